Source: an optimization exercise on an open RTL-to-GDS flow (aim: small area, a short achievable clock period and few clock cycles). Production flows keep margins and buffers that such runs may drop.
Function was checked by simulation only, so behaviour that the tests miss may differ from the original.
The runs stand in the order in which they began. Some may have run side by side, so a run need not build on the results above it, and the first need not be the original design.
Not every run is shown, and edits may drop behaviour that the tests do not exercise.
Power and IR drop assume default switching activity.

[design.v]
module mmrc_mix (
    input  wire        clk,
    input  wire        rst,           
    input  wire        cmd_valid,
    output wire        cmd_ready,
    input  wire [31:0] cmd_word,
    output wire        resp_valid,
    output wire [31:0] resp_word
);
    localparam [4:0] OP_NOP       = 5'h00;
    localparam [4:0] OP_ERR_READ  = 5'h06;
    localparam [4:0] OP_ERR_CLEAR = 5'h07;
    localparam [4:0] OP_CFG_WRITE = 5'h0C;
    localparam [4:0] OP_CFG_READ  = 5'h0D;
    localparam [4:0] OP_MIX_RATE  = 5'h18;
    localparam [4:0] OP_MIX_LEVEL = 5'h19;
    localparam [4:0] OP_MIX_COMB  = 5'h1A;
    localparam [4:0] OP_MIX_READ  = 5'h1B;
    function is_lfo(input [2:0] m);
        is_lfo = (m == 3'd3) | (m == 3'd4) | (m == 3'd6);
    endfunction
    function is_act(input [2:0] m);
        is_act = (m != 3'd0) & (m != 3'd7);
    endfunction
    function [1:0] kind_code(input [2:0] m);
        kind_code = {is_lfo(m), is_act(m) & ~is_lfo(m)};
    endfunction
    function [15:0] clamp15(input [18:0] x);
        clamp15 = x[18] ? 16'd0 : (x[17:15] != 3'd0) ? 16'h7FFF : {1'b0, x[14:0]};
    endfunction
    function [15:0] clamp16(input [18:0] x);
        clamp16 = x[18] ? 16'd0 : (x[17:16] != 2'd0) ? 16'hFFFF : x[15:0];
    endfunction
    reg  [3:0]  ctrl0, ctrl1;
    reg  [6:0]  mrate0, mrate1, ratio0, ratio1;
    reg  [15:0] dt0, dt1, dc0, dc1, dv0, dv1, dg0, dg1;
    reg  [15:0] xdep;
    reg  [3:0]  route;
    reg  [15:0] base_t, base_c, base_g;
    reg  [15:0] lvl0, lvl1;
    reg  [6:0]  rate0, rate1, atk0, atk1, dec0, dec1;
    reg  [15:0] out_t, out_c, out_g;
    reg  [17:0] out_v;
    reg         pend;     
    reg  [4:0]  err;
    reg         vq;       
    reg         eq;       
    reg         q_err, q_cfg, q_rate, q_comb, q_rd;    
    reg  [6:0]  aq;       
    reg  [6:0]  rq;       
    reg  [17:0] g0, t0, c0, v0;
    reg  [18:0] g1, t1, c1, v1;
    reg  [3:0]  va;       
    reg  [3:0]  vb;       
    reg  [9:0]  xterm;    
    reg         xv;
    reg  [3:0]  sa, sb;
    reg         sx;
    wire [4:0]  op = cmd_word[31:27];
    wire [10:0] A  = cmd_word[26:16];
    wire [15:0] D  = cmd_word[15:0];
    wire is_nop  = op == OP_NOP;
    wire is_erd  = op == OP_ERR_READ;
    wire is_ecl  = op == OP_ERR_CLEAR;
    wire is_cw   = op == OP_CFG_WRITE;
    wire is_cr   = op == OP_CFG_READ;
    wire is_rate = op == OP_MIX_RATE;
    wire is_lvl  = op == OP_MIX_LEVEL;
    wire is_comb = op == OP_MIX_COMB;
    wire is_rd   = op == OP_MIX_READ;
    reg mapped, ro;
    always @* begin
        mapped = 1'b1;
        ro     = 1'b0;
        case (A)
            11'h000, 11'h001, 11'h002, 11'h003: ro = 1'b1;
            11'h300, 11'h301, 11'h302, 11'h303, 11'h304, 11'h305, 11'h306,
            11'h310, 11'h311, 11'h312, 11'h313, 11'h314, 11'h315, 11'h316,
            11'h320, 11'h321, 11'h330, 11'h331, 11'h332: ;
            default: mapped = 1'b0;
        endcase
    end
    wire a_lt2 = A < 11'd2;
    wire e_ill = ~(is_nop | is_erd | is_ecl | is_cw | is_cr | is_rate | is_lvl | is_comb | is_rd);
    wire e_rng = ((is_cw | is_cr) & ~mapped) | ((is_rate | is_lvl) & ~a_lt2) |
                 (is_rd & (A > 11'd8));
    wire e_row = is_cw & mapped & ro;
    wire cw_ok = is_cw & mapped & ~ro;
    wire lv_ok = is_lvl & a_lt2;
    wire [2:0] mode0 = ctrl0[2:0], mode1 = ctrl1[2:0];
    wire act0 = is_act(mode0), act1 = is_act(mode1);
    wire sub0 = mode0 == 3'd2, sub1 = mode1 == 3'd2;
    wire        a_s1  = sa[2] | sa[3];
    wire        a_t   = sa[1] | sa[3];
    wire [16:0] ma_a  = {1'b0, ({16{sx | sa[0] | sa[1]}} & lvl0) | ({16{a_s1}} & lvl1)};
    wire [15:0] ma_b  = ({16{sx}} & xdep) | ({16{sa[0]}} & dg0) | ({16{sa[1]}} & dt0) |
                        ({16{sa[2]}} & dg1) | ({16{sa[3]}} & dt1);
    wire        ma_en = sx | ((sa[0] | sa[1]) & act0) | (a_s1 & act1);
    wire        ma_ng = ((sa[0] | sa[1]) & sub0) | (a_s1 & sub1);
    wire [15:0] ma_r1 = a_t ? base_t : base_g;
    wire [17:0] ma_r2 = a_t ? t0 : g0;
    wire [33:0] pa;
    mmx_mula u_ma (.a(ma_a), .b(ma_b), .en(ma_en), .ng(ma_ng), .xr({7{sx}} & mrate1),
                   .ren(a_s1), .r1(ma_r1), .r2(ma_r2), .p(pa));
    wire        b_s1  = sb[2] | sb[3];
    wire        b_v   = sb[1] | sb[3];
    wire [15:0] mb_l  = ({16{sb[0] | sb[1]}} & lvl0) | ({16{b_s1}} & lvl1);
    wire [16:0] mb_a  = b_v ? {~mb_l[15], ~mb_l[15], mb_l[14:0]} : {1'b0, mb_l};
    wire [15:0] mb_b  = ({16{sb[0]}} & dc0) | ({16{sb[1]}} & dv0) |
                        ({16{sb[2]}} & dc1) | ({16{sb[3]}} & dv1);
    wire        mb_en = ((sb[0] | sb[1]) & act0) | (b_s1 & act1);
    wire        mb_ng = ((sb[0] | sb[1]) & sub0) | (b_s1 & sub1);
    wire [17:0] mb_r2 = b_v ? v0 : c0;
    wire [33:0] pb;
    mmx_mulb u_mb (.a(mb_a), .b(mb_b), .en(mb_en), .ng(mb_ng), .isv(b_v),
                   .ren1(sb[2]), .ren(b_s1), .r1(base_c), .r2(mb_r2), .p(pb));
    wire [9:0]  xb_eff = sx ? pa[33:24] : xterm;
    wire        rk     = A[0];
    wire signed [9:0] rbase = rk ? $signed(xb_eff) : $signed({3'b000, mrate0});
    wire        rmatch = rk ? (route == 4'd2) : (route == 4'd1);
    wire signed [17:0] rx = rbase + (rmatch ? $signed(D) : 18'sd0);
    wire [6:0]  rcl    = rx[17] ? 7'd0 : (|rx[16:7]) ? 7'd127 : rx[6:0];
    wire [3:0]  rctl   = rk ? ctrl1 : ctrl0;
    wire [6:0]  r_new  = (is_lfo(rctl[2:0]) & rctl[3]) ? ~rcl : rcl;
    wire qk = aq[0];
    wire [6:0]  q_ratio = qk ? ratio1 : ratio0;
    wire [13:0] ta, td;
    mmx_rmul u_ra (.r(rq), .q(q_ratio),  .p(ta));
    mmx_rmul u_rd (.r(rq), .q(~q_ratio), .p(td));
    wire [6:0]  atk_n = ta[13:7];
    wire [6:0]  dec_n = td[13:7];
    wire [1:0]  qkind = kind_code(qk ? ctrl1[2:0] : ctrl0[2:0]);
    wire comb_ok = va[2] & ~pend & (va[3] | sa[3]) & (vb[2] | sb[2]) & (vb[3] | sb[3]);
    wire exec_ok = eq | ~q_comb | comb_ok;
    wire exec    = vq & exec_ok;
    assign cmd_ready  = ~vq | exec_ok;
    assign resp_valid = exec;
    reg [15:0] cfg_rd;
    always @* begin
        case (aq)
            7'h00: cfg_rd = 16'h4D4D;
            7'h01: cfg_rd = 16'd4;
            7'h02: cfg_rd = 16'd24;
            7'h03: cfg_rd = 16'd8;
            7'h40: cfg_rd = {12'd0, ctrl0};
            7'h41: cfg_rd = {9'd0, mrate0};
            7'h42: cfg_rd = {9'd0, ratio0};
            7'h43: cfg_rd = dt0;
            7'h44: cfg_rd = dc0;
            7'h45: cfg_rd = dv0;
            7'h46: cfg_rd = dg0;
            7'h50: cfg_rd = {12'd0, ctrl1};
            7'h51: cfg_rd = {9'd0, mrate1};
            7'h52: cfg_rd = {9'd0, ratio1};
            7'h53: cfg_rd = dt1;
            7'h54: cfg_rd = dc1;
            7'h55: cfg_rd = dv1;
            7'h56: cfg_rd = dg1;
            7'h60: cfg_rd = xdep;
            7'h61: cfg_rd = {12'd0, route};
            7'h70: cfg_rd = base_t;
            7'h71: cfg_rd = base_c;
            default: cfg_rd = base_g;
        endcase
    end
    wire [15:0] cur_t = pend ? clamp15(t1) : out_t;
    wire [15:0] cur_c = pend ? clamp15(c1) : out_c;
    wire [17:0] cur_v = pend ? v1[17:0] : out_v;
    reg [31:0] rd_val;
    always @* begin
        case (aq[3:0])
            4'd0: rd_val = {16'd0, cur_t};
            4'd1: rd_val = {16'd0, cur_c};
            4'd2: rd_val = {16'd0, out_g};
            4'd3: rd_val = {16'd0, cur_v[15:0]};
            4'd4: rd_val = {16'd0, {14{cur_v[17]}}, cur_v[17:16]};
            4'd5: rd_val = {9'd0, dec0, 1'b0, atk0, 1'b0, rate0};
            4'd6: rd_val = {9'd0, dec1, 1'b0, atk1, 1'b0, rate1};
            4'd7: rd_val = {16'd0, lvl0};
            default: rd_val = {16'd0, lvl1};
        endcase
    end
    assign resp_word = eq     ? 32'h8000_0000 :
                       q_err  ? {27'd0, err} :
                       q_cfg  ? {16'd0, cfg_rd} :
                       q_rate ? {6'd0, qkind, 1'b0, dec_n, 1'b0, atk_n, 1'b0, rq} :
                       q_comb ? {16'd0, clamp16(g1)} :
                       q_rd   ? rd_val : 32'd0;
    wire fire = cmd_valid & cmd_ready;
    reg [3:0] kla, klb;
    reg       klx;
    always @* begin
        kla = 4'd0;
        klb = 4'd0;
        klx = 1'b0;
        if (fire & lv_ok) begin
            kla = A[0] ? 4'b1100 : 4'b1111;
            klb = A[0] ? 4'b1100 : 4'b1111;
            klx = ~A[0];
        end
        if (fire & cw_ok) begin
            case (A)
                11'h300: begin kla = 4'b1111; klb = 4'b1111; end
                11'h310: begin kla = 4'b1100; klb = 4'b1100; end
                11'h306: kla = 4'b0101;
                11'h316: kla = 4'b0100;
                11'h303: kla = 4'b1010;
                11'h313: kla = 4'b1000;
                11'h304: klb = 4'b0101;
                11'h314: klb = 4'b0100;
                11'h305: klb = 4'b1010;
                11'h315: klb = 4'b1000;
                11'h332: kla = 4'b0100;
                11'h330: kla = 4'b1000;
                11'h331: klb = 4'b0100;
                11'h311, 11'h320: klx = 1'b1;
                default: ;
            endcase
        end
    end
    wire [3:0] va_n = (va | sa) & ~kla;
    wire [3:0] vb_n = (vb | sb) & ~klb;
    wire       xv_n = (xv | sx) & ~klx;
    function [3:0] pick(input [3:0] v);    
        reg [3:0] e;
        begin
            e = ~v & {v[1], v[0], 2'b11};
            pick = e[0] ? 4'b0001 : e[1] ? 4'b0010 : e[2] ? 4'b0100 : e[3] ? 4'b1000 : 4'b0000;
        end
    endfunction
    always @(posedge clk) begin
        if (rst) begin
            ctrl0 <= 4'd0; ctrl1 <= 4'd0;
            mrate0 <= 7'd0; mrate1 <= 7'd0; ratio0 <= 7'd0; ratio1 <= 7'd0;
            dt0 <= 16'd0; dt1 <= 16'd0; dc0 <= 16'd0; dc1 <= 16'd0;
            dv0 <= 16'd0; dv1 <= 16'd0; dg0 <= 16'd0; dg1 <= 16'd0;
            xdep <= 16'd0; route <= 4'd0;
            base_t <= 16'd0; base_c <= 16'd0; base_g <= 16'd0;
            lvl0 <= 16'd0; lvl1 <= 16'd0;
            rate0 <= 7'd0; rate1 <= 7'd0; atk0 <= 7'd0; atk1 <= 7'd0; dec0 <= 7'd0; dec1 <= 7'd0;
            out_t <= 16'd0; out_c <= 16'd0; out_g <= 16'd0; out_v <= 18'd0; pend <= 1'b0;
            err <= 5'd0;
            vq <= 1'b0;
            va <= 4'd0; vb <= 4'd0; xv <= 1'b0;
            sa <= 4'd0; sb <= 4'd0; sx <= 1'b0;
        end else begin
            vq <= fire | (vq & ~exec_ok);
            if (fire) begin
                eq     <= e_ill | e_rng | e_row;
                q_err  <= is_erd | is_ecl;
                q_cfg  <= is_cw | is_cr;
                q_rate <= is_rate;
                q_comb <= is_comb;
                q_rd   <= is_rd;
                aq     <= {A[8], A[5:0]};
                rq     <= r_new;
                if (is_ecl)
                    err <= err & ~D[4:0];
                else
                    err <= err | {e_row, 1'b0, e_rng, 1'b0, e_ill};
                if (cw_ok) begin
                    case (A)
                        11'h300: ctrl0  <= D[3:0];
                        11'h310: ctrl1  <= D[3:0];
                        11'h301: mrate0 <= D[6:0];
                        11'h311: mrate1 <= D[6:0];
                        11'h302: ratio0 <= D[6:0];
                        11'h312: ratio1 <= D[6:0];
                        11'h303: dt0 <= D;
                        11'h313: dt1 <= D;
                        11'h304: dc0 <= D;
                        11'h314: dc1 <= D;
                        11'h305: dv0 <= D;
                        11'h315: dv1 <= D;
                        11'h306: dg0 <= D;
                        11'h316: dg1 <= D;
                        11'h320: xdep <= D;
                        11'h321: route <= D[3:0];
                        11'h330: base_t <= D;
                        11'h331: base_c <= D;
                        11'h332: base_g <= D;
                        default: ;
                    endcase
                end
                if (lv_ok) begin
                    if (A[0]) lvl1 <= D;
                    else      lvl0 <= D;
                end
            end
            if (exec & ~eq & q_rate) begin
                if (qk) begin rate1 <= rq; atk1 <= atk_n; dec1 <= dec_n; end
                else    begin rate0 <= rq; atk0 <= atk_n; dec0 <= dec_n; end
            end
            if (exec & ~eq & q_comb) begin
                out_g <= clamp16(g1);
                pend  <= 1'b1;
            end else if (pend) begin
                out_t <= clamp15(t1);
                out_c <= clamp15(c1);
                out_v <= v1[17:0];
                pend  <= 1'b0;
            end
            va <= va_n;
            vb <= vb_n;
            xv <= xv_n;
            sx <= ~xv_n;
            sa <= xv_n ? pick(va_n) : 4'd0;
            sb <= pick(vb_n);
        end
        if (sa[0]) g0 <= pa[32:15];
        if (sa[1]) t0 <= pa[32:15];
        if (sa[2]) g1 <= pa[33:15];
        if (sa[3]) t1 <= pa[33:15];
        if (sb[0]) c0 <= pb[32:15];
        if (sb[1]) v0 <= pb[32:15];
        if (sb[2]) c1 <= pb[33:15];
        if (sb[3]) v1 <= pb[33:15];
        if (sx)    xterm <= pa[33:24];
    end
endmodule
module mmx_mula (input wire [16:0] a, input wire [15:0] b, input wire en, input wire ng, input wire [6:0] xr, input wire ren, input wire [15:0] r1, input wire [17:0] r2, output wire [33:0] p);
    wire mmx_mula_w0 = en & (b[0] ^ 1'b0);
    wire mmx_mula_w1 = en & ((b[1] & ~b[0] & ~1'b0) | (~b[1] & b[0] & 1'b0));
    wire mmx_mula_w2 = en & (b[1] ^ ng);
    wire mmx_mula_w3 = ((mmx_mula_w0 & a[0]) | (mmx_mula_w1 & 1'b0)) ^ mmx_mula_w2;
    wire mmx_mula_w4 = ((mmx_mula_w0 & a[1]) | (mmx_mula_w1 & a[0])) ^ mmx_mula_w2;
    wire mmx_mula_w5 = ((mmx_mula_w0 & a[2]) | (mmx_mula_w1 & a[1])) ^ mmx_mula_w2;
    wire mmx_mula_w6 = ((mmx_mula_w0 & a[3]) | (mmx_mula_w1 & a[2])) ^ mmx_mula_w2;
    wire mmx_mula_w7 = ((mmx_mula_w0 & a[4]) | (mmx_mula_w1 & a[3])) ^ mmx_mula_w2;
    wire mmx_mula_w8 = ((mmx_mula_w0 & a[5]) | (mmx_mula_w1 & a[4])) ^ mmx_mula_w2;
    wire mmx_mula_w9 = ((mmx_mula_w0 & a[6]) | (mmx_mula_w1 & a[5])) ^ mmx_mula_w2;
    wire mmx_mula_w10 = ((mmx_mula_w0 & a[7]) | (mmx_mula_w1 & a[6])) ^ mmx_mula_w2;
    wire mmx_mula_w11 = ((mmx_mula_w0 & a[8]) | (mmx_mula_w1 & a[7])) ^ mmx_mula_w2;
    wire mmx_mula_w12 = ((mmx_mula_w0 & a[9]) | (mmx_mula_w1 & a[8])) ^ mmx_mula_w2;
    wire mmx_mula_w13 = ((mmx_mula_w0 & a[10]) | (mmx_mula_w1 & a[9])) ^ mmx_mula_w2;
    wire mmx_mula_w14 = ((mmx_mula_w0 & a[11]) | (mmx_mula_w1 & a[10])) ^ mmx_mula_w2;
    wire mmx_mula_w15 = ((mmx_mula_w0 & a[12]) | (mmx_mula_w1 & a[11])) ^ mmx_mula_w2;
    wire mmx_mula_w16 = ((mmx_mula_w0 & a[13]) | (mmx_mula_w1 & a[12])) ^ mmx_mula_w2;
    wire mmx_mula_w17 = ((mmx_mula_w0 & a[14]) | (mmx_mula_w1 & a[13])) ^ mmx_mula_w2;
    wire mmx_mula_w18 = ((mmx_mula_w0 & a[15]) | (mmx_mula_w1 & a[14])) ^ mmx_mula_w2;
    wire mmx_mula_w19 = ((mmx_mula_w0 & a[16]) | (mmx_mula_w1 & a[15])) ^ mmx_mula_w2;
    wire mmx_mula_w20 = ~(((mmx_mula_w0 & a[16]) | (mmx_mula_w1 & a[16])) ^ mmx_mula_w2);
    wire mmx_mula_w21 = en & (b[2] ^ b[1]);
    wire mmx_mula_w22 = en & ((b[3] & ~b[2] & ~b[1]) | (~b[3] & b[2] & b[1]));
    wire mmx_mula_w23 = en & (b[3] ^ ng);
    wire mmx_mula_w24 = ((mmx_mula_w21 & a[0]) | (mmx_mula_w22 & 1'b0)) ^ mmx_mula_w23;
    wire mmx_mula_w25 = ((mmx_mula_w21 & a[1]) | (mmx_mula_w22 & a[0])) ^ mmx_mula_w23;
    wire mmx_mula_w26 = ((mmx_mula_w21 & a[2]) | (mmx_mula_w22 & a[1])) ^ mmx_mula_w23;
    wire mmx_mula_w27 = ((mmx_mula_w21 & a[3]) | (mmx_mula_w22 & a[2])) ^ mmx_mula_w23;
    wire mmx_mula_w28 = ((mmx_mula_w21 & a[4]) | (mmx_mula_w22 & a[3])) ^ mmx_mula_w23;
    wire mmx_mula_w29 = ((mmx_mula_w21 & a[5]) | (mmx_mula_w22 & a[4])) ^ mmx_mula_w23;
    wire mmx_mula_w30 = ((mmx_mula_w21 & a[6]) | (mmx_mula_w22 & a[5])) ^ mmx_mula_w23;
    wire mmx_mula_w31 = ((mmx_mula_w21 & a[7]) | (mmx_mula_w22 & a[6])) ^ mmx_mula_w23;
    wire mmx_mula_w32 = ((mmx_mula_w21 & a[8]) | (mmx_mula_w22 & a[7])) ^ mmx_mula_w23;
    wire mmx_mula_w33 = ((mmx_mula_w21 & a[9]) | (mmx_mula_w22 & a[8])) ^ mmx_mula_w23;
    wire mmx_mula_w34 = ((mmx_mula_w21 & a[10]) | (mmx_mula_w22 & a[9])) ^ mmx_mula_w23;
    wire mmx_mula_w35 = ((mmx_mula_w21 & a[11]) | (mmx_mula_w22 & a[10])) ^ mmx_mula_w23;
    wire mmx_mula_w36 = ((mmx_mula_w21 & a[12]) | (mmx_mula_w22 & a[11])) ^ mmx_mula_w23;
    wire mmx_mula_w37 = ((mmx_mula_w21 & a[13]) | (mmx_mula_w22 & a[12])) ^ mmx_mula_w23;
    wire mmx_mula_w38 = ((mmx_mula_w21 & a[14]) | (mmx_mula_w22 & a[13])) ^ mmx_mula_w23;
    wire mmx_mula_w39 = ((mmx_mula_w21 & a[15]) | (mmx_mula_w22 & a[14])) ^ mmx_mula_w23;
    wire mmx_mula_w40 = ((mmx_mula_w21 & a[16]) | (mmx_mula_w22 & a[15])) ^ mmx_mula_w23;
    wire mmx_mula_w41 = ~(((mmx_mula_w21 & a[16]) | (mmx_mula_w22 & a[16])) ^ mmx_mula_w23);
    wire mmx_mula_w42 = en & (b[4] ^ b[3]);
    wire mmx_mula_w43 = en & ((b[5] & ~b[4] & ~b[3]) | (~b[5] & b[4] & b[3]));
    wire mmx_mula_w44 = en & (b[5] ^ ng);
    wire mmx_mula_w45 = ((mmx_mula_w42 & a[0]) | (mmx_mula_w43 & 1'b0)) ^ mmx_mula_w44;
    wire mmx_mula_w46 = ((mmx_mula_w42 & a[1]) | (mmx_mula_w43 & a[0])) ^ mmx_mula_w44;
    wire mmx_mula_w47 = ((mmx_mula_w42 & a[2]) | (mmx_mula_w43 & a[1])) ^ mmx_mula_w44;
    wire mmx_mula_w48 = ((mmx_mula_w42 & a[3]) | (mmx_mula_w43 & a[2])) ^ mmx_mula_w44;
    wire mmx_mula_w49 = ((mmx_mula_w42 & a[4]) | (mmx_mula_w43 & a[3])) ^ mmx_mula_w44;
    wire mmx_mula_w50 = ((mmx_mula_w42 & a[5]) | (mmx_mula_w43 & a[4])) ^ mmx_mula_w44;
    wire mmx_mula_w51 = ((mmx_mula_w42 & a[6]) | (mmx_mula_w43 & a[5])) ^ mmx_mula_w44;
    wire mmx_mula_w52 = ((mmx_mula_w42 & a[7]) | (mmx_mula_w43 & a[6])) ^ mmx_mula_w44;
    wire mmx_mula_w53 = ((mmx_mula_w42 & a[8]) | (mmx_mula_w43 & a[7])) ^ mmx_mula_w44;
    wire mmx_mula_w54 = ((mmx_mula_w42 & a[9]) | (mmx_mula_w43 & a[8])) ^ mmx_mula_w44;
    wire mmx_mula_w55 = ((mmx_mula_w42 & a[10]) | (mmx_mula_w43 & a[9])) ^ mmx_mula_w44;
    wire mmx_mula_w56 = ((mmx_mula_w42 & a[11]) | (mmx_mula_w43 & a[10])) ^ mmx_mula_w44;
    wire mmx_mula_w57 = ((mmx_mula_w42 & a[12]) | (mmx_mula_w43 & a[11])) ^ mmx_mula_w44;
    wire mmx_mula_w58 = ((mmx_mula_w42 & a[13]) | (mmx_mula_w43 & a[12])) ^ mmx_mula_w44;
    wire mmx_mula_w59 = ((mmx_mula_w42 & a[14]) | (mmx_mula_w43 & a[13])) ^ mmx_mula_w44;
    wire mmx_mula_w60 = ((mmx_mula_w42 & a[15]) | (mmx_mula_w43 & a[14])) ^ mmx_mula_w44;
    wire mmx_mula_w61 = ((mmx_mula_w42 & a[16]) | (mmx_mula_w43 & a[15])) ^ mmx_mula_w44;
    wire mmx_mula_w62 = ~(((mmx_mula_w42 & a[16]) | (mmx_mula_w43 & a[16])) ^ mmx_mula_w44);
    wire mmx_mula_w63 = en & (b[6] ^ b[5]);
    wire mmx_mula_w64 = en & ((b[7] & ~b[6] & ~b[5]) | (~b[7] & b[6] & b[5]));
    wire mmx_mula_w65 = en & (b[7] ^ ng);
    wire mmx_mula_w66 = ((mmx_mula_w63 & a[0]) | (mmx_mula_w64 & 1'b0)) ^ mmx_mula_w65;
    wire mmx_mula_w67 = ((mmx_mula_w63 & a[1]) | (mmx_mula_w64 & a[0])) ^ mmx_mula_w65;
    wire mmx_mula_w68 = ((mmx_mula_w63 & a[2]) | (mmx_mula_w64 & a[1])) ^ mmx_mula_w65;
    wire mmx_mula_w69 = ((mmx_mula_w63 & a[3]) | (mmx_mula_w64 & a[2])) ^ mmx_mula_w65;
    wire mmx_mula_w70 = ((mmx_mula_w63 & a[4]) | (mmx_mula_w64 & a[3])) ^ mmx_mula_w65;
    wire mmx_mula_w71 = ((mmx_mula_w63 & a[5]) | (mmx_mula_w64 & a[4])) ^ mmx_mula_w65;
    wire mmx_mula_w72 = ((mmx_mula_w63 & a[6]) | (mmx_mula_w64 & a[5])) ^ mmx_mula_w65;
    wire mmx_mula_w73 = ((mmx_mula_w63 & a[7]) | (mmx_mula_w64 & a[6])) ^ mmx_mula_w65;
    wire mmx_mula_w74 = ((mmx_mula_w63 & a[8]) | (mmx_mula_w64 & a[7])) ^ mmx_mula_w65;
    wire mmx_mula_w75 = ((mmx_mula_w63 & a[9]) | (mmx_mula_w64 & a[8])) ^ mmx_mula_w65;
    wire mmx_mula_w76 = ((mmx_mula_w63 & a[10]) | (mmx_mula_w64 & a[9])) ^ mmx_mula_w65;
    wire mmx_mula_w77 = ((mmx_mula_w63 & a[11]) | (mmx_mula_w64 & a[10])) ^ mmx_mula_w65;
    wire mmx_mula_w78 = ((mmx_mula_w63 & a[12]) | (mmx_mula_w64 & a[11])) ^ mmx_mula_w65;
    wire mmx_mula_w79 = ((mmx_mula_w63 & a[13]) | (mmx_mula_w64 & a[12])) ^ mmx_mula_w65;
    wire mmx_mula_w80 = ((mmx_mula_w63 & a[14]) | (mmx_mula_w64 & a[13])) ^ mmx_mula_w65;
    wire mmx_mula_w81 = ((mmx_mula_w63 & a[15]) | (mmx_mula_w64 & a[14])) ^ mmx_mula_w65;
    wire mmx_mula_w82 = ((mmx_mula_w63 & a[16]) | (mmx_mula_w64 & a[15])) ^ mmx_mula_w65;
    wire mmx_mula_w83 = ~(((mmx_mula_w63 & a[16]) | (mmx_mula_w64 & a[16])) ^ mmx_mula_w65);
    wire mmx_mula_w84 = en & (b[8] ^ b[7]);
    wire mmx_mula_w85 = en & ((b[9] & ~b[8] & ~b[7]) | (~b[9] & b[8] & b[7]));
    wire mmx_mula_w86 = en & (b[9] ^ ng);
    wire mmx_mula_w87 = ((mmx_mula_w84 & a[0]) | (mmx_mula_w85 & 1'b0)) ^ mmx_mula_w86;
    wire mmx_mula_w88 = ((mmx_mula_w84 & a[1]) | (mmx_mula_w85 & a[0])) ^ mmx_mula_w86;
    wire mmx_mula_w89 = ((mmx_mula_w84 & a[2]) | (mmx_mula_w85 & a[1])) ^ mmx_mula_w86;
    wire mmx_mula_w90 = ((mmx_mula_w84 & a[3]) | (mmx_mula_w85 & a[2])) ^ mmx_mula_w86;
    wire mmx_mula_w91 = ((mmx_mula_w84 & a[4]) | (mmx_mula_w85 & a[3])) ^ mmx_mula_w86;
    wire mmx_mula_w92 = ((mmx_mula_w84 & a[5]) | (mmx_mula_w85 & a[4])) ^ mmx_mula_w86;
    wire mmx_mula_w93 = ((mmx_mula_w84 & a[6]) | (mmx_mula_w85 & a[5])) ^ mmx_mula_w86;
    wire mmx_mula_w94 = ((mmx_mula_w84 & a[7]) | (mmx_mula_w85 & a[6])) ^ mmx_mula_w86;
    wire mmx_mula_w95 = ((mmx_mula_w84 & a[8]) | (mmx_mula_w85 & a[7])) ^ mmx_mula_w86;
    wire mmx_mula_w96 = ((mmx_mula_w84 & a[9]) | (mmx_mula_w85 & a[8])) ^ mmx_mula_w86;
    wire mmx_mula_w97 = ((mmx_mula_w84 & a[10]) | (mmx_mula_w85 & a[9])) ^ mmx_mula_w86;
    wire mmx_mula_w98 = ((mmx_mula_w84 & a[11]) | (mmx_mula_w85 & a[10])) ^ mmx_mula_w86;
    wire mmx_mula_w99 = ((mmx_mula_w84 & a[12]) | (mmx_mula_w85 & a[11])) ^ mmx_mula_w86;
    wire mmx_mula_w100 = ((mmx_mula_w84 & a[13]) | (mmx_mula_w85 & a[12])) ^ mmx_mula_w86;
    wire mmx_mula_w101 = ((mmx_mula_w84 & a[14]) | (mmx_mula_w85 & a[13])) ^ mmx_mula_w86;
    wire mmx_mula_w102 = ((mmx_mula_w84 & a[15]) | (mmx_mula_w85 & a[14])) ^ mmx_mula_w86;
    wire mmx_mula_w103 = ((mmx_mula_w84 & a[16]) | (mmx_mula_w85 & a[15])) ^ mmx_mula_w86;
    wire mmx_mula_w104 = ~(((mmx_mula_w84 & a[16]) | (mmx_mula_w85 & a[16])) ^ mmx_mula_w86);
    wire mmx_mula_w105 = en & (b[10] ^ b[9]);
    wire mmx_mula_w106 = en & ((b[11] & ~b[10] & ~b[9]) | (~b[11] & b[10] & b[9]));
    wire mmx_mula_w107 = en & (b[11] ^ ng);
    wire mmx_mula_w108 = ((mmx_mula_w105 & a[0]) | (mmx_mula_w106 & 1'b0)) ^ mmx_mula_w107;
    wire mmx_mula_w109 = ((mmx_mula_w105 & a[1]) | (mmx_mula_w106 & a[0])) ^ mmx_mula_w107;
    wire mmx_mula_w110 = ((mmx_mula_w105 & a[2]) | (mmx_mula_w106 & a[1])) ^ mmx_mula_w107;
    wire mmx_mula_w111 = ((mmx_mula_w105 & a[3]) | (mmx_mula_w106 & a[2])) ^ mmx_mula_w107;
    wire mmx_mula_w112 = ((mmx_mula_w105 & a[4]) | (mmx_mula_w106 & a[3])) ^ mmx_mula_w107;
    wire mmx_mula_w113 = ((mmx_mula_w105 & a[5]) | (mmx_mula_w106 & a[4])) ^ mmx_mula_w107;
    wire mmx_mula_w114 = ((mmx_mula_w105 & a[6]) | (mmx_mula_w106 & a[5])) ^ mmx_mula_w107;
    wire mmx_mula_w115 = ((mmx_mula_w105 & a[7]) | (mmx_mula_w106 & a[6])) ^ mmx_mula_w107;
    wire mmx_mula_w116 = ((mmx_mula_w105 & a[8]) | (mmx_mula_w106 & a[7])) ^ mmx_mula_w107;
    wire mmx_mula_w117 = ((mmx_mula_w105 & a[9]) | (mmx_mula_w106 & a[8])) ^ mmx_mula_w107;
    wire mmx_mula_w118 = ((mmx_mula_w105 & a[10]) | (mmx_mula_w106 & a[9])) ^ mmx_mula_w107;
    wire mmx_mula_w119 = ((mmx_mula_w105 & a[11]) | (mmx_mula_w106 & a[10])) ^ mmx_mula_w107;
    wire mmx_mula_w120 = ((mmx_mula_w105 & a[12]) | (mmx_mula_w106 & a[11])) ^ mmx_mula_w107;
    wire mmx_mula_w121 = ((mmx_mula_w105 & a[13]) | (mmx_mula_w106 & a[12])) ^ mmx_mula_w107;
    wire mmx_mula_w122 = ((mmx_mula_w105 & a[14]) | (mmx_mula_w106 & a[13])) ^ mmx_mula_w107;
    wire mmx_mula_w123 = ((mmx_mula_w105 & a[15]) | (mmx_mula_w106 & a[14])) ^ mmx_mula_w107;
    wire mmx_mula_w124 = ((mmx_mula_w105 & a[16]) | (mmx_mula_w106 & a[15])) ^ mmx_mula_w107;
    wire mmx_mula_w125 = ~(((mmx_mula_w105 & a[16]) | (mmx_mula_w106 & a[16])) ^ mmx_mula_w107);
    wire mmx_mula_w126 = en & (b[12] ^ b[11]);
    wire mmx_mula_w127 = en & ((b[13] & ~b[12] & ~b[11]) | (~b[13] & b[12] & b[11]));
    wire mmx_mula_w128 = en & (b[13] ^ ng);
    wire mmx_mula_w129 = ((mmx_mula_w126 & a[0]) | (mmx_mula_w127 & 1'b0)) ^ mmx_mula_w128;
    wire mmx_mula_w130 = ((mmx_mula_w126 & a[1]) | (mmx_mula_w127 & a[0])) ^ mmx_mula_w128;
    wire mmx_mula_w131 = ((mmx_mula_w126 & a[2]) | (mmx_mula_w127 & a[1])) ^ mmx_mula_w128;
    wire mmx_mula_w132 = ((mmx_mula_w126 & a[3]) | (mmx_mula_w127 & a[2])) ^ mmx_mula_w128;
    wire mmx_mula_w133 = ((mmx_mula_w126 & a[4]) | (mmx_mula_w127 & a[3])) ^ mmx_mula_w128;
    wire mmx_mula_w134 = ((mmx_mula_w126 & a[5]) | (mmx_mula_w127 & a[4])) ^ mmx_mula_w128;
    wire mmx_mula_w135 = ((mmx_mula_w126 & a[6]) | (mmx_mula_w127 & a[5])) ^ mmx_mula_w128;
    wire mmx_mula_w136 = ((mmx_mula_w126 & a[7]) | (mmx_mula_w127 & a[6])) ^ mmx_mula_w128;
    wire mmx_mula_w137 = ((mmx_mula_w126 & a[8]) | (mmx_mula_w127 & a[7])) ^ mmx_mula_w128;
    wire mmx_mula_w138 = ((mmx_mula_w126 & a[9]) | (mmx_mula_w127 & a[8])) ^ mmx_mula_w128;
    wire mmx_mula_w139 = ((mmx_mula_w126 & a[10]) | (mmx_mula_w127 & a[9])) ^ mmx_mula_w128;
    wire mmx_mula_w140 = ((mmx_mula_w126 & a[11]) | (mmx_mula_w127 & a[10])) ^ mmx_mula_w128;
    wire mmx_mula_w141 = ((mmx_mula_w126 & a[12]) | (mmx_mula_w127 & a[11])) ^ mmx_mula_w128;
    wire mmx_mula_w142 = ((mmx_mula_w126 & a[13]) | (mmx_mula_w127 & a[12])) ^ mmx_mula_w128;
    wire mmx_mula_w143 = ((mmx_mula_w126 & a[14]) | (mmx_mula_w127 & a[13])) ^ mmx_mula_w128;
    wire mmx_mula_w144 = ((mmx_mula_w126 & a[15]) | (mmx_mula_w127 & a[14])) ^ mmx_mula_w128;
    wire mmx_mula_w145 = ((mmx_mula_w126 & a[16]) | (mmx_mula_w127 & a[15])) ^ mmx_mula_w128;
    wire mmx_mula_w146 = ~(((mmx_mula_w126 & a[16]) | (mmx_mula_w127 & a[16])) ^ mmx_mula_w128);
    wire mmx_mula_w147 = en & (b[14] ^ b[13]);
    wire mmx_mula_w148 = en & ((b[15] & ~b[14] & ~b[13]) | (~b[15] & b[14] & b[13]));
    wire mmx_mula_w149 = en & (b[15] ^ ng);
    wire mmx_mula_w150 = ((mmx_mula_w147 & a[0]) | (mmx_mula_w148 & 1'b0)) ^ mmx_mula_w149;
    wire mmx_mula_w151 = ((mmx_mula_w147 & a[1]) | (mmx_mula_w148 & a[0])) ^ mmx_mula_w149;
    wire mmx_mula_w152 = ((mmx_mula_w147 & a[2]) | (mmx_mula_w148 & a[1])) ^ mmx_mula_w149;
    wire mmx_mula_w153 = ((mmx_mula_w147 & a[3]) | (mmx_mula_w148 & a[2])) ^ mmx_mula_w149;
    wire mmx_mula_w154 = ((mmx_mula_w147 & a[4]) | (mmx_mula_w148 & a[3])) ^ mmx_mula_w149;
    wire mmx_mula_w155 = ((mmx_mula_w147 & a[5]) | (mmx_mula_w148 & a[4])) ^ mmx_mula_w149;
    wire mmx_mula_w156 = ((mmx_mula_w147 & a[6]) | (mmx_mula_w148 & a[5])) ^ mmx_mula_w149;
    wire mmx_mula_w157 = ((mmx_mula_w147 & a[7]) | (mmx_mula_w148 & a[6])) ^ mmx_mula_w149;
    wire mmx_mula_w158 = ((mmx_mula_w147 & a[8]) | (mmx_mula_w148 & a[7])) ^ mmx_mula_w149;
    wire mmx_mula_w159 = ((mmx_mula_w147 & a[9]) | (mmx_mula_w148 & a[8])) ^ mmx_mula_w149;
    wire mmx_mula_w160 = ((mmx_mula_w147 & a[10]) | (mmx_mula_w148 & a[9])) ^ mmx_mula_w149;
    wire mmx_mula_w161 = ((mmx_mula_w147 & a[11]) | (mmx_mula_w148 & a[10])) ^ mmx_mula_w149;
    wire mmx_mula_w162 = ((mmx_mula_w147 & a[12]) | (mmx_mula_w148 & a[11])) ^ mmx_mula_w149;
    wire mmx_mula_w163 = ((mmx_mula_w147 & a[13]) | (mmx_mula_w148 & a[12])) ^ mmx_mula_w149;
    wire mmx_mula_w164 = ((mmx_mula_w147 & a[14]) | (mmx_mula_w148 & a[13])) ^ mmx_mula_w149;
    wire mmx_mula_w165 = ((mmx_mula_w147 & a[15]) | (mmx_mula_w148 & a[14])) ^ mmx_mula_w149;
    wire mmx_mula_w166 = ((mmx_mula_w147 & a[16]) | (mmx_mula_w148 & a[15])) ^ mmx_mula_w149;
    wire mmx_mula_w167 = ~(((mmx_mula_w147 & a[16]) | (mmx_mula_w148 & a[16])) ^ mmx_mula_w149);
    wire mmx_mula_w168 = en & ng;
    wire mmx_mula_w169 = en & ng;
    wire mmx_mula_w170 = en & ng;
    wire mmx_mula_w171 = en & ng;
    wire mmx_mula_w172 = en & ng;
    wire mmx_mula_w173 = en & ng;
    wire mmx_mula_w174 = en & ng;
    wire mmx_mula_w175 = en & ng;
    wire mmx_mula_w176 = en & ng;
    wire mmx_mula_w177 = en & ng;
    wire mmx_mula_w178 = en & ng;
    wire mmx_mula_w179 = en & ng;
    wire mmx_mula_w180 = en & ng;
    wire mmx_mula_w181 = en & ng;
    wire mmx_mula_w182 = en & ng;
    wire mmx_mula_w183 = 1'b1 & xr[0];
    wire mmx_mula_w184 = 1'b1 & xr[1];
    wire mmx_mula_w185 = 1'b1 & xr[2];
    wire mmx_mula_w186 = 1'b1 & xr[3];
    wire mmx_mula_w187 = 1'b1 & xr[4];
    wire mmx_mula_w188 = 1'b1 & xr[5];
    wire mmx_mula_w189 = 1'b1 & xr[6];
    wire mmx_mula_w190 = ren & r1[0];
    wire mmx_mula_w191 = ren & r1[1];
    wire mmx_mula_w192 = ren & r1[2];
    wire mmx_mula_w193 = ren & r1[3];
    wire mmx_mula_w194 = ren & r1[4];
    wire mmx_mula_w195 = ren & r1[5];
    wire mmx_mula_w196 = ren & r1[6];
    wire mmx_mula_w197 = ren & r1[7];
    wire mmx_mula_w198 = ren & r1[8];
    wire mmx_mula_w199 = ren & r1[9];
    wire mmx_mula_w200 = ren & r1[10];
    wire mmx_mula_w201 = ren & r1[11];
    wire mmx_mula_w202 = ren & r1[12];
    wire mmx_mula_w203 = ren & r1[13];
    wire mmx_mula_w204 = ren & r1[14];
    wire mmx_mula_w205 = ren & r1[15];
    wire mmx_mula_w206 = ren & r2[0];
    wire mmx_mula_w207 = ren & r2[1];
    wire mmx_mula_w208 = ren & r2[2];
    wire mmx_mula_w209 = ren & r2[3];
    wire mmx_mula_w210 = ren & r2[4];
    wire mmx_mula_w211 = ren & r2[5];
    wire mmx_mula_w212 = ren & r2[6];
    wire mmx_mula_w213 = ren & r2[7];
    wire mmx_mula_w214 = ren & r2[8];
    wire mmx_mula_w215 = ren & r2[9];
    wire mmx_mula_w216 = ren & r2[10];
    wire mmx_mula_w217 = ren & r2[11];
    wire mmx_mula_w218 = ren & r2[12];
    wire mmx_mula_w219 = ren & r2[13];
    wire mmx_mula_w220 = ren & r2[14];
    wire mmx_mula_w221 = ren & r2[15];
    wire mmx_mula_w222 = ren & r2[16];
    wire mmx_mula_w223 = ~(ren & r2[17]);
    wire mmx_mula_s224 = mmx_mula_w168 ^ mmx_mula_w2;
    wire mmx_mula_c224 = mmx_mula_w168 & mmx_mula_w2;
    wire mmx_mula_s225 = mmx_mula_w169 ^ mmx_mula_c224;
    wire mmx_mula_c225 = mmx_mula_w169 & mmx_mula_c224;
    wire mmx_mula_s226 = mmx_mula_w170 ^ mmx_mula_w23 ^ mmx_mula_w5;
    wire mmx_mula_c226 = (mmx_mula_w170 & mmx_mula_w23) | (mmx_mula_w170 & mmx_mula_w5) | (mmx_mula_w23 & mmx_mula_w5);
    wire mmx_mula_s227 = mmx_mula_w24 ^ mmx_mula_c225;
    wire mmx_mula_c227 = mmx_mula_w24 & mmx_mula_c225;
    wire mmx_mula_s228 = mmx_mula_w171 ^ mmx_mula_w6 ^ mmx_mula_w25;
    wire mmx_mula_c228 = (mmx_mula_w171 & mmx_mula_w6) | (mmx_mula_w171 & mmx_mula_w25) | (mmx_mula_w6 & mmx_mula_w25);
    wire mmx_mula_s229 = mmx_mula_c227 ^ mmx_mula_c226;
    wire mmx_mula_c229 = mmx_mula_c227 & mmx_mula_c226;
    wire mmx_mula_s230 = mmx_mula_w172 ^ mmx_mula_w44 ^ mmx_mula_w7;
    wire mmx_mula_c230 = (mmx_mula_w172 & mmx_mula_w44) | (mmx_mula_w172 & mmx_mula_w7) | (mmx_mula_w44 & mmx_mula_w7);
    wire mmx_mula_s231 = mmx_mula_w26 ^ mmx_mula_w45 ^ mmx_mula_c228;
    wire mmx_mula_c231 = (mmx_mula_w26 & mmx_mula_w45) | (mmx_mula_w26 & mmx_mula_c228) | (mmx_mula_w45 & mmx_mula_c228);
    wire mmx_mula_s232 = mmx_mula_s230 ^ mmx_mula_c229;
    wire mmx_mula_c232 = mmx_mula_s230 & mmx_mula_c229;
    wire mmx_mula_s233 = mmx_mula_w173 ^ mmx_mula_w8 ^ mmx_mula_w27;
    wire mmx_mula_c233 = (mmx_mula_w173 & mmx_mula_w8) | (mmx_mula_w173 & mmx_mula_w27) | (mmx_mula_w8 & mmx_mula_w27);
    wire mmx_mula_s234 = mmx_mula_w46 ^ mmx_mula_c230 ^ mmx_mula_s233;
    wire mmx_mula_c234 = (mmx_mula_w46 & mmx_mula_c230) | (mmx_mula_w46 & mmx_mula_s233) | (mmx_mula_c230 & mmx_mula_s233);
    wire mmx_mula_s235 = mmx_mula_c232 ^ mmx_mula_c231;
    wire mmx_mula_c235 = mmx_mula_c232 & mmx_mula_c231;
    wire mmx_mula_s236 = mmx_mula_w174 ^ mmx_mula_w65 ^ mmx_mula_w9;
    wire mmx_mula_c236 = (mmx_mula_w174 & mmx_mula_w65) | (mmx_mula_w174 & mmx_mula_w9) | (mmx_mula_w65 & mmx_mula_w9);
    wire mmx_mula_s237 = mmx_mula_w28 ^ mmx_mula_w47 ^ mmx_mula_w66;
    wire mmx_mula_c237 = (mmx_mula_w28 & mmx_mula_w47) | (mmx_mula_w28 & mmx_mula_w66) | (mmx_mula_w47 & mmx_mula_w66);
    wire mmx_mula_s238 = mmx_mula_c233 ^ mmx_mula_s236 ^ mmx_mula_s237;
    wire mmx_mula_c238 = (mmx_mula_c233 & mmx_mula_s236) | (mmx_mula_c233 & mmx_mula_s237) | (mmx_mula_s236 & mmx_mula_s237);
    wire mmx_mula_s239 = mmx_mula_c234 ^ mmx_mula_c235;
    wire mmx_mula_c239 = mmx_mula_c234 & mmx_mula_c235;
    wire mmx_mula_s240 = mmx_mula_w175 ^ mmx_mula_w10 ^ mmx_mula_w29;
    wire mmx_mula_c240 = (mmx_mula_w175 & mmx_mula_w10) | (mmx_mula_w175 & mmx_mula_w29) | (mmx_mula_w10 & mmx_mula_w29);
    wire mmx_mula_s241 = mmx_mula_w48 ^ mmx_mula_w67 ^ mmx_mula_c236;
    wire mmx_mula_c241 = (mmx_mula_w48 & mmx_mula_w67) | (mmx_mula_w48 & mmx_mula_c236) | (mmx_mula_w67 & mmx_mula_c236);
    wire mmx_mula_s242 = mmx_mula_c237 ^ mmx_mula_s240 ^ mmx_mula_c238;
    wire mmx_mula_c242 = (mmx_mula_c237 & mmx_mula_s240) | (mmx_mula_c237 & mmx_mula_c238) | (mmx_mula_s240 & mmx_mula_c238);
    wire mmx_mula_s243 = mmx_mula_s241 ^ mmx_mula_c239;
    wire mmx_mula_c243 = mmx_mula_s241 & mmx_mula_c239;
    wire mmx_mula_s244 = mmx_mula_w176 ^ mmx_mula_w86 ^ mmx_mula_w11;
    wire mmx_mula_c244 = (mmx_mula_w176 & mmx_mula_w86) | (mmx_mula_w176 & mmx_mula_w11) | (mmx_mula_w86 & mmx_mula_w11);
    wire mmx_mula_s245 = mmx_mula_w30 ^ mmx_mula_w49 ^ mmx_mula_w68;
    wire mmx_mula_c245 = (mmx_mula_w30 & mmx_mula_w49) | (mmx_mula_w30 & mmx_mula_w68) | (mmx_mula_w49 & mmx_mula_w68);
    wire mmx_mula_s246 = mmx_mula_w87 ^ mmx_mula_c240 ^ mmx_mula_s244;
    wire mmx_mula_c246 = (mmx_mula_w87 & mmx_mula_c240) | (mmx_mula_w87 & mmx_mula_s244) | (mmx_mula_c240 & mmx_mula_s244);
    wire mmx_mula_s247 = mmx_mula_s245 ^ mmx_mula_c241 ^ mmx_mula_s246;
    wire mmx_mula_c247 = (mmx_mula_s245 & mmx_mula_c241) | (mmx_mula_s245 & mmx_mula_s246) | (mmx_mula_c241 & mmx_mula_s246);
    wire mmx_mula_s248 = mmx_mula_c242 ^ mmx_mula_c243;
    wire mmx_mula_c248 = mmx_mula_c242 & mmx_mula_c243;
    wire mmx_mula_s249 = mmx_mula_w177 ^ mmx_mula_w12 ^ mmx_mula_w31;
    wire mmx_mula_c249 = (mmx_mula_w177 & mmx_mula_w12) | (mmx_mula_w177 & mmx_mula_w31) | (mmx_mula_w12 & mmx_mula_w31);
    wire mmx_mula_s250 = mmx_mula_w50 ^ mmx_mula_w69 ^ mmx_mula_w88;
    wire mmx_mula_c250 = (mmx_mula_w50 & mmx_mula_w69) | (mmx_mula_w50 & mmx_mula_w88) | (mmx_mula_w69 & mmx_mula_w88);
    wire mmx_mula_s251 = mmx_mula_c244 ^ mmx_mula_c245 ^ mmx_mula_s249;
    wire mmx_mula_c251 = (mmx_mula_c244 & mmx_mula_c245) | (mmx_mula_c244 & mmx_mula_s249) | (mmx_mula_c245 & mmx_mula_s249);
    wire mmx_mula_s252 = mmx_mula_s250 ^ mmx_mula_c246 ^ mmx_mula_s251;
    wire mmx_mula_c252 = (mmx_mula_s250 & mmx_mula_c246) | (mmx_mula_s250 & mmx_mula_s251) | (mmx_mula_c246 & mmx_mula_s251);
    wire mmx_mula_s253 = mmx_mula_c247 ^ mmx_mula_s252;
    wire mmx_mula_c253 = mmx_mula_c247 & mmx_mula_s252;
    wire mmx_mula_s254 = mmx_mula_w178 ^ mmx_mula_w107 ^ mmx_mula_w13;
    wire mmx_mula_c254 = (mmx_mula_w178 & mmx_mula_w107) | (mmx_mula_w178 & mmx_mula_w13) | (mmx_mula_w107 & mmx_mula_w13);
    wire mmx_mula_s255 = mmx_mula_w32 ^ mmx_mula_w51 ^ mmx_mula_w70;
    wire mmx_mula_c255 = (mmx_mula_w32 & mmx_mula_w51) | (mmx_mula_w32 & mmx_mula_w70) | (mmx_mula_w51 & mmx_mula_w70);
    wire mmx_mula_s256 = mmx_mula_w89 ^ mmx_mula_w108 ^ mmx_mula_c249;
    wire mmx_mula_c256 = (mmx_mula_w89 & mmx_mula_w108) | (mmx_mula_w89 & mmx_mula_c249) | (mmx_mula_w108 & mmx_mula_c249);
    wire mmx_mula_s257 = mmx_mula_c250 ^ mmx_mula_s254 ^ mmx_mula_s255;
    wire mmx_mula_c257 = (mmx_mula_c250 & mmx_mula_s254) | (mmx_mula_c250 & mmx_mula_s255) | (mmx_mula_s254 & mmx_mula_s255);
    wire mmx_mula_s258 = mmx_mula_c251 ^ mmx_mula_s256 ^ mmx_mula_s257;
    wire mmx_mula_c258 = (mmx_mula_c251 & mmx_mula_s256) | (mmx_mula_c251 & mmx_mula_s257) | (mmx_mula_s256 & mmx_mula_s257);
    wire mmx_mula_s259 = mmx_mula_c252 ^ mmx_mula_s258;
    wire mmx_mula_c259 = mmx_mula_c252 & mmx_mula_s258;
    wire mmx_mula_s260 = mmx_mula_w179 ^ mmx_mula_w14 ^ mmx_mula_w33;
    wire mmx_mula_c260 = (mmx_mula_w179 & mmx_mula_w14) | (mmx_mula_w179 & mmx_mula_w33) | (mmx_mula_w14 & mmx_mula_w33);
    wire mmx_mula_s261 = mmx_mula_w52 ^ mmx_mula_w71 ^ mmx_mula_w90;
    wire mmx_mula_c261 = (mmx_mula_w52 & mmx_mula_w71) | (mmx_mula_w52 & mmx_mula_w90) | (mmx_mula_w71 & mmx_mula_w90);
    wire mmx_mula_s262 = mmx_mula_w109 ^ mmx_mula_c254 ^ mmx_mula_c255;
    wire mmx_mula_c262 = (mmx_mula_w109 & mmx_mula_c254) | (mmx_mula_w109 & mmx_mula_c255) | (mmx_mula_c254 & mmx_mula_c255);
    wire mmx_mula_s263 = mmx_mula_s260 ^ mmx_mula_s261 ^ mmx_mula_c256;
    wire mmx_mula_c263 = (mmx_mula_s260 & mmx_mula_s261) | (mmx_mula_s260 & mmx_mula_c256) | (mmx_mula_s261 & mmx_mula_c256);
    wire mmx_mula_s264 = mmx_mula_c257 ^ mmx_mula_s262 ^ mmx_mula_s263;
    wire mmx_mula_c264 = (mmx_mula_c257 & mmx_mula_s262) | (mmx_mula_c257 & mmx_mula_s263) | (mmx_mula_s262 & mmx_mula_s263);
    wire mmx_mula_s265 = mmx_mula_c258 ^ mmx_mula_c259;
    wire mmx_mula_c265 = mmx_mula_c258 & mmx_mula_c259;
    wire mmx_mula_s266 = mmx_mula_w180 ^ mmx_mula_w128 ^ mmx_mula_w15;
    wire mmx_mula_c266 = (mmx_mula_w180 & mmx_mula_w128) | (mmx_mula_w180 & mmx_mula_w15) | (mmx_mula_w128 & mmx_mula_w15);
    wire mmx_mula_s267 = mmx_mula_w34 ^ mmx_mula_w53 ^ mmx_mula_w72;
    wire mmx_mula_c267 = (mmx_mula_w34 & mmx_mula_w53) | (mmx_mula_w34 & mmx_mula_w72) | (mmx_mula_w53 & mmx_mula_w72);
    wire mmx_mula_s268 = mmx_mula_w91 ^ mmx_mula_w110 ^ mmx_mula_w129;
    wire mmx_mula_c268 = (mmx_mula_w91 & mmx_mula_w110) | (mmx_mula_w91 & mmx_mula_w129) | (mmx_mula_w110 & mmx_mula_w129);
    wire mmx_mula_s269 = mmx_mula_c260 ^ mmx_mula_c261 ^ mmx_mula_s266;
    wire mmx_mula_c269 = (mmx_mula_c260 & mmx_mula_c261) | (mmx_mula_c260 & mmx_mula_s266) | (mmx_mula_c261 & mmx_mula_s266);
    wire mmx_mula_s270 = mmx_mula_s267 ^ mmx_mula_s268 ^ mmx_mula_c262;
    wire mmx_mula_c270 = (mmx_mula_s267 & mmx_mula_s268) | (mmx_mula_s267 & mmx_mula_c262) | (mmx_mula_s268 & mmx_mula_c262);
    wire mmx_mula_s271 = mmx_mula_s269 ^ mmx_mula_c263 ^ mmx_mula_s270;
    wire mmx_mula_c271 = (mmx_mula_s269 & mmx_mula_c263) | (mmx_mula_s269 & mmx_mula_s270) | (mmx_mula_c263 & mmx_mula_s270);
    wire mmx_mula_s272 = mmx_mula_c264 ^ mmx_mula_s271;
    wire mmx_mula_c272 = mmx_mula_c264 & mmx_mula_s271;
    wire mmx_mula_s273 = mmx_mula_w181 ^ mmx_mula_w16 ^ mmx_mula_w35;
    wire mmx_mula_c273 = (mmx_mula_w181 & mmx_mula_w16) | (mmx_mula_w181 & mmx_mula_w35) | (mmx_mula_w16 & mmx_mula_w35);
    wire mmx_mula_s274 = mmx_mula_w54 ^ mmx_mula_w73 ^ mmx_mula_w92;
    wire mmx_mula_c274 = (mmx_mula_w54 & mmx_mula_w73) | (mmx_mula_w54 & mmx_mula_w92) | (mmx_mula_w73 & mmx_mula_w92);
    wire mmx_mula_s275 = mmx_mula_w111 ^ mmx_mula_w130 ^ mmx_mula_c266;
    wire mmx_mula_c275 = (mmx_mula_w111 & mmx_mula_w130) | (mmx_mula_w111 & mmx_mula_c266) | (mmx_mula_w130 & mmx_mula_c266);
    wire mmx_mula_s276 = mmx_mula_c267 ^ mmx_mula_c268 ^ mmx_mula_s273;
    wire mmx_mula_c276 = (mmx_mula_c267 & mmx_mula_c268) | (mmx_mula_c267 & mmx_mula_s273) | (mmx_mula_c268 & mmx_mula_s273);
    wire mmx_mula_s277 = mmx_mula_s274 ^ mmx_mula_c269 ^ mmx_mula_s275;
    wire mmx_mula_c277 = (mmx_mula_s274 & mmx_mula_c269) | (mmx_mula_s274 & mmx_mula_s275) | (mmx_mula_c269 & mmx_mula_s275);
    wire mmx_mula_s278 = mmx_mula_s276 ^ mmx_mula_c270 ^ mmx_mula_s277;
    wire mmx_mula_c278 = (mmx_mula_s276 & mmx_mula_c270) | (mmx_mula_s276 & mmx_mula_s277) | (mmx_mula_c270 & mmx_mula_s277);
    wire mmx_mula_s279 = mmx_mula_c271 ^ mmx_mula_s278;
    wire mmx_mula_c279 = mmx_mula_c271 & mmx_mula_s278;
    wire mmx_mula_s280 = mmx_mula_w182 ^ mmx_mula_w149 ^ mmx_mula_w17;
    wire mmx_mula_c280 = (mmx_mula_w182 & mmx_mula_w149) | (mmx_mula_w182 & mmx_mula_w17) | (mmx_mula_w149 & mmx_mula_w17);
    wire mmx_mula_s281 = mmx_mula_w36 ^ mmx_mula_w55 ^ mmx_mula_w74;
    wire mmx_mula_c281 = (mmx_mula_w36 & mmx_mula_w55) | (mmx_mula_w36 & mmx_mula_w74) | (mmx_mula_w55 & mmx_mula_w74);
    wire mmx_mula_s282 = mmx_mula_w93 ^ mmx_mula_w112 ^ mmx_mula_w131;
    wire mmx_mula_c282 = (mmx_mula_w93 & mmx_mula_w112) | (mmx_mula_w93 & mmx_mula_w131) | (mmx_mula_w112 & mmx_mula_w131);
    wire mmx_mula_s283 = mmx_mula_w150 ^ mmx_mula_c273 ^ mmx_mula_c274;
    wire mmx_mula_c283 = (mmx_mula_w150 & mmx_mula_c273) | (mmx_mula_w150 & mmx_mula_c274) | (mmx_mula_c273 & mmx_mula_c274);
    wire mmx_mula_s284 = mmx_mula_s280 ^ mmx_mula_s281 ^ mmx_mula_s282;
    wire mmx_mula_c284 = (mmx_mula_s280 & mmx_mula_s281) | (mmx_mula_s280 & mmx_mula_s282) | (mmx_mula_s281 & mmx_mula_s282);
    wire mmx_mula_s285 = mmx_mula_c275 ^ mmx_mula_c276 ^ mmx_mula_s283;
    wire mmx_mula_c285 = (mmx_mula_c275 & mmx_mula_c276) | (mmx_mula_c275 & mmx_mula_s283) | (mmx_mula_c276 & mmx_mula_s283);
    wire mmx_mula_s286 = mmx_mula_s284 ^ mmx_mula_c277 ^ mmx_mula_s285;
    wire mmx_mula_c286 = (mmx_mula_s284 & mmx_mula_c277) | (mmx_mula_s284 & mmx_mula_s285) | (mmx_mula_c277 & mmx_mula_s285);
    wire mmx_mula_s287 = mmx_mula_c278 ^ mmx_mula_s286;
    wire mmx_mula_c287 = mmx_mula_c278 & mmx_mula_s286;
    wire mmx_mula_s288 = mmx_mula_w190 ^ mmx_mula_w206 ^ mmx_mula_w18;
    wire mmx_mula_c288 = (mmx_mula_w190 & mmx_mula_w206) | (mmx_mula_w190 & mmx_mula_w18) | (mmx_mula_w206 & mmx_mula_w18);
    wire mmx_mula_s289 = mmx_mula_w37 ^ mmx_mula_w56 ^ mmx_mula_w75;
    wire mmx_mula_c289 = (mmx_mula_w37 & mmx_mula_w56) | (mmx_mula_w37 & mmx_mula_w75) | (mmx_mula_w56 & mmx_mula_w75);
    wire mmx_mula_s290 = mmx_mula_w94 ^ mmx_mula_w113 ^ mmx_mula_w132;
    wire mmx_mula_c290 = (mmx_mula_w94 & mmx_mula_w113) | (mmx_mula_w94 & mmx_mula_w132) | (mmx_mula_w113 & mmx_mula_w132);
    wire mmx_mula_s291 = mmx_mula_w151 ^ mmx_mula_c280 ^ mmx_mula_c281;
    wire mmx_mula_c291 = (mmx_mula_w151 & mmx_mula_c280) | (mmx_mula_w151 & mmx_mula_c281) | (mmx_mula_c280 & mmx_mula_c281);
    wire mmx_mula_s292 = mmx_mula_c282 ^ mmx_mula_s288 ^ mmx_mula_s289;
    wire mmx_mula_c292 = (mmx_mula_c282 & mmx_mula_s288) | (mmx_mula_c282 & mmx_mula_s289) | (mmx_mula_s288 & mmx_mula_s289);
    wire mmx_mula_s293 = mmx_mula_s290 ^ mmx_mula_c283 ^ mmx_mula_c284;
    wire mmx_mula_c293 = (mmx_mula_s290 & mmx_mula_c283) | (mmx_mula_s290 & mmx_mula_c284) | (mmx_mula_c283 & mmx_mula_c284);
    wire mmx_mula_s294 = mmx_mula_s291 ^ mmx_mula_s292 ^ mmx_mula_c285;
    wire mmx_mula_c294 = (mmx_mula_s291 & mmx_mula_s292) | (mmx_mula_s291 & mmx_mula_c285) | (mmx_mula_s292 & mmx_mula_c285);
    wire mmx_mula_s295 = mmx_mula_s293 ^ mmx_mula_c286 ^ mmx_mula_s294;
    wire mmx_mula_c295 = (mmx_mula_s293 & mmx_mula_c286) | (mmx_mula_s293 & mmx_mula_s294) | (mmx_mula_c286 & mmx_mula_s294);
    wire mmx_mula_s296 = mmx_mula_w191 ^ mmx_mula_w207 ^ mmx_mula_w19;
    wire mmx_mula_c296 = (mmx_mula_w191 & mmx_mula_w207) | (mmx_mula_w191 & mmx_mula_w19) | (mmx_mula_w207 & mmx_mula_w19);
    wire mmx_mula_s297 = mmx_mula_w38 ^ mmx_mula_w57 ^ mmx_mula_w76;
    wire mmx_mula_c297 = (mmx_mula_w38 & mmx_mula_w57) | (mmx_mula_w38 & mmx_mula_w76) | (mmx_mula_w57 & mmx_mula_w76);
    wire mmx_mula_s298 = mmx_mula_w95 ^ mmx_mula_w114 ^ mmx_mula_w133;
    wire mmx_mula_c298 = (mmx_mula_w95 & mmx_mula_w114) | (mmx_mula_w95 & mmx_mula_w133) | (mmx_mula_w114 & mmx_mula_w133);
    wire mmx_mula_s299 = mmx_mula_w152 ^ mmx_mula_c288 ^ mmx_mula_c289;
    wire mmx_mula_c299 = (mmx_mula_w152 & mmx_mula_c288) | (mmx_mula_w152 & mmx_mula_c289) | (mmx_mula_c288 & mmx_mula_c289);
    wire mmx_mula_s300 = mmx_mula_c290 ^ mmx_mula_s296 ^ mmx_mula_s297;
    wire mmx_mula_c300 = (mmx_mula_c290 & mmx_mula_s296) | (mmx_mula_c290 & mmx_mula_s297) | (mmx_mula_s296 & mmx_mula_s297);
    wire mmx_mula_s301 = mmx_mula_s298 ^ mmx_mula_c291 ^ mmx_mula_c292;
    wire mmx_mula_c301 = (mmx_mula_s298 & mmx_mula_c291) | (mmx_mula_s298 & mmx_mula_c292) | (mmx_mula_c291 & mmx_mula_c292);
    wire mmx_mula_s302 = mmx_mula_s299 ^ mmx_mula_s300 ^ mmx_mula_c293;
    wire mmx_mula_c302 = (mmx_mula_s299 & mmx_mula_s300) | (mmx_mula_s299 & mmx_mula_c293) | (mmx_mula_s300 & mmx_mula_c293);
    wire mmx_mula_s303 = mmx_mula_s301 ^ mmx_mula_c294 ^ mmx_mula_s302;
    wire mmx_mula_c303 = (mmx_mula_s301 & mmx_mula_c294) | (mmx_mula_s301 & mmx_mula_s302) | (mmx_mula_c294 & mmx_mula_s302);
    wire mmx_mula_s304 = 1'b1 ^ mmx_mula_w192 ^ mmx_mula_w208;
    wire mmx_mula_c304 = (1'b1 & mmx_mula_w192) | (1'b1 & mmx_mula_w208) | (mmx_mula_w192 & mmx_mula_w208);
    wire mmx_mula_s305 = mmx_mula_w20 ^ mmx_mula_w39 ^ mmx_mula_w58;
    wire mmx_mula_c305 = (mmx_mula_w20 & mmx_mula_w39) | (mmx_mula_w20 & mmx_mula_w58) | (mmx_mula_w39 & mmx_mula_w58);
    wire mmx_mula_s306 = mmx_mula_w77 ^ mmx_mula_w96 ^ mmx_mula_w115;
    wire mmx_mula_c306 = (mmx_mula_w77 & mmx_mula_w96) | (mmx_mula_w77 & mmx_mula_w115) | (mmx_mula_w96 & mmx_mula_w115);
    wire mmx_mula_s307 = mmx_mula_w134 ^ mmx_mula_w153 ^ mmx_mula_s304;
    wire mmx_mula_c307 = (mmx_mula_w134 & mmx_mula_w153) | (mmx_mula_w134 & mmx_mula_s304) | (mmx_mula_w153 & mmx_mula_s304);
    wire mmx_mula_s308 = mmx_mula_c296 ^ mmx_mula_c297 ^ mmx_mula_c298;
    wire mmx_mula_c308 = (mmx_mula_c296 & mmx_mula_c297) | (mmx_mula_c296 & mmx_mula_c298) | (mmx_mula_c297 & mmx_mula_c298);
    wire mmx_mula_s309 = mmx_mula_s305 ^ mmx_mula_s306 ^ mmx_mula_s307;
    wire mmx_mula_c309 = (mmx_mula_s305 & mmx_mula_s306) | (mmx_mula_s305 & mmx_mula_s307) | (mmx_mula_s306 & mmx_mula_s307);
    wire mmx_mula_s310 = mmx_mula_c299 ^ mmx_mula_c300 ^ mmx_mula_s308;
    wire mmx_mula_c310 = (mmx_mula_c299 & mmx_mula_c300) | (mmx_mula_c299 & mmx_mula_s308) | (mmx_mula_c300 & mmx_mula_s308);
    wire mmx_mula_s311 = mmx_mula_s309 ^ mmx_mula_c301 ^ mmx_mula_s310;
    wire mmx_mula_c311 = (mmx_mula_s309 & mmx_mula_c301) | (mmx_mula_s309 & mmx_mula_s310) | (mmx_mula_c301 & mmx_mula_s310);
    wire mmx_mula_s312 = mmx_mula_c302 ^ mmx_mula_s311;
    wire mmx_mula_c312 = mmx_mula_c302 & mmx_mula_s311;
    wire mmx_mula_s313 = 1'b1 ^ mmx_mula_w193 ^ mmx_mula_w209;
    wire mmx_mula_c313 = (1'b1 & mmx_mula_w193) | (1'b1 & mmx_mula_w209) | (mmx_mula_w193 & mmx_mula_w209);
    wire mmx_mula_s314 = mmx_mula_w40 ^ mmx_mula_w59 ^ mmx_mula_w78;
    wire mmx_mula_c314 = (mmx_mula_w40 & mmx_mula_w59) | (mmx_mula_w40 & mmx_mula_w78) | (mmx_mula_w59 & mmx_mula_w78);
    wire mmx_mula_s315 = mmx_mula_w97 ^ mmx_mula_w116 ^ mmx_mula_w135;
    wire mmx_mula_c315 = (mmx_mula_w97 & mmx_mula_w116) | (mmx_mula_w97 & mmx_mula_w135) | (mmx_mula_w116 & mmx_mula_w135);
    wire mmx_mula_s316 = mmx_mula_w154 ^ mmx_mula_c304 ^ mmx_mula_s313;
    wire mmx_mula_c316 = (mmx_mula_w154 & mmx_mula_c304) | (mmx_mula_w154 & mmx_mula_s313) | (mmx_mula_c304 & mmx_mula_s313);
    wire mmx_mula_s317 = mmx_mula_c305 ^ mmx_mula_c306 ^ mmx_mula_s314;
    wire mmx_mula_c317 = (mmx_mula_c305 & mmx_mula_c306) | (mmx_mula_c305 & mmx_mula_s314) | (mmx_mula_c306 & mmx_mula_s314);
    wire mmx_mula_s318 = mmx_mula_s315 ^ mmx_mula_c307 ^ mmx_mula_s316;
    wire mmx_mula_c318 = (mmx_mula_s315 & mmx_mula_c307) | (mmx_mula_s315 & mmx_mula_s316) | (mmx_mula_c307 & mmx_mula_s316);
    wire mmx_mula_s319 = mmx_mula_c308 ^ mmx_mula_s317 ^ mmx_mula_c309;
    wire mmx_mula_c319 = (mmx_mula_c308 & mmx_mula_s317) | (mmx_mula_c308 & mmx_mula_c309) | (mmx_mula_s317 & mmx_mula_c309);
    wire mmx_mula_s320 = mmx_mula_s318 ^ mmx_mula_c310 ^ mmx_mula_s319;
    wire mmx_mula_c320 = (mmx_mula_s318 & mmx_mula_c310) | (mmx_mula_s318 & mmx_mula_s319) | (mmx_mula_c310 & mmx_mula_s319);
    wire mmx_mula_s321 = mmx_mula_c311 ^ mmx_mula_c312;
    wire mmx_mula_c321 = mmx_mula_c311 & mmx_mula_c312;
    wire mmx_mula_s322 = mmx_mula_w194 ^ mmx_mula_w210 ^ mmx_mula_w41;
    wire mmx_mula_c322 = (mmx_mula_w194 & mmx_mula_w210) | (mmx_mula_w194 & mmx_mula_w41) | (mmx_mula_w210 & mmx_mula_w41);
    wire mmx_mula_s323 = mmx_mula_w60 ^ mmx_mula_w79 ^ mmx_mula_w98;
    wire mmx_mula_c323 = (mmx_mula_w60 & mmx_mula_w79) | (mmx_mula_w60 & mmx_mula_w98) | (mmx_mula_w79 & mmx_mula_w98);
    wire mmx_mula_s324 = mmx_mula_w117 ^ mmx_mula_w136 ^ mmx_mula_w155;
    wire mmx_mula_c324 = (mmx_mula_w117 & mmx_mula_w136) | (mmx_mula_w117 & mmx_mula_w155) | (mmx_mula_w136 & mmx_mula_w155);
    wire mmx_mula_s325 = mmx_mula_c313 ^ mmx_mula_c314 ^ mmx_mula_c315;
    wire mmx_mula_c325 = (mmx_mula_c313 & mmx_mula_c314) | (mmx_mula_c313 & mmx_mula_c315) | (mmx_mula_c314 & mmx_mula_c315);
    wire mmx_mula_s326 = mmx_mula_s322 ^ mmx_mula_s323 ^ mmx_mula_s324;
    wire mmx_mula_c326 = (mmx_mula_s322 & mmx_mula_s323) | (mmx_mula_s322 & mmx_mula_s324) | (mmx_mula_s323 & mmx_mula_s324);
    wire mmx_mula_s327 = mmx_mula_c316 ^ mmx_mula_c317 ^ mmx_mula_s325;
    wire mmx_mula_c327 = (mmx_mula_c316 & mmx_mula_c317) | (mmx_mula_c316 & mmx_mula_s325) | (mmx_mula_c317 & mmx_mula_s325);
    wire mmx_mula_s328 = mmx_mula_s326 ^ mmx_mula_c318 ^ mmx_mula_s327;
    wire mmx_mula_c328 = (mmx_mula_s326 & mmx_mula_c318) | (mmx_mula_s326 & mmx_mula_s327) | (mmx_mula_c318 & mmx_mula_s327);
    wire mmx_mula_s329 = mmx_mula_c319 ^ mmx_mula_s328 ^ mmx_mula_c320;
    wire mmx_mula_c329 = (mmx_mula_c319 & mmx_mula_s328) | (mmx_mula_c319 & mmx_mula_c320) | (mmx_mula_s328 & mmx_mula_c320);
    wire mmx_mula_s330 = 1'b1 ^ mmx_mula_w195 ^ mmx_mula_w211;
    wire mmx_mula_c330 = (1'b1 & mmx_mula_w195) | (1'b1 & mmx_mula_w211) | (mmx_mula_w195 & mmx_mula_w211);
    wire mmx_mula_s331 = mmx_mula_w61 ^ mmx_mula_w80 ^ mmx_mula_w99;
    wire mmx_mula_c331 = (mmx_mula_w61 & mmx_mula_w80) | (mmx_mula_w61 & mmx_mula_w99) | (mmx_mula_w80 & mmx_mula_w99);
    wire mmx_mula_s332 = mmx_mula_w118 ^ mmx_mula_w137 ^ mmx_mula_w156;
    wire mmx_mula_c332 = (mmx_mula_w118 & mmx_mula_w137) | (mmx_mula_w118 & mmx_mula_w156) | (mmx_mula_w137 & mmx_mula_w156);
    wire mmx_mula_s333 = mmx_mula_s330 ^ mmx_mula_c322 ^ mmx_mula_c323;
    wire mmx_mula_c333 = (mmx_mula_s330 & mmx_mula_c322) | (mmx_mula_s330 & mmx_mula_c323) | (mmx_mula_c322 & mmx_mula_c323);
    wire mmx_mula_s334 = mmx_mula_c324 ^ mmx_mula_s331 ^ mmx_mula_s332;
    wire mmx_mula_c334 = (mmx_mula_c324 & mmx_mula_s331) | (mmx_mula_c324 & mmx_mula_s332) | (mmx_mula_s331 & mmx_mula_s332);
    wire mmx_mula_s335 = mmx_mula_c325 ^ mmx_mula_c326 ^ mmx_mula_s333;
    wire mmx_mula_c335 = (mmx_mula_c325 & mmx_mula_c326) | (mmx_mula_c325 & mmx_mula_s333) | (mmx_mula_c326 & mmx_mula_s333);
    wire mmx_mula_s336 = mmx_mula_s334 ^ mmx_mula_c327 ^ mmx_mula_s335;
    wire mmx_mula_c336 = (mmx_mula_s334 & mmx_mula_c327) | (mmx_mula_s334 & mmx_mula_s335) | (mmx_mula_c327 & mmx_mula_s335);
    wire mmx_mula_s337 = mmx_mula_c328 ^ mmx_mula_s336;
    wire mmx_mula_c337 = mmx_mula_c328 & mmx_mula_s336;
    wire mmx_mula_s338 = mmx_mula_w196 ^ mmx_mula_w212 ^ mmx_mula_w62;
    wire mmx_mula_c338 = (mmx_mula_w196 & mmx_mula_w212) | (mmx_mula_w196 & mmx_mula_w62) | (mmx_mula_w212 & mmx_mula_w62);
    wire mmx_mula_s339 = mmx_mula_w81 ^ mmx_mula_w100 ^ mmx_mula_w119;
    wire mmx_mula_c339 = (mmx_mula_w81 & mmx_mula_w100) | (mmx_mula_w81 & mmx_mula_w119) | (mmx_mula_w100 & mmx_mula_w119);
    wire mmx_mula_s340 = mmx_mula_w138 ^ mmx_mula_w157 ^ mmx_mula_c330;
    wire mmx_mula_c340 = (mmx_mula_w138 & mmx_mula_w157) | (mmx_mula_w138 & mmx_mula_c330) | (mmx_mula_w157 & mmx_mula_c330);
    wire mmx_mula_s341 = mmx_mula_c331 ^ mmx_mula_c332 ^ mmx_mula_s338;
    wire mmx_mula_c341 = (mmx_mula_c331 & mmx_mula_c332) | (mmx_mula_c331 & mmx_mula_s338) | (mmx_mula_c332 & mmx_mula_s338);
    wire mmx_mula_s342 = mmx_mula_s339 ^ mmx_mula_s340 ^ mmx_mula_c333;
    wire mmx_mula_c342 = (mmx_mula_s339 & mmx_mula_s340) | (mmx_mula_s339 & mmx_mula_c333) | (mmx_mula_s340 & mmx_mula_c333);
    wire mmx_mula_s343 = mmx_mula_c334 ^ mmx_mula_s341 ^ mmx_mula_c335;
    wire mmx_mula_c343 = (mmx_mula_c334 & mmx_mula_s341) | (mmx_mula_c334 & mmx_mula_c335) | (mmx_mula_s341 & mmx_mula_c335);
    wire mmx_mula_s344 = mmx_mula_s342 ^ mmx_mula_c336 ^ mmx_mula_s343;
    wire mmx_mula_c344 = (mmx_mula_s342 & mmx_mula_c336) | (mmx_mula_s342 & mmx_mula_s343) | (mmx_mula_c336 & mmx_mula_s343);
    wire mmx_mula_s345 = 1'b1 ^ mmx_mula_w197 ^ mmx_mula_w213;
    wire mmx_mula_c345 = (1'b1 & mmx_mula_w197) | (1'b1 & mmx_mula_w213) | (mmx_mula_w197 & mmx_mula_w213);
    wire mmx_mula_s346 = mmx_mula_w82 ^ mmx_mula_w101 ^ mmx_mula_w120;
    wire mmx_mula_c346 = (mmx_mula_w82 & mmx_mula_w101) | (mmx_mula_w82 & mmx_mula_w120) | (mmx_mula_w101 & mmx_mula_w120);
    wire mmx_mula_s347 = mmx_mula_w139 ^ mmx_mula_w158 ^ mmx_mula_s345;
    wire mmx_mula_c347 = (mmx_mula_w139 & mmx_mula_w158) | (mmx_mula_w139 & mmx_mula_s345) | (mmx_mula_w158 & mmx_mula_s345);
    wire mmx_mula_s348 = mmx_mula_c338 ^ mmx_mula_c339 ^ mmx_mula_c340;
    wire mmx_mula_c348 = (mmx_mula_c338 & mmx_mula_c339) | (mmx_mula_c338 & mmx_mula_c340) | (mmx_mula_c339 & mmx_mula_c340);
    wire mmx_mula_s349 = mmx_mula_s346 ^ mmx_mula_s347 ^ mmx_mula_c341;
    wire mmx_mula_c349 = (mmx_mula_s346 & mmx_mula_s347) | (mmx_mula_s346 & mmx_mula_c341) | (mmx_mula_s347 & mmx_mula_c341);
    wire mmx_mula_s350 = mmx_mula_s348 ^ mmx_mula_c342 ^ mmx_mula_s349;
    wire mmx_mula_c350 = (mmx_mula_s348 & mmx_mula_c342) | (mmx_mula_s348 & mmx_mula_s349) | (mmx_mula_c342 & mmx_mula_s349);
    wire mmx_mula_s351 = mmx_mula_c343 ^ mmx_mula_s350;
    wire mmx_mula_c351 = mmx_mula_c343 & mmx_mula_s350;
    wire mmx_mula_s352 = mmx_mula_w198 ^ mmx_mula_w214 ^ mmx_mula_w83;
    wire mmx_mula_c352 = (mmx_mula_w198 & mmx_mula_w214) | (mmx_mula_w198 & mmx_mula_w83) | (mmx_mula_w214 & mmx_mula_w83);
    wire mmx_mula_s353 = mmx_mula_w102 ^ mmx_mula_w121 ^ mmx_mula_w140;
    wire mmx_mula_c353 = (mmx_mula_w102 & mmx_mula_w121) | (mmx_mula_w102 & mmx_mula_w140) | (mmx_mula_w121 & mmx_mula_w140);
    wire mmx_mula_s354 = mmx_mula_w159 ^ mmx_mula_c345 ^ mmx_mula_c346;
    wire mmx_mula_c354 = (mmx_mula_w159 & mmx_mula_c345) | (mmx_mula_w159 & mmx_mula_c346) | (mmx_mula_c345 & mmx_mula_c346);
    wire mmx_mula_s355 = mmx_mula_s352 ^ mmx_mula_s353 ^ mmx_mula_c347;
    wire mmx_mula_c355 = (mmx_mula_s352 & mmx_mula_s353) | (mmx_mula_s352 & mmx_mula_c347) | (mmx_mula_s353 & mmx_mula_c347);
    wire mmx_mula_s356 = mmx_mula_c348 ^ mmx_mula_s354 ^ mmx_mula_s355;
    wire mmx_mula_c356 = (mmx_mula_c348 & mmx_mula_s354) | (mmx_mula_c348 & mmx_mula_s355) | (mmx_mula_s354 & mmx_mula_s355);
    wire mmx_mula_s357 = mmx_mula_c349 ^ mmx_mula_s356 ^ mmx_mula_c350;
    wire mmx_mula_c357 = (mmx_mula_c349 & mmx_mula_s356) | (mmx_mula_c349 & mmx_mula_c350) | (mmx_mula_s356 & mmx_mula_c350);
    wire mmx_mula_s358 = 1'b1 ^ mmx_mula_w183 ^ mmx_mula_w199;
    wire mmx_mula_c358 = (1'b1 & mmx_mula_w183) | (1'b1 & mmx_mula_w199) | (mmx_mula_w183 & mmx_mula_w199);
    wire mmx_mula_s359 = mmx_mula_w215 ^ mmx_mula_w103 ^ mmx_mula_w122;
    wire mmx_mula_c359 = (mmx_mula_w215 & mmx_mula_w103) | (mmx_mula_w215 & mmx_mula_w122) | (mmx_mula_w103 & mmx_mula_w122);
    wire mmx_mula_s360 = mmx_mula_w141 ^ mmx_mula_w160 ^ mmx_mula_s358;
    wire mmx_mula_c360 = (mmx_mula_w141 & mmx_mula_w160) | (mmx_mula_w141 & mmx_mula_s358) | (mmx_mula_w160 & mmx_mula_s358);
    wire mmx_mula_s361 = mmx_mula_c352 ^ mmx_mula_c353 ^ mmx_mula_s359;
    wire mmx_mula_c361 = (mmx_mula_c352 & mmx_mula_c353) | (mmx_mula_c352 & mmx_mula_s359) | (mmx_mula_c353 & mmx_mula_s359);
    wire mmx_mula_s362 = mmx_mula_s360 ^ mmx_mula_c354 ^ mmx_mula_c355;
    wire mmx_mula_c362 = (mmx_mula_s360 & mmx_mula_c354) | (mmx_mula_s360 & mmx_mula_c355) | (mmx_mula_c354 & mmx_mula_c355);
    wire mmx_mula_s363 = mmx_mula_s361 ^ mmx_mula_c356 ^ mmx_mula_s362;
    wire mmx_mula_c363 = (mmx_mula_s361 & mmx_mula_c356) | (mmx_mula_s361 & mmx_mula_s362) | (mmx_mula_c356 & mmx_mula_s362);
    wire mmx_mula_s364 = mmx_mula_w184 ^ mmx_mula_w200 ^ mmx_mula_w216;
    wire mmx_mula_c364 = (mmx_mula_w184 & mmx_mula_w200) | (mmx_mula_w184 & mmx_mula_w216) | (mmx_mula_w200 & mmx_mula_w216);
    wire mmx_mula_s365 = mmx_mula_w104 ^ mmx_mula_w123 ^ mmx_mula_w142;
    wire mmx_mula_c365 = (mmx_mula_w104 & mmx_mula_w123) | (mmx_mula_w104 & mmx_mula_w142) | (mmx_mula_w123 & mmx_mula_w142);
    wire mmx_mula_s366 = mmx_mula_w161 ^ mmx_mula_c358 ^ mmx_mula_s364;
    wire mmx_mula_c366 = (mmx_mula_w161 & mmx_mula_c358) | (mmx_mula_w161 & mmx_mula_s364) | (mmx_mula_c358 & mmx_mula_s364);
    wire mmx_mula_s367 = mmx_mula_c359 ^ mmx_mula_s365 ^ mmx_mula_c360;
    wire mmx_mula_c367 = (mmx_mula_c359 & mmx_mula_s365) | (mmx_mula_c359 & mmx_mula_c360) | (mmx_mula_s365 & mmx_mula_c360);
    wire mmx_mula_s368 = mmx_mula_s366 ^ mmx_mula_c361 ^ mmx_mula_s367;
    wire mmx_mula_c368 = (mmx_mula_s366 & mmx_mula_c361) | (mmx_mula_s366 & mmx_mula_s367) | (mmx_mula_c361 & mmx_mula_s367);
    wire mmx_mula_s369 = mmx_mula_c362 ^ mmx_mula_s368;
    wire mmx_mula_c369 = mmx_mula_c362 & mmx_mula_s368;
    wire mmx_mula_s370 = 1'b1 ^ mmx_mula_w185 ^ mmx_mula_w201;
    wire mmx_mula_c370 = (1'b1 & mmx_mula_w185) | (1'b1 & mmx_mula_w201) | (mmx_mula_w185 & mmx_mula_w201);
    wire mmx_mula_s371 = mmx_mula_w217 ^ mmx_mula_w124 ^ mmx_mula_w143;
    wire mmx_mula_c371 = (mmx_mula_w217 & mmx_mula_w124) | (mmx_mula_w217 & mmx_mula_w143) | (mmx_mula_w124 & mmx_mula_w143);
    wire mmx_mula_s372 = mmx_mula_w162 ^ mmx_mula_c364 ^ mmx_mula_s370;
    wire mmx_mula_c372 = (mmx_mula_w162 & mmx_mula_c364) | (mmx_mula_w162 & mmx_mula_s370) | (mmx_mula_c364 & mmx_mula_s370);
    wire mmx_mula_s373 = mmx_mula_c365 ^ mmx_mula_s371 ^ mmx_mula_c366;
    wire mmx_mula_c373 = (mmx_mula_c365 & mmx_mula_s371) | (mmx_mula_c365 & mmx_mula_c366) | (mmx_mula_s371 & mmx_mula_c366);
    wire mmx_mula_s374 = mmx_mula_s372 ^ mmx_mula_c367 ^ mmx_mula_s373;
    wire mmx_mula_c374 = (mmx_mula_s372 & mmx_mula_c367) | (mmx_mula_s372 & mmx_mula_s373) | (mmx_mula_c367 & mmx_mula_s373);
    wire mmx_mula_s375 = mmx_mula_c368 ^ mmx_mula_s374;
    wire mmx_mula_c375 = mmx_mula_c368 & mmx_mula_s374;
    wire mmx_mula_s376 = mmx_mula_w186 ^ mmx_mula_w202 ^ mmx_mula_w218;
    wire mmx_mula_c376 = (mmx_mula_w186 & mmx_mula_w202) | (mmx_mula_w186 & mmx_mula_w218) | (mmx_mula_w202 & mmx_mula_w218);
    wire mmx_mula_s377 = mmx_mula_w125 ^ mmx_mula_w144 ^ mmx_mula_w163;
    wire mmx_mula_c377 = (mmx_mula_w125 & mmx_mula_w144) | (mmx_mula_w125 & mmx_mula_w163) | (mmx_mula_w144 & mmx_mula_w163);
    wire mmx_mula_s378 = mmx_mula_c370 ^ mmx_mula_s376 ^ mmx_mula_c371;
    wire mmx_mula_c378 = (mmx_mula_c370 & mmx_mula_s376) | (mmx_mula_c370 & mmx_mula_c371) | (mmx_mula_s376 & mmx_mula_c371);
    wire mmx_mula_s379 = mmx_mula_s377 ^ mmx_mula_c372 ^ mmx_mula_s378;
    wire mmx_mula_c379 = (mmx_mula_s377 & mmx_mula_c372) | (mmx_mula_s377 & mmx_mula_s378) | (mmx_mula_c372 & mmx_mula_s378);
    wire mmx_mula_s380 = mmx_mula_c373 ^ mmx_mula_s379 ^ mmx_mula_c374;
    wire mmx_mula_c380 = (mmx_mula_c373 & mmx_mula_s379) | (mmx_mula_c373 & mmx_mula_c374) | (mmx_mula_s379 & mmx_mula_c374);
    wire mmx_mula_s381 = 1'b1 ^ mmx_mula_w187 ^ mmx_mula_w203;
    wire mmx_mula_c381 = (1'b1 & mmx_mula_w187) | (1'b1 & mmx_mula_w203) | (mmx_mula_w187 & mmx_mula_w203);
    wire mmx_mula_s382 = mmx_mula_w219 ^ mmx_mula_w145 ^ mmx_mula_w164;
    wire mmx_mula_c382 = (mmx_mula_w219 & mmx_mula_w145) | (mmx_mula_w219 & mmx_mula_w164) | (mmx_mula_w145 & mmx_mula_w164);
    wire mmx_mula_s383 = mmx_mula_c376 ^ mmx_mula_s381 ^ mmx_mula_c377;
    wire mmx_mula_c383 = (mmx_mula_c376 & mmx_mula_s381) | (mmx_mula_c376 & mmx_mula_c377) | (mmx_mula_s381 & mmx_mula_c377);
    wire mmx_mula_s384 = mmx_mula_s382 ^ mmx_mula_c378 ^ mmx_mula_s383;
    wire mmx_mula_c384 = (mmx_mula_s382 & mmx_mula_c378) | (mmx_mula_s382 & mmx_mula_s383) | (mmx_mula_c378 & mmx_mula_s383);
    wire mmx_mula_s385 = mmx_mula_c379 ^ mmx_mula_s384;
    wire mmx_mula_c385 = mmx_mula_c379 & mmx_mula_s384;
    wire mmx_mula_s386 = mmx_mula_w188 ^ mmx_mula_w204 ^ mmx_mula_w220;
    wire mmx_mula_c386 = (mmx_mula_w188 & mmx_mula_w204) | (mmx_mula_w188 & mmx_mula_w220) | (mmx_mula_w204 & mmx_mula_w220);
    wire mmx_mula_s387 = mmx_mula_w146 ^ mmx_mula_w165 ^ mmx_mula_c381;
    wire mmx_mula_c387 = (mmx_mula_w146 & mmx_mula_w165) | (mmx_mula_w146 & mmx_mula_c381) | (mmx_mula_w165 & mmx_mula_c381);
    wire mmx_mula_s388 = mmx_mula_s386 ^ mmx_mula_c382 ^ mmx_mula_s387;
    wire mmx_mula_c388 = (mmx_mula_s386 & mmx_mula_c382) | (mmx_mula_s386 & mmx_mula_s387) | (mmx_mula_c382 & mmx_mula_s387);
    wire mmx_mula_s389 = mmx_mula_c383 ^ mmx_mula_s388 ^ mmx_mula_c384;
    wire mmx_mula_c389 = (mmx_mula_c383 & mmx_mula_s388) | (mmx_mula_c383 & mmx_mula_c384) | (mmx_mula_s388 & mmx_mula_c384);
    wire mmx_mula_s390 = 1'b1 ^ mmx_mula_w189 ^ mmx_mula_w205;
    wire mmx_mula_c390 = (1'b1 & mmx_mula_w189) | (1'b1 & mmx_mula_w205) | (mmx_mula_w189 & mmx_mula_w205);
    wire mmx_mula_s391 = mmx_mula_w221 ^ mmx_mula_w166 ^ mmx_mula_c386;
    wire mmx_mula_c391 = (mmx_mula_w221 & mmx_mula_w166) | (mmx_mula_w221 & mmx_mula_c386) | (mmx_mula_w166 & mmx_mula_c386);
    wire mmx_mula_s392 = mmx_mula_s390 ^ mmx_mula_c387 ^ mmx_mula_s391;
    wire mmx_mula_c392 = (mmx_mula_s390 & mmx_mula_c387) | (mmx_mula_s390 & mmx_mula_s391) | (mmx_mula_c387 & mmx_mula_s391);
    wire mmx_mula_s393 = mmx_mula_c388 ^ mmx_mula_s392;
    wire mmx_mula_c393 = mmx_mula_c388 & mmx_mula_s392;
    wire mmx_mula_s394 = mmx_mula_w222 ^ mmx_mula_w167 ^ mmx_mula_c390;
    wire mmx_mula_c394 = (mmx_mula_w222 & mmx_mula_w167) | (mmx_mula_w222 & mmx_mula_c390) | (mmx_mula_w167 & mmx_mula_c390);
    wire mmx_mula_s395 = mmx_mula_c391 ^ mmx_mula_s394 ^ mmx_mula_c392;
    wire mmx_mula_c395 = (mmx_mula_c391 & mmx_mula_s394) | (mmx_mula_c391 & mmx_mula_c392) | (mmx_mula_s394 & mmx_mula_c392);
    wire mmx_mula_s396 = mmx_mula_w223 ^ mmx_mula_c394;
    wire mmx_mula_c396 = mmx_mula_w223 & mmx_mula_c394;
    wire [33:0] sum0 = {1'b1, mmx_mula_c395, mmx_mula_c393, mmx_mula_c389, mmx_mula_c385, mmx_mula_c380, mmx_mula_c375, mmx_mula_c369, mmx_mula_c363, mmx_mula_c357, mmx_mula_c351, mmx_mula_c344, mmx_mula_c337, mmx_mula_c329, mmx_mula_c321, mmx_mula_s320, mmx_mula_c303, mmx_mula_c295, mmx_mula_c287, mmx_mula_c279, mmx_mula_c272, mmx_mula_c265, mmx_mula_s264, mmx_mula_c253, mmx_mula_c248, mmx_mula_s247, mmx_mula_s242, mmx_mula_s238, mmx_mula_s234, mmx_mula_s231, mmx_mula_s228, mmx_mula_s226, mmx_mula_w4, mmx_mula_w3};
    wire [33:0] sum1 = {mmx_mula_c396, mmx_mula_s396, mmx_mula_s395, mmx_mula_s393, mmx_mula_s389, mmx_mula_s385, mmx_mula_s380, mmx_mula_s375, mmx_mula_s369, mmx_mula_s363, mmx_mula_s357, mmx_mula_s351, mmx_mula_s344, mmx_mula_s337, mmx_mula_s329, mmx_mula_s321, mmx_mula_s312, mmx_mula_s303, mmx_mula_s295, mmx_mula_s287, mmx_mula_s279, mmx_mula_s272, mmx_mula_s265, mmx_mula_s259, mmx_mula_s253, mmx_mula_s248, mmx_mula_s243, mmx_mula_s239, mmx_mula_s235, mmx_mula_s232, mmx_mula_s229, mmx_mula_s227, mmx_mula_s225, mmx_mula_s224};
    assign p = sum0 + sum1;
endmodule
module mmx_mulb (input wire [16:0] a, input wire [15:0] b, input wire en, input wire ng, input wire isv, input wire ren1, input wire ren, input wire [15:0] r1, input wire [17:0] r2, output wire [33:0] p);
    wire mmx_mulb_w0 = en & (b[0] ^ 1'b0);
    wire mmx_mulb_w1 = en & ((b[1] & ~b[0] & ~1'b0) | (~b[1] & b[0] & 1'b0));
    wire mmx_mulb_w2 = en & (b[1] ^ ng);
    wire mmx_mulb_w3 = ((mmx_mulb_w0 & a[0]) | (mmx_mulb_w1 & 1'b0)) ^ mmx_mulb_w2;
    wire mmx_mulb_w4 = ((mmx_mulb_w0 & a[1]) | (mmx_mulb_w1 & a[0])) ^ mmx_mulb_w2;
    wire mmx_mulb_w5 = ((mmx_mulb_w0 & a[2]) | (mmx_mulb_w1 & a[1])) ^ mmx_mulb_w2;
    wire mmx_mulb_w6 = ((mmx_mulb_w0 & a[3]) | (mmx_mulb_w1 & a[2])) ^ mmx_mulb_w2;
    wire mmx_mulb_w7 = ((mmx_mulb_w0 & a[4]) | (mmx_mulb_w1 & a[3])) ^ mmx_mulb_w2;
    wire mmx_mulb_w8 = ((mmx_mulb_w0 & a[5]) | (mmx_mulb_w1 & a[4])) ^ mmx_mulb_w2;
    wire mmx_mulb_w9 = ((mmx_mulb_w0 & a[6]) | (mmx_mulb_w1 & a[5])) ^ mmx_mulb_w2;
    wire mmx_mulb_w10 = ((mmx_mulb_w0 & a[7]) | (mmx_mulb_w1 & a[6])) ^ mmx_mulb_w2;
    wire mmx_mulb_w11 = ((mmx_mulb_w0 & a[8]) | (mmx_mulb_w1 & a[7])) ^ mmx_mulb_w2;
    wire mmx_mulb_w12 = ((mmx_mulb_w0 & a[9]) | (mmx_mulb_w1 & a[8])) ^ mmx_mulb_w2;
    wire mmx_mulb_w13 = ((mmx_mulb_w0 & a[10]) | (mmx_mulb_w1 & a[9])) ^ mmx_mulb_w2;
    wire mmx_mulb_w14 = ((mmx_mulb_w0 & a[11]) | (mmx_mulb_w1 & a[10])) ^ mmx_mulb_w2;
    wire mmx_mulb_w15 = ((mmx_mulb_w0 & a[12]) | (mmx_mulb_w1 & a[11])) ^ mmx_mulb_w2;
    wire mmx_mulb_w16 = ((mmx_mulb_w0 & a[13]) | (mmx_mulb_w1 & a[12])) ^ mmx_mulb_w2;
    wire mmx_mulb_w17 = ((mmx_mulb_w0 & a[14]) | (mmx_mulb_w1 & a[13])) ^ mmx_mulb_w2;
    wire mmx_mulb_w18 = ((mmx_mulb_w0 & a[15]) | (mmx_mulb_w1 & a[14])) ^ mmx_mulb_w2;
    wire mmx_mulb_w19 = ((mmx_mulb_w0 & a[16]) | (mmx_mulb_w1 & a[15])) ^ mmx_mulb_w2;
    wire mmx_mulb_w20 = ~(((mmx_mulb_w0 & a[16]) | (mmx_mulb_w1 & a[16])) ^ mmx_mulb_w2);
    wire mmx_mulb_w21 = en & (b[2] ^ b[1]);
    wire mmx_mulb_w22 = en & ((b[3] & ~b[2] & ~b[1]) | (~b[3] & b[2] & b[1]));
    wire mmx_mulb_w23 = en & (b[3] ^ ng);
    wire mmx_mulb_w24 = ((mmx_mulb_w21 & a[0]) | (mmx_mulb_w22 & 1'b0)) ^ mmx_mulb_w23;
    wire mmx_mulb_w25 = ((mmx_mulb_w21 & a[1]) | (mmx_mulb_w22 & a[0])) ^ mmx_mulb_w23;
    wire mmx_mulb_w26 = ((mmx_mulb_w21 & a[2]) | (mmx_mulb_w22 & a[1])) ^ mmx_mulb_w23;
    wire mmx_mulb_w27 = ((mmx_mulb_w21 & a[3]) | (mmx_mulb_w22 & a[2])) ^ mmx_mulb_w23;
    wire mmx_mulb_w28 = ((mmx_mulb_w21 & a[4]) | (mmx_mulb_w22 & a[3])) ^ mmx_mulb_w23;
    wire mmx_mulb_w29 = ((mmx_mulb_w21 & a[5]) | (mmx_mulb_w22 & a[4])) ^ mmx_mulb_w23;
    wire mmx_mulb_w30 = ((mmx_mulb_w21 & a[6]) | (mmx_mulb_w22 & a[5])) ^ mmx_mulb_w23;
    wire mmx_mulb_w31 = ((mmx_mulb_w21 & a[7]) | (mmx_mulb_w22 & a[6])) ^ mmx_mulb_w23;
    wire mmx_mulb_w32 = ((mmx_mulb_w21 & a[8]) | (mmx_mulb_w22 & a[7])) ^ mmx_mulb_w23;
    wire mmx_mulb_w33 = ((mmx_mulb_w21 & a[9]) | (mmx_mulb_w22 & a[8])) ^ mmx_mulb_w23;
    wire mmx_mulb_w34 = ((mmx_mulb_w21 & a[10]) | (mmx_mulb_w22 & a[9])) ^ mmx_mulb_w23;
    wire mmx_mulb_w35 = ((mmx_mulb_w21 & a[11]) | (mmx_mulb_w22 & a[10])) ^ mmx_mulb_w23;
    wire mmx_mulb_w36 = ((mmx_mulb_w21 & a[12]) | (mmx_mulb_w22 & a[11])) ^ mmx_mulb_w23;
    wire mmx_mulb_w37 = ((mmx_mulb_w21 & a[13]) | (mmx_mulb_w22 & a[12])) ^ mmx_mulb_w23;
    wire mmx_mulb_w38 = ((mmx_mulb_w21 & a[14]) | (mmx_mulb_w22 & a[13])) ^ mmx_mulb_w23;
    wire mmx_mulb_w39 = ((mmx_mulb_w21 & a[15]) | (mmx_mulb_w22 & a[14])) ^ mmx_mulb_w23;
    wire mmx_mulb_w40 = ((mmx_mulb_w21 & a[16]) | (mmx_mulb_w22 & a[15])) ^ mmx_mulb_w23;
    wire mmx_mulb_w41 = ~(((mmx_mulb_w21 & a[16]) | (mmx_mulb_w22 & a[16])) ^ mmx_mulb_w23);
    wire mmx_mulb_w42 = en & (b[4] ^ b[3]);
    wire mmx_mulb_w43 = en & ((b[5] & ~b[4] & ~b[3]) | (~b[5] & b[4] & b[3]));
    wire mmx_mulb_w44 = en & (b[5] ^ ng);
    wire mmx_mulb_w45 = ((mmx_mulb_w42 & a[0]) | (mmx_mulb_w43 & 1'b0)) ^ mmx_mulb_w44;
    wire mmx_mulb_w46 = ((mmx_mulb_w42 & a[1]) | (mmx_mulb_w43 & a[0])) ^ mmx_mulb_w44;
    wire mmx_mulb_w47 = ((mmx_mulb_w42 & a[2]) | (mmx_mulb_w43 & a[1])) ^ mmx_mulb_w44;
    wire mmx_mulb_w48 = ((mmx_mulb_w42 & a[3]) | (mmx_mulb_w43 & a[2])) ^ mmx_mulb_w44;
    wire mmx_mulb_w49 = ((mmx_mulb_w42 & a[4]) | (mmx_mulb_w43 & a[3])) ^ mmx_mulb_w44;
    wire mmx_mulb_w50 = ((mmx_mulb_w42 & a[5]) | (mmx_mulb_w43 & a[4])) ^ mmx_mulb_w44;
    wire mmx_mulb_w51 = ((mmx_mulb_w42 & a[6]) | (mmx_mulb_w43 & a[5])) ^ mmx_mulb_w44;
    wire mmx_mulb_w52 = ((mmx_mulb_w42 & a[7]) | (mmx_mulb_w43 & a[6])) ^ mmx_mulb_w44;
    wire mmx_mulb_w53 = ((mmx_mulb_w42 & a[8]) | (mmx_mulb_w43 & a[7])) ^ mmx_mulb_w44;
    wire mmx_mulb_w54 = ((mmx_mulb_w42 & a[9]) | (mmx_mulb_w43 & a[8])) ^ mmx_mulb_w44;
    wire mmx_mulb_w55 = ((mmx_mulb_w42 & a[10]) | (mmx_mulb_w43 & a[9])) ^ mmx_mulb_w44;
    wire mmx_mulb_w56 = ((mmx_mulb_w42 & a[11]) | (mmx_mulb_w43 & a[10])) ^ mmx_mulb_w44;
    wire mmx_mulb_w57 = ((mmx_mulb_w42 & a[12]) | (mmx_mulb_w43 & a[11])) ^ mmx_mulb_w44;
    wire mmx_mulb_w58 = ((mmx_mulb_w42 & a[13]) | (mmx_mulb_w43 & a[12])) ^ mmx_mulb_w44;
    wire mmx_mulb_w59 = ((mmx_mulb_w42 & a[14]) | (mmx_mulb_w43 & a[13])) ^ mmx_mulb_w44;
    wire mmx_mulb_w60 = ((mmx_mulb_w42 & a[15]) | (mmx_mulb_w43 & a[14])) ^ mmx_mulb_w44;
    wire mmx_mulb_w61 = ((mmx_mulb_w42 & a[16]) | (mmx_mulb_w43 & a[15])) ^ mmx_mulb_w44;
    wire mmx_mulb_w62 = ~(((mmx_mulb_w42 & a[16]) | (mmx_mulb_w43 & a[16])) ^ mmx_mulb_w44);
    wire mmx_mulb_w63 = en & (b[6] ^ b[5]);
    wire mmx_mulb_w64 = en & ((b[7] & ~b[6] & ~b[5]) | (~b[7] & b[6] & b[5]));
    wire mmx_mulb_w65 = en & (b[7] ^ ng);
    wire mmx_mulb_w66 = ((mmx_mulb_w63 & a[0]) | (mmx_mulb_w64 & 1'b0)) ^ mmx_mulb_w65;
    wire mmx_mulb_w67 = ((mmx_mulb_w63 & a[1]) | (mmx_mulb_w64 & a[0])) ^ mmx_mulb_w65;
    wire mmx_mulb_w68 = ((mmx_mulb_w63 & a[2]) | (mmx_mulb_w64 & a[1])) ^ mmx_mulb_w65;
    wire mmx_mulb_w69 = ((mmx_mulb_w63 & a[3]) | (mmx_mulb_w64 & a[2])) ^ mmx_mulb_w65;
    wire mmx_mulb_w70 = ((mmx_mulb_w63 & a[4]) | (mmx_mulb_w64 & a[3])) ^ mmx_mulb_w65;
    wire mmx_mulb_w71 = ((mmx_mulb_w63 & a[5]) | (mmx_mulb_w64 & a[4])) ^ mmx_mulb_w65;
    wire mmx_mulb_w72 = ((mmx_mulb_w63 & a[6]) | (mmx_mulb_w64 & a[5])) ^ mmx_mulb_w65;
    wire mmx_mulb_w73 = ((mmx_mulb_w63 & a[7]) | (mmx_mulb_w64 & a[6])) ^ mmx_mulb_w65;
    wire mmx_mulb_w74 = ((mmx_mulb_w63 & a[8]) | (mmx_mulb_w64 & a[7])) ^ mmx_mulb_w65;
    wire mmx_mulb_w75 = ((mmx_mulb_w63 & a[9]) | (mmx_mulb_w64 & a[8])) ^ mmx_mulb_w65;
    wire mmx_mulb_w76 = ((mmx_mulb_w63 & a[10]) | (mmx_mulb_w64 & a[9])) ^ mmx_mulb_w65;
    wire mmx_mulb_w77 = ((mmx_mulb_w63 & a[11]) | (mmx_mulb_w64 & a[10])) ^ mmx_mulb_w65;
    wire mmx_mulb_w78 = ((mmx_mulb_w63 & a[12]) | (mmx_mulb_w64 & a[11])) ^ mmx_mulb_w65;
    wire mmx_mulb_w79 = ((mmx_mulb_w63 & a[13]) | (mmx_mulb_w64 & a[12])) ^ mmx_mulb_w65;
    wire mmx_mulb_w80 = ((mmx_mulb_w63 & a[14]) | (mmx_mulb_w64 & a[13])) ^ mmx_mulb_w65;
    wire mmx_mulb_w81 = ((mmx_mulb_w63 & a[15]) | (mmx_mulb_w64 & a[14])) ^ mmx_mulb_w65;
    wire mmx_mulb_w82 = ((mmx_mulb_w63 & a[16]) | (mmx_mulb_w64 & a[15])) ^ mmx_mulb_w65;
    wire mmx_mulb_w83 = ~(((mmx_mulb_w63 & a[16]) | (mmx_mulb_w64 & a[16])) ^ mmx_mulb_w65);
    wire mmx_mulb_w84 = en & (b[8] ^ b[7]);
    wire mmx_mulb_w85 = en & ((b[9] & ~b[8] & ~b[7]) | (~b[9] & b[8] & b[7]));
    wire mmx_mulb_w86 = en & (b[9] ^ ng);
    wire mmx_mulb_w87 = ((mmx_mulb_w84 & a[0]) | (mmx_mulb_w85 & 1'b0)) ^ mmx_mulb_w86;
    wire mmx_mulb_w88 = ((mmx_mulb_w84 & a[1]) | (mmx_mulb_w85 & a[0])) ^ mmx_mulb_w86;
    wire mmx_mulb_w89 = ((mmx_mulb_w84 & a[2]) | (mmx_mulb_w85 & a[1])) ^ mmx_mulb_w86;
    wire mmx_mulb_w90 = ((mmx_mulb_w84 & a[3]) | (mmx_mulb_w85 & a[2])) ^ mmx_mulb_w86;
    wire mmx_mulb_w91 = ((mmx_mulb_w84 & a[4]) | (mmx_mulb_w85 & a[3])) ^ mmx_mulb_w86;
    wire mmx_mulb_w92 = ((mmx_mulb_w84 & a[5]) | (mmx_mulb_w85 & a[4])) ^ mmx_mulb_w86;
    wire mmx_mulb_w93 = ((mmx_mulb_w84 & a[6]) | (mmx_mulb_w85 & a[5])) ^ mmx_mulb_w86;
    wire mmx_mulb_w94 = ((mmx_mulb_w84 & a[7]) | (mmx_mulb_w85 & a[6])) ^ mmx_mulb_w86;
    wire mmx_mulb_w95 = ((mmx_mulb_w84 & a[8]) | (mmx_mulb_w85 & a[7])) ^ mmx_mulb_w86;
    wire mmx_mulb_w96 = ((mmx_mulb_w84 & a[9]) | (mmx_mulb_w85 & a[8])) ^ mmx_mulb_w86;
    wire mmx_mulb_w97 = ((mmx_mulb_w84 & a[10]) | (mmx_mulb_w85 & a[9])) ^ mmx_mulb_w86;
    wire mmx_mulb_w98 = ((mmx_mulb_w84 & a[11]) | (mmx_mulb_w85 & a[10])) ^ mmx_mulb_w86;
    wire mmx_mulb_w99 = ((mmx_mulb_w84 & a[12]) | (mmx_mulb_w85 & a[11])) ^ mmx_mulb_w86;
    wire mmx_mulb_w100 = ((mmx_mulb_w84 & a[13]) | (mmx_mulb_w85 & a[12])) ^ mmx_mulb_w86;
    wire mmx_mulb_w101 = ((mmx_mulb_w84 & a[14]) | (mmx_mulb_w85 & a[13])) ^ mmx_mulb_w86;
    wire mmx_mulb_w102 = ((mmx_mulb_w84 & a[15]) | (mmx_mulb_w85 & a[14])) ^ mmx_mulb_w86;
    wire mmx_mulb_w103 = ((mmx_mulb_w84 & a[16]) | (mmx_mulb_w85 & a[15])) ^ mmx_mulb_w86;
    wire mmx_mulb_w104 = ~(((mmx_mulb_w84 & a[16]) | (mmx_mulb_w85 & a[16])) ^ mmx_mulb_w86);
    wire mmx_mulb_w105 = en & (b[10] ^ b[9]);
    wire mmx_mulb_w106 = en & ((b[11] & ~b[10] & ~b[9]) | (~b[11] & b[10] & b[9]));
    wire mmx_mulb_w107 = en & (b[11] ^ ng);
    wire mmx_mulb_w108 = ((mmx_mulb_w105 & a[0]) | (mmx_mulb_w106 & 1'b0)) ^ mmx_mulb_w107;
    wire mmx_mulb_w109 = ((mmx_mulb_w105 & a[1]) | (mmx_mulb_w106 & a[0])) ^ mmx_mulb_w107;
    wire mmx_mulb_w110 = ((mmx_mulb_w105 & a[2]) | (mmx_mulb_w106 & a[1])) ^ mmx_mulb_w107;
    wire mmx_mulb_w111 = ((mmx_mulb_w105 & a[3]) | (mmx_mulb_w106 & a[2])) ^ mmx_mulb_w107;
    wire mmx_mulb_w112 = ((mmx_mulb_w105 & a[4]) | (mmx_mulb_w106 & a[3])) ^ mmx_mulb_w107;
    wire mmx_mulb_w113 = ((mmx_mulb_w105 & a[5]) | (mmx_mulb_w106 & a[4])) ^ mmx_mulb_w107;
    wire mmx_mulb_w114 = ((mmx_mulb_w105 & a[6]) | (mmx_mulb_w106 & a[5])) ^ mmx_mulb_w107;
    wire mmx_mulb_w115 = ((mmx_mulb_w105 & a[7]) | (mmx_mulb_w106 & a[6])) ^ mmx_mulb_w107;
    wire mmx_mulb_w116 = ((mmx_mulb_w105 & a[8]) | (mmx_mulb_w106 & a[7])) ^ mmx_mulb_w107;
    wire mmx_mulb_w117 = ((mmx_mulb_w105 & a[9]) | (mmx_mulb_w106 & a[8])) ^ mmx_mulb_w107;
    wire mmx_mulb_w118 = ((mmx_mulb_w105 & a[10]) | (mmx_mulb_w106 & a[9])) ^ mmx_mulb_w107;
    wire mmx_mulb_w119 = ((mmx_mulb_w105 & a[11]) | (mmx_mulb_w106 & a[10])) ^ mmx_mulb_w107;
    wire mmx_mulb_w120 = ((mmx_mulb_w105 & a[12]) | (mmx_mulb_w106 & a[11])) ^ mmx_mulb_w107;
    wire mmx_mulb_w121 = ((mmx_mulb_w105 & a[13]) | (mmx_mulb_w106 & a[12])) ^ mmx_mulb_w107;
    wire mmx_mulb_w122 = ((mmx_mulb_w105 & a[14]) | (mmx_mulb_w106 & a[13])) ^ mmx_mulb_w107;
    wire mmx_mulb_w123 = ((mmx_mulb_w105 & a[15]) | (mmx_mulb_w106 & a[14])) ^ mmx_mulb_w107;
    wire mmx_mulb_w124 = ((mmx_mulb_w105 & a[16]) | (mmx_mulb_w106 & a[15])) ^ mmx_mulb_w107;
    wire mmx_mulb_w125 = ~(((mmx_mulb_w105 & a[16]) | (mmx_mulb_w106 & a[16])) ^ mmx_mulb_w107);
    wire mmx_mulb_w126 = en & (b[12] ^ b[11]);
    wire mmx_mulb_w127 = en & ((b[13] & ~b[12] & ~b[11]) | (~b[13] & b[12] & b[11]));
    wire mmx_mulb_w128 = en & (b[13] ^ ng);
    wire mmx_mulb_w129 = ((mmx_mulb_w126 & a[0]) | (mmx_mulb_w127 & 1'b0)) ^ mmx_mulb_w128;
    wire mmx_mulb_w130 = ((mmx_mulb_w126 & a[1]) | (mmx_mulb_w127 & a[0])) ^ mmx_mulb_w128;
    wire mmx_mulb_w131 = ((mmx_mulb_w126 & a[2]) | (mmx_mulb_w127 & a[1])) ^ mmx_mulb_w128;
    wire mmx_mulb_w132 = ((mmx_mulb_w126 & a[3]) | (mmx_mulb_w127 & a[2])) ^ mmx_mulb_w128;
    wire mmx_mulb_w133 = ((mmx_mulb_w126 & a[4]) | (mmx_mulb_w127 & a[3])) ^ mmx_mulb_w128;
    wire mmx_mulb_w134 = ((mmx_mulb_w126 & a[5]) | (mmx_mulb_w127 & a[4])) ^ mmx_mulb_w128;
    wire mmx_mulb_w135 = ((mmx_mulb_w126 & a[6]) | (mmx_mulb_w127 & a[5])) ^ mmx_mulb_w128;
    wire mmx_mulb_w136 = ((mmx_mulb_w126 & a[7]) | (mmx_mulb_w127 & a[6])) ^ mmx_mulb_w128;
    wire mmx_mulb_w137 = ((mmx_mulb_w126 & a[8]) | (mmx_mulb_w127 & a[7])) ^ mmx_mulb_w128;
    wire mmx_mulb_w138 = ((mmx_mulb_w126 & a[9]) | (mmx_mulb_w127 & a[8])) ^ mmx_mulb_w128;
    wire mmx_mulb_w139 = ((mmx_mulb_w126 & a[10]) | (mmx_mulb_w127 & a[9])) ^ mmx_mulb_w128;
    wire mmx_mulb_w140 = ((mmx_mulb_w126 & a[11]) | (mmx_mulb_w127 & a[10])) ^ mmx_mulb_w128;
    wire mmx_mulb_w141 = ((mmx_mulb_w126 & a[12]) | (mmx_mulb_w127 & a[11])) ^ mmx_mulb_w128;
    wire mmx_mulb_w142 = ((mmx_mulb_w126 & a[13]) | (mmx_mulb_w127 & a[12])) ^ mmx_mulb_w128;
    wire mmx_mulb_w143 = ((mmx_mulb_w126 & a[14]) | (mmx_mulb_w127 & a[13])) ^ mmx_mulb_w128;
    wire mmx_mulb_w144 = ((mmx_mulb_w126 & a[15]) | (mmx_mulb_w127 & a[14])) ^ mmx_mulb_w128;
    wire mmx_mulb_w145 = ((mmx_mulb_w126 & a[16]) | (mmx_mulb_w127 & a[15])) ^ mmx_mulb_w128;
    wire mmx_mulb_w146 = ~(((mmx_mulb_w126 & a[16]) | (mmx_mulb_w127 & a[16])) ^ mmx_mulb_w128);
    wire mmx_mulb_w147 = en & (b[14] ^ b[13]);
    wire mmx_mulb_w148 = en & ((b[15] & ~b[14] & ~b[13]) | (~b[15] & b[14] & b[13]));
    wire mmx_mulb_w149 = en & (b[15] ^ ng);
    wire mmx_mulb_w150 = ((mmx_mulb_w147 & a[0]) | (mmx_mulb_w148 & 1'b0)) ^ mmx_mulb_w149;
    wire mmx_mulb_w151 = ((mmx_mulb_w147 & a[1]) | (mmx_mulb_w148 & a[0])) ^ mmx_mulb_w149;
    wire mmx_mulb_w152 = ((mmx_mulb_w147 & a[2]) | (mmx_mulb_w148 & a[1])) ^ mmx_mulb_w149;
    wire mmx_mulb_w153 = ((mmx_mulb_w147 & a[3]) | (mmx_mulb_w148 & a[2])) ^ mmx_mulb_w149;
    wire mmx_mulb_w154 = ((mmx_mulb_w147 & a[4]) | (mmx_mulb_w148 & a[3])) ^ mmx_mulb_w149;
    wire mmx_mulb_w155 = ((mmx_mulb_w147 & a[5]) | (mmx_mulb_w148 & a[4])) ^ mmx_mulb_w149;
    wire mmx_mulb_w156 = ((mmx_mulb_w147 & a[6]) | (mmx_mulb_w148 & a[5])) ^ mmx_mulb_w149;
    wire mmx_mulb_w157 = ((mmx_mulb_w147 & a[7]) | (mmx_mulb_w148 & a[6])) ^ mmx_mulb_w149;
    wire mmx_mulb_w158 = ((mmx_mulb_w147 & a[8]) | (mmx_mulb_w148 & a[7])) ^ mmx_mulb_w149;
    wire mmx_mulb_w159 = ((mmx_mulb_w147 & a[9]) | (mmx_mulb_w148 & a[8])) ^ mmx_mulb_w149;
    wire mmx_mulb_w160 = ((mmx_mulb_w147 & a[10]) | (mmx_mulb_w148 & a[9])) ^ mmx_mulb_w149;
    wire mmx_mulb_w161 = ((mmx_mulb_w147 & a[11]) | (mmx_mulb_w148 & a[10])) ^ mmx_mulb_w149;
    wire mmx_mulb_w162 = ((mmx_mulb_w147 & a[12]) | (mmx_mulb_w148 & a[11])) ^ mmx_mulb_w149;
    wire mmx_mulb_w163 = ((mmx_mulb_w147 & a[13]) | (mmx_mulb_w148 & a[12])) ^ mmx_mulb_w149;
    wire mmx_mulb_w164 = ((mmx_mulb_w147 & a[14]) | (mmx_mulb_w148 & a[13])) ^ mmx_mulb_w149;
    wire mmx_mulb_w165 = ((mmx_mulb_w147 & a[15]) | (mmx_mulb_w148 & a[14])) ^ mmx_mulb_w149;
    wire mmx_mulb_w166 = ((mmx_mulb_w147 & a[16]) | (mmx_mulb_w148 & a[15])) ^ mmx_mulb_w149;
    wire mmx_mulb_w167 = ~(((mmx_mulb_w147 & a[16]) | (mmx_mulb_w148 & a[16])) ^ mmx_mulb_w149);
    wire mmx_mulb_w168 = en & isv & (b[0] ^ ng);
    wire mmx_mulb_w169 = en & isv & (b[1] ^ ng);
    wire mmx_mulb_w170 = en & isv & (b[2] ^ ng);
    wire mmx_mulb_w171 = en & isv & (b[3] ^ ng);
    wire mmx_mulb_w172 = en & isv & (b[4] ^ ng);
    wire mmx_mulb_w173 = en & isv & (b[5] ^ ng);
    wire mmx_mulb_w174 = en & isv & (b[6] ^ ng);
    wire mmx_mulb_w175 = en & isv & (b[7] ^ ng);
    wire mmx_mulb_w176 = en & isv & (b[8] ^ ng);
    wire mmx_mulb_w177 = en & isv & (b[9] ^ ng);
    wire mmx_mulb_w178 = en & isv & (b[10] ^ ng);
    wire mmx_mulb_w179 = en & isv & (b[11] ^ ng);
    wire mmx_mulb_w180 = en & isv & (b[12] ^ ng);
    wire mmx_mulb_w181 = en & isv & (b[13] ^ ng);
    wire mmx_mulb_w182 = en & isv & (b[14] ^ ng);
    wire mmx_mulb_w183 = ~(en & isv & (b[15] ^ ng));
    wire mmx_mulb_w184 = en & isv & ng;
    wire mmx_mulb_w185 = en & ng;
    wire mmx_mulb_w186 = en & ng;
    wire mmx_mulb_w187 = en & ng;
    wire mmx_mulb_w188 = en & ng;
    wire mmx_mulb_w189 = en & ng;
    wire mmx_mulb_w190 = en & ng;
    wire mmx_mulb_w191 = en & ng;
    wire mmx_mulb_w192 = en & ng;
    wire mmx_mulb_w193 = en & ng;
    wire mmx_mulb_w194 = en & ng;
    wire mmx_mulb_w195 = en & ng;
    wire mmx_mulb_w196 = en & ng;
    wire mmx_mulb_w197 = en & ng;
    wire mmx_mulb_w198 = en & ng;
    wire mmx_mulb_w199 = en & ng;
    wire mmx_mulb_w200 = ren1 & r1[0];
    wire mmx_mulb_w201 = ren1 & r1[1];
    wire mmx_mulb_w202 = ren1 & r1[2];
    wire mmx_mulb_w203 = ren1 & r1[3];
    wire mmx_mulb_w204 = ren1 & r1[4];
    wire mmx_mulb_w205 = ren1 & r1[5];
    wire mmx_mulb_w206 = ren1 & r1[6];
    wire mmx_mulb_w207 = ren1 & r1[7];
    wire mmx_mulb_w208 = ren1 & r1[8];
    wire mmx_mulb_w209 = ren1 & r1[9];
    wire mmx_mulb_w210 = ren1 & r1[10];
    wire mmx_mulb_w211 = ren1 & r1[11];
    wire mmx_mulb_w212 = ren1 & r1[12];
    wire mmx_mulb_w213 = ren1 & r1[13];
    wire mmx_mulb_w214 = ren1 & r1[14];
    wire mmx_mulb_w215 = ren1 & r1[15];
    wire mmx_mulb_w216 = ren & r2[0];
    wire mmx_mulb_w217 = ren & r2[1];
    wire mmx_mulb_w218 = ren & r2[2];
    wire mmx_mulb_w219 = ren & r2[3];
    wire mmx_mulb_w220 = ren & r2[4];
    wire mmx_mulb_w221 = ren & r2[5];
    wire mmx_mulb_w222 = ren & r2[6];
    wire mmx_mulb_w223 = ren & r2[7];
    wire mmx_mulb_w224 = ren & r2[8];
    wire mmx_mulb_w225 = ren & r2[9];
    wire mmx_mulb_w226 = ren & r2[10];
    wire mmx_mulb_w227 = ren & r2[11];
    wire mmx_mulb_w228 = ren & r2[12];
    wire mmx_mulb_w229 = ren & r2[13];
    wire mmx_mulb_w230 = ren & r2[14];
    wire mmx_mulb_w231 = ren & r2[15];
    wire mmx_mulb_w232 = ren & r2[16];
    wire mmx_mulb_w233 = ~(ren & r2[17]);
    wire mmx_mulb_s234 = mmx_mulb_w184 ^ mmx_mulb_w185 ^ mmx_mulb_w168;
    wire mmx_mulb_c234 = (mmx_mulb_w184 & mmx_mulb_w185) | (mmx_mulb_w184 & mmx_mulb_w168) | (mmx_mulb_w185 & mmx_mulb_w168);
    wire mmx_mulb_s235 = mmx_mulb_w2 ^ mmx_mulb_w3;
    wire mmx_mulb_c235 = mmx_mulb_w2 & mmx_mulb_w3;
    wire mmx_mulb_s236 = mmx_mulb_w186 ^ mmx_mulb_w169 ^ mmx_mulb_c234;
    wire mmx_mulb_c236 = (mmx_mulb_w186 & mmx_mulb_w169) | (mmx_mulb_w186 & mmx_mulb_c234) | (mmx_mulb_w169 & mmx_mulb_c234);
    wire mmx_mulb_s237 = mmx_mulb_w4 ^ mmx_mulb_c235;
    wire mmx_mulb_c237 = mmx_mulb_w4 & mmx_mulb_c235;
    wire mmx_mulb_s238 = mmx_mulb_w187 ^ mmx_mulb_w170 ^ mmx_mulb_w23;
    wire mmx_mulb_c238 = (mmx_mulb_w187 & mmx_mulb_w170) | (mmx_mulb_w187 & mmx_mulb_w23) | (mmx_mulb_w170 & mmx_mulb_w23);
    wire mmx_mulb_s239 = mmx_mulb_w5 ^ mmx_mulb_w24 ^ mmx_mulb_s238;
    wire mmx_mulb_c239 = (mmx_mulb_w5 & mmx_mulb_w24) | (mmx_mulb_w5 & mmx_mulb_s238) | (mmx_mulb_w24 & mmx_mulb_s238);
    wire mmx_mulb_s240 = mmx_mulb_c236 ^ mmx_mulb_c237;
    wire mmx_mulb_c240 = mmx_mulb_c236 & mmx_mulb_c237;
    wire mmx_mulb_s241 = mmx_mulb_w188 ^ mmx_mulb_w171 ^ mmx_mulb_w6;
    wire mmx_mulb_c241 = (mmx_mulb_w188 & mmx_mulb_w171) | (mmx_mulb_w188 & mmx_mulb_w6) | (mmx_mulb_w171 & mmx_mulb_w6);
    wire mmx_mulb_s242 = mmx_mulb_w25 ^ mmx_mulb_c238 ^ mmx_mulb_s241;
    wire mmx_mulb_c242 = (mmx_mulb_w25 & mmx_mulb_c238) | (mmx_mulb_w25 & mmx_mulb_s241) | (mmx_mulb_c238 & mmx_mulb_s241);
    wire mmx_mulb_s243 = mmx_mulb_c239 ^ mmx_mulb_c240;
    wire mmx_mulb_c243 = mmx_mulb_c239 & mmx_mulb_c240;
    wire mmx_mulb_s244 = mmx_mulb_w189 ^ mmx_mulb_w172 ^ mmx_mulb_w44;
    wire mmx_mulb_c244 = (mmx_mulb_w189 & mmx_mulb_w172) | (mmx_mulb_w189 & mmx_mulb_w44) | (mmx_mulb_w172 & mmx_mulb_w44);
    wire mmx_mulb_s245 = mmx_mulb_w7 ^ mmx_mulb_w26 ^ mmx_mulb_w45;
    wire mmx_mulb_c245 = (mmx_mulb_w7 & mmx_mulb_w26) | (mmx_mulb_w7 & mmx_mulb_w45) | (mmx_mulb_w26 & mmx_mulb_w45);
    wire mmx_mulb_s246 = mmx_mulb_s244 ^ mmx_mulb_c241 ^ mmx_mulb_s245;
    wire mmx_mulb_c246 = (mmx_mulb_s244 & mmx_mulb_c241) | (mmx_mulb_s244 & mmx_mulb_s245) | (mmx_mulb_c241 & mmx_mulb_s245);
    wire mmx_mulb_s247 = mmx_mulb_c243 ^ mmx_mulb_c242;
    wire mmx_mulb_c247 = mmx_mulb_c243 & mmx_mulb_c242;
    wire mmx_mulb_s248 = mmx_mulb_w190 ^ mmx_mulb_w173 ^ mmx_mulb_w8;
    wire mmx_mulb_c248 = (mmx_mulb_w190 & mmx_mulb_w173) | (mmx_mulb_w190 & mmx_mulb_w8) | (mmx_mulb_w173 & mmx_mulb_w8);
    wire mmx_mulb_s249 = mmx_mulb_w27 ^ mmx_mulb_w46 ^ mmx_mulb_c244;
    wire mmx_mulb_c249 = (mmx_mulb_w27 & mmx_mulb_w46) | (mmx_mulb_w27 & mmx_mulb_c244) | (mmx_mulb_w46 & mmx_mulb_c244);
    wire mmx_mulb_s250 = mmx_mulb_c245 ^ mmx_mulb_s248 ^ mmx_mulb_s249;
    wire mmx_mulb_c250 = (mmx_mulb_c245 & mmx_mulb_s248) | (mmx_mulb_c245 & mmx_mulb_s249) | (mmx_mulb_s248 & mmx_mulb_s249);
    wire mmx_mulb_s251 = mmx_mulb_c246 ^ mmx_mulb_s250;
    wire mmx_mulb_c251 = mmx_mulb_c246 & mmx_mulb_s250;
    wire mmx_mulb_s252 = mmx_mulb_w191 ^ mmx_mulb_w174 ^ mmx_mulb_w65;
    wire mmx_mulb_c252 = (mmx_mulb_w191 & mmx_mulb_w174) | (mmx_mulb_w191 & mmx_mulb_w65) | (mmx_mulb_w174 & mmx_mulb_w65);
    wire mmx_mulb_s253 = mmx_mulb_w9 ^ mmx_mulb_w28 ^ mmx_mulb_w47;
    wire mmx_mulb_c253 = (mmx_mulb_w9 & mmx_mulb_w28) | (mmx_mulb_w9 & mmx_mulb_w47) | (mmx_mulb_w28 & mmx_mulb_w47);
    wire mmx_mulb_s254 = mmx_mulb_w66 ^ mmx_mulb_s252 ^ mmx_mulb_c248;
    wire mmx_mulb_c254 = (mmx_mulb_w66 & mmx_mulb_s252) | (mmx_mulb_w66 & mmx_mulb_c248) | (mmx_mulb_s252 & mmx_mulb_c248);
    wire mmx_mulb_s255 = mmx_mulb_c249 ^ mmx_mulb_s253 ^ mmx_mulb_s254;
    wire mmx_mulb_c255 = (mmx_mulb_c249 & mmx_mulb_s253) | (mmx_mulb_c249 & mmx_mulb_s254) | (mmx_mulb_s253 & mmx_mulb_s254);
    wire mmx_mulb_s256 = mmx_mulb_c250 ^ mmx_mulb_c251;
    wire mmx_mulb_c256 = mmx_mulb_c250 & mmx_mulb_c251;
    wire mmx_mulb_s257 = mmx_mulb_w192 ^ mmx_mulb_w175 ^ mmx_mulb_w10;
    wire mmx_mulb_c257 = (mmx_mulb_w192 & mmx_mulb_w175) | (mmx_mulb_w192 & mmx_mulb_w10) | (mmx_mulb_w175 & mmx_mulb_w10);
    wire mmx_mulb_s258 = mmx_mulb_w29 ^ mmx_mulb_w48 ^ mmx_mulb_w67;
    wire mmx_mulb_c258 = (mmx_mulb_w29 & mmx_mulb_w48) | (mmx_mulb_w29 & mmx_mulb_w67) | (mmx_mulb_w48 & mmx_mulb_w67);
    wire mmx_mulb_s259 = mmx_mulb_c252 ^ mmx_mulb_c253 ^ mmx_mulb_s257;
    wire mmx_mulb_c259 = (mmx_mulb_c252 & mmx_mulb_c253) | (mmx_mulb_c252 & mmx_mulb_s257) | (mmx_mulb_c253 & mmx_mulb_s257);
    wire mmx_mulb_s260 = mmx_mulb_s258 ^ mmx_mulb_c254 ^ mmx_mulb_s259;
    wire mmx_mulb_c260 = (mmx_mulb_s258 & mmx_mulb_c254) | (mmx_mulb_s258 & mmx_mulb_s259) | (mmx_mulb_c254 & mmx_mulb_s259);
    wire mmx_mulb_s261 = mmx_mulb_c255 ^ mmx_mulb_c256;
    wire mmx_mulb_c261 = mmx_mulb_c255 & mmx_mulb_c256;
    wire mmx_mulb_s262 = mmx_mulb_w193 ^ mmx_mulb_w176 ^ mmx_mulb_w86;
    wire mmx_mulb_c262 = (mmx_mulb_w193 & mmx_mulb_w176) | (mmx_mulb_w193 & mmx_mulb_w86) | (mmx_mulb_w176 & mmx_mulb_w86);
    wire mmx_mulb_s263 = mmx_mulb_w11 ^ mmx_mulb_w30 ^ mmx_mulb_w49;
    wire mmx_mulb_c263 = (mmx_mulb_w11 & mmx_mulb_w30) | (mmx_mulb_w11 & mmx_mulb_w49) | (mmx_mulb_w30 & mmx_mulb_w49);
    wire mmx_mulb_s264 = mmx_mulb_w68 ^ mmx_mulb_w87 ^ mmx_mulb_s262;
    wire mmx_mulb_c264 = (mmx_mulb_w68 & mmx_mulb_w87) | (mmx_mulb_w68 & mmx_mulb_s262) | (mmx_mulb_w87 & mmx_mulb_s262);
    wire mmx_mulb_s265 = mmx_mulb_c257 ^ mmx_mulb_c258 ^ mmx_mulb_s263;
    wire mmx_mulb_c265 = (mmx_mulb_c257 & mmx_mulb_c258) | (mmx_mulb_c257 & mmx_mulb_s263) | (mmx_mulb_c258 & mmx_mulb_s263);
    wire mmx_mulb_s266 = mmx_mulb_s264 ^ mmx_mulb_c259 ^ mmx_mulb_s265;
    wire mmx_mulb_c266 = (mmx_mulb_s264 & mmx_mulb_c259) | (mmx_mulb_s264 & mmx_mulb_s265) | (mmx_mulb_c259 & mmx_mulb_s265);
    wire mmx_mulb_s267 = mmx_mulb_c260 ^ mmx_mulb_s266;
    wire mmx_mulb_c267 = mmx_mulb_c260 & mmx_mulb_s266;
    wire mmx_mulb_s268 = mmx_mulb_w194 ^ mmx_mulb_w177 ^ mmx_mulb_w12;
    wire mmx_mulb_c268 = (mmx_mulb_w194 & mmx_mulb_w177) | (mmx_mulb_w194 & mmx_mulb_w12) | (mmx_mulb_w177 & mmx_mulb_w12);
    wire mmx_mulb_s269 = mmx_mulb_w31 ^ mmx_mulb_w50 ^ mmx_mulb_w69;
    wire mmx_mulb_c269 = (mmx_mulb_w31 & mmx_mulb_w50) | (mmx_mulb_w31 & mmx_mulb_w69) | (mmx_mulb_w50 & mmx_mulb_w69);
    wire mmx_mulb_s270 = mmx_mulb_w88 ^ mmx_mulb_c262 ^ mmx_mulb_c263;
    wire mmx_mulb_c270 = (mmx_mulb_w88 & mmx_mulb_c262) | (mmx_mulb_w88 & mmx_mulb_c263) | (mmx_mulb_c262 & mmx_mulb_c263);
    wire mmx_mulb_s271 = mmx_mulb_s268 ^ mmx_mulb_s269 ^ mmx_mulb_c264;
    wire mmx_mulb_c271 = (mmx_mulb_s268 & mmx_mulb_s269) | (mmx_mulb_s268 & mmx_mulb_c264) | (mmx_mulb_s269 & mmx_mulb_c264);
    wire mmx_mulb_s272 = mmx_mulb_c265 ^ mmx_mulb_s270 ^ mmx_mulb_s271;
    wire mmx_mulb_c272 = (mmx_mulb_c265 & mmx_mulb_s270) | (mmx_mulb_c265 & mmx_mulb_s271) | (mmx_mulb_s270 & mmx_mulb_s271);
    wire mmx_mulb_s273 = mmx_mulb_c266 ^ mmx_mulb_s272;
    wire mmx_mulb_c273 = mmx_mulb_c266 & mmx_mulb_s272;
    wire mmx_mulb_s274 = mmx_mulb_w195 ^ mmx_mulb_w178 ^ mmx_mulb_w107;
    wire mmx_mulb_c274 = (mmx_mulb_w195 & mmx_mulb_w178) | (mmx_mulb_w195 & mmx_mulb_w107) | (mmx_mulb_w178 & mmx_mulb_w107);
    wire mmx_mulb_s275 = mmx_mulb_w13 ^ mmx_mulb_w32 ^ mmx_mulb_w51;
    wire mmx_mulb_c275 = (mmx_mulb_w13 & mmx_mulb_w32) | (mmx_mulb_w13 & mmx_mulb_w51) | (mmx_mulb_w32 & mmx_mulb_w51);
    wire mmx_mulb_s276 = mmx_mulb_w70 ^ mmx_mulb_w89 ^ mmx_mulb_w108;
    wire mmx_mulb_c276 = (mmx_mulb_w70 & mmx_mulb_w89) | (mmx_mulb_w70 & mmx_mulb_w108) | (mmx_mulb_w89 & mmx_mulb_w108);
    wire mmx_mulb_s277 = mmx_mulb_s274 ^ mmx_mulb_c268 ^ mmx_mulb_c269;
    wire mmx_mulb_c277 = (mmx_mulb_s274 & mmx_mulb_c268) | (mmx_mulb_s274 & mmx_mulb_c269) | (mmx_mulb_c268 & mmx_mulb_c269);
    wire mmx_mulb_s278 = mmx_mulb_s275 ^ mmx_mulb_s276 ^ mmx_mulb_c270;
    wire mmx_mulb_c278 = (mmx_mulb_s275 & mmx_mulb_s276) | (mmx_mulb_s275 & mmx_mulb_c270) | (mmx_mulb_s276 & mmx_mulb_c270);
    wire mmx_mulb_s279 = mmx_mulb_s277 ^ mmx_mulb_c271 ^ mmx_mulb_s278;
    wire mmx_mulb_c279 = (mmx_mulb_s277 & mmx_mulb_c271) | (mmx_mulb_s277 & mmx_mulb_s278) | (mmx_mulb_c271 & mmx_mulb_s278);
    wire mmx_mulb_s280 = mmx_mulb_c272 ^ mmx_mulb_c273;
    wire mmx_mulb_c280 = mmx_mulb_c272 & mmx_mulb_c273;
    wire mmx_mulb_s281 = mmx_mulb_w196 ^ mmx_mulb_w179 ^ mmx_mulb_w14;
    wire mmx_mulb_c281 = (mmx_mulb_w196 & mmx_mulb_w179) | (mmx_mulb_w196 & mmx_mulb_w14) | (mmx_mulb_w179 & mmx_mulb_w14);
    wire mmx_mulb_s282 = mmx_mulb_w33 ^ mmx_mulb_w52 ^ mmx_mulb_w71;
    wire mmx_mulb_c282 = (mmx_mulb_w33 & mmx_mulb_w52) | (mmx_mulb_w33 & mmx_mulb_w71) | (mmx_mulb_w52 & mmx_mulb_w71);
    wire mmx_mulb_s283 = mmx_mulb_w90 ^ mmx_mulb_w109 ^ mmx_mulb_c274;
    wire mmx_mulb_c283 = (mmx_mulb_w90 & mmx_mulb_w109) | (mmx_mulb_w90 & mmx_mulb_c274) | (mmx_mulb_w109 & mmx_mulb_c274);
    wire mmx_mulb_s284 = mmx_mulb_c275 ^ mmx_mulb_c276 ^ mmx_mulb_s281;
    wire mmx_mulb_c284 = (mmx_mulb_c275 & mmx_mulb_c276) | (mmx_mulb_c275 & mmx_mulb_s281) | (mmx_mulb_c276 & mmx_mulb_s281);
    wire mmx_mulb_s285 = mmx_mulb_s282 ^ mmx_mulb_s283 ^ mmx_mulb_c277;
    wire mmx_mulb_c285 = (mmx_mulb_s282 & mmx_mulb_s283) | (mmx_mulb_s282 & mmx_mulb_c277) | (mmx_mulb_s283 & mmx_mulb_c277);
    wire mmx_mulb_s286 = mmx_mulb_s284 ^ mmx_mulb_c278 ^ mmx_mulb_s285;
    wire mmx_mulb_c286 = (mmx_mulb_s284 & mmx_mulb_c278) | (mmx_mulb_s284 & mmx_mulb_s285) | (mmx_mulb_c278 & mmx_mulb_s285);
    wire mmx_mulb_s287 = mmx_mulb_c279 ^ mmx_mulb_s286;
    wire mmx_mulb_c287 = mmx_mulb_c279 & mmx_mulb_s286;
    wire mmx_mulb_s288 = mmx_mulb_w197 ^ mmx_mulb_w180 ^ mmx_mulb_w128;
    wire mmx_mulb_c288 = (mmx_mulb_w197 & mmx_mulb_w180) | (mmx_mulb_w197 & mmx_mulb_w128) | (mmx_mulb_w180 & mmx_mulb_w128);
    wire mmx_mulb_s289 = mmx_mulb_w15 ^ mmx_mulb_w34 ^ mmx_mulb_w53;
    wire mmx_mulb_c289 = (mmx_mulb_w15 & mmx_mulb_w34) | (mmx_mulb_w15 & mmx_mulb_w53) | (mmx_mulb_w34 & mmx_mulb_w53);
    wire mmx_mulb_s290 = mmx_mulb_w72 ^ mmx_mulb_w91 ^ mmx_mulb_w110;
    wire mmx_mulb_c290 = (mmx_mulb_w72 & mmx_mulb_w91) | (mmx_mulb_w72 & mmx_mulb_w110) | (mmx_mulb_w91 & mmx_mulb_w110);
    wire mmx_mulb_s291 = mmx_mulb_w129 ^ mmx_mulb_s288 ^ mmx_mulb_c281;
    wire mmx_mulb_c291 = (mmx_mulb_w129 & mmx_mulb_s288) | (mmx_mulb_w129 & mmx_mulb_c281) | (mmx_mulb_s288 & mmx_mulb_c281);
    wire mmx_mulb_s292 = mmx_mulb_c282 ^ mmx_mulb_c283 ^ mmx_mulb_s289;
    wire mmx_mulb_c292 = (mmx_mulb_c282 & mmx_mulb_c283) | (mmx_mulb_c282 & mmx_mulb_s289) | (mmx_mulb_c283 & mmx_mulb_s289);
    wire mmx_mulb_s293 = mmx_mulb_s290 ^ mmx_mulb_c284 ^ mmx_mulb_s291;
    wire mmx_mulb_c293 = (mmx_mulb_s290 & mmx_mulb_c284) | (mmx_mulb_s290 & mmx_mulb_s291) | (mmx_mulb_c284 & mmx_mulb_s291);
    wire mmx_mulb_s294 = mmx_mulb_s292 ^ mmx_mulb_c285 ^ mmx_mulb_s293;
    wire mmx_mulb_c294 = (mmx_mulb_s292 & mmx_mulb_c285) | (mmx_mulb_s292 & mmx_mulb_s293) | (mmx_mulb_c285 & mmx_mulb_s293);
    wire mmx_mulb_s295 = mmx_mulb_c286 ^ mmx_mulb_s294;
    wire mmx_mulb_c295 = mmx_mulb_c286 & mmx_mulb_s294;
    wire mmx_mulb_s296 = mmx_mulb_w198 ^ mmx_mulb_w181 ^ mmx_mulb_w16;
    wire mmx_mulb_c296 = (mmx_mulb_w198 & mmx_mulb_w181) | (mmx_mulb_w198 & mmx_mulb_w16) | (mmx_mulb_w181 & mmx_mulb_w16);
    wire mmx_mulb_s297 = mmx_mulb_w35 ^ mmx_mulb_w54 ^ mmx_mulb_w73;
    wire mmx_mulb_c297 = (mmx_mulb_w35 & mmx_mulb_w54) | (mmx_mulb_w35 & mmx_mulb_w73) | (mmx_mulb_w54 & mmx_mulb_w73);
    wire mmx_mulb_s298 = mmx_mulb_w92 ^ mmx_mulb_w111 ^ mmx_mulb_w130;
    wire mmx_mulb_c298 = (mmx_mulb_w92 & mmx_mulb_w111) | (mmx_mulb_w92 & mmx_mulb_w130) | (mmx_mulb_w111 & mmx_mulb_w130);
    wire mmx_mulb_s299 = mmx_mulb_c288 ^ mmx_mulb_c289 ^ mmx_mulb_c290;
    wire mmx_mulb_c299 = (mmx_mulb_c288 & mmx_mulb_c289) | (mmx_mulb_c288 & mmx_mulb_c290) | (mmx_mulb_c289 & mmx_mulb_c290);
    wire mmx_mulb_s300 = mmx_mulb_s296 ^ mmx_mulb_s297 ^ mmx_mulb_s298;
    wire mmx_mulb_c300 = (mmx_mulb_s296 & mmx_mulb_s297) | (mmx_mulb_s296 & mmx_mulb_s298) | (mmx_mulb_s297 & mmx_mulb_s298);
    wire mmx_mulb_s301 = mmx_mulb_c291 ^ mmx_mulb_c292 ^ mmx_mulb_s299;
    wire mmx_mulb_c301 = (mmx_mulb_c291 & mmx_mulb_c292) | (mmx_mulb_c291 & mmx_mulb_s299) | (mmx_mulb_c292 & mmx_mulb_s299);
    wire mmx_mulb_s302 = mmx_mulb_s300 ^ mmx_mulb_c293 ^ mmx_mulb_s301;
    wire mmx_mulb_c302 = (mmx_mulb_s300 & mmx_mulb_c293) | (mmx_mulb_s300 & mmx_mulb_s301) | (mmx_mulb_c293 & mmx_mulb_s301);
    wire mmx_mulb_s303 = mmx_mulb_c294 ^ mmx_mulb_s302;
    wire mmx_mulb_c303 = mmx_mulb_c294 & mmx_mulb_s302;
    wire mmx_mulb_s304 = mmx_mulb_w199 ^ mmx_mulb_w182 ^ mmx_mulb_w149;
    wire mmx_mulb_c304 = (mmx_mulb_w199 & mmx_mulb_w182) | (mmx_mulb_w199 & mmx_mulb_w149) | (mmx_mulb_w182 & mmx_mulb_w149);
    wire mmx_mulb_s305 = mmx_mulb_w17 ^ mmx_mulb_w36 ^ mmx_mulb_w55;
    wire mmx_mulb_c305 = (mmx_mulb_w17 & mmx_mulb_w36) | (mmx_mulb_w17 & mmx_mulb_w55) | (mmx_mulb_w36 & mmx_mulb_w55);
    wire mmx_mulb_s306 = mmx_mulb_w74 ^ mmx_mulb_w93 ^ mmx_mulb_w112;
    wire mmx_mulb_c306 = (mmx_mulb_w74 & mmx_mulb_w93) | (mmx_mulb_w74 & mmx_mulb_w112) | (mmx_mulb_w93 & mmx_mulb_w112);
    wire mmx_mulb_s307 = mmx_mulb_w131 ^ mmx_mulb_w150 ^ mmx_mulb_s304;
    wire mmx_mulb_c307 = (mmx_mulb_w131 & mmx_mulb_w150) | (mmx_mulb_w131 & mmx_mulb_s304) | (mmx_mulb_w150 & mmx_mulb_s304);
    wire mmx_mulb_s308 = mmx_mulb_c296 ^ mmx_mulb_c297 ^ mmx_mulb_c298;
    wire mmx_mulb_c308 = (mmx_mulb_c296 & mmx_mulb_c297) | (mmx_mulb_c296 & mmx_mulb_c298) | (mmx_mulb_c297 & mmx_mulb_c298);
    wire mmx_mulb_s309 = mmx_mulb_s305 ^ mmx_mulb_s306 ^ mmx_mulb_s307;
    wire mmx_mulb_c309 = (mmx_mulb_s305 & mmx_mulb_s306) | (mmx_mulb_s305 & mmx_mulb_s307) | (mmx_mulb_s306 & mmx_mulb_s307);
    wire mmx_mulb_s310 = mmx_mulb_c299 ^ mmx_mulb_c300 ^ mmx_mulb_s308;
    wire mmx_mulb_c310 = (mmx_mulb_c299 & mmx_mulb_c300) | (mmx_mulb_c299 & mmx_mulb_s308) | (mmx_mulb_c300 & mmx_mulb_s308);
    wire mmx_mulb_s311 = mmx_mulb_s309 ^ mmx_mulb_c301 ^ mmx_mulb_s310;
    wire mmx_mulb_c311 = (mmx_mulb_s309 & mmx_mulb_c301) | (mmx_mulb_s309 & mmx_mulb_s310) | (mmx_mulb_c301 & mmx_mulb_s310);
    wire mmx_mulb_s312 = mmx_mulb_c302 ^ mmx_mulb_s311;
    wire mmx_mulb_c312 = mmx_mulb_c302 & mmx_mulb_s311;
    wire mmx_mulb_s313 = 1'b1 ^ mmx_mulb_w183 ^ mmx_mulb_w200;
    wire mmx_mulb_c313 = (1'b1 & mmx_mulb_w183) | (1'b1 & mmx_mulb_w200) | (mmx_mulb_w183 & mmx_mulb_w200);
    wire mmx_mulb_s314 = mmx_mulb_w216 ^ mmx_mulb_w18 ^ mmx_mulb_w37;
    wire mmx_mulb_c314 = (mmx_mulb_w216 & mmx_mulb_w18) | (mmx_mulb_w216 & mmx_mulb_w37) | (mmx_mulb_w18 & mmx_mulb_w37);
    wire mmx_mulb_s315 = mmx_mulb_w56 ^ mmx_mulb_w75 ^ mmx_mulb_w94;
    wire mmx_mulb_c315 = (mmx_mulb_w56 & mmx_mulb_w75) | (mmx_mulb_w56 & mmx_mulb_w94) | (mmx_mulb_w75 & mmx_mulb_w94);
    wire mmx_mulb_s316 = mmx_mulb_w113 ^ mmx_mulb_w132 ^ mmx_mulb_w151;
    wire mmx_mulb_c316 = (mmx_mulb_w113 & mmx_mulb_w132) | (mmx_mulb_w113 & mmx_mulb_w151) | (mmx_mulb_w132 & mmx_mulb_w151);
    wire mmx_mulb_s317 = mmx_mulb_c304 ^ mmx_mulb_s313 ^ mmx_mulb_c305;
    wire mmx_mulb_c317 = (mmx_mulb_c304 & mmx_mulb_s313) | (mmx_mulb_c304 & mmx_mulb_c305) | (mmx_mulb_s313 & mmx_mulb_c305);
    wire mmx_mulb_s318 = mmx_mulb_c306 ^ mmx_mulb_s314 ^ mmx_mulb_s315;
    wire mmx_mulb_c318 = (mmx_mulb_c306 & mmx_mulb_s314) | (mmx_mulb_c306 & mmx_mulb_s315) | (mmx_mulb_s314 & mmx_mulb_s315);
    wire mmx_mulb_s319 = mmx_mulb_s316 ^ mmx_mulb_c307 ^ mmx_mulb_c308;
    wire mmx_mulb_c319 = (mmx_mulb_s316 & mmx_mulb_c307) | (mmx_mulb_s316 & mmx_mulb_c308) | (mmx_mulb_c307 & mmx_mulb_c308);
    wire mmx_mulb_s320 = mmx_mulb_s317 ^ mmx_mulb_s318 ^ mmx_mulb_c309;
    wire mmx_mulb_c320 = (mmx_mulb_s317 & mmx_mulb_s318) | (mmx_mulb_s317 & mmx_mulb_c309) | (mmx_mulb_s318 & mmx_mulb_c309);
    wire mmx_mulb_s321 = mmx_mulb_c310 ^ mmx_mulb_s319 ^ mmx_mulb_s320;
    wire mmx_mulb_c321 = (mmx_mulb_c310 & mmx_mulb_s319) | (mmx_mulb_c310 & mmx_mulb_s320) | (mmx_mulb_s319 & mmx_mulb_s320);
    wire mmx_mulb_s322 = mmx_mulb_c311 ^ mmx_mulb_s321;
    wire mmx_mulb_c322 = mmx_mulb_c311 & mmx_mulb_s321;
    wire mmx_mulb_s323 = 1'b1 ^ mmx_mulb_w201 ^ mmx_mulb_w217;
    wire mmx_mulb_c323 = (1'b1 & mmx_mulb_w201) | (1'b1 & mmx_mulb_w217) | (mmx_mulb_w201 & mmx_mulb_w217);
    wire mmx_mulb_s324 = mmx_mulb_w19 ^ mmx_mulb_w38 ^ mmx_mulb_w57;
    wire mmx_mulb_c324 = (mmx_mulb_w19 & mmx_mulb_w38) | (mmx_mulb_w19 & mmx_mulb_w57) | (mmx_mulb_w38 & mmx_mulb_w57);
    wire mmx_mulb_s325 = mmx_mulb_w76 ^ mmx_mulb_w95 ^ mmx_mulb_w114;
    wire mmx_mulb_c325 = (mmx_mulb_w76 & mmx_mulb_w95) | (mmx_mulb_w76 & mmx_mulb_w114) | (mmx_mulb_w95 & mmx_mulb_w114);
    wire mmx_mulb_s326 = mmx_mulb_w133 ^ mmx_mulb_w152 ^ mmx_mulb_c313;
    wire mmx_mulb_c326 = (mmx_mulb_w133 & mmx_mulb_w152) | (mmx_mulb_w133 & mmx_mulb_c313) | (mmx_mulb_w152 & mmx_mulb_c313);
    wire mmx_mulb_s327 = mmx_mulb_s323 ^ mmx_mulb_c314 ^ mmx_mulb_c315;
    wire mmx_mulb_c327 = (mmx_mulb_s323 & mmx_mulb_c314) | (mmx_mulb_s323 & mmx_mulb_c315) | (mmx_mulb_c314 & mmx_mulb_c315);
    wire mmx_mulb_s328 = mmx_mulb_c316 ^ mmx_mulb_s324 ^ mmx_mulb_s325;
    wire mmx_mulb_c328 = (mmx_mulb_c316 & mmx_mulb_s324) | (mmx_mulb_c316 & mmx_mulb_s325) | (mmx_mulb_s324 & mmx_mulb_s325);
    wire mmx_mulb_s329 = mmx_mulb_s326 ^ mmx_mulb_c317 ^ mmx_mulb_c318;
    wire mmx_mulb_c329 = (mmx_mulb_s326 & mmx_mulb_c317) | (mmx_mulb_s326 & mmx_mulb_c318) | (mmx_mulb_c317 & mmx_mulb_c318);
    wire mmx_mulb_s330 = mmx_mulb_s327 ^ mmx_mulb_s328 ^ mmx_mulb_c319;
    wire mmx_mulb_c330 = (mmx_mulb_s327 & mmx_mulb_s328) | (mmx_mulb_s327 & mmx_mulb_c319) | (mmx_mulb_s328 & mmx_mulb_c319);
    wire mmx_mulb_s331 = mmx_mulb_s329 ^ mmx_mulb_c320 ^ mmx_mulb_s330;
    wire mmx_mulb_c331 = (mmx_mulb_s329 & mmx_mulb_c320) | (mmx_mulb_s329 & mmx_mulb_s330) | (mmx_mulb_c320 & mmx_mulb_s330);
    wire mmx_mulb_s332 = mmx_mulb_c321 ^ mmx_mulb_s331;
    wire mmx_mulb_c332 = mmx_mulb_c321 & mmx_mulb_s331;
    wire mmx_mulb_s333 = mmx_mulb_w202 ^ mmx_mulb_w218 ^ mmx_mulb_w20;
    wire mmx_mulb_c333 = (mmx_mulb_w202 & mmx_mulb_w218) | (mmx_mulb_w202 & mmx_mulb_w20) | (mmx_mulb_w218 & mmx_mulb_w20);
    wire mmx_mulb_s334 = mmx_mulb_w39 ^ mmx_mulb_w58 ^ mmx_mulb_w77;
    wire mmx_mulb_c334 = (mmx_mulb_w39 & mmx_mulb_w58) | (mmx_mulb_w39 & mmx_mulb_w77) | (mmx_mulb_w58 & mmx_mulb_w77);
    wire mmx_mulb_s335 = mmx_mulb_w96 ^ mmx_mulb_w115 ^ mmx_mulb_w134;
    wire mmx_mulb_c335 = (mmx_mulb_w96 & mmx_mulb_w115) | (mmx_mulb_w96 & mmx_mulb_w134) | (mmx_mulb_w115 & mmx_mulb_w134);
    wire mmx_mulb_s336 = mmx_mulb_w153 ^ mmx_mulb_c323 ^ mmx_mulb_c324;
    wire mmx_mulb_c336 = (mmx_mulb_w153 & mmx_mulb_c323) | (mmx_mulb_w153 & mmx_mulb_c324) | (mmx_mulb_c323 & mmx_mulb_c324);
    wire mmx_mulb_s337 = mmx_mulb_c325 ^ mmx_mulb_c326 ^ mmx_mulb_s333;
    wire mmx_mulb_c337 = (mmx_mulb_c325 & mmx_mulb_c326) | (mmx_mulb_c325 & mmx_mulb_s333) | (mmx_mulb_c326 & mmx_mulb_s333);
    wire mmx_mulb_s338 = mmx_mulb_s334 ^ mmx_mulb_s335 ^ mmx_mulb_c327;
    wire mmx_mulb_c338 = (mmx_mulb_s334 & mmx_mulb_s335) | (mmx_mulb_s334 & mmx_mulb_c327) | (mmx_mulb_s335 & mmx_mulb_c327);
    wire mmx_mulb_s339 = mmx_mulb_c328 ^ mmx_mulb_s336 ^ mmx_mulb_s337;
    wire mmx_mulb_c339 = (mmx_mulb_c328 & mmx_mulb_s336) | (mmx_mulb_c328 & mmx_mulb_s337) | (mmx_mulb_s336 & mmx_mulb_s337);
    wire mmx_mulb_s340 = mmx_mulb_c329 ^ mmx_mulb_s338 ^ mmx_mulb_s339;
    wire mmx_mulb_c340 = (mmx_mulb_c329 & mmx_mulb_s338) | (mmx_mulb_c329 & mmx_mulb_s339) | (mmx_mulb_s338 & mmx_mulb_s339);
    wire mmx_mulb_s341 = mmx_mulb_c330 ^ mmx_mulb_s340 ^ mmx_mulb_c331;
    wire mmx_mulb_c341 = (mmx_mulb_c330 & mmx_mulb_s340) | (mmx_mulb_c330 & mmx_mulb_c331) | (mmx_mulb_s340 & mmx_mulb_c331);
    wire mmx_mulb_s342 = 1'b1 ^ mmx_mulb_w203 ^ mmx_mulb_w219;
    wire mmx_mulb_c342 = (1'b1 & mmx_mulb_w203) | (1'b1 & mmx_mulb_w219) | (mmx_mulb_w203 & mmx_mulb_w219);
    wire mmx_mulb_s343 = mmx_mulb_w40 ^ mmx_mulb_w59 ^ mmx_mulb_w78;
    wire mmx_mulb_c343 = (mmx_mulb_w40 & mmx_mulb_w59) | (mmx_mulb_w40 & mmx_mulb_w78) | (mmx_mulb_w59 & mmx_mulb_w78);
    wire mmx_mulb_s344 = mmx_mulb_w97 ^ mmx_mulb_w116 ^ mmx_mulb_w135;
    wire mmx_mulb_c344 = (mmx_mulb_w97 & mmx_mulb_w116) | (mmx_mulb_w97 & mmx_mulb_w135) | (mmx_mulb_w116 & mmx_mulb_w135);
    wire mmx_mulb_s345 = mmx_mulb_w154 ^ mmx_mulb_s342 ^ mmx_mulb_c333;
    wire mmx_mulb_c345 = (mmx_mulb_w154 & mmx_mulb_s342) | (mmx_mulb_w154 & mmx_mulb_c333) | (mmx_mulb_s342 & mmx_mulb_c333);
    wire mmx_mulb_s346 = mmx_mulb_c334 ^ mmx_mulb_c335 ^ mmx_mulb_s343;
    wire mmx_mulb_c346 = (mmx_mulb_c334 & mmx_mulb_c335) | (mmx_mulb_c334 & mmx_mulb_s343) | (mmx_mulb_c335 & mmx_mulb_s343);
    wire mmx_mulb_s347 = mmx_mulb_s344 ^ mmx_mulb_c336 ^ mmx_mulb_c337;
    wire mmx_mulb_c347 = (mmx_mulb_s344 & mmx_mulb_c336) | (mmx_mulb_s344 & mmx_mulb_c337) | (mmx_mulb_c336 & mmx_mulb_c337);
    wire mmx_mulb_s348 = mmx_mulb_s345 ^ mmx_mulb_s346 ^ mmx_mulb_c338;
    wire mmx_mulb_c348 = (mmx_mulb_s345 & mmx_mulb_s346) | (mmx_mulb_s345 & mmx_mulb_c338) | (mmx_mulb_s346 & mmx_mulb_c338);
    wire mmx_mulb_s349 = mmx_mulb_s347 ^ mmx_mulb_c339 ^ mmx_mulb_s348;
    wire mmx_mulb_c349 = (mmx_mulb_s347 & mmx_mulb_c339) | (mmx_mulb_s347 & mmx_mulb_s348) | (mmx_mulb_c339 & mmx_mulb_s348);
    wire mmx_mulb_s350 = mmx_mulb_c340 ^ mmx_mulb_s349;
    wire mmx_mulb_c350 = mmx_mulb_c340 & mmx_mulb_s349;
    wire mmx_mulb_s351 = mmx_mulb_w204 ^ mmx_mulb_w220 ^ mmx_mulb_w41;
    wire mmx_mulb_c351 = (mmx_mulb_w204 & mmx_mulb_w220) | (mmx_mulb_w204 & mmx_mulb_w41) | (mmx_mulb_w220 & mmx_mulb_w41);
    wire mmx_mulb_s352 = mmx_mulb_w60 ^ mmx_mulb_w79 ^ mmx_mulb_w98;
    wire mmx_mulb_c352 = (mmx_mulb_w60 & mmx_mulb_w79) | (mmx_mulb_w60 & mmx_mulb_w98) | (mmx_mulb_w79 & mmx_mulb_w98);
    wire mmx_mulb_s353 = mmx_mulb_w117 ^ mmx_mulb_w136 ^ mmx_mulb_w155;
    wire mmx_mulb_c353 = (mmx_mulb_w117 & mmx_mulb_w136) | (mmx_mulb_w117 & mmx_mulb_w155) | (mmx_mulb_w136 & mmx_mulb_w155);
    wire mmx_mulb_s354 = mmx_mulb_c342 ^ mmx_mulb_c343 ^ mmx_mulb_c344;
    wire mmx_mulb_c354 = (mmx_mulb_c342 & mmx_mulb_c343) | (mmx_mulb_c342 & mmx_mulb_c344) | (mmx_mulb_c343 & mmx_mulb_c344);
    wire mmx_mulb_s355 = mmx_mulb_s351 ^ mmx_mulb_s352 ^ mmx_mulb_s353;
    wire mmx_mulb_c355 = (mmx_mulb_s351 & mmx_mulb_s352) | (mmx_mulb_s351 & mmx_mulb_s353) | (mmx_mulb_s352 & mmx_mulb_s353);
    wire mmx_mulb_s356 = mmx_mulb_c345 ^ mmx_mulb_c346 ^ mmx_mulb_s354;
    wire mmx_mulb_c356 = (mmx_mulb_c345 & mmx_mulb_c346) | (mmx_mulb_c345 & mmx_mulb_s354) | (mmx_mulb_c346 & mmx_mulb_s354);
    wire mmx_mulb_s357 = mmx_mulb_s355 ^ mmx_mulb_c347 ^ mmx_mulb_s356;
    wire mmx_mulb_c357 = (mmx_mulb_s355 & mmx_mulb_c347) | (mmx_mulb_s355 & mmx_mulb_s356) | (mmx_mulb_c347 & mmx_mulb_s356);
    wire mmx_mulb_s358 = mmx_mulb_c348 ^ mmx_mulb_s357 ^ mmx_mulb_c349;
    wire mmx_mulb_c358 = (mmx_mulb_c348 & mmx_mulb_s357) | (mmx_mulb_c348 & mmx_mulb_c349) | (mmx_mulb_s357 & mmx_mulb_c349);
    wire mmx_mulb_s359 = 1'b1 ^ mmx_mulb_w205 ^ mmx_mulb_w221;
    wire mmx_mulb_c359 = (1'b1 & mmx_mulb_w205) | (1'b1 & mmx_mulb_w221) | (mmx_mulb_w205 & mmx_mulb_w221);
    wire mmx_mulb_s360 = mmx_mulb_w61 ^ mmx_mulb_w80 ^ mmx_mulb_w99;
    wire mmx_mulb_c360 = (mmx_mulb_w61 & mmx_mulb_w80) | (mmx_mulb_w61 & mmx_mulb_w99) | (mmx_mulb_w80 & mmx_mulb_w99);
    wire mmx_mulb_s361 = mmx_mulb_w118 ^ mmx_mulb_w137 ^ mmx_mulb_w156;
    wire mmx_mulb_c361 = (mmx_mulb_w118 & mmx_mulb_w137) | (mmx_mulb_w118 & mmx_mulb_w156) | (mmx_mulb_w137 & mmx_mulb_w156);
    wire mmx_mulb_s362 = mmx_mulb_s359 ^ mmx_mulb_c351 ^ mmx_mulb_c352;
    wire mmx_mulb_c362 = (mmx_mulb_s359 & mmx_mulb_c351) | (mmx_mulb_s359 & mmx_mulb_c352) | (mmx_mulb_c351 & mmx_mulb_c352);
    wire mmx_mulb_s363 = mmx_mulb_c353 ^ mmx_mulb_s360 ^ mmx_mulb_s361;
    wire mmx_mulb_c363 = (mmx_mulb_c353 & mmx_mulb_s360) | (mmx_mulb_c353 & mmx_mulb_s361) | (mmx_mulb_s360 & mmx_mulb_s361);
    wire mmx_mulb_s364 = mmx_mulb_c354 ^ mmx_mulb_c355 ^ mmx_mulb_s362;
    wire mmx_mulb_c364 = (mmx_mulb_c354 & mmx_mulb_c355) | (mmx_mulb_c354 & mmx_mulb_s362) | (mmx_mulb_c355 & mmx_mulb_s362);
    wire mmx_mulb_s365 = mmx_mulb_s363 ^ mmx_mulb_c356 ^ mmx_mulb_s364;
    wire mmx_mulb_c365 = (mmx_mulb_s363 & mmx_mulb_c356) | (mmx_mulb_s363 & mmx_mulb_s364) | (mmx_mulb_c356 & mmx_mulb_s364);
    wire mmx_mulb_s366 = mmx_mulb_c357 ^ mmx_mulb_s365;
    wire mmx_mulb_c366 = mmx_mulb_c357 & mmx_mulb_s365;
    wire mmx_mulb_s367 = mmx_mulb_w206 ^ mmx_mulb_w222 ^ mmx_mulb_w62;
    wire mmx_mulb_c367 = (mmx_mulb_w206 & mmx_mulb_w222) | (mmx_mulb_w206 & mmx_mulb_w62) | (mmx_mulb_w222 & mmx_mulb_w62);
    wire mmx_mulb_s368 = mmx_mulb_w81 ^ mmx_mulb_w100 ^ mmx_mulb_w119;
    wire mmx_mulb_c368 = (mmx_mulb_w81 & mmx_mulb_w100) | (mmx_mulb_w81 & mmx_mulb_w119) | (mmx_mulb_w100 & mmx_mulb_w119);
    wire mmx_mulb_s369 = mmx_mulb_w138 ^ mmx_mulb_w157 ^ mmx_mulb_c359;
    wire mmx_mulb_c369 = (mmx_mulb_w138 & mmx_mulb_w157) | (mmx_mulb_w138 & mmx_mulb_c359) | (mmx_mulb_w157 & mmx_mulb_c359);
    wire mmx_mulb_s370 = mmx_mulb_c360 ^ mmx_mulb_c361 ^ mmx_mulb_s367;
    wire mmx_mulb_c370 = (mmx_mulb_c360 & mmx_mulb_c361) | (mmx_mulb_c360 & mmx_mulb_s367) | (mmx_mulb_c361 & mmx_mulb_s367);
    wire mmx_mulb_s371 = mmx_mulb_s368 ^ mmx_mulb_s369 ^ mmx_mulb_c362;
    wire mmx_mulb_c371 = (mmx_mulb_s368 & mmx_mulb_s369) | (mmx_mulb_s368 & mmx_mulb_c362) | (mmx_mulb_s369 & mmx_mulb_c362);
    wire mmx_mulb_s372 = mmx_mulb_c363 ^ mmx_mulb_s370 ^ mmx_mulb_c364;
    wire mmx_mulb_c372 = (mmx_mulb_c363 & mmx_mulb_s370) | (mmx_mulb_c363 & mmx_mulb_c364) | (mmx_mulb_s370 & mmx_mulb_c364);
    wire mmx_mulb_s373 = mmx_mulb_s371 ^ mmx_mulb_c365 ^ mmx_mulb_s372;
    wire mmx_mulb_c373 = (mmx_mulb_s371 & mmx_mulb_c365) | (mmx_mulb_s371 & mmx_mulb_s372) | (mmx_mulb_c365 & mmx_mulb_s372);
    wire mmx_mulb_s374 = 1'b1 ^ mmx_mulb_w207 ^ mmx_mulb_w223;
    wire mmx_mulb_c374 = (1'b1 & mmx_mulb_w207) | (1'b1 & mmx_mulb_w223) | (mmx_mulb_w207 & mmx_mulb_w223);
    wire mmx_mulb_s375 = mmx_mulb_w82 ^ mmx_mulb_w101 ^ mmx_mulb_w120;
    wire mmx_mulb_c375 = (mmx_mulb_w82 & mmx_mulb_w101) | (mmx_mulb_w82 & mmx_mulb_w120) | (mmx_mulb_w101 & mmx_mulb_w120);
    wire mmx_mulb_s376 = mmx_mulb_w139 ^ mmx_mulb_w158 ^ mmx_mulb_s374;
    wire mmx_mulb_c376 = (mmx_mulb_w139 & mmx_mulb_w158) | (mmx_mulb_w139 & mmx_mulb_s374) | (mmx_mulb_w158 & mmx_mulb_s374);
    wire mmx_mulb_s377 = mmx_mulb_c367 ^ mmx_mulb_c368 ^ mmx_mulb_c369;
    wire mmx_mulb_c377 = (mmx_mulb_c367 & mmx_mulb_c368) | (mmx_mulb_c367 & mmx_mulb_c369) | (mmx_mulb_c368 & mmx_mulb_c369);
    wire mmx_mulb_s378 = mmx_mulb_s375 ^ mmx_mulb_s376 ^ mmx_mulb_c370;
    wire mmx_mulb_c378 = (mmx_mulb_s375 & mmx_mulb_s376) | (mmx_mulb_s375 & mmx_mulb_c370) | (mmx_mulb_s376 & mmx_mulb_c370);
    wire mmx_mulb_s379 = mmx_mulb_s377 ^ mmx_mulb_c371 ^ mmx_mulb_s378;
    wire mmx_mulb_c379 = (mmx_mulb_s377 & mmx_mulb_c371) | (mmx_mulb_s377 & mmx_mulb_s378) | (mmx_mulb_c371 & mmx_mulb_s378);
    wire mmx_mulb_s380 = mmx_mulb_c372 ^ mmx_mulb_s379;
    wire mmx_mulb_c380 = mmx_mulb_c372 & mmx_mulb_s379;
    wire mmx_mulb_s381 = mmx_mulb_w208 ^ mmx_mulb_w224 ^ mmx_mulb_w83;
    wire mmx_mulb_c381 = (mmx_mulb_w208 & mmx_mulb_w224) | (mmx_mulb_w208 & mmx_mulb_w83) | (mmx_mulb_w224 & mmx_mulb_w83);
    wire mmx_mulb_s382 = mmx_mulb_w102 ^ mmx_mulb_w121 ^ mmx_mulb_w140;
    wire mmx_mulb_c382 = (mmx_mulb_w102 & mmx_mulb_w121) | (mmx_mulb_w102 & mmx_mulb_w140) | (mmx_mulb_w121 & mmx_mulb_w140);
    wire mmx_mulb_s383 = mmx_mulb_w159 ^ mmx_mulb_c374 ^ mmx_mulb_c375;
    wire mmx_mulb_c383 = (mmx_mulb_w159 & mmx_mulb_c374) | (mmx_mulb_w159 & mmx_mulb_c375) | (mmx_mulb_c374 & mmx_mulb_c375);
    wire mmx_mulb_s384 = mmx_mulb_s381 ^ mmx_mulb_s382 ^ mmx_mulb_c376;
    wire mmx_mulb_c384 = (mmx_mulb_s381 & mmx_mulb_s382) | (mmx_mulb_s381 & mmx_mulb_c376) | (mmx_mulb_s382 & mmx_mulb_c376);
    wire mmx_mulb_s385 = mmx_mulb_c377 ^ mmx_mulb_s383 ^ mmx_mulb_s384;
    wire mmx_mulb_c385 = (mmx_mulb_c377 & mmx_mulb_s383) | (mmx_mulb_c377 & mmx_mulb_s384) | (mmx_mulb_s383 & mmx_mulb_s384);
    wire mmx_mulb_s386 = mmx_mulb_c378 ^ mmx_mulb_s385 ^ mmx_mulb_c379;
    wire mmx_mulb_c386 = (mmx_mulb_c378 & mmx_mulb_s385) | (mmx_mulb_c378 & mmx_mulb_c379) | (mmx_mulb_s385 & mmx_mulb_c379);
    wire mmx_mulb_s387 = 1'b1 ^ mmx_mulb_w209 ^ mmx_mulb_w225;
    wire mmx_mulb_c387 = (1'b1 & mmx_mulb_w209) | (1'b1 & mmx_mulb_w225) | (mmx_mulb_w209 & mmx_mulb_w225);
    wire mmx_mulb_s388 = mmx_mulb_w103 ^ mmx_mulb_w122 ^ mmx_mulb_w141;
    wire mmx_mulb_c388 = (mmx_mulb_w103 & mmx_mulb_w122) | (mmx_mulb_w103 & mmx_mulb_w141) | (mmx_mulb_w122 & mmx_mulb_w141);
    wire mmx_mulb_s389 = mmx_mulb_w160 ^ mmx_mulb_s387 ^ mmx_mulb_c381;
    wire mmx_mulb_c389 = (mmx_mulb_w160 & mmx_mulb_s387) | (mmx_mulb_w160 & mmx_mulb_c381) | (mmx_mulb_s387 & mmx_mulb_c381);
    wire mmx_mulb_s390 = mmx_mulb_c382 ^ mmx_mulb_s388 ^ mmx_mulb_c383;
    wire mmx_mulb_c390 = (mmx_mulb_c382 & mmx_mulb_s388) | (mmx_mulb_c382 & mmx_mulb_c383) | (mmx_mulb_s388 & mmx_mulb_c383);
    wire mmx_mulb_s391 = mmx_mulb_s389 ^ mmx_mulb_c384 ^ mmx_mulb_s390;
    wire mmx_mulb_c391 = (mmx_mulb_s389 & mmx_mulb_c384) | (mmx_mulb_s389 & mmx_mulb_s390) | (mmx_mulb_c384 & mmx_mulb_s390);
    wire mmx_mulb_s392 = mmx_mulb_c385 ^ mmx_mulb_s391;
    wire mmx_mulb_c392 = mmx_mulb_c385 & mmx_mulb_s391;
    wire mmx_mulb_s393 = mmx_mulb_w210 ^ mmx_mulb_w226 ^ mmx_mulb_w104;
    wire mmx_mulb_c393 = (mmx_mulb_w210 & mmx_mulb_w226) | (mmx_mulb_w210 & mmx_mulb_w104) | (mmx_mulb_w226 & mmx_mulb_w104);
    wire mmx_mulb_s394 = mmx_mulb_w123 ^ mmx_mulb_w142 ^ mmx_mulb_w161;
    wire mmx_mulb_c394 = (mmx_mulb_w123 & mmx_mulb_w142) | (mmx_mulb_w123 & mmx_mulb_w161) | (mmx_mulb_w142 & mmx_mulb_w161);
    wire mmx_mulb_s395 = mmx_mulb_c387 ^ mmx_mulb_c388 ^ mmx_mulb_s393;
    wire mmx_mulb_c395 = (mmx_mulb_c387 & mmx_mulb_c388) | (mmx_mulb_c387 & mmx_mulb_s393) | (mmx_mulb_c388 & mmx_mulb_s393);
    wire mmx_mulb_s396 = mmx_mulb_s394 ^ mmx_mulb_c389 ^ mmx_mulb_s395;
    wire mmx_mulb_c396 = (mmx_mulb_s394 & mmx_mulb_c389) | (mmx_mulb_s394 & mmx_mulb_s395) | (mmx_mulb_c389 & mmx_mulb_s395);
    wire mmx_mulb_s397 = mmx_mulb_c390 ^ mmx_mulb_s396 ^ mmx_mulb_c391;
    wire mmx_mulb_c397 = (mmx_mulb_c390 & mmx_mulb_s396) | (mmx_mulb_c390 & mmx_mulb_c391) | (mmx_mulb_s396 & mmx_mulb_c391);
    wire mmx_mulb_s398 = 1'b1 ^ mmx_mulb_w211 ^ mmx_mulb_w227;
    wire mmx_mulb_c398 = (1'b1 & mmx_mulb_w211) | (1'b1 & mmx_mulb_w227) | (mmx_mulb_w211 & mmx_mulb_w227);
    wire mmx_mulb_s399 = mmx_mulb_w124 ^ mmx_mulb_w143 ^ mmx_mulb_w162;
    wire mmx_mulb_c399 = (mmx_mulb_w124 & mmx_mulb_w143) | (mmx_mulb_w124 & mmx_mulb_w162) | (mmx_mulb_w143 & mmx_mulb_w162);
    wire mmx_mulb_s400 = mmx_mulb_s398 ^ mmx_mulb_c393 ^ mmx_mulb_c394;
    wire mmx_mulb_c400 = (mmx_mulb_s398 & mmx_mulb_c393) | (mmx_mulb_s398 & mmx_mulb_c394) | (mmx_mulb_c393 & mmx_mulb_c394);
    wire mmx_mulb_s401 = mmx_mulb_s399 ^ mmx_mulb_c395 ^ mmx_mulb_s400;
    wire mmx_mulb_c401 = (mmx_mulb_s399 & mmx_mulb_c395) | (mmx_mulb_s399 & mmx_mulb_s400) | (mmx_mulb_c395 & mmx_mulb_s400);
    wire mmx_mulb_s402 = mmx_mulb_s401 ^ mmx_mulb_c396;
    wire mmx_mulb_c402 = mmx_mulb_s401 & mmx_mulb_c396;
    wire mmx_mulb_s403 = mmx_mulb_w212 ^ mmx_mulb_w228 ^ mmx_mulb_w125;
    wire mmx_mulb_c403 = (mmx_mulb_w212 & mmx_mulb_w228) | (mmx_mulb_w212 & mmx_mulb_w125) | (mmx_mulb_w228 & mmx_mulb_w125);
    wire mmx_mulb_s404 = mmx_mulb_w144 ^ mmx_mulb_w163 ^ mmx_mulb_c398;
    wire mmx_mulb_c404 = (mmx_mulb_w144 & mmx_mulb_w163) | (mmx_mulb_w144 & mmx_mulb_c398) | (mmx_mulb_w163 & mmx_mulb_c398);
    wire mmx_mulb_s405 = mmx_mulb_c399 ^ mmx_mulb_s403 ^ mmx_mulb_s404;
    wire mmx_mulb_c405 = (mmx_mulb_c399 & mmx_mulb_s403) | (mmx_mulb_c399 & mmx_mulb_s404) | (mmx_mulb_s403 & mmx_mulb_s404);
    wire mmx_mulb_s406 = mmx_mulb_c400 ^ mmx_mulb_s405 ^ mmx_mulb_c401;
    wire mmx_mulb_c406 = (mmx_mulb_c400 & mmx_mulb_s405) | (mmx_mulb_c400 & mmx_mulb_c401) | (mmx_mulb_s405 & mmx_mulb_c401);
    wire mmx_mulb_s407 = 1'b1 ^ mmx_mulb_w213 ^ mmx_mulb_w229;
    wire mmx_mulb_c407 = (1'b1 & mmx_mulb_w213) | (1'b1 & mmx_mulb_w229) | (mmx_mulb_w213 & mmx_mulb_w229);
    wire mmx_mulb_s408 = mmx_mulb_w145 ^ mmx_mulb_w164 ^ mmx_mulb_s407;
    wire mmx_mulb_c408 = (mmx_mulb_w145 & mmx_mulb_w164) | (mmx_mulb_w145 & mmx_mulb_s407) | (mmx_mulb_w164 & mmx_mulb_s407);
    wire mmx_mulb_s409 = mmx_mulb_c403 ^ mmx_mulb_c404 ^ mmx_mulb_s408;
    wire mmx_mulb_c409 = (mmx_mulb_c403 & mmx_mulb_c404) | (mmx_mulb_c403 & mmx_mulb_s408) | (mmx_mulb_c404 & mmx_mulb_s408);
    wire mmx_mulb_s410 = mmx_mulb_c405 ^ mmx_mulb_s409;
    wire mmx_mulb_c410 = mmx_mulb_c405 & mmx_mulb_s409;
    wire mmx_mulb_s411 = mmx_mulb_w214 ^ mmx_mulb_w230 ^ mmx_mulb_w146;
    wire mmx_mulb_c411 = (mmx_mulb_w214 & mmx_mulb_w230) | (mmx_mulb_w214 & mmx_mulb_w146) | (mmx_mulb_w230 & mmx_mulb_w146);
    wire mmx_mulb_s412 = mmx_mulb_w165 ^ mmx_mulb_c407 ^ mmx_mulb_s411;
    wire mmx_mulb_c412 = (mmx_mulb_w165 & mmx_mulb_c407) | (mmx_mulb_w165 & mmx_mulb_s411) | (mmx_mulb_c407 & mmx_mulb_s411);
    wire mmx_mulb_s413 = mmx_mulb_c408 ^ mmx_mulb_s412 ^ mmx_mulb_c409;
    wire mmx_mulb_c413 = (mmx_mulb_c408 & mmx_mulb_s412) | (mmx_mulb_c408 & mmx_mulb_c409) | (mmx_mulb_s412 & mmx_mulb_c409);
    wire mmx_mulb_s414 = 1'b1 ^ mmx_mulb_w215 ^ mmx_mulb_w231;
    wire mmx_mulb_c414 = (1'b1 & mmx_mulb_w215) | (1'b1 & mmx_mulb_w231) | (mmx_mulb_w215 & mmx_mulb_w231);
    wire mmx_mulb_s415 = mmx_mulb_w166 ^ mmx_mulb_s414 ^ mmx_mulb_c411;
    wire mmx_mulb_c415 = (mmx_mulb_w166 & mmx_mulb_s414) | (mmx_mulb_w166 & mmx_mulb_c411) | (mmx_mulb_s414 & mmx_mulb_c411);
    wire mmx_mulb_s416 = mmx_mulb_c412 ^ mmx_mulb_s415;
    wire mmx_mulb_c416 = mmx_mulb_c412 & mmx_mulb_s415;
    wire mmx_mulb_s417 = mmx_mulb_w232 ^ mmx_mulb_w167 ^ mmx_mulb_c414;
    wire mmx_mulb_c417 = (mmx_mulb_w232 & mmx_mulb_w167) | (mmx_mulb_w232 & mmx_mulb_c414) | (mmx_mulb_w167 & mmx_mulb_c414);
    wire mmx_mulb_s418 = mmx_mulb_s417 ^ mmx_mulb_c415;
    wire mmx_mulb_c418 = mmx_mulb_s417 & mmx_mulb_c415;
    wire mmx_mulb_s419 = mmx_mulb_w233 ^ mmx_mulb_c417;
    wire mmx_mulb_c419 = mmx_mulb_w233 & mmx_mulb_c417;
    wire [33:0] sum0 = {1'b1, mmx_mulb_c418, mmx_mulb_c416, mmx_mulb_c413, mmx_mulb_c410, mmx_mulb_c406, mmx_mulb_c402, mmx_mulb_c397, mmx_mulb_c392, mmx_mulb_c386, mmx_mulb_c380, mmx_mulb_c373, mmx_mulb_c366, mmx_mulb_c358, mmx_mulb_c350, mmx_mulb_c341, mmx_mulb_c332, mmx_mulb_c322, mmx_mulb_c312, mmx_mulb_c303, mmx_mulb_c295, mmx_mulb_c287, mmx_mulb_c280, mmx_mulb_s279, mmx_mulb_c267, mmx_mulb_c261, mmx_mulb_s260, mmx_mulb_s255, mmx_mulb_c247, mmx_mulb_s246, mmx_mulb_s242, mmx_mulb_s239, mmx_mulb_s236, mmx_mulb_s234};
    wire [33:0] sum1 = {mmx_mulb_c419, mmx_mulb_s419, mmx_mulb_s418, mmx_mulb_s416, mmx_mulb_s413, mmx_mulb_s410, mmx_mulb_s406, mmx_mulb_s402, mmx_mulb_s397, mmx_mulb_s392, mmx_mulb_s386, mmx_mulb_s380, mmx_mulb_s373, mmx_mulb_s366, mmx_mulb_s358, mmx_mulb_s350, mmx_mulb_s341, mmx_mulb_s332, mmx_mulb_s322, mmx_mulb_s312, mmx_mulb_s303, mmx_mulb_s295, mmx_mulb_s287, mmx_mulb_s280, mmx_mulb_s273, mmx_mulb_s267, mmx_mulb_s261, mmx_mulb_s256, mmx_mulb_s251, mmx_mulb_s247, mmx_mulb_s243, mmx_mulb_s240, mmx_mulb_s237, mmx_mulb_s235};
    assign p = sum0 + sum1;
endmodule
module mmx_rmul (input wire [6:0] r, input wire [6:0] q, output wire [13:0] p);
    wire mmx_rmul_w0 = r[0] & q[0];
    wire mmx_rmul_w1 = r[1] & q[0];
    wire mmx_rmul_w2 = r[2] & q[0];
    wire mmx_rmul_w3 = r[3] & q[0];
    wire mmx_rmul_w4 = r[4] & q[0];
    wire mmx_rmul_w5 = r[5] & q[0];
    wire mmx_rmul_w6 = r[6] & q[0];
    wire mmx_rmul_w7 = r[0] & q[1];
    wire mmx_rmul_w8 = r[1] & q[1];
    wire mmx_rmul_w9 = r[2] & q[1];
    wire mmx_rmul_w10 = r[3] & q[1];
    wire mmx_rmul_w11 = r[4] & q[1];
    wire mmx_rmul_w12 = r[5] & q[1];
    wire mmx_rmul_w13 = r[6] & q[1];
    wire mmx_rmul_w14 = r[0] & q[2];
    wire mmx_rmul_w15 = r[1] & q[2];
    wire mmx_rmul_w16 = r[2] & q[2];
    wire mmx_rmul_w17 = r[3] & q[2];
    wire mmx_rmul_w18 = r[4] & q[2];
    wire mmx_rmul_w19 = r[5] & q[2];
    wire mmx_rmul_w20 = r[6] & q[2];
    wire mmx_rmul_w21 = r[0] & q[3];
    wire mmx_rmul_w22 = r[1] & q[3];
    wire mmx_rmul_w23 = r[2] & q[3];
    wire mmx_rmul_w24 = r[3] & q[3];
    wire mmx_rmul_w25 = r[4] & q[3];
    wire mmx_rmul_w26 = r[5] & q[3];
    wire mmx_rmul_w27 = r[6] & q[3];
    wire mmx_rmul_w28 = r[0] & q[4];
    wire mmx_rmul_w29 = r[1] & q[4];
    wire mmx_rmul_w30 = r[2] & q[4];
    wire mmx_rmul_w31 = r[3] & q[4];
    wire mmx_rmul_w32 = r[4] & q[4];
    wire mmx_rmul_w33 = r[5] & q[4];
    wire mmx_rmul_w34 = r[6] & q[4];
    wire mmx_rmul_w35 = r[0] & q[5];
    wire mmx_rmul_w36 = r[1] & q[5];
    wire mmx_rmul_w37 = r[2] & q[5];
    wire mmx_rmul_w38 = r[3] & q[5];
    wire mmx_rmul_w39 = r[4] & q[5];
    wire mmx_rmul_w40 = r[5] & q[5];
    wire mmx_rmul_w41 = r[6] & q[5];
    wire mmx_rmul_w42 = r[0] & q[6];
    wire mmx_rmul_w43 = r[1] & q[6];
    wire mmx_rmul_w44 = r[2] & q[6];
    wire mmx_rmul_w45 = r[3] & q[6];
    wire mmx_rmul_w46 = r[4] & q[6];
    wire mmx_rmul_w47 = r[5] & q[6];
    wire mmx_rmul_w48 = r[6] & q[6];
    wire mmx_rmul_s49 = r[1] ^ mmx_rmul_w1;
    wire mmx_rmul_c49 = r[1] & mmx_rmul_w1;
    wire mmx_rmul_s50 = r[2] ^ mmx_rmul_w2 ^ mmx_rmul_w8;
    wire mmx_rmul_c50 = (r[2] & mmx_rmul_w2) | (r[2] & mmx_rmul_w8) | (mmx_rmul_w2 & mmx_rmul_w8);
    wire mmx_rmul_s51 = mmx_rmul_w14 ^ mmx_rmul_c49;
    wire mmx_rmul_c51 = mmx_rmul_w14 & mmx_rmul_c49;
    wire mmx_rmul_s52 = r[3] ^ mmx_rmul_w3 ^ mmx_rmul_w9;
    wire mmx_rmul_c52 = (r[3] & mmx_rmul_w3) | (r[3] & mmx_rmul_w9) | (mmx_rmul_w3 & mmx_rmul_w9);
    wire mmx_rmul_s53 = mmx_rmul_w15 ^ mmx_rmul_w21 ^ mmx_rmul_c51;
    wire mmx_rmul_c53 = (mmx_rmul_w15 & mmx_rmul_w21) | (mmx_rmul_w15 & mmx_rmul_c51) | (mmx_rmul_w21 & mmx_rmul_c51);
    wire mmx_rmul_s54 = mmx_rmul_c50 ^ mmx_rmul_s52;
    wire mmx_rmul_c54 = mmx_rmul_c50 & mmx_rmul_s52;
    wire mmx_rmul_s55 = r[4] ^ mmx_rmul_w4 ^ mmx_rmul_w10;
    wire mmx_rmul_c55 = (r[4] & mmx_rmul_w4) | (r[4] & mmx_rmul_w10) | (mmx_rmul_w4 & mmx_rmul_w10);
    wire mmx_rmul_s56 = mmx_rmul_w16 ^ mmx_rmul_w22 ^ mmx_rmul_w28;
    wire mmx_rmul_c56 = (mmx_rmul_w16 & mmx_rmul_w22) | (mmx_rmul_w16 & mmx_rmul_w28) | (mmx_rmul_w22 & mmx_rmul_w28);
    wire mmx_rmul_s57 = mmx_rmul_c52 ^ mmx_rmul_s55 ^ mmx_rmul_s56;
    wire mmx_rmul_c57 = (mmx_rmul_c52 & mmx_rmul_s55) | (mmx_rmul_c52 & mmx_rmul_s56) | (mmx_rmul_s55 & mmx_rmul_s56);
    wire mmx_rmul_s58 = mmx_rmul_c54 ^ mmx_rmul_c53;
    wire mmx_rmul_c58 = mmx_rmul_c54 & mmx_rmul_c53;
    wire mmx_rmul_s59 = r[5] ^ mmx_rmul_w5 ^ mmx_rmul_w11;
    wire mmx_rmul_c59 = (r[5] & mmx_rmul_w5) | (r[5] & mmx_rmul_w11) | (mmx_rmul_w5 & mmx_rmul_w11);
    wire mmx_rmul_s60 = mmx_rmul_w17 ^ mmx_rmul_w23 ^ mmx_rmul_w29;
    wire mmx_rmul_c60 = (mmx_rmul_w17 & mmx_rmul_w23) | (mmx_rmul_w17 & mmx_rmul_w29) | (mmx_rmul_w23 & mmx_rmul_w29);
    wire mmx_rmul_s61 = mmx_rmul_w35 ^ mmx_rmul_c55 ^ mmx_rmul_c56;
    wire mmx_rmul_c61 = (mmx_rmul_w35 & mmx_rmul_c55) | (mmx_rmul_w35 & mmx_rmul_c56) | (mmx_rmul_c55 & mmx_rmul_c56);
    wire mmx_rmul_s62 = mmx_rmul_s59 ^ mmx_rmul_s60 ^ mmx_rmul_s61;
    wire mmx_rmul_c62 = (mmx_rmul_s59 & mmx_rmul_s60) | (mmx_rmul_s59 & mmx_rmul_s61) | (mmx_rmul_s60 & mmx_rmul_s61);
    wire mmx_rmul_s63 = mmx_rmul_c57 ^ mmx_rmul_c58;
    wire mmx_rmul_c63 = mmx_rmul_c57 & mmx_rmul_c58;
    wire mmx_rmul_s64 = r[6] ^ mmx_rmul_w6 ^ mmx_rmul_w12;
    wire mmx_rmul_c64 = (r[6] & mmx_rmul_w6) | (r[6] & mmx_rmul_w12) | (mmx_rmul_w6 & mmx_rmul_w12);
    wire mmx_rmul_s65 = mmx_rmul_w18 ^ mmx_rmul_w24 ^ mmx_rmul_w30;
    wire mmx_rmul_c65 = (mmx_rmul_w18 & mmx_rmul_w24) | (mmx_rmul_w18 & mmx_rmul_w30) | (mmx_rmul_w24 & mmx_rmul_w30);
    wire mmx_rmul_s66 = mmx_rmul_w36 ^ mmx_rmul_w42 ^ mmx_rmul_c59;
    wire mmx_rmul_c66 = (mmx_rmul_w36 & mmx_rmul_w42) | (mmx_rmul_w36 & mmx_rmul_c59) | (mmx_rmul_w42 & mmx_rmul_c59);
    wire mmx_rmul_s67 = mmx_rmul_c60 ^ mmx_rmul_s64 ^ mmx_rmul_s65;
    wire mmx_rmul_c67 = (mmx_rmul_c60 & mmx_rmul_s64) | (mmx_rmul_c60 & mmx_rmul_s65) | (mmx_rmul_s64 & mmx_rmul_s65);
    wire mmx_rmul_s68 = mmx_rmul_c61 ^ mmx_rmul_s66 ^ mmx_rmul_s67;
    wire mmx_rmul_c68 = (mmx_rmul_c61 & mmx_rmul_s66) | (mmx_rmul_c61 & mmx_rmul_s67) | (mmx_rmul_s66 & mmx_rmul_s67);
    wire mmx_rmul_s69 = mmx_rmul_c63 ^ mmx_rmul_c62;
    wire mmx_rmul_c69 = mmx_rmul_c63 & mmx_rmul_c62;
    wire mmx_rmul_s70 = mmx_rmul_w13 ^ mmx_rmul_w19 ^ mmx_rmul_w25;
    wire mmx_rmul_c70 = (mmx_rmul_w13 & mmx_rmul_w19) | (mmx_rmul_w13 & mmx_rmul_w25) | (mmx_rmul_w19 & mmx_rmul_w25);
    wire mmx_rmul_s71 = mmx_rmul_w31 ^ mmx_rmul_w37 ^ mmx_rmul_w43;
    wire mmx_rmul_c71 = (mmx_rmul_w31 & mmx_rmul_w37) | (mmx_rmul_w31 & mmx_rmul_w43) | (mmx_rmul_w37 & mmx_rmul_w43);
    wire mmx_rmul_s72 = mmx_rmul_c64 ^ mmx_rmul_c65 ^ mmx_rmul_s70;
    wire mmx_rmul_c72 = (mmx_rmul_c64 & mmx_rmul_c65) | (mmx_rmul_c64 & mmx_rmul_s70) | (mmx_rmul_c65 & mmx_rmul_s70);
    wire mmx_rmul_s73 = mmx_rmul_s71 ^ mmx_rmul_c66 ^ mmx_rmul_c67;
    wire mmx_rmul_c73 = (mmx_rmul_s71 & mmx_rmul_c66) | (mmx_rmul_s71 & mmx_rmul_c67) | (mmx_rmul_c66 & mmx_rmul_c67);
    wire mmx_rmul_s74 = mmx_rmul_s72 ^ mmx_rmul_c68 ^ mmx_rmul_s73;
    wire mmx_rmul_c74 = (mmx_rmul_s72 & mmx_rmul_c68) | (mmx_rmul_s72 & mmx_rmul_s73) | (mmx_rmul_c68 & mmx_rmul_s73);
    wire mmx_rmul_s75 = mmx_rmul_w20 ^ mmx_rmul_w26 ^ mmx_rmul_w32;
    wire mmx_rmul_c75 = (mmx_rmul_w20 & mmx_rmul_w26) | (mmx_rmul_w20 & mmx_rmul_w32) | (mmx_rmul_w26 & mmx_rmul_w32);
    wire mmx_rmul_s76 = mmx_rmul_w38 ^ mmx_rmul_w44 ^ mmx_rmul_c70;
    wire mmx_rmul_c76 = (mmx_rmul_w38 & mmx_rmul_w44) | (mmx_rmul_w38 & mmx_rmul_c70) | (mmx_rmul_w44 & mmx_rmul_c70);
    wire mmx_rmul_s77 = mmx_rmul_c71 ^ mmx_rmul_s75 ^ mmx_rmul_s76;
    wire mmx_rmul_c77 = (mmx_rmul_c71 & mmx_rmul_s75) | (mmx_rmul_c71 & mmx_rmul_s76) | (mmx_rmul_s75 & mmx_rmul_s76);
    wire mmx_rmul_s78 = mmx_rmul_c72 ^ mmx_rmul_c73 ^ mmx_rmul_s77;
    wire mmx_rmul_c78 = (mmx_rmul_c72 & mmx_rmul_c73) | (mmx_rmul_c72 & mmx_rmul_s77) | (mmx_rmul_c73 & mmx_rmul_s77);
    wire mmx_rmul_s79 = mmx_rmul_w27 ^ mmx_rmul_w33 ^ mmx_rmul_w39;
    wire mmx_rmul_c79 = (mmx_rmul_w27 & mmx_rmul_w33) | (mmx_rmul_w27 & mmx_rmul_w39) | (mmx_rmul_w33 & mmx_rmul_w39);
    wire mmx_rmul_s80 = mmx_rmul_w45 ^ mmx_rmul_c75 ^ mmx_rmul_s79;
    wire mmx_rmul_c80 = (mmx_rmul_w45 & mmx_rmul_c75) | (mmx_rmul_w45 & mmx_rmul_s79) | (mmx_rmul_c75 & mmx_rmul_s79);
    wire mmx_rmul_s81 = mmx_rmul_c76 ^ mmx_rmul_s80 ^ mmx_rmul_c77;
    wire mmx_rmul_c81 = (mmx_rmul_c76 & mmx_rmul_s80) | (mmx_rmul_c76 & mmx_rmul_c77) | (mmx_rmul_s80 & mmx_rmul_c77);
    wire mmx_rmul_s82 = mmx_rmul_w34 ^ mmx_rmul_w40 ^ mmx_rmul_w46;
    wire mmx_rmul_c82 = (mmx_rmul_w34 & mmx_rmul_w40) | (mmx_rmul_w34 & mmx_rmul_w46) | (mmx_rmul_w40 & mmx_rmul_w46);
    wire mmx_rmul_s83 = mmx_rmul_c79 ^ mmx_rmul_s82 ^ mmx_rmul_c80;
    wire mmx_rmul_c83 = (mmx_rmul_c79 & mmx_rmul_s82) | (mmx_rmul_c79 & mmx_rmul_c80) | (mmx_rmul_s82 & mmx_rmul_c80);
    wire mmx_rmul_s84 = mmx_rmul_w41 ^ mmx_rmul_w47 ^ mmx_rmul_c82;
    wire mmx_rmul_c84 = (mmx_rmul_w41 & mmx_rmul_w47) | (mmx_rmul_w41 & mmx_rmul_c82) | (mmx_rmul_w47 & mmx_rmul_c82);
    wire [13:0] sum0 = {1'b0, mmx_rmul_w48, mmx_rmul_c83, mmx_rmul_c81, mmx_rmul_c78, mmx_rmul_c74, mmx_rmul_c69, mmx_rmul_s68, mmx_rmul_s62, mmx_rmul_s57, mmx_rmul_s53, mmx_rmul_s50, mmx_rmul_w7, mmx_rmul_w0};
    wire [13:0] sum1 = {1'b0, mmx_rmul_c84, mmx_rmul_s84, mmx_rmul_s83, mmx_rmul_s81, mmx_rmul_s78, mmx_rmul_s74, mmx_rmul_s69, mmx_rmul_s63, mmx_rmul_s58, mmx_rmul_s54, mmx_rmul_s51, mmx_rmul_s49, r[0]};
    assign p = sum0 + sum1;
endmodule
[run.sh]
#!/bin/bash
# synth_recipe.tcl (not shown) runs the flow's synth.tcl, then flattens the netlist and writes it again
# the make line also repeats each setting of config.mk as NAME=value (left out here)
make -C /OpenROAD-flow-scripts/flow DESIGN_CONFIG=/design/flow/config.mk WORK_HOME=/design/flow/orfs CLKGATE_MAP_FILE= SYNTH_SCRIPT=/design/flow/synth_recipe.tcl finish
[config.mk]
export PLATFORM = sky130hd
export DESIGN_NAME = mmrc_mix
export DESIGN_NICKNAME = mmrc_mix
export VERILOG_FILES = /design/flow/design.v
export SDC_FILE = /design/flow/constraint.sdc
export NUM_CORES = 4
export LEC_CHECK = 0
export CAP_MARGIN = 20
export CORE_MARGIN = 2
export CORE_UTILIZATION = 40
export SLEW_MARGIN = 20
[constraint.sdc]
create_clock -name core_clock -period 16.0 [get_ports {clk}]
set_input_delay 3.2000 -clock core_clock [delete_from_list [all_inputs] [get_ports {clk}]]
set_output_delay 3.2000 -clock core_clock [all_outputs]
set_load 0.01 [all_outputs]
==> results.json, run 1 <==
{
  "ir_drop_mv": 0.0989,
  "dp_slack_ns": 4.52,
  "h-tree-depth": 2,
  "async_reset_ff_share_pct": 0,
  "root_buffer": "clkbuf_16",
  "wl_per_cell_um": 26.3,
  "fin_crit_sh_pct": 72.7,
  "cts.clk_slew.worst_paths_ns": 0.06,
  "fin_area_um2": 49500,
  "synth_cell_types": 101,
  "yosys.area.top_type_share_pct": 18.0,
  "rsz0062_at_grt": "no",
  "placed_area_um2": 47400,
  "vias": 39339,
  "track_usage_pct": 29.0,
  "die_area_um2": 116000,
  "hold_viol": 0,
  "clockBufferDepth": 3,
  "clkPwrFrac_pct": 36.7,
  "synth_area_um2": 45400,
  "ctsHoldBuffers": 0,
  "grt_pass1_vias": 36679,
  "drive_gt1_share_pct": 6.84,
  "drt_iter0_markers": 5953,
  "gr-max-usage-layer": "met2",
  "yosysTopAreaCell": "dfxtp_1",
  "antenna_found_initial": 10,
  "netlist_instances": 5126,
  "dp_hpwl_mm": 129,
  "avgViaCountPerCell": 5.98,
  "drc": 0,
  "p_int_mw": 2.66,
  "p_sw_mw": 1.21,
  "min_path_type": "flip-flop to flip-flop",
  "start_util_pct": 40.3,
  "drv_slew": 0,
  "num_rows": 123,
  "setup_viol": 0,
  "period_needed_ns": 11.63,
  "synth_common_cells": "621 x nand2_1, 493 x nor2_1, 417 x inv_1",
  "yosysSeqAreaShare_pct": 29.0,
  "crit_required_ns": 16.39,
  "synthFlopType": "dfxtp_1",
  "slowest_stage": "nand3_1",
  "grt_max_degree": 104,
  "cp.arrival_ns": 12.02,
  "relSlewSlack_pct": 16.5,
  "port-buffer-count": 62,
  "use_met1_pct": 41.5,
  "grt-ovfl-total": 0,
  "fmax_mhz": 86.0,
  "dieWidth_um": 341,
  "holdWs_ns": 0.453,
  "dieHeight_um": 341,
  "fin_tns_setup_ns": 0,
  "tightestPinTransition_ns": 1.24,
  "place_congestion": 0.996,
  "cts_made_buffers": 61,
  "grt_use_met3_pct": 5.93,
  "yosys-top-cells-area": "dfxtp_1 18%, fa_1 15%, edfxtp_1 11%",
  "layout_setup_ws_ns": 4.37,
  "drt_wl_total_mm": 173,
  "finClkSkew_ns": 0.0691,
  "power_density_nw_per_um2": 78.2,
  "start_kind": "flip-flop",
  "fill_cells": 11047,
  "synth_edf_count": 167,
  "grt_pass1_wl_mm": 253,
  "clock_sinks": 574,
  "cts_resized": 0,
  "syn2layout_area_growth_pct": 9.05,
  "synth.avg_cell_area_um2": 8.85,
  "status": "no timing/DRC/antenna violations",
  "met2_usage_pct": 43.2,
  "max-cap-violations": 0,
  "first_pass_iters": 10,
  "drt.antenna.violating_nets": 0,
  "nNetsFinal": 5581,
  "cts_tree": "done",
  "postCtsSetupRepairBufs": 0,
  "synth_seq_cells": 574,
  "combPwrFrac_pct": 20.5,
  "yosysWarningCount": 1,
  "io_pins": 69,
  "critPathCaptureType": "flip-flop",
  "core-area_um2": 112000,
  "clk_latency_ns": 0.70,
  "sequentialPowerShare_pct": 42.8,
  "cellLeakagePower_nw": 18.9,
  "worstPathMaxFanout": 29,
  "p_sw_share_pct": 31.2,
  "slowest_delay_ns": 0.64,
  "yosysMostFrequentCell": "nand2_1",
  "criticalPathCategory": "flip-flop to flip-flop"
}
-- per-layer routing --
metal	vias to the layer above	share of wire, %
met5	-	0.045
met4	12	4.4
met3	413	11
met2	2351	43
met1	19236	42
li1	17327	-
-- worst max-delay path: cells and delay by family (launching register included) --
kind	cells	cell delay, ns
xor+xnor	1	0.19
simple gates	11	3.38
compound gates	12	2.36
mux	3	0.92
buf+inv	4	0.83
fa+ha+maj	8	3.03
flops	1	0.58
-- final timing paths --
kind                         from              endpoint  slack [ns]  cells after the start
max reg2reg      sa[2]$_SDFF_PP0_       rq[5]$_DFFE_PP_        4.37                     39
max              sa[2]$_SDFF_PP0_       rq[5]$_DFFE_PP_        4.37                     39
min          dec1[0]$_SDFFE_PP0P_  dec1[0]$_SDFFE_PP0P_        0.45                      2
min reg2reg  dec1[0]$_SDFFE_PP0P_  dec1[0]$_SDFFE_PP0P_        0.45                      2
-- power by group through the flow --
stage,sequential (mW),combinational (mW),clock [mW]
3_5_place_dp,1.69,0.781,0
2_1_floorplan,1.66,0.541,0
5_1_grt,1.66,0.876,1.48
6_report,1.66,0.792,1.42
4_1_cts,1.65,0.786,1.43
3_3_place_gp,1.68,0.771,0
-- cells by family (layout without fill, tap and decap cells) --
family	count (synthesis)	in the layout	synth area share (%)
other	1	9	0.00827
DFF	574	574	29.0
adders and majority gates	523	523	20.1
buffers and inverters	777	717	6.63
AOI/OAI and AO/OA	1082	1082	16.2
and+or+nand+nor	1534	1534	15.0
muxes	262	262	5.87
xor gates and xnor gates	373	373	7.22
-- layout by cell type, fill, tap and decap left out, types with 77 or more instances in the layout --
cell,count
nand2_1,620
a22oi_1,252
mux2i_1,228
inv_1,417
xnor2_1,278
a21oi_1,291
and2_1,78
o22ai_1,160
dfxtp_1,400
fa_1,341
edfxtp_1,167
ha_1,182
buf_4,118
o21ai_0,77
nor2_1,485
xor2_1,93
-- flip-flops by register name, summed over array words and instances, names as in the netlist, 18 cells and up --
signal / count
out_v: 18
c1: 19
c0: 18
t0: 18
g1: 19
t1: 19
v0: 18
g0: 18
v1: 18
-- through the flow --
step / util, % / total power [mW] / cells
after detailed placement: 42.2 / 2.47 / 6459
after global placement: 42.2 / 2.45 / 6459
final: 44.0 / 3.87 / 6574
after floorplan: - / 2.20 / 5131
after global routing: 44.0 / 4.02 / 6571
after CTS: 43.9 / 3.87 / 6570
-- area by class of cell --
| cell class | count | area, um^2 | area share [%] |
|---|---|---|---|
| antenna | 3 | 7.51 | 0.0152 |
| clock buffer | 84 | 1720 | 3.47 |
| clock inverter | 27 | 272 | 0.549 |
| inverter | 425 | 1600 | 3.22 |
| multi-input combinational | 3780 | 29300 | 59.3 |
| sequential | 574 | 13200 | 26.6 |
| tap | 1500 | 1880 | 3.79 |
| timing repair buffer | 181 | 1510 | 3.06 |
Testbench counts, summed over its fixed seeds: cycles 18,407.
==> inputs of run 2 (changes only) <==
==> design.v (replaced) <==
module mmrc_mix (
    input  wire        clk,
    input  wire        rst,           
    input  wire        cmd_valid,
    output wire        cmd_ready,
    input  wire [31:0] cmd_word,
    output wire        resp_valid,
    output wire [31:0] resp_word
);
    localparam [4:0] OP_NOP       = 5'h00;
    localparam [4:0] OP_ERR_READ  = 5'h06;
    localparam [4:0] OP_ERR_CLEAR = 5'h07;
    localparam [4:0] OP_CFG_WRITE = 5'h0C;
    localparam [4:0] OP_CFG_READ  = 5'h0D;
    localparam [4:0] OP_MIX_RATE  = 5'h18;
    localparam [4:0] OP_MIX_LEVEL = 5'h19;
    localparam [4:0] OP_MIX_COMB  = 5'h1A;
    localparam [4:0] OP_MIX_READ  = 5'h1B;
    function is_lfo(input [2:0] m);
        is_lfo = (m == 3'd3) | (m == 3'd4) | (m == 3'd6);
    endfunction
    function is_act(input [2:0] m);
        is_act = (m != 3'd0) & (m != 3'd7);
    endfunction
    function [1:0] kind_code(input [2:0] m);
        kind_code = {is_lfo(m), is_act(m) & ~is_lfo(m)};
    endfunction
    function [15:0] clamp15(input [18:0] x);
        clamp15 = x[18] ? 16'd0 : (x[17:15] != 3'd0) ? 16'h7FFF : {1'b0, x[14:0]};
    endfunction
    function [15:0] clamp16(input [18:0] x);
        clamp16 = x[18] ? 16'd0 : (x[17:16] != 2'd0) ? 16'hFFFF : x[15:0];
    endfunction
    reg  [3:0]  ctrl0, ctrl1;
    reg  [6:0]  mrate0, mrate1, ratio0, ratio1;
    reg  [15:0] dt0, dt1, dc0, dc1, dv0, dv1, dg0, dg1;
    reg  [15:0] xdep;
    reg  [3:0]  route;
    reg  [15:0] base_t, base_c, base_g;
    reg  [15:0] lvl0, lvl1;
    reg  [6:0]  rate0, rate1, atk0, atk1, dec0, dec1;
    reg  [15:0] out_t, out_c, out_g;
    reg  [17:0] out_v;
    reg         pend;     
    reg  [4:0]  err;
    reg         vq;       
    reg         eq;       
    reg         q_err, q_cfg, q_rate, q_comb, q_rd;    
    reg  [6:0]  aq;       
    reg  [6:0]  rq;       
    reg  [7:0]  qa, qd;   
    reg  [9:0]  qa3, qd3;   
    reg  [3:0]  dx1, dx2, dx3, nx1, nx2, nx3;
    reg  [1:0]  qkind;    
    reg  [17:0] g0, t0, c0, v0;
    reg  [18:0] g1, t1, c1, v1;
    reg  [3:0]  va;       
    reg  [3:0]  vb;       
    reg  [9:0]  xterm;    
    reg         xv;
    reg  [3:0]  sa, sb;
    reg         sx;
    wire [4:0]  op = cmd_word[31:27];
    wire [10:0] A  = cmd_word[26:16];
    wire [15:0] D  = cmd_word[15:0];
    wire is_nop  = op == OP_NOP;
    wire is_erd  = op == OP_ERR_READ;
    wire is_ecl  = op == OP_ERR_CLEAR;
    wire is_cw   = op == OP_CFG_WRITE;
    wire is_cr   = op == OP_CFG_READ;
    wire is_rate = op == OP_MIX_RATE;
    wire is_lvl  = op == OP_MIX_LEVEL;
    wire is_comb = op == OP_MIX_COMB;
    wire is_rd   = op == OP_MIX_READ;
    reg mapped, ro;
    always @* begin
        mapped = 1'b1;
        ro     = 1'b0;
        case (A)
            11'h000, 11'h001, 11'h002, 11'h003: ro = 1'b1;
            11'h300, 11'h301, 11'h302, 11'h303, 11'h304, 11'h305, 11'h306,
            11'h310, 11'h311, 11'h312, 11'h313, 11'h314, 11'h315, 11'h316,
            11'h320, 11'h321, 11'h330, 11'h331, 11'h332: ;
            default: mapped = 1'b0;
        endcase
    end
    wire a_lt2 = A < 11'd2;
    wire e_ill = ~(is_nop | is_erd | is_ecl | is_cw | is_cr | is_rate | is_lvl | is_comb | is_rd);
    wire e_rng = ((is_cw | is_cr) & ~mapped) | ((is_rate | is_lvl) & ~a_lt2) |
                 (is_rd & (A > 11'd8));
    wire e_row = is_cw & mapped & ro;
    wire cw_ok = is_cw & mapped & ~ro;
    wire lv_ok = is_lvl & a_lt2;
    wire [2:0] mode0 = ctrl0[2:0], mode1 = ctrl1[2:0];
    wire act0 = is_act(mode0), act1 = is_act(mode1);
    wire sub0 = mode0 == 3'd2, sub1 = mode1 == 3'd2;
    reg  [16:0] ma_a;
    reg  [7:0]  ma_one, ma_two, ma_neg;
    reg         ma_eng;
    reg  [18:0] ma_rw;
    wire [33:0] pa, as0, as1;
    mmx_mul3 u_ma (.a(ma_a), .one(ma_one), .two(ma_two), .neg(ma_neg), .eng(ma_eng), .rw(ma_rw),
                   .p(pa), .s0(as0), .s1(as1));
    reg  [16:0] mb_a;
    reg  [7:0]  mb_one, mb_two, mb_neg;
    reg         mb_eng;
    reg  [18:0] mb_rw;
    wire [33:0] pb, bs0, bs1;
    mmx_mul3 u_mb (.a(mb_a), .one(mb_one), .two(mb_two), .neg(mb_neg), .eng(mb_eng), .rw(mb_rw),
                   .p(pb), .s0(bs0), .s1(bs1));
    wire        rk     = A[0];
    wire        dsmall = (D[15:8] == 8'h00) | (D[15:8] == 8'hFF);
    wire        m0     = route == 4'd1;
    wire        m1     = route == 4'd2;
    wire [9:0]  dm0    = {10{m0}} & D[9:0];
    wire [9:0]  dm1    = {10{m1}} & D[9:0];
    function [6:0] rclamp(input [9:0] x, input m, input sm, input neg);
        rclamp = (m & ~sm) ? (neg ? 7'd0 : 7'd127) :
                 x[9] ? 7'd0 : (x[8:7] != 2'd0) ? 7'd127 : x[6:0];
    endfunction
    wire [9:0]  x0     = {3'b000, mrate0} + dm0;
    wire [9:0]  x1     = xterm + dm1;
    wire [24:0] x_lo   = {1'b0, as0[23:0]} + {1'b0, as1[23:0]};
    wire [9:0]  xs     = as0[33:24] ^ as1[33:24] ^ dm1;
    wire [9:0]  xk     = (as0[33:24] & as1[33:24]) | (as0[33:24] & dm1) | (as1[33:24] & dm1);
    wire [9:0]  x_f0   = xs + {xk[8:0], 1'b0};
    wire [9:0]  x_f1   = xs + {xk[8:0], 1'b1};
    wire        inv0   = is_lfo(ctrl0[2:0]) & ctrl0[3];
    wire        inv1   = is_lfo(ctrl1[2:0]) & ctrl1[3];
    wire [6:0]  r0     = rclamp(x0, m0, dsmall, D[15]) ^ {7{inv0}};
    wire [6:0]  r1f    = x_lo[24] ? rclamp(x_f1, m1, dsmall, D[15]) : rclamp(x_f0, m1, dsmall, D[15]);
    wire [6:0]  r1     = (sx ? r1f : rclamp(x1, m1, dsmall, D[15])) ^ {7{inv1}};
    wire [6:0]  r_new  = rk ? r1 : r0;
    wire [3:0]  rctl   = rk ? ctrl1 : ctrl0;
    function [11:0] rdigits(input [6:0] r);    
        reg [7:0] rr;
        reg [3:0] a1, a2, a3;
        integer i;
        begin
            rr = {1'b0, r};
            for (i = 0; i < 4; i = i + 1) begin
                a1[i] = ~rr[2*i+1] &  rr[2*i];
                a2[i] =  rr[2*i+1] & ~rr[2*i];
                a3[i] =  rr[2*i+1] &  rr[2*i];
            end
            rdigits = {a3, a2, a1};
        end
    endfunction
    wire qk = aq[0];
    wire [15:0] ta, td;
    mmx_r4 u_ra (.x1(dx1), .x2(dx2), .x3(dx3), .q(qa), .q3(qa3), .p(ta));
    mmx_r4 u_rd (.x1(~nx1), .x2(~nx2), .x3(~nx3), .q(qd), .q3(qd3), .p(td));
    wire [6:0]  atk_n = ta[13:7];
    wire [6:0]  dec_n = td[13:7];
    wire [6:0]  r_ratio = rk ? ratio1 : ratio0;
    wire comb_ok = va[2] & ~pend & (va[3] | sa[3]) & (vb[2] | sb[2]) & (vb[3] | sb[3]);
    wire exec_ok = ~q_comb | comb_ok;
    wire exec    = vq & exec_ok;
    assign cmd_ready  = ~vq | exec_ok;
    assign resp_valid = exec;
    reg [15:0] cfg_rd;
    always @* begin
        case (aq)
            7'h00: cfg_rd = 16'h4D4D;
            7'h01: cfg_rd = 16'd4;
            7'h02: cfg_rd = 16'd24;
            7'h03: cfg_rd = 16'd8;
            7'h40: cfg_rd = {12'd0, ctrl0};
            7'h41: cfg_rd = {9'd0, mrate0};
            7'h42: cfg_rd = {9'd0, ratio0};
            7'h43: cfg_rd = dt0;
            7'h44: cfg_rd = dc0;
            7'h45: cfg_rd = dv0;
            7'h46: cfg_rd = dg0;
            7'h50: cfg_rd = {12'd0, ctrl1};
            7'h51: cfg_rd = {9'd0, mrate1};
            7'h52: cfg_rd = {9'd0, ratio1};
            7'h53: cfg_rd = dt1;
            7'h54: cfg_rd = dc1;
            7'h55: cfg_rd = dv1;
            7'h56: cfg_rd = dg1;
            7'h60: cfg_rd = xdep;
            7'h61: cfg_rd = {12'd0, route};
            7'h70: cfg_rd = base_t;
            7'h71: cfg_rd = base_c;
            default: cfg_rd = base_g;
        endcase
    end
    wire [15:0] cur_t = pend ? clamp15(t1) : out_t;
    wire [15:0] cur_c = pend ? clamp15(c1) : out_c;
    wire [17:0] cur_v = pend ? v1[17:0] : out_v;
    reg [31:0] rd_val;
    always @* begin
        case (aq[3:0])
            4'd0: rd_val = {16'd0, cur_t};
            4'd1: rd_val = {16'd0, cur_c};
            4'd2: rd_val = {16'd0, out_g};
            4'd3: rd_val = {16'd0, cur_v[15:0]};
            4'd4: rd_val = {16'd0, {14{cur_v[17]}}, cur_v[17:16]};
            4'd5: rd_val = {9'd0, dec0, 1'b0, atk0, 1'b0, rate0};
            4'd6: rd_val = {9'd0, dec1, 1'b0, atk1, 1'b0, rate1};
            4'd7: rd_val = {16'd0, lvl0};
            default: rd_val = {16'd0, lvl1};
        endcase
    end
    assign resp_word = {eq, 31'd0} |
                       ({32{q_err}}  & {27'd0, err}) |
                       ({32{q_cfg}}  & {16'd0, cfg_rd}) |
                       ({32{q_rate}} & {6'd0, qkind, 1'b0, dec_n, 1'b0, atk_n, 1'b0, rq}) |
                       ({32{q_comb}} & {16'd0, clamp16(g1)}) |
                       ({32{q_rd}}   & rd_val);
    wire fire = cmd_valid & cmd_ready;
    reg [3:0] kla, klb;
    reg       klx;
    always @* begin
        kla = 4'd0;
        klb = 4'd0;
        klx = 1'b0;
        if (fire & lv_ok) begin
            kla = A[0] ? 4'b1100 : 4'b1111;
            klb = A[0] ? 4'b1100 : 4'b1111;
            klx = ~A[0];
        end
        if (fire & cw_ok) begin
            case (A)
                11'h300: begin kla = 4'b1111; klb = 4'b1111; end
                11'h310: begin kla = 4'b1100; klb = 4'b1100; end
                11'h306: kla = 4'b0101;
                11'h316: kla = 4'b0100;
                11'h303: kla = 4'b1010;
                11'h313: kla = 4'b1000;
                11'h304: klb = 4'b0101;
                11'h314: klb = 4'b0100;
                11'h305: klb = 4'b1010;
                11'h315: klb = 4'b1000;
                11'h332: kla = 4'b0100;
                11'h330: kla = 4'b1000;
                11'h331: klb = 4'b0100;
                11'h311, 11'h320: klx = 1'b1;
                default: ;
            endcase
        end
    end
    wire [3:0] va_n = (va | sa) & ~kla;
    wire [3:0] vb_n = (vb | sb) & ~klb;
    wire       xv_n = (xv | sx) & ~klx;
    function [3:0] pick(input [3:0] v, input [3:0] vc);    
        reg [3:0] e;
        begin
            e = ~v & {v[1] & vc[1], v[0] & vc[0], 2'b11};
            pick = e[0] ? 4'b0001 : e[1] ? 4'b0010 : e[2] ? 4'b0100 : e[3] ? 4'b1000 : 4'b0000;
        end
    endfunction
    wire        wr_cfg  = fire & cw_ok;
    function [15:0] nx(input hit, input [15:0] d, input [15:0] q);
        nx = hit ? d : q;
    endfunction
    wire [15:0] lvl0_n  = nx(fire & lv_ok & ~A[0], D, lvl0);
    wire [15:0] lvl1_n  = nx(fire & lv_ok &  A[0], D, lvl1);
    wire [15:0] xdep_n  = nx(wr_cfg & (A == 11'h320), D, xdep);
    wire        cfgw    = fire & is_cw;
    wire        act0_n  = is_act(ctrl0[2:0]), act1_n = is_act(ctrl1[2:0]);
    wire        sub0_n  = ctrl0[2:0] == 3'd2, sub1_n = ctrl1[2:0] == 3'd2;
    wire        sx_n    = ~xv_n;
    wire [3:0]  sa_n    = (xv_n & ~cfgw) ? pick(va_n, va) : 4'd0;
    wire [3:0]  sb_n    = ~cfgw ? pick(vb_n, vb) : 4'd0;
    function [23:0] booth(input [15:0] b, input en, input ng);    
        integer i;
        reg b2, b1, b0;
        reg [7:0] o, t, n;
        begin
            for (i = 0; i < 8; i = i + 1) begin
                b2 = b[2*i+1];
                b1 = b[2*i];
                b0 = (i == 0) ? 1'b0 : b[2*i-1];
                o[i] = en & (b1 ^ b0);
                t[i] = en & ((b2 & ~b1 & ~b0) | (~b2 & b1 & b0));
                n[i] = en & (b2 ^ ng);
            end
            booth = {n, t, o};
        end
    endfunction
    wire [6:0]  mrate1_n = (wr_cfg & (A == 11'h311)) ? D[6:0] : mrate1;
    wire        a1_n    = sa_n[2] | sa_n[3];
    wire        a0_n    = sa_n[0] | sa_n[1];
    wire [15:0] ma_l_n  = a1_n ? lvl1_n : lvl0_n;
    wire [15:0] ma_b_n  = ({16{sx_n}} & xdep_n) | ({16{sa_n[0]}} & dg0) | ({16{sa_n[1]}} & dt0) |
                          ({16{sa_n[2]}} & dg1) | ({16{sa_n[3]}} & dt1);
    wire        ma_en_n = sx_n | (a0_n & act0_n) | (a1_n & act1_n);
    wire        ma_ng_n = (a0_n & sub0_n) | (a1_n & sub1_n);
    wire [18:0] ma_rg_n = {3'b000, base_g} + {g0[17], g0};
    wire [18:0] ma_rt_n = {3'b000, base_t} + {t0[17], t0};
    wire [18:0] ma_rw_n = ({19{sx_n}} & {3'b000, mrate1_n, 9'd0}) | ({19{sa_n[2]}} & ma_rg_n) |
                          ({19{sa_n[3]}} & ma_rt_n);
    wire        b1_n    = sb_n[2] | sb_n[3];
    wire        b0_n    = sb_n[0] | sb_n[1];
    wire        bv_n    = sb_n[1] | sb_n[3];
    wire [15:0] mb_l_n  = b1_n ? lvl1_n : lvl0_n;
    wire [15:0] mb_b_n  = ({16{sb_n[0]}} & dc0) | ({16{sb_n[1]}} & dv0) |
                          ({16{sb_n[2]}} & dc1) | ({16{sb_n[3]}} & dv1);
    wire        mb_en_n = (b0_n & act0_n) | (b1_n & act1_n);
    wire        mb_ng_n = (b0_n & sub0_n) | (b1_n & sub1_n);
    wire [18:0] mb_rc_n = {3'b000, base_c} + {c0[17], c0};
    wire [18:0] mb_rw_n = ({19{sb_n[2]}} & mb_rc_n) | ({19{sb_n[3]}} & {v0[17], v0});
    always @(posedge clk) begin
        ma_a <= {1'b0, ma_l_n};
        {ma_neg, ma_two, ma_one} <= booth(ma_b_n, ma_en_n, ma_ng_n);
        ma_eng <= ma_en_n & ma_ng_n;
        ma_rw <= ma_rw_n;
        mb_a <= bv_n ? ({1'b0, mb_l_n} - 17'd32767) : {1'b0, mb_l_n};
        {mb_neg, mb_two, mb_one} <= booth(mb_b_n, mb_en_n, mb_ng_n);
        mb_eng <= mb_en_n & mb_ng_n;
        mb_rw <= mb_rw_n;
    end
    always @(posedge clk) begin
        if (rst) begin
            ctrl0 <= 4'd0; ctrl1 <= 4'd0;
            mrate0 <= 7'd0; mrate1 <= 7'd0; ratio0 <= 7'd0; ratio1 <= 7'd0;
            dt0 <= 16'd0; dt1 <= 16'd0; dc0 <= 16'd0; dc1 <= 16'd0;
            dv0 <= 16'd0; dv1 <= 16'd0; dg0 <= 16'd0; dg1 <= 16'd0;
            xdep <= 16'd0; route <= 4'd0;
            base_t <= 16'd0; base_c <= 16'd0; base_g <= 16'd0;
            lvl0 <= 16'd0; lvl1 <= 16'd0;
            rate0 <= 7'd0; rate1 <= 7'd0; atk0 <= 7'd0; atk1 <= 7'd0; dec0 <= 7'd0; dec1 <= 7'd0;
            out_t <= 16'd0; out_c <= 16'd0; out_g <= 16'd0; out_v <= 18'd0; pend <= 1'b0;
            err <= 5'd0;
            vq <= 1'b0;
            va <= 4'd0; vb <= 4'd0; xv <= 1'b0;
            sa <= 4'd0; sb <= 4'd0; sx <= 1'b0;
        end else begin
            vq <= fire | (vq & ~exec_ok);
            if (fire) begin
                eq     <= e_ill | e_rng | e_row;
                q_err  <= is_erd | is_ecl;
                q_cfg  <= (is_cw | is_cr) & mapped & ~e_row;
                q_rate <= is_rate & a_lt2;
                q_comb <= is_comb;
                q_rd   <= is_rd & (A <= 11'd8);
                aq     <= {A[8], A[5:0]};
                if (is_ecl)
                    err <= err & ~D[4:0];
                else
                    err <= err | {e_row, 1'b0, e_rng, 1'b0, e_ill};
                if (cw_ok) begin
                    case (A)
                        11'h300: ctrl0  <= D[3:0];
                        11'h310: ctrl1  <= D[3:0];
                        11'h301: mrate0 <= D[6:0];
                        11'h311: mrate1 <= D[6:0];
                        11'h302: ratio0 <= D[6:0];
                        11'h312: ratio1 <= D[6:0];
                        11'h303: dt0 <= D;
                        11'h313: dt1 <= D;
                        11'h304: dc0 <= D;
                        11'h314: dc1 <= D;
                        11'h305: dv0 <= D;
                        11'h315: dv1 <= D;
                        11'h306: dg0 <= D;
                        11'h316: dg1 <= D;
                        11'h320: xdep <= D;
                        11'h321: route <= D[3:0];
                        11'h330: base_t <= D;
                        11'h331: base_c <= D;
                        11'h332: base_g <= D;
                        default: ;
                    endcase
                end
                if (lv_ok) begin
                    if (A[0]) lvl1 <= D;
                    else      lvl0 <= D;
                end
            end
            if (exec & q_rate) begin
                if (qk) begin rate1 <= rq; atk1 <= atk_n; dec1 <= dec_n; end
                else    begin rate0 <= rq; atk0 <= atk_n; dec0 <= dec_n; end
            end
            if (exec & q_comb) begin
                out_g <= clamp16(g1);
                pend  <= 1'b1;
            end else if (pend) begin
                out_t <= clamp15(t1);
                out_c <= clamp15(c1);
                out_v <= v1[17:0];
                pend  <= 1'b0;
            end
            va <= va_n;
            vb <= vb_n;
            xv <= xv_n;
            sx <= sx_n;
            sa <= sa_n;
            sb <= sb_n;
        end
        rq     <= r_new;
        {dx3, dx2, dx1} <= rdigits(r_new);
        {nx3, nx2, nx1} <= ~rdigits(r_new);
        qa     <= {1'b0, r_ratio} + 8'd1;
        qd     <= 8'd128 - {1'b0, r_ratio};
        qa3    <= {3'b000, r_ratio} + {2'b00, r_ratio, 1'b0} + 10'd3;
        qd3    <= 10'd384 - {3'b000, r_ratio} - {2'b00, r_ratio, 1'b0};
        qkind  <= kind_code(rctl[2:0]);
        if (sa[0]) g0 <= pa[32:15];
        if (sa[1]) t0 <= pa[32:15];
        if (sa[2]) g1 <= pa[33:15];
        if (sa[3]) t1 <= pa[33:15];
        if (sb[0]) c0 <= pb[32:15];
        if (sb[1]) v0 <= pb[32:15];
        if (sb[2]) c1 <= pb[33:15];
        if (sb[3]) v1 <= pb[33:15];
        if (sx)    xterm <= pa[33:24];
    end
endmodule
module mmx_mul3 (input wire [16:0] a, input wire [7:0] one, input wire [7:0] two, input wire [7:0] neg, input wire eng, input wire [18:0] rw, output wire [33:0] p, output wire [33:0] s0, output wire [33:0] s1);
    wire mmx_mul3_w0 = ((one[0] & a[0]) | (two[0] & 1'b0)) ^ neg[0];
    wire mmx_mul3_w1 = ((one[0] & a[1]) | (two[0] & a[0])) ^ neg[0];
    wire mmx_mul3_w2 = ((one[0] & a[2]) | (two[0] & a[1])) ^ neg[0];
    wire mmx_mul3_w3 = ((one[0] & a[3]) | (two[0] & a[2])) ^ neg[0];
    wire mmx_mul3_w4 = ((one[0] & a[4]) | (two[0] & a[3])) ^ neg[0];
    wire mmx_mul3_w5 = ((one[0] & a[5]) | (two[0] & a[4])) ^ neg[0];
    wire mmx_mul3_w6 = ((one[0] & a[6]) | (two[0] & a[5])) ^ neg[0];
    wire mmx_mul3_w7 = ((one[0] & a[7]) | (two[0] & a[6])) ^ neg[0];
    wire mmx_mul3_w8 = ((one[0] & a[8]) | (two[0] & a[7])) ^ neg[0];
    wire mmx_mul3_w9 = ((one[0] & a[9]) | (two[0] & a[8])) ^ neg[0];
    wire mmx_mul3_w10 = ((one[0] & a[10]) | (two[0] & a[9])) ^ neg[0];
    wire mmx_mul3_w11 = ((one[0] & a[11]) | (two[0] & a[10])) ^ neg[0];
    wire mmx_mul3_w12 = ((one[0] & a[12]) | (two[0] & a[11])) ^ neg[0];
    wire mmx_mul3_w13 = ((one[0] & a[13]) | (two[0] & a[12])) ^ neg[0];
    wire mmx_mul3_w14 = ((one[0] & a[14]) | (two[0] & a[13])) ^ neg[0];
    wire mmx_mul3_w15 = ((one[0] & a[15]) | (two[0] & a[14])) ^ neg[0];
    wire mmx_mul3_w16 = ((one[0] & a[16]) | (two[0] & a[15])) ^ neg[0];
    wire mmx_mul3_w17 = ~(((one[0] & a[16]) | (two[0] & a[16])) ^ neg[0]);
    wire mmx_mul3_w18 = ((one[1] & a[0]) | (two[1] & 1'b0)) ^ neg[1];
    wire mmx_mul3_w19 = ((one[1] & a[1]) | (two[1] & a[0])) ^ neg[1];
    wire mmx_mul3_w20 = ((one[1] & a[2]) | (two[1] & a[1])) ^ neg[1];
    wire mmx_mul3_w21 = ((one[1] & a[3]) | (two[1] & a[2])) ^ neg[1];
    wire mmx_mul3_w22 = ((one[1] & a[4]) | (two[1] & a[3])) ^ neg[1];
    wire mmx_mul3_w23 = ((one[1] & a[5]) | (two[1] & a[4])) ^ neg[1];
    wire mmx_mul3_w24 = ((one[1] & a[6]) | (two[1] & a[5])) ^ neg[1];
    wire mmx_mul3_w25 = ((one[1] & a[7]) | (two[1] & a[6])) ^ neg[1];
    wire mmx_mul3_w26 = ((one[1] & a[8]) | (two[1] & a[7])) ^ neg[1];
    wire mmx_mul3_w27 = ((one[1] & a[9]) | (two[1] & a[8])) ^ neg[1];
    wire mmx_mul3_w28 = ((one[1] & a[10]) | (two[1] & a[9])) ^ neg[1];
    wire mmx_mul3_w29 = ((one[1] & a[11]) | (two[1] & a[10])) ^ neg[1];
    wire mmx_mul3_w30 = ((one[1] & a[12]) | (two[1] & a[11])) ^ neg[1];
    wire mmx_mul3_w31 = ((one[1] & a[13]) | (two[1] & a[12])) ^ neg[1];
    wire mmx_mul3_w32 = ((one[1] & a[14]) | (two[1] & a[13])) ^ neg[1];
    wire mmx_mul3_w33 = ((one[1] & a[15]) | (two[1] & a[14])) ^ neg[1];
    wire mmx_mul3_w34 = ((one[1] & a[16]) | (two[1] & a[15])) ^ neg[1];
    wire mmx_mul3_w35 = ~(((one[1] & a[16]) | (two[1] & a[16])) ^ neg[1]);
    wire mmx_mul3_w36 = ((one[2] & a[0]) | (two[2] & 1'b0)) ^ neg[2];
    wire mmx_mul3_w37 = ((one[2] & a[1]) | (two[2] & a[0])) ^ neg[2];
    wire mmx_mul3_w38 = ((one[2] & a[2]) | (two[2] & a[1])) ^ neg[2];
    wire mmx_mul3_w39 = ((one[2] & a[3]) | (two[2] & a[2])) ^ neg[2];
    wire mmx_mul3_w40 = ((one[2] & a[4]) | (two[2] & a[3])) ^ neg[2];
    wire mmx_mul3_w41 = ((one[2] & a[5]) | (two[2] & a[4])) ^ neg[2];
    wire mmx_mul3_w42 = ((one[2] & a[6]) | (two[2] & a[5])) ^ neg[2];
    wire mmx_mul3_w43 = ((one[2] & a[7]) | (two[2] & a[6])) ^ neg[2];
    wire mmx_mul3_w44 = ((one[2] & a[8]) | (two[2] & a[7])) ^ neg[2];
    wire mmx_mul3_w45 = ((one[2] & a[9]) | (two[2] & a[8])) ^ neg[2];
    wire mmx_mul3_w46 = ((one[2] & a[10]) | (two[2] & a[9])) ^ neg[2];
    wire mmx_mul3_w47 = ((one[2] & a[11]) | (two[2] & a[10])) ^ neg[2];
    wire mmx_mul3_w48 = ((one[2] & a[12]) | (two[2] & a[11])) ^ neg[2];
    wire mmx_mul3_w49 = ((one[2] & a[13]) | (two[2] & a[12])) ^ neg[2];
    wire mmx_mul3_w50 = ((one[2] & a[14]) | (two[2] & a[13])) ^ neg[2];
    wire mmx_mul3_w51 = ((one[2] & a[15]) | (two[2] & a[14])) ^ neg[2];
    wire mmx_mul3_w52 = ((one[2] & a[16]) | (two[2] & a[15])) ^ neg[2];
    wire mmx_mul3_w53 = ~(((one[2] & a[16]) | (two[2] & a[16])) ^ neg[2]);
    wire mmx_mul3_w54 = ((one[3] & a[0]) | (two[3] & 1'b0)) ^ neg[3];
    wire mmx_mul3_w55 = ((one[3] & a[1]) | (two[3] & a[0])) ^ neg[3];
    wire mmx_mul3_w56 = ((one[3] & a[2]) | (two[3] & a[1])) ^ neg[3];
    wire mmx_mul3_w57 = ((one[3] & a[3]) | (two[3] & a[2])) ^ neg[3];
    wire mmx_mul3_w58 = ((one[3] & a[4]) | (two[3] & a[3])) ^ neg[3];
    wire mmx_mul3_w59 = ((one[3] & a[5]) | (two[3] & a[4])) ^ neg[3];
    wire mmx_mul3_w60 = ((one[3] & a[6]) | (two[3] & a[5])) ^ neg[3];
    wire mmx_mul3_w61 = ((one[3] & a[7]) | (two[3] & a[6])) ^ neg[3];
    wire mmx_mul3_w62 = ((one[3] & a[8]) | (two[3] & a[7])) ^ neg[3];
    wire mmx_mul3_w63 = ((one[3] & a[9]) | (two[3] & a[8])) ^ neg[3];
    wire mmx_mul3_w64 = ((one[3] & a[10]) | (two[3] & a[9])) ^ neg[3];
    wire mmx_mul3_w65 = ((one[3] & a[11]) | (two[3] & a[10])) ^ neg[3];
    wire mmx_mul3_w66 = ((one[3] & a[12]) | (two[3] & a[11])) ^ neg[3];
    wire mmx_mul3_w67 = ((one[3] & a[13]) | (two[3] & a[12])) ^ neg[3];
    wire mmx_mul3_w68 = ((one[3] & a[14]) | (two[3] & a[13])) ^ neg[3];
    wire mmx_mul3_w69 = ((one[3] & a[15]) | (two[3] & a[14])) ^ neg[3];
    wire mmx_mul3_w70 = ((one[3] & a[16]) | (two[3] & a[15])) ^ neg[3];
    wire mmx_mul3_w71 = ~(((one[3] & a[16]) | (two[3] & a[16])) ^ neg[3]);
    wire mmx_mul3_w72 = ((one[4] & a[0]) | (two[4] & 1'b0)) ^ neg[4];
    wire mmx_mul3_w73 = ((one[4] & a[1]) | (two[4] & a[0])) ^ neg[4];
    wire mmx_mul3_w74 = ((one[4] & a[2]) | (two[4] & a[1])) ^ neg[4];
    wire mmx_mul3_w75 = ((one[4] & a[3]) | (two[4] & a[2])) ^ neg[4];
    wire mmx_mul3_w76 = ((one[4] & a[4]) | (two[4] & a[3])) ^ neg[4];
    wire mmx_mul3_w77 = ((one[4] & a[5]) | (two[4] & a[4])) ^ neg[4];
    wire mmx_mul3_w78 = ((one[4] & a[6]) | (two[4] & a[5])) ^ neg[4];
    wire mmx_mul3_w79 = ((one[4] & a[7]) | (two[4] & a[6])) ^ neg[4];
    wire mmx_mul3_w80 = ((one[4] & a[8]) | (two[4] & a[7])) ^ neg[4];
    wire mmx_mul3_w81 = ((one[4] & a[9]) | (two[4] & a[8])) ^ neg[4];
    wire mmx_mul3_w82 = ((one[4] & a[10]) | (two[4] & a[9])) ^ neg[4];
    wire mmx_mul3_w83 = ((one[4] & a[11]) | (two[4] & a[10])) ^ neg[4];
    wire mmx_mul3_w84 = ((one[4] & a[12]) | (two[4] & a[11])) ^ neg[4];
    wire mmx_mul3_w85 = ((one[4] & a[13]) | (two[4] & a[12])) ^ neg[4];
    wire mmx_mul3_w86 = ((one[4] & a[14]) | (two[4] & a[13])) ^ neg[4];
    wire mmx_mul3_w87 = ((one[4] & a[15]) | (two[4] & a[14])) ^ neg[4];
    wire mmx_mul3_w88 = ((one[4] & a[16]) | (two[4] & a[15])) ^ neg[4];
    wire mmx_mul3_w89 = ~(((one[4] & a[16]) | (two[4] & a[16])) ^ neg[4]);
    wire mmx_mul3_w90 = ((one[5] & a[0]) | (two[5] & 1'b0)) ^ neg[5];
    wire mmx_mul3_w91 = ((one[5] & a[1]) | (two[5] & a[0])) ^ neg[5];
    wire mmx_mul3_w92 = ((one[5] & a[2]) | (two[5] & a[1])) ^ neg[5];
    wire mmx_mul3_w93 = ((one[5] & a[3]) | (two[5] & a[2])) ^ neg[5];
    wire mmx_mul3_w94 = ((one[5] & a[4]) | (two[5] & a[3])) ^ neg[5];
    wire mmx_mul3_w95 = ((one[5] & a[5]) | (two[5] & a[4])) ^ neg[5];
    wire mmx_mul3_w96 = ((one[5] & a[6]) | (two[5] & a[5])) ^ neg[5];
    wire mmx_mul3_w97 = ((one[5] & a[7]) | (two[5] & a[6])) ^ neg[5];
    wire mmx_mul3_w98 = ((one[5] & a[8]) | (two[5] & a[7])) ^ neg[5];
    wire mmx_mul3_w99 = ((one[5] & a[9]) | (two[5] & a[8])) ^ neg[5];
    wire mmx_mul3_w100 = ((one[5] & a[10]) | (two[5] & a[9])) ^ neg[5];
    wire mmx_mul3_w101 = ((one[5] & a[11]) | (two[5] & a[10])) ^ neg[5];
    wire mmx_mul3_w102 = ((one[5] & a[12]) | (two[5] & a[11])) ^ neg[5];
    wire mmx_mul3_w103 = ((one[5] & a[13]) | (two[5] & a[12])) ^ neg[5];
    wire mmx_mul3_w104 = ((one[5] & a[14]) | (two[5] & a[13])) ^ neg[5];
    wire mmx_mul3_w105 = ((one[5] & a[15]) | (two[5] & a[14])) ^ neg[5];
    wire mmx_mul3_w106 = ((one[5] & a[16]) | (two[5] & a[15])) ^ neg[5];
    wire mmx_mul3_w107 = ~(((one[5] & a[16]) | (two[5] & a[16])) ^ neg[5]);
    wire mmx_mul3_w108 = ((one[6] & a[0]) | (two[6] & 1'b0)) ^ neg[6];
    wire mmx_mul3_w109 = ((one[6] & a[1]) | (two[6] & a[0])) ^ neg[6];
    wire mmx_mul3_w110 = ((one[6] & a[2]) | (two[6] & a[1])) ^ neg[6];
    wire mmx_mul3_w111 = ((one[6] & a[3]) | (two[6] & a[2])) ^ neg[6];
    wire mmx_mul3_w112 = ((one[6] & a[4]) | (two[6] & a[3])) ^ neg[6];
    wire mmx_mul3_w113 = ((one[6] & a[5]) | (two[6] & a[4])) ^ neg[6];
    wire mmx_mul3_w114 = ((one[6] & a[6]) | (two[6] & a[5])) ^ neg[6];
    wire mmx_mul3_w115 = ((one[6] & a[7]) | (two[6] & a[6])) ^ neg[6];
    wire mmx_mul3_w116 = ((one[6] & a[8]) | (two[6] & a[7])) ^ neg[6];
    wire mmx_mul3_w117 = ((one[6] & a[9]) | (two[6] & a[8])) ^ neg[6];
    wire mmx_mul3_w118 = ((one[6] & a[10]) | (two[6] & a[9])) ^ neg[6];
    wire mmx_mul3_w119 = ((one[6] & a[11]) | (two[6] & a[10])) ^ neg[6];
    wire mmx_mul3_w120 = ((one[6] & a[12]) | (two[6] & a[11])) ^ neg[6];
    wire mmx_mul3_w121 = ((one[6] & a[13]) | (two[6] & a[12])) ^ neg[6];
    wire mmx_mul3_w122 = ((one[6] & a[14]) | (two[6] & a[13])) ^ neg[6];
    wire mmx_mul3_w123 = ((one[6] & a[15]) | (two[6] & a[14])) ^ neg[6];
    wire mmx_mul3_w124 = ((one[6] & a[16]) | (two[6] & a[15])) ^ neg[6];
    wire mmx_mul3_w125 = ~(((one[6] & a[16]) | (two[6] & a[16])) ^ neg[6]);
    wire mmx_mul3_w126 = ((one[7] & a[0]) | (two[7] & 1'b0)) ^ neg[7];
    wire mmx_mul3_w127 = ((one[7] & a[1]) | (two[7] & a[0])) ^ neg[7];
    wire mmx_mul3_w128 = ((one[7] & a[2]) | (two[7] & a[1])) ^ neg[7];
    wire mmx_mul3_w129 = ((one[7] & a[3]) | (two[7] & a[2])) ^ neg[7];
    wire mmx_mul3_w130 = ((one[7] & a[4]) | (two[7] & a[3])) ^ neg[7];
    wire mmx_mul3_w131 = ((one[7] & a[5]) | (two[7] & a[4])) ^ neg[7];
    wire mmx_mul3_w132 = ((one[7] & a[6]) | (two[7] & a[5])) ^ neg[7];
    wire mmx_mul3_w133 = ((one[7] & a[7]) | (two[7] & a[6])) ^ neg[7];
    wire mmx_mul3_w134 = ((one[7] & a[8]) | (two[7] & a[7])) ^ neg[7];
    wire mmx_mul3_w135 = ((one[7] & a[9]) | (two[7] & a[8])) ^ neg[7];
    wire mmx_mul3_w136 = ((one[7] & a[10]) | (two[7] & a[9])) ^ neg[7];
    wire mmx_mul3_w137 = ((one[7] & a[11]) | (two[7] & a[10])) ^ neg[7];
    wire mmx_mul3_w138 = ((one[7] & a[12]) | (two[7] & a[11])) ^ neg[7];
    wire mmx_mul3_w139 = ((one[7] & a[13]) | (two[7] & a[12])) ^ neg[7];
    wire mmx_mul3_w140 = ((one[7] & a[14]) | (two[7] & a[13])) ^ neg[7];
    wire mmx_mul3_w141 = ((one[7] & a[15]) | (two[7] & a[14])) ^ neg[7];
    wire mmx_mul3_w142 = ((one[7] & a[16]) | (two[7] & a[15])) ^ neg[7];
    wire mmx_mul3_w143 = ~(((one[7] & a[16]) | (two[7] & a[16])) ^ neg[7]);
    wire mmx_mul3_w144 = rw[0];
    wire mmx_mul3_w145 = rw[1];
    wire mmx_mul3_w146 = rw[2];
    wire mmx_mul3_w147 = rw[3];
    wire mmx_mul3_w148 = rw[4];
    wire mmx_mul3_w149 = rw[5];
    wire mmx_mul3_w150 = rw[6];
    wire mmx_mul3_w151 = rw[7];
    wire mmx_mul3_w152 = rw[8];
    wire mmx_mul3_w153 = rw[9];
    wire mmx_mul3_w154 = rw[10];
    wire mmx_mul3_w155 = rw[11];
    wire mmx_mul3_w156 = rw[12];
    wire mmx_mul3_w157 = rw[13];
    wire mmx_mul3_w158 = rw[14];
    wire mmx_mul3_w159 = rw[15];
    wire mmx_mul3_w160 = rw[16];
    wire mmx_mul3_w161 = rw[17];
    wire mmx_mul3_w162 = ~rw[18];
    wire mmx_mul3_s163 = neg[0] ^ eng;
    wire mmx_mul3_c163 = neg[0] & eng;
    wire mmx_mul3_s164 = eng ^ mmx_mul3_c163;
    wire mmx_mul3_c164 = eng & mmx_mul3_c163;
    wire mmx_mul3_s165 = neg[1] ^ eng ^ mmx_mul3_c164;
    wire mmx_mul3_c165 = (neg[1] & eng) | (neg[1] & mmx_mul3_c164) | (eng & mmx_mul3_c164);
    wire mmx_mul3_s166 = mmx_mul3_w2 ^ mmx_mul3_w18;
    wire mmx_mul3_c166 = mmx_mul3_w2 & mmx_mul3_w18;
    wire mmx_mul3_s167 = eng ^ mmx_mul3_w3 ^ mmx_mul3_w19;
    wire mmx_mul3_c167 = (eng & mmx_mul3_w3) | (eng & mmx_mul3_w19) | (mmx_mul3_w3 & mmx_mul3_w19);
    wire mmx_mul3_s168 = mmx_mul3_c166 ^ mmx_mul3_c165;
    wire mmx_mul3_c168 = mmx_mul3_c166 & mmx_mul3_c165;
    wire mmx_mul3_s169 = neg[2] ^ eng ^ mmx_mul3_w4;
    wire mmx_mul3_c169 = (neg[2] & eng) | (neg[2] & mmx_mul3_w4) | (eng & mmx_mul3_w4);
    wire mmx_mul3_s170 = mmx_mul3_w20 ^ mmx_mul3_w36 ^ mmx_mul3_c167;
    wire mmx_mul3_c170 = (mmx_mul3_w20 & mmx_mul3_w36) | (mmx_mul3_w20 & mmx_mul3_c167) | (mmx_mul3_w36 & mmx_mul3_c167);
    wire mmx_mul3_s171 = mmx_mul3_c168 ^ mmx_mul3_s169;
    wire mmx_mul3_c171 = mmx_mul3_c168 & mmx_mul3_s169;
    wire mmx_mul3_s172 = eng ^ mmx_mul3_w5 ^ mmx_mul3_w21;
    wire mmx_mul3_c172 = (eng & mmx_mul3_w5) | (eng & mmx_mul3_w21) | (mmx_mul3_w5 & mmx_mul3_w21);
    wire mmx_mul3_s173 = mmx_mul3_w37 ^ mmx_mul3_c169 ^ mmx_mul3_s172;
    wire mmx_mul3_c173 = (mmx_mul3_w37 & mmx_mul3_c169) | (mmx_mul3_w37 & mmx_mul3_s172) | (mmx_mul3_c169 & mmx_mul3_s172);
    wire mmx_mul3_s174 = mmx_mul3_c171 ^ mmx_mul3_c170;
    wire mmx_mul3_c174 = mmx_mul3_c171 & mmx_mul3_c170;
    wire mmx_mul3_s175 = neg[3] ^ eng ^ mmx_mul3_w6;
    wire mmx_mul3_c175 = (neg[3] & eng) | (neg[3] & mmx_mul3_w6) | (eng & mmx_mul3_w6);
    wire mmx_mul3_s176 = mmx_mul3_w22 ^ mmx_mul3_w38 ^ mmx_mul3_w54;
    wire mmx_mul3_c176 = (mmx_mul3_w22 & mmx_mul3_w38) | (mmx_mul3_w22 & mmx_mul3_w54) | (mmx_mul3_w38 & mmx_mul3_w54);
    wire mmx_mul3_s177 = mmx_mul3_c172 ^ mmx_mul3_s175 ^ mmx_mul3_s176;
    wire mmx_mul3_c177 = (mmx_mul3_c172 & mmx_mul3_s175) | (mmx_mul3_c172 & mmx_mul3_s176) | (mmx_mul3_s175 & mmx_mul3_s176);
    wire mmx_mul3_s178 = mmx_mul3_c173 ^ mmx_mul3_c174;
    wire mmx_mul3_c178 = mmx_mul3_c173 & mmx_mul3_c174;
    wire mmx_mul3_s179 = eng ^ mmx_mul3_w7 ^ mmx_mul3_w23;
    wire mmx_mul3_c179 = (eng & mmx_mul3_w7) | (eng & mmx_mul3_w23) | (mmx_mul3_w7 & mmx_mul3_w23);
    wire mmx_mul3_s180 = mmx_mul3_w39 ^ mmx_mul3_w55 ^ mmx_mul3_c175;
    wire mmx_mul3_c180 = (mmx_mul3_w39 & mmx_mul3_w55) | (mmx_mul3_w39 & mmx_mul3_c175) | (mmx_mul3_w55 & mmx_mul3_c175);
    wire mmx_mul3_s181 = mmx_mul3_c176 ^ mmx_mul3_s179 ^ mmx_mul3_s180;
    wire mmx_mul3_c181 = (mmx_mul3_c176 & mmx_mul3_s179) | (mmx_mul3_c176 & mmx_mul3_s180) | (mmx_mul3_s179 & mmx_mul3_s180);
    wire mmx_mul3_s182 = mmx_mul3_c177 ^ mmx_mul3_c178;
    wire mmx_mul3_c182 = mmx_mul3_c177 & mmx_mul3_c178;
    wire mmx_mul3_s183 = neg[4] ^ eng ^ mmx_mul3_w8;
    wire mmx_mul3_c183 = (neg[4] & eng) | (neg[4] & mmx_mul3_w8) | (eng & mmx_mul3_w8);
    wire mmx_mul3_s184 = mmx_mul3_w24 ^ mmx_mul3_w40 ^ mmx_mul3_w56;
    wire mmx_mul3_c184 = (mmx_mul3_w24 & mmx_mul3_w40) | (mmx_mul3_w24 & mmx_mul3_w56) | (mmx_mul3_w40 & mmx_mul3_w56);
    wire mmx_mul3_s185 = mmx_mul3_w72 ^ mmx_mul3_c179 ^ mmx_mul3_s183;
    wire mmx_mul3_c185 = (mmx_mul3_w72 & mmx_mul3_c179) | (mmx_mul3_w72 & mmx_mul3_s183) | (mmx_mul3_c179 & mmx_mul3_s183);
    wire mmx_mul3_s186 = mmx_mul3_s184 ^ mmx_mul3_c180 ^ mmx_mul3_s185;
    wire mmx_mul3_c186 = (mmx_mul3_s184 & mmx_mul3_c180) | (mmx_mul3_s184 & mmx_mul3_s185) | (mmx_mul3_c180 & mmx_mul3_s185);
    wire mmx_mul3_s187 = mmx_mul3_c181 ^ mmx_mul3_c182;
    wire mmx_mul3_c187 = mmx_mul3_c181 & mmx_mul3_c182;
    wire mmx_mul3_s188 = eng ^ mmx_mul3_w9 ^ mmx_mul3_w25;
    wire mmx_mul3_c188 = (eng & mmx_mul3_w9) | (eng & mmx_mul3_w25) | (mmx_mul3_w9 & mmx_mul3_w25);
    wire mmx_mul3_s189 = mmx_mul3_w41 ^ mmx_mul3_w57 ^ mmx_mul3_w73;
    wire mmx_mul3_c189 = (mmx_mul3_w41 & mmx_mul3_w57) | (mmx_mul3_w41 & mmx_mul3_w73) | (mmx_mul3_w57 & mmx_mul3_w73);
    wire mmx_mul3_s190 = mmx_mul3_c183 ^ mmx_mul3_c184 ^ mmx_mul3_s188;
    wire mmx_mul3_c190 = (mmx_mul3_c183 & mmx_mul3_c184) | (mmx_mul3_c183 & mmx_mul3_s188) | (mmx_mul3_c184 & mmx_mul3_s188);
    wire mmx_mul3_s191 = mmx_mul3_s189 ^ mmx_mul3_c185 ^ mmx_mul3_s190;
    wire mmx_mul3_c191 = (mmx_mul3_s189 & mmx_mul3_c185) | (mmx_mul3_s189 & mmx_mul3_s190) | (mmx_mul3_c185 & mmx_mul3_s190);
    wire mmx_mul3_s192 = mmx_mul3_c186 ^ mmx_mul3_s191;
    wire mmx_mul3_c192 = mmx_mul3_c186 & mmx_mul3_s191;
    wire mmx_mul3_s193 = neg[5] ^ eng ^ mmx_mul3_w10;
    wire mmx_mul3_c193 = (neg[5] & eng) | (neg[5] & mmx_mul3_w10) | (eng & mmx_mul3_w10);
    wire mmx_mul3_s194 = mmx_mul3_w26 ^ mmx_mul3_w42 ^ mmx_mul3_w58;
    wire mmx_mul3_c194 = (mmx_mul3_w26 & mmx_mul3_w42) | (mmx_mul3_w26 & mmx_mul3_w58) | (mmx_mul3_w42 & mmx_mul3_w58);
    wire mmx_mul3_s195 = mmx_mul3_w74 ^ mmx_mul3_w90 ^ mmx_mul3_c188;
    wire mmx_mul3_c195 = (mmx_mul3_w74 & mmx_mul3_w90) | (mmx_mul3_w74 & mmx_mul3_c188) | (mmx_mul3_w90 & mmx_mul3_c188);
    wire mmx_mul3_s196 = mmx_mul3_c189 ^ mmx_mul3_s193 ^ mmx_mul3_s194;
    wire mmx_mul3_c196 = (mmx_mul3_c189 & mmx_mul3_s193) | (mmx_mul3_c189 & mmx_mul3_s194) | (mmx_mul3_s193 & mmx_mul3_s194);
    wire mmx_mul3_s197 = mmx_mul3_s195 ^ mmx_mul3_c190 ^ mmx_mul3_s196;
    wire mmx_mul3_c197 = (mmx_mul3_s195 & mmx_mul3_c190) | (mmx_mul3_s195 & mmx_mul3_s196) | (mmx_mul3_c190 & mmx_mul3_s196);
    wire mmx_mul3_s198 = mmx_mul3_c191 ^ mmx_mul3_s197;
    wire mmx_mul3_c198 = mmx_mul3_c191 & mmx_mul3_s197;
    wire mmx_mul3_s199 = eng ^ mmx_mul3_w11 ^ mmx_mul3_w27;
    wire mmx_mul3_c199 = (eng & mmx_mul3_w11) | (eng & mmx_mul3_w27) | (mmx_mul3_w11 & mmx_mul3_w27);
    wire mmx_mul3_s200 = mmx_mul3_w43 ^ mmx_mul3_w59 ^ mmx_mul3_w75;
    wire mmx_mul3_c200 = (mmx_mul3_w43 & mmx_mul3_w59) | (mmx_mul3_w43 & mmx_mul3_w75) | (mmx_mul3_w59 & mmx_mul3_w75);
    wire mmx_mul3_s201 = mmx_mul3_w91 ^ mmx_mul3_c193 ^ mmx_mul3_c194;
    wire mmx_mul3_c201 = (mmx_mul3_w91 & mmx_mul3_c193) | (mmx_mul3_w91 & mmx_mul3_c194) | (mmx_mul3_c193 & mmx_mul3_c194);
    wire mmx_mul3_s202 = mmx_mul3_s199 ^ mmx_mul3_s200 ^ mmx_mul3_c195;
    wire mmx_mul3_c202 = (mmx_mul3_s199 & mmx_mul3_s200) | (mmx_mul3_s199 & mmx_mul3_c195) | (mmx_mul3_s200 & mmx_mul3_c195);
    wire mmx_mul3_s203 = mmx_mul3_s201 ^ mmx_mul3_c196 ^ mmx_mul3_s202;
    wire mmx_mul3_c203 = (mmx_mul3_s201 & mmx_mul3_c196) | (mmx_mul3_s201 & mmx_mul3_s202) | (mmx_mul3_c196 & mmx_mul3_s202);
    wire mmx_mul3_s204 = mmx_mul3_c197 ^ mmx_mul3_c198;
    wire mmx_mul3_c204 = mmx_mul3_c197 & mmx_mul3_c198;
    wire mmx_mul3_s205 = neg[6] ^ eng ^ mmx_mul3_w12;
    wire mmx_mul3_c205 = (neg[6] & eng) | (neg[6] & mmx_mul3_w12) | (eng & mmx_mul3_w12);
    wire mmx_mul3_s206 = mmx_mul3_w28 ^ mmx_mul3_w44 ^ mmx_mul3_w60;
    wire mmx_mul3_c206 = (mmx_mul3_w28 & mmx_mul3_w44) | (mmx_mul3_w28 & mmx_mul3_w60) | (mmx_mul3_w44 & mmx_mul3_w60);
    wire mmx_mul3_s207 = mmx_mul3_w76 ^ mmx_mul3_w92 ^ mmx_mul3_w108;
    wire mmx_mul3_c207 = (mmx_mul3_w76 & mmx_mul3_w92) | (mmx_mul3_w76 & mmx_mul3_w108) | (mmx_mul3_w92 & mmx_mul3_w108);
    wire mmx_mul3_s208 = mmx_mul3_c199 ^ mmx_mul3_c200 ^ mmx_mul3_s205;
    wire mmx_mul3_c208 = (mmx_mul3_c199 & mmx_mul3_c200) | (mmx_mul3_c199 & mmx_mul3_s205) | (mmx_mul3_c200 & mmx_mul3_s205);
    wire mmx_mul3_s209 = mmx_mul3_s206 ^ mmx_mul3_s207 ^ mmx_mul3_c201;
    wire mmx_mul3_c209 = (mmx_mul3_s206 & mmx_mul3_s207) | (mmx_mul3_s206 & mmx_mul3_c201) | (mmx_mul3_s207 & mmx_mul3_c201);
    wire mmx_mul3_s210 = mmx_mul3_s208 ^ mmx_mul3_c202 ^ mmx_mul3_s209;
    wire mmx_mul3_c210 = (mmx_mul3_s208 & mmx_mul3_c202) | (mmx_mul3_s208 & mmx_mul3_s209) | (mmx_mul3_c202 & mmx_mul3_s209);
    wire mmx_mul3_s211 = mmx_mul3_c203 ^ mmx_mul3_s210;
    wire mmx_mul3_c211 = mmx_mul3_c203 & mmx_mul3_s210;
    wire mmx_mul3_s212 = eng ^ mmx_mul3_w13 ^ mmx_mul3_w29;
    wire mmx_mul3_c212 = (eng & mmx_mul3_w13) | (eng & mmx_mul3_w29) | (mmx_mul3_w13 & mmx_mul3_w29);
    wire mmx_mul3_s213 = mmx_mul3_w45 ^ mmx_mul3_w61 ^ mmx_mul3_w77;
    wire mmx_mul3_c213 = (mmx_mul3_w45 & mmx_mul3_w61) | (mmx_mul3_w45 & mmx_mul3_w77) | (mmx_mul3_w61 & mmx_mul3_w77);
    wire mmx_mul3_s214 = mmx_mul3_w93 ^ mmx_mul3_w109 ^ mmx_mul3_c205;
    wire mmx_mul3_c214 = (mmx_mul3_w93 & mmx_mul3_w109) | (mmx_mul3_w93 & mmx_mul3_c205) | (mmx_mul3_w109 & mmx_mul3_c205);
    wire mmx_mul3_s215 = mmx_mul3_c206 ^ mmx_mul3_c207 ^ mmx_mul3_s212;
    wire mmx_mul3_c215 = (mmx_mul3_c206 & mmx_mul3_c207) | (mmx_mul3_c206 & mmx_mul3_s212) | (mmx_mul3_c207 & mmx_mul3_s212);
    wire mmx_mul3_s216 = mmx_mul3_s213 ^ mmx_mul3_s214 ^ mmx_mul3_c208;
    wire mmx_mul3_c216 = (mmx_mul3_s213 & mmx_mul3_s214) | (mmx_mul3_s213 & mmx_mul3_c208) | (mmx_mul3_s214 & mmx_mul3_c208);
    wire mmx_mul3_s217 = mmx_mul3_s215 ^ mmx_mul3_c209 ^ mmx_mul3_s216;
    wire mmx_mul3_c217 = (mmx_mul3_s215 & mmx_mul3_c209) | (mmx_mul3_s215 & mmx_mul3_s216) | (mmx_mul3_c209 & mmx_mul3_s216);
    wire mmx_mul3_s218 = mmx_mul3_c210 ^ mmx_mul3_s217;
    wire mmx_mul3_c218 = mmx_mul3_c210 & mmx_mul3_s217;
    wire mmx_mul3_s219 = neg[7] ^ eng ^ mmx_mul3_w14;
    wire mmx_mul3_c219 = (neg[7] & eng) | (neg[7] & mmx_mul3_w14) | (eng & mmx_mul3_w14);
    wire mmx_mul3_s220 = mmx_mul3_w30 ^ mmx_mul3_w46 ^ mmx_mul3_w62;
    wire mmx_mul3_c220 = (mmx_mul3_w30 & mmx_mul3_w46) | (mmx_mul3_w30 & mmx_mul3_w62) | (mmx_mul3_w46 & mmx_mul3_w62);
    wire mmx_mul3_s221 = mmx_mul3_w78 ^ mmx_mul3_w94 ^ mmx_mul3_w110;
    wire mmx_mul3_c221 = (mmx_mul3_w78 & mmx_mul3_w94) | (mmx_mul3_w78 & mmx_mul3_w110) | (mmx_mul3_w94 & mmx_mul3_w110);
    wire mmx_mul3_s222 = mmx_mul3_w126 ^ mmx_mul3_c212 ^ mmx_mul3_c213;
    wire mmx_mul3_c222 = (mmx_mul3_w126 & mmx_mul3_c212) | (mmx_mul3_w126 & mmx_mul3_c213) | (mmx_mul3_c212 & mmx_mul3_c213);
    wire mmx_mul3_s223 = mmx_mul3_s219 ^ mmx_mul3_s220 ^ mmx_mul3_s221;
    wire mmx_mul3_c223 = (mmx_mul3_s219 & mmx_mul3_s220) | (mmx_mul3_s219 & mmx_mul3_s221) | (mmx_mul3_s220 & mmx_mul3_s221);
    wire mmx_mul3_s224 = mmx_mul3_c214 ^ mmx_mul3_s222 ^ mmx_mul3_c215;
    wire mmx_mul3_c224 = (mmx_mul3_c214 & mmx_mul3_s222) | (mmx_mul3_c214 & mmx_mul3_c215) | (mmx_mul3_s222 & mmx_mul3_c215);
    wire mmx_mul3_s225 = mmx_mul3_s223 ^ mmx_mul3_c216 ^ mmx_mul3_s224;
    wire mmx_mul3_c225 = (mmx_mul3_s223 & mmx_mul3_c216) | (mmx_mul3_s223 & mmx_mul3_s224) | (mmx_mul3_c216 & mmx_mul3_s224);
    wire mmx_mul3_s226 = mmx_mul3_c217 ^ mmx_mul3_s225;
    wire mmx_mul3_c226 = mmx_mul3_c217 & mmx_mul3_s225;
    wire mmx_mul3_s227 = mmx_mul3_w144 ^ mmx_mul3_w15 ^ mmx_mul3_w31;
    wire mmx_mul3_c227 = (mmx_mul3_w144 & mmx_mul3_w15) | (mmx_mul3_w144 & mmx_mul3_w31) | (mmx_mul3_w15 & mmx_mul3_w31);
    wire mmx_mul3_s228 = mmx_mul3_w47 ^ mmx_mul3_w63 ^ mmx_mul3_w79;
    wire mmx_mul3_c228 = (mmx_mul3_w47 & mmx_mul3_w63) | (mmx_mul3_w47 & mmx_mul3_w79) | (mmx_mul3_w63 & mmx_mul3_w79);
    wire mmx_mul3_s229 = mmx_mul3_w95 ^ mmx_mul3_w111 ^ mmx_mul3_w127;
    wire mmx_mul3_c229 = (mmx_mul3_w95 & mmx_mul3_w111) | (mmx_mul3_w95 & mmx_mul3_w127) | (mmx_mul3_w111 & mmx_mul3_w127);
    wire mmx_mul3_s230 = mmx_mul3_c219 ^ mmx_mul3_c220 ^ mmx_mul3_c221;
    wire mmx_mul3_c230 = (mmx_mul3_c219 & mmx_mul3_c220) | (mmx_mul3_c219 & mmx_mul3_c221) | (mmx_mul3_c220 & mmx_mul3_c221);
    wire mmx_mul3_s231 = mmx_mul3_s227 ^ mmx_mul3_s228 ^ mmx_mul3_s229;
    wire mmx_mul3_c231 = (mmx_mul3_s227 & mmx_mul3_s228) | (mmx_mul3_s227 & mmx_mul3_s229) | (mmx_mul3_s228 & mmx_mul3_s229);
    wire mmx_mul3_s232 = mmx_mul3_c222 ^ mmx_mul3_s230 ^ mmx_mul3_c223;
    wire mmx_mul3_c232 = (mmx_mul3_c222 & mmx_mul3_s230) | (mmx_mul3_c222 & mmx_mul3_c223) | (mmx_mul3_s230 & mmx_mul3_c223);
    wire mmx_mul3_s233 = mmx_mul3_s231 ^ mmx_mul3_c224 ^ mmx_mul3_s232;
    wire mmx_mul3_c233 = (mmx_mul3_s231 & mmx_mul3_c224) | (mmx_mul3_s231 & mmx_mul3_s232) | (mmx_mul3_c224 & mmx_mul3_s232);
    wire mmx_mul3_s234 = mmx_mul3_c225 ^ mmx_mul3_s233;
    wire mmx_mul3_c234 = mmx_mul3_c225 & mmx_mul3_s233;
    wire mmx_mul3_s235 = mmx_mul3_w145 ^ mmx_mul3_w16 ^ mmx_mul3_w32;
    wire mmx_mul3_c235 = (mmx_mul3_w145 & mmx_mul3_w16) | (mmx_mul3_w145 & mmx_mul3_w32) | (mmx_mul3_w16 & mmx_mul3_w32);
    wire mmx_mul3_s236 = mmx_mul3_w48 ^ mmx_mul3_w64 ^ mmx_mul3_w80;
    wire mmx_mul3_c236 = (mmx_mul3_w48 & mmx_mul3_w64) | (mmx_mul3_w48 & mmx_mul3_w80) | (mmx_mul3_w64 & mmx_mul3_w80);
    wire mmx_mul3_s237 = mmx_mul3_w96 ^ mmx_mul3_w112 ^ mmx_mul3_w128;
    wire mmx_mul3_c237 = (mmx_mul3_w96 & mmx_mul3_w112) | (mmx_mul3_w96 & mmx_mul3_w128) | (mmx_mul3_w112 & mmx_mul3_w128);
    wire mmx_mul3_s238 = mmx_mul3_c227 ^ mmx_mul3_c228 ^ mmx_mul3_c229;
    wire mmx_mul3_c238 = (mmx_mul3_c227 & mmx_mul3_c228) | (mmx_mul3_c227 & mmx_mul3_c229) | (mmx_mul3_c228 & mmx_mul3_c229);
    wire mmx_mul3_s239 = mmx_mul3_s235 ^ mmx_mul3_s236 ^ mmx_mul3_s237;
    wire mmx_mul3_c239 = (mmx_mul3_s235 & mmx_mul3_s236) | (mmx_mul3_s235 & mmx_mul3_s237) | (mmx_mul3_s236 & mmx_mul3_s237);
    wire mmx_mul3_s240 = mmx_mul3_c230 ^ mmx_mul3_s238 ^ mmx_mul3_c231;
    wire mmx_mul3_c240 = (mmx_mul3_c230 & mmx_mul3_s238) | (mmx_mul3_c230 & mmx_mul3_c231) | (mmx_mul3_s238 & mmx_mul3_c231);
    wire mmx_mul3_s241 = mmx_mul3_s239 ^ mmx_mul3_c232 ^ mmx_mul3_s240;
    wire mmx_mul3_c241 = (mmx_mul3_s239 & mmx_mul3_c232) | (mmx_mul3_s239 & mmx_mul3_s240) | (mmx_mul3_c232 & mmx_mul3_s240);
    wire mmx_mul3_s242 = mmx_mul3_c233 ^ mmx_mul3_s241;
    wire mmx_mul3_c242 = mmx_mul3_c233 & mmx_mul3_s241;
    wire mmx_mul3_s243 = 1'b1 ^ mmx_mul3_w146 ^ mmx_mul3_w17;
    wire mmx_mul3_c243 = (1'b1 & mmx_mul3_w146) | (1'b1 & mmx_mul3_w17) | (mmx_mul3_w146 & mmx_mul3_w17);
    wire mmx_mul3_s244 = mmx_mul3_w33 ^ mmx_mul3_w49 ^ mmx_mul3_w65;
    wire mmx_mul3_c244 = (mmx_mul3_w33 & mmx_mul3_w49) | (mmx_mul3_w33 & mmx_mul3_w65) | (mmx_mul3_w49 & mmx_mul3_w65);
    wire mmx_mul3_s245 = mmx_mul3_w81 ^ mmx_mul3_w97 ^ mmx_mul3_w113;
    wire mmx_mul3_c245 = (mmx_mul3_w81 & mmx_mul3_w97) | (mmx_mul3_w81 & mmx_mul3_w113) | (mmx_mul3_w97 & mmx_mul3_w113);
    wire mmx_mul3_s246 = mmx_mul3_w129 ^ mmx_mul3_c235 ^ mmx_mul3_c236;
    wire mmx_mul3_c246 = (mmx_mul3_w129 & mmx_mul3_c235) | (mmx_mul3_w129 & mmx_mul3_c236) | (mmx_mul3_c235 & mmx_mul3_c236);
    wire mmx_mul3_s247 = mmx_mul3_c237 ^ mmx_mul3_s243 ^ mmx_mul3_s244;
    wire mmx_mul3_c247 = (mmx_mul3_c237 & mmx_mul3_s243) | (mmx_mul3_c237 & mmx_mul3_s244) | (mmx_mul3_s243 & mmx_mul3_s244);
    wire mmx_mul3_s248 = mmx_mul3_s245 ^ mmx_mul3_c238 ^ mmx_mul3_s246;
    wire mmx_mul3_c248 = (mmx_mul3_s245 & mmx_mul3_c238) | (mmx_mul3_s245 & mmx_mul3_s246) | (mmx_mul3_c238 & mmx_mul3_s246);
    wire mmx_mul3_s249 = mmx_mul3_c239 ^ mmx_mul3_s247 ^ mmx_mul3_c240;
    wire mmx_mul3_c249 = (mmx_mul3_c239 & mmx_mul3_s247) | (mmx_mul3_c239 & mmx_mul3_c240) | (mmx_mul3_s247 & mmx_mul3_c240);
    wire mmx_mul3_s250 = mmx_mul3_s248 ^ mmx_mul3_s249 ^ mmx_mul3_c241;
    wire mmx_mul3_c250 = (mmx_mul3_s248 & mmx_mul3_s249) | (mmx_mul3_s248 & mmx_mul3_c241) | (mmx_mul3_s249 & mmx_mul3_c241);
    wire mmx_mul3_s251 = 1'b1 ^ mmx_mul3_w147 ^ mmx_mul3_w34;
    wire mmx_mul3_c251 = (1'b1 & mmx_mul3_w147) | (1'b1 & mmx_mul3_w34) | (mmx_mul3_w147 & mmx_mul3_w34);
    wire mmx_mul3_s252 = mmx_mul3_w50 ^ mmx_mul3_w66 ^ mmx_mul3_w82;
    wire mmx_mul3_c252 = (mmx_mul3_w50 & mmx_mul3_w66) | (mmx_mul3_w50 & mmx_mul3_w82) | (mmx_mul3_w66 & mmx_mul3_w82);
    wire mmx_mul3_s253 = mmx_mul3_w98 ^ mmx_mul3_w114 ^ mmx_mul3_w130;
    wire mmx_mul3_c253 = (mmx_mul3_w98 & mmx_mul3_w114) | (mmx_mul3_w98 & mmx_mul3_w130) | (mmx_mul3_w114 & mmx_mul3_w130);
    wire mmx_mul3_s254 = mmx_mul3_c243 ^ mmx_mul3_c244 ^ mmx_mul3_c245;
    wire mmx_mul3_c254 = (mmx_mul3_c243 & mmx_mul3_c244) | (mmx_mul3_c243 & mmx_mul3_c245) | (mmx_mul3_c244 & mmx_mul3_c245);
    wire mmx_mul3_s255 = mmx_mul3_s251 ^ mmx_mul3_s252 ^ mmx_mul3_s253;
    wire mmx_mul3_c255 = (mmx_mul3_s251 & mmx_mul3_s252) | (mmx_mul3_s251 & mmx_mul3_s253) | (mmx_mul3_s252 & mmx_mul3_s253);
    wire mmx_mul3_s256 = mmx_mul3_c246 ^ mmx_mul3_s254 ^ mmx_mul3_c247;
    wire mmx_mul3_c256 = (mmx_mul3_c246 & mmx_mul3_s254) | (mmx_mul3_c246 & mmx_mul3_c247) | (mmx_mul3_s254 & mmx_mul3_c247);
    wire mmx_mul3_s257 = mmx_mul3_s255 ^ mmx_mul3_c248 ^ mmx_mul3_s256;
    wire mmx_mul3_c257 = (mmx_mul3_s255 & mmx_mul3_c248) | (mmx_mul3_s255 & mmx_mul3_s256) | (mmx_mul3_c248 & mmx_mul3_s256);
    wire mmx_mul3_s258 = mmx_mul3_c249 ^ mmx_mul3_s257;
    wire mmx_mul3_c258 = mmx_mul3_c249 & mmx_mul3_s257;
    wire mmx_mul3_s259 = mmx_mul3_w148 ^ mmx_mul3_w35 ^ mmx_mul3_w51;
    wire mmx_mul3_c259 = (mmx_mul3_w148 & mmx_mul3_w35) | (mmx_mul3_w148 & mmx_mul3_w51) | (mmx_mul3_w35 & mmx_mul3_w51);
    wire mmx_mul3_s260 = mmx_mul3_w67 ^ mmx_mul3_w83 ^ mmx_mul3_w99;
    wire mmx_mul3_c260 = (mmx_mul3_w67 & mmx_mul3_w83) | (mmx_mul3_w67 & mmx_mul3_w99) | (mmx_mul3_w83 & mmx_mul3_w99);
    wire mmx_mul3_s261 = mmx_mul3_w115 ^ mmx_mul3_w131 ^ mmx_mul3_c251;
    wire mmx_mul3_c261 = (mmx_mul3_w115 & mmx_mul3_w131) | (mmx_mul3_w115 & mmx_mul3_c251) | (mmx_mul3_w131 & mmx_mul3_c251);
    wire mmx_mul3_s262 = mmx_mul3_c252 ^ mmx_mul3_c253 ^ mmx_mul3_s259;
    wire mmx_mul3_c262 = (mmx_mul3_c252 & mmx_mul3_c253) | (mmx_mul3_c252 & mmx_mul3_s259) | (mmx_mul3_c253 & mmx_mul3_s259);
    wire mmx_mul3_s263 = mmx_mul3_s260 ^ mmx_mul3_c254 ^ mmx_mul3_s261;
    wire mmx_mul3_c263 = (mmx_mul3_s260 & mmx_mul3_c254) | (mmx_mul3_s260 & mmx_mul3_s261) | (mmx_mul3_c254 & mmx_mul3_s261);
    wire mmx_mul3_s264 = mmx_mul3_c255 ^ mmx_mul3_s262 ^ mmx_mul3_c256;
    wire mmx_mul3_c264 = (mmx_mul3_c255 & mmx_mul3_s262) | (mmx_mul3_c255 & mmx_mul3_c256) | (mmx_mul3_s262 & mmx_mul3_c256);
    wire mmx_mul3_s265 = mmx_mul3_s263 ^ mmx_mul3_s264 ^ mmx_mul3_c257;
    wire mmx_mul3_c265 = (mmx_mul3_s263 & mmx_mul3_s264) | (mmx_mul3_s263 & mmx_mul3_c257) | (mmx_mul3_s264 & mmx_mul3_c257);
    wire mmx_mul3_s266 = 1'b1 ^ mmx_mul3_w149 ^ mmx_mul3_w52;
    wire mmx_mul3_c266 = (1'b1 & mmx_mul3_w149) | (1'b1 & mmx_mul3_w52) | (mmx_mul3_w149 & mmx_mul3_w52);
    wire mmx_mul3_s267 = mmx_mul3_w68 ^ mmx_mul3_w84 ^ mmx_mul3_w100;
    wire mmx_mul3_c267 = (mmx_mul3_w68 & mmx_mul3_w84) | (mmx_mul3_w68 & mmx_mul3_w100) | (mmx_mul3_w84 & mmx_mul3_w100);
    wire mmx_mul3_s268 = mmx_mul3_w116 ^ mmx_mul3_w132 ^ mmx_mul3_c259;
    wire mmx_mul3_c268 = (mmx_mul3_w116 & mmx_mul3_w132) | (mmx_mul3_w116 & mmx_mul3_c259) | (mmx_mul3_w132 & mmx_mul3_c259);
    wire mmx_mul3_s269 = mmx_mul3_c260 ^ mmx_mul3_s266 ^ mmx_mul3_s267;
    wire mmx_mul3_c269 = (mmx_mul3_c260 & mmx_mul3_s266) | (mmx_mul3_c260 & mmx_mul3_s267) | (mmx_mul3_s266 & mmx_mul3_s267);
    wire mmx_mul3_s270 = mmx_mul3_c261 ^ mmx_mul3_s268 ^ mmx_mul3_c262;
    wire mmx_mul3_c270 = (mmx_mul3_c261 & mmx_mul3_s268) | (mmx_mul3_c261 & mmx_mul3_c262) | (mmx_mul3_s268 & mmx_mul3_c262);
    wire mmx_mul3_s271 = mmx_mul3_s269 ^ mmx_mul3_c263 ^ mmx_mul3_s270;
    wire mmx_mul3_c271 = (mmx_mul3_s269 & mmx_mul3_c263) | (mmx_mul3_s269 & mmx_mul3_s270) | (mmx_mul3_c263 & mmx_mul3_s270);
    wire mmx_mul3_s272 = mmx_mul3_c264 ^ mmx_mul3_s271;
    wire mmx_mul3_c272 = mmx_mul3_c264 & mmx_mul3_s271;
    wire mmx_mul3_s273 = mmx_mul3_w150 ^ mmx_mul3_w53 ^ mmx_mul3_w69;
    wire mmx_mul3_c273 = (mmx_mul3_w150 & mmx_mul3_w53) | (mmx_mul3_w150 & mmx_mul3_w69) | (mmx_mul3_w53 & mmx_mul3_w69);
    wire mmx_mul3_s274 = mmx_mul3_w85 ^ mmx_mul3_w101 ^ mmx_mul3_w117;
    wire mmx_mul3_c274 = (mmx_mul3_w85 & mmx_mul3_w101) | (mmx_mul3_w85 & mmx_mul3_w117) | (mmx_mul3_w101 & mmx_mul3_w117);
    wire mmx_mul3_s275 = mmx_mul3_w133 ^ mmx_mul3_c266 ^ mmx_mul3_c267;
    wire mmx_mul3_c275 = (mmx_mul3_w133 & mmx_mul3_c266) | (mmx_mul3_w133 & mmx_mul3_c267) | (mmx_mul3_c266 & mmx_mul3_c267);
    wire mmx_mul3_s276 = mmx_mul3_s273 ^ mmx_mul3_s274 ^ mmx_mul3_c268;
    wire mmx_mul3_c276 = (mmx_mul3_s273 & mmx_mul3_s274) | (mmx_mul3_s273 & mmx_mul3_c268) | (mmx_mul3_s274 & mmx_mul3_c268);
    wire mmx_mul3_s277 = mmx_mul3_s275 ^ mmx_mul3_c269 ^ mmx_mul3_c270;
    wire mmx_mul3_c277 = (mmx_mul3_s275 & mmx_mul3_c269) | (mmx_mul3_s275 & mmx_mul3_c270) | (mmx_mul3_c269 & mmx_mul3_c270);
    wire mmx_mul3_s278 = mmx_mul3_s276 ^ mmx_mul3_s277 ^ mmx_mul3_c271;
    wire mmx_mul3_c278 = (mmx_mul3_s276 & mmx_mul3_s277) | (mmx_mul3_s276 & mmx_mul3_c271) | (mmx_mul3_s277 & mmx_mul3_c271);
    wire mmx_mul3_s279 = 1'b1 ^ mmx_mul3_w151 ^ mmx_mul3_w70;
    wire mmx_mul3_c279 = (1'b1 & mmx_mul3_w151) | (1'b1 & mmx_mul3_w70) | (mmx_mul3_w151 & mmx_mul3_w70);
    wire mmx_mul3_s280 = mmx_mul3_w86 ^ mmx_mul3_w102 ^ mmx_mul3_w118;
    wire mmx_mul3_c280 = (mmx_mul3_w86 & mmx_mul3_w102) | (mmx_mul3_w86 & mmx_mul3_w118) | (mmx_mul3_w102 & mmx_mul3_w118);
    wire mmx_mul3_s281 = mmx_mul3_w134 ^ mmx_mul3_c273 ^ mmx_mul3_c274;
    wire mmx_mul3_c281 = (mmx_mul3_w134 & mmx_mul3_c273) | (mmx_mul3_w134 & mmx_mul3_c274) | (mmx_mul3_c273 & mmx_mul3_c274);
    wire mmx_mul3_s282 = mmx_mul3_s279 ^ mmx_mul3_s280 ^ mmx_mul3_c275;
    wire mmx_mul3_c282 = (mmx_mul3_s279 & mmx_mul3_s280) | (mmx_mul3_s279 & mmx_mul3_c275) | (mmx_mul3_s280 & mmx_mul3_c275);
    wire mmx_mul3_s283 = mmx_mul3_s281 ^ mmx_mul3_c276 ^ mmx_mul3_s282;
    wire mmx_mul3_c283 = (mmx_mul3_s281 & mmx_mul3_c276) | (mmx_mul3_s281 & mmx_mul3_s282) | (mmx_mul3_c276 & mmx_mul3_s282);
    wire mmx_mul3_s284 = mmx_mul3_c277 ^ mmx_mul3_s283;
    wire mmx_mul3_c284 = mmx_mul3_c277 & mmx_mul3_s283;
    wire mmx_mul3_s285 = mmx_mul3_w152 ^ mmx_mul3_w71 ^ mmx_mul3_w87;
    wire mmx_mul3_c285 = (mmx_mul3_w152 & mmx_mul3_w71) | (mmx_mul3_w152 & mmx_mul3_w87) | (mmx_mul3_w71 & mmx_mul3_w87);
    wire mmx_mul3_s286 = mmx_mul3_w103 ^ mmx_mul3_w119 ^ mmx_mul3_w135;
    wire mmx_mul3_c286 = (mmx_mul3_w103 & mmx_mul3_w119) | (mmx_mul3_w103 & mmx_mul3_w135) | (mmx_mul3_w119 & mmx_mul3_w135);
    wire mmx_mul3_s287 = mmx_mul3_c279 ^ mmx_mul3_c280 ^ mmx_mul3_s285;
    wire mmx_mul3_c287 = (mmx_mul3_c279 & mmx_mul3_c280) | (mmx_mul3_c279 & mmx_mul3_s285) | (mmx_mul3_c280 & mmx_mul3_s285);
    wire mmx_mul3_s288 = mmx_mul3_s286 ^ mmx_mul3_c281 ^ mmx_mul3_s287;
    wire mmx_mul3_c288 = (mmx_mul3_s286 & mmx_mul3_c281) | (mmx_mul3_s286 & mmx_mul3_s287) | (mmx_mul3_c281 & mmx_mul3_s287);
    wire mmx_mul3_s289 = mmx_mul3_c282 ^ mmx_mul3_s288 ^ mmx_mul3_c283;
    wire mmx_mul3_c289 = (mmx_mul3_c282 & mmx_mul3_s288) | (mmx_mul3_c282 & mmx_mul3_c283) | (mmx_mul3_s288 & mmx_mul3_c283);
    wire mmx_mul3_s290 = 1'b1 ^ mmx_mul3_w153 ^ mmx_mul3_w88;
    wire mmx_mul3_c290 = (1'b1 & mmx_mul3_w153) | (1'b1 & mmx_mul3_w88) | (mmx_mul3_w153 & mmx_mul3_w88);
    wire mmx_mul3_s291 = mmx_mul3_w104 ^ mmx_mul3_w120 ^ mmx_mul3_w136;
    wire mmx_mul3_c291 = (mmx_mul3_w104 & mmx_mul3_w120) | (mmx_mul3_w104 & mmx_mul3_w136) | (mmx_mul3_w120 & mmx_mul3_w136);
    wire mmx_mul3_s292 = mmx_mul3_c285 ^ mmx_mul3_c286 ^ mmx_mul3_s290;
    wire mmx_mul3_c292 = (mmx_mul3_c285 & mmx_mul3_c286) | (mmx_mul3_c285 & mmx_mul3_s290) | (mmx_mul3_c286 & mmx_mul3_s290);
    wire mmx_mul3_s293 = mmx_mul3_s291 ^ mmx_mul3_c287 ^ mmx_mul3_s292;
    wire mmx_mul3_c293 = (mmx_mul3_s291 & mmx_mul3_c287) | (mmx_mul3_s291 & mmx_mul3_s292) | (mmx_mul3_c287 & mmx_mul3_s292);
    wire mmx_mul3_s294 = mmx_mul3_c288 ^ mmx_mul3_s293;
    wire mmx_mul3_c294 = mmx_mul3_c288 & mmx_mul3_s293;
    wire mmx_mul3_s295 = mmx_mul3_w154 ^ mmx_mul3_w89 ^ mmx_mul3_w105;
    wire mmx_mul3_c295 = (mmx_mul3_w154 & mmx_mul3_w89) | (mmx_mul3_w154 & mmx_mul3_w105) | (mmx_mul3_w89 & mmx_mul3_w105);
    wire mmx_mul3_s296 = mmx_mul3_w121 ^ mmx_mul3_w137 ^ mmx_mul3_c290;
    wire mmx_mul3_c296 = (mmx_mul3_w121 & mmx_mul3_w137) | (mmx_mul3_w121 & mmx_mul3_c290) | (mmx_mul3_w137 & mmx_mul3_c290);
    wire mmx_mul3_s297 = mmx_mul3_c291 ^ mmx_mul3_s295 ^ mmx_mul3_s296;
    wire mmx_mul3_c297 = (mmx_mul3_c291 & mmx_mul3_s295) | (mmx_mul3_c291 & mmx_mul3_s296) | (mmx_mul3_s295 & mmx_mul3_s296);
    wire mmx_mul3_s298 = mmx_mul3_c292 ^ mmx_mul3_s297 ^ mmx_mul3_c293;
    wire mmx_mul3_c298 = (mmx_mul3_c292 & mmx_mul3_s297) | (mmx_mul3_c292 & mmx_mul3_c293) | (mmx_mul3_s297 & mmx_mul3_c293);
    wire mmx_mul3_s299 = 1'b1 ^ mmx_mul3_w155 ^ mmx_mul3_w106;
    wire mmx_mul3_c299 = (1'b1 & mmx_mul3_w155) | (1'b1 & mmx_mul3_w106) | (mmx_mul3_w155 & mmx_mul3_w106);
    wire mmx_mul3_s300 = mmx_mul3_w122 ^ mmx_mul3_w138 ^ mmx_mul3_c295;
    wire mmx_mul3_c300 = (mmx_mul3_w122 & mmx_mul3_w138) | (mmx_mul3_w122 & mmx_mul3_c295) | (mmx_mul3_w138 & mmx_mul3_c295);
    wire mmx_mul3_s301 = mmx_mul3_s299 ^ mmx_mul3_c296 ^ mmx_mul3_s300;
    wire mmx_mul3_c301 = (mmx_mul3_s299 & mmx_mul3_c296) | (mmx_mul3_s299 & mmx_mul3_s300) | (mmx_mul3_c296 & mmx_mul3_s300);
    wire mmx_mul3_s302 = mmx_mul3_c297 ^ mmx_mul3_s301;
    wire mmx_mul3_c302 = mmx_mul3_c297 & mmx_mul3_s301;
    wire mmx_mul3_s303 = mmx_mul3_w156 ^ mmx_mul3_w107 ^ mmx_mul3_w123;
    wire mmx_mul3_c303 = (mmx_mul3_w156 & mmx_mul3_w107) | (mmx_mul3_w156 & mmx_mul3_w123) | (mmx_mul3_w107 & mmx_mul3_w123);
    wire mmx_mul3_s304 = mmx_mul3_w139 ^ mmx_mul3_c299 ^ mmx_mul3_s303;
    wire mmx_mul3_c304 = (mmx_mul3_w139 & mmx_mul3_c299) | (mmx_mul3_w139 & mmx_mul3_s303) | (mmx_mul3_c299 & mmx_mul3_s303);
    wire mmx_mul3_s305 = mmx_mul3_c300 ^ mmx_mul3_s304 ^ mmx_mul3_c301;
    wire mmx_mul3_c305 = (mmx_mul3_c300 & mmx_mul3_s304) | (mmx_mul3_c300 & mmx_mul3_c301) | (mmx_mul3_s304 & mmx_mul3_c301);
    wire mmx_mul3_s306 = 1'b1 ^ mmx_mul3_w157 ^ mmx_mul3_w124;
    wire mmx_mul3_c306 = (1'b1 & mmx_mul3_w157) | (1'b1 & mmx_mul3_w124) | (mmx_mul3_w157 & mmx_mul3_w124);
    wire mmx_mul3_s307 = mmx_mul3_w140 ^ mmx_mul3_c303 ^ mmx_mul3_s306;
    wire mmx_mul3_c307 = (mmx_mul3_w140 & mmx_mul3_c303) | (mmx_mul3_w140 & mmx_mul3_s306) | (mmx_mul3_c303 & mmx_mul3_s306);
    wire mmx_mul3_s308 = mmx_mul3_c304 ^ mmx_mul3_s307;
    wire mmx_mul3_c308 = mmx_mul3_c304 & mmx_mul3_s307;
    wire mmx_mul3_s309 = mmx_mul3_w158 ^ mmx_mul3_w125 ^ mmx_mul3_w141;
    wire mmx_mul3_c309 = (mmx_mul3_w158 & mmx_mul3_w125) | (mmx_mul3_w158 & mmx_mul3_w141) | (mmx_mul3_w125 & mmx_mul3_w141);
    wire mmx_mul3_s310 = mmx_mul3_c306 ^ mmx_mul3_s309 ^ mmx_mul3_c307;
    wire mmx_mul3_c310 = (mmx_mul3_c306 & mmx_mul3_s309) | (mmx_mul3_c306 & mmx_mul3_c307) | (mmx_mul3_s309 & mmx_mul3_c307);
    wire mmx_mul3_s311 = 1'b1 ^ mmx_mul3_w159 ^ mmx_mul3_w142;
    wire mmx_mul3_c311 = (1'b1 & mmx_mul3_w159) | (1'b1 & mmx_mul3_w142) | (mmx_mul3_w159 & mmx_mul3_w142);
    wire mmx_mul3_s312 = mmx_mul3_c309 ^ mmx_mul3_s311;
    wire mmx_mul3_c312 = mmx_mul3_c309 & mmx_mul3_s311;
    wire mmx_mul3_s313 = mmx_mul3_w160 ^ mmx_mul3_w143 ^ mmx_mul3_c311;
    wire mmx_mul3_c313 = (mmx_mul3_w160 & mmx_mul3_w143) | (mmx_mul3_w160 & mmx_mul3_c311) | (mmx_mul3_w143 & mmx_mul3_c311);
    wire mmx_mul3_s314 = 1'b1 ^ mmx_mul3_w161;
    wire mmx_mul3_c314 = 1'b1 & mmx_mul3_w161;
    wire [33:0] sum0 = {mmx_mul3_w162, mmx_mul3_c313, mmx_mul3_c312, mmx_mul3_c310, mmx_mul3_c308, mmx_mul3_c305, mmx_mul3_c302, mmx_mul3_c298, mmx_mul3_c294, mmx_mul3_c289, mmx_mul3_c284, mmx_mul3_c278, mmx_mul3_c272, mmx_mul3_c265, mmx_mul3_c258, mmx_mul3_c250, mmx_mul3_c242, mmx_mul3_c234, mmx_mul3_c226, mmx_mul3_c218, mmx_mul3_c211, mmx_mul3_c204, mmx_mul3_s203, mmx_mul3_c192, mmx_mul3_c187, mmx_mul3_s186, mmx_mul3_s181, mmx_mul3_s177, mmx_mul3_s173, mmx_mul3_s170, mmx_mul3_s167, mmx_mul3_s165, mmx_mul3_w1, mmx_mul3_w0};
    wire [33:0] sum1 = {mmx_mul3_c314, mmx_mul3_s314, mmx_mul3_s313, mmx_mul3_s312, mmx_mul3_s310, mmx_mul3_s308, mmx_mul3_s305, mmx_mul3_s302, mmx_mul3_s298, mmx_mul3_s294, mmx_mul3_s289, mmx_mul3_s284, mmx_mul3_s278, mmx_mul3_s272, mmx_mul3_s265, mmx_mul3_s258, mmx_mul3_s250, mmx_mul3_s242, mmx_mul3_s234, mmx_mul3_s226, mmx_mul3_s218, mmx_mul3_s211, mmx_mul3_s204, mmx_mul3_s198, mmx_mul3_s192, mmx_mul3_s187, mmx_mul3_s182, mmx_mul3_s178, mmx_mul3_s174, mmx_mul3_s171, mmx_mul3_s168, mmx_mul3_s166, mmx_mul3_s164, mmx_mul3_s163};
    assign p = sum0 + sum1;
    assign s0 = sum0;
    assign s1 = sum1;
endmodule
module mmx_r4 (input wire [3:0] x1, input wire [3:0] x2, input wire [3:0] x3, input wire [7:0] q, input wire [9:0] q3, output wire [15:0] p);
    wire mmx_r4_w0 = (x1[0] & q[0]) | (x2[0] & 1'b0) | (x3[0] & q3[0]);
    wire mmx_r4_w1 = (x1[0] & q[1]) | (x2[0] & q[0]) | (x3[0] & q3[1]);
    wire mmx_r4_w2 = (x1[0] & q[2]) | (x2[0] & q[1]) | (x3[0] & q3[2]);
    wire mmx_r4_w3 = (x1[0] & q[3]) | (x2[0] & q[2]) | (x3[0] & q3[3]);
    wire mmx_r4_w4 = (x1[0] & q[4]) | (x2[0] & q[3]) | (x3[0] & q3[4]);
    wire mmx_r4_w5 = (x1[0] & q[5]) | (x2[0] & q[4]) | (x3[0] & q3[5]);
    wire mmx_r4_w6 = (x1[0] & q[6]) | (x2[0] & q[5]) | (x3[0] & q3[6]);
    wire mmx_r4_w7 = (x1[0] & q[7]) | (x2[0] & q[6]) | (x3[0] & q3[7]);
    wire mmx_r4_w8 = (x1[0] & 1'b0) | (x2[0] & q[7]) | (x3[0] & q3[8]);
    wire mmx_r4_w9 = (x1[0] & 1'b0) | (x2[0] & 1'b0) | (x3[0] & q3[9]);
    wire mmx_r4_w10 = (x1[1] & q[0]) | (x2[1] & 1'b0) | (x3[1] & q3[0]);
    wire mmx_r4_w11 = (x1[1] & q[1]) | (x2[1] & q[0]) | (x3[1] & q3[1]);
    wire mmx_r4_w12 = (x1[1] & q[2]) | (x2[1] & q[1]) | (x3[1] & q3[2]);
    wire mmx_r4_w13 = (x1[1] & q[3]) | (x2[1] & q[2]) | (x3[1] & q3[3]);
    wire mmx_r4_w14 = (x1[1] & q[4]) | (x2[1] & q[3]) | (x3[1] & q3[4]);
    wire mmx_r4_w15 = (x1[1] & q[5]) | (x2[1] & q[4]) | (x3[1] & q3[5]);
    wire mmx_r4_w16 = (x1[1] & q[6]) | (x2[1] & q[5]) | (x3[1] & q3[6]);
    wire mmx_r4_w17 = (x1[1] & q[7]) | (x2[1] & q[6]) | (x3[1] & q3[7]);
    wire mmx_r4_w18 = (x1[1] & 1'b0) | (x2[1] & q[7]) | (x3[1] & q3[8]);
    wire mmx_r4_w19 = (x1[1] & 1'b0) | (x2[1] & 1'b0) | (x3[1] & q3[9]);
    wire mmx_r4_w20 = (x1[2] & q[0]) | (x2[2] & 1'b0) | (x3[2] & q3[0]);
    wire mmx_r4_w21 = (x1[2] & q[1]) | (x2[2] & q[0]) | (x3[2] & q3[1]);
    wire mmx_r4_w22 = (x1[2] & q[2]) | (x2[2] & q[1]) | (x3[2] & q3[2]);
    wire mmx_r4_w23 = (x1[2] & q[3]) | (x2[2] & q[2]) | (x3[2] & q3[3]);
    wire mmx_r4_w24 = (x1[2] & q[4]) | (x2[2] & q[3]) | (x3[2] & q3[4]);
    wire mmx_r4_w25 = (x1[2] & q[5]) | (x2[2] & q[4]) | (x3[2] & q3[5]);
    wire mmx_r4_w26 = (x1[2] & q[6]) | (x2[2] & q[5]) | (x3[2] & q3[6]);
    wire mmx_r4_w27 = (x1[2] & q[7]) | (x2[2] & q[6]) | (x3[2] & q3[7]);
    wire mmx_r4_w28 = (x1[2] & 1'b0) | (x2[2] & q[7]) | (x3[2] & q3[8]);
    wire mmx_r4_w29 = (x1[2] & 1'b0) | (x2[2] & 1'b0) | (x3[2] & q3[9]);
    wire mmx_r4_w30 = (x1[3] & q[0]) | (x2[3] & 1'b0) | (x3[3] & q3[0]);
    wire mmx_r4_w31 = (x1[3] & q[1]) | (x2[3] & q[0]) | (x3[3] & q3[1]);
    wire mmx_r4_w32 = (x1[3] & q[2]) | (x2[3] & q[1]) | (x3[3] & q3[2]);
    wire mmx_r4_w33 = (x1[3] & q[3]) | (x2[3] & q[2]) | (x3[3] & q3[3]);
    wire mmx_r4_w34 = (x1[3] & q[4]) | (x2[3] & q[3]) | (x3[3] & q3[4]);
    wire mmx_r4_w35 = (x1[3] & q[5]) | (x2[3] & q[4]) | (x3[3] & q3[5]);
    wire mmx_r4_w36 = (x1[3] & q[6]) | (x2[3] & q[5]) | (x3[3] & q3[6]);
    wire mmx_r4_w37 = (x1[3] & q[7]) | (x2[3] & q[6]) | (x3[3] & q3[7]);
    wire mmx_r4_w38 = (x1[3] & 1'b0) | (x2[3] & q[7]) | (x3[3] & q3[8]);
    wire mmx_r4_w39 = (x1[3] & 1'b0) | (x2[3] & 1'b0) | (x3[3] & q3[9]);
    wire mmx_r4_s40 = mmx_r4_w4 ^ mmx_r4_w12;
    wire mmx_r4_c40 = mmx_r4_w4 & mmx_r4_w12;
    wire mmx_r4_s41 = mmx_r4_w5 ^ mmx_r4_w13 ^ mmx_r4_w21;
    wire mmx_r4_c41 = (mmx_r4_w5 & mmx_r4_w13) | (mmx_r4_w5 & mmx_r4_w21) | (mmx_r4_w13 & mmx_r4_w21);
    wire mmx_r4_s42 = mmx_r4_w6 ^ mmx_r4_w14 ^ mmx_r4_w22;
    wire mmx_r4_c42 = (mmx_r4_w6 & mmx_r4_w14) | (mmx_r4_w6 & mmx_r4_w22) | (mmx_r4_w14 & mmx_r4_w22);
    wire mmx_r4_s43 = mmx_r4_w30 ^ mmx_r4_c41;
    wire mmx_r4_c43 = mmx_r4_w30 & mmx_r4_c41;
    wire mmx_r4_s44 = mmx_r4_w7 ^ mmx_r4_w15 ^ mmx_r4_w23;
    wire mmx_r4_c44 = (mmx_r4_w7 & mmx_r4_w15) | (mmx_r4_w7 & mmx_r4_w23) | (mmx_r4_w15 & mmx_r4_w23);
    wire mmx_r4_s45 = mmx_r4_w31 ^ mmx_r4_c42 ^ mmx_r4_s44;
    wire mmx_r4_c45 = (mmx_r4_w31 & mmx_r4_c42) | (mmx_r4_w31 & mmx_r4_s44) | (mmx_r4_c42 & mmx_r4_s44);
    wire mmx_r4_s46 = mmx_r4_w8 ^ mmx_r4_w16 ^ mmx_r4_w24;
    wire mmx_r4_c46 = (mmx_r4_w8 & mmx_r4_w16) | (mmx_r4_w8 & mmx_r4_w24) | (mmx_r4_w16 & mmx_r4_w24);
    wire mmx_r4_s47 = mmx_r4_w32 ^ mmx_r4_c44 ^ mmx_r4_s46;
    wire mmx_r4_c47 = (mmx_r4_w32 & mmx_r4_c44) | (mmx_r4_w32 & mmx_r4_s46) | (mmx_r4_c44 & mmx_r4_s46);
    wire mmx_r4_s48 = mmx_r4_w9 ^ mmx_r4_w17 ^ mmx_r4_w25;
    wire mmx_r4_c48 = (mmx_r4_w9 & mmx_r4_w17) | (mmx_r4_w9 & mmx_r4_w25) | (mmx_r4_w17 & mmx_r4_w25);
    wire mmx_r4_s49 = mmx_r4_w33 ^ mmx_r4_c46 ^ mmx_r4_s48;
    wire mmx_r4_c49 = (mmx_r4_w33 & mmx_r4_c46) | (mmx_r4_w33 & mmx_r4_s48) | (mmx_r4_c46 & mmx_r4_s48);
    wire mmx_r4_s50 = mmx_r4_w18 ^ mmx_r4_w26 ^ mmx_r4_w34;
    wire mmx_r4_c50 = (mmx_r4_w18 & mmx_r4_w26) | (mmx_r4_w18 & mmx_r4_w34) | (mmx_r4_w26 & mmx_r4_w34);
    wire mmx_r4_s51 = mmx_r4_c48 ^ mmx_r4_s50;
    wire mmx_r4_c51 = mmx_r4_c48 & mmx_r4_s50;
    wire mmx_r4_s52 = mmx_r4_w19 ^ mmx_r4_w27 ^ mmx_r4_w35;
    wire mmx_r4_c52 = (mmx_r4_w19 & mmx_r4_w27) | (mmx_r4_w19 & mmx_r4_w35) | (mmx_r4_w27 & mmx_r4_w35);
    wire mmx_r4_s53 = mmx_r4_c50 ^ mmx_r4_s52;
    wire mmx_r4_c53 = mmx_r4_c50 & mmx_r4_s52;
    wire mmx_r4_s54 = mmx_r4_w28 ^ mmx_r4_w36 ^ mmx_r4_c52;
    wire mmx_r4_c54 = (mmx_r4_w28 & mmx_r4_w36) | (mmx_r4_w28 & mmx_r4_c52) | (mmx_r4_w36 & mmx_r4_c52);
    wire mmx_r4_s55 = mmx_r4_w29 ^ mmx_r4_w37;
    wire mmx_r4_c55 = mmx_r4_w29 & mmx_r4_w37;
    wire [15:0] sum0 = {mmx_r4_w39, mmx_r4_w38, mmx_r4_c54, mmx_r4_c53, mmx_r4_c51, mmx_r4_c49, mmx_r4_c47, mmx_r4_c45, mmx_r4_c43, mmx_r4_s42, mmx_r4_c40, mmx_r4_w20, mmx_r4_w3, mmx_r4_w2, mmx_r4_w1, mmx_r4_w0};
    wire [15:0] sum1 = {1'b0, mmx_r4_c55, mmx_r4_s55, mmx_r4_s54, mmx_r4_s53, mmx_r4_s51, mmx_r4_s49, mmx_r4_s47, mmx_r4_s45, mmx_r4_s43, mmx_r4_s41, mmx_r4_s40, mmx_r4_w11, mmx_r4_w10, 1'b0, 1'b0};
    assign p = sum0 + sum1;
endmodule
==> flow/run.sh (new file) <==
#!/bin/bash
# The standard layout (standard synthesis, floorplan, placement, CTS, routing),
# run by standard.sh. The floorplan step's timing repair (gate sizing,
# buffer removal, pin swaps on the synthesised netlist) is asked to leave a
# setup margin of 10.5 ns, and the repair after CTS and global routing a margin
# of 9.5 ns, so the netlist is sized for a shorter achieved period than the
# clock's. The clock period and the constraints are the design's. Each
# standard.sh call's output is in its own log; ORFS keeps each step's log
# under orfs/logs.
set -euo pipefail
bash standard.sh SETUP_SLACK_MARGIN=10.5 synth floorplan > standard_floorplan.log 2>&1
bash standard.sh SETUP_SLACK_MARGIN=9.5 finish > standard.log 2>&1
==> standard.sh (new file) <==
#!/bin/bash
# synth_recipe.tcl (not shown) runs the flow's synth.tcl, then flattens the netlist and writes it again
# the make line also repeats each setting of config.mk as NAME=value (left out here)
make -C /OpenROAD-flow-scripts/flow DESIGN_CONFIG=/design/flow/config.mk WORK_HOME=/design/flow/orfs CLKGATE_MAP_FILE= SYNTH_SCRIPT=/design/flow/synth_recipe.tcl "${@:-finish}"
--- a/config.mk
+++ b/config.mk
@@ -5,7 +5,9 @@
 export SDC_FILE = /design/flow/constraint.sdc
 export NUM_CORES = 4
 export LEC_CHECK = 0
+export ABC_AREA = 1
 export CAP_MARGIN = 20
 export CORE_MARGIN = 2
-export CORE_UTILIZATION = 40
+export CORE_UTILIZATION = 58
+export PLACE_DENSITY = 0.7
 export SLEW_MARGIN = 20
removed: run.sh
==> results.json, run 2 <==
{
  "max-cap-violations": 0,
  "finClkSkew_ns": 0.0435,
  "drt_wl_total_mm": 211,
  "cp_cell_sequence": "a22o_1 > fa_2 > fa_2 > ha_4 > a21oi_4 > nor2_2 > a211oi_2 > o21ai_4 > a21oi_2 > xor2_2 > nand2_2 > nand2_4 > buf_6",
  "dp_hpwl_mm": 152,
  "clk_latency_ns": 0.69,
  "status": "no timing/DRC/antenna violations",
  "cp.arrival_ns": 3.86,
  "first_pass_iters": 8,
  "final_cells": 8005,
  "syn2layout_area_growth_pct": 19.9,
  "root_buffer": "clkbuf_16",
  "fin_tns_setup_ns": 0,
  "synthFlopType": "dfxtp_1",
  "fin_crit_sh_pct": 44.1,
  "most-common-layout-cells": "891 x inv_1, 876 x nand2_1, 536 x o21ai_0",
  "vias": 50184,
  "grt-ovfl-total": 0,
  "drt.antenna.violating_nets": 0,
  "dp_slack_ns": 7.86,
  "async_reset_ff_share_pct": 0,
  "num_rows": 109,
  "core-area_um2": 88000,
  "tightestPinTransition_ns": 1.24,
  "hold_viol": 0,
  "synth_seq_cells": 747,
  "yosysWarningCount": 1,
  "crit_required_ns": 12.80,
  "worstPathMaxFanout": 4,
  "relSlewSlack_pct": 17.5,
  "place_congestion": 1.07,
  "h-tree-depth": 3,
  "yosys-top-cells-area": "dfxtp_1 23%, fa_1 11%, edfxtp_1 10%",
  "ir_drop_mv": 0.0786,
  "yosysSeqAreaShare_pct": 32.5,
  "setup_viol": 0,
  "avgViaCountPerCell": 6.27,
  "period_needed_ns": 7.06,
  "drc": 0,
  "die_area_um2": 90800,
  "yosysMostFrequentCell": "inv_1",
  "ctsHoldBuffers": 0,
  "drive_gt1_share_pct": 17.3,
  "layout_setup_ws_ns": 8.94,
  "cts.clk_slew.worst_paths_ns": 0.06,
  "crit_buf_inv": 1,
  "criticalPathCategory": "flip-flop to output pin",
  "start_kind": "flip-flop",
  "path_delay_family": "adder cells",
  "synth.avg_cell_area_um2": 7.93,
  "synth_cell_types": 67,
  "drt_iter0_markers": 7365,
  "wl_per_cell_um": 26.4,
  "dieWidth_um": 301,
  "yosys.area.top_type_share_pct": 22.5,
  "rsz0062_at_grt": "yes",
  "r2r_slack_ns": 9.59,
  "crit_top_cell": "fa_2",
  "synth_edf_count": 170,
  "cellLeakagePower_nw": 26.0,
  "synth_common_cells": "997 x inv_1, 917 x nand2_1, 577 x dfxtp_1",
  "min_path_type": "flip-flop to flip-flop",
  "synth_area_um2": 51300,
  "track_usage_pct": 44.6,
  "antenna_found_initial": 18,
  "dp.cells": 7471,
  "power_density_nw_per_um2": 77.8,
  "placed_area_um2": 53100,
  "netlist_instances": 6460,
  "grt_pass1_wl_mm": 297,
  "fmax_mhz": 142,
  "nNetsFinal": 7326,
  "critPathCaptureType": "output pin",
  "final_common_cell": "inv_1",
  "port-buffer-count": 62,
  "start_util_pct": 58.3,
  "drv_slew": 0,
  "clock_sinks": 747,
  "slowest_delay_ns": 0.59,
  "clockBufferDepth": 3,
  "cts_made_buffers": 79,
  "dieHeight_um": 301,
  "grt_pass1_vias": 45230,
  "slowest_stage": "fa_2",
  "io_pins": 69,
  "cts_tree": "done",
  "grt_max_degree": 159,
  "fin_area_um2": 61400,
  "yosysTopAreaCell": "dfxtp_1"
}
run 2: worst paths after layout:
| check | depth (start not counted) | to | from |
|---|---|---|---|
| setup / recovery | 13 | resp_word[14] | qa[7]$_DFF_P_ |
| setup reg to reg | 23 | c1[15]$_DFFE_PP_ | mb_a[8]$_DFF_P_ |
| hold / removal | 2 | mb_rw[4]$_DFF_P_ | v0[4]$_DFFE_PP_ |
| hold reg to reg | 2 | mb_rw[4]$_DFF_P_ | v0[4]$_DFFE_PP_ |
run 2: kinds of logic after synthesis:
kind of cell	after synthesis	synth area share, %
AO/OA/AOI/OAI	1663	18.6
other	1	0.00732
adder cells (fa/ha/maj)	530	16.9
flip-flops	747	32.5
XOR/XNOR	421	7.19
multiplexers	19	0.373
buffers and inverters	1336	9.94
AND/OR/NAND/NOR	1743	14.5
run 2: power breakdown:
part | total (mW) | internal (mW) | switching, mW
Sequential | 2.08 | 2.02 | 0.0618
Combinational | 0.755 | 0.257 | 0.498
Clock | 1.94 | 1.09 | 0.850
Total | 4.78 | 3.37 | 1.41
run 2: cell type report:
cell class | count | area, um^2
multi-input cells | 4385 | 31700
inverters | 1046 | 4310
flip-flops and latches | 747 | 16800
repair inverters | 5 | 27.5
fillers | 7131 | 26500
clock inverters | 37 | 499
clock buffers | 110 | 2200
diodes | 13 | 32.5
well taps | 1165 | 1460
repair buffers | 497 | 4430
run 2: timing repair:
| action | 4_1_cts | 5_1_grt |
|---|---|---|
| setup endpoints to repair | 236 | 198 |
| cloned | 4 | 8 |
| hold endpoints to repair | 0 | 0 |
| resized for setup | 418 | 288 |
| setup buffers | 150 | 210 |
| pin swaps | 88 | 83 |
run 2: tightest hold or removal path: stages, from the launching register on:
cell and delay, ns:
edfxtp_1 0.32, nand2_1 0.05, o21ai_0 0.05
run 2: per-layer routing:
| metal | GRT usage [%] | part of all wire (%) | routed length [um] | vias up |
|---|---|---|---|---|
| met5 | 0 | 0.040 | 85 | - |
| met4 | 27.0 | 7.8 | 16500 | 12 |
| met3 | 11.1 | 12 | 26000 | 911 |
| met2 | 66.7 | 42 | 89400 | 3560 |
| met1 | 58.2 | 38 | 79400 | 23633 |
| li1 | - | - | - | 22068 |
run 2: per-stage QoR:
| stage | util, % | hold slack (ns) | power (mW) |
|---|---|---|---|
| 3_3_place_gp | 60.4 | 0.436 | 2.71 |
| 4_1_cts | 66.3 | 0.452 | 4.67 |
| 5_1_grt | 69.8 | 0.487 | 4.89 |
| 6_report | 69.8 | 0.449 | 4.78 |
| 2_1_floorplan | - | 0.420 | 2.47 |
| 3_5_place_dp | 60.4 | 0.436 | 2.71 |
Testbench counts for the RTL of run 2, summed over its fixed seeds: cycles 18,407.
==> inputs of run 3 (changes only) <==
==> flow/run.sh (replaced) <==
#!/bin/bash
# The standard layout (standard synthesis, floorplan, placement, CTS, routing),
# run by standard.sh. The floorplan step's timing repair (gate sizing,
# buffer removal, pin swaps on the synthesised netlist) is asked to leave a
# setup margin of 10.5 ns, and the repair after CTS and global routing a margin
# of 9.0 ns, so the netlist is sized for a shorter achieved period than the
# clock's. The clock period and the constraints are the design's. Each
# standard.sh call's output is in its own log; ORFS keeps each step's log
# under orfs/logs.
set -euo pipefail
bash standard.sh SETUP_SLACK_MARGIN=10.5 synth floorplan > standard_floorplan.log 2>&1
bash standard.sh SETUP_SLACK_MARGIN=9.0 finish > standard.log 2>&1
==> results.json, run 3 <==
{
  "clk_latency_ns": 0.68,
  "fmax_mhz": 139,
  "yosys-top-cells-area": "dfxtp_1 23%, fa_1 11%, edfxtp_1 10%",
  "crit_required_ns": 12.80,
  "cts.clk_slew.worst_paths_ns": 0.06,
  "grt_max_degree": 159,
  "relSlewSlack_pct": 9.93,
  "yosysWarningCount": 1,
  "synth_area_um2": 51300,
  "dp_slack_ns": 7.86,
  "period_needed_ns": 7.20,
  "worstPathMaxFanout": 5,
  "combPwrFrac_pct": 14.4,
  "cts_made_buffers": 79,
  "synth_cell_types": 67,
  "fin_crit_sh_pct": 45.0,
  "syn2layout_area_growth_pct": 12.9,
  "max-cap-violations": 0,
  "cellLeakagePower_nw": 24.4,
  "cts_tree": "done",
  "drt.antenna.violating_nets": 0,
  "io_pins": 69,
  "power_density_nw_per_um2": 81.0,
  "startpoint": "aq[3]$_DFFE_PP_",
  "placed_area_um2": 53100,
  "setup_viol": 0,
  "ctsHoldBuffers": 0,
  "cp.arrival_ns": 4.00,
  "p_sw_mw": 1.37,
  "yosys.area.top_type_share_pct": 22.5,
  "place_congestion": 1.07,
  "fin_tns_setup_ns": 0,
  "status": "no timing/DRC/antenna violations",
  "final_common_cell": "inv_1",
  "min_path_type": "flip-flop to flip-flop",
  "clock_sinks": 747,
  "most-common-layout-cells": "945 x inv_1, 887 x nand2_1, 543 x dfxtp_1",
  "start_util_pct": 58.3,
  "core-area_um2": 88000,
  "synth_common_cells": "997 x inv_1, 917 x nand2_1, 577 x dfxtp_1",
  "drt_wl_total_mm": 204,
  "power.total_mw": 4.69,
  "yosysTopAreaCell": "dfxtp_1",
  "grt_pass1_wl_mm": 291,
  "root_buffer": "clkbuf_16",
  "r2r_slack_ns": 9.24,
  "port-buffer-count": 62,
  "p_sw_share_pct": 29.1,
  "multi_input_area_um2": 30700,
  "drive_gt1_share_pct": 11.3,
  "synthFlopType": "dfxtp_1",
  "drv_slew": 0,
  "ir_drop_mv": 0.0780,
  "first_pass_iters": 12,
  "finClkSkew_ns": 0.0381,
  "clkPwrFrac_pct": 41.3,
  "final-seq-area_um2": 16700,
  "async_reset_ff_share_pct": 0,
  "drc": 0,
  "fin_area_um2": 57900,
  "antenna_found_initial": 17,
  "avgViaCountPerCell": 6.25,
  "rsz0062_at_grt": "yes",
  "start_kind": "flip-flop",
  "num_rows": 109,
  "grt_pass1_vias": 44483,
  "drt_iter0_markers": 7344,
  "fill_cells": 7593,
  "hold_viol": 0,
  "vias": 48503,
  "dp_hpwl_mm": 152,
  "tightestPinTransition_ns": 1.35,
  "wl_per_cell_um": 26.3,
  "netlist_instances": 6460,
  "critPathCaptureType": "output pin",
  "nNetsFinal": 7092,
  "die_area_um2": 90800,
  "fin_util_pct": 65.8,
  "synth.avg_cell_area_um2": 7.93,
  "p_int_mw": 3.32,
  "yosysSeqAreaShare_pct": 32.5,
  "sequentialPowerShare_pct": 44.3,
  "dieHeight_um": 301,
  "synth_seq_cells": 747,
  "dieWidth_um": 301,
  "layout_setup_ws_ns": 8.80,
  "r2r_start": "mb_neg[1]$_DFF_P_",
  "h-tree-depth": 3,
  "yosysMostFrequentCell": "inv_1",
  "clockBufferDepth": 3,
  "hp-start": "v0[4]$_DFFE_PP_",
  "synth_edf_count": 170,
  "track_usage_pct": 43.7,
  "grt-ovfl-total": 0,
  "criticalPathCategory": "flip-flop to output pin"
}
[run 3: per-stage QoR]
step | instances | hold WS [ns]
2_1_floorplan | 6465 | 0.420
3_3_place_gp | 7471 | 0.436
3_5_place_dp | 7471 | 0.436
4_1_cts | 7698 | 0.452
5_1_grt | 7760 | 0.488
6_report | 7766 | 0.454
[run 3: kinds of logic after synthesis]
| family | share of synthesized area (%) |
|---|---|
| muxes | 0.373 |
| buffers and inverters | 9.94 |
| and+or+nand+nor | 14.5 |
| other | 0.00732 |
| xor gates and xnor gates | 7.19 |
| adders and majority gates | 16.9 |
| AOI/OAI and AO/OA | 18.6 |
| DFF | 32.5 |
[run 3: power by group through the flow]
stage / combinational [mW] / clock, mW / sequential [mW]
detailed placement: 0.599 / 0 / 2.11
global route: 0.715 / 2.01 / 2.08
floorplan: 0.384 / 0 / 2.09
finish: 0.674 / 1.94 / 2.08
CTS: 0.629 / 1.93 / 2.07
global placement: 0.593 / 0 / 2.11
[run 3: worst max-delay path, cell delays in order (launching register included)]
cell	delay, ns
edfxtp_1	0.37
nor2_1	0.06
inv_1	0.13
nor2_4	0.06
inv_2	0.11
nor2_4	0.07
clkinvlp_4	0.07
buf_4	0.17
buf_4	0.13
nor2_1	0.06
inv_1	0.29
o21ai_0	0.15
a221oi_1	0.40
o2111ai_1	0.20
nor3_2	0.27
o221ai_1	0.20
a21oi_1	0.30
nand2_4	0.13
buf_6	0.14
[run 3: layer usage]
| metal | wire, um | vias up | track usage [%] |
|---|---|---|---|
| met5 | 84 | - | 0 |
| met4 | 13800 | 14 | 24.3 |
| met3 | 24300 | 775 | 10.0 |
| met2 | 87200 | 3251 | 65.7 |
| met1 | 78600 | 22894 | 58.2 |
| li1 | - | 21569 | - |
[run 3: worst paths after layout]
path | to | cells past startpoint
hold / removal | mb_rw[4]$_DFF_P_ | 2
hold reg to reg | mb_rw[4]$_DFF_P_ | 2
setup / recovery | resp_word[14] | 18
setup reg to reg | c0[15]$_DFFE_PP_ | 21
[run 3: timing repair]
item | CTS | global route
setup endpoints to repair | 73 | 168
cloned | 1 | 3
setup buffers | 79 | 57
pin swaps | 32 | 32
gates resized for setup | 192 | 117
[run 3: cell type report]
| class | count | area share, % |
|---|---|---|
| antenna | 8 | 0.0346 |
| clock buffer | 110 | 3.81 |
| clock inverter | 37 | 0.863 |
| inverter | 1046 | 7.07 |
| multi-input combinational | 4385 | 53.0 |
| sequential | 747 | 28.9 |
| tap | 1165 | 2.52 |
| timing repair buffer | 267 | 3.80 |
| timing repair inverter | 1 | 0.00865 |
==> inputs of run 4 (changes only) <==
==> flow/run.sh (replaced) <==
#!/bin/bash
# The standard layout (standard synthesis, floorplan, placement, CTS, routing),
# run by standard.sh. The floorplan step's timing repair (gate sizing,
# buffer removal, pin swaps on the synthesised netlist) is asked to leave a
# setup margin of 10.5 ns, and the repair after CTS and global routing a margin
# of 8.5 ns, so the netlist is sized for a shorter achieved period than the
# clock's. The clock period and the constraints are the design's. Each
# standard.sh call's output is in its own log; ORFS keeps each step's log
# under orfs/logs.
set -euo pipefail
bash standard.sh SETUP_SLACK_MARGIN=10.5 synth floorplan > standard_floorplan.log 2>&1
bash standard.sh SETUP_SLACK_MARGIN=8.5 finish > standard.log 2>&1
==> results.json, run 4 <==
{
  "drv_slew": 0,
  "drc": 0,
  "netlist_instances": 6460,
  "vias": 47768,
  "synth_edf_count": 170,
  "cellLeakagePower_nw": 23.9,
  "fin_crit_sh_pct": 47.0,
  "dieHeight_um": 301,
  "h-tree-depth": 3,
  "synthSimpleGateAreaFrac_pct": 14.5,
  "async_reset_ff_share_pct": 0,
  "fill_cells": 7747,
  "status": "no timing/DRC/antenna violations",
  "yosys.area.top_type_share_pct": 22.5,
  "start_kind": "flip-flop",
  "dp_hpwl_mm": 152,
  "dieWidth_um": 301,
  "finClkSkew_ns": 0.0392,
  "syn2layout_area_growth_pct": 10.3,
  "nNetsFinal": 6990,
  "cts_tree": "done",
  "clk_latency_ns": 0.68,
  "yosysWarningCount": 1,
  "synth_common_cells": "997 x inv_1, 917 x nand2_1, 577 x dfxtp_1",
  "place_congestion": 1.07,
  "final_common_cell": "inv_1",
  "root_buffer": "clkbuf_16",
  "rsz0062_at_grt": "yes",
  "max-cap-violations": 0,
  "die_area_um2": 90800,
  "ctsHoldBuffers": 0,
  "period_needed_ns": 7.52,
  "synth_adder_area_share_pct": 16.9,
  "synth_cell_types": 67,
  "core-area_um2": 88000,
  "avgViaCountPerCell": 6.24,
  "drt_iter0_markers": 7030,
  "clock_sinks": 747,
  "num_rows": 109,
  "fmax_mhz": 133,
  "fin_util_pct": 64.3,
  "hp-start": "v0[4]$_DFFE_PP_",
  "synthXorXnorAreaFrac_pct": 7.19,
  "port-buffer-count": 62,
  "yosysTopAreaCell": "dfxtp_1",
  "hold_viol": 0,
  "synth.avg_cell_area_um2": 7.93,
  "cts.clk_slew.worst_paths_ns": 0.06,
  "synthFlopType": "dfxtp_1",
  "yosys-top-cells-area": "dfxtp_1 23%, fa_1 11%, edfxtp_1 10%",
  "power_density_nw_per_um2": 82.3,
  "synthMuxAreaShare_pct": 0.373,
  "antenna_found_initial": 13,
  "synth_seq_cells": 747,
  "grt-ovfl-total": 0,
  "grt_pass1_wl_mm": 289,
  "clockBufferDepth": 3,
  "yosysSeqAreaShare_pct": 32.5,
  "ir_drop_mv": 0.0771,
  "drt.antenna.violating_nets": 0,
  "yosysMostFrequentCell": "inv_1",
  "start_util_pct": 58.3,
  "hold_end": "mb_rw[4]$_DFF_P_",
  "drive_gt1_share_pct": 8.27,
  "first_pass_iters": 7,
  "most-common-layout-cells": "966 x inv_1, 899 x nand2_1, 555 x dfxtp_1",
  "synth_compound_area_share_pct": 18.6,
  "synth_area_um2": 51300,
  "relSlewSlack_pct": 12.3,
  "criticalPathCategory": "flip-flop to output pin",
  "synth_comb_area_leader": "compound AO/OA/AOI/OAI gates",
  "cts_made_buffers": 79,
  "fin_tns_setup_ns": 0,
  "track_usage_pct": 43.3,
  "min_path_type": "flip-flop to flip-flop",
  "tightestPinTransition_ns": 1.31,
  "wl_per_cell_um": 26.2,
  "setup_viol": 0,
  "crit_required_ns": 12.80,
  "io_pins": 69,
  "grt_max_degree": 159,
  "grt_pass1_vias": 44119,
  "rr_worst_depth": 21,
  "worstPathMaxFanout": 10,
  "critPathCaptureType": "output pin",
  "cp.arrival_ns": 4.32,
  "holdPathStages": 2,
  "drt_wl_total_mm": 201,
  "r2r_slack_ns": 8.77,
  "r2r_end": "c1[15]$_DFFE_PP_",
  "r2r_start": "mb_neg[4]$_DFF_P_"
}
[run 4: cell count changes in the layout (fill, tap and decap cells not counted), sizes merged]
cell           before   now
a21oi             493   491
buf               214   107
clkbuf            117   113
clkdlybuf4s50      35    54
clkinv             41    42
clkinvlp           28    14
diode               8     5
dlygate4sd2         8     1
inv              1008  1021
nand3             195   194
[run 4: worst max-delay path by stage]
stage | from | endpoint | slack (ns) | depth (start not counted)
final | aq[0]$_DFFE_PP_ | resp_word[4] | 8.48 | 13
after global routing | qd[7]$_DFF_P_ | resp_word[22] | 8.45 | 14
after CTS | aq[6]$_DFFE_PP_ | resp_word[7] | 8.41 | 13
after detailed placement | aq[3]$_DFFE_PP_ | resp_word[7] | 7.86 | 13
after global placement | aq[3]$_DFFE_PP_ | resp_word[7] | 7.88 | 13
after floorplan | nx2[0]$_DFF_P_ | resp_word[21] | 10.03 | 14
[run 4: routing by layer]
metal	wire, um	share of wire (%)	global-route usage, %
met1	78700	39	58.4
met2	85500	43	65.0
met3	22900	11	9.03
met4	13600	6.8	24.3
met5	42	0.021	0
[run 4: area by class of cell]
type	instances	area, um^2	area share [%]
Antenna cell	5	12.5	0.0221
Timing Repair Buffer	168	1470	2.59
Clock inverter	37	499	0.883
Inverter	1046	4020	7.10
Multi-Input combinational cell	4382	30200	53.4
Tap cell	1165	1460	2.58
Sequential cell	747	16700	29.5
Timing Repair inverter	1	5.00	0.00885
Clock buffer	110	2200	3.90
[run 4: power breakdown]
group	total, mW	internal, mW	switching [mW]
logic	0.636	0.192	0.443
registers	2.08	2.02	0.0589
clock network	1.94	1.09	0.844
[run 4: repair_timing]
item	in CTS	in global routing
setup buffers	22	14
resized for setup	65	47
gates cloned	0	1
pin swaps	10	8
setup endpoints to repair	21	52
[run 4: logic make-up after synthesis]
| group | count (synthesis) |
|---|---|
| simple gates | 1743 |
| compound gates | 1663 |
| buf+inv | 1336 |
| flops | 747 |
| fa+ha+maj | 530 |
| xor+xnor | 421 |
| mux | 19 |
| other cells | 1 |
[run 4: metrics by stage]
stage | instances | cell area, um^2 | setup WS, ns | power (mW) | hold WS [ns]
2_1_floorplan | 6465 | 51800 | 10.03 | 2.47 | 0.420
3_3_place_gp | 7471 | 53100 | 7.88 | 2.71 | 0.436
3_5_place_dp | 7471 | 53100 | 7.86 | 2.71 | 0.436
4_1_cts | 7640 | 56200 | 8.41 | 4.62 | 0.452
5_1_grt | 7657 | 56500 | 8.45 | 4.77 | 0.488
6_report | 7661 | 56500 | 8.48 | 4.65 | 0.449
[run 4: worst max-delay path, stage by stage (launching register included)]
cell and delay (ns):
edfxtp_1 0.50, inv_1 0.18, nor2_1 0.12, nand2_1 0.19
nor2_2 0.48, clkinv_2 0.38, o22ai_1 0.35, a221oi_1 0.14
nand4_1 0.15, a221oi_1 0.10, o21ai_1 0.21, nand2_1 0.13
nand3_1 0.16, clkdlybuf4s50_1 0.56
==> inputs of run 5 (changes only) <==
==> flow/run.sh (replaced) <==
#!/bin/bash
# The standard layout (standard synthesis, floorplan, placement, CTS, routing),
# run by standard.sh. The floorplan step's timing repair (gate sizing,
# buffer removal, pin swaps on the synthesised netlist) is asked to leave a
# setup margin of 11.5 ns, and the repair after CTS and global routing a margin
# of 9.0 ns, so the netlist is sized for a shorter achieved period than the
# clock's. The clock period and the constraints are the design's. Each
# standard.sh call's output is in its own log; ORFS keeps each step's log
# under orfs/logs.
set -euo pipefail
bash standard.sh SETUP_SLACK_MARGIN=11.5 synth floorplan > standard_floorplan.log 2>&1
bash standard.sh SETUP_SLACK_MARGIN=9.0 finish > standard.log 2>&1
==> results.json, run 5 <==
{
  "antenna_found_initial": 7,
  "synth_common_cells": "997 x inv_1, 917 x nand2_1, 577 x dfxtp_1",
  "critPathCaptureType": "output pin",
  "yosysMostFrequentCell": "inv_1",
  "grt_max_degree": 122,
  "holdWs_ns": 0.450,
  "place_congestion": 1.09,
  "wl_per_cell_um": 25.6,
  "dieWidth_um": 301,
  "final_common_cell": "inv_1",
  "status": "no timing/DRC/antenna violations",
  "start_kind": "flip-flop",
  "port-buffer-count": 62,
  "setup_viol": 0,
  "fin_area_um2": 59000,
  "core-area_um2": 88000,
  "sequentialPowerShare_pct": 44.3,
  "io_pins": 69,
  "grt_pass1_vias": 45096,
  "die_area_um2": 90800,
  "power.total_mw": 4.68,
  "clk_latency_ns": 0.67,
  "async_reset_ff_share_pct": 0,
  "track_usage_pct": 42.8,
  "crit_buf_inv": 7,
  "worstPathMaxFanout": 6,
  "first_pass_iters": 7,
  "drive_gt1_share_pct": 15.3,
  "p_sw_share_pct": 29.0,
  "synth_seq_cells": 747,
  "drt_iter0_markers": 6675,
  "root_buffer": "clkbuf_16",
  "relSlewSlack_pct": 8.20,
  "cts.clk_slew.worst_paths_ns": 0.06,
  "yosys-top-cells-area": "dfxtp_1 23%, fa_1 11%, edfxtp_1 10%",
  "avgViaCountPerCell": 6.24,
  "start_util_pct": 58.3,
  "synth_edf_count": 170,
  "cellLeakagePower_nw": 24.5,
  "crit_required_ns": 12.80,
  "finClkSkew_ns": 0.0342,
  "path_delay_family": "buffers and inverters",
  "dieHeight_um": 301,
  "criticalPathCategory": "flip-flop to output pin",
  "netlist_instances": 6460,
  "synth.avg_cell_area_um2": 7.93,
  "drt_wl_total_mm": 197,
  "yosysWarningCount": 1,
  "placed_area_um2": 54800,
  "tightestPinTransition_ns": 1.37,
  "grt-ovfl-total": 0,
  "clock_sinks": 747,
  "cp.arrival_ns": 3.99,
  "ir_drop_mv": 0.103,
  "min_path_type": "flip-flop to flip-flop",
  "h-tree-depth": 3,
  "period_needed_ns": 7.19,
  "combPwrFrac_pct": 15.0,
  "syn2layout_area_growth_pct": 15.2,
  "p_int_mw": 3.32,
  "cts_tree": "done",
  "synthFlopType": "dfxtp_1",
  "cp_cell_sequence": "inv_2 > nor2_1 > inv_2 > nor2_1 > inv_2 > buf_12 > nor2_4 > clkinvlp_4 > buf_4 > o22ai_1 > a221oi_2 > nand2_1 > o31ai_4 > o221ai_1 > clkdlybuf4s50_1",
  "nNetsFinal": 7011,
  "fmax_mhz": 139,
  "slowest_stage": "clkdlybuf4s50_1",
  "yosysTopAreaCell": "dfxtp_1",
  "yosysSeqAreaShare_pct": 32.5,
  "synth_area_um2": 51300,
  "fin_crit_sh_pct": 45.0,
  "clkPwrFrac_pct": 40.7,
  "crit_top_cell": "inv_2",
  "vias": 47977,
  "clockBufferDepth": 3,
  "p_sw_mw": 1.36,
  "drv_slew": 0,
  "yosys.area.top_type_share_pct": 22.5,
  "hold_viol": 0,
  "fin_tns_setup_ns": 0,
  "rsz0062_at_grt": "yes",
  "synth_cell_types": 67,
  "drc": 0,
  "drt.antenna.violating_nets": 0,
  "grt_pass1_wl_mm": 289,
  "dp_hpwl_mm": 148,
  "most-common-layout-cells": "886 x inv_1, 858 x nand2_1, 532 x dfxtp_1",
  "cts_made_buffers": 79,
  "slowest_delay_ns": 0.56,
  "power_density_nw_per_um2": 79.2,
  "num_rows": 109,
  "max-cap-violations": 0
}
==> run 5: cell count changes in the layout (fill, tap and decap cells not counted), moves of 30 or more <==
cell,previous run,this run
fa_2,7,41
nand2_1,899,858
o21ai_1,36,319
o21ai_0,541,231
a21oi_1,478,407
ha_4,8,38
ha_1,250,219
fa_1,263,229
a21oi_2,12,82
inv_2,44,110
inv_1,966,886
==> run 5: worst register-to-register path, stage by stage (launching register included) <==
cell and delay, ns:
dfxtp_1 0.33, inv_1 0.58, o22ai_2 0.20, xor2_1 0.19
fa_2 0.58, inv_1 0.06, fa_2 0.38, fa_1 0.47
fa_1 0.45, ha_1 0.30, ha_1 0.40, a21oi_2 0.28
o21ai_1 0.10, a21oi_1 0.36, nor2_1 0.09, nor4b_1 0.28
o21ai_1 0.22, nand2_1 0.11, o211ai_1 0.15, xor2_1 1.03
==> run 5: logic make-up after synthesis <==
| group | after synthesis | share of synthesized area, % |
|---|---|---|
| buf+inv | 1336 | 9.94 |
| flops | 747 | 32.5 |
| compound gates | 1663 | 18.6 |
| fa+ha+maj | 530 | 16.9 |
| xor+xnor | 421 | 7.19 |
| mux | 19 | 0.373 |
| simple gates | 1743 | 14.5 |
| other cells | 1 | 0.00732 |
==> run 5: metrics by stage <==
stage               setup slack (ns)  cells  utilization (%)
global placement                8.09   7443             62.2
detailed placement              7.94   7443             62.2
global route                    8.82   7678             67.1
finish                          8.81   7689             67.1
floorplan                      10.03   6465                -
CTS                             8.87   7637             66.3
==> run 5: power groups by stage <==
stage | Sequential (mW) | Clock [mW] | Combinational, mW
global route | 2.08 | 1.98 | 0.742
global placement | 2.11 | 0 | 0.622
finish | 2.07 | 1.91 | 0.700
detailed placement | 2.11 | 0 | 0.628
floorplan | 2.09 | 0 | 0.425
CTS | 2.07 | 1.90 | 0.661
==> run 5: layout make-up <==
class | count | area, um^2
diodes | 11 | 27.5
clock buffers | 105 | 2280
clock inverters | 43 | 410
fillers | 7434 | 28900
inverters | 1046 | 4120
multi-input cells | 4384 | 32400
flip-flops and latches | 747 | 16700
well taps | 1165 | 1460
repair buffers | 188 | 1590
==> run 5: per-layer routing <==
layer / share of wire [%] / up-vias / global-route usage [%] / wire length [um]
met5: 0.016 / - / 0 / 31
li1: - / 21455 / - / -
met3: 12 / 678 / 11.3 / 24400
met2: 43 / 3115 / 64.0 / 84000
met4: 7.0 / 4 / 25.8 / 13800
met1: 38 / 22725 / 55.4 / 74500
==> run 5: path summary, 6_finish.rpt <==
path                                from  slack (ns)  cells past startpoint                      to
hold / removal    out_c[15]$_SDFFE_PP0N_        0.45                      2  out_c[15]$_SDFFE_PP0N_
setup reg to reg         ma_a[2]$_DFF_P_        9.06                     19        g1[14]$_DFFE_PP_
hold reg to reg   out_c[15]$_SDFFE_PP0N_        0.45                      2  out_c[15]$_SDFFE_PP0N_
setup / recovery         aq[6]$_DFFE_PP_        8.81                     15            resp_word[7]
==> run 5: what timing repair did <==
item / CTS / global route
setup endpoints to repair: 60 / 109
hold buffers: 0 / 0
pin swaps: 34 / 35
resized for setup: 166 / 101
endpoints found under the hold margin: 0 / 0
gates cloned: 2 / 0
setup buffers: 44 / 41
==> inputs of run 6 (changes only) <==
==> flow/run.sh (replaced) <==
#!/bin/bash
# The standard layout (standard synthesis, floorplan, placement, CTS, routing),
# run by standard.sh. The floorplan step's timing repair (gate sizing,
# buffer removal, pin swaps on the synthesised netlist) is asked to leave a
# setup margin of 10.5 ns, and the repair after CTS and global routing a margin
# of 9.0 ns, so the netlist is sized for a shorter achieved period than the
# clock's. The clock period and the constraints are the design's. Each
# standard.sh call's output is in its own log; ORFS keeps each step's log
# under orfs/logs.
set -euo pipefail
bash standard.sh SETUP_SLACK_MARGIN=10.5 synth floorplan > standard_floorplan.log 2>&1
bash standard.sh SETUP_SLACK_MARGIN=9.0 finish > standard.log 2>&1
--- a/config.mk
+++ b/config.mk
@@ -11,3 +11,4 @@
 export CORE_UTILIZATION = 58
 export PLACE_DENSITY = 0.7
 export SLEW_MARGIN = 20
+export TNS_END_PERCENT = 0
==> results.json, run 6 <==
{
  "grt_max_degree": 113,
  "synth_area_um2": 51300,
  "slowest_stage": "clkdlybuf4s50_1",
  "setup_viol": 0,
  "synthFlopType": "dfxtp_1",
  "final_common_cell": "inv_1",
  "drt_wl_total_mm": 205,
  "p_sw_share_pct": 29.4,
  "max-cap-violations": 0,
  "nNetsFinal": 7038,
  "start_util_pct": 58.3,
  "fmax_mhz": 137,
  "criticalPathCategory": "flip-flop to output pin",
  "grt_pass1_vias": 44687,
  "drt.antenna.violating_nets": 0,
  "grt-ovfl-total": 0,
  "combPwrFrac_pct": 13.9,
  "min_path_type": "flip-flop to flip-flop",
  "netlist_instances": 6460,
  "grt_pass1_wl_mm": 293,
  "yosysMostFrequentCell": "inv_1",
  "synth_common_cells": "997 x inv_1, 917 x nand2_1, 577 x dfxtp_1",
  "core-area_um2": 88000,
  "syn2layout_area_growth_pct": 11.1,
  "power_density_nw_per_um2": 81.4,
  "fill_cells": 7666,
  "cts.clk_slew.worst_paths_ns": 0.06,
  "clock_sinks": 747,
  "dieHeight_um": 301,
  "hold_viol": 0,
  "p_sw_mw": 1.36,
  "relSlewSlack_pct": 11.0,
  "cts_made_buffers": 78,
  "fin_area_um2": 57000,
  "cellLeakagePower_nw": 24.2,
  "track_usage_pct": 43.9,
  "synth.avg_cell_area_um2": 7.93,
  "yosysWarningCount": 1,
  "place_congestion": 1.05,
  "synth_cell_types": 67,
  "sequentialPowerShare_pct": 44.6,
  "clockBufferDepth": 3,
  "period_needed_ns": 7.31,
  "synth_edf_count": 170,
  "port-buffer-count": 62,
  "placed_area_um2": 52900,
  "drive_gt1_share_pct": 9.04,
  "drc": 0,
  "tightestPinTransition_ns": 1.33,
  "dp_hpwl_mm": 154,
  "multi_input_area_um2": 30300,
  "antenna_found_initial": 16,
  "cp_cell_sequence": "buf_4 > nor2_1 > nand3_2 > nor2_2 > inv_2 > o22ai_1 > nor3_1 > nand2_1 > o221ai_2 > nand3_2 > clkdlybuf4s50_1",
  "layout_setup_ws_ns": 8.69,
  "fin_crit_sh_pct": 45.7,
  "dp_slack_ns": 7.57,
  "drt_iter0_markers": 6430,
  "critPathCaptureType": "output pin",
  "clkPwrFrac_pct": 41.4,
  "dieWidth_um": 301,
  "yosysTopAreaCell": "dfxtp_1",
  "slowest_delay_ns": 0.56,
  "finClkSkew_ns": 0.0493,
  "wl_per_cell_um": 26.6,
  "root_buffer": "clkbuf_16",
  "h-tree-depth": 3,
  "holdWs_ns": 0.443,
  "p_int_mw": 3.27,
  "ir_drop_mv": 0.0860,
  "r2r_slack_ns": 8.87,
  "worstPathMaxFanout": 12,
  "yosysSeqAreaShare_pct": 32.5,
  "num_rows": 109,
  "yosys-top-cells-area": "dfxtp_1 23%, fa_1 11%, edfxtp_1 10%",
  "start_kind": "flip-flop",
  "final-seq-area_um2": 16700,
  "status": "no timing/DRC/antenna violations",
  "ctsHoldBuffers": 0,
  "cp.arrival_ns": 4.11,
  "async_reset_ff_share_pct": 0,
  "fin_tns_setup_ns": 0,
  "synth_seq_cells": 747,
  "io_pins": 69,
  "most-common-layout-cells": "961 x inv_1, 899 x nand2_1, 549 x dfxtp_1",
  "yosys.area.top_type_share_pct": 22.5,
  "crit_required_ns": 12.80,
  "drv_slew": 0,
  "cts_tree": "done",
  "avgViaCountPerCell": 6.28,
  "rsz0062_at_grt": "yes",
  "crit_buf_inv": 3,
  "path_delay_family": "simple AND/OR/NAND/NOR gates",
  "die_area_um2": 90800,
  "crit_top_cell": "nand3_2",
  "first_pass_iters": 9,
  "vias": 48385,
  "clk_latency_ns": 0.69
}
-- run 6: power groups by stage --
stage | logic, mW | clock network [mW] | registers, mW
3_5_place_dp | 0.595 | 0 | 2.11
4_1_cts | 0.611 | 1.92 | 2.07
5_1_grt | 0.688 | 1.99 | 2.07
2_1_floorplan | 0.377 | 0 | 2.09
6_report | 0.646 | 1.92 | 2.07
3_3_place_gp | 0.589 | 0 | 2.11
-- run 6: tightest hold or removal path, delay by kind of cell, from the launching register on --
family / cells / cell delay [ns]
DFF: 1 / 0.32
and+or+nand+nor: 1 / 0.04
AOI/OAI and AO/OA: 1 / 0.05
-- run 6: logic make-up after synthesis --
logic type,after synthesis,share of synthesized area (%)
and+or+nand+nor,1743,14.5
AOI/OAI and AO/OA,1663,18.6
buffers and inverters,1336,9.94
DFF,747,32.5
adders and majority gates,530,16.9
xor gates and xnor gates,421,7.19
muxes,19,0.373
other,1,0.00732
-- run 6: layer usage --
metal	wire length, um	global-route usage, %
met1	78300	58.2
met2	87200	65.6
met3	25000	9.93
met4	14700	26.3
met5	57	0
-- run 6: final cells by class --
| class | count | share of cell area, % |
|---|---|---|
| diodes | 7 | 0.0308 |
| clock inverters | 41 | 0.975 |
| multi-input cells | 4385 | 53.1 |
| inverters | 1046 | 7.07 |
| well taps | 1165 | 2.56 |
| flip-flops and latches | 747 | 29.3 |
| clock buffers | 103 | 3.75 |
| repair buffers | 214 | 3.14 |
| repair inverters | 1 | 0.00879 |
-- run 6: stage by stage --
stage,util (%),cells,power [mW]
after CTS,64.0,7646,4.60
after detailed placement,60.1,7466,2.70
after floorplan,-,6465,2.46
after global routing,64.7,7703,4.76
final,64.8,7709,4.64
after global placement,60.1,7466,2.70
-- run 6: final timing paths --
kind	endpoint	cells past startpoint	startpoint
hold / removal	mb_rw[11]$_DFF_P_	2	v0[11]$_DFFE_PP_
setup reg to reg	v1[15]$_DFFE_PP_	21	mb_neg[1]$_DFF_P_
hold reg to reg	mb_rw[11]$_DFF_P_	2	v0[11]$_DFFE_PP_
setup / recovery	resp_word[1]	11	aq[3]$_DFFE_PP_
-- run 6: timing repair --
| item | 4_1_cts | 5_1_grt |
|---|---|---|
| resized for setup | 138 | 80 |
| endpoints found under the setup margin | 122 | 201 |
| gates cloned | 1 | 3 |
| pin swaps | 21 | 18 |
| setup buffers | 35 | 53 |
==> inputs of run 7 (changes only) <==
--- a/config.mk
+++ b/config.mk
@@ -11,4 +11,4 @@
 export CORE_UTILIZATION = 58
 export PLACE_DENSITY = 0.7
 export SLEW_MARGIN = 20
-export TNS_END_PERCENT = 0
+export TNS_END_PERCENT = 20
==> results.json, run 7 <==
{
  "dp_hpwl_mm": 153,
  "fin_crit_sh_pct": 46.0,
  "min_path_type": "flip-flop to flip-flop",
  "vias": 48187,
  "yosysMostFrequentCell": "inv_1",
  "fin_util_pct": 65.1,
  "core-area_um2": 88000,
  "clock_sinks": 747,
  "clockBufferDepth": 3,
  "period_needed_ns": 7.36,
  "dieWidth_um": 301,
  "drc": 0,
  "setup_viol": 0,
  "wl_per_cell_um": 26.4,
  "drive_gt1_share_pct": 9.85,
  "dieHeight_um": 301,
  "grt_max_degree": 95,
  "synth_area_um2": 51300,
  "tightestPinTransition_ns": 1.19,
  "rsz0062_at_grt": "yes",
  "synthFlopType": "dfxtp_1",
  "root_buffer": "clkbuf_16",
  "num_rows": 109,
  "avgViaCountPerCell": 6.25,
  "drt_iter0_markers": 6955,
  "grt_pass1_vias": 44622,
  "final_cells": 7712,
  "startpoint": "aq[3]$_DFFE_PP_",
  "relSlewSlack_pct": 20.5,
  "status": "no timing/DRC/antenna violations",
  "yosys-top-cells-area": "dfxtp_1 23%, fa_1 11%, edfxtp_1 10%",
  "start_util_pct": 58.3,
  "antenna_found_initial": 14,
  "power_density_nw_per_um2": 80.8,
  "final_common_cell": "inv_1",
  "worstPathMaxFanout": 5,
  "synth_edf_count": 170,
  "most-common-layout-cells": "957 x inv_1, 896 x nand2_1, 544 x dfxtp_1",
  "first_pass_iters": 8,
  "max-cap-violations": 0,
  "grt_pass1_wl_mm": 294,
  "async_reset_ff_share_pct": 0,
  "synth_common_cells": "997 x inv_1, 917 x nand2_1, 577 x dfxtp_1",
  "ir_drop_mv": 0.0816,
  "port-buffer-count": 62,
  "start_kind": "flip-flop",
  "hp-start": "out_c[15]$_SDFFE_PP0N_",
  "yosysWarningCount": 1,
  "critPathCaptureType": "output pin",
  "finClkSkew_ns": 0.0288,
  "r2r_start": "ma_neg[2]$_DFF_P_",
  "fin_tns_setup_ns": 0,
  "cts_made_buffers": 75,
  "io_pins": 69,
  "drv_slew": 0,
  "synth_cell_types": 67,
  "yosysSeqAreaShare_pct": 32.5,
  "clk_latency_ns": 0.66,
  "fill_cells": 7666,
  "syn2layout_area_growth_pct": 11.8,
  "h-tree-depth": 3,
  "die_area_um2": 90800,
  "track_usage_pct": 43.9,
  "synth.avg_cell_area_um2": 7.93,
  "place_congestion": 1.16,
  "cts.clk_slew.worst_paths_ns": 0.06,
  "dp.cells": 7465,
  "cellLeakagePower_nw": 24.3,
  "cp.arrival_ns": 4.16,
  "ctsHoldBuffers": 0,
  "drt.antenna.violating_nets": 0,
  "netlist_instances": 6460,
  "synth_seq_cells": 747,
  "drt_wl_total_mm": 204,
  "yosys.area.top_type_share_pct": 22.5,
  "hold_viol": 0,
  "yosysTopAreaCell": "dfxtp_1",
  "criticalPathCategory": "flip-flop to output pin",
  "fmax_mhz": 136,
  "cts_tree": "done",
  "nNetsFinal": 7038,
  "grt-ovfl-total": 0,
  "crit_required_ns": 12.80
}
## run 7: changes by cell type in the layout (fill, tap and decap cells not counted), sizes merged, moves of 3 or more
cell,change
inv,-7
buf,+6
clkdlybuf4s15,+6
dlymetal6s2s,-7
diode,+5
clkinvlp,+4
clkbuf,-3
clkdlybuf4s50,-4
dlygate4sd2,+5
## run 7: cell type report
type | instances | area, um^2 | area share (%)
antenna | 12 | 30.0 | 0.0524
clock buffer | 101 | 2230 | 3.89
clock inverter | 38 | 432 | 0.753
inverter | 1046 | 4070 | 7.10
multi-input combinational | 4384 | 30500 | 53.2
sequential | 747 | 16700 | 29.2
tap | 1165 | 1460 | 2.54
timing repair buffer | 219 | 1880 | 3.28
## run 7: worst paths after layout
check | endpoint | slack, ns | depth (start not counted)
max | resp_word[5] | 8.64 | 17
min | out_c[15]$_SDFFE_PP0N_ | 0.45 | 2
max reg2reg | g0[12]$_DFFE_PP_ | 9.19 | 19
min reg2reg | out_c[15]$_SDFFE_PP0N_ | 0.45 | 2
## run 7: logic make-up (layout without fill, tap and decap cells)
| kind of cell | Yosys count | after routing | share of synthesized area [%] |
|---|---|---|---|
| DFF | 747 | 747 | 32.5 |
| muxes | 19 | 19 | 0.373 |
| xor gates and xnor gates | 421 | 421 | 7.19 |
| and+or+nand+nor | 1743 | 1745 | 14.5 |
| AOI/OAI and AO/OA | 1663 | 1663 | 18.6 |
| other | 1 | 18 | 0.00732 |
| adders and majority gates | 530 | 530 | 16.9 |
| buffers and inverters | 1336 | 1404 | 9.94 |
## run 7: what timing repair did
action                                  in CTS  in global routing
cloned                                       0                  2
resized for setup                          216                 64
setup buffers                               57                 35
pin swaps                                   31                  6
endpoints found under the setup margin      95                201
## run 7: per-layer routing
metal / GRT usage (%) / up-vias / routed length (um)
met1: 58.2 / 22643 / 78200
met2: 64.8 / 3323 / 86000
met3: 10.8 / 757 / 25200
li1: - / 21456 / -
met5: 0 / - / 57
met4: 26.1 / 8 / 14500
## run 7: report_power, final
group | internal, mW | total [mW] | switching, mW | leakage (nW)
clock network | 1.10 | 1.91 | 0.809 | 1.32
registers | 2.02 | 2.07 | 0.0514 | 6.27
logic | 0.196 | 0.648 | 0.452 | 16.7
total | 3.32 | 4.63 | 1.31 | 24.3
## run 7: metrics by stage
step / setup WS, ns / hold slack, ns / instance area [um^2] / power [mW]
floorplan: 10.03 / 0.420 / 51600 / 2.47
global placement: 7.44 / 0.431 / 53000 / 2.70
detailed placement: 7.40 / 0.433 / 53000 / 2.70
CTS: 8.74 / 0.443 / 56700 / 4.59
finish: 8.64 / 0.446 / 57300 / 4.63
global route: 8.66 / 0.462 / 57300 / 4.74
## run 7: critical path, cell delays in order, from the launching register on
cell and delay [ns]:
edfxtp_1 0.42, nor2_1 0.07, inv_1 0.12, nor2_4 0.06, inv_2 0.16, nor2_4 0.08, clkinvlp_4 0.06, buf_4 0.20
nor2_2 0.09, inv_1 0.20, o22ai_1 0.12, a21oi_1 0.19, nand4_1 0.14, a2111oi_1 0.39, o21ai_0 0.20, nand2_1 0.23
nand4_1 0.36, dlygate4sd2_1 0.41
==> inputs of run 8 (changes only) <==
==> flow/run.sh (replaced) <==
#!/bin/bash
# The standard layout (standard synthesis, floorplan, placement, CTS, routing),
# run by standard.sh. The floorplan step's timing repair (gate sizing,
# buffer removal, pin swaps on the synthesised netlist) is asked to leave a
# setup margin of 10.5 ns, and the repair after CTS and global routing a margin
# of 9.5 ns, so the netlist is sized for a shorter achieved period than the
# clock's. The clock period and the constraints are the design's. Each
# standard.sh call's output is in its own log; ORFS keeps each step's log
# under orfs/logs.
set -euo pipefail
bash standard.sh SETUP_SLACK_MARGIN=10.5 synth floorplan > standard_floorplan.log 2>&1
bash standard.sh SETUP_SLACK_MARGIN=9.5 finish > standard.log 2>&1
--- a/config.mk
+++ b/config.mk
@@ -11,4 +11,4 @@
 export CORE_UTILIZATION = 58
 export PLACE_DENSITY = 0.7
 export SLEW_MARGIN = 20
-export TNS_END_PERCENT = 20
+export TNS_END_PERCENT = 0
==> results.json, run 8 <==
{
  "dieHeight_um": 301,
  "clockBufferDepth": 3,
  "yosysMostFrequentCell": "inv_1",
  "p_sw_share_pct": 29.5,
  "place_congestion": 1.05,
  "yosys-top-cells-area": "dfxtp_1 23%, fa_1 11%, edfxtp_1 10%",
  "power_density_nw_per_um2": 81.4,
  "grt_max_degree": 113,
  "clk_latency_ns": 0.68,
  "crit_required_ns": 12.80,
  "tightestPinTransition_ns": 1.31,
  "holdWs_ns": 0.443,
  "port-buffer-count": 62,
  "ir_drop_mv": 0.0860,
  "p_sw_mw": 1.37,
  "yosysWarningCount": 1,
  "min_path_type": "flip-flop to flip-flop",
  "synthFlopType": "dfxtp_1",
  "nNetsFinal": 7042,
  "syn2layout_area_growth_pct": 11.5,
  "root_buffer": "clkbuf_16",
  "core-area_um2": 88000,
  "final_common_cell": "inv_1",
  "drv_slew": 0,
  "period_needed_ns": 7.21,
  "drt_wl_total_mm": 205,
  "grt_pass1_wl_mm": 295,
  "yosysTopAreaCell": "dfxtp_1",
  "p_int_mw": 3.28,
  "critPathCaptureType": "output pin",
  "antenna_found_initial": 13,
  "grt-ovfl-total": 0,
  "most-common-layout-cells": "953 x inv_1, 894 x nand2_1, 546 x o21ai_0",
  "finClkSkew_ns": 0.0514,
  "start_util_pct": 58.3,
  "async_reset_ff_share_pct": 0,
  "power.total_mw": 4.65,
  "fin_tns_setup_ns": 0,
  "clock_sinks": 747,
  "hold_viol": 0,
  "setup_viol": 0,
  "avgViaCountPerCell": 6.27,
  "yosysSeqAreaShare_pct": 32.5,
  "dieWidth_um": 301,
  "synth.avg_cell_area_um2": 7.93,
  "synth_cell_types": 67,
  "drc": 0,
  "synth_area_um2": 51300,
  "yosys.area.top_type_share_pct": 22.5,
  "drt.antenna.violating_nets": 0,
  "synth_common_cells": "997 x inv_1, 917 x nand2_1, 577 x dfxtp_1",
  "cts_made_buffers": 78,
  "synth_seq_cells": 747,
  "fmax_mhz": 139,
  "cellLeakagePower_nw": 24.3,
  "fin_crit_sh_pct": 45.1,
  "netlist_instances": 6460,
  "io_pins": 69,
  "num_rows": 109,
  "status": "no timing/DRC/antenna violations",
  "wl_per_cell_um": 26.6,
  "relSlewSlack_pct": 12.0,
  "criticalPathCategory": "flip-flop to output pin",
  "combPwrFrac_pct": 14.1,
  "h-tree-depth": 3,
  "sequentialPowerShare_pct": 44.5,
  "start_kind": "flip-flop",
  "max-cap-violations": 0,
  "track_usage_pct": 44.2,
  "grt_pass1_vias": 44841,
  "worstPathMaxFanout": 5,
  "rsz0062_at_grt": "yes",
  "drt_iter0_markers": 6870,
  "vias": 48373,
  "die_area_um2": 90800,
  "clkPwrFrac_pct": 41.4,
  "cts.clk_slew.worst_paths_ns": 0.06,
  "dp_hpwl_mm": 154,
  "cts_tree": "done",
  "cp.arrival_ns": 4.01,
  "synth_edf_count": 170,
  "ctsHoldBuffers": 0,
  "drive_gt1_share_pct": 9.52,
  "first_pass_iters": 8
}
## run 8: cell types whose count changed in the layout (fill, tap and decap cells not counted), moves of 8 or more
cell      delta
nand3_2      -8
inv_2        +9
clkbuf_8     -9
clkbuf_1    +11
## run 8: cell families (layout without fill, tap and decap cells)
family,after synthesis,count (layout),synth area share [%]
simple gates,1743,1745,14.5
compound gates,1663,1664,18.6
buf+inv,1336,1409,9.94
flops,747,747,32.5
fa+ha+maj,530,530,16.9
xor+xnor,421,421,7.19
mux,19,19,0.373
other cells,1,12,0.00732
## run 8: stage by stage
step                std cells  area, um^2  setup WS (ns)  utilization, %
floorplan                6465       51500          10.03               -
global placement         7466       52900           7.74            60.1
detailed placement       7466       52900           7.57            60.1
CTS                      7667       56600           8.87            64.3
global route             7706       57100           8.72            65.0
finish                   7712       57200           8.79            65.0
## run 8: path summary, 6_finish.rpt
kind                                         from                end  slack, ns  cells after the start
worst max-delay path              aq[2]$_DFFE_PP_      resp_word[12]       8.79                     19
worst min-delay path             v0[11]$_DFFE_PP_  mb_rw[11]$_DFF_P_       0.44                      2
worst max register to register  mb_one[0]$_DFF_P_   v1[15]$_DFFE_PP_       8.98                     22
worst min register to register   v0[11]$_DFFE_PP_  mb_rw[11]$_DFF_P_       0.44                      2
## run 8: routing by layer
| metal | track usage [%] | share of wire, % |
|---|---|---|
| met1 | 57.9 | 38 |
| met2 | 66.1 | 43 |
| met3 | 11.0 | 12 |
| met4 | 26.0 | 7.3 |
| met5 | 0 | 0.037 |
## run 8: repair_timing
item                                    4_1_cts  5_1_grt
endpoints found under the setup margin      263      302
resized for setup                           193       81
gates cloned                                  3        1
setup buffers                                54       38
pin swaps                                    36       26
## run 8: critical path, cell delays in order, from the launching register on
cell           delay, ns
edfxtp_1            0.42
nor2_1              0.12
inv_1               0.09
nor2_4              0.15
inv_2               0.10
nor2_4              0.21
clkinvlp_4          0.29
buf_4               0.22
nor2_4              0.10
inv_1               0.04
nand4_1             0.12
a2111oi_4           0.06
nand2_2             0.12
buf_4               0.13
inv_1               0.07
nand2_2             0.13
nand4_1             0.32
a21oi_2             0.23
o21ai_1             0.12
dlygate4sd2_1       0.33
## run 8: power groups by stage
| stage | clock [mW] | combinational, mW | sequential, mW |
|---|---|---|---|
| floorplan | 0 | 0.377 | 2.09 |
| global placement | 0 | 0.589 | 2.11 |
| detailed placement | 0 | 0.595 | 2.11 |
| CTS | 1.92 | 0.622 | 2.07 |
| global route | 1.99 | 0.699 | 2.07 |
| finish | 1.92 | 0.657 | 2.07 |
## run 8: area by class of cell
cell class	instances	area [um^2]
Tap cell	1165	1460
Inverter	1046	4040
Antenna cell	6	15.0
Timing Repair Buffer	218	1820
Multi-Input combinational cell	4385	30400
Timing Repair inverter	1	5.00
Clock buffer	103	2140
Fill cell	7619	30800
Sequential cell	747	16700
Clock inverter	41	556
==> inputs of run 9 (changes only) <==
==> flow/run.sh (replaced) <==
#!/bin/bash
# The standard layout (standard synthesis, floorplan, placement, CTS, routing),
# run by standard.sh. The floorplan step's timing repair (gate sizing,
# buffer removal, pin swaps on the synthesised netlist) is asked to leave a
# setup margin of 10.5 ns, and the repair after CTS and global routing a margin
# of 9.0 ns, so the netlist is sized for a shorter achieved period than the
# clock's. The clock period and the constraints are the design's. Each
# standard.sh call's output is in its own log; ORFS keeps each step's log
# under orfs/logs.
set -euo pipefail
bash standard.sh SETUP_SLACK_MARGIN=10.5 synth floorplan > standard_floorplan.log 2>&1
bash standard.sh SETUP_SLACK_MARGIN=9.0 finish > standard.log 2>&1
--- a/config.mk
+++ b/config.mk
@@ -8,7 +8,7 @@
 export ABC_AREA = 1
 export CAP_MARGIN = 20
 export CORE_MARGIN = 2
-export CORE_UTILIZATION = 58
-export PLACE_DENSITY = 0.7
+export CORE_UTILIZATION = 64
+export PLACE_DENSITY = 0.75
 export SLEW_MARGIN = 20
 export TNS_END_PERCENT = 0
==> results.json, run 9 <==
{
  "status": "no timing/DRC/antenna violations",
  "final_common_cell": "inv_1",
  "rr_worst_depth": 21,
  "synthFlopType": "dfxtp_1",
  "p_sw_share_pct": 28.8,
  "max-cap-violations": 0,
  "synth_seq_cells": 747,
  "root_buffer": "clkbuf_16",
  "antenna_found_initial": 15,
  "track_usage_pct": 47.7,
  "h-tree-depth": 3,
  "p_int_mw": 3.25,
  "first_pass_iters": 9,
  "yosys.area.top_type_share_pct": 22.5,
  "synth_common_cells": "997 x inv_1, 917 x nand2_1, 577 x dfxtp_1",
  "fill_cells": 6189,
  "hold_end": "mb_rw[3]$_DFF_P_",
  "power_density_nw_per_um2": 80.6,
  "yosysMostFrequentCell": "inv_1",
  "r2r_start": "mb_neg[5]$_DFF_P_",
  "drt_iter0_markers": 7283,
  "r2r_slack_ns": 8.94,
  "synth_edf_count": 170,
  "cts_made_buffers": 77,
  "grt-ovfl-total": 0,
  "cellLeakagePower_nw": 24.1,
  "grt_pass1_wl_mm": 291,
  "hold_viol": 0,
  "synth.avg_cell_area_um2": 7.93,
  "sequentialPowerShare_pct": 45.4,
  "cts_tree": "done",
  "vias": 49144,
  "synthMuxAreaShare_pct": 0.373,
  "critPathCaptureType": "output pin",
  "dp.cells": 7355,
  "min_path_type": "flip-flop to flip-flop",
  "drv_slew": 0,
  "fin_crit_sh_pct": 45.9,
  "dp_hpwl_mm": 151,
  "synth_adder_area_share_pct": 16.9,
  "power.total_mw": 4.57,
  "cts.clk_slew.worst_paths_ns": 0.07,
  "async_reset_ff_share_pct": 0,
  "grt_pass1_vias": 45965,
  "most-common-layout-cells": "963 x inv_1, 903 x nand2_1, 548 x o21ai_0",
  "nNetsFinal": 7025,
  "wl_per_cell_um": 26.7,
  "netlist_instances": 6460,
  "holdWs_ns": 0.446,
  "yosys-top-cells-area": "dfxtp_1 23%, fa_1 11%, edfxtp_1 10%",
  "final-seq-area_um2": 16700,
  "io_pins": 69,
  "setup_viol": 0,
  "synthSimpleGateAreaFrac_pct": 14.5,
  "clock_sinks": 747,
  "ir_drop_mv": 0.107,
  "drt.antenna.violating_nets": 0,
  "start_util_pct": 64.8,
  "clk_latency_ns": 0.68,
  "tightestPinTransition_ns": 1.43,
  "num_rows": 103,
  "multi_input_area_um2": 30300,
  "holdPathStages": 2,
  "fin_tns_setup_ns": 0,
  "core-area_um2": 79100,
  "drc": 0,
  "dieWidth_um": 287,
  "hp-start": "v0[3]$_DFFE_PP_",
  "p_sw_mw": 1.32,
  "grt_max_degree": 159,
  "avgViaCountPerCell": 6.48,
  "synthXorXnorAreaFrac_pct": 7.19,
  "place_congestion": 1.09,
  "yosysSeqAreaShare_pct": 32.5,
  "syn2layout_area_growth_pct": 10.7,
  "dieHeight_um": 287,
  "period_needed_ns": 7.34,
  "drive_gt1_share_pct": 8.85,
  "start_kind": "flip-flop",
  "r2r_end": "v1[15]$_DFFE_PP_",
  "die_area_um2": 82400,
  "clockBufferDepth": 3,
  "final_cells": 7579,
  "synth_compound_area_share_pct": 18.6,
  "crit_required_ns": 12.80,
  "relSlewSlack_pct": 4.61,
  "port-buffer-count": 62,
  "fin_util_pct": 71.7,
  "finClkSkew_ns": 0.0542,
  "cp.arrival_ns": 4.14,
  "synth_area_um2": 51300,
  "synth_comb_area_leader": "compound AO/OA/AOI/OAI gates",
  "drt_wl_total_mm": 202,
  "rsz0062_at_grt": "yes",
  "synth_cell_types": 67,
  "worstPathMaxFanout": 21,
  "yosysWarningCount": 1,
  "fmax_mhz": 136,
  "criticalPathCategory": "flip-flop to output pin",
  "combPwrFrac_pct": 13.7,
  "yosysTopAreaCell": "dfxtp_1",
  "clkPwrFrac_pct": 40.9
}
==> run 9: cell count changes in the layout (fill, tap and decap cells not counted), sizes merged <==
cell	previous run	this run
buf	159	142
clkbuf	105	114
clkinv	40	33
clkdlybuf4s50	35	40
dlygate4sd2	14	10
bufinv	7	5
clkdlybuf4s15	2	1
clkinvlp	20	19
==> run 9: through the flow <==
step | cell area, um^2 | setup slack [ns]
detailed placement | 52800 | 7.68
global placement | 52700 | 7.79
finish | 56700 | 8.66
global route | 56700 | 8.63
CTS | 56000 | 8.76
floorplan | 51500 | 10.03
==> run 9: critical path: stages, from the launching register on <==
cell and delay (ns):
dfxtp_1 0.35, buf_6 0.29, mux2i_4 0.40, nor2_1 0.10, nor2_2 0.28, inv_2 0.23, a221oi_1 0.44, a31oi_1 0.23
a211oi_2 0.38, nand3_1 0.22, clkdlybuf4s50_1 0.53
==> run 9: cells by family (layout without fill, tap and decap cells) <==
family | after synthesis | count (layout)
flip-flops | 747 | 747
XOR/XNOR | 421 | 421
AO/OA/AOI/OAI | 1663 | 1664
adder cells (fa/ha/maj) | 530 | 530
buffers and inverters | 1336 | 1391
other | 1 | 12
AND/OR/NAND/NOR | 1743 | 1745
multiplexers | 19 | 19
==> run 9: metal layers <==
layer  share of wire, %  wire [um]  track usage [%]  up-vias
li1                   -          -                -    21406
met1                 36      72300             60.1    22812
met2                 41      83600             70.2     3858
met3                 14      29000             15.0     1050
met4                8.6      17400             31.9       18
met5              0.059        120                0        -
==> run 9: area by class of cell <==
cell class / count / area share, %
Antenna cell: 6 / 0.0265
Clock buffer: 111 / 3.98
Clock inverter: 31 / 0.611
Inverter: 1046 / 7.11
Multi-Input combinational cell: 4385 / 53.5
Sequential cell: 747 / 29.5
Tap cell: 1050 / 2.32
Timing Repair Buffer: 202 / 2.94
Timing Repair inverter: 1 / 0.00882
==> run 9: repair_timing <==
item                                    CTS  global route
hold buffers                              0             0
gates resized for setup                 141            84
gates cloned                              2             2
setup buffers                            29            42
pin swaps                                26            29
endpoints found under the setup margin  114           155
==> run 9: power by group through the flow <==
stage	clock network (mW)	logic (mW)	registers (mW)
after floorplan	0	0.377	2.09
after global placement	0	0.560	2.11
after global routing	1.93	0.664	2.08
after detailed placement	0	0.572	2.11
final	1.87	0.626	2.07
after CTS	1.85	0.587	2.07
==> run 9: how the worst max path moves through the flow <==
stage                   endpoint  slack [ns]             from  cells after the start
2_1_floorplan      resp_word[21]       10.03   nx2[0]$_DFF_P_                     14
3_3_place_gp   ma_neg[1]$_DFF_P_        7.79     cmd_word[16]                     21
3_5_place_dp   ma_neg[1]$_DFF_P_        7.68     cmd_word[16]                     21
5_1_grt            resp_word[20]        8.63    qd[5]$_DFF_P_                     20
6_report            resp_word[1]        8.66  pend$_SDFF_PP0_                     10
4_1_cts             resp_word[6]        8.76  pend$_SDFF_PP0_                     10
==> inputs of run 10 (changes only) <==
==> flow/run.sh (replaced) <==
#!/bin/bash
# The standard layout (standard synthesis, floorplan, placement, CTS, routing),
# run by standard.sh. The floorplan step's timing repair (gate sizing,
# buffer removal, pin swaps on the synthesised netlist) is asked to leave a
# setup margin of 10.5 ns, and the repair after CTS and global routing a margin
# of 10.0 ns, so the netlist is sized for a shorter achieved period than the
# clock's. The clock period and the constraints are the design's. Each
# standard.sh call's output is in its own log; ORFS keeps each step's log
# under orfs/logs.
set -euo pipefail
bash standard.sh SETUP_SLACK_MARGIN=10.5 synth floorplan > standard_floorplan.log 2>&1
bash standard.sh SETUP_SLACK_MARGIN=10.0 finish > standard.log 2>&1
--- a/config.mk
+++ b/config.mk
@@ -8,7 +8,7 @@
 export ABC_AREA = 1
 export CAP_MARGIN = 20
 export CORE_MARGIN = 2
-export CORE_UTILIZATION = 64
-export PLACE_DENSITY = 0.75
+export CORE_UTILIZATION = 58
+export PLACE_DENSITY = 0.7
 export SLEW_MARGIN = 20
 export TNS_END_PERCENT = 0
==> results.json, run 10 <==
{
  "dp_hpwl_mm": 154,
  "min_path_type": "flip-flop to flip-flop",
  "dieHeight_um": 301,
  "synth_compound_area_share_pct": 18.6,
  "p_sw_mw": 1.37,
  "tightestPinTransition_ns": 1.31,
  "yosys-top-cells-area": "dfxtp_1 23%, fa_1 11%, edfxtp_1 10%",
  "fin_crit_sh_pct": 45.1,
  "yosysWarningCount": 1,
  "drive_gt1_share_pct": 9.52,
  "grt_max_degree": 113,
  "drv_slew": 0,
  "r2r_start": "mb_one[0]$_DFF_P_",
  "antenna_found_initial": 13,
  "start_util_pct": 58.3,
  "netlist_instances": 6460,
  "synthFlopType": "dfxtp_1",
  "syn2layout_area_growth_pct": 11.5,
  "synth_adder_area_share_pct": 16.9,
  "combPwrFrac_pct": 14.1,
  "h-tree-depth": 3,
  "grt-ovfl-total": 0,
  "slowest_delay_ns": 0.42,
  "layout_setup_ws_ns": 8.79,
  "yosysSeqAreaShare_pct": 32.5,
  "synth_common_cells": "997 x inv_1, 917 x nand2_1, 577 x dfxtp_1",
  "cts_tree": "done",
  "slowest_stage": "edfxtp_1",
  "cts_made_buffers": 78,
  "nNetsFinal": 7042,
  "grt_pass1_wl_mm": 295,
  "synth_edf_count": 170,
  "crit_required_ns": 12.80,
  "yosys.area.top_type_share_pct": 22.5,
  "most-common-layout-cells": "953 x inv_1, 894 x nand2_1, 546 x o21ai_0",
  "cellLeakagePower_nw": 24.3,
  "drt_wl_total_mm": 205,
  "clk_latency_ns": 0.68,
  "drc": 0,
  "cts.clk_slew.worst_paths_ns": 0.06,
  "fill_cells": 7619,
  "ir_drop_mv": 0.0860,
  "sequentialPowerShare_pct": 44.5,
  "power_density_nw_per_um2": 81.4,
  "synthMuxAreaShare_pct": 0.373,
  "synth_cell_types": 67,
  "synthSimpleGateAreaFrac_pct": 14.5,
  "yosysMostFrequentCell": "inv_1",
  "p_sw_share_pct": 29.5,
  "synth_seq_cells": 747,
  "clkPwrFrac_pct": 41.4,
  "worstPathMaxFanout": 5,
  "hold_viol": 0,
  "rsz0062_at_grt": "yes",
  "criticalPathCategory": "flip-flop to output pin",
  "wl_per_cell_um": 26.6,
  "max-cap-violations": 0,
  "die_area_um2": 90800,
  "vias": 48373,
  "start_kind": "flip-flop",
  "startpoint": "aq[2]$_DFFE_PP_",
  "yosysTopAreaCell": "dfxtp_1",
  "dieWidth_um": 301,
  "place_congestion": 1.05,
  "final-seq-area_um2": 16700,
  "hp-start": "v0[11]$_DFFE_PP_",
  "clockBufferDepth": 3,
  "first_pass_iters": 8,
  "status": "no timing/DRC/antenna violations",
  "relSlewSlack_pct": 12.0,
  "clock_sinks": 747,
  "dp_slack_ns": 7.57,
  "io_pins": 69,
  "p_int_mw": 3.28,
  "cp_cell_sequence": "nor2_1 > inv_1 > nor2_4 > inv_2 > nor2_4 > clkinvlp_4 > buf_4 > nor2_4 > inv_1 > nand4_1 > a2111oi_4 > nand2_2 > buf_4 > inv_1 > nand2_2 > nand4_1 > a21oi_2 > o21ai_1 > dlygate4sd2_1",
  "async_reset_ff_share_pct": 0,
  "finClkSkew_ns": 0.0514,
  "synth_area_um2": 51300,
  "fmax_mhz": 139,
  "drt.antenna.violating_nets": 0,
  "core-area_um2": 88000,
  "root_buffer": "clkbuf_16",
  "period_needed_ns": 7.21,
  "port-buffer-count": 62,
  "cp.arrival_ns": 4.01,
  "drt_iter0_markers": 6870,
  "avgViaCountPerCell": 6.27,
  "grt_pass1_vias": 44841,
  "fin_tns_setup_ns": 0,
  "critPathCaptureType": "output pin",
  "synth_comb_area_leader": "compound AO/OA/AOI/OAI gates",
  "final_common_cell": "inv_1",
  "synthXorXnorAreaFrac_pct": 7.19,
  "synth.avg_cell_area_um2": 7.93,
  "num_rows": 109,
  "multi_input_area_um2": 30400,
  "track_usage_pct": 44.2,
  "setup_viol": 0
}
[run 10: cell counts after synthesis]
No cell type changed its count.
[run 10: cell families (layout without fill, tap and decap cells)]
family	after synthesis	in the layout
simple gates	1743	1745
fa+ha+maj	530	530
buf+inv	1336	1409
compound gates	1663	1664
other cells	1	12
flops	747	747
mux	19	19
xor+xnor	421	421
[run 10: final cells by class]
class,instances,area share (%)
multi-input combinational,4385,53.2
sequential,747,29.3
antenna,6,0.0263
clock buffer,103,3.74
tap,1165,2.55
timing repair buffer,218,3.18
inverter,1046,7.07
timing repair inverter,1,0.00876
clock inverter,41,0.972
[run 10: stage by stage]
step	power [mW]	cell area, um^2	hold WS (ns)	utilization, %	instances
final	4.65	57200	0.443	65.0	7712
after global routing	4.77	57100	0.466	65.0	7706
after CTS	4.61	56600	0.443	64.3	7667
after detailed placement	2.70	52900	0.432	60.1	7466
after global placement	2.70	52900	0.428	60.1	7466
after floorplan	2.46	51500	0.420	-	6465
[run 10: power by group through the flow]
| stage | sequential, mW | combinational, mW | clock, mW |
|---|---|---|---|
| 6_report | 2.07 | 0.657 | 1.92 |
| 5_1_grt | 2.07 | 0.699 | 1.99 |
| 4_1_cts | 2.07 | 0.622 | 1.92 |
| 3_5_place_dp | 2.11 | 0.595 | 0 |
| 3_3_place_gp | 2.11 | 0.589 | 0 |
| 2_1_floorplan | 2.09 | 0.377 | 0 |
[run 10: final timing paths]
path | slack, ns | depth (start not counted) | endpoint
worst max-delay path | 8.79 | 19 | resp_word[12]
worst min-delay path | 0.44 | 2 | mb_rw[11]$_DFF_P_
worst max register to register | 8.98 | 22 | v1[15]$_DFFE_PP_
worst min register to register | 0.44 | 2 | mb_rw[11]$_DFF_P_
[run 10: worst max-delay path, delay by kind of cell (launching register included)]
family / cells / cell delay, ns
AND/OR/NAND/NOR: 8 / 1.27
buffers and inverters: 8 / 1.27
flip-flops: 1 / 0.42
AO/OA/AOI/OAI: 3 / 0.41
[run 10: what timing repair did]
action                     4_1_cts  5_1_grt
gates cloned                     3        1
setup buffers                   54       38
pin swaps                       36       26
hold buffers                     0        0
gates resized for setup        193       81
setup endpoints to repair      329      344
[run 10: metal layers]
| metal | part of all wire, % | GRT usage [%] | vias to the layer above | wire length, um |
|---|---|---|---|---|
| met1 | 38 | 57.9 | 22861 | 78300 |
| li1 | - | - | 21469 | - |
| met4 | 7.3 | 26.0 | 12 | 15000 |
| met2 | 43 | 66.1 | 3231 | 87200 |
| met5 | 0.037 | 0 | - | 76 |
| met3 | 12 | 11.0 | 800 | 24500 |

-- port drivers added, routing unchanged --
No port has a modelled driver above. Below, the same layouts with a new extraction and two added sets of constraints.
Step 1: set_driving_cell puts a clkbuf_16 on clk and a buf_2 on each other input, an assumption about the parent block.
Step 2 adds t to the input delays and takes it off the output delays; t is the mean of the earliest and latest rising clock arrival at the registers after step 1. Input paths then give back, and output paths get back, about the clock's delay inside the block.
Three values: ideal, step 1, step 2; two values: the first two.
| run | shift t [ns] | setup slack, ns | slew at the worst register clock pin (ns) | worst slew at a driven data input, ns |
|---|---|---|---|---|
| run 1 | 0.734 | 4.366 / 4.366 / 4.366 | 0.07 / 0.07 | 0.09 |
| run 2 | 0.739 | 8.943 / 8.867 / 8.928 | 0.07 / 0.07 | 0.08 |
| run 3 | 0.739 | 8.795 / 8.721 / 8.435 | 0.07 / 0.07 | 0.08 |
| run 4 | 0.738 | 8.479 / 8.404 / 8.078 | 0.07 / 0.07 | 0.08 |
| run 5 | 0.725 | 8.806 / 8.734 / 8.349 | 0.07 / 0.07 | 0.03 |
| run 6 | 0.734 | 8.688 / 8.614 / 8.260 | 0.07 / 0.07 | 0.08 |
| run 7 | 0.718 | 8.637 / 8.569 / 8.176 | 0.07 / 0.07 | 0.15 |
| run 8 | 0.736 | 8.785 / 8.707 / 8.202 | 0.07 / 0.07 | 0.08 |
| run 9 | 0.717 | 8.662 / 8.592 / 8.212 | 0.07 / 0.07 | 0.08 |
| run 10 | 0.736 | 8.785 / 8.707 / 8.202 | 0.07 / 0.07 | 0.08 |
After both steps setup and hold are still met in every run listed.
